From an optimization exercise on the open Yosys and OpenROAD flow, aimed at small area; shortcuts taken in it are not production practice.
At most, simulation tests tie the RTL to the original design; equivalence was not proved.
The runs stand in the order in which they began. Some may have run side by side, so a run need not build on the results above it, and the first need not be the original design.
Some runs may be left out. An edit can pass the tests and still lose a function that they never use.
Function not checked in runs 1, 5, 6 and 23: the RTL went through the layout flow alone.
Power figures rest on the tool's default switching activity, not on a simulated workload.

==> design/flow/design.v <==
module colmux_nt_col (
    input  wire [3:0]  col,
    output reg  [31:0] nt0,
    output reg  [31:0] nt1,
    output reg  [31:0] nt2,
    output reg  [31:0] nt3,
    output reg  [31:0] nt4
);
    always @(*) begin
        case (col)
            4'd0:  begin nt0 = 32'h4302CF5C; nt1 = 32'h4382D0A4; nt2 = 32'h4402D000; nt3 = 32'h4482D000; nt4 = 32'h4502D000; end
            4'd1:  begin nt0 = 32'h430A970A; nt1 = 32'h438A970A; nt2 = 32'h440A97AE; nt3 = 32'h448A975C; nt4 = 32'h00000000; end
            4'd2:  begin nt0 = 32'h4312D47B; nt1 = 32'h4392D47B; nt2 = 32'h4412D51F; nt3 = 32'h4492D51F; nt4 = 32'h00000000; end
            4'd3:  begin nt0 = 32'h431B8F5C; nt1 = 32'h439B90A4; nt2 = 32'h441B9000; nt3 = 32'h449B9052; nt4 = 32'h00000000; end
            4'd4:  begin nt0 = 32'h4324CF5C; nt1 = 32'h4324CF5C; nt2 = 32'h4424D0A4; nt3 = 32'h44A4D052; nt4 = 32'h00000000; end
            4'd5:  begin nt0 = 32'h432E9C29; nt1 = 32'h43AE9D71; nt2 = 32'h442E9D71; nt3 = 32'h44AE9D1F; nt4 = 32'h00000000; end
            4'd6:  begin nt0 = 32'h43390000; nt1 = 32'h43B8FEB8; nt2 = 32'h4438FF5C; nt3 = 32'h44B8FF5C; nt4 = 32'h00000000; end
            4'd7:  begin nt0 = 32'h43440000; nt1 = 32'h43C40000; nt2 = 32'h4443FF5C; nt3 = 32'h44C3FF5C; nt4 = 32'h00000000; end
            4'd8:  begin nt0 = 32'h434FA666; nt1 = 32'h43CFA666; nt2 = 32'h444FA70A; nt3 = 32'h44CFA70A; nt4 = 32'h00000000; end
            4'd9:  begin nt0 = 32'h435C0000; nt1 = 32'h43DC0000; nt2 = 32'h445C0000; nt3 = 32'h44DC0000; nt4 = 32'h00000000; end
            4'd10: begin nt0 = 32'h4369147B; nt1 = 32'h43E9147B; nt2 = 32'h4469151F; nt3 = 32'h44E9151F; nt4 = 32'h00000000; end
            4'd11: begin nt0 = 32'h4376F0A4; nt1 = 32'h43F6F0A4; nt2 = 32'h4476F148; nt3 = 32'h44F6F0F6; nt4 = 32'h00000000; end
            default: begin nt0 = 32'h0; nt1 = 32'h0; nt2 = 32'h0; nt3 = 32'h0; nt4 = 32'h0; end
        endcase
    end
endmodule
module colmux_scan (
    input  wire        clk_scan,
    input  wire        rst_scan_n,    
    input  wire [4:0]  row_i,         
    input  wire [2:0]  wave_i,        
    input  wire        ack_t_i,       
    output wire        ser_o,
    output wire        srclk_o,
    output wire        rclk_o,
    output wire [15:0] sstat_o,
    output wire        req_t_o,       
    output wire [43:0] bundle_o       
);
    localparam integer S          = 3;
    localparam integer DEBOUNCE_N = 3;
    localparam integer ROW4_COL   = 0;
    localparam         ROW_ACTIVE = 1'b1;
    localparam integer TC_W = (S > 1) ? $clog2(S) : 1;
    localparam integer DC_W = (DEBOUNCE_N > 1) ? $clog2(DEBOUNCE_N) : 1;
    localparam [TC_W-1:0] TC_LOAD = S - 1;
    localparam [DC_W-1:0] DC_MAX  = DEBOUNCE_N - 1;
    localparam [3:0] PH_RST     = 4'h0,
                     PH_LOAD    = 4'h1,
                     PH_DLOW    = 4'h2,
                     PH_DHIGH   = 4'h3,
                     PH_L1LOW   = 4'h4,
                     PH_L1HIGH  = 4'h5,
                     PH_L2LOW   = 4'h6,
                     PH_L2HIGH  = 4'h7,
                     PH_SAMPLE  = 4'h8,
                     PH_EVAL    = 4'h9,
                     PH_PUBLISH = 4'hA;
    reg [3:0]      phase;
    reg [3:0]      col;
    reg [3:0]      bitn;
    reg [TC_W-1:0] tcnt;
    reg [15:0]     frame;
    reg            ser_q, srclk_q, rclk_q;
    reg [4:0]      rs1, rs2;
    reg [4:0]      samp;
    reg [31:0]     note;
    reg            gate;
    reg [7:0]      pseq;
    reg            err;
    reg            req_t;
    reg [43:0]     src_buf;
    reg            pend;
    reg [43:0]     pend_buf;
    reg            ack_s1, ack_s2;
    reg [59:0]        km;
    reg [60*DC_W-1:0] dc;
    wire busy = (req_t != ack_s2);
    wire pub  = (phase == PH_PUBLISH);
    wire col_ok = (col <= 4'd11);
    wire [15:0] frame_c = 16'h0001 << col;
    wire [31:0] nt0, nt1, nt2, nt3, nt4;
    colmux_nt_col u_nt (
        .col(col), .nt0(nt0), .nt1(nt1), .nt2(nt2), .nt3(nt3), .nt4(nt4)
    );
    wire [159:0] nt = {nt4, nt3, nt2, nt1, nt0};    
    reg  [4:0]      kmc;         
    reg  [5*DC_W-1:0] dcc;       
    reg  [4:0]      fire;
    reg  [4:0]      kmc_n;
    reg  [5*DC_W-1:0] dcc_n;
    reg  [4:0]      press, rel;
    reg  [2:0]      rp;
    reg  [31:0]     n1;
    reg             g1;
    reg  [7:0]      p1;
    reg             m;
    integer         r;
    always @(*) begin
        for (r = 0; r < 5; r = r + 1) begin
            kmc[r] = km[r*12 + col];
            dcc[r*DC_W +: DC_W] = dc[(r*12 + col)*DC_W +: DC_W];
            if (samp[r] == kmc[r]) begin
                fire[r]  = 1'b0;
                dcc_n[r*DC_W +: DC_W] = {DC_W{1'b0}};
            end else if (dcc[r*DC_W +: DC_W] == DC_MAX) begin
                fire[r]  = 1'b1;
                dcc_n[r*DC_W +: DC_W] = {DC_W{1'b0}};
            end else begin
                fire[r]  = 1'b0;
                dcc_n[r*DC_W +: DC_W] = dcc[r*DC_W +: DC_W] + 1'b1;
            end
            kmc_n[r] = kmc[r] ^ fire[r];
        end
        press = fire & samp;
        rel   = fire & ~samp;
        rp = 3'd0;
        for (r = 0; r < 5; r = r + 1)
            if (press[r]) rp = r[2:0];
        if (press != 5'b0) begin
            n1 = nt[rp*32 +: 32];
            g1 = 1'b1;
            p1 = pseq + 8'd1;
        end else begin
            n1 = note;
            g1 = gate;
            p1 = pseq;
        end
        m = 1'b0;
        for (r = 0; r < 5; r = r + 1)
            if (rel[r] && (nt[r*32 +: 32] == n1)) m = 1'b1;
    end
    genvar gr, gc;
    generate
        for (gr = 0; gr < 5; gr = gr + 1) begin : g_row
            for (gc = 0; gc < 12; gc = gc + 1) begin : g_col
                always @(posedge clk_scan or negedge rst_scan_n) begin
                    if (!rst_scan_n) begin
                        km[gr*12 + gc] <= 1'b0;
                        dc[(gr*12 + gc)*DC_W +: DC_W] <= {DC_W{1'b0}};
                    end else if (phase == PH_EVAL && col == gc) begin
                        km[gr*12 + gc] <= kmc_n[gr];
                        dc[(gr*12 + gc)*DC_W +: DC_W] <= dcc_n[gr*DC_W +: DC_W];
                    end
                end
            end
        end
    endgenerate
    wire [4:0] row_act = (rs2 ^ {5{~ROW_ACTIVE}});
    wire [4:0] pop     = {(col == ROW4_COL), 4'b1111};
    always @(posedge clk_scan or negedge rst_scan_n) begin
        if (!rst_scan_n) begin
            rs1 <= {5{~ROW_ACTIVE}};
            rs2 <= {5{~ROW_ACTIVE}};
        end else begin
            rs1 <= row_i;
            rs2 <= rs1;
        end
    end
    always @(posedge clk_scan or negedge rst_scan_n) begin
        if (!rst_scan_n) begin
            phase   <= PH_RST;
            col     <= 4'd0;
            bitn    <= 4'd15;
            tcnt    <= {TC_W{1'b0}};
            frame   <= 16'h0000;
            ser_q   <= 1'b1;
            srclk_q <= 1'b1;
            rclk_q  <= 1'b1;
            samp    <= 5'b0;
            note    <= 32'h0;
            gate    <= 1'b0;
            pseq    <= 8'h0;
            err     <= 1'b0;
        end else begin
            case (phase)
                PH_RST: begin
                    ser_q   <= 1'b1;
                    srclk_q <= 1'b1;
                    rclk_q  <= 1'b1;
                    col     <= 4'd0;
                    phase   <= PH_LOAD;
                end
                PH_LOAD: begin
                    if (!col_ok) begin
                        ser_q <= 1'b1; srclk_q <= 1'b1; rclk_q <= 1'b1;
                        err   <= 1'b1;
                        phase <= PH_RST;
                    end else begin
                        frame   <= frame_c;
                        bitn    <= 4'd15;
                        ser_q   <= frame_c[15];
                        srclk_q <= 1'b0;
                        tcnt    <= TC_LOAD;
                        phase   <= PH_DLOW;
                    end
                end
                PH_DLOW: begin
                    if (tcnt != 0) begin
                        tcnt <= tcnt - 1'b1;
                    end else begin
                        srclk_q <= 1'b1;
                        tcnt    <= TC_LOAD;
                        phase   <= PH_DHIGH;
                    end
                end
                PH_DHIGH: begin
                    if (tcnt != 0) begin
                        tcnt <= tcnt - 1'b1;
                    end else if (bitn != 0) begin
                        bitn    <= bitn - 1'b1;
                        ser_q   <= frame[bitn - 1'b1];
                        srclk_q <= 1'b0;
                        tcnt    <= TC_LOAD;
                        phase   <= PH_DLOW;
                    end else begin
                        ser_q  <= 1'b1;
                        rclk_q <= 1'b0;
                        tcnt   <= TC_LOAD;
                        phase  <= PH_L1LOW;
                    end
                end
                PH_L1LOW: begin
                    if (tcnt != 0) begin
                        tcnt <= tcnt - 1'b1;
                    end else begin
                        rclk_q <= 1'b1;
                        tcnt   <= TC_LOAD;
                        phase  <= PH_L1HIGH;
                    end
                end
                PH_L1HIGH: begin
                    if (tcnt != 0) begin
                        tcnt <= tcnt - 1'b1;
                    end else begin
                        rclk_q <= 1'b0;
                        tcnt   <= TC_LOAD;
                        phase  <= PH_L2LOW;
                    end
                end
                PH_L2LOW: begin
                    if (tcnt != 0) begin
                        tcnt <= tcnt - 1'b1;
                    end else begin
                        rclk_q <= 1'b1;
                        tcnt   <= TC_LOAD;
                        phase  <= PH_L2HIGH;
                    end
                end
                PH_L2HIGH: begin
                    if (tcnt != 0) begin
                        tcnt <= tcnt - 1'b1;
                    end else begin
                        phase <= PH_SAMPLE;
                    end
                end
                PH_SAMPLE: begin
                    samp  <= row_act & pop;
                    phase <= PH_EVAL;
                end
                PH_EVAL: begin
                    if (!col_ok) begin
                        ser_q <= 1'b1; srclk_q <= 1'b1; rclk_q <= 1'b1;
                        err   <= 1'b1;
                        phase <= PH_RST;
                    end else begin
                        note <= n1;
                        gate <= g1 & ~m;
                        pseq <= p1;
                        if (col == 4'd11) begin
                            phase <= PH_PUBLISH;
                        end else begin
                            col   <= col + 1'b1;
                            phase <= PH_LOAD;
                        end
                    end
                end
                PH_PUBLISH: begin
                    col   <= 4'd0;
                    phase <= PH_LOAD;
                end
                default: begin   
                    ser_q <= 1'b1; srclk_q <= 1'b1; rclk_q <= 1'b1;
                    err   <= 1'b1;
                    phase <= PH_RST;
                end
            endcase
        end
    end
    wire [2:0]  wave_cl = (wave_i > 3'd4) ? 3'd4 : wave_i;
    wire [43:0] bundle  = {pseq, wave_cl, gate, note};
    always @(posedge clk_scan or negedge rst_scan_n) begin
        if (!rst_scan_n) begin
            ack_s1   <= 1'b0;
            ack_s2   <= 1'b0;
            req_t    <= 1'b0;
            src_buf  <= 44'h0;
            pend     <= 1'b0;
            pend_buf <= 44'h0;
        end else begin
            ack_s1 <= ack_t_i;
            ack_s2 <= ack_s1;
            if (pub && !busy) begin             
                src_buf <= bundle;
                req_t   <= ~req_t;
                pend    <= 1'b0;
            end else if (pub && busy) begin     
                pend_buf <= bundle;
                pend     <= 1'b1;
            end else if (!busy && pend) begin   
                src_buf <= pend_buf;
                req_t   <= ~req_t;
                pend    <= 1'b0;
            end
        end
    end
    assign ser_o    = ser_q;
    assign srclk_o  = srclk_q;
    assign rclk_o   = rclk_q;
    assign req_t_o  = req_t;
    assign bundle_o = src_buf;
    assign sstat_o  = {3'b000, req_t, err, pend, busy, gate, col, phase};
endmodule
==> design/flow/run.sh <==
#!/bin/bash
# synth_recipe.tcl (not shown) runs the flow's synth.tcl, then flattens the netlist and writes it again
# the make line also repeats each setting of config.mk as NAME=value (left out here)
make -C /OpenROAD-flow-scripts/flow DESIGN_CONFIG=/design/flow/config.mk WORK_HOME=/design/flow/orfs CLKGATE_MAP_FILE= SYNTH_SCRIPT=/design/flow/synth_recipe.tcl finish
==> design/flow/config.mk <==
export PLATFORM = sky130hd
export DESIGN_NAME = colmux_scan
export DESIGN_NICKNAME = colmux_scan
export VERILOG_FILES = /design/flow/design.v
export SDC_FILE = /design/flow/constraint.sdc
export NUM_CORES = 4
export LEC_CHECK = 0
export CAP_MARGIN = 20
export CORE_MARGIN = 2
export CORE_UTILIZATION = 40
export SLEW_MARGIN = 20
==> design/flow/constraint.sdc <==
create_clock -name core_clock -period 10.0 [get_ports {clk_scan}]
set_input_delay 2.0000 -clock core_clock [delete_from_list [all_inputs] [get_ports {clk_scan}]]
set_output_delay 2.0000 -clock core_clock [all_outputs]
set_load 0.01 [all_outputs]
==> impl_metrics.json, run 1 <==
{
  "htreeDepth": 2,
  "setup_tns_ns": 0,
  "holdBufCountCts": 0,
  "viasPerCell": 6.06,
  "antennaDiodeCount": 0,
  "end_kind": "register",
  "via_count": 15917,
  "yosysSeqAreaShare": 0.468,
  "met2_usage": 0.422,
  "gr-usage-all-layers": 0.260,
  "fillers": 4518,
  "syn_inst": 1978,
  "yosys.area.top_type": "dfrtp_1",
  "drt_first_pass_iters": 7,
  "min_period_over_period": 0.584,
  "top_usage_layer": "met2",
  "synthSimpleGateAreaFrac": 0.154,
  "cts_root_buf": "clkbuf_16",
  "yosys_warnings": 2,
  "synth_flop_cell": "dfrtp_1",
  "grt_max_degree": 179,
  "crit_fanout": 34,
  "grt_pass1_wl_um": 99300,
  "clockBufferDepth": 3,
  "hold_class": "reg -> reg",
  "place_congestion": 1.03,
  "drtIter0Drc": 1623,
  "synth_edf_count": 0,
  "crit_top_cell": "nor2_1",
  "placementRows": 80,
  "critPathBufInv": 1,
  "required_ns": 10.45,
  "synthMuxAreaShare": 0.116,
  "synthAdderAreaFrac": 0.0128,
  "async_flop_share": 1.00,
  "ys_ff_latch": 362,
  "area_growth_pct": 13.4,
  "maxCapViolCount": 0,
  "critPathSlowestCell": "dfrtp_2",
  "synth_comb_area_leader": "compound AO/OA/AOI/OAI gates",
  "io_pins": 75,
  "wire_per_inst_um": 24.8,
  "syn_area_mm2": 0.0194,
  "multi_input_area_mm2": 0.00957,
  "status": "timing/DRC/antenna clean",
  "met1_usage": 0.337,
  "met3_usage": 0.0366,
  "max-slew-margin-rel": 0.213,
  "tightest_slew_ns": 1.17,
  "finClkSkew_ns": 0.0212,
  "drtAntennaViolNets": 0,
  "finalSetupViolCount": 0,
  "netlist-cell-type-count": 97,
  "io_buffers": 71,
  "die-area_mm2": 0.0502,
  "hp-start": "rs1[2]$_DFF_PN0_",
  "grt_pass1_vias": 15845,
  "routed_wl_um": 65100,
  "path_delay_family": "compound AO/OA/AOI/OAI gates",
  "coreArea_mm2": 0.0477,
  "synth.top_cell.area_share": 0.458,
  "synthTopCellsByArea": "dfrtp_1, nand2_1, mux4_2",
  "syn_area_per_cell_um2": 9.80,
  "arrival_ns": 6.29,
  "slew_viol_final": 0,
  "start_util": 0.406,
  "hold_viol": 0,
  "fin_crit_ns": 5.84,
  "path_cells": "buf_4 -> mux4_2 -> mux2_2 -> o2bb2ai_1 -> and3_1 -> nor2_1 -> a211oi_1 -> a21oi_2 -> xnor2_1 -> o21ai_0 -> a2111oi_0 -> a41o_1 -> nor2_1",
  "numClockSinks": 362,
  "cts_resized": 0,
  "synth_xor_area_frac": 0.0240,
  "r2r_start": "col[1]$_DFFE_PN0P_",
  "antenna_found_initial": 2,
  "drc": 0,
  "nNetsFinal": 2010,
  "die_y_um": 224,
  "cts_buffers": 42,
  "worstSetupPathType": "reg -> reg",
  "seqCellArea_mm2": 0.00907,
  "synth_compound_area_frac": 0.184,
  "start_kind": "register",
  "crit_path_start": "col[1]$_DFFE_PN0P_",
  "slowest_delay_ns": 0.88,
  "rsz0062_at_grt": "false",
  "grt.overflow.total": 0,
  "clock.fmax_mhz": 171,
  "die-width_um": 224,
  "insertion_delay_ns": 0.58,
  "clkSlewWorstSetupHoldPaths_ns": 0.06,
  "cts_tree": "built",
  "cts_setup_buffers": 0,
  "layout-drive-gt1-share": 0.145,
  "hpwl_um": 46000
}
[state kept, by name, indices dropped and copies added (netlist names), 4 cells and up]
signal and count:
samp 5, src_buf 44, note 32, frame 16, bitn 4, pseq 8
km 60, rs2 5, pend_buf 44, col 4, rs1 5, phase 4
dc 120
[Yosys cell counts (6+ instances only)]
cell type and count:
xnor2_1 37, a2111oi_0 8, nor4_1 12, a211o_1 8
buf_1 6, o22ai_1 57, a221oi_1 6, nand2b_1 8
mux4_2 50, o221ai_1 9, or3_1 7, clkbuf_1 107
dfrtp_1 355, o31ai_1 55, a21o_1 10, o21ai_0 158
nand3_1 36, nor2b_1 12, a22oi_1 8, nor3_1 29
xor2_1 16, ha_1 19, nand2_1 325, a31oi_1 10
and4_1 10, and3_1 12, mux2_2 85, o211ai_1 7
nor2_1 146, nand4_1 16, buf_4 11, and2_1 15
a21oi_1 131, buf_6 6, a211oi_1 8, mux2i_1 11
dfstp_2 7, a22o_1 19, buf_2 21, inv_1 26
[worst paths after layout]
path	end	slack, ns	depth (start not counted)
max	gate$_DFFE_PN0P_	4.16	13
min	rs2[2]$_DFF_PN0_	0.35	0
max reg2reg	gate$_DFFE_PN0P_	4.16	13
min reg2reg	rs2[2]$_DFF_PN0_	0.35	0
max in group asynchronous	note[4]$_DFFE_PN0P_	6.98	2
min in group asynchronous	err$_DFFE_PN0P_	1.52	1
[stage by stage]
step | util | hold slack (ns) | setup WS [ns] | cells | instance area [um^2]
2_1_floorplan | - | 0.331 | 5.98 | 1980 | 19400
3_3_place_gp | 0.429 | 0.339 | 4.32 | 2549 | 20500
3_5_place_dp | 0.429 | 0.339 | 4.29 | 2549 | 20500
4_1_cts | 0.459 | 0.352 | 4.28 | 2626 | 21900
5_1_grt | 0.460 | 0.360 | 3.89 | 2628 | 22000
6_report | 0.460 | 0.348 | 4.16 | 2628 | 22000
[layout make-up]
cell class	count	share of cell area
Multi-Input combinational cell	1440	0.436
Inverter	26	0.00444
Clock inverter	14	0.00712
Timing Repair Buffer	108	0.0465
Tap cell	615	0.0350
Clock buffer	63	0.0583
Sequential cell	362	0.413
[layer usage]
layer | routed length, um | vias to the layer above
met5 | 0 | -
met4 | 3640 | 0
met3 | 3650 | 187
met2 | 30900 | 592
met1 | 27000 | 7944
li1 | - | 7194
[cell usage in the layout, fill, tap and decap left out, types with 8 or more instances in the layout]
cell type | synthesis | layout
a2111oi_0 | 8 | 8
a211o_1 | 8 | 8
a211oi_1 | 8 | 8
a21o_1 | 10 | 10
a21oi_1 | 131 | 131
a22o_1 | 19 | 19
a22oi_1 | 8 | 8
a31oi_1 | 10 | 10
and2_1 | 15 | 15
and3_1 | 12 | 12
and4_1 | 10 | 10
buf_4 | 11 | 34
clkbuf_16 | 0 | 43
clkbuf_8 | 0 | 13
clkdlybuf4s50_1 | 0 | 70
dfrtp_1 | 355 | 351
ha_1 | 19 | 19
inv_1 | 26 | 26
mux2_2 | 85 | 85
mux2i_1 | 11 | 10
mux4_2 | 50 | 50
nand2_1 | 325 | 323
nand2b_1 | 8 | 8
nand3_1 | 36 | 36
nand4_1 | 16 | 16
nor2_1 | 146 | 145
nor2b_1 | 12 | 11
nor3_1 | 29 | 27
nor4_1 | 12 | 12
o21ai_0 | 158 | 158
o221ai_1 | 9 | 9
o22ai_1 | 57 | 57
o31ai_1 | 55 | 55
xnor2_1 | 37 | 36
xor2_1 | 16 | 16
[kinds of logic (layout without fill, tap and decap cells)]
logic type / after synthesis / count (layout)
compound gates: 557 / 557
buf+inv: 178 / 211
other cells: 1 / 3
xor+xnor: 53 / 53
mux: 148 / 148
simple gates: 659 / 659
flops: 362 / 362
fa+ha+maj: 20 / 20
Power of run 1 is not shown: the default activity estimate is doubtful for this run.
==> run 2: changes to the inputs <==
==> design/flow/design.v (replaced) <==
module colmux_nt_col (
    input  wire [5:0]  idx,
    output reg  [31:0] code
);
    always @(*) begin
        case (idx)
            6'd0 : code = 32'h4302CF5C;  
            6'd1 : code = 32'h430A970A;  
            6'd2 : code = 32'h4312D47B;  
            6'd3 : code = 32'h431B8F5C;  
            6'd4 : code = 32'h4324CF5C;  
            6'd5 : code = 32'h432E9C29;  
            6'd6 : code = 32'h43390000;  
            6'd7 : code = 32'h43440000;  
            6'd8 : code = 32'h434FA666;  
            6'd9 : code = 32'h435C0000;  
            6'd10: code = 32'h4369147B;  
            6'd11: code = 32'h4376F0A4;  
            6'd12: code = 32'h4502D000;  
            6'd15: code = 32'h00000000;  
            6'd16: code = 32'h4382D0A4;  
            6'd17: code = 32'h438A970A;  
            6'd18: code = 32'h4392D47B;  
            6'd19: code = 32'h439B90A4;  
            6'd21: code = 32'h43AE9D71;  
            6'd22: code = 32'h43B8FEB8;  
            6'd23: code = 32'h43C40000;  
            6'd24: code = 32'h43CFA666;  
            6'd25: code = 32'h43DC0000;  
            6'd26: code = 32'h43E9147B;  
            6'd27: code = 32'h43F6F0A4;  
            6'd32: code = 32'h4402D000;  
            6'd33: code = 32'h440A97AE;  
            6'd34: code = 32'h4412D51F;  
            6'd35: code = 32'h441B9000;  
            6'd36: code = 32'h4424D0A4;  
            6'd37: code = 32'h442E9D71;  
            6'd38: code = 32'h4438FF5C;  
            6'd39: code = 32'h4443FF5C;  
            6'd40: code = 32'h444FA70A;  
            6'd41: code = 32'h445C0000;  
            6'd42: code = 32'h4469151F;  
            6'd43: code = 32'h4476F148;  
            6'd48: code = 32'h4482D000;  
            6'd49: code = 32'h448A975C;  
            6'd50: code = 32'h4492D51F;  
            6'd51: code = 32'h449B9052;  
            6'd52: code = 32'h44A4D052;  
            6'd53: code = 32'h44AE9D1F;  
            6'd54: code = 32'h44B8FF5C;  
            6'd55: code = 32'h44C3FF5C;  
            6'd56: code = 32'h44CFA70A;  
            6'd57: code = 32'h44DC0000;  
            6'd58: code = 32'h44E9151F;  
            6'd59: code = 32'h44F6F0F6;  
            default: code = 32'h00000000;
        endcase
    end
endmodule
module colmux_scan (
    input  wire        clk_scan,
    input  wire        rst_scan_n,    
    input  wire [4:0]  row_i,         
    input  wire [2:0]  wave_i,        
    input  wire        ack_t_i,       
    output wire        ser_o,
    output wire        srclk_o,
    output wire        rclk_o,
    output wire [15:0] sstat_o,
    output wire        req_t_o,       
    output wire [43:0] bundle_o       
);
    localparam [3:0] PH_RST     = 4'h0,
                     PH_LOAD    = 4'h1,
                     PH_DLOW    = 4'h2,
                     PH_DHIGH   = 4'h3,
                     PH_L1LOW   = 4'h4,
                     PH_L1HIGH  = 4'h5,
                     PH_L2LOW   = 4'h6,
                     PH_L2HIGH  = 4'h7,
                     PH_SAMPLE  = 4'h8,
                     PH_EVAL    = 4'h9,
                     PH_PUBLISH = 4'hA;
    localparam [5:0] IDX_NONE = 6'd15;    
    localparam [5:0] IDX_R4   = 6'd12;    
    reg [3:0]  phase;
    reg [3:0]  col;
    reg [3:0]  bitn;
    reg [1:0]  tcnt;
    reg        ser_q, srclk_q, rclk_q;
    reg [4:0]  rs1, rs2, rs3;             
    reg [5:0]  note;
    reg        gate;
    reg [7:0]  pseq;
    reg        fresh;                     
    reg        req_t;
    reg [17:0] src_buf;                   
    reg        pend;
    reg [17:0] pend_buf;
    reg        ack_s1, ack_s2;
    reg [35:0] ring0, ring1, ring2, ring3;
    reg [2:0]  c40;                       
    wire busy = (req_t != ack_s2);
    wire eval = (phase == PH_EVAL);
    wire pub  = (phase == PH_PUBLISH);
    wire col0 = (col == 4'd0);
    wire [2:0] cur0 = fresh ? 3'b000 : ring0[2:0];
    wire [2:0] cur1 = fresh ? 3'b000 : ring1[2:0];
    wire [2:0] cur2 = fresh ? 3'b000 : ring2[2:0];
    wire [2:0] cur3 = fresh ? 3'b000 : ring3[2:0];
    wire [2:0] cur4 = (fresh | ~col0) ? 3'b000 : c40;
    wire [14:0] cur = {cur4, cur3, cur2, cur1, cur0};
    wire [4:0]  samp = {rs3[4] & col0, rs3[3:0]};
    reg  [4:0]  fire;
    reg  [14:0] nxt;
    reg  [4:0]  press, rel;
    reg  [5:0]  n1;
    reg         m;
    integer     r;
    function [5:0] idx_of(input integer rr, input [3:0] cc);
        begin
            if (rr == 4)
                idx_of = IDX_R4;
            else if (rr == 1 && cc == 4'd4)
                idx_of = {2'd0, cc};
            else
                idx_of = {rr[1:0], cc};
        end
    endfunction
    always @(*) begin
        for (r = 0; r < 5; r = r + 1) begin
            fire[r] = (samp[r] != cur[3*r+2]) & cur[3*r+1];
            nxt[3*r+2] = cur[3*r+2] ^ fire[r];
            if (samp[r] == cur[3*r+2] || cur[3*r+1])
                nxt[3*r +: 2] = 2'b00;
            else
                nxt[3*r +: 2] = {cur[3*r], 1'b1};
        end
        press = fire & samp;
        rel   = fire & ~samp;
        n1 = note;
        for (r = 0; r < 5; r = r + 1)
            if (press[r]) n1 = idx_of(r, col);
        m = 1'b0;
        for (r = 0; r < 5; r = r + 1)
            if (rel[r] && idx_of(r, col) == n1) m = 1'b1;
    end
    always @(posedge clk_scan) begin
        if (eval) begin
            ring0 <= {nxt[2:0],   ring0[35:3]};
            ring1 <= {nxt[5:3],   ring1[35:3]};
            ring2 <= {nxt[8:6],   ring2[35:3]};
            ring3 <= {nxt[11:9],  ring3[35:3]};
            if (col0) c40 <= nxt[14:12];
        end
    end
    always @(posedge clk_scan) begin
        rs1 <= row_i;
        rs2 <= rs1;
        rs3 <= rs2;      
    end
    always @(posedge clk_scan) begin
        case (phase)
            PH_LOAD: begin
                bitn <= 4'd15;
                tcnt <= 2'd2;
            end
            PH_DLOW, PH_L1LOW, PH_L1HIGH, PH_L2LOW, PH_L2HIGH: begin
                tcnt <= (tcnt != 2'd0) ? tcnt - 1'b1 : 2'd2;
            end
            PH_DHIGH: begin
                tcnt <= (tcnt != 2'd0) ? tcnt - 1'b1 : 2'd2;
                if (tcnt == 2'd0) bitn <= bitn - 1'b1;
            end
            default: ;
        endcase
    end
    always @(posedge clk_scan or negedge rst_scan_n) begin
        if (!rst_scan_n) begin
            phase   <= PH_RST;
            col     <= 4'd0;
            ser_q   <= 1'b1;
            srclk_q <= 1'b1;
            rclk_q  <= 1'b1;
            note    <= IDX_NONE;
            gate    <= 1'b0;
            pseq    <= 8'h0;
            fresh   <= 1'b1;
        end else begin
            case (phase)
                PH_RST: begin
                    phase <= PH_LOAD;
                end
                PH_LOAD: begin
                    ser_q   <= 1'b0;
                    srclk_q <= 1'b0;
                    phase   <= PH_DLOW;
                end
                PH_DLOW: begin
                    if (tcnt == 2'd0) begin
                        srclk_q <= 1'b1;
                        phase   <= PH_DHIGH;
                    end
                end
                PH_DHIGH: begin
                    if (tcnt == 2'd0) begin
                        if (bitn != 4'd0) begin
                            ser_q   <= (bitn - 1'b1 == col);
                            srclk_q <= 1'b0;
                            phase   <= PH_DLOW;
                        end else begin
                            ser_q  <= 1'b1;
                            rclk_q <= 1'b0;
                            phase  <= PH_L1LOW;
                        end
                    end
                end
                PH_L1LOW, PH_L1HIGH, PH_L2LOW: begin
                    if (tcnt == 2'd0) begin
                        rclk_q <= ~rclk_q;
                        phase  <= phase + 1'b1;
                    end
                end
                PH_L2HIGH: begin
                    if (tcnt == 2'd0) phase <= PH_SAMPLE;
                end
                PH_SAMPLE: begin
                    phase <= PH_EVAL;
                end
                PH_EVAL: begin
                    note <= n1;
                    gate <= (gate | (|press)) & ~m;
                    pseq <= pseq + {7'd0, |press};
                    if (col == 4'd11) begin
                        phase <= PH_PUBLISH;
                        fresh <= 1'b0;
                    end else begin
                        col   <= col + 1'b1;
                        phase <= PH_LOAD;
                    end
                end
                PH_PUBLISH: begin
                    col   <= 4'd0;
                    phase <= PH_LOAD;
                end
                default: ;
            endcase
        end
    end
    wire [2:0]  wave_cl = (wave_i > 3'd4) ? 3'd4 : wave_i;
    wire [17:0] bundle  = {pseq, wave_cl, gate, note};
    always @(posedge clk_scan) begin
        if (pub && busy) pend_buf <= bundle;
    end
    always @(posedge clk_scan or negedge rst_scan_n) begin
        if (!rst_scan_n) begin
            ack_s1  <= 1'b0;
            ack_s2  <= 1'b0;
            req_t   <= 1'b0;
            src_buf <= {8'h0, 3'd0, 1'b0, IDX_NONE};
            pend    <= 1'b0;
        end else begin
            ack_s1 <= ack_t_i;
            ack_s2 <= ack_s1;
            if (pub && !busy) begin             
                src_buf <= bundle;
                req_t   <= ~req_t;
                pend    <= 1'b0;
            end else if (pub && busy) begin     
                pend    <= 1'b1;
            end else if (!busy && pend) begin   
                src_buf <= pend_buf;
                req_t   <= ~req_t;
                pend    <= 1'b0;
            end
        end
    end
    wire [31:0] note_code;
    colmux_nt_col u_nt (.idx(src_buf[5:0]), .code(note_code));
    assign ser_o    = ser_q;
    assign srclk_o  = srclk_q;
    assign rclk_o   = rclk_q;
    assign req_t_o  = req_t;
    assign bundle_o = {src_buf[17:6], note_code};
    assign sstat_o  = {3'b000, req_t, 1'b0, pend, busy, gate, col, phase};
endmodule
==> run 2 against run 1 <==
  * Register-to-register slack better by 2.7 ns
  * Die area down 49%
  * Largest cell class is now registers
  * Via count down 63%
  * Sequential cell count down 127
  * Global-route usage down 12 points
  * Non-clock buffer count down 35
  * First-iteration DRC count down 65%
  * Synthesized area down 50%
  * Worst setup slack better by 0.49 ns
  * Hold slack worse by 0.024 ns
  * Still clean
==> impl_metrics.json, run 2 <==
{
  "holdBufCountCts": 0,
  "htreeDepth": 1,
  "place_congestion": 0.849,
  "placementRows": 57,
  "wire_per_inst_um": 15.9,
  "leakage_nw": 3.78,
  "async_flop_share": 0.209,
  "yosysMostFrequentCell": "edfxtp_1",
  "viasPerCell": 5.12,
  "drt_first_pass_iters": 6,
  "clock.fmax_mhz": 187,
  "slowest_delay_ns": 0.61,
  "die_y_um": 160,
  "crit_top_cell": "nor2_1",
  "synth_common_cells": "edfxtp_1, nand2_1, nor2_1",
  "coreArea_mm2": 0.0242,
  "path_delay_family": "compound AO/OA/AOI/OAI gates",
  "netlist-cell-type-count": 70,
  "required_ns": 8.00,
  "grt_pass1_vias": 5766,
  "final_util": 0.470,
  "max-slew-margin-rel": 0.295,
  "start_kind": "register",
  "path_cells": "inv_1 -> ha_1 -> nor2_1 -> a211oi_1 -> nor2_1 -> a21oi_1 -> a21o_1 -> clkdlybuf4s50_1",
  "antenna_found_initial": 0,
  "layout_commonest_cell": "edfxtp_1",
  "finalWorstSetupSlack_ns": 4.65,
  "crit_fanout": 8,
  "min_period_over_period": 0.535,
  "antennaDiodeCount": 0,
  "ir_drop_mv": 0.183,
  "place_ws_ns": 5.23,
  "critPathSlowestCell": "a211oi_1",
  "status": "timing/DRC/antenna clean",
  "routed_wl_um": 18100,
  "synth.top_cell.area_share": 0.525,
  "grt_max_degree": 87,
  "dpl-instance-area_mm2": 0.0106,
  "io_buffers": 66,
  "grt.overflow.total": 0,
  "maxCapViolCount": 0,
  "grt_pass1_wl_um": 30200,
  "syn_area_mm2": 0.00977,
  "insertion_delay_ns": 0.52,
  "p_total_w": 0.00193,
  "synthTopCellsByArea": "edfxtp_1, dfrtp_1, dfstp_2",
  "worstSetupPathType": "reg -> out",
  "finalInstanceArea_mm2": 0.0114,
  "cts_setup_buffers": 0,
  "tightest_slew_ns": 1.06,
  "die-area_mm2": 0.0257,
  "finClkSkew_ns": 0.0200,
  "cts_buffers": 25,
  "die-width_um": 160,
  "nNetsFinal": 828,
  "ys_ff_latch": 235,
  "end_kind": "primary output",
  "critPathBufInv": 2,
  "via_count": 5844,
  "start_util": 0.404,
  "hold_class": "reg -> reg",
  "yosysSeqAreaShare": 0.683,
  "yosys.area.top_type": "edfxtp_1",
  "setup_tns_ns": 0,
  "io_pins": 75,
  "clkSlewWorstSetupHoldPaths_ns": 0.06,
  "gr-usage-all-layers": 0.142,
  "drtAntennaViolNets": 0,
  "synth_edf_count": 171,
  "drtIter0Drc": 561,
  "hpwl_um": 11300,
  "drc": 0,
  "arrival_ns": 3.35,
  "fillers": 2131,
  "hold_viol": 0,
  "syn_inst": 755,
  "finalSetupViolCount": 0,
  "clockBufferDepth": 3,
  "cts_tree": "built",
  "fin_crit_ns": 5.35,
  "numClockSinks": 235,
  "power.density_mw_per_mm2": 170,
  "area_growth_pct": 16.2,
  "final_cell_mix": "edfxtp_1, nand2_1, nor2_1",
  "cts_root_buf": "clkbuf_16",
  "synth_flop_cell": "edfxtp_1",
  "rsz0062_at_grt": "false",
  "yosys_warnings": 2,
  "layout-drive-gt1-share": 0.0880,
  "cts_resized": 0,
  "syn_area_per_cell_um2": 12.9,
  "slew_viol_final": 0
}
==> run 2: final cells by class <==
class	instances	area, um^2	area share
clock inverter	14	115	0.0101
tap	324	405	0.0357
sequential	235	6680	0.588
timing repair buffer	73	708	0.0623
clock buffer	32	672	0.0591
inverter	22	87.6	0.00771
multi-input combinational	442	2700	0.237
==> run 2: final timing paths <==
path / start / endpoint / slack (ns) / cells after the start
worst max-delay path: src_buf[1]$_DFFE_PN1P_ / bundle_o[2] / 4.65 / 8
worst min-delay path: rs2[4]$_DFF_P_ / rs3[4]$_DFF_P_ / 0.32 / 0
worst max register to register: phase[1]$_DFFE_PN0P_ / ring2[35]$_DFFE_PN_ / 6.83 / 5
worst min register to register: rs2[4]$_DFF_P_ / rs3[4]$_DFF_P_ / 0.32 / 0
max in group asynchronous: rst_scan_n / ack_s1$_DFF_PN0_ / 7.95 / 2
min in group asynchronous: rst_scan_n / src_buf[16]$_DFFE_PN0P_ / 1.61 / 2
==> run 2: per-stage QoR <==
step	hold slack, ns	instances
CTS	0.326	1142
global route	0.334	1142
detailed placement	0.312	1096
floorplan	0.310	762
global placement	0.313	1096
finish	0.324	1142
==> run 2: kinds of logic after synthesis <==
family	synth area share
flip-flops	0.683
adder cells (fa/ha/maj)	0.0230
other	0.000384
AO/OA/AOI/OAI	0.113
buffers and inverters	0.0437
XOR/XNOR	0.0152
AND/OR/NAND/NOR	0.115
multiplexers	0.00640
==> run 2: power by group <==
part | switching, W | total [W] | internal [W]
Combinational | 0.0000115 | 0.0000186 | 0.00000703
Sequential | 0.00000201 | 0.00104 | 0.00104
Clock | 0.000364 | 0.000868 | 0.000504
Total | 0.000378 | 0.00193 | 0.00155
==> run 2: metal layers <==
layer / track usage / wire length, um / vias up
li1: - / - / 2851
met4: 0.0418 / 438 / 0
met2: 0.216 / 8030 / 132
met5: 0 / 0 / -
met3: 0.0235 / 689 / 31
met1: 0.211 / 8970 / 2830
==> run 3: changes to the inputs <==
--- a/design/flow/config.mk
+++ b/design/flow/config.mk
@@ -8,4 +8,5 @@
 export CAP_MARGIN = 20
 export CORE_MARGIN = 2
 export CORE_UTILIZATION = 40
+export CTS_BUF_LIST = sky130_fd_sc_hd__clkbuf_4
 export SLEW_MARGIN = 20
==> run 3 against run 2 <==
  * Fmax is 2.8% lower
  * Sequential cell count stayed put
  * Register-to-register slack better by 0.02 ns
  * Routed wire length is 1.8% higher
  * Hold slack worse by 0.016 ns
  * Via count is 3.4% higher
  * Design area is 0.14% higher
  * Worst setup slack worse by 0.16 ns
==> impl_metrics.json, run 3 <==
{
  "status": "timing/DRC/antenna clean",
  "critPathBufInv": 2,
  "area_growth_pct": 16.4,
  "drtIter0Drc": 484,
  "yosysSeqAreaShare": 0.683,
  "drtAntennaViolNets": 0,
  "syn_area_mm2": 0.00977,
  "place_congestion": 0.849,
  "placementRows": 57,
  "drt_first_pass_iters": 5,
  "min_period_over_period": 0.551,
  "viasPerCell": 4.99,
  "hold_class": "reg -> reg",
  "final_util": 0.471,
  "ys_ff_latch": 235,
  "cts_setup_buffers": 0,
  "fin_crit_ns": 5.51,
  "nNetsFinal": 864,
  "finClkSkew_ns": 0.0415,
  "critPathSlowestCell": "a211oi_1",
  "die_y_um": 160,
  "grt_pass1_vias": 6157,
  "io_buffers": 66,
  "numClockSinks": 235,
  "grt_pass1_wl_um": 31000,
  "setup_tns_ns": 0,
  "gr-usage-all-layers": 0.147,
  "htreeDepth": 2,
  "cts_resized": 0,
  "clock.fmax_mhz": 182,
  "layout-drive-gt1-share": 0.148,
  "finalSetupViolCount": 0,
  "async_flop_share": 0.209,
  "grt.overflow.total": 0,
  "synth_common_cells": "edfxtp_1, nand2_1, nor2_1",
  "synth_edf_count": 171,
  "yosys.area.top_type": "edfxtp_1",
  "synthTopCellsByArea": "edfxtp_1, dfrtp_1, dfstp_2",
  "worstSetupPathType": "reg -> out",
  "tightest_slew_ns": 1.06,
  "hp-start": "rs2[4]$_DFF_P_",
  "die-area_mm2": 0.0257,
  "synth_flop_cell": "edfxtp_1",
  "max-slew-margin-rel": 0.293,
  "cts_root_buf": "clkbuf_4",
  "r2r_start": "phase[1]$_DFFE_PN0P_",
  "clockBufferDepth": 3,
  "layout_commonest_cell": "edfxtp_1",
  "yosysMostFrequentCell": "edfxtp_1",
  "start_util": 0.404,
  "holdBufCountCts": 0,
  "netlist-cell-type-count": 70,
  "crit_top_cell": "nor2_1",
  "clkSlewWorstSetupHoldPaths_ns": 0.07,
  "cts_tree": "built",
  "final_cell_mix": "edfxtp_1, clkbuf_4, nand2_1",
  "die-width_um": 160,
  "path_cells": "inv_1 -> ha_1 -> nor2_1 -> a211oi_1 -> nor2_1 -> a21oi_1 -> a21o_1 -> clkdlybuf4s50_1",
  "routed_wl_um": 18400,
  "insertion_delay_ns": 0.67,
  "crit_fanout": 8,
  "end_kind": "primary output",
  "wire_per_inst_um": 15.2,
  "antenna_found_initial": 0,
  "rsz0062_at_grt": "false",
  "start_kind": "register",
  "synth.top_cell.area_share": 0.525,
  "syn_area_per_cell_um2": 12.9,
  "coreArea_mm2": 0.0242,
  "arrival_ns": 3.51,
  "drc": 0,
  "required_ns": 8.00,
  "slew_viol_final": 0,
  "crit_path_start": "src_buf[1]$_DFFE_PN1P_",
  "cts_buffers": 61,
  "hold_viol": 0,
  "slowest_delay_ns": 0.62,
  "syn_inst": 755,
  "antennaDiodeCount": 0,
  "path_delay_family": "compound AO/OA/AOI/OAI gates",
  "grt_max_degree": 87,
  "hpwl_um": 11300,
  "io_pins": 75,
  "maxCapViolCount": 0,
  "via_count": 6041,
  "yosys_warnings": 2
}
-- run 3: cell counts after synthesis --
No cell type changed its count.
-- run 3: through the flow --
stage,hold WS [ns],cells,cell area (um^2),setup slack [ns]
floorplan,0.310,762,9800,6.15
global placement,0.313,1096,10600,5.30
detailed placement,0.312,1096,10600,5.23
CTS,0.283,1211,11400,4.50
global route,0.280,1211,11400,4.20
finish,0.308,1211,11400,4.49
-- run 3: layout make-up --
cell class | count | area, um^2
Fill cell | 2181 | 12800
Sequential cell | 235 | 6680
Multi-Input combinational cell | 442 | 2700
Timing Repair Buffer | 73 | 708
Clock buffer | 87 | 653
Tap cell | 324 | 405
Clock inverter | 28 | 150
Inverter | 22 | 87.6
-- run 3: final timing paths --
check | endpoint | slack [ns] | depth (start not counted)
setup / recovery | bundle_o[2] | 4.49 | 8
min in group asynchronous | pseq[4]$_DFFE_PN0N_ | 1.45 | 2
hold / removal | rs3[4]$_DFF_P_ | 0.31 | 0
hold reg to reg | rs3[4]$_DFF_P_ | 0.31 | 0
setup reg to reg | ring1[24]$_DFFE_PN_ | 6.85 | 5
max in group asynchronous | ack_s1$_DFF_PN0_ | 8.09 | 2
-- run 3: cells by family after synthesis --
kind of cell             Yosys count  share of synthesized area
buffers and inverters             85                     0.0437
adder cells (fa/ha/maj)           18                     0.0230
other                              1                   0.000384
AO/OA/AOI/OAI                    173                      0.113
XOR/XNOR                          17                     0.0152
flip-flops                       235                      0.683
AND/OR/NAND/NOR                  220                      0.115
multiplexers                       6                    0.00640
-- run 3: routing by layer --
layer / part of all wire / vias up / track usage
met4: 0.018 / 0 / 0.0577
met1: 0.49 / 2898 / 0.209
met3: 0.049 / 24 / 0.0356
met2: 0.44 / 150 / 0.219
li1: - / 2969 / -
met5: 0 / - / 0
Power of run 3 is not shown: the default activity estimate is doubtful for this run.
==> run 4: changes to the inputs <==
--- a/design/flow/config.mk
+++ b/design/flow/config.mk
@@ -8,5 +8,6 @@
 export CAP_MARGIN = 20
 export CORE_MARGIN = 2
 export CORE_UTILIZATION = 40
-export CTS_BUF_LIST = sky130_fd_sc_hd__clkbuf_4
+export CTS_BUF_LIST = sky130_fd_sc_hd__clkbuf_2 sky130_fd_sc_hd__clkbuf_4 sky130_fd_sc_hd__clkbuf_8
+export CTS_CLUSTER_SIZE = 20
 export SLEW_MARGIN = 20
==> run 4 against run 3 <==
  * Count of clock-buffer cells in the layout shrank 28
  * Final cell count is 3.8% lower
  * Global-route usage decreased by 0.20 points
  * Largest cell class unchanged
  * Synthesized cell count did not move
  * Sequential share of layout area about the same
  * Still clean on timing, DRC and antenna
  * Routed wire length fell by 0.72%
  * Register-to-register slack barely moved
  * Utilization is essentially flat
  * Critical endpoint unchanged
  * Clock skew shrank 0.021 ns
==> impl_metrics.json, run 4 <==
{
  "grt.overflow.total": 0,
  "clkSlewWorstSetupHoldPaths_ns": 0.06,
  "critPathBufInv": 2,
  "required_ns": 8.00,
  "finalSetupViolCount": 0,
  "final_cell_mix": "edfxtp_1, nand2_1, nor2_1",
  "synth_edf_count": 171,
  "synth.top_cell.area_share": 0.525,
  "clock.fmax_mhz": 188,
  "io_pins": 75,
  "async_flop_share": 0.209,
  "placementRows": 57,
  "synthTopCellsByArea": "edfxtp_1, dfrtp_1, dfstp_2",
  "fin_crit_ns": 5.33,
  "cts_buffers": 38,
  "slew_viol_final": 0,
  "slowest_delay_ns": 0.59,
  "setup_tns_ns": 0,
  "die-area_mm2": 0.0257,
  "tightest_slew_ns": 1.06,
  "start_kind": "register",
  "fillers": 2162,
  "p_clk_frac": 0.443,
  "wire_per_inst_um": 15.7,
  "insertion_delay_ns": 0.52,
  "antenna_found_initial": 0,
  "crit_fanout": 8,
  "leakage_nw": 3.83,
  "area_growth_pct": 16.3,
  "yosysMostFrequentCell": "edfxtp_1",
  "die_y_um": 160,
  "drt_first_pass_iters": 5,
  "ys_ff_latch": 235,
  "holdBufCountCts": 0,
  "via_count": 5889,
  "die-width_um": 160,
  "synth_common_cells": "edfxtp_1, nand2_1, nor2_1",
  "start_util": 0.404,
  "path_cells": "inv_1 -> ha_1 -> nor2_1 -> a211oi_1 -> nor2_1 -> a21oi_1 -> a21o_1 -> clkdlybuf4s50_1",
  "clockBufferDepth": 3,
  "cts_resized": 0,
  "nNetsFinal": 841,
  "layout-drive-gt1-share": 0.121,
  "p_seq_frac": 0.547,
  "max-slew-margin-rel": 0.295,
  "switchingPower_w": 0.000375,
  "netlist-cell-type-count": 70,
  "arrival_ns": 3.33,
  "path_delay_family": "compound AO/OA/AOI/OAI gates",
  "crit_top_cell": "nor2_1",
  "worstSetupPathType": "reg -> out",
  "numClockSinks": 235,
  "viasPerCell": 5.05,
  "p_comb_frac": 0.010,
  "swShare": 0.197,
  "synth_flop_cell": "edfxtp_1",
  "syn_area_mm2": 0.00977,
  "cts_root_buf": "clkbuf_8",
  "gr-usage-all-layers": 0.145,
  "finalInstanceArea_mm2": 0.0114,
  "place_congestion": 0.849,
  "dpl-instance-area_mm2": 0.0106,
  "status": "timing/DRC/antenna clean",
  "syn_area_per_cell_um2": 12.9,
  "yosys_warnings": 2,
  "grt_max_degree": 87,
  "min_period_over_period": 0.533,
  "io_buffers": 66,
  "layout_commonest_cell": "edfxtp_1",
  "end_kind": "primary output",
  "yosysSeqAreaShare": 0.683,
  "hold_class": "reg -> reg",
  "maxCapViolCount": 0,
  "p_int_w": 0.00153,
  "drtIter0Drc": 487,
  "drtAntennaViolNets": 0,
  "drc": 0,
  "grt_pass1_vias": 5997,
  "yosys.area.top_type": "edfxtp_1",
  "antennaDiodeCount": 0,
  "cts_setup_buffers": 0,
  "syn_inst": 755,
  "finClkSkew_ns": 0.0204,
  "routed_wl_um": 18300,
  "power.density_mw_per_mm2": 167,
  "coreArea_mm2": 0.0242,
  "hold_viol": 0,
  "ir_drop_mv": 0.114,
  "htreeDepth": 2,
  "grt_pass1_wl_um": 30700,
  "critPathSlowestCell": "dfstp_2",
  "cts_tree": "built",
  "hpwl_um": 11300,
  "p_total_w": 0.00190,
  "rsz0062_at_grt": "false",
  "fin_worst_hold_slack_ns": 0.326
}
-- run 4: cells by family (layout without fill, tap and decap cells) --
| group | after synthesis | count (layout) | share of synthesized area |
|---|---|---|---|
| DFF | 235 | 235 | 0.683 |
| and+or+nand+nor | 220 | 220 | 0.115 |
| AOI/OAI and AO/OA | 173 | 173 | 0.113 |
| buffers and inverters | 85 | 164 | 0.0437 |
| adders and majority gates | 18 | 18 | 0.0230 |
| xor gates and xnor gates | 17 | 17 | 0.0152 |
| muxes | 6 | 6 | 0.00640 |
| other | 1 | 8 | 0.000384 |
-- run 4: power groups by stage --
stage	clock network, W	registers, W	logic [W]
final	0.000842	0.00104	0.0000185
after global routing	0.000920	0.00104	0.0000209
after CTS	0.000876	0.00104	0.0000190
after detailed placement	0	0.00106	0.0000188
after global placement	0	0.00106	0.0000189
after floorplan	0	0.00106	0.0000105
-- run 4: path summary, 6_finish.rpt --
check,from,end,slack (ns),cells past startpoint
setup / recovery,src_buf[1]$_DFFE_PN1P_,bundle_o[2],4.67,8
hold / removal,rs2[1]$_DFF_P_,rs3[1]$_DFF_P_,0.33,0
setup reg to reg,phase[1]$_DFFE_PN0P_,ring1[13]$_DFFE_PN_,6.86,5
hold reg to reg,rs2[1]$_DFF_P_,rs3[1]$_DFF_P_,0.33,0
max in group asynchronous,rst_scan_n,ack_s1$_DFF_PN0_,7.96,2
min in group asynchronous,rst_scan_n,src_buf[16]$_DFFE_PN0P_,1.60,2
-- run 4: stage by stage --
| stage | utilization | instances | setup slack [ns] |
|---|---|---|---|
| after global placement | 0.437 | 1096 | 5.30 |
| final | 0.470 | 1165 | 4.67 |
| after detailed placement | 0.437 | 1096 | 5.23 |
| after global routing | 0.470 | 1165 | 4.37 |
| after floorplan | - | 762 | 6.15 |
| after CTS | 0.470 | 1165 | 4.67 |
-- run 4: layout make-up --
class,instances,area (um^2),share of cell area
Clock buffer,59,706,0.0621
Clock inverter,10,90.1,0.00792
Inverter,22,87.6,0.00770
Multi-Input combinational cell,442,2700,0.237
Sequential cell,235,6680,0.587
Tap cell,324,405,0.0357
Timing Repair Buffer,73,708,0.0623
-- run 4: worst reg2reg max path, delay by kind of cell, from the launching register on --
family                   cells  cell delay, ns
flip-flops                   1            0.42
adder cells (fa/ha/maj)      1            0.32
AND/OR/NAND/NOR              1            0.37
buffers and inverters        3            1.61
-- run 4: routing by layer --
layer  track usage  routed length (um)  up-vias
met5             0                   0        -
met4        0.0528                 418        0
met3        0.0294                 864       35
met2         0.220                8080      157
met1         0.209                8960     2824
li1              -                   -     2873
==> run 5: changes to the inputs <==
--- a/design/flow/design.v
+++ b/design/flow/design.v
@@ -88,9 +88,10 @@
     reg [3:0]  bitn;
     reg [1:0]  tcnt;
     reg        ser_q, srclk_q, rclk_q;
-    reg [4:0]  rs1, rs2, rs3;             
+    reg [4:0]  rs1, rs2;                  
     reg [5:0]  note;
     reg        gate;
+    reg        gate_nx;                   
     reg [7:0]  pseq;
     reg        fresh;                     
     reg        req_t;
@@ -102,6 +103,7 @@
     reg [2:0]  c40;                       
     wire busy = (req_t != ack_s2);
     wire eval = (phase == PH_EVAL);
+    wire smpl = (phase == PH_SAMPLE);
     wire pub  = (phase == PH_PUBLISH);
     wire col0 = (col == 4'd0);
     wire [2:0] cur0 = fresh ? 3'b000 : ring0[2:0];
@@ -110,7 +112,7 @@
     wire [2:0] cur3 = fresh ? 3'b000 : ring3[2:0];
     wire [2:0] cur4 = (fresh | ~col0) ? 3'b000 : c40;
     wire [14:0] cur = {cur4, cur3, cur2, cur1, cur0};
-    wire [4:0]  samp = {rs3[4] & col0, rs3[3:0]};
+    wire [4:0]  samp = {rs2[4] & col0, rs2[3:0]};
     reg  [4:0]  fire;
     reg  [14:0] nxt;
     reg  [4:0]  press, rel;
@@ -146,7 +148,7 @@
             if (rel[r] && idx_of(r, col) == n1) m = 1'b1;
     end
     always @(posedge clk_scan) begin
-        if (eval) begin
+        if (smpl) begin
             ring0 <= {nxt[2:0],   ring0[35:3]};
             ring1 <= {nxt[5:3],   ring1[35:3]};
             ring2 <= {nxt[8:6],   ring2[35:3]};
@@ -157,7 +159,7 @@
     always @(posedge clk_scan) begin
         rs1 <= row_i;
         rs2 <= rs1;
-        rs3 <= rs2;      
+        if (smpl) gate_nx <= (gate | (|press)) & ~m;
     end
     always @(posedge clk_scan) begin
         case (phase)
@@ -225,12 +227,12 @@
                     if (tcnt == 2'd0) phase <= PH_SAMPLE;
                 end
                 PH_SAMPLE: begin
-                    phase <= PH_EVAL;
+                    note    <= n1;
+                    pseq    <= pseq + {7'd0, |press};
+                    phase   <= PH_EVAL;
                 end
                 PH_EVAL: begin
-                    note <= n1;
-                    gate <= (gate | (|press)) & ~m;
-                    pseq <= pseq + {7'd0, |press};
+                    gate <= gate_nx;
                     if (col == 4'd11) begin
                         phase <= PH_PUBLISH;
                         fresh <= 1'b0;
==> design/flow/flow/run.sh (new file) <==
#!/bin/bash
# Standard layout, with a leaner clock tree (larger sink clusters, no dummy
# loads) and the smallest buffer on each port. Logs: flow.log and orfs/logs/.
set -euo pipefail
bash standard.sh \
  "CTS_ARGS=-sink_clustering_enable -repair_clock_nets -sink_clustering_size 16 -sink_clustering_max_diameter 60 -buf_list sky130_fd_sc_hd__clkbuf_8 -dont_use_dummy_load" \
  "BUFFER_PORTS_ARGS=-buffer_cell sky130_fd_sc_hd__buf_1" \
  finish > flow.log 2>&1
==> design/flow/standard.sh (new file) <==
#!/bin/bash
# synth_recipe.tcl (not shown) runs the flow's synth.tcl, then flattens the netlist and writes it again
# the make line also repeats each setting of config.mk as NAME=value (left out here)
make -C /OpenROAD-flow-scripts/flow DESIGN_CONFIG=/design/flow/config.mk WORK_HOME=/design/flow/orfs CLKGATE_MAP_FILE= SYNTH_SCRIPT=/design/flow/synth_recipe.tcl "${@:-finish}"
--- a/design/flow/config.mk
+++ b/design/flow/config.mk
@@ -8,6 +8,4 @@
 export CAP_MARGIN = 20
 export CORE_MARGIN = 2
 export CORE_UTILIZATION = 40
-export CTS_BUF_LIST = sky130_fd_sc_hd__clkbuf_2 sky130_fd_sc_hd__clkbuf_4 sky130_fd_sc_hd__clkbuf_8
-export CTS_CLUSTER_SIZE = 20
 export SLEW_MARGIN = 20
removed: design/flow/run.sh
==> run 5 against run 4 <==
  * Power down 21%
  * Global-route usage is 0.56 points lower
  * Synthesized area is 0.67% lower
  * Utilization fell by 4.0 points
  * Largest power group unchanged
  * Final cell count decreased by 5.6%
  * Register-to-register slack improved by 0.30 ns
  * Critical endpoint unchanged
  * Sequential cell count shrank 4
==> impl_metrics.json, run 5 <==
{
  "netlist-cell-type-count": 73,
  "finalNonFillerCells": 1100,
  "fin_crit_ns": 5.10,
  "syn_area_per_cell_um2": 13.2,
  "power.density_mw_per_mm2": 144,
  "nNetsFinal": 809,
  "arrival_ns": 3.10,
  "slowest_delay_ns": 0.71,
  "place_congestion": 0.872,
  "viasPerCell": 5.23,
  "hold_viol": 0,
  "hold_class": "reg -> reg",
  "p_comb_frac": 0.011,
  "critPathSlowestCell": "dfstp_2",
  "rsz0062_at_grt": "false",
  "htreeDepth": 1,
  "p_clk_frac": 0.306,
  "syn_inst": 734,
  "syn_area_mm2": 0.00971,
  "crit_path_start": "src_buf[0]$_DFFE_PN1P_",
  "clockBufferDepth": 3,
  "grt_pass1_vias": 5373,
  "cts_tree": "built",
  "r2r-end": "ring3[13]$_DFFE_PN_",
  "grt_pass1_wl_um": 29100,
  "grt_max_degree": 80,
  "path_delay_family": "flip-flops",
  "clock.fmax_mhz": 196,
  "synth_edf_count": 172,
  "antenna_found_initial": 0,
  "final_cell_mix": "edfxtp_1, buf_1, nor2_1",
  "p_int_w": 0.00120,
  "yosysMostFrequentCell": "edfxtp_1",
  "dpl-instance-area_mm2": 0.0101,
  "slew_viol_final": 0,
  "placementRows": 57,
  "p_total_w": 0.00150,
  "critPathBufInv": 2,
  "die-width_um": 160,
  "r2r_slack_ns": 7.16,
  "dp_cells": 1080,
  "wire_per_inst_um": 16.6,
  "coreArea_mm2": 0.0241,
  "synth.top_cell.area_share": 0.532,
  "area_growth_pct": 6.91,
  "final_util": 0.430,
  "path_cells": "inv_1 -> ha_1 -> nor2_1 -> a211o_1 -> nand2_1 -> o32ai_1 -> a21oi_1 -> buf_1",
  "io_buffers": 66,
  "seqCellArea_mm2": 0.00661,
  "yosys_warnings": 2,
  "yosysSeqAreaShare": 0.681,
  "cts_buffers": 20,
  "min_period_over_period": 0.510,
  "async_flop_share": 0.212,
  "drt_first_pass_iters": 5,
  "hp-start": "rs1[2]$_DFF_P_",
  "setup_tns_ns": 0,
  "layout-drive-gt1-share": 0.0799,
  "antennaDiodeCount": 0,
  "synth_common_cells": "edfxtp_1, nor2_1, nand2_1",
  "holdBufCountCts": 0,
  "grt.overflow.total": 0,
  "drc": 0,
  "whs_endpoint": "rs2[2]$_DFF_P_",
  "fillers": 2241,
  "hpwl_um": 11400,
  "finalInstanceArea_mm2": 0.0104,
  "clkSlewWorstSetupHoldPaths_ns": 0.09,
  "drtIter0Drc": 720,
  "r2r_start": "phase[3]$_DFFE_PN0P_",
  "multi_input_area_mm2": 0.00270,
  "ir_drop_mv": 0.113,
  "finalSetupViolCount": 0,
  "synthTopCellsByArea": "edfxtp_1, dfrtp_1, dfstp_2",
  "routed_wl_um": 18300,
  "required_ns": 8.00,
  "die-area_mm2": 0.0255,
  "worst_hold_path.num_cells": 0,
  "yosys.area.top_type": "edfxtp_1",
  "status": "timing/DRC/antenna clean",
  "cts_root_buf": "clkbuf_8",
  "switchingPower_w": 0.000291,
  "synth_flop_cell": "edfxtp_1",
  "ys_ff_latch": 231,
  "die_y_um": 160,
  "gr-usage-all-layers": 0.140,
  "worstSetupPathType": "reg -> out",
  "finClkSkew_ns": 0.0521,
  "io_pins": 75,
  "via_count": 5751,
  "drtAntennaViolNets": 0,
  "cts_resized": 0,
  "tightest_slew_ns": 0.944,
  "layout_commonest_cell": "edfxtp_1",
  "p_seq_frac": 0.683,
  "insertion_delay_ns": 0.52,
  "cts_setup_buffers": 0,
  "start_kind": "register",
  "start_util": 0.403,
  "swShare": 0.195,
  "leakage_nw": 3.26,
  "numClockSinks": 231,
  "end_kind": "primary output",
  "crit_fanout": 15,
  "maxCapViolCount": 0,
  "max-slew-margin-rel": 0.371,
  "reg2reg_depth": 4
}
-- run 5: cell count changes after synthesis, moves of 4 or more --
| cell | before | now |
|---|---|---|
| clkbuf_1 | 34 | 20 |
| nand2_1 | 68 | 57 |
| buf_2 | 2 | 8 |
| nor2_1 | 66 | 60 |
| a22oi_1 | 7 | 2 |
| dfxtp_1 | 15 | 10 |
| a2111oi_0 | 0 | 4 |
| a221o_1 | 1 | 5 |
| a31oi_1 | 8 | 4 |
| clkinv_1 | 0 | 4 |
| mux2i_1 | 4 | 8 |
-- run 5: power by group through the flow --
| stage | Clock, W | Combinational (W) | Sequential [W] |
|---|---|---|---|
| after floorplan | 0 | 0.0000107 | 0.00104 |
| after CTS | 0.000483 | 0.0000168 | 0.00102 |
| after global placement | 0 | 0.0000169 | 0.00104 |
| final | 0.000457 | 0.0000163 | 0.00102 |
| after detailed placement | 0 | 0.0000166 | 0.00104 |
| after global routing | 0.000515 | 0.0000189 | 0.00102 |
-- run 5: how the worst max path moves through the flow --
stage | to | slack [ns] | depth (start not counted)
final | bundle_o[2] | 4.90 | 8
after global routing | bundle_o[2] | 4.68 | 8
after CTS | bundle_o[3] | 4.91 | 8
after detailed placement | bundle_o[2] | 5.50 | 8
after global placement | bundle_o[3] | 5.53 | 8
after floorplan | pseq[7]$_DFFE_PN0N_ | 4.49 | 8
-- run 5: final cells by class --
| class | count | area share |
|---|---|---|
| Clock buffer | 20 | 0.0265 |
| Inverter | 24 | 0.00916 |
| Multi-Input combinational cell | 429 | 0.260 |
| Sequential cell | 231 | 0.637 |
| Tap cell | 324 | 0.0391 |
| Timing Repair Buffer | 72 | 0.0283 |
-- run 5: layer usage --
layer | up-vias | wire length (um) | GRT usage
met4 | 0 | 528 | 0.0504
met5 | - | 0 | 0
met1 | 2763 | 8800 | 0.209
met3 | 46 | 1030 | 0.0244
met2 | 186 | 7930 | 0.205
li1 | 2756 | - | -
-- run 5: through the flow --
step           hold slack (ns)  setup slack [ns]
2_1_floorplan            0.310              4.49
3_3_place_gp             0.315              5.53
3_5_place_dp             0.313              5.50
6_report                 0.332              4.90
5_1_grt                  0.338              4.68
4_1_cts                  0.336              4.91
-- run 5: logic make-up after synthesis --
group	after synthesis	synth area share
other	1	0.000386
buffers and inverters	81	0.0438
DFF	231	0.681
xor gates and xnor gates	18	0.0162
muxes	10	0.0106
AOI/OAI and AO/OA	175	0.117
adders and majority gates	20	0.0258
and+or+nand+nor	198	0.105
-- run 5: worst reg2reg max path: stages, from the launching register on --
cell,delay [ns]
dfrtp_1,0.54
nor2b_4,0.28
nand2_2,0.21
inv_6,0.53
buf_4,0.86
==> run 6: changes to the inputs <==
==> design/flow/flow/run.sh (replaced) <==
#!/bin/bash
# Standard layout, with a leaner clock tree (larger sink clusters, no dummy
# loads) and the smallest buffer on each port. Logs: flow.log and orfs/logs/.
set -euo pipefail
bash standard.sh \
  "CTS_ARGS=-sink_clustering_enable -repair_clock_nets -sink_clustering_size 24 -sink_clustering_max_diameter 80 -buf_list sky130_fd_sc_hd__clkbuf_16 -dont_use_dummy_load" \
  "BUFFER_PORTS_ARGS=-buffer_cell sky130_fd_sc_hd__buf_1" \
  finish > flow.log 2>&1
==> run 6 against run 5 <==
  * Critical endpoint is now bundle_o[3]
  * Design area increased by 0.48%
  * Power grew 3.5%
  * Global-route usage decreased by 0.20 points
  * Sequential power about the same
  * Largest power group unchanged
  * Synthesized area stayed put
  * Hold slack barely moved
  * Still clean on timing, DRC and antenna
  * Synthesized cell count stayed put
  * Sequential share of layout area down 0.31 points
  * Sequential cell count did not move
==> impl_metrics.json, run 6 <==
{
  "met2_usage": 0.205,
  "drtAntennaViolNets": 0,
  "viasPerCell": 5.26,
  "io_pins": 75,
  "top_usage_layer": "met1",
  "worstSetupPathType": "reg -> out",
  "numClockSinks": 231,
  "grt.overflow.total": 0,
  "yosysSeqAreaShare": 0.681,
  "grt_max_degree": 80,
  "ys_ff_latch": 231,
  "die-width_um": 160,
  "p_comb_frac": 0.011,
  "layout_commonest_cell": "edfxtp_1",
  "placementRows": 57,
  "max-slew-margin-rel": 0.376,
  "power.density_mw_per_mm2": 149,
  "setup_tns_ns": 0,
  "finalSetupViolCount": 0,
  "synth_compound_area_frac": 0.117,
  "status": "timing/DRC/antenna clean",
  "met3_usage": 0.0221,
  "netlist-cell-type-count": 73,
  "die-area_mm2": 0.0255,
  "crit_path_start": "src_buf[0]$_DFFE_PN1P_",
  "start_kind": "register",
  "worst_hold_path.num_cells": 0,
  "r2r_slack_ns": 7.10,
  "synthMuxAreaShare": 0.0106,
  "antenna_found_initial": 0,
  "routed_wl_um": 18100,
  "cts_resized": 0,
  "hp-start": "rs1[4]$_DFF_P_",
  "io_buffers": 66,
  "coreArea_mm2": 0.0241,
  "path_cells": "inv_1 -> ha_1 -> nor2_1 -> a211o_1 -> nand2_1 -> o32ai_1 -> a21oi_1 -> buf_1",
  "htreeDepth": 1,
  "synth.top_cell.area_share": 0.532,
  "cts_root_buf": "clkbuf_16",
  "critPathBufInv": 2,
  "cts_buffers": 13,
  "drt_first_pass_iters": 5,
  "finClkSkew_ns": 0.0179,
  "yosys_warnings": 2,
  "slowest_delay_ns": 0.71,
  "critPathSlowestCell": "dfstp_2",
  "synth_edf_count": 172,
  "rsz0062_at_grt": "false",
  "clkSlewWorstSetupHoldPaths_ns": 0.09,
  "synthTopCellsByArea": "edfxtp_1, dfrtp_1, dfstp_2",
  "end_kind": "primary output",
  "synthSimpleGateAreaFrac": 0.105,
  "p_int_w": 0.00126,
  "antennaDiodeCount": 0,
  "die_y_um": 160,
  "path_delay_family": "flip-flops",
  "yosysMostFrequentCell": "edfxtp_1",
  "crit_fanout": 15,
  "r2r-end": "pend_buf[10]$_DFFE_PP_",
  "hpwl_um": 11400,
  "holdBufCountCts": 0,
  "required_ns": 8.00,
  "syn_inst": 734,
  "hold_viol": 0,
  "layout-drive-gt1-share": 0.0715,
  "ir_drop_mv": 0.0982,
  "wire_per_inst_um": 16.6,
  "final_cell_mix": "edfxtp_1, buf_1, nor2_1",
  "p_clk_frac": 0.329,
  "area_growth_pct": 7.42,
  "r2r_start": "phase[0]$_DFFE_PN0P_",
  "drtIter0Drc": 708,
  "fillers": 2230,
  "grt_pass1_vias": 5347,
  "cts_setup_buffers": 0,
  "switchingPower_w": 0.000290,
  "via_count": 5753,
  "min_period_over_period": 0.504,
  "grt_pass1_wl_um": 28800,
  "drc": 0,
  "synth_common_cells": "edfxtp_1, nor2_1, nand2_1",
  "start_util": 0.403,
  "whs_endpoint": "rs2[4]$_DFF_P_",
  "hold_class": "reg -> reg",
  "finalNonFillerCells": 1093,
  "tightest_slew_ns": 0.934,
  "insertion_delay_ns": 0.47,
  "arrival_ns": 3.04,
  "synthAdderAreaFrac": 0.0258,
  "maxCapViolCount": 0,
  "cts_tree": "built",
  "leakage_nw": 3.28,
  "p_seq_frac": 0.660,
  "clock.fmax_mhz": 198,
  "met1_usage": 0.206,
  "async_flop_share": 0.212,
  "synth_flop_cell": "edfxtp_1",
  "nNetsFinal": 802,
  "synth_xor_area_frac": 0.0162,
  "fin_crit_ns": 5.04,
  "reg2reg_depth": 5,
  "dp_cells": 1080,
  "syn_area_mm2": 0.00971,
  "place_congestion": 0.872,
  "yosys.area.top_type": "edfxtp_1",
  "slew_viol_final": 0,
  "syn_area_per_cell_um2": 13.2,
  "synth_comb_area_leader": "compound AO/OA/AOI/OAI gates",
  "swShare": 0.187,
  "gr-usage-all-layers": 0.138,
  "clockBufferDepth": 3,
  "cp.depth": 8
}
[run 6: changes by cell type in the layout (fill, tap and decap cells not counted)]
cell,previous run,this run
clkbuf_8,20,0
clkbuf_16,0,13
[run 6: metrics by stage]
stage          total power (W)  setup slack, ns  cell area [um^2]  utilization  hold WS, ns
2_1_floorplan          0.00105             4.49              9730            -        0.310
3_3_place_gp           0.00106             5.53             10100        0.419        0.315
3_5_place_dp           0.00106             5.50             10100        0.419        0.313
4_1_cts                0.00157             4.98             10400        0.433        0.334
5_1_grt                0.00160             4.75             10400        0.433        0.339
6_report               0.00155             4.96             10400        0.433        0.332
[run 6: kinds of logic (layout without fill, tap and decap cells)]
| family | after synthesis | after routing |
|---|---|---|
| AO/OA/AOI/OAI | 175 | 175 |
| XOR/XNOR | 18 | 18 |
| adder cells (fa/ha/maj) | 20 | 20 |
| buffers and inverters | 81 | 109 |
| flip-flops | 231 | 231 |
| multiplexers | 10 | 10 |
| other | 1 | 8 |
| AND/OR/NAND/NOR | 198 | 198 |
[run 6: per-layer routing]
layer / share of wire / up-vias
met5: 0 / -
met4: 0.026 / 0
met3: 0.047 / 35
met2: 0.44 / 159
met1: 0.49 / 2816
li1: - / 2743
[run 6: worst register-to-register path: stages (launching register included)]
cell     delay (ns)
dfrtp_1        0.45
inv_1          0.14
ha_1           0.36
nand2_1        0.62
nor2_1         0.69
buf_4          0.33
[run 6: power by group through the flow]
| stage | combinational, W | sequential [W] | clock [W] |
|---|---|---|---|
| floorplan | 0.0000107 | 0.00104 | 0 |
| finish | 0.0000164 | 0.00102 | 0.000510 |
| detailed placement | 0.0000166 | 0.00104 | 0 |
| global route | 0.0000189 | 0.00102 | 0.000562 |
| CTS | 0.0000168 | 0.00102 | 0.000531 |
| global placement | 0.0000169 | 0.00104 | 0 |
[run 6: final cells by class]
type                    instances  area, um^2  share of cell area
clock buffers                  13         325              0.0312
well taps                     324         405              0.0389
repair buffers                 72         294              0.0282
flip-flops and latches        231        6610               0.634
multi-input cells             429        2700               0.259
inverters                      24        95.1             0.00912
[run 6: worst max-delay path by stage]
stage	end	slack, ns
2_1_floorplan	pseq[7]$_DFFE_PN0N_	4.49
3_3_place_gp	bundle_o[3]	5.53
3_5_place_dp	bundle_o[2]	5.50
4_1_cts	bundle_o[3]	4.98
5_1_grt	bundle_o[2]	4.75
6_report	bundle_o[3]	4.96
==> run 7: changes to the inputs <==
==> design/flow/design.v (replaced) <==
module colmux_nt_col(idx, code);
  input [5:0] idx;
  wire [5:0] idx;
  output [31:0] code;
  wire [31:0] code;
  wire _0_;
  wire _100_;
  wire _101_;
  wire _102_;
  wire _103_;
  wire _104_;
  wire _105_;
  wire _106_;
  wire _107_;
  wire _108_;
  wire _109_;
  wire _10_;
  wire _110_;
  wire _111_;
  wire _112_;
  wire _113_;
  wire _114_;
  wire _115_;
  wire _116_;
  wire _117_;
  wire _118_;
  wire _119_;
  wire _11_;
  wire _120_;
  wire _121_;
  wire _122_;
  wire _123_;
  wire _124_;
  wire _125_;
  wire _126_;
  wire _127_;
  wire _128_;
  wire _129_;
  wire _12_;
  wire _130_;
  wire _131_;
  wire _132_;
  wire _133_;
  wire _134_;
  wire _135_;
  wire _136_;
  wire _137_;
  wire _138_;
  wire _139_;
  wire _13_;
  wire _140_;
  wire _141_;
  wire _142_;
  wire _143_;
  wire _144_;
  wire _145_;
  wire _146_;
  wire _147_;
  wire _148_;
  wire _149_;
  wire _14_;
  wire _150_;
  wire _151_;
  wire _152_;
  wire _153_;
  wire _154_;
  wire _155_;
  wire _156_;
  wire _157_;
  wire _158_;
  wire _159_;
  wire _15_;
  wire _160_;
  wire _161_;
  wire _162_;
  wire _163_;
  wire _164_;
  wire _165_;
  wire _166_;
  wire _167_;
  wire _168_;
  wire _169_;
  wire _16_;
  wire _170_;
  wire _171_;
  wire _172_;
  wire _173_;
  wire _174_;
  wire _175_;
  wire _176_;
  wire _177_;
  wire _178_;
  wire _17_;
  wire _18_;
  wire _19_;
  wire _1_;
  wire _20_;
  wire _21_;
  wire _22_;
  wire _23_;
  wire _24_;
  wire _25_;
  wire _26_;
  wire _27_;
  wire _28_;
  wire _29_;
  wire _2_;
  wire _30_;
  wire _31_;
  wire _32_;
  wire _33_;
  wire _34_;
  wire _35_;
  wire _36_;
  wire _37_;
  wire _38_;
  wire _39_;
  wire _3_;
  wire _40_;
  wire _41_;
  wire _42_;
  wire _43_;
  wire _44_;
  wire _45_;
  wire _46_;
  wire _47_;
  wire _48_;
  wire _49_;
  wire _4_;
  wire _50_;
  wire _51_;
  wire _52_;
  wire _53_;
  wire _54_;
  wire _55_;
  wire _56_;
  wire _57_;
  wire _58_;
  wire _59_;
  wire _5_;
  wire _60_;
  wire _61_;
  wire _62_;
  wire _63_;
  wire _64_;
  wire _65_;
  wire _66_;
  wire _67_;
  wire _68_;
  wire _69_;
  wire _6_;
  wire _70_;
  wire _71_;
  wire _72_;
  wire _73_;
  wire _74_;
  wire _75_;
  wire _76_;
  wire _77_;
  wire _78_;
  wire _79_;
  wire _7_;
  wire _80_;
  wire _81_;
  wire _82_;
  wire _83_;
  wire _84_;
  wire _85_;
  wire _86_;
  wire _87_;
  wire _88_;
  wire _89_;
  wire _8_;
  wire _90_;
  wire _91_;
  wire _92_;
  wire _93_;
  wire _94_;
  wire _95_;
  wire _96_;
  wire _97_;
  wire _98_;
  wire _99_;
  wire _9_;
  assign _144_ = ~idx[3];
  assign _143_ = idx[2] & idx[1];
  assign _142_ = _143_ & _144_;
  assign _141_ = ~_142_;
  assign _140_ = ~idx[2];
  assign _139_ = idx[3] & _140_;
  assign _138_ = ~_139_;
  assign _137_ = _138_ & _141_;
  assign _136_ = idx[1] & idx[0];
  assign _135_ = ~_136_;
  assign _134_ = ~idx[0];
  assign _133_ = ~idx[1];
  assign _132_ = _133_ & _134_;
  assign _131_ = ~_132_;
  assign _130_ = _131_ & _135_;
  assign _129_ = _130_ & idx[3];
  assign _128_ = ~_129_;
  assign _127_ = idx[4] & _134_;
  assign _126_ = ~_127_;
  assign _125_ = _126_ & _133_;
  assign _124_ = ~_125_;
  assign _123_ = idx[1] & _134_;
  assign _122_ = _123_ & idx[4];
  assign _121_ = ~_122_;
  assign _120_ = ~idx[5];
  assign _119_ = _120_ & idx[2];
  assign _118_ = _119_ & _121_;
  assign _117_ = _118_ & _124_;
  assign _116_ = ~_117_;
  assign _115_ = _116_ & _128_;
  assign _114_ = idx[3] & idx[2];
  assign _113_ = _114_ & idx[5];
  assign _112_ = ~_113_;
  assign code[15] = _112_ & _115_;
  assign _111_ = ~code[15];
  assign _110_ = _111_ & _137_;
  assign code[30] = ~_110_;
  assign _109_ = ~_114_;
  assign code[24] = code[30] & _120_;
  assign code[25] = code[24] & _109_;
  assign _108_ = ~code[25];
  assign code[26] = _108_ & code[30];
  assign code[23] = code[30] & idx[4];
  assign _107_ = ~_137_;
  assign _106_ = _144_ & _134_;
  assign _105_ = ~_106_;
  assign code[22] = _105_ & _107_;
  assign _104_ = _144_ & _133_;
  assign _103_ = _104_ & idx[2];
  assign _102_ = _103_ & code[15];
  assign _101_ = ~_102_;
  assign _100_ = _139_ & idx[1];
  assign _99_ = ~_100_;
  assign _98_ = _142_ & _134_;
  assign _97_ = ~_98_;
  assign _96_ = _97_ & _99_;
  assign _95_ = _96_ & _101_;
  assign code[21] = ~_95_;
  assign _94_ = ~_104_;
  assign _93_ = _140_ & idx[0];
  assign _92_ = ~_93_;
  assign _91_ = _92_ & _105_;
  assign _90_ = ~_91_;
  assign code[20] = _90_ & _94_;
  assign _89_ = ~_143_;
  assign _88_ = _105_ & _89_;
  assign _87_ = _135_ & _140_;
  assign _86_ = ~_87_;
  assign _85_ = _86_ & idx[3];
  assign _84_ = ~_85_;
  assign _83_ = _84_ & _88_;
  assign _82_ = ~_83_;
  assign _81_ = _82_ & _97_;
  assign code[19] = ~_81_;
  assign _80_ = _144_ & idx[1];
  assign _79_ = _80_ & idx[5];
  assign _78_ = ~_79_;
  assign _77_ = idx[5] & idx[4];
  assign _76_ = ~_77_;
  assign _75_ = _93_ & _104_;
  assign _74_ = ~_75_;
  assign _73_ = _140_ & _134_;
  assign _72_ = _73_ & _94_;
  assign _71_ = ~_72_;
  assign _70_ = _71_ & _74_;
  assign _69_ = _70_ & _76_;
  assign _68_ = ~_69_;
  assign _67_ = ~_103_;
  assign _66_ = _140_ & idx[1];
  assign _65_ = ~_66_;
  assign _64_ = _65_ & _67_;
  assign _63_ = _71_ & _77_;
  assign _62_ = _63_ & _64_;
  assign _61_ = ~_62_;
  assign code[1] = _61_ & _68_;
  assign _60_ = ~_73_;
  assign _59_ = _65_ & _60_;
  assign _58_ = _59_ & _97_;
  assign _57_ = ~_58_;
  assign _56_ = ~_63_;
  assign _55_ = idx[5] & idx[3];
  assign _54_ = _55_ & _56_;
  assign _53_ = _54_ & _57_;
  assign _52_ = ~_53_;
  assign _51_ = _94_ & idx[2];
  assign _50_ = ~_51_;
  assign _49_ = ~idx[4];
  assign _48_ = _120_ & _49_;
  assign _47_ = _48_ & _144_;
  assign _46_ = _47_ & _50_;
  assign _45_ = ~_64_;
  assign code[0] = _45_ & _130_;
  assign _44_ = ~code[0];
  assign _43_ = _44_ & _46_;
  assign _42_ = ~_43_;
  assign _41_ = ~_88_;
  assign _40_ = _79_ & _41_;
  assign _39_ = ~_40_;
  assign _38_ = ~_48_;
  assign _37_ = _38_ & _104_;
  assign _36_ = _37_ & idx[0];
  assign _35_ = ~_36_;
  assign _34_ = _35_ & _39_;
  assign _33_ = _34_ & _42_;
  assign _32_ = _33_ & _52_;
  assign code[8] = ~_32_;
  assign _31_ = code[8] & code[1];
  assign _30_ = ~_31_;
  assign _29_ = _30_ & _78_;
  assign _28_ = ~_29_;
  assign _27_ = _28_ & idx[2];
  assign _26_ = ~_27_;
  assign _25_ = _44_ & _71_;
  assign _24_ = _57_ & idx[4];
  assign _23_ = ~_24_;
  assign _22_ = _23_ & _25_;
  assign _21_ = ~_22_;
  assign _20_ = _21_ & _123_;
  assign _19_ = ~_20_;
  assign _18_ = ~_46_;
  assign _17_ = _18_ & _74_;
  assign _16_ = _17_ & _19_;
  assign _15_ = _16_ & _26_;
  assign _14_ = _15_ & code[22];
  assign _13_ = ~_14_;
  assign _12_ = _13_ & _101_;
  assign code[18] = ~_12_;
  assign _11_ = _106_ & idx[2];
  assign _10_ = ~_11_;
  assign code[17] = _10_ & code[15];
  assign code[14] = _82_ & code[15];
  assign _9_ = ~code[14];
  assign _8_ = _9_ & _57_;
  assign _7_ = ~_8_;
  assign _6_ = _40_ & idx[0];
  assign _5_ = ~_6_;
  assign _4_ = _5_ & _7_;
  assign code[16] = ~_4_;
  assign code[13] = code[15] & _107_;
  assign _3_ = ~_130_;
  assign _2_ = _50_ & _3_;
  assign _1_ = _2_ & code[24];
  assign _0_ = ~_1_;
  assign _178_ = ~_55_;
  assign _177_ = _178_ & _115_;
  assign _176_ = _177_ & _0_;
  assign _175_ = ~_176_;
  assign _174_ = _21_ & _120_;
  assign _173_ = ~_174_;
  assign _172_ = _52_ & _100_;
  assign _171_ = ~_172_;
  assign _170_ = _60_ & _49_;
  assign _169_ = _170_ & _37_;
  assign _168_ = ~_169_;
  assign _167_ = _168_ & _171_;
  assign _166_ = _167_ & _173_;
  assign code[5] = ~_166_;
  assign code[7] = code[5] & _25_;
  assign _165_ = ~code[7];
  assign _164_ = _165_ & _99_;
  assign _163_ = _164_ & _175_;
  assign code[12] = ~_163_;
  assign _162_ = _15_ & _25_;
  assign code[10] = ~_162_;
  assign code[11] = code[10] & _70_;
  assign code[9] = code[10] & _44_;
  assign _161_ = ~code[1];
  assign _160_ = _32_ & _161_;
  assign _159_ = ~_160_;
  assign code[6] = _159_ & _30_;
  assign _158_ = code[11] & code[8];
  assign _157_ = ~_158_;
  assign _156_ = _15_ & _64_;
  assign _155_ = ~_156_;
  assign _154_ = _155_ & _77_;
  assign _153_ = ~_154_;
  assign _152_ = _153_ & _19_;
  assign _151_ = _152_ & _157_;
  assign code[4] = ~_151_;
  assign _150_ = _15_ & _52_;
  assign code[3] = ~_150_;
  assign _149_ = _165_ & _15_;
  assign _148_ = ~_149_;
  assign _147_ = _148_ & idx[5];
  assign _146_ = ~_147_;
  assign _145_ = _146_ & _0_;
  assign code[2] = ~_145_;
  assign { code[31], code[29:27] } = 4'h0;
endmodule
module colmux_scan(clk_scan, rst_scan_n, row_i, wave_i, ack_t_i, ser_o, srclk_o, rclk_o, sstat_o, req_t_o, bundle_o);
  input clk_scan;
  wire clk_scan;
  input rst_scan_n;
  wire rst_scan_n;
  input [4:0] row_i;
  wire [4:0] row_i;
  input [2:0] wave_i;
  wire [2:0] wave_i;
  input ack_t_i;
  wire ack_t_i;
  output ser_o;
  reg ser_o;
  output srclk_o;
  reg srclk_o;
  output rclk_o;
  reg rclk_o;
  output [15:0] sstat_o;
  wire [15:0] sstat_o;
  output req_t_o;
  reg req_t_o;
  output [43:0] bundle_o;
  wire [43:0] bundle_o;
  wire _0_;
  wire _100_;
  wire _101_;
  wire _102_;
  wire _103_;
  wire _104_;
  wire _105_;
  wire _106_;
  wire _107_;
  wire _108_;
  wire _109_;
  wire _10_;
  wire _110_;
  wire _111_;
  wire _112_;
  wire _113_;
  wire _114_;
  wire _115_;
  wire _116_;
  wire _117_;
  wire _118_;
  wire _119_;
  wire _11_;
  wire _120_;
  wire _121_;
  wire _122_;
  wire _123_;
  wire _124_;
  wire _125_;
  wire _126_;
  wire _127_;
  wire _128_;
  wire _129_;
  wire _12_;
  wire _130_;
  wire _131_;
  wire _132_;
  wire _133_;
  wire _134_;
  wire _135_;
  wire _136_;
  wire _137_;
  wire _138_;
  wire _139_;
  wire _13_;
  wire _140_;
  wire _141_;
  wire _142_;
  wire _143_;
  wire _144_;
  wire _145_;
  wire _146_;
  wire _147_;
  wire _148_;
  wire _149_;
  wire _14_;
  wire _150_;
  wire _151_;
  wire _152_;
  wire _153_;
  wire _154_;
  wire _155_;
  wire _156_;
  wire _157_;
  wire _158_;
  wire _159_;
  wire _15_;
  wire _160_;
  wire _161_;
  wire _162_;
  wire _163_;
  wire _164_;
  wire _165_;
  wire _166_;
  wire _167_;
  wire _168_;
  wire _169_;
  wire _16_;
  wire _170_;
  wire _171_;
  wire _172_;
  wire _173_;
  wire _174_;
  wire _175_;
  wire _176_;
  wire _177_;
  wire _178_;
  wire _179_;
  wire _17_;
  wire _180_;
  wire _181_;
  wire _182_;
  wire _183_;
  wire _184_;
  wire _185_;
  wire _186_;
  wire _187_;
  wire _188_;
  wire _189_;
  wire _18_;
  wire _190_;
  wire _191_;
  wire _192_;
  wire _193_;
  wire _194_;
  wire _195_;
  wire _196_;
  wire _197_;
  wire _198_;
  wire _199_;
  wire _19_;
  wire _1_;
  wire _200_;
  wire _201_;
  wire _202_;
  wire _203_;
  wire _204_;
  wire _205_;
  wire _206_;
  wire _207_;
  wire _208_;
  wire _209_;
  wire _20_;
  wire _210_;
  wire _211_;
  wire _212_;
  wire _213_;
  wire _214_;
  wire _215_;
  wire _216_;
  wire _217_;
  wire _218_;
  wire _219_;
  wire _21_;
  wire _220_;
  wire _221_;
  wire _222_;
  wire _223_;
  wire _224_;
  wire _225_;
  wire _226_;
  wire _227_;
  wire _228_;
  wire _229_;
  wire _22_;
  wire _230_;
  wire _231_;
  wire _232_;
  wire _233_;
  wire _234_;
  wire _235_;
  wire _236_;
  wire _237_;
  wire _238_;
  wire _239_;
  wire _23_;
  wire _240_;
  wire _241_;
  wire _242_;
  wire _243_;
  wire _244_;
  wire _245_;
  wire _246_;
  wire _247_;
  wire _248_;
  wire _249_;
  wire _24_;
  wire _250_;
  wire _251_;
  wire _252_;
  wire _253_;
  wire _254_;
  wire _255_;
  wire _256_;
  wire _257_;
  wire _258_;
  wire _259_;
  wire _25_;
  wire _260_;
  wire _261_;
  wire _262_;
  wire _263_;
  wire _264_;
  wire _265_;
  wire _266_;
  wire _267_;
  wire _268_;
  wire _269_;
  wire _26_;
  wire _270_;
  wire _271_;
  wire _272_;
  wire _273_;
  wire _274_;
  wire _275_;
  wire _276_;
  wire _277_;
  wire _278_;
  wire _279_;
  wire _27_;
  wire _280_;
  wire _281_;
  wire _282_;
  wire _283_;
  wire _284_;
  wire _285_;
  wire _286_;
  wire _287_;
  wire _288_;
  wire _289_;
  wire _28_;
  wire _290_;
  wire _291_;
  wire _292_;
  wire _293_;
  wire [7:0] _294_;
  wire _295_;
  wire _296_;
  wire _297_;
  wire _298_;
  wire _299_;
  wire _29_;
  wire _2_;
  wire _300_;
  wire _301_;
  wire [7:0] _302_;
  wire _303_;
  wire [3:0] _304_;
  wire _305_;
  wire _306_;
  wire _307_;
  wire [27:0] _308_;
  wire _309_;
  wire _30_;
  wire _310_;
  wire _311_;
  wire _312_;
  wire _313_;
  wire _314_;
  wire _315_;
  wire _316_;
  wire _317_;
  wire _318_;
  wire _319_;
  wire _31_;
  wire _320_;
  wire _321_;
  wire _322_;
  wire _323_;
  wire _324_;
  wire _325_;
  wire _326_;
  wire _327_;
  wire [3:0] _328_;
  wire _329_;
  wire _32_;
  wire _330_;
  wire _331_;
  wire _332_;
  wire _333_;
  wire _334_;
  wire _335_;
  wire _336_;
  wire _337_;
  wire _338_;
  wire _339_;
  wire _33_;
  wire _340_;
  wire _341_;
  wire _342_;
  wire _343_;
  wire _344_;
  wire [1:0] _345_;
  wire _346_;
  wire _347_;
  wire _348_;
  wire _349_;
  wire _34_;
  wire _350_;
  wire _351_;
  wire _352_;
  wire _353_;
  wire _354_;
  wire _355_;
  wire _356_;
  wire _357_;
  wire _358_;
  wire _359_;
  wire _35_;
  wire _360_;
  wire _361_;
  wire _362_;
  wire _363_;
  wire _364_;
  wire _365_;
  wire _366_;
  wire _367_;
  wire _368_;
  wire _369_;
  wire _36_;
  wire _370_;
  wire _371_;
  wire _372_;
  wire _373_;
  wire _374_;
  wire _375_;
  wire _376_;
  wire _377_;
  wire _378_;
  wire _379_;
  wire _37_;
  wire _380_;
  wire _381_;
  wire _382_;
  wire _383_;
  wire _384_;
  wire _385_;
  wire _386_;
  wire _387_;
  wire _388_;
  wire _389_;
  wire _38_;
  wire _390_;
  wire _391_;
  wire _392_;
  wire _393_;
  wire _394_;
  wire _395_;
  wire _396_;
  wire _397_;
  wire _398_;
  wire _399_;
  wire _39_;
  wire _3_;
  wire _400_;
  wire _401_;
  wire _402_;
  wire _403_;
  wire _404_;
  wire _405_;
  wire _406_;
  wire _407_;
  wire _408_;
  wire _409_;
  wire _40_;
  wire _410_;
  wire _411_;
  wire _412_;
  wire _413_;
  wire _414_;
  wire _415_;
  wire _416_;
  wire _417_;
  wire _418_;
  wire _419_;
  wire _41_;
  wire _420_;
  wire _421_;
  wire _422_;
  wire _423_;
  wire _424_;
  wire _425_;
  wire _426_;
  wire _427_;
  wire _428_;
  wire _429_;
  wire _42_;
  wire _430_;
  wire _431_;
  wire _432_;
  wire _433_;
  wire _434_;
  wire _435_;
  wire _436_;
  wire _437_;
  wire _438_;
  wire [17:0] _439_;
  wire _43_;
  wire _440_;
  wire _441_;
  wire _442_;
  wire _443_;
  wire _444_;
  wire _445_;
  wire _446_;
  wire _447_;
  wire _448_;
  wire _449_;
  wire _44_;
  wire _450_;
  wire _451_;
  wire _452_;
  wire _453_;
  wire _454_;
  wire _455_;
  wire _456_;
  wire _457_;
  wire _458_;
  wire _459_;
  wire _45_;
  wire _460_;
  wire _461_;
  wire _462_;
  wire _463_;
  wire _464_;
  wire _465_;
  wire [3:0] _466_;
  wire _467_;
  wire _468_;
  wire _469_;
  wire _46_;
  wire _470_;
  wire _471_;
  wire _472_;
  wire _473_;
  wire _474_;
  wire _475_;
  wire _476_;
  wire _477_;
  wire _478_;
  wire _479_;
  wire _47_;
  wire _480_;
  wire _481_;
  wire _482_;
  wire _483_;
  wire _484_;
  wire _485_;
  wire _486_;
  wire _487_;
  wire _488_;
  wire _489_;
  wire _48_;
  wire _490_;
  wire _491_;
  wire _492_;
  wire _493_;
  wire _494_;
  wire _495_;
  wire _496_;
  wire _497_;
  wire _498_;
  wire _499_;
  wire _49_;
  wire _4_;
  wire _500_;
  wire _501_;
  wire _502_;
  wire _503_;
  wire _504_;
  wire _505_;
  wire _506_;
  wire _507_;
  wire _508_;
  wire _509_;
  wire _50_;
  wire _510_;
  wire _511_;
  wire _512_;
  wire _513_;
  wire _514_;
  wire _515_;
  wire _51_;
  wire _52_;
  wire _53_;
  wire _54_;
  wire _55_;
  wire _56_;
  wire _57_;
  wire _58_;
  wire _59_;
  wire _5_;
  wire _60_;
  wire _61_;
  wire _62_;
  wire _63_;
  wire _64_;
  wire _65_;
  wire _66_;
  wire _67_;
  wire _68_;
  wire _69_;
  wire _6_;
  wire _70_;
  wire _71_;
  wire _72_;
  wire _73_;
  wire _74_;
  wire _75_;
  wire _76_;
  wire _77_;
  wire _78_;
  wire _79_;
  wire _7_;
  wire _80_;
  wire _81_;
  wire _82_;
  wire _83_;
  wire _84_;
  wire _85_;
  wire _86_;
  wire _87_;
  wire _88_;
  wire _89_;
  wire _8_;
  wire _90_;
  wire _91_;
  wire _92_;
  wire _93_;
  wire _94_;
  wire _95_;
  wire _96_;
  wire _97_;
  wire _98_;
  wire _99_;
  wire _9_;
  reg ack_s1;
  reg ack_s2;
  reg [3:0] bitm;
  wire [17:0] bundle;
  wire busy;
  reg [2:0] c40;
  reg fresh;
  reg gate;
  reg gate_nx;
  wire [5:0] n1;
  wire [31:0] note_code;
  wire [14:0] nxt;
  reg pend;
  reg [17:0] pend_buf;
  reg [35:0] ring0;
  reg [35:0] ring1;
  reg [35:0] ring2;
  reg [35:0] ring3;
  reg [4:0] rs1;
  reg [4:0] rs2;
  wire [17:0] src_buf;
  reg [1:0] tcnt;
  assign _166_ = _79_ & _73_;
  assign _167_ = _166_ & _453_;
  assign _168_ = ~_167_;
  assign _169_ = _168_ & _165_;
  assign _170_ = _169_ & _163_;
  assign _171_ = ~_170_;
  assign _172_ = ~n1[5];
  assign _173_ = _166_ & _454_;
  assign _174_ = ~_173_;
  assign _175_ = _174_ & n1[4];
  assign _176_ = ~_175_;
  assign _177_ = _176_ & _172_;
  assign _178_ = _177_ & _171_;
  assign _179_ = ~_178_;
  assign _180_ = _62_ & _56_;
  assign _181_ = ~_180_;
  assign _182_ = _181_ & _163_;
  assign _183_ = ~_182_;
  assign _184_ = ~_325_;
  assign _185_ = ~ring3[1];
  assign _186_ = _39_ & _185_;
  assign _187_ = ~_186_;
  assign _188_ = _187_ & _184_;
  assign _189_ = _188_ & _39_;
  assign _190_ = ~_189_;
  assign _191_ = _190_ & _467_;
  assign _192_ = ~_191_;
  assign _193_ = _192_ & n1[5];
  assign _194_ = _193_ & _183_;
  assign _195_ = ~_194_;
  assign _196_ = _195_ & _179_;
  assign _197_ = ~_196_;
  assign _198_ = _500_ & sstat_o[6];
  assign _199_ = ~_198_;
  assign _200_ = _492_ & sstat_o[7];
  assign _201_ = ~_200_;
  assign _202_ = ~bundle[1];
  assign _203_ = _202_ & sstat_o[5];
  assign _204_ = ~_203_;
  assign _205_ = _204_ & _201_;
  assign _206_ = bundle[1] & _303_;
  assign _207_ = ~_206_;
  assign _208_ = bundle[3] & _306_;
  assign _209_ = ~_208_;
  assign _210_ = _209_ & _207_;
  assign _211_ = ~bundle[0];
  assign _212_ = _211_ & sstat_o[4];
  assign _213_ = ~_212_;
  assign _214_ = bundle[0] & _305_;
  assign _215_ = ~_214_;
  assign _216_ = _215_ & _213_;
  assign _217_ = _216_ & _210_;
  assign _218_ = _217_ & _205_;
  assign _219_ = ~_218_;
  assign _220_ = _219_ & _292_;
  assign _221_ = ~_220_;
  assign _222_ = _501_ & _307_;
  assign _223_ = ~_222_;
  assign _224_ = _223_ & _221_;
  assign _225_ = _224_ & _199_;
  assign _226_ = _225_ & _197_;
  assign _227_ = ~_226_;
  assign _228_ = ~gate;
  assign _229_ = _292_ & _228_;
  assign _230_ = ~_229_;
  assign _231_ = _138_ & _470_;
  assign _232_ = _231_ & _144_;
  assign _233_ = _232_ & _163_;
  assign _234_ = _481_ & _476_;
  assign _235_ = n1[2] & n1[3];
  assign _236_ = _235_ & _234_;
  assign _237_ = _236_ & _233_;
  assign _238_ = ~_237_;
  assign _239_ = _238_ & _230_;
  assign _335_ = _239_ & _227_;
  assign _240_ = _33_ & bitm[2];
  assign _241_ = ~_240_;
  assign _242_ = _241_ & _20_;
  assign _328_[2] = ~_242_;
  assign nxt[11] = ~_188_;
  assign _243_ = ~bundle[12];
  assign _244_ = _288_ & _243_;
  assign _245_ = ~_244_;
  assign _294_[2] = _245_ & _27_;
  assign _326_ = _152_ & _5_;
  always @(posedge clk_scan)
    if (!_379_) ring1[15] <= ring1[18];
  always @(posedge clk_scan)
    if (!_379_) ring1[14] <= ring1[17];
  always @(posedge clk_scan)
    if (!_379_) ring1[13] <= ring1[16];
  always @(posedge clk_scan)
    if (!_379_) ring1[12] <= ring1[15];
  always @(posedge clk_scan)
    if (!_379_) ring1[11] <= ring1[14];
  always @(posedge clk_scan)
    if (!_379_) ring1[10] <= ring1[13];
  always @(posedge clk_scan)
    if (!_379_) ring1[9] <= ring1[12];
  always @(posedge clk_scan)
    if (!_379_) ring1[8] <= ring1[11];
  always @(posedge clk_scan)
    if (!_379_) ring1[7] <= ring1[10];
  always @(posedge clk_scan)
    if (!_379_) ring1[6] <= ring1[9];
  always @(posedge clk_scan)
    if (!_379_) ring1[5] <= ring1[8];
  always @(posedge clk_scan)
    if (!_379_) ring1[4] <= ring1[7];
  always @(posedge clk_scan)
    if (!_379_) ring1[3] <= ring1[6];
  always @(posedge clk_scan)
    if (!_379_) ring1[2] <= ring1[5];
  always @(posedge clk_scan)
    if (!_379_) ring1[1] <= ring1[4];
  always @(posedge clk_scan)
    if (!_379_) ring1[0] <= ring1[3];
  always @(posedge clk_scan)
    if (!_379_) ring3[4] <= ring3[7];
  always @(posedge clk_scan)
    rs2[3] <= rs1[3];
  always @(posedge clk_scan)
    rs2[2] <= rs1[2];
  always @(posedge clk_scan)
    if (!_379_) ring3[3] <= ring3[6];
  always @(posedge clk_scan)
    if (!_379_) ring3[2] <= ring3[5];
  always @(posedge clk_scan)
    if (!_379_) ring3[1] <= ring3[4];
  always @(posedge clk_scan)
    if (!_379_) ring3[0] <= ring3[3];
  reg _1108_;
  always @(posedge clk_scan, negedge rst_scan_n)
    if (!rst_scan_n) _1108_ <= 1'h0;
    else if (_361_) _1108_ <= _304_[2];
  assign sstat_o[2] = _1108_;
  reg _1109_;
  always @(posedge clk_scan, negedge rst_scan_n)
    if (!rst_scan_n) _1109_ <= 1'h0;
    else if (_361_) _1109_ <= _304_[1];
  assign sstat_o[1] = _1109_;
  reg _1110_;
  always @(posedge clk_scan, negedge rst_scan_n)
    if (!rst_scan_n) _1110_ <= 1'h0;
    else if (_361_) _1110_ <= _304_[0];
  assign sstat_o[0] = _1110_;
  always @(posedge clk_scan)
    if (!_379_) ring3[33] <= nxt[9];
  always @(posedge clk_scan)
    if (!_379_) ring3[32] <= ring3[35];
  always @(posedge clk_scan)
    if (!_379_) ring3[31] <= ring3[34];
  always @(posedge clk_scan)
    if (!_379_) ring3[30] <= ring3[33];
  always @(posedge clk_scan)
    if (!_379_) ring3[29] <= ring3[32];
  always @(posedge clk_scan)
    if (!_379_) ring3[28] <= ring3[31];
  always @(posedge clk_scan)
    if (!_379_) ring3[27] <= ring3[30];
  always @(posedge clk_scan)
    if (!_379_) ring3[26] <= ring3[29];
  always @(posedge clk_scan)
    rs2[1] <= rs1[1];
  always @(posedge clk_scan)
    if (!_379_) ring3[25] <= ring3[28];
  always @(posedge clk_scan)
    if (!_379_) ring3[24] <= ring3[27];
  always @(posedge clk_scan)
    if (!_379_) ring3[23] <= ring3[26];
  always @(posedge clk_scan)
    if (!_379_) ring3[22] <= ring3[25];
  always @(posedge clk_scan)
    if (!_379_) ring3[21] <= ring3[24];
  reg _1125_;
  always @(posedge clk_scan, negedge rst_scan_n)
    if (!rst_scan_n) _1125_ <= 1'h0;
    else if (!_379_) _1125_ <= n1[4];
  assign bundle[4] = _1125_;
  reg _1126_;
  always @(posedge clk_scan, negedge rst_scan_n)
    if (!rst_scan_n) _1126_ <= 1'h1;
    else if (!_379_) _1126_ <= n1[3];
  assign bundle[3] = _1126_;
  reg _1127_;
  always @(posedge clk_scan, negedge rst_scan_n)
    if (!rst_scan_n) _1127_ <= 1'h1;
    else if (!_379_) _1127_ <= n1[2];
  assign bundle[2] = _1127_;
  reg _1128_;
  always @(posedge clk_scan, negedge rst_scan_n)
    if (!rst_scan_n) _1128_ <= 1'h1;
    else if (!_379_) _1128_ <= n1[1];
  assign bundle[1] = _1128_;
  reg _1129_;
  always @(posedge clk_scan, negedge rst_scan_n)
    if (!rst_scan_n) _1129_ <= 1'h1;
    else if (!_379_) _1129_ <= n1[0];
  assign bundle[0] = _1129_;
  always @(posedge clk_scan)
    if (!_379_) ring2[33] <= nxt[6];
  always @(posedge clk_scan)
    if (!_379_) ring2[32] <= ring2[35];
  always @(posedge clk_scan)
    if (!_379_) ring2[31] <= ring2[34];
  always @(posedge clk_scan)
    if (!_379_) ring2[30] <= ring2[33];
  always @(posedge clk_scan)
    if (!_379_) ring2[29] <= ring2[32];
  always @(posedge clk_scan)
    if (!_379_) ring2[28] <= ring2[31];
  always @(posedge clk_scan)
    if (!_379_) ring2[27] <= ring2[30];
  always @(posedge clk_scan)
    rs1[2] <= row_i[2];
  always @(posedge clk_scan)
    if (_364_)
      if (!_337_) tcnt[0] <= 1'h0;
      else tcnt[0] <= _345_[0];
  always @(posedge clk_scan)
    if (_346_)
      if (!_386_) bitm[2] <= 1'h1;
      else bitm[2] <= _328_[2];
  always @(posedge clk_scan)
    if (_346_)
      if (!_386_) bitm[1] <= 1'h1;
      else bitm[1] <= _328_[1];
  always @(posedge clk_scan)
    if (_346_)
      if (!_386_) bitm[0] <= 1'h0;
      else bitm[0] <= _328_[0];
  always @(posedge clk_scan)
    if (!_379_) ring2[26] <= ring2[29];
  always @(posedge clk_scan)
    if (!_379_) ring2[25] <= ring2[28];
  always @(posedge clk_scan)
    if (!_379_) ring2[24] <= ring2[27];
  always @(posedge clk_scan)
    if (!_379_) ring2[23] <= ring2[26];
  always @(posedge clk_scan)
    if (!_379_) ring2[22] <= ring2[25];
  always @(posedge clk_scan)
    if (!_379_) ring2[21] <= ring2[24];
  always @(posedge clk_scan)
    if (!_379_) ring2[20] <= ring2[23];
  always @(posedge clk_scan)
    if (!_379_) ring2[19] <= ring2[22];
  always @(posedge clk_scan)
    if (!_379_) ring2[18] <= ring2[21];
  always @(posedge clk_scan)
    if (!_379_) ring2[17] <= ring2[20];
  always @(posedge clk_scan)
    if (!_379_) ring2[16] <= ring2[19];
  always @(posedge clk_scan)
    if (!_379_) ring2[15] <= ring2[18];
  always @(posedge clk_scan)
    if (!_379_) ring2[14] <= ring2[17];
  always @(posedge clk_scan)
    if (!_379_) ring2[13] <= ring2[16];
  always @(posedge clk_scan)
    if (!_379_) ring2[12] <= ring2[15];
  always @(posedge clk_scan)
    if (!_379_) ring2[11] <= ring2[14];
  always @(posedge clk_scan)
    rs1[1] <= row_i[1];
  always @(posedge clk_scan)
    if (!_379_) ring2[10] <= ring2[13];
  always @(posedge clk_scan)
    if (!_379_) ring2[9] <= ring2[12];
  always @(posedge clk_scan)
    if (!_379_) ring2[8] <= ring2[11];
  always @(posedge clk_scan)
    if (!_379_) ring2[7] <= ring2[10];
  always @(posedge clk_scan)
    if (!_379_) ring2[6] <= ring2[9];
  always @(posedge clk_scan)
    if (!_379_) ring2[5] <= ring2[8];
  always @(posedge clk_scan)
    if (!_379_) ring2[4] <= ring2[7];
  always @(posedge clk_scan)
    if (!_379_) ring2[3] <= ring2[6];
  always @(posedge clk_scan)
    if (!_379_) ring2[2] <= ring2[5];
  always @(posedge clk_scan)
    if (!_379_) ring2[1] <= ring2[4];
  always @(posedge clk_scan)
    if (!_379_) ring2[0] <= ring2[3];
  always @(posedge clk_scan)
    if (!_379_) ring3[20] <= ring3[23];
  reg _1171_;
  always @(posedge clk_scan, negedge rst_scan_n)
    if (!rst_scan_n) _1171_ <= 1'h0;
    else if (_352_) _1171_ <= _466_[2];
  assign sstat_o[6] = _1171_;
  always @(posedge clk_scan)
    if (!_379_) ring2[35] <= nxt[8];
  reg _1173_;
  always @(posedge clk_scan, negedge rst_scan_n)
    if (!rst_scan_n) _1173_ <= 1'h0;
    else if (_352_) _1173_ <= _466_[1];
  assign sstat_o[5] = _1173_;
  reg _1174_;
  always @(posedge clk_scan, negedge rst_scan_n)
    if (!rst_scan_n) _1174_ <= 1'h0;
    else if (_352_) _1174_ <= _466_[0];
  assign sstat_o[4] = _1174_;
  always @(posedge clk_scan)
    rs2[0] <= rs1[0];
  always @(posedge clk_scan)
    if (!_379_) ring3[19] <= ring3[22];
  always @(posedge clk_scan)
    if (_351_) c40[0] <= nxt[12];
  always @(posedge clk_scan)
    if (!_379_) ring3[18] <= ring3[21];
  always @(posedge clk_scan)
    if (!_379_) ring3[17] <= ring3[20];
  always @(posedge clk_scan)
    if (!_379_) ring3[16] <= ring3[19];
  always @(posedge clk_scan)
    if (!_379_)
      if (_344_) ring1[34] <= 1'h0;
      else ring1[34] <= ring1[0];
  always @(posedge clk_scan)
    if (!_379_) ring3[15] <= ring3[18];
  always @(posedge clk_scan)
    if (!_379_) ring3[35] <= nxt[11];
  always @(posedge clk_scan)
    if (_346_)
      if (!_386_) bitm[3] <= 1'h1;
      else bitm[3] <= _328_[3];
  always @(posedge clk_scan)
    if (!_379_) ring3[14] <= ring3[17];
  always @(posedge clk_scan)
    if (!_379_) ring3[13] <= ring3[16];
  reg _1187_;
  always @(posedge clk_scan, negedge rst_scan_n)
    if (!rst_scan_n) _1187_ <= 1'h0;
    else if (!_379_) _1187_ <= _294_[7];
  assign bundle[17] = _1187_;
  always @(posedge clk_scan)
    if (!_379_) ring3[12] <= ring3[15];
  always @(posedge clk_scan)
    if (_437_) pend_buf[16] <= bundle[16];
  always @(posedge clk_scan)
    if (_437_) pend_buf[15] <= bundle[15];
  always @(posedge clk_scan)
    if (_437_) pend_buf[14] <= bundle[14];
  always @(posedge clk_scan)
    if (_437_) pend_buf[13] <= bundle[13];
  always @(posedge clk_scan)
    if (_437_) pend_buf[12] <= bundle[12];
  always @(posedge clk_scan)
    if (_437_) pend_buf[11] <= bundle[11];
  always @(posedge clk_scan)
    if (_351_) c40[2] <= nxt[14];
  always @(posedge clk_scan)
    if (_437_) pend_buf[10] <= bundle[10];
  always @(posedge clk_scan, negedge rst_scan_n)
    if (!rst_scan_n) rclk_o <= 1'h1;
    else if (_363_) rclk_o <= _463_;
  always @(posedge clk_scan)
    if (_437_) pend_buf[9] <= wave_i[2];
  always @(posedge clk_scan, negedge rst_scan_n)
    if (!rst_scan_n) req_t_o <= 1'h0;
    else if (_341_) req_t_o <= _440_;
  always @(posedge clk_scan)
    if (_437_) pend_buf[8] <= bundle[8];
  always @(posedge clk_scan, negedge rst_scan_n)
    if (!rst_scan_n) ack_s2 <= 1'h0;
    else ack_s2 <= ack_s1;
  always @(posedge clk_scan)
    if (_437_) pend_buf[7] <= bundle[7];
  always @(posedge clk_scan)
    if (!_379_) ring1[35] <= nxt[5];
  always @(posedge clk_scan)
    if (!_379_) ring0[35] <= nxt[2];
  always @(posedge clk_scan)
    if (_437_) pend_buf[6] <= gate;
  always @(posedge clk_scan)
    if (_437_) pend_buf[5] <= bundle[5];
  always @(posedge clk_scan)
    if (_437_) pend_buf[4] <= bundle[4];
  always @(posedge clk_scan)
    if (_437_) pend_buf[3] <= bundle[3];
  always @(posedge clk_scan)
    if (_437_) pend_buf[2] <= bundle[2];
  always @(posedge clk_scan)
    if (_437_) pend_buf[1] <= bundle[1];
  always @(posedge clk_scan)
    if (_437_) pend_buf[0] <= bundle[0];
  always @(posedge clk_scan)
    if (!_379_) ring3[11] <= ring3[14];
  always @(posedge clk_scan)
    if (!_379_) ring3[10] <= ring3[13];
  reg _1214_;
  always @(posedge clk_scan, negedge rst_scan_n)
    if (!rst_scan_n) _1214_ <= 1'h0;
    else if (_341_) _1214_ <= _439_[16];
  assign bundle_o[42] = _1214_;
  reg _1215_;
  always @(posedge clk_scan, negedge rst_scan_n)
    if (!rst_scan_n) _1215_ <= 1'h0;
    else if (_341_) _1215_ <= _439_[15];
  assign bundle_o[41] = _1215_;
  reg _1216_;
  always @(posedge clk_scan, negedge rst_scan_n)
    if (!rst_scan_n) _1216_ <= 1'h0;
    else if (_341_) _1216_ <= _439_[14];
  assign bundle_o[40] = _1216_;
  reg _1217_;
  always @(posedge clk_scan, negedge rst_scan_n)
    if (!rst_scan_n) _1217_ <= 1'h0;
    else if (_341_) _1217_ <= _439_[13];
  assign bundle_o[39] = _1217_;
  reg _1218_;
  always @(posedge clk_scan, negedge rst_scan_n)
    if (!rst_scan_n) _1218_ <= 1'h0;
    else if (_341_) _1218_ <= _439_[12];
  assign bundle_o[38] = _1218_;
  reg _1219_;
  always @(posedge clk_scan, negedge rst_scan_n)
    if (!rst_scan_n) _1219_ <= 1'h0;
    else if (_341_) _1219_ <= _439_[11];
  assign bundle_o[37] = _1219_;
  always @(posedge clk_scan)
    if (!_379_) gate_nx <= _335_;
  reg _1221_;
  always @(posedge clk_scan, negedge rst_scan_n)
    if (!rst_scan_n) _1221_ <= 1'h0;
    else if (_341_) _1221_ <= _439_[10];
  assign bundle_o[36] = _1221_;
  reg _1222_;
  always @(posedge clk_scan, negedge rst_scan_n)
    if (!rst_scan_n) _1222_ <= 1'h0;
    else if (_341_) _1222_ <= _439_[9];
  assign bundle_o[35] = _1222_;
  reg _1223_;
  always @(posedge clk_scan, negedge rst_scan_n)
    if (!rst_scan_n) _1223_ <= 1'h0;
    else if (_341_) _1223_ <= _439_[8];
  assign bundle_o[34] = _1223_;
  reg _1224_;
  always @(posedge clk_scan, negedge rst_scan_n)
    if (!rst_scan_n) _1224_ <= 1'h0;
    else if (_341_) _1224_ <= _439_[7];
  assign bundle_o[33] = _1224_;
  reg _1225_;
  always @(posedge clk_scan, negedge rst_scan_n)
    if (!rst_scan_n) _1225_ <= 1'h0;
    else if (_341_) _1225_ <= _439_[6];
  assign bundle_o[32] = _1225_;
  reg _1226_;
  always @(posedge clk_scan, negedge rst_scan_n)
    if (!rst_scan_n) _1226_ <= 1'h0;
    else if (_341_) _1226_ <= _439_[5];
  assign src_buf[5] = _1226_;
  reg _1227_;
  always @(posedge clk_scan, negedge rst_scan_n)
    if (!rst_scan_n) _1227_ <= 1'h0;
    else if (_341_) _1227_ <= _439_[4];
  assign src_buf[4] = _1227_;
  reg _1228_;
  always @(posedge clk_scan, negedge rst_scan_n)
    if (!rst_scan_n) _1228_ <= 1'h1;
    else if (_341_) _1228_ <= _439_[3];
  assign src_buf[3] = _1228_;
  always @(posedge clk_scan)
    rs1[0] <= row_i[0];
  reg _1230_;
  always @(posedge clk_scan, negedge rst_scan_n)
    if (!rst_scan_n) _1230_ <= 1'h1;
    else if (_341_) _1230_ <= _439_[2];
  assign src_buf[2] = _1230_;
  reg _1231_;
  always @(posedge clk_scan, negedge rst_scan_n)
    if (!rst_scan_n) _1231_ <= 1'h1;
    else if (_341_) _1231_ <= _439_[1];
  assign src_buf[1] = _1231_;
  reg _1232_;
  always @(posedge clk_scan, negedge rst_scan_n)
    if (!rst_scan_n) _1232_ <= 1'h1;
    else if (_341_) _1232_ <= _439_[0];
  assign src_buf[0] = _1232_;
  always @(posedge clk_scan)
    if (!_379_) ring3[9] <= ring3[12];
  always @(posedge clk_scan)
    if (!_379_) ring3[8] <= ring3[11];
  always @(posedge clk_scan)
    if (!_379_)
      if (_348_) ring0[34] <= 1'h0;
      else ring0[34] <= ring0[0];
  reg _1236_;
  always @(posedge clk_scan, negedge rst_scan_n)
    if (!rst_scan_n) _1236_ <= 1'h0;
    else if (_341_) _1236_ <= _439_[17];
  assign bundle_o[43] = _1236_;
  always @(posedge clk_scan)
    if (!_379_) ring0[33] <= nxt[0];
  always @(posedge clk_scan)
    if (!_379_) ring0[32] <= ring0[35];
  always @(posedge clk_scan)
    if (!_379_) ring0[31] <= ring0[34];
  always @(posedge clk_scan)
    if (!_379_) ring0[30] <= ring0[33];
  always @(posedge clk_scan)
    if (!_379_) ring0[29] <= ring0[32];
  always @(posedge clk_scan)
    if (!_379_) ring0[28] <= ring0[31];
  always @(posedge clk_scan, negedge rst_scan_n)
    if (!rst_scan_n) ser_o <= 1'h1;
    else if (_346_) ser_o <= _465_;
  always @(posedge clk_scan)
    if (!_379_) ring0[27] <= ring0[30];
  always @(posedge clk_scan)
    if (!_379_) ring0[26] <= ring0[29];
  always @(posedge clk_scan)
    if (!_379_) ring0[25] <= ring0[28];
  always @(posedge clk_scan)
    if (!_379_) ring0[24] <= ring0[27];
  always @(posedge clk_scan)
    if (!_379_) ring0[23] <= ring0[26];
  always @(posedge clk_scan)
    if (!_379_) ring0[22] <= ring0[25];
  always @(posedge clk_scan)
    if (!_379_) ring0[21] <= ring0[24];
  always @(posedge clk_scan)
    if (!_379_) ring0[20] <= ring0[23];
  always @(posedge clk_scan)
    if (!_379_) ring0[19] <= ring0[22];
  always @(posedge clk_scan)
    rs1[4] <= row_i[4];
  always @(posedge clk_scan)
    if (_437_) pend_buf[17] <= bundle[17];
  always @(posedge clk_scan)
    if (!_379_) ring0[18] <= ring0[21];
  always @(posedge clk_scan)
    if (!_379_) ring0[17] <= ring0[20];
  always @(posedge clk_scan, negedge rst_scan_n)
    if (!rst_scan_n) srclk_o <= 1'h1;
    else if (_326_) srclk_o <= _308_[24];
  always @(posedge clk_scan)
    if (_351_)
      if (_350_) c40[1] <= 1'h0;
      else c40[1] <= c40[0];
  always @(posedge clk_scan)
    if (!_379_) ring0[16] <= ring0[19];
  always @(posedge clk_scan)
    if (!_379_) ring0[15] <= ring0[18];
  always @(posedge clk_scan)
    rs2[4] <= rs1[4];
  always @(posedge clk_scan)
    if (!_379_) ring0[14] <= ring0[17];
  always @(posedge clk_scan)
    if (!_379_) ring0[13] <= ring0[16];
  always @(posedge clk_scan)
    if (!_379_) ring0[12] <= ring0[15];
  reg _1265_;
  always @(posedge clk_scan, negedge rst_scan_n)
    if (!rst_scan_n) _1265_ <= 1'h0;
    else if (_352_) _1265_ <= _466_[3];
  assign sstat_o[7] = _1265_;
  always @(posedge clk_scan, negedge rst_scan_n)
    if (!rst_scan_n) pend <= 1'h0;
    else if (_353_) pend <= _437_;
  always @(posedge clk_scan)
    if (!_379_)
      if (_358_) ring2[34] <= 1'h0;
      else ring2[34] <= ring2[0];
  always @(posedge clk_scan, negedge rst_scan_n)
    if (!rst_scan_n) gate <= 1'h0;
    else if (_354_) gate <= gate_nx;
  reg _1269_;
  always @(posedge clk_scan, negedge rst_scan_n)
    if (!rst_scan_n) _1269_ <= 1'h0;
    else if (!_379_) _1269_ <= n1[5];
  assign bundle[5] = _1269_;
  always @(posedge clk_scan, negedge rst_scan_n)
    if (!rst_scan_n) fresh <= 1'h1;
    else if (_308_[5]) fresh <= 1'h0;
  reg _1271_;
  always @(posedge clk_scan, negedge rst_scan_n)
    if (!rst_scan_n) _1271_ <= 1'h0;
    else if (_361_) _1271_ <= _304_[3];
  assign sstat_o[3] = _1271_;
  always @(posedge clk_scan)
    if (!_379_) ring0[11] <= ring0[14];
  always @(posedge clk_scan)
    if (!_379_)
      if (_365_) ring3[34] <= 1'h0;
      else ring3[34] <= ring3[0];
  always @(posedge clk_scan, negedge rst_scan_n)
    if (!rst_scan_n) ack_s1 <= 1'h0;
    else ack_s1 <= ack_t_i;
  always @(posedge clk_scan)
    if (!_379_) ring0[10] <= ring0[13];
  always @(posedge clk_scan)
    if (!_379_) ring0[9] <= ring0[12];
  always @(posedge clk_scan)
    if (!_379_) ring0[8] <= ring0[11];
  always @(posedge clk_scan)
    if (!_379_) ring0[7] <= ring0[10];
  always @(posedge clk_scan)
    if (!_379_) ring0[6] <= ring0[9];
  always @(posedge clk_scan)
    if (!_379_) ring0[5] <= ring0[8];
  always @(posedge clk_scan)
    if (!_379_) ring0[4] <= ring0[7];
  always @(posedge clk_scan)
    if (!_379_) ring0[3] <= ring0[6];
  always @(posedge clk_scan)
    if (!_379_) ring0[2] <= ring0[5];
  always @(posedge clk_scan)
    if (!_379_) ring0[1] <= ring0[4];
  always @(posedge clk_scan)
    if (!_379_) ring0[0] <= ring0[3];
  always @(posedge clk_scan)
    if (!_379_) ring3[7] <= ring3[10];
  always @(posedge clk_scan)
    if (!_379_) ring3[6] <= ring3[9];
  always @(posedge clk_scan)
    rs1[3] <= row_i[3];
  always @(posedge clk_scan)
    if (!_379_) ring3[5] <= ring3[8];
  reg _1290_;
  always @(posedge clk_scan, negedge rst_scan_n)
    if (!rst_scan_n) _1290_ <= 1'h0;
    else if (!_379_) _1290_ <= _294_[6];
  assign bundle[16] = _1290_;
  reg _1291_;
  always @(posedge clk_scan, negedge rst_scan_n)
    if (!rst_scan_n) _1291_ <= 1'h0;
    else if (!_379_) _1291_ <= _294_[5];
  assign bundle[15] = _1291_;
  reg _1292_;
  always @(posedge clk_scan, negedge rst_scan_n)
    if (!rst_scan_n) _1292_ <= 1'h0;
    else if (!_379_) _1292_ <= _294_[4];
  assign bundle[14] = _1292_;
  reg _1293_;
  always @(posedge clk_scan, negedge rst_scan_n)
    if (!rst_scan_n) _1293_ <= 1'h0;
    else if (!_379_) _1293_ <= _294_[3];
  assign bundle[13] = _1293_;
  reg _1294_;
  always @(posedge clk_scan, negedge rst_scan_n)
    if (!rst_scan_n) _1294_ <= 1'h0;
    else if (!_379_) _1294_ <= _294_[2];
  assign bundle[12] = _1294_;
  reg _1295_;
  always @(posedge clk_scan, negedge rst_scan_n)
    if (!rst_scan_n) _1295_ <= 1'h0;
    else if (!_379_) _1295_ <= _294_[1];
  assign bundle[11] = _1295_;
  reg _1296_;
  always @(posedge clk_scan, negedge rst_scan_n)
    if (!rst_scan_n) _1296_ <= 1'h0;
    else if (!_379_) _1296_ <= _302_[0];
  assign bundle[10] = _1296_;
  always @(posedge clk_scan)
    if (!_379_) ring1[33] <= nxt[3];
  always @(posedge clk_scan)
    if (!_379_) ring1[32] <= ring1[35];
  always @(posedge clk_scan)
    if (!_379_) ring1[31] <= ring1[34];
  always @(posedge clk_scan)
    if (!_379_) ring1[30] <= ring1[33];
  always @(posedge clk_scan)
    if (!_379_) ring1[29] <= ring1[32];
  always @(posedge clk_scan)
    if (!_379_) ring1[28] <= ring1[31];
  always @(posedge clk_scan)
    if (!_379_) ring1[27] <= ring1[30];
  always @(posedge clk_scan)
    if (!_379_) ring1[26] <= ring1[29];
  always @(posedge clk_scan)
    if (!_379_) ring1[25] <= ring1[28];
  always @(posedge clk_scan)
    if (!_379_) ring1[24] <= ring1[27];
  always @(posedge clk_scan)
    if (!_379_) ring1[23] <= ring1[26];
  always @(posedge clk_scan)
    if (!_379_) ring1[22] <= ring1[25];
  always @(posedge clk_scan)
    if (!_379_) ring1[21] <= ring1[24];
  always @(posedge clk_scan)
    if (!_379_) ring1[20] <= ring1[23];
  always @(posedge clk_scan)
    if (!_379_) ring1[19] <= ring1[22];
  always @(posedge clk_scan)
    if (!_379_) ring1[18] <= ring1[21];
  always @(posedge clk_scan)
    if (!_379_) ring1[17] <= ring1[20];
  always @(posedge clk_scan)
    if (_364_)
      if (!_337_) tcnt[1] <= 1'h1;
      else tcnt[1] <= _345_[1];
  always @(posedge clk_scan)
    if (!_379_) ring1[16] <= ring1[19];
  assign _336_ = ~ring2[2];
  assign _334_ = ~fresh;
  assign _333_ = rs2[2] & _334_;
  assign _332_ = _333_ & ring2[1];
  assign _331_ = _332_ & _336_;
  assign _330_ = ~_331_;
  assign _329_ = ~ring3[2];
  assign _327_ = ring3[1] & _334_;
  assign _325_ = _327_ & rs2[3];
  assign _324_ = _325_ & _329_;
  assign _323_ = ~_324_;
  assign _322_ = _323_ & _330_;
  assign _321_ = ~ring1[2];
  assign _320_ = rs2[1] & _334_;
  assign _319_ = _320_ & ring1[1];
  assign _318_ = _319_ & _321_;
  assign _317_ = ~_318_;
  assign _316_ = ~ring0[2];
  assign _315_ = _334_ & ring0[1];
  assign _314_ = _315_ & rs2[0];
  assign _313_ = _314_ & _316_;
  assign _312_ = ~_313_;
  assign _311_ = _312_ & _317_;
  assign _310_ = _311_ & _322_;
  assign _309_ = ~c40[2];
  assign _307_ = ~sstat_o[6];
  assign _306_ = ~sstat_o[7];
  assign _305_ = ~sstat_o[4];
  assign _303_ = ~sstat_o[5];
  assign _301_ = _303_ & _305_;
  assign _300_ = _301_ & _306_;
  assign _299_ = _300_ & _307_;
  assign _298_ = _299_ & rs2[4];
  assign _297_ = c40[1] & _334_;
  assign _296_ = _297_ & _298_;
  assign _295_ = _296_ & _309_;
  assign _293_ = ~_295_;
  assign _292_ = _293_ & _310_;
  assign _291_ = ~_292_;
  assign _290_ = _291_ & bundle[10];
  assign _289_ = _290_ & bundle[11];
  assign _288_ = ~_289_;
  assign _287_ = ~bundle[11];
  assign _286_ = ~_290_;
  assign _285_ = _286_ & _287_;
  assign _284_ = ~_285_;
  assign _294_[1] = _284_ & _288_;
  assign _283_ = ~sstat_o[1];
  assign _282_ = ~sstat_o[2];
  assign _281_ = _282_ & _283_;
  assign _280_ = sstat_o[3] & sstat_o[0];
  assign _354_ = _280_ & _281_;
  assign _279_ = sstat_o[5] & sstat_o[4];
  assign _278_ = _279_ & sstat_o[6];
  assign _277_ = ~_278_;
  assign _276_ = _277_ & sstat_o[7];
  assign _275_ = _276_ & _279_;
  assign _308_[5] = _275_ & _354_;
  assign _274_ = ~sstat_o[0];
  assign _273_ = sstat_o[3] & _274_;
  assign _272_ = _273_ & _281_;
  assign _379_ = ~_272_;
  assign _271_ = sstat_o[1] & sstat_o[0];
  assign _270_ = ~sstat_o[3];
  assign _269_ = _270_ & _282_;
  assign _386_ = _269_ & _271_;
  assign _268_ = ~_271_;
  assign _267_ = _268_ & _282_;
  assign _266_ = ~_281_;
  assign _265_ = _266_ & _270_;
  assign _308_[24] = _265_ & _267_;
  assign _264_ = ~_308_[5];
  assign _263_ = _282_ & sstat_o[1];
  assign _262_ = ~_263_;
  assign _261_ = _268_ & sstat_o[2];
  assign _260_ = ~_261_;
  assign _259_ = _260_ & _262_;
  assign _258_ = _259_ & _265_;
  assign _257_ = ~_258_;
  assign _256_ = _257_ & _379_;
  assign _255_ = _256_ & _264_;
  assign _304_[3] = ~_255_;
  assign _254_ = ~_279_;
  assign _253_ = _254_ & _307_;
  assign _252_ = ~_253_;
  assign _251_ = _263_ & _273_;
  assign _250_ = ~_251_;
  assign _249_ = _250_ & _277_;
  assign _466_[2] = _249_ & _252_;
  assign _248_ = ~_301_;
  assign _247_ = _254_ & _248_;
  assign _466_[1] = _247_ & _250_;
  assign _466_[0] = _250_ & _305_;
  assign _246_ = ~ack_s2;
  assign _440_ = ~req_t_o;
  assign _338_ = _440_ & _246_;
  assign _339_ = ~_338_;
  assign _340_ = req_t_o & ack_s2;
  assign _342_ = ~_340_;
  assign busy = _342_ & _339_;
  assign _343_ = ~busy;
  assign _347_ = _343_ & _251_;
  assign _349_ = ~_347_;
  assign _355_ = _349_ & pend_buf[16];
  assign _356_ = ~_355_;
  assign _357_ = _347_ & bundle[16];
  assign _359_ = ~_357_;
  assign _360_ = _359_ & _356_;
  assign _439_[16] = ~_360_;
  assign _362_ = _349_ & pend_buf[15];
  assign _366_ = ~_362_;
  assign _367_ = _347_ & bundle[15];
  assign _368_ = ~_367_;
  assign _369_ = _368_ & _366_;
  assign _439_[15] = ~_369_;
  assign _370_ = _349_ & pend_buf[14];
  assign _371_ = ~_370_;
  assign _372_ = _347_ & bundle[14];
  assign _373_ = ~_372_;
  assign _374_ = _373_ & _371_;
  assign _439_[14] = ~_374_;
  assign _375_ = _349_ & pend_buf[13];
  assign _376_ = ~_375_;
  assign _377_ = _347_ & bundle[13];
  assign _378_ = ~_377_;
  assign _380_ = _378_ & _376_;
  assign _439_[13] = ~_380_;
  assign _381_ = _349_ & pend_buf[12];
  assign _382_ = ~_381_;
  assign _383_ = _347_ & bundle[12];
  assign _384_ = ~_383_;
  assign _385_ = _384_ & _382_;
  assign _439_[12] = ~_385_;
  assign _387_ = _349_ & pend_buf[11];
  assign _388_ = ~_387_;
  assign _389_ = _347_ & bundle[11];
  assign _390_ = ~_389_;
  assign _391_ = _390_ & _388_;
  assign _439_[11] = ~_391_;
  assign _392_ = _349_ & pend_buf[10];
  assign _393_ = ~_392_;
  assign _394_ = _347_ & bundle[10];
  assign _395_ = ~_394_;
  assign _396_ = _395_ & _393_;
  assign _439_[10] = ~_396_;
  assign _397_ = _349_ & pend_buf[9];
  assign _398_ = ~_397_;
  assign _399_ = _347_ & wave_i[2];
  assign _400_ = ~_399_;
  assign _401_ = _400_ & _398_;
  assign _439_[9] = ~_401_;
  assign _402_ = ~wave_i[2];
  assign bundle[8] = _402_ & wave_i[1];
  assign _403_ = ~bundle[8];
  assign _404_ = _403_ & _347_;
  assign _405_ = ~_404_;
  assign _406_ = ~pend_buf[8];
  assign _407_ = _349_ & _406_;
  assign _408_ = ~_407_;
  assign _439_[8] = _408_ & _405_;
  assign bundle[7] = _402_ & wave_i[0];
  assign _409_ = ~bundle[7];
  assign _410_ = _409_ & _347_;
  assign _411_ = ~_410_;
  assign _412_ = ~pend_buf[7];
  assign _413_ = _349_ & _412_;
  assign _414_ = ~_413_;
  assign _439_[7] = _414_ & _411_;
  assign _415_ = _349_ & pend_buf[6];
  assign _416_ = ~_415_;
  assign _417_ = _347_ & gate;
  assign _418_ = ~_417_;
  assign _419_ = _418_ & _416_;
  assign _439_[6] = ~_419_;
  assign _420_ = _349_ & pend_buf[5];
  assign _421_ = ~_420_;
  assign _422_ = _347_ & bundle[5];
  assign _423_ = ~_422_;
  assign _424_ = _423_ & _421_;
  assign _439_[5] = ~_424_;
  assign _425_ = _349_ & pend_buf[4];
  assign _426_ = ~_425_;
  assign _427_ = _347_ & bundle[4];
  assign _428_ = ~_427_;
  assign _429_ = _428_ & _426_;
  assign _439_[4] = ~_429_;
  assign _430_ = _349_ & pend_buf[3];
  assign _431_ = ~_430_;
  assign _432_ = _347_ & bundle[3];
  assign _433_ = ~_432_;
  assign _434_ = _433_ & _431_;
  assign _439_[3] = ~_434_;
  assign _435_ = _349_ & pend_buf[2];
  assign _436_ = ~_435_;
  assign _438_ = _347_ & bundle[2];
  assign _441_ = ~_438_;
  assign _442_ = _441_ & _436_;
  assign _439_[2] = ~_442_;
  assign _443_ = _349_ & pend_buf[1];
  assign _444_ = ~_443_;
  assign _445_ = _347_ & bundle[1];
  assign _446_ = ~_445_;
  assign _447_ = _446_ & _444_;
  assign _439_[1] = ~_447_;
  assign _448_ = _349_ & pend_buf[0];
  assign _449_ = ~_448_;
  assign _450_ = _347_ & bundle[0];
  assign _451_ = ~_450_;
  assign _452_ = _451_ & _449_;
  assign _439_[0] = ~_452_;
  assign _328_[0] = ~bitm[0];
  assign _453_ = _300_ & sstat_o[6];
  assign _454_ = ~_453_;
  assign _455_ = _454_ & _318_;
  assign _456_ = ~_455_;
  assign _457_ = _311_ & bundle[4];
  assign _458_ = ~_457_;
  assign _459_ = _458_ & _456_;
  assign _460_ = ~_459_;
  assign _461_ = _460_ & _330_;
  assign _462_ = ~_461_;
  assign _464_ = _462_ & _323_;
  assign _467_ = ~_464_;
  assign n1[4] = _467_ & _293_;
  assign _468_ = _311_ & bundle[5];
  assign _469_ = ~_468_;
  assign _470_ = _469_ & _322_;
  assign _471_ = ~_470_;
  assign n1[5] = _471_ & _293_;
  assign _472_ = _291_ & sstat_o[4];
  assign _473_ = ~_472_;
  assign _474_ = _292_ & bundle[0];
  assign _475_ = ~_474_;
  assign _476_ = _475_ & _473_;
  assign n1[0] = ~_476_;
  assign _477_ = _291_ & sstat_o[5];
  assign _478_ = ~_477_;
  assign _479_ = _292_ & bundle[1];
  assign _480_ = ~_479_;
  assign _481_ = _480_ & _478_;
  assign n1[1] = ~_481_;
  assign _482_ = _289_ & bundle[12];
  assign _483_ = _482_ & bundle[13];
  assign _484_ = _483_ & bundle[14];
  assign _485_ = _484_ & bundle[15];
  assign _486_ = _485_ & bundle[16];
  assign _487_ = ~_486_;
  assign _488_ = ~bundle[16];
  assign _489_ = ~_485_;
  assign _490_ = _489_ & _488_;
  assign _491_ = ~_490_;
  assign _294_[6] = _491_ & _487_;
  assign _492_ = ~bundle[3];
  assign _493_ = _292_ & _492_;
  assign _494_ = ~_493_;
  assign _495_ = ~_310_;
  assign _496_ = _293_ & _495_;
  assign _497_ = _496_ & _306_;
  assign _498_ = ~_497_;
  assign n1[3] = _498_ & _494_;
  assign _499_ = ~bundle[2];
  assign _500_ = _292_ & _499_;
  assign _501_ = ~_500_;
  assign _502_ = _496_ & _307_;
  assign _503_ = ~_502_;
  assign n1[2] = _503_ & _501_;
  assign _345_[0] = ~tcnt[0];
  assign _504_ = ~bundle[10];
  assign _505_ = _292_ & _504_;
  assign _506_ = ~_505_;
  assign _302_[0] = _506_ & _286_;
  assign _437_ = busy & _251_;
  assign _507_ = ~_267_;
  assign _508_ = _507_ & sstat_o[3];
  assign _509_ = ~_508_;
  assign _510_ = _509_ & _264_;
  assign _511_ = _283_ & _274_;
  assign _512_ = ~_511_;
  assign _513_ = _512_ & _261_;
  assign _514_ = ~_513_;
  assign _515_ = bitm[1] & bitm[0];
  assign _0_ = bitm[2] & bitm[3];
  assign _1_ = _0_ & _515_;
  assign _2_ = _1_ & _271_;
  assign _3_ = ~_2_;
  assign _4_ = _512_ & _269_;
  assign _5_ = _4_ & _3_;
  assign _6_ = ~_5_;
  assign _7_ = _6_ & _514_;
  assign _8_ = _7_ & _510_;
  assign _304_[1] = ~_8_;
  assign _9_ = ~tcnt[1];
  assign _10_ = _9_ & _345_[0];
  assign _11_ = ~_10_;
  assign _12_ = tcnt[1] & tcnt[0];
  assign _13_ = ~_12_;
  assign _14_ = _13_ & _11_;
  assign _345_[1] = ~_14_;
  assign _15_ = ~bitm[3];
  assign _16_ = ~bitm[2];
  assign _17_ = ~bitm[1];
  assign _18_ = _17_ & _328_[0];
  assign _19_ = _18_ & _16_;
  assign _20_ = ~_19_;
  assign _21_ = _20_ & _15_;
  assign _22_ = ~_21_;
  assign _23_ = _19_ & bitm[3];
  assign _24_ = ~_23_;
  assign _328_[3] = _24_ & _22_;
  assign _25_ = ~_483_;
  assign _26_ = ~bundle[13];
  assign _27_ = ~_482_;
  assign _28_ = _27_ & _26_;
  assign _29_ = ~_28_;
  assign _294_[3] = _29_ & _25_;
  assign _30_ = ~_259_;
  assign _31_ = _30_ & _270_;
  assign _304_[2] = _31_ & _6_;
  assign _32_ = ~_515_;
  assign _33_ = ~_18_;
  assign _34_ = _33_ & _32_;
  assign _328_[1] = ~_34_;
  assign _35_ = ~_484_;
  assign _36_ = ~bundle[14];
  assign _37_ = _25_ & _36_;
  assign _38_ = ~_37_;
  assign _294_[4] = _38_ & _35_;
  assign _39_ = ring3[2] & _334_;
  assign _40_ = _39_ & rs2[3];
  assign _41_ = ~_40_;
  assign _42_ = ~_327_;
  assign _43_ = ~rs2[3];
  assign _44_ = ~_39_;
  assign _45_ = _44_ & _43_;
  assign _46_ = ~_45_;
  assign _47_ = _46_ & _42_;
  assign nxt[9] = _47_ & _41_;
  assign _48_ = nxt[9] & _334_;
  assign _365_ = ~_48_;
  assign _49_ = ~_265_;
  assign _50_ = _270_ & sstat_o[0];
  assign _51_ = ~_50_;
  assign _52_ = _51_ & _49_;
  assign _364_ = ~_52_;
  assign _363_ = _304_[2] & _10_;
  assign _337_ = _11_ & _265_;
  assign _53_ = ~_337_;
  assign _361_ = _53_ & _509_;
  assign _54_ = ~rs2[2];
  assign _55_ = ~ring2[1];
  assign _56_ = ring2[2] & _334_;
  assign _57_ = _56_ & _55_;
  assign _58_ = ~_57_;
  assign _59_ = _58_ & _54_;
  assign _60_ = ~_59_;
  assign _61_ = ~_332_;
  assign _62_ = _58_ & _61_;
  assign nxt[8] = ~_62_;
  assign _63_ = nxt[8] & rs2[2];
  assign _64_ = ~_63_;
  assign nxt[6] = _64_ & _60_;
  assign _65_ = ~bundle[17];
  assign _66_ = _487_ & _65_;
  assign _67_ = ~_66_;
  assign _68_ = _486_ & bundle[17];
  assign _69_ = ~_68_;
  assign _294_[7] = _69_ & _67_;
  assign _70_ = nxt[6] & _334_;
  assign _358_ = ~_70_;
  assign _71_ = ~rs2[1];
  assign _72_ = ~ring1[1];
  assign _73_ = ring1[2] & _334_;
  assign _74_ = _73_ & _72_;
  assign _75_ = ~_74_;
  assign _76_ = _75_ & _71_;
  assign _77_ = ~_76_;
  assign _78_ = ~_319_;
  assign _79_ = _75_ & _78_;
  assign nxt[5] = ~_79_;
  assign _80_ = nxt[5] & rs2[1];
  assign _81_ = ~_80_;
  assign nxt[3] = _81_ & _77_;
  assign _82_ = ~_276_;
  assign _83_ = _278_ & _306_;
  assign _84_ = ~_83_;
  assign _85_ = _84_ & _82_;
  assign _86_ = ~_85_;
  assign _466_[3] = _86_ & _250_;
  assign _87_ = ~rs2[0];
  assign _88_ = ~ring0[1];
  assign _89_ = ring0[2] & _334_;
  assign _90_ = _89_ & _88_;
  assign _91_ = ~_90_;
  assign _92_ = _91_ & _87_;
  assign _93_ = ~_92_;
  assign _94_ = ~_314_;
  assign _95_ = _91_ & _94_;
  assign nxt[2] = ~_95_;
  assign _96_ = nxt[2] & rs2[0];
  assign _97_ = ~_96_;
  assign nxt[0] = _97_ & _93_;
  assign _98_ = ~_1_;
  assign _99_ = _328_[0] & sstat_o[4];
  assign _100_ = ~_99_;
  assign _101_ = bitm[0] & _305_;
  assign _102_ = ~_101_;
  assign _103_ = _102_ & _100_;
  assign _104_ = _15_ & sstat_o[7];
  assign _105_ = ~_104_;
  assign _106_ = bitm[3] & _306_;
  assign _107_ = ~_106_;
  assign _108_ = _107_ & _105_;
  assign _109_ = _108_ & _103_;
  assign _110_ = _16_ & _307_;
  assign _111_ = ~_110_;
  assign _112_ = bitm[2] & sstat_o[6];
  assign _113_ = ~_112_;
  assign _114_ = _113_ & _111_;
  assign _115_ = ~_114_;
  assign _116_ = _17_ & sstat_o[5];
  assign _117_ = ~_116_;
  assign _118_ = bitm[1] & _303_;
  assign _119_ = ~_118_;
  assign _120_ = _119_ & _117_;
  assign _121_ = _120_ & _115_;
  assign _122_ = _121_ & _109_;
  assign _123_ = ~_122_;
  assign _124_ = _123_ & _98_;
  assign _125_ = ~_124_;
  assign _465_ = _125_ & _386_;
  assign _126_ = ~pend;
  assign _127_ = _250_ & _126_;
  assign _128_ = ~_127_;
  assign _341_ = _128_ & _343_;
  assign _129_ = ~_341_;
  assign _130_ = _129_ & _250_;
  assign _353_ = ~_130_;
  assign _131_ = ~_275_;
  assign _132_ = _131_ & _354_;
  assign _133_ = ~_132_;
  assign _134_ = _133_ & _250_;
  assign _352_ = ~_134_;
  assign _351_ = _272_ & _299_;
  assign _135_ = ~_298_;
  assign _136_ = ~c40[1];
  assign _137_ = c40[2] & _334_;
  assign _138_ = _137_ & _299_;
  assign _139_ = _138_ & _136_;
  assign _140_ = ~_139_;
  assign _141_ = _140_ & _135_;
  assign _142_ = ~_141_;
  assign _143_ = ~_296_;
  assign _144_ = _140_ & _143_;
  assign nxt[14] = ~_144_;
  assign _145_ = nxt[14] & rs2[4];
  assign _146_ = ~_145_;
  assign nxt[12] = _146_ & _142_;
  assign _147_ = nxt[12] & _334_;
  assign _350_ = ~_147_;
  assign _148_ = ~rclk_o;
  assign _149_ = _148_ & _270_;
  assign _463_ = _149_ & _261_;
  assign _150_ = nxt[0] & _334_;
  assign _348_ = ~_150_;
  assign _151_ = _11_ & sstat_o[1];
  assign _152_ = ~_151_;
  assign _153_ = _269_ & sstat_o[0];
  assign _346_ = _153_ & _152_;
  assign _154_ = nxt[3] & _334_;
  assign _344_ = ~_154_;
  assign _155_ = _349_ & pend_buf[17];
  assign _156_ = ~_155_;
  assign _157_ = _347_ & bundle[17];
  assign _158_ = ~_157_;
  assign _159_ = _158_ & _156_;
  assign _439_[17] = ~_159_;
  assign _160_ = ~bundle[15];
  assign _161_ = _35_ & _160_;
  assign _162_ = ~_161_;
  assign _294_[5] = _162_ & _489_;
  assign _304_[0] = _51_ & _510_;
  assign _163_ = ~n1[4];
  assign _164_ = _92_ & _89_;
  assign _165_ = ~_164_;
  colmux_nt_col u_nt (
    .code(note_code),
    .idx(src_buf[5:0])
  );
  assign _294_[0] = _302_[0];
  assign _302_[7:1] = bundle[17:11];
  assign { _308_[27:25], _308_[23], _308_[20], _308_[14:12], _308_[10:9], _308_[7:6], _308_[3:1] } = { 2'h0, _308_[24], 7'h00, _308_[5], 4'h0 };
  assign { bundle[9], bundle[6] } = { wave_i[2], gate };
  assign { nxt[13], nxt[10], nxt[7], nxt[4], nxt[1] } = 5'hxx;
  assign src_buf[17:6] = bundle_o[43:32];
  assign bundle_o[31:0] = note_code;
  assign sstat_o[15:8] = { 3'h0, req_t_o, 1'h0, pend, busy, gate };
endmodule
==> design/flow/flow/run.sh (replaced) <==
#!/bin/bash
# Standard layout, with a leaner clock tree (larger sink clusters, no dummy
# loads) and the smallest buffer on each port. Logs: flow.log and orfs/logs/.
set -euo pipefail
bash standard.sh \
  "CTS_ARGS=-sink_clustering_enable -repair_clock_nets -sink_clustering_size 16 -sink_clustering_max_diameter 60 -buf_list sky130_fd_sc_hd__clkbuf_8 -dont_use_dummy_load" \
  "BUFFER_PORTS_ARGS=-buffer_cell sky130_fd_sc_hd__buf_1" \
  finish > flow.log 2>&1
--- a/design/flow/config.mk
+++ b/design/flow/config.mk
@@ -5,6 +5,7 @@
 export SDC_FILE = /design/flow/constraint.sdc
 export NUM_CORES = 4
 export LEC_CHECK = 0
+export ABC_AREA = 1
 export CAP_MARGIN = 20
 export CORE_MARGIN = 2
 export CORE_UTILIZATION = 40
==> run 7 against run 6 <==
  * Via count is 8.9% lower
  * Non-clock buffer count down 2
  * Sequential cell count unchanged
  * Critical path type unchanged
  * Combinational power rose by 32%
  * Utilization increased by 0.31 points
  * Largest cell class unchanged
  * Hold slack gained 0.0053 ns
  * Count of clock-buffer cells in the layout is 6 higher
  * Still clean on timing, DRC and antenna
==> impl_metrics.json, run 7 <==
{
  "cts_resized": 0,
  "io_buffers": 66,
  "slowest_delay_ns": 0.58,
  "htreeDepth": 1,
  "coreArea_mm2": 0.0226,
  "async_flop_share": 0.212,
  "synth_common_cells": "edfxtp_1, nand2_1, inv_1",
  "yosysSeqAreaShare": 0.715,
  "hold_class": "reg -> reg",
  "netlist-cell-type-count": 46,
  "final_util": 0.436,
  "syn_area_per_cell_um2": 12.4,
  "area_growth_pct": 6.71,
  "drtIter0Drc": 362,
  "yosysMostFrequentCell": "edfxtp_1",
  "rsz0062_at_grt": "false",
  "crit_path_start": "_1232_$_DFFE_PN1P_",
  "clock.fmax_mhz": 199,
  "grt.overflow.total": 0,
  "synth.top_cell.area_share": 0.559,
  "antennaDiodeCount": 0,
  "layout_commonest_cell": "edfxtp_1",
  "cts_root_buf": "clkbuf_8",
  "holdBufCountCts": 0,
  "power.density_mw_per_mm2": 151,
  "grt_pass1_wl_um": 25000,
  "crit_fanout": 7,
  "die_y_um": 156,
  "io_pins": 75,
  "end_kind": "primary output",
  "yosys.area.top_type": "edfxtp_1",
  "finalSetupViolCount": 0,
  "ir_drop_mv": 0.101,
  "synth_flop_cell": "edfxtp_1",
  "min_period_over_period": 0.504,
  "antenna_found_initial": 0,
  "start_util": 0.408,
  "finClkSkew_ns": 0.0509,
  "grt_pass1_vias": 4941,
  "drtAntennaViolNets": 0,
  "reg2reg_depth": 14,
  "max-slew-margin-rel": 0.427,
  "viasPerCell": 4.86,
  "tightest_slew_ns": 0.854,
  "clkSlewWorstSetupHoldPaths_ns": 0.09,
  "layout-drive-gt1-share": 0.0821,
  "cts_tree": "built",
  "nNetsFinal": 822,
  "setup_tns_ns": 0,
  "place_congestion": 0.814,
  "ys_ff_latch": 231,
  "hold_viol": 0,
  "leakage_nw": 3.83,
  "fin_crit_ns": 5.04,
  "cp-endpoint": "bundle_o[4]",
  "status": "timing/DRC/antenna clean",
  "drt_first_pass_iters": 4,
  "maxCapViolCount": 0,
  "via_count": 5239,
  "synth_edf_count": 172,
  "die-width_um": 156,
  "gr-usage-all-layers": 0.127,
  "cts_buffers": 19,
  "required_ns": 8.00,
  "worstSetupPathType": "reg -> out",
  "r2r_slack_ns": 6.97,
  "path_cells": "inv_1 -> ha_1 -> nor2_2 -> o2111ai_1 -> ha_1 -> nor2_1 -> nor2_1 -> nor3_1 -> and2_4 -> nand2_2 -> nand3_1 -> nand3_1 -> buf_1",
  "syn_area_mm2": 0.00924,
  "drc": 0,
  "synthTopCellsByArea": "edfxtp_1, dfrtp_1, nand2_1",
  "wire_per_inst_um": 14.4,
  "clockBufferDepth": 3,
  "start_kind": "register",
  "die-area_mm2": 0.0243,
  "r2r-end": "_1290_$_DFFE_PN0P_",
  "insertion_delay_ns": 0.50,
  "routed_wl_um": 15500,
  "slew_viol_final": 0,
  "grt_max_degree": 90,
  "placementRows": 55,
  "critPathSlowestCell": "dfstp_2",
  "cts_setup_buffers": 0,
  "numClockSinks": 231,
  "final_cell_mix": "edfxtp_1, nand2_1, inv_1",
  "hpwl_um": 9960,
  "r2r_start": "fresh$_DFFE_PN1P_",
  "syn_inst": 743,
  "arrival_ns": 3.04,
  "yosys_warnings": 1
}
## run 7: cell types whose count changed after synthesis, sizes merged, moves of 6 or more
cell / delta
clkbuf: -12
o21ai: +34
xnor2: -13
a21oi: -21
o22ai: -13
nand2b: -6
a22o: -7
nand2: +75
nor2b: -15
nand3: +27
inv: +52
mux2i: -8
## run 7: kinds of logic (layout without fill, tap and decap cells)
logic type / count (synthesis) / in the layout / synth area share
compound gates: 116 / 116 / 0.0684
xor+xnor: 9 / 9 / 0.00853
fa+ha+maj: 17 / 17 / 0.0230
buf+inv: 120 / 162 / 0.0635
flops: 231 / 231 / 0.715
other cells: 1 / 8 / 0.000406
simple gates: 249 / 249 / 0.122
## run 7: how the worst min path moves through the flow
| stage | to | slack, ns | start | cells past startpoint |
|---|---|---|---|---|
| after detailed placement | rs2[4]$_DFF_P_ | 0.31 | rs1[4]$_DFF_P_ | 0 |
| after floorplan | rs2[0]$_DFF_P_ | 0.31 | rs1[0]$_DFF_P_ | 0 |
| after global placement | rs2[4]$_DFF_P_ | 0.31 | rs1[4]$_DFF_P_ | 0 |
| final | rs2[2]$_DFF_P_ | 0.34 | rs1[2]$_DFF_P_ | 0 |
| after global routing | rs2[0]$_DFF_P_ | 0.35 | rs1[0]$_DFF_P_ | 0 |
| after CTS | rs2[2]$_DFF_P_ | 0.34 | rs1[2]$_DFF_P_ | 0 |
## run 7: layout make-up
| type | count | area [um^2] |
|---|---|---|
| clock buffers | 19 | 262 |
| fillers | 2149 | 12800 |
| inverters | 73 | 280 |
| multi-input cells | 399 | 2080 |
| flip-flops and latches | 231 | 6610 |
| well taps | 285 | 357 |
| repair buffers | 70 | 283 |
## run 7: per-layer routing
metal  share of wire  GRT usage  up-vias
li1                -          -     2614
met1            0.51      0.187     2477
met2            0.42      0.194      123
met3           0.045     0.0222       25
met4           0.020     0.0349        0
met5               0          0        -
## run 7: metrics by stage
step | std cells | instance area [um^2] | worst slack (ns) | power [W] | hold WS [ns]
after floorplan | 750 | 9270 | 4.54 | 0.00106 | 0.310
after global placement | 1058 | 9600 | 5.53 | 0.00107 | 0.312
after detailed placement | 1058 | 9600 | 5.41 | 0.00107 | 0.312
after CTS | 1077 | 9860 | 4.91 | 0.00151 | 0.337
after global routing | 1077 | 9860 | 4.73 | 0.00155 | 0.348
final | 1077 | 9860 | 4.96 | 0.00149 | 0.337
## run 7: power by group
part | switching [W] | total, W | internal [W] | leakage [nW]
sequential | 0.00000392 | 0.00103 | 0.00102 | 2.22
clock | 0.000268 | 0.000439 | 0.000171 | 0.137
combinational | 0.0000157 | 0.0000216 | 0.00000585 | 1.47
total | 0.000287 | 0.00149 | 0.00120 | 3.83
## run 7: worst max-delay path, delay by kind of cell (launching register included)
kind            cells  cell delay, ns
compound gates      1            0.24
flops               1            0.58
fa+ha+maj           2            0.61
buf+inv             2            0.23
simple gates        8            0.95
==> run 8: changes to the inputs <==
==> design/flow/flow/run.sh (replaced) <==
#!/bin/bash
# Standard layout, with a leaner clock tree (larger sink clusters, no dummy
# loads) and the smallest buffer on each port. Logs: flow.log and orfs/logs/.
set -euo pipefail
bash standard.sh \
  "CTS_ARGS=-sink_clustering_enable -repair_clock_nets -sink_clustering_size 10 -sink_clustering_max_diameter 50 -buf_list sky130_fd_sc_hd__clkbuf_4 -dont_use_dummy_load" \
  "BUFFER_PORTS_ARGS=-buffer_cell sky130_fd_sc_hd__buf_1" \
  finish > flow.log 2>&1
==> run 8 against run 7 <==
  * Utilization shrank 0.18 points
  * Sequential cell count is the same
  * Die area is the same
  * Register-to-register slack gained 0.02 ns
  * Largest cell class unchanged
  * Worst setup slack lost 0.16 ns
==> impl_metrics.json, run 8 <==
{
  "area_growth_pct": 6.27,
  "met2WireLength_um": 6630,
  "syn_area_mm2": 0.00924,
  "yosys_warnings": 1,
  "worst_hold_path.num_cells": 0,
  "gr-usage-all-layers": 0.129,
  "finalInstanceArea_mm2": 0.00982,
  "placementRows": 55,
  "cts_tree": "built",
  "clkSlewWorstSetupHoldPaths_ns": 0.09,
  "drc": 0,
  "start_kind": "register",
  "routed_wl_um": 15800,
  "hold_viol": 0,
  "cts_buffers": 29,
  "setup_tns_ns": 0,
  "final_cell_mix": "edfxtp_1, nand2_1, inv_1",
  "fin_crit_ns": 5.19,
  "wire_per_inst_um": 14.5,
  "cts_resized": 0,
  "status": "timing/DRC/antenna clean",
  "coreArea_mm2": 0.0226,
  "finalSetupViolCount": 0,
  "numClockSinks": 231,
  "hpwl_um": 9960,
  "synth.top_cell.area_share": 0.559,
  "insertion_delay_ns": 0.65,
  "maxUsedRoutingLayer": "met4",
  "via_count": 5289,
  "layout_commonest_cell": "edfxtp_1",
  "syn_area_per_cell_um2": 12.4,
  "yosys.area.top_type": "edfxtp_1",
  "ir_drop_mv": 0.0760,
  "crit_fanout": 7,
  "drt-met1-wl_um": 8080,
  "tightest_slew_ns": 0.821,
  "synth_common_cells": "edfxtp_1, nand2_1, inv_1",
  "clockBufferDepth": 3,
  "synth_edf_count": 172,
  "worstSetupPathType": "reg -> out",
  "clock.fmax_mhz": 193,
  "grt.overflow.total": 0,
  "hold_class": "reg -> reg",
  "p_clk_frac": 0.280,
  "p_int_w": 0.00116,
  "io_buffers": 66,
  "required_ns": 8.00,
  "die-area_mm2": 0.0243,
  "ys_ff_latch": 231,
  "reg2reg_depth": 14,
  "max-slew-margin-rel": 0.449,
  "end_kind": "primary output",
  "finClkSkew_ns": 0.0420,
  "drtAntennaViolNets": 0,
  "dpl-instance-area_mm2": 0.00960,
  "io_pins": 75,
  "netlist-cell-type-count": 46,
  "power.density_mw_per_mm2": 148,
  "grt_pass1_vias": 5014,
  "viasPerCell": 4.86,
  "arrival_ns": 3.19,
  "swShare": 0.203,
  "dr_wl_met3_um": 659,
  "switchingPower_w": 0.000296,
  "async_flop_share": 0.212,
  "drtIter0Drc": 405,
  "start_util": 0.408,
  "antenna_found_initial": 1,
  "min_period_over_period": 0.519,
  "holdBufCountCts": 0,
  "die-width_um": 156,
  "cts_setup_buffers": 0,
  "yosysMostFrequentCell": "edfxtp_1",
  "cts_root_buf": "clkbuf_4",
  "slew_viol_final": 0,
  "nNetsFinal": 832,
  "p_seq_frac": 0.705,
  "p_comb_frac": 0.015,
  "place_congestion": 0.814,
  "die_y_um": 156,
  "grt_max_degree": 90,
  "syn_inst": 743,
  "leakage_nw": 3.83,
  "layout-drive-gt1-share": 0.0935,
  "drt_first_pass_iters": 4,
  "yosysSeqAreaShare": 0.715,
  "synth_flop_cell": "edfxtp_1",
  "maxCapViolCount": 0,
  "synthTopCellsByArea": "edfxtp_1, dfrtp_1, nand2_1",
  "htreeDepth": 1,
  "rsz0062_at_grt": "false",
  "grt_pass1_wl_um": 25300,
  "fillers": 2173
}
[run 8: logic make-up after synthesis]
logic type | after synthesis | share of synthesized area
flops | 231 | 0.715
simple gates | 249 | 0.122
other cells | 1 | 0.000406
compound gates | 116 | 0.0684
buf+inv | 120 | 0.0635
xor+xnor | 9 | 0.00853
fa+ha+maj | 17 | 0.0230
[run 8: final cells by class]
| class | count | area (um^2) | area share |
|---|---|---|---|
| diodes | 1 | 2.50 | 0.000255 |
| flip-flops and latches | 231 | 6610 | 0.673 |
| well taps | 285 | 357 | 0.0363 |
| clock buffers | 29 | 218 | 0.0222 |
| multi-input cells | 399 | 2080 | 0.211 |
| repair buffers | 70 | 283 | 0.0288 |
| inverters | 73 | 280 | 0.0285 |
[run 8: power groups by stage]
stage	Sequential, W	Clock (W)	Combinational [W]
floorplan	0.00105	0	0.0000153
global placement	0.00105	0	0.0000220
detailed placement	0.00105	0	0.0000220
CTS	0.00103	0.000435	0.0000221
global route	0.00103	0.000468	0.0000255
finish	0.00103	0.000409	0.0000217
[run 8: per-layer routing]
| metal | GRT usage | up-vias |
|---|---|---|
| met5 | 0 | - |
| met4 | 0.0419 | 0 |
| met3 | 0.0244 | 31 |
| met2 | 0.192 | 120 |
| met1 | 0.191 | 2485 |
| li1 | - | 2653 |
[run 8: path summary, 6_finish.rpt]
| path | start | end | slack, ns |
|---|---|---|---|
| max | _1232_$_DFFE_PN1P_ | bundle_o[4] | 4.81 |
| max reg2reg | fresh$_DFFE_PN1P_ | _1290_$_DFFE_PN0P_ | 6.99 |
| min | rs1[2]$_DFF_P_ | rs2[2]$_DFF_P_ | 0.34 |
| min reg2reg | rs1[2]$_DFF_P_ | rs2[2]$_DFF_P_ | 0.34 |
| min in group asynchronous | rst_scan_n | ack_s1$_DFF_PN0_ | 1.46 |
| max in group asynchronous | rst_scan_n | _1110_$_DFFE_PN0P_ | 8.05 |
[run 8: worst max-delay path, stage by stage, from the launching register on]
cell	delay, ns
dfstp_2	0.58
inv_1	0.10
ha_1	0.35
nor2_2	0.24
o2111ai_1	0.23
ha_1	0.25
nor2_1	0.10
nor2_1	0.05
nor3_1	0.15
and2_4	0.20
nand2_2	0.07
nand3_1	0.07
nand3_1	0.08
buf_1	0.13
[run 8: metrics by stage]
step           setup WS (ns)  utilization  hold slack [ns]  instances  total power (W)
4_1_cts                 4.72        0.434            0.338       1087          0.00148
3_3_place_gp            5.53        0.424            0.312       1058          0.00107
5_1_grt                 4.57        0.434            0.349       1088          0.00152
3_5_place_dp            5.41        0.424            0.312       1058          0.00107
6_report                4.81        0.434            0.337       1088          0.00146
2_1_floorplan           4.54            -            0.310        750          0.00106
==> run 9: changes to the inputs <==
==> design/flow/design.v (replaced) <==
module colmux_nt_col(idx, code);
  input [5:0] idx;
  wire [5:0] idx;
  output [31:0] code;
  wire [31:0] code;
  wire _0_;
  wire _100_;
  wire _101_;
  wire _102_;
  wire _103_;
  wire _104_;
  wire _105_;
  wire _106_;
  wire _107_;
  wire _108_;
  wire _109_;
  wire _10_;
  wire _110_;
  wire _111_;
  wire _112_;
  wire _113_;
  wire _114_;
  wire _115_;
  wire _116_;
  wire _117_;
  wire _118_;
  wire _119_;
  wire _11_;
  wire _120_;
  wire _121_;
  wire _122_;
  wire _123_;
  wire _124_;
  wire _125_;
  wire _126_;
  wire _127_;
  wire _128_;
  wire _129_;
  wire _12_;
  wire _130_;
  wire _131_;
  wire _132_;
  wire _133_;
  wire _134_;
  wire _135_;
  wire _136_;
  wire _137_;
  wire _138_;
  wire _139_;
  wire _13_;
  wire _140_;
  wire _141_;
  wire _142_;
  wire _143_;
  wire _144_;
  wire _145_;
  wire _146_;
  wire _147_;
  wire _148_;
  wire _149_;
  wire _14_;
  wire _150_;
  wire _151_;
  wire _152_;
  wire _153_;
  wire _154_;
  wire _155_;
  wire _156_;
  wire _157_;
  wire _158_;
  wire _159_;
  wire _15_;
  wire _160_;
  wire _161_;
  wire _162_;
  wire _163_;
  wire _164_;
  wire _165_;
  wire _166_;
  wire _167_;
  wire _168_;
  wire _169_;
  wire _16_;
  wire _170_;
  wire _171_;
  wire _172_;
  wire _173_;
  wire _174_;
  wire _175_;
  wire _176_;
  wire _177_;
  wire _17_;
  wire _18_;
  wire _19_;
  wire _1_;
  wire _20_;
  wire _21_;
  wire _22_;
  wire _23_;
  wire _24_;
  wire _25_;
  wire _26_;
  wire _27_;
  wire _28_;
  wire _29_;
  wire _2_;
  wire _30_;
  wire _31_;
  wire _32_;
  wire _33_;
  wire _34_;
  wire _35_;
  wire _36_;
  wire _37_;
  wire _38_;
  wire _39_;
  wire _3_;
  wire _40_;
  wire _41_;
  wire _42_;
  wire _43_;
  wire _44_;
  wire _45_;
  wire _46_;
  wire _47_;
  wire _48_;
  wire _49_;
  wire _4_;
  wire _50_;
  wire _51_;
  wire _52_;
  wire _53_;
  wire _54_;
  wire _55_;
  wire _56_;
  wire _57_;
  wire _58_;
  wire _59_;
  wire _5_;
  wire _60_;
  wire _61_;
  wire _62_;
  wire _63_;
  wire _64_;
  wire _65_;
  wire _66_;
  wire _67_;
  wire _68_;
  wire _69_;
  wire _6_;
  wire _70_;
  wire _71_;
  wire _72_;
  wire _73_;
  wire _74_;
  wire _75_;
  wire _76_;
  wire _77_;
  wire _78_;
  wire _79_;
  wire _7_;
  wire _80_;
  wire _81_;
  wire _82_;
  wire _83_;
  wire _84_;
  wire _85_;
  wire _86_;
  wire _87_;
  wire _88_;
  wire _89_;
  wire _8_;
  wire _90_;
  wire _91_;
  wire _92_;
  wire _93_;
  wire _94_;
  wire _95_;
  wire _96_;
  wire _97_;
  wire _98_;
  wire _99_;
  wire _9_;
  assign _143_ = idx[1] & idx[0];
  assign _142_ = ~_143_;
  assign _141_ = ~idx[3];
  assign _140_ = _141_ & idx[2];
  assign _139_ = ~_140_;
  assign _138_ = ~idx[2];
  assign _137_ = idx[3] & _138_;
  assign _136_ = ~_137_;
  assign _135_ = _136_ & _139_;
  assign _134_ = ~_135_;
  assign _133_ = ~idx[1];
  assign _132_ = _141_ & _133_;
  assign _131_ = ~_132_;
  assign _130_ = _131_ & _134_;
  assign _129_ = _130_ & _142_;
  assign _128_ = ~_129_;
  assign _127_ = idx[2] & idx[1];
  assign _126_ = ~_127_;
  assign _125_ = _141_ & idx[0];
  assign _124_ = _125_ & _126_;
  assign _123_ = ~_124_;
  assign _122_ = _123_ & _128_;
  assign code[19] = ~_122_;
  assign _121_ = ~_130_;
  assign _120_ = ~idx[4];
  assign _119_ = _126_ & _120_;
  assign _118_ = ~_119_;
  assign _117_ = ~idx[0];
  assign _116_ = idx[1] & _117_;
  assign _115_ = ~_116_;
  assign _114_ = _115_ & idx[2];
  assign _113_ = ~_114_;
  assign _112_ = _113_ & idx[4];
  assign _111_ = ~_112_;
  assign _110_ = ~idx[5];
  assign _109_ = _133_ & idx[0];
  assign _108_ = ~_109_;
  assign _107_ = _108_ & _110_;
  assign _106_ = _107_ & _111_;
  assign _105_ = _106_ & _118_;
  assign _104_ = ~_105_;
  assign _103_ = idx[5] & idx[2];
  assign _102_ = ~_103_;
  assign _101_ = _108_ & _115_;
  assign _100_ = _101_ & _102_;
  assign _99_ = ~_100_;
  assign _98_ = _99_ & idx[3];
  assign _97_ = ~_98_;
  assign code[15] = _97_ & _104_;
  assign _96_ = ~code[15];
  assign _95_ = _96_ & _121_;
  assign code[30] = ~_95_;
  assign _94_ = code[30] & _134_;
  assign _93_ = _99_ & idx[1];
  assign _92_ = ~_93_;
  assign code[18] = _92_ & _94_;
  assign _91_ = _140_ & _117_;
  assign _90_ = ~_91_;
  assign code[17] = _90_ & code[15];
  assign _89_ = _124_ & idx[1];
  assign _88_ = ~_89_;
  assign _87_ = _109_ & _141_;
  assign _86_ = ~_87_;
  assign _85_ = ~_101_;
  assign _84_ = _139_ & _133_;
  assign _83_ = ~_84_;
  assign _82_ = _83_ & _126_;
  assign code[0] = _82_ & _85_;
  assign _81_ = ~code[0];
  assign _80_ = ~_106_;
  assign _79_ = _80_ & _141_;
  assign _78_ = ~_79_;
  assign _77_ = _78_ & _81_;
  assign _76_ = ~_77_;
  assign _75_ = _76_ & _93_;
  assign _74_ = ~_75_;
  assign _73_ = _109_ & _138_;
  assign _72_ = ~_73_;
  assign _71_ = _119_ & _110_;
  assign _70_ = ~_71_;
  assign _69_ = _70_ & _72_;
  assign _68_ = ~_69_;
  assign _67_ = _68_ & _141_;
  assign _66_ = ~_67_;
  assign _65_ = idx[5] & idx[4];
  assign _64_ = _140_ & idx[0];
  assign _63_ = _64_ & _65_;
  assign _62_ = ~_63_;
  assign _61_ = _62_ & _66_;
  assign _60_ = _61_ & _74_;
  assign _59_ = _60_ & _86_;
  assign _58_ = ~_59_;
  assign _57_ = _86_ & _115_;
  assign _56_ = ~_57_;
  assign _55_ = _56_ & _138_;
  assign _54_ = ~_55_;
  assign code[11] = _54_ & _58_;
  assign _53_ = code[11] & _117_;
  assign _52_ = ~_53_;
  assign _51_ = ~code[11];
  assign _50_ = _51_ & idx[0];
  assign _49_ = ~_50_;
  assign _48_ = _49_ & _130_;
  assign _47_ = _48_ & _52_;
  assign _46_ = ~_47_;
  assign _45_ = _46_ & _88_;
  assign code[16] = ~_45_;
  assign _44_ = _115_ & code[19];
  assign _43_ = ~_44_;
  assign code[14] = _43_ & code[15];
  assign code[13] = code[15] & _130_;
  assign _42_ = code[14] & idx[3];
  assign _41_ = ~_42_;
  assign _40_ = _41_ & _77_;
  assign code[12] = ~_40_;
  assign _39_ = _138_ & _117_;
  assign _38_ = _39_ & _131_;
  assign _37_ = ~_38_;
  assign _36_ = _37_ & _59_;
  assign code[10] = ~_36_;
  assign code[9] = code[10] & _81_;
  assign _35_ = ~_60_;
  assign code[24] = code[30] & _110_;
  assign _34_ = idx[3] & idx[2];
  assign _33_ = ~_34_;
  assign code[25] = _33_ & code[24];
  assign _32_ = _77_ & _141_;
  assign _31_ = ~_32_;
  assign _30_ = _31_ & _72_;
  assign _29_ = _30_ & code[25];
  assign _28_ = _29_ & _35_;
  assign _27_ = ~_28_;
  assign _26_ = _27_ & _58_;
  assign _25_ = ~_26_;
  assign _24_ = ~_29_;
  assign _23_ = _137_ & idx[1];
  assign _22_ = ~_23_;
  assign _21_ = _22_ & idx[4];
  assign _20_ = ~_21_;
  assign _19_ = ~_65_;
  assign _18_ = _19_ & _131_;
  assign _17_ = ~_18_;
  assign _16_ = ~_39_;
  assign _15_ = _16_ & idx[5];
  assign _14_ = _15_ & _17_;
  assign _13_ = _14_ & _20_;
  assign _12_ = ~_13_;
  assign _11_ = _12_ & _24_;
  assign _10_ = _108_ & _137_;
  assign _9_ = _10_ & _11_;
  assign _8_ = ~_9_;
  assign _7_ = _8_ & _25_;
  assign code[8] = ~_7_;
  assign code[5] = ~_11_;
  assign _6_ = _141_ & _117_;
  assign _5_ = ~_6_;
  assign _4_ = _138_ & idx[0];
  assign _3_ = ~_4_;
  assign _2_ = _3_ & _5_;
  assign _1_ = ~_2_;
  assign _0_ = _1_ & _37_;
  assign code[7] = _0_ & code[5];
  assign _177_ = _19_ & _132_;
  assign _176_ = ~_177_;
  assign _175_ = _176_ & _35_;
  assign _174_ = ~_175_;
  assign _173_ = _174_ & _55_;
  assign _172_ = ~_173_;
  assign _171_ = _65_ & _82_;
  assign _170_ = ~_171_;
  assign _169_ = _170_ & _37_;
  assign _168_ = _169_ & _172_;
  assign code[1] = ~_168_;
  assign _167_ = code[1] & code[8];
  assign _166_ = ~_167_;
  assign _165_ = _168_ & _7_;
  assign _164_ = ~_165_;
  assign code[6] = _164_ & _166_;
  assign _163_ = code[6] & _17_;
  assign _162_ = ~_163_;
  assign _161_ = _162_ & _174_;
  assign code[4] = ~_161_;
  assign _160_ = _8_ & _60_;
  assign code[3] = ~_160_;
  assign _159_ = ~code[7];
  assign _158_ = _159_ & _54_;
  assign _157_ = _8_ & code[9];
  assign _156_ = _157_ & _158_;
  assign _155_ = ~_156_;
  assign _154_ = ~_158_;
  assign _153_ = code[10] & _110_;
  assign _152_ = ~_153_;
  assign _151_ = _152_ & _154_;
  assign _150_ = ~_151_;
  assign _149_ = _150_ & _62_;
  assign _148_ = _149_ & _155_;
  assign code[2] = ~_148_;
  assign _147_ = ~code[25];
  assign code[26] = _147_ & code[30];
  assign code[23] = code[30] & idx[4];
  assign code[22] = _90_ & _130_;
  assign _146_ = ~_82_;
  assign _145_ = _146_ & _115_;
  assign _144_ = ~_145_;
  assign code[21] = _144_ & _94_;
  assign code[20] = _1_ & _131_;
  assign { code[31], code[29:27] } = 4'h0;
endmodule
module colmux_scan(clk_scan, rst_scan_n, row_i, wave_i, ack_t_i, ser_o, srclk_o, rclk_o, sstat_o, req_t_o, bundle_o);
  input clk_scan;
  wire clk_scan;
  input rst_scan_n;
  wire rst_scan_n;
  input [4:0] row_i;
  wire [4:0] row_i;
  input [2:0] wave_i;
  wire [2:0] wave_i;
  input ack_t_i;
  wire ack_t_i;
  output ser_o;
  reg ser_o;
  output srclk_o;
  reg srclk_o;
  output rclk_o;
  reg rclk_o;
  output [15:0] sstat_o;
  wire [15:0] sstat_o;
  output req_t_o;
  reg req_t_o;
  output [43:0] bundle_o;
  wire [43:0] bundle_o;
  wire _0_;
  wire _100_;
  wire _101_;
  wire _102_;
  wire _103_;
  wire _104_;
  wire _105_;
  wire _106_;
  wire _107_;
  wire _108_;
  wire _109_;
  wire _10_;
  wire _110_;
  wire _111_;
  wire _112_;
  wire _113_;
  wire _114_;
  wire _115_;
  wire _116_;
  wire _117_;
  wire _118_;
  wire _119_;
  wire _11_;
  wire _120_;
  wire _121_;
  wire _122_;
  wire _123_;
  wire _124_;
  wire _125_;
  wire _126_;
  wire _127_;
  wire _128_;
  wire _129_;
  wire _12_;
  wire _130_;
  wire _131_;
  wire _132_;
  wire _133_;
  wire _134_;
  wire _135_;
  wire _136_;
  wire _137_;
  wire _138_;
  wire _139_;
  wire _13_;
  wire _140_;
  wire _141_;
  wire _142_;
  wire _143_;
  wire _144_;
  wire _145_;
  wire _146_;
  wire _147_;
  wire _148_;
  wire _149_;
  wire _14_;
  wire _150_;
  wire _151_;
  wire _152_;
  wire _153_;
  wire _154_;
  wire _155_;
  wire _156_;
  wire _157_;
  wire _158_;
  wire _159_;
  wire _15_;
  wire _160_;
  wire _161_;
  wire _162_;
  wire _163_;
  wire _164_;
  wire _165_;
  wire _166_;
  wire _167_;
  wire _168_;
  wire _169_;
  wire _16_;
  wire _170_;
  wire _171_;
  wire _172_;
  wire _173_;
  wire _174_;
  wire _175_;
  wire _176_;
  wire _177_;
  wire _178_;
  wire _179_;
  wire _17_;
  wire _180_;
  wire _181_;
  wire _182_;
  wire _183_;
  wire _184_;
  wire _185_;
  wire _186_;
  wire _187_;
  wire _188_;
  wire _189_;
  wire _18_;
  wire _190_;
  wire _191_;
  wire _192_;
  wire _193_;
  wire _194_;
  wire _195_;
  wire _196_;
  wire _197_;
  wire _198_;
  wire _199_;
  wire _19_;
  wire _1_;
  wire _200_;
  wire _201_;
  wire _202_;
  wire _203_;
  wire _204_;
  wire _205_;
  wire _206_;
  wire _207_;
  wire _208_;
  wire _209_;
  wire _20_;
  wire _210_;
  wire _211_;
  wire _212_;
  wire _213_;
  wire _214_;
  wire _215_;
  wire [7:0] _216_;
  wire _217_;
  wire _218_;
  wire _219_;
  wire _21_;
  wire _220_;
  wire _221_;
  wire _222_;
  wire _223_;
  wire [7:0] _224_;
  wire _225_;
  wire _226_;
  wire _227_;
  wire _228_;
  wire _229_;
  wire _22_;
  wire _230_;
  wire _231_;
  wire _232_;
  wire [3:0] _233_;
  wire _234_;
  wire _235_;
  wire _236_;
  wire _237_;
  wire _238_;
  wire _239_;
  wire _23_;
  wire _240_;
  wire _241_;
  wire _242_;
  wire _243_;
  wire _244_;
  wire _245_;
  wire _246_;
  wire _247_;
  wire _248_;
  wire _249_;
  wire _24_;
  wire [1:0] _250_;
  wire _251_;
  wire _252_;
  wire _253_;
  wire _254_;
  wire _255_;
  wire _256_;
  wire _257_;
  wire _258_;
  wire _259_;
  wire _25_;
  wire _260_;
  wire _261_;
  wire _262_;
  wire _263_;
  wire _264_;
  wire _265_;
  wire _266_;
  wire _267_;
  wire _268_;
  wire _269_;
  wire _26_;
  wire _270_;
  wire _271_;
  wire _272_;
  wire _273_;
  wire _274_;
  wire _275_;
  wire _276_;
  wire _277_;
  wire _278_;
  wire _279_;
  wire _27_;
  wire _280_;
  wire _281_;
  wire _282_;
  wire _283_;
  wire _284_;
  wire _285_;
  wire _286_;
  wire _287_;
  wire _288_;
  wire _289_;
  wire _28_;
  wire _290_;
  wire _291_;
  wire _292_;
  wire _293_;
  wire _294_;
  wire _295_;
  wire _296_;
  wire [35:0] _297_;
  wire _298_;
  wire _299_;
  wire _29_;
  wire _2_;
  wire _300_;
  wire _301_;
  wire _302_;
  wire _303_;
  wire _304_;
  wire _305_;
  wire _306_;
  wire _307_;
  wire _308_;
  wire _309_;
  wire _30_;
  wire _310_;
  wire _311_;
  wire _312_;
  wire _313_;
  wire _314_;
  wire _315_;
  wire _316_;
  wire _317_;
  wire _318_;
  wire _319_;
  wire _31_;
  wire _320_;
  wire [2:0] _321_;
  wire _322_;
  wire _323_;
  wire _324_;
  wire _325_;
  wire _326_;
  wire _327_;
  wire _328_;
  wire _329_;
  wire _32_;
  wire _330_;
  wire _331_;
  wire _332_;
  wire _333_;
  wire _334_;
  wire _335_;
  wire _336_;
  wire _337_;
  wire _338_;
  wire _339_;
  wire _33_;
  wire _340_;
  wire _341_;
  wire _342_;
  wire _343_;
  wire _344_;
  wire _345_;
  wire _346_;
  wire _347_;
  wire _348_;
  wire _349_;
  wire _34_;
  wire _350_;
  wire _351_;
  wire _352_;
  wire _353_;
  wire _354_;
  wire _355_;
  wire _356_;
  wire _357_;
  wire _358_;
  wire _359_;
  wire _35_;
  wire _360_;
  wire _361_;
  wire _362_;
  wire _363_;
  wire _364_;
  wire _365_;
  wire _366_;
  wire [3:0] _367_;
  wire _368_;
  wire _369_;
  wire _36_;
  wire _370_;
  wire _371_;
  wire _372_;
  wire _373_;
  wire _374_;
  wire _375_;
  wire _376_;
  wire _377_;
  wire _378_;
  wire _379_;
  wire _37_;
  wire _380_;
  wire _381_;
  wire _382_;
  wire _383_;
  wire _384_;
  wire _385_;
  wire _386_;
  wire _387_;
  wire _388_;
  wire _389_;
  wire _38_;
  wire _390_;
  wire _391_;
  wire _392_;
  wire _393_;
  wire _394_;
  wire _395_;
  wire _396_;
  wire _397_;
  wire _398_;
  wire _399_;
  wire _39_;
  wire _3_;
  wire _400_;
  wire _401_;
  wire _402_;
  wire _403_;
  wire _404_;
  wire _40_;
  wire _41_;
  wire _42_;
  wire _43_;
  wire _44_;
  wire _45_;
  wire _46_;
  wire _47_;
  wire _48_;
  wire _49_;
  wire _4_;
  wire _50_;
  wire _51_;
  wire _52_;
  wire _53_;
  wire _54_;
  wire _55_;
  wire _56_;
  wire _57_;
  wire _58_;
  wire _59_;
  wire _5_;
  wire _60_;
  wire _61_;
  wire _62_;
  wire _63_;
  wire _64_;
  wire _65_;
  wire _66_;
  wire _67_;
  wire _68_;
  wire _69_;
  wire _6_;
  wire _70_;
  wire _71_;
  wire _72_;
  wire _73_;
  wire _74_;
  wire _75_;
  wire _76_;
  wire _77_;
  wire _78_;
  wire _79_;
  wire _7_;
  wire _80_;
  wire _81_;
  wire _82_;
  wire _83_;
  wire _84_;
  wire _85_;
  wire _86_;
  wire _87_;
  wire _88_;
  wire _89_;
  wire _8_;
  wire _90_;
  wire _91_;
  wire _92_;
  wire _93_;
  wire _94_;
  wire _95_;
  wire _96_;
  wire _97_;
  wire _98_;
  wire _99_;
  wire _9_;
  reg ack_s1;
  reg ack_s2;
  reg [3:0] bitm;
  wire busy;
  reg [2:0] c40;
  reg fresh;
  reg gate;
  reg gate_nx;
  wire launch;
  wire [5:0] n_idx;
  reg [5:0] note;
  wire [31:0] note_code;
  wire [14:0] nxt;
  reg [14:0] pb;
  reg pend;
  wire [3:0] ph_n;
  reg [7:0] pseq;
  reg [2:0] pw;
  reg [35:0] ring0;
  reg [35:0] ring1;
  reg [35:0] ring2;
  reg [35:0] ring3;
  reg [4:0] rs1;
  reg [4:0] rs2;
  wire [17:0] src_buf;
  reg [1:0] tcnt;
  always @(posedge clk_scan)
    if (_236_) ring2[2] <= ring2[5];
  always @(posedge clk_scan)
    if (_236_) ring2[1] <= ring2[4];
  always @(posedge clk_scan)
    if (_236_) ring2[0] <= ring2[3];
  always @(posedge clk_scan)
    if (_236_) ring1[33] <= nxt[3];
  always @(posedge clk_scan)
    if (_236_) ring1[32] <= ring1[35];
  always @(posedge clk_scan)
    if (_236_) ring1[31] <= ring1[34];
  always @(posedge clk_scan)
    if (_236_) ring1[30] <= ring1[33];
  always @(posedge clk_scan)
    if (_236_) ring1[29] <= ring1[32];
  always @(posedge clk_scan)
    if (_236_) ring1[28] <= ring1[31];
  always @(posedge clk_scan)
    if (_236_) ring1[27] <= ring1[30];
  always @(posedge clk_scan)
    if (_236_) ring1[26] <= ring1[29];
  always @(posedge clk_scan)
    if (_236_) ring1[25] <= ring1[28];
  always @(posedge clk_scan)
    if (_236_) ring1[24] <= ring1[27];
  always @(posedge clk_scan)
    if (_236_) ring1[23] <= ring1[26];
  always @(posedge clk_scan)
    if (_236_) ring1[22] <= ring1[25];
  always @(posedge clk_scan)
    if (_236_) ring1[21] <= ring1[24];
  always @(posedge clk_scan)
    if (_236_) ring1[20] <= ring1[23];
  always @(posedge clk_scan)
    if (_236_) ring1[19] <= ring1[22];
  always @(posedge clk_scan)
    if (_236_) ring1[18] <= ring1[21];
  always @(posedge clk_scan)
    if (_236_) ring1[17] <= ring1[20];
  always @(posedge clk_scan)
    if (_236_) ring1[16] <= ring1[19];
  always @(posedge clk_scan)
    if (_297_[5]) pb[14] <= pseq[7];
  always @(posedge clk_scan)
    if (_236_) ring1[15] <= ring1[18];
  always @(posedge clk_scan, negedge rst_scan_n)
    if (!rst_scan_n) ack_s2 <= 1'h0;
    else ack_s2 <= ack_s1;
  always @(posedge clk_scan)
    if (_236_) ring1[14] <= ring1[17];
  always @(posedge clk_scan)
    if (_355_) bitm[3] <= 1'h1;
    else if (_286_) bitm[3] <= _233_[3];
  always @(posedge clk_scan)
    if (_236_) ring1[13] <= ring1[16];
  always @(posedge clk_scan)
    if (_236_)
      if (_290_) ring0[34] <= 1'h0;
      else ring0[34] <= ring0[0];
  always @(posedge clk_scan)
    if (_236_) ring1[12] <= ring1[15];
  always @(posedge clk_scan, negedge rst_scan_n)
    if (!rst_scan_n) ack_s1 <= 1'h0;
    else ack_s1 <= ack_t_i;
  always @(posedge clk_scan)
    if (_236_) ring1[11] <= ring1[14];
  always @(posedge clk_scan, negedge rst_scan_n)
    if (!rst_scan_n) fresh <= 1'h1;
    else if (_297_[5]) fresh <= 1'h0;
  always @(posedge clk_scan)
    if (_236_) ring1[10] <= ring1[13];
  always @(posedge clk_scan)
    if (_236_) ring1[9] <= ring1[12];
  always @(posedge clk_scan)
    if (_236_) ring1[8] <= ring1[11];
  always @(posedge clk_scan)
    if (_236_) ring1[7] <= ring1[10];
  always @(posedge clk_scan)
    if (_236_) ring1[6] <= ring1[9];
  always @(posedge clk_scan)
    if (_236_) ring1[5] <= ring1[8];
  always @(posedge clk_scan)
    if (_236_) ring1[4] <= ring1[7];
  always @(posedge clk_scan)
    if (_236_) ring1[3] <= ring1[6];
  always @(posedge clk_scan)
    if (_236_) ring1[2] <= ring1[5];
  always @(posedge clk_scan)
    if (_236_) ring1[1] <= ring1[4];
  always @(posedge clk_scan)
    if (_236_) ring1[0] <= ring1[3];
  always @(posedge clk_scan, negedge rst_scan_n)
    if (!rst_scan_n) pseq[6] <= 1'h0;
    else if (_276_) pseq[6] <= _216_[6];
  always @(posedge clk_scan, negedge rst_scan_n)
    if (!rst_scan_n) pseq[5] <= 1'h0;
    else if (_276_) pseq[5] <= _216_[5];
  always @(posedge clk_scan, negedge rst_scan_n)
    if (!rst_scan_n) pseq[4] <= 1'h0;
    else if (_276_) pseq[4] <= _216_[4];
  always @(posedge clk_scan, negedge rst_scan_n)
    if (!rst_scan_n) pseq[3] <= 1'h0;
    else if (_276_) pseq[3] <= _216_[3];
  always @(posedge clk_scan, negedge rst_scan_n)
    if (!rst_scan_n) pseq[2] <= 1'h0;
    else if (_276_) pseq[2] <= _216_[2];
  always @(posedge clk_scan, negedge rst_scan_n)
    if (!rst_scan_n) pseq[1] <= 1'h0;
    else if (_276_) pseq[1] <= _216_[1];
  always @(posedge clk_scan, negedge rst_scan_n)
    if (!rst_scan_n) pseq[0] <= 1'h0;
    else if (_276_) pseq[0] <= _224_[0];
  always @(posedge clk_scan)
    if (_236_) ring3[33] <= nxt[9];
  always @(posedge clk_scan)
    if (_236_) ring3[32] <= ring3[35];
  always @(posedge clk_scan)
    if (_236_) ring3[31] <= ring3[34];
  always @(posedge clk_scan)
    if (_236_) ring3[30] <= ring3[33];
  always @(posedge clk_scan)
    if (_236_) ring3[29] <= ring3[32];
  always @(posedge clk_scan)
    if (_236_) ring3[28] <= ring3[31];
  always @(posedge clk_scan)
    if (_236_) ring3[27] <= ring3[30];
  always @(posedge clk_scan)
    if (_236_) ring3[26] <= ring3[29];
  always @(posedge clk_scan)
    if (_236_) ring3[25] <= ring3[28];
  always @(posedge clk_scan)
    if (_236_) ring3[24] <= ring3[27];
  always @(posedge clk_scan)
    if (_236_) ring3[23] <= ring3[26];
  always @(posedge clk_scan)
    if (_236_) ring3[22] <= ring3[25];
  always @(posedge clk_scan)
    if (_236_) ring3[21] <= ring3[24];
  always @(posedge clk_scan)
    if (_236_) ring3[20] <= ring3[23];
  always @(posedge clk_scan)
    if (_236_) ring3[19] <= ring3[22];
  always @(posedge clk_scan)
    if (_236_) ring3[18] <= ring3[21];
  always @(posedge clk_scan)
    if (_236_) ring3[17] <= ring3[20];
  always @(posedge clk_scan)
    if (_236_) ring3[16] <= ring3[19];
  always @(posedge clk_scan)
    if (_236_) ring3[15] <= ring3[18];
  always @(posedge clk_scan)
    if (_236_) ring3[14] <= ring3[17];
  always @(posedge clk_scan)
    if (_236_) ring3[13] <= ring3[16];
  always @(posedge clk_scan)
    if (_236_) ring3[12] <= ring3[15];
  always @(posedge clk_scan, negedge rst_scan_n)
    if (!rst_scan_n) note[5] <= 1'h0;
    else if (_276_) note[5] <= n_idx[5];
  always @(posedge clk_scan, negedge rst_scan_n)
    if (!rst_scan_n) pend <= 1'h0;
    else pend <= _312_;
  always @(posedge clk_scan)
    if (_294_)
      if (_293_) c40[1] <= 1'h0;
      else c40[1] <= c40[0];
  always @(posedge clk_scan)
    if (_236_) ring3[11] <= ring3[14];
  assign _264_ = ~sstat_o[1];
  assign _263_ = ~sstat_o[2];
  assign _262_ = _263_ & _264_;
  assign _261_ = _262_ & sstat_o[0];
  assign _260_ = _261_ & sstat_o[3];
  assign _332_ = ~_260_;
  assign _259_ = ~sstat_o[0];
  assign _258_ = sstat_o[3] & _259_;
  assign _236_ = _258_ & _262_;
  assign _257_ = bitm[1] & bitm[0];
  assign _256_ = bitm[2] & bitm[3];
  assign _255_ = _256_ & _257_;
  assign _254_ = ~tcnt[1];
  assign _250_[0] = ~tcnt[0];
  assign _253_ = _250_[0] & _254_;
  assign _252_ = _253_ & sstat_o[0];
  assign _251_ = ~sstat_o[3];
  assign _249_ = _263_ & sstat_o[1];
  assign _248_ = _249_ & _251_;
  assign _286_ = _248_ & _252_;
  assign _247_ = _286_ & _255_;
  assign _246_ = ~_247_;
  assign _245_ = _252_ & sstat_o[1];
  assign _244_ = ~_245_;
  assign _243_ = sstat_o[2] & _251_;
  assign _242_ = _243_ & _244_;
  assign _241_ = ~_242_;
  assign _240_ = _241_ & _246_;
  assign ph_n[2] = ~_240_;
  assign _239_ = ~_253_;
  assign _238_ = tcnt[0] & tcnt[1];
  assign _237_ = ~_238_;
  assign _235_ = _237_ & _239_;
  assign _250_[1] = ~_235_;
  assign _234_ = sstat_o[5] & sstat_o[4];
  assign _232_ = _234_ & _260_;
  assign _231_ = ~sstat_o[6];
  assign _230_ = sstat_o[7] & _231_;
  assign _297_[5] = _230_ & _232_;
  assign _229_ = ~_297_[5];
  assign _228_ = ~_236_;
  assign _227_ = _243_ & _245_;
  assign _226_ = ~_227_;
  assign _225_ = _226_ & _228_;
  assign _223_ = _225_ & _229_;
  assign ph_n[3] = ~_223_;
  assign _222_ = ~bitm[2];
  assign _233_[0] = ~bitm[0];
  assign _221_ = ~bitm[1];
  assign _220_ = _221_ & _233_[0];
  assign _219_ = _220_ & _222_;
  assign _218_ = ~_219_;
  assign _217_ = _218_ & bitm[3];
  assign _215_ = ~_217_;
  assign _214_ = ~bitm[3];
  assign _213_ = _219_ & _214_;
  assign _212_ = ~_213_;
  assign _211_ = _212_ & _215_;
  assign _233_[3] = ~_211_;
  assign _210_ = ~sstat_o[7];
  assign _209_ = _210_ & _231_;
  assign _208_ = _209_ & _232_;
  assign _207_ = ~_208_;
  assign _206_ = ~_234_;
  assign _205_ = _206_ & _260_;
  assign _204_ = _205_ & sstat_o[6];
  assign _203_ = ~_204_;
  assign _202_ = _203_ & _207_;
  assign _367_[2] = ~_202_;
  assign _201_ = ~sstat_o[4];
  assign _200_ = ~sstat_o[5];
  assign _199_ = _200_ & _201_;
  assign _198_ = ~_199_;
  assign _367_[1] = _198_ & _205_;
  assign _367_[0] = _260_ & _201_;
  assign _197_ = ~wave_i[2];
  assign _196_ = _249_ & _258_;
  assign _195_ = _196_ & _197_;
  assign _194_ = _195_ & wave_i[1];
  assign _193_ = ~_194_;
  assign _192_ = ~_196_;
  assign _191_ = _192_ & pw[1];
  assign _190_ = ~_191_;
  assign _265_ = _190_ & _193_;
  assign _321_[1] = ~_265_;
  assign _266_ = _195_ & wave_i[0];
  assign _267_ = ~_266_;
  assign _268_ = _192_ & pw[0];
  assign _269_ = ~_268_;
  assign _270_ = _269_ & _267_;
  assign _321_[0] = ~_270_;
  assign _271_ = _229_ & _260_;
  assign _272_ = ~_271_;
  assign _275_ = _272_ & _192_;
  assign _277_ = ~_262_;
  assign _278_ = _277_ & sstat_o[3];
  assign _279_ = ~_278_;
  assign _282_ = ~_261_;
  assign _288_ = ~_252_;
  assign _289_ = _288_ & _282_;
  assign _291_ = _289_ & _279_;
  assign _292_ = _277_ & _259_;
  assign _295_ = _292_ & _239_;
  assign _296_ = ~_295_;
  assign _298_ = _296_ & _291_;
  assign _299_ = ~_298_;
  assign _300_ = _299_ & _275_;
  assign ph_n[0] = ~_300_;
  assign _301_ = _291_ & _264_;
  assign _302_ = ~_301_;
  assign _303_ = _226_ & _246_;
  assign _304_ = _303_ & _302_;
  assign ph_n[1] = _304_ & _275_;
  assign _305_ = pseq[1] & pseq[0];
  assign _306_ = _305_ & pseq[2];
  assign _307_ = _306_ & pseq[3];
  assign _308_ = _307_ & pseq[4];
  assign _309_ = _308_ & pseq[5];
  assign _310_ = _309_ & pseq[6];
  assign _311_ = ~_310_;
  assign _313_ = ~pseq[6];
  assign _314_ = ~_309_;
  assign _315_ = _314_ & _313_;
  assign _316_ = ~_315_;
  assign _216_[6] = _316_ & _311_;
  assign _317_ = _311_ & pseq[7];
  assign _318_ = ~_317_;
  assign _319_ = ~pseq[7];
  assign _320_ = _310_ & _319_;
  assign _322_ = ~_320_;
  assign _323_ = _322_ & _318_;
  assign _216_[7] = ~_323_;
  assign _324_ = ~_308_;
  assign _325_ = ~pseq[4];
  assign _326_ = ~_307_;
  assign _327_ = _326_ & _325_;
  assign _328_ = ~_327_;
  assign _216_[4] = _328_ & _324_;
  assign _329_ = ~pseq[3];
  assign _330_ = ~_306_;
  assign _331_ = _330_ & _329_;
  assign _333_ = ~_331_;
  assign _216_[3] = _333_ & _326_;
  assign _334_ = ~pseq[5];
  assign _335_ = _324_ & _334_;
  assign _336_ = ~_335_;
  assign _216_[5] = _336_ & _314_;
  assign _337_ = _223_ & _240_;
  assign _338_ = _337_ & _300_;
  assign _365_ = ~_338_;
  assign _339_ = ~_305_;
  assign _224_[0] = ~pseq[0];
  assign _340_ = ~pseq[1];
  assign _341_ = _340_ & _224_[0];
  assign _342_ = ~_341_;
  assign _216_[1] = _342_ & _339_;
  assign _343_ = ~pseq[2];
  assign _344_ = _339_ & _343_;
  assign _345_ = ~_344_;
  assign _216_[2] = _345_ & _330_;
  assign _346_ = ~c40[2];
  assign _347_ = ~fresh;
  assign _348_ = _199_ & _209_;
  assign _349_ = _348_ & _347_;
  assign _350_ = _349_ & c40[1];
  assign _351_ = _350_ & rs2[4];
  assign _352_ = _351_ & _346_;
  assign _353_ = ~_352_;
  assign _354_ = ~ring3[2];
  assign _356_ = rs2[3] & _347_;
  assign _357_ = _356_ & ring3[1];
  assign _358_ = _357_ & _354_;
  assign _359_ = ~_358_;
  assign _360_ = ~ring1[2];
  assign _361_ = rs2[1] & _347_;
  assign _362_ = _361_ & ring1[1];
  assign _363_ = _362_ & _360_;
  assign _368_ = _210_ & sstat_o[6];
  assign _369_ = _368_ & _199_;
  assign _370_ = ~_369_;
  assign _371_ = ~ring2[2];
  assign _372_ = _371_ & rs2[2];
  assign _373_ = _372_ & ring2[1];
  assign _374_ = ~_373_;
  assign _375_ = _374_ & _370_;
  assign _376_ = _375_ & _363_;
  assign _377_ = ~_376_;
  assign _378_ = _377_ & _359_;
  assign _379_ = ~_378_;
  assign n_idx[4] = _379_ & _353_;
  assign _380_ = _353_ & _210_;
  assign n_idx[3] = ~_380_;
  assign _381_ = _353_ & _231_;
  assign n_idx[2] = ~_381_;
  assign _382_ = ~rs2[0];
  assign _383_ = ~ring0[2];
  assign _384_ = ~ring0[1];
  assign _385_ = _384_ & _383_;
  assign _386_ = ~_385_;
  assign _387_ = _386_ & _347_;
  assign _388_ = ring0[1] & _382_;
  assign _389_ = ~_388_;
  assign nxt[2] = _389_ & _387_;
  assign _390_ = ~nxt[2];
  assign _391_ = _390_ & _382_;
  assign _392_ = ~_391_;
  assign _393_ = _387_ & rs2[0];
  assign _394_ = ~_393_;
  assign nxt[0] = _394_ & _392_;
  assign _395_ = ~rs2[1];
  assign _396_ = ~ring1[1];
  assign _397_ = ring1[2] & _347_;
  assign _398_ = _397_ & _396_;
  assign _399_ = ~_398_;
  assign _400_ = _399_ & _395_;
  assign _401_ = ~_400_;
  assign _402_ = ~_362_;
  assign _403_ = _399_ & _402_;
  assign nxt[5] = ~_403_;
  assign _404_ = nxt[5] & rs2[1];
  assign _0_ = ~_404_;
  assign nxt[3] = _0_ & _401_;
  assign _1_ = ~rs2[2];
  assign _2_ = ~ring2[1];
  assign _3_ = _2_ & _371_;
  assign _4_ = ~_3_;
  assign _5_ = _4_ & _347_;
  assign _6_ = ring2[1] & _1_;
  assign _7_ = ~_6_;
  assign nxt[8] = _7_ & _5_;
  assign _8_ = ~nxt[8];
  assign _9_ = _8_ & _1_;
  assign _10_ = ~_9_;
  assign _11_ = _5_ & rs2[2];
  assign _12_ = ~_11_;
  assign nxt[6] = _12_ & _10_;
  assign _13_ = ~rs2[3];
  assign _14_ = ~ring3[1];
  assign _15_ = ring3[2] & _347_;
  assign _16_ = _15_ & _14_;
  assign _17_ = ~_16_;
  assign _18_ = _17_ & _13_;
  assign _19_ = ~_18_;
  assign _20_ = ~_357_;
  assign _21_ = _17_ & _20_;
  assign nxt[11] = ~_21_;
  assign _22_ = nxt[11] & rs2[3];
  assign _23_ = ~_22_;
  assign nxt[9] = _23_ & _19_;
  assign _24_ = _349_ & c40[2];
  assign _25_ = _24_ & rs2[4];
  assign _26_ = ~_25_;
  assign _27_ = ~_350_;
  assign _28_ = ~rs2[4];
  assign _29_ = ~_24_;
  assign _30_ = _29_ & _28_;
  assign _31_ = ~_30_;
  assign _32_ = _31_ & _27_;
  assign nxt[12] = _32_ & _26_;
  assign _294_ = _348_ & _236_;
  assign _33_ = nxt[12] & _349_;
  assign _293_ = ~_33_;
  assign _355_ = _261_ & _251_;
  assign _34_ = ~_220_;
  assign _35_ = _34_ & bitm[2];
  assign _36_ = ~_35_;
  assign _37_ = _36_ & _218_;
  assign _233_[2] = ~_37_;
  assign _38_ = nxt[0] & _347_;
  assign _290_ = ~_38_;
  assign _39_ = _368_ & _232_;
  assign _40_ = ~_39_;
  assign _41_ = _205_ & sstat_o[7];
  assign _42_ = ~_41_;
  assign _43_ = _42_ & _40_;
  assign _367_[3] = ~_43_;
  assign _44_ = ~_355_;
  assign _45_ = ~_255_;
  assign _46_ = _210_ & bitm[3];
  assign _47_ = ~_46_;
  assign _48_ = sstat_o[7] & _214_;
  assign _49_ = ~_48_;
  assign _50_ = _49_ & _47_;
  assign _51_ = _200_ & bitm[1];
  assign _52_ = ~_51_;
  assign _53_ = sstat_o[5] & _221_;
  assign _54_ = ~_53_;
  assign _55_ = _54_ & _52_;
  assign _56_ = _55_ & _50_;
  assign _57_ = _231_ & _222_;
  assign _58_ = ~_57_;
  assign _59_ = sstat_o[6] & bitm[2];
  assign _60_ = ~_59_;
  assign _61_ = _60_ & _58_;
  assign _62_ = ~_61_;
  assign _63_ = _201_ & bitm[0];
  assign _64_ = ~_63_;
  assign _65_ = sstat_o[4] & _233_[0];
  assign _66_ = ~_65_;
  assign _67_ = _66_ & _64_;
  assign _68_ = _67_ & _62_;
  assign _69_ = _68_ & _56_;
  assign _70_ = ~_69_;
  assign _71_ = _70_ & _45_;
  assign _72_ = ~_71_;
  assign _366_ = _72_ & _44_;
  assign _287_ = ~_275_;
  assign _73_ = ~_286_;
  assign _74_ = _44_ & _73_;
  assign _285_ = ~_74_;
  assign _75_ = nxt[6] & _347_;
  assign _284_ = ~_75_;
  assign _76_ = nxt[3] & _347_;
  assign _283_ = ~_76_;
  assign _77_ = ~_195_;
  assign _78_ = ~pw[2];
  assign _79_ = _192_ & _78_;
  assign _80_ = ~_79_;
  assign _321_[2] = _80_ & _77_;
  assign _81_ = nxt[9] & _347_;
  assign _281_ = ~_81_;
  assign _280_ = ~req_t_o;
  assign _82_ = ~ack_s2;
  assign _83_ = _82_ & req_t_o;
  assign _84_ = ~_83_;
  assign _85_ = ack_s2 & _280_;
  assign _86_ = ~_85_;
  assign _87_ = _86_ & _84_;
  assign busy = ~_87_;
  assign _88_ = ~pend;
  assign _89_ = _192_ & _88_;
  assign _90_ = ~_89_;
  assign _312_ = _90_ & busy;
  assign launch = _90_ & _87_;
  assign _91_ = _373_ & _347_;
  assign _92_ = ~_91_;
  assign _93_ = _92_ & _359_;
  assign _94_ = ~_363_;
  assign _95_ = nxt[2] & _383_;
  assign _96_ = ~_95_;
  assign _97_ = _96_ & _94_;
  assign _98_ = _97_ & _93_;
  assign _99_ = _98_ & _353_;
  assign _100_ = ~_99_;
  assign _276_ = _100_ & _236_;
  assign _101_ = _300_ & ph_n[2];
  assign _364_ = ~_101_;
  assign _102_ = _44_ & _239_;
  assign _274_ = ~_102_;
  assign _103_ = ~note[4];
  assign _104_ = _103_ & _347_;
  assign _105_ = _6_ & ring2[2];
  assign _106_ = _105_ & _104_;
  assign _107_ = ~_106_;
  assign _108_ = _15_ & note[4];
  assign _109_ = _108_ & _21_;
  assign _110_ = ~_109_;
  assign _111_ = _110_ & _107_;
  assign _112_ = ~_111_;
  assign _113_ = _112_ & note[5];
  assign _114_ = ~_113_;
  assign _115_ = ~note[5];
  assign _116_ = _390_ & ring0[2];
  assign _117_ = _116_ & _104_;
  assign _118_ = ~_117_;
  assign _119_ = _403_ & _397_;
  assign _120_ = _370_ & _103_;
  assign _121_ = ~_120_;
  assign _122_ = _121_ & _119_;
  assign _123_ = ~_122_;
  assign _124_ = _123_ & _118_;
  assign _125_ = ~_124_;
  assign _126_ = _125_ & _115_;
  assign _127_ = ~_126_;
  assign _128_ = _127_ & _114_;
  assign _129_ = ~_128_;
  assign _130_ = ~note[1];
  assign _131_ = _130_ & sstat_o[5];
  assign _132_ = ~_131_;
  assign _133_ = note[1] & _200_;
  assign _134_ = ~_133_;
  assign _135_ = _134_ & _132_;
  assign _136_ = ~note[2];
  assign _137_ = _136_ & sstat_o[6];
  assign _138_ = ~_137_;
  assign _139_ = note[2] & _231_;
  assign _140_ = ~_139_;
  assign _141_ = _140_ & _138_;
  assign _142_ = _141_ & _135_;
  assign _143_ = ~note[0];
  assign _144_ = _143_ & _201_;
  assign _145_ = ~_144_;
  assign _146_ = note[0] & sstat_o[4];
  assign _147_ = ~_146_;
  assign _148_ = _147_ & _145_;
  assign _149_ = ~_148_;
  assign _150_ = ~note[3];
  assign _151_ = _150_ & sstat_o[7];
  assign _152_ = ~_151_;
  assign _153_ = note[3] & _210_;
  assign _154_ = ~_153_;
  assign _155_ = _154_ & _152_;
  assign _156_ = _155_ & _149_;
  assign _157_ = _156_ & _142_;
  assign _158_ = _157_ & _129_;
  assign _159_ = ~_158_;
  assign _160_ = note[3] & note[2];
  assign _161_ = _115_ & _103_;
  assign _162_ = _161_ & _160_;
  assign _163_ = c40[1] & _28_;
  assign _164_ = _130_ & _143_;
  assign _165_ = _164_ & _163_;
  assign _166_ = _165_ & _162_;
  assign _167_ = _166_ & _24_;
  assign _168_ = ~_167_;
  assign _169_ = _168_ & gate;
  assign _170_ = _169_ & _159_;
  assign _171_ = ~_170_;
  assign _172_ = _171_ & _99_;
  assign _173_ = ~_172_;
  assign _174_ = ~_116_;
  assign _175_ = ~_119_;
  assign _176_ = _175_ & _174_;
  assign _177_ = ~_176_;
  assign _178_ = _93_ & _369_;
  assign _179_ = _178_ & _177_;
  assign _180_ = _179_ & _100_;
  assign _181_ = ~_180_;
  assign _273_ = _181_ & _173_;
  assign _182_ = ~_93_;
  assign n_idx[5] = _182_ & _353_;
  assign _183_ = ~_257_;
  assign _184_ = _34_ & _183_;
  assign _233_[1] = ~_184_;
  assign _185_ = ~_351_;
  assign _186_ = ~c40[1];
  assign _187_ = _24_ & _186_;
  assign _188_ = ~_187_;
  assign _189_ = _188_ & _185_;
  assign nxt[14] = ~_189_;
  always @(posedge clk_scan)
    if (_236_) ring3[10] <= ring3[13];
  always @(posedge clk_scan)
    if (_236_) ring3[9] <= ring3[12];
  always @(posedge clk_scan)
    if (_236_) ring3[8] <= ring3[11];
  always @(posedge clk_scan)
    if (_236_) ring3[7] <= ring3[10];
  always @(posedge clk_scan)
    if (_236_) ring3[6] <= ring3[9];
  always @(posedge clk_scan)
    if (_236_) ring3[5] <= ring3[8];
  always @(posedge clk_scan)
    if (_236_) ring3[4] <= ring3[7];
  always @(posedge clk_scan)
    if (_236_) ring3[3] <= ring3[6];
  always @(posedge clk_scan)
    if (_236_) ring3[2] <= ring3[5];
  always @(posedge clk_scan)
    if (_236_) ring3[1] <= ring3[4];
  always @(posedge clk_scan)
    if (_236_) ring3[0] <= ring3[3];
  reg _856_;
  always @(posedge clk_scan, negedge rst_scan_n)
    if (!rst_scan_n) _856_ <= 1'h0;
    else if (launch) _856_ <= pb[13];
  assign bundle_o[42] = _856_;
  reg _857_;
  always @(posedge clk_scan, negedge rst_scan_n)
    if (!rst_scan_n) _857_ <= 1'h0;
    else if (launch) _857_ <= pb[12];
  assign bundle_o[41] = _857_;
  reg _858_;
  always @(posedge clk_scan, negedge rst_scan_n)
    if (!rst_scan_n) _858_ <= 1'h0;
    else if (launch) _858_ <= pb[11];
  assign bundle_o[40] = _858_;
  reg _859_;
  always @(posedge clk_scan, negedge rst_scan_n)
    if (!rst_scan_n) _859_ <= 1'h0;
    else if (launch) _859_ <= pb[10];
  assign bundle_o[39] = _859_;
  reg _860_;
  always @(posedge clk_scan, negedge rst_scan_n)
    if (!rst_scan_n) _860_ <= 1'h0;
    else if (launch) _860_ <= pb[9];
  assign bundle_o[38] = _860_;
  reg _861_;
  always @(posedge clk_scan, negedge rst_scan_n)
    if (!rst_scan_n) _861_ <= 1'h0;
    else if (launch) _861_ <= pb[8];
  assign bundle_o[37] = _861_;
  reg _862_;
  always @(posedge clk_scan, negedge rst_scan_n)
    if (!rst_scan_n) _862_ <= 1'h0;
    else if (launch) _862_ <= pb[7];
  assign bundle_o[36] = _862_;
  reg _863_;
  always @(posedge clk_scan, negedge rst_scan_n)
    if (!rst_scan_n) _863_ <= 1'h0;
    else if (launch) _863_ <= _321_[2];
  assign bundle_o[35] = _863_;
  reg _864_;
  always @(posedge clk_scan, negedge rst_scan_n)
    if (!rst_scan_n) _864_ <= 1'h0;
    else if (launch) _864_ <= _321_[1];
  assign bundle_o[34] = _864_;
  reg _865_;
  always @(posedge clk_scan, negedge rst_scan_n)
    if (!rst_scan_n) _865_ <= 1'h0;
    else if (launch) _865_ <= _321_[0];
  assign bundle_o[33] = _865_;
  reg _866_;
  always @(posedge clk_scan, negedge rst_scan_n)
    if (!rst_scan_n) _866_ <= 1'h0;
    else if (launch) _866_ <= pb[6];
  assign bundle_o[32] = _866_;
  reg _867_;
  always @(posedge clk_scan, negedge rst_scan_n)
    if (!rst_scan_n) _867_ <= 1'h0;
    else if (launch) _867_ <= pb[5];
  assign src_buf[5] = _867_;
  reg _868_;
  always @(posedge clk_scan, negedge rst_scan_n)
    if (!rst_scan_n) _868_ <= 1'h0;
    else if (launch) _868_ <= pb[4];
  assign src_buf[4] = _868_;
  reg _869_;
  always @(posedge clk_scan, negedge rst_scan_n)
    if (!rst_scan_n) _869_ <= 1'h1;
    else if (launch) _869_ <= pb[3];
  assign src_buf[3] = _869_;
  reg _870_;
  always @(posedge clk_scan, negedge rst_scan_n)
    if (!rst_scan_n) _870_ <= 1'h1;
    else if (launch) _870_ <= pb[2];
  assign src_buf[2] = _870_;
  reg _871_;
  always @(posedge clk_scan, negedge rst_scan_n)
    if (!rst_scan_n) _871_ <= 1'h1;
    else if (launch) _871_ <= pb[1];
  assign src_buf[1] = _871_;
  reg _872_;
  always @(posedge clk_scan, negedge rst_scan_n)
    if (!rst_scan_n) _872_ <= 1'h1;
    else if (launch) _872_ <= pb[0];
  assign src_buf[0] = _872_;
  always @(posedge clk_scan)
    rs2[0] <= rs1[0];
  always @(posedge clk_scan)
    rs2[3] <= rs1[3];
  always @(posedge clk_scan)
    pw[1] <= _321_[1];
  always @(posedge clk_scan)
    pw[0] <= _321_[0];
  always @(posedge clk_scan)
    rs1[3] <= row_i[3];
  always @(posedge clk_scan)
    rs2[1] <= rs1[1];
  reg _879_;
  always @(posedge clk_scan, negedge rst_scan_n)
    if (!rst_scan_n) _879_ <= 1'h0;
    else _879_ <= ph_n[1];
  assign sstat_o[1] = _879_;
  always @(posedge clk_scan)
    rs1[2] <= row_i[2];
  always @(posedge clk_scan)
    rs1[1] <= row_i[1];
  always @(posedge clk_scan)
    rs2[2] <= rs1[2];
  always @(posedge clk_scan)
    rs1[0] <= row_i[0];
  reg _884_;
  always @(posedge clk_scan, negedge rst_scan_n)
    if (!rst_scan_n) _884_ <= 1'h0;
    else _884_ <= ph_n[2];
  assign sstat_o[2] = _884_;
  reg _885_;
  always @(posedge clk_scan, negedge rst_scan_n)
    if (!rst_scan_n) _885_ <= 1'h0;
    else _885_ <= ph_n[0];
  assign sstat_o[0] = _885_;
  always @(posedge clk_scan)
    if (_294_) c40[0] <= nxt[12];
  always @(posedge clk_scan, negedge rst_scan_n)
    if (!rst_scan_n) note[4] <= 1'h0;
    else if (_276_) note[4] <= n_idx[4];
  always @(posedge clk_scan, negedge rst_scan_n)
    if (!rst_scan_n) note[3] <= 1'h1;
    else if (_276_) note[3] <= n_idx[3];
  always @(posedge clk_scan, negedge rst_scan_n)
    if (!rst_scan_n) note[2] <= 1'h1;
    else if (_276_) note[2] <= n_idx[2];
  always @(posedge clk_scan, negedge rst_scan_n)
    if (!rst_scan_n) note[1] <= 1'h1;
    else if (_276_) note[1] <= sstat_o[5];
  always @(posedge clk_scan, negedge rst_scan_n)
    if (!rst_scan_n) note[0] <= 1'h1;
    else if (_276_) note[0] <= sstat_o[4];
  always @(posedge clk_scan)
    if (_236_) ring0[33] <= nxt[0];
  always @(posedge clk_scan)
    if (_236_) ring0[32] <= ring0[35];
  always @(posedge clk_scan)
    if (_236_) ring0[31] <= ring0[34];
  always @(posedge clk_scan)
    if (_236_) ring0[30] <= ring0[33];
  always @(posedge clk_scan)
    if (_236_) ring0[29] <= ring0[32];
  always @(posedge clk_scan)
    if (_236_) ring0[28] <= ring0[31];
  always @(posedge clk_scan)
    if (_236_) ring0[27] <= ring0[30];
  always @(posedge clk_scan)
    if (_236_) ring0[26] <= ring0[29];
  always @(posedge clk_scan)
    if (_236_) ring0[25] <= ring0[28];
  always @(posedge clk_scan)
    if (_236_) ring0[24] <= ring0[27];
  always @(posedge clk_scan)
    if (_236_) ring0[23] <= ring0[26];
  always @(posedge clk_scan)
    if (_236_) ring0[22] <= ring0[25];
  always @(posedge clk_scan)
    if (_236_) ring0[21] <= ring0[24];
  always @(posedge clk_scan)
    if (_236_) ring0[20] <= ring0[23];
  always @(posedge clk_scan)
    if (_236_) ring0[19] <= ring0[22];
  always @(posedge clk_scan)
    if (_236_) ring0[18] <= ring0[21];
  always @(posedge clk_scan)
    if (_236_) ring0[17] <= ring0[20];
  always @(posedge clk_scan, negedge rst_scan_n)
    if (!rst_scan_n) req_t_o <= 1'h0;
    else if (launch) req_t_o <= _280_;
  always @(posedge clk_scan)
    if (_236_) gate_nx <= _273_;
  always @(posedge clk_scan)
    if (_236_)
      if (_281_) ring3[34] <= 1'h0;
      else ring3[34] <= ring3[0];
  reg _912_;
  always @(posedge clk_scan, negedge rst_scan_n)
    if (!rst_scan_n) _912_ <= 1'h0;
    else if (launch) _912_ <= pb[14];
  assign bundle_o[43] = _912_;
  always @(posedge clk_scan)
    if (_236_) ring0[16] <= ring0[19];
  always @(posedge clk_scan)
    if (_236_) ring0[15] <= ring0[18];
  always @(posedge clk_scan)
    if (_294_) c40[2] <= nxt[14];
  always @(posedge clk_scan)
    if (_236_) ring0[14] <= ring0[17];
  always @(posedge clk_scan)
    if (_236_) ring0[13] <= ring0[16];
  always @(posedge clk_scan)
    if (_236_) ring0[12] <= ring0[15];
  always @(posedge clk_scan)
    if (_236_) ring0[11] <= ring0[14];
  always @(posedge clk_scan)
    if (_236_) ring0[10] <= ring0[13];
  always @(posedge clk_scan)
    if (_236_) ring0[9] <= ring0[12];
  always @(posedge clk_scan)
    if (_236_) ring0[8] <= ring0[11];
  always @(posedge clk_scan)
    if (_236_) ring0[7] <= ring0[10];
  always @(posedge clk_scan)
    if (_236_) ring0[6] <= ring0[9];
  always @(posedge clk_scan)
    if (_236_) ring0[5] <= ring0[8];
  always @(posedge clk_scan)
    if (_236_) ring0[4] <= ring0[7];
  always @(posedge clk_scan)
    if (_236_) ring0[3] <= ring0[6];
  always @(posedge clk_scan)
    if (_236_) ring0[2] <= ring0[5];
  always @(posedge clk_scan)
    if (_236_) ring0[1] <= ring0[4];
  always @(posedge clk_scan)
    if (_236_) ring0[35] <= nxt[2];
  always @(posedge clk_scan)
    if (_236_) ring0[0] <= ring0[3];
  always @(posedge clk_scan, negedge rst_scan_n)
    if (!rst_scan_n) pseq[7] <= 1'h0;
    else if (_276_) pseq[7] <= _216_[7];
  always @(posedge clk_scan)
    if (_355_) bitm[2] <= 1'h1;
    else if (_286_) bitm[2] <= _233_[2];
  always @(posedge clk_scan)
    if (_355_) bitm[1] <= 1'h1;
    else if (_286_) bitm[1] <= _233_[1];
  always @(posedge clk_scan)
    if (_355_) bitm[0] <= 1'h0;
    else if (_286_) bitm[0] <= _233_[0];
  always @(posedge clk_scan)
    if (_297_[5]) pb[13] <= pseq[6];
  always @(posedge clk_scan)
    if (_297_[5]) pb[12] <= pseq[5];
  always @(posedge clk_scan)
    if (_236_) ring2[35] <= nxt[8];
  always @(posedge clk_scan)
    if (_297_[5]) pb[11] <= pseq[4];
  always @(posedge clk_scan)
    if (_297_[5]) pb[10] <= pseq[3];
  always @(posedge clk_scan)
    if (_236_) ring1[35] <= nxt[5];
  always @(posedge clk_scan)
    if (_297_[5]) pb[9] <= pseq[2];
  always @(posedge clk_scan)
    if (_297_[5]) pb[8] <= pseq[1];
  always @(posedge clk_scan)
    if (_297_[5]) pb[7] <= pseq[0];
  always @(posedge clk_scan)
    if (_297_[5]) pb[6] <= gate_nx;
  always @(posedge clk_scan)
    if (_297_[5]) pb[5] <= note[5];
  always @(posedge clk_scan)
    if (_236_)
      if (_283_) ring1[34] <= 1'h0;
      else ring1[34] <= ring1[0];
  always @(posedge clk_scan)
    if (_297_[5]) pb[4] <= note[4];
  always @(posedge clk_scan)
    if (_297_[5]) pb[3] <= note[3];
  always @(posedge clk_scan)
    if (_297_[5]) pb[2] <= note[2];
  reg _951_;
  always @(posedge clk_scan, negedge rst_scan_n)
    if (!rst_scan_n) _951_ <= 1'h0;
    else _951_ <= ph_n[3];
  assign sstat_o[3] = _951_;
  always @(posedge clk_scan)
    if (_297_[5]) pb[1] <= note[1];
  always @(posedge clk_scan)
    if (_297_[5]) pb[0] <= note[0];
  reg _954_;
  always @(posedge clk_scan, negedge rst_scan_n)
    if (!rst_scan_n) _954_ <= 1'h0;
    else if (_287_) _954_ <= _367_[2];
  assign sstat_o[6] = _954_;
  reg _955_;
  always @(posedge clk_scan, negedge rst_scan_n)
    if (!rst_scan_n) _955_ <= 1'h0;
    else if (_287_) _955_ <= _367_[1];
  assign sstat_o[5] = _955_;
  reg _956_;
  always @(posedge clk_scan, negedge rst_scan_n)
    if (!rst_scan_n) _956_ <= 1'h0;
    else if (_287_) _956_ <= _367_[0];
  assign sstat_o[4] = _956_;
  always @(posedge clk_scan)
    if (_274_) tcnt[0] <= 1'h0;
    else tcnt[0] <= _250_[0];
  always @(posedge clk_scan)
    if (_236_) ring2[33] <= nxt[6];
  always @(posedge clk_scan)
    if (_236_) ring2[32] <= ring2[35];
  always @(posedge clk_scan)
    if (_236_) ring2[31] <= ring2[34];
  always @(posedge clk_scan)
    if (_236_) ring2[30] <= ring2[33];
  always @(posedge clk_scan)
    if (_236_) ring2[29] <= ring2[32];
  always @(posedge clk_scan)
    rs1[4] <= row_i[4];
  always @(posedge clk_scan)
    if (_236_)
      if (_284_) ring2[34] <= 1'h0;
      else ring2[34] <= ring2[0];
  always @(posedge clk_scan)
    if (_236_) ring2[28] <= ring2[31];
  always @(posedge clk_scan)
    if (_236_) ring2[27] <= ring2[30];
  always @(posedge clk_scan)
    if (_236_) ring2[26] <= ring2[29];
  always @(posedge clk_scan)
    if (_236_) ring2[25] <= ring2[28];
  always @(posedge clk_scan)
    rs2[4] <= rs1[4];
  always @(posedge clk_scan)
    if (_236_) ring2[24] <= ring2[27];
  always @(posedge clk_scan, negedge rst_scan_n)
    if (!rst_scan_n) ser_o <= 1'h1;
    else if (_285_) ser_o <= _366_;
  always @(posedge clk_scan, negedge rst_scan_n)
    if (!rst_scan_n) gate <= 1'h0;
    else if (!_332_) gate <= gate_nx;
  always @(posedge clk_scan)
    if (_274_) tcnt[1] <= 1'h1;
    else tcnt[1] <= _250_[1];
  always @(posedge clk_scan)
    if (_236_) ring3[35] <= nxt[11];
  always @(posedge clk_scan)
    if (_236_) ring2[23] <= ring2[26];
  always @(posedge clk_scan)
    if (_236_) ring2[22] <= ring2[25];
  always @(posedge clk_scan, negedge rst_scan_n)
    if (!rst_scan_n) srclk_o <= 1'h1;
    else srclk_o <= _365_;
  always @(posedge clk_scan)
    if (_236_) ring2[21] <= ring2[24];
  always @(posedge clk_scan)
    if (_236_) ring2[20] <= ring2[23];
  always @(posedge clk_scan)
    if (_236_) ring2[19] <= ring2[22];
  always @(posedge clk_scan, negedge rst_scan_n)
    if (!rst_scan_n) rclk_o <= 1'h1;
    else rclk_o <= _364_;
  always @(posedge clk_scan)
    if (_236_) ring2[18] <= ring2[21];
  always @(posedge clk_scan)
    if (_236_) ring2[17] <= ring2[20];
  always @(posedge clk_scan)
    if (_236_) ring2[16] <= ring2[19];
  always @(posedge clk_scan)
    pw[2] <= _321_[2];
  reg _986_;
  always @(posedge clk_scan, negedge rst_scan_n)
    if (!rst_scan_n) _986_ <= 1'h0;
    else if (_287_) _986_ <= _367_[3];
  assign sstat_o[7] = _986_;
  always @(posedge clk_scan)
    if (_236_) ring2[15] <= ring2[18];
  always @(posedge clk_scan)
    if (_236_) ring2[14] <= ring2[17];
  always @(posedge clk_scan)
    if (_236_) ring2[13] <= ring2[16];
  always @(posedge clk_scan)
    if (_236_) ring2[12] <= ring2[15];
  always @(posedge clk_scan)
    if (_236_) ring2[11] <= ring2[14];
  always @(posedge clk_scan)
    if (_236_) ring2[10] <= ring2[13];
  always @(posedge clk_scan)
    if (_236_) ring2[9] <= ring2[12];
  always @(posedge clk_scan)
    if (_236_) ring2[8] <= ring2[11];
  always @(posedge clk_scan)
    if (_236_) ring2[7] <= ring2[10];
  always @(posedge clk_scan)
    if (_236_) ring2[6] <= ring2[9];
  always @(posedge clk_scan)
    if (_236_) ring2[5] <= ring2[8];
  always @(posedge clk_scan)
    if (_236_) ring2[4] <= ring2[7];
  always @(posedge clk_scan)
    if (_236_) ring2[3] <= ring2[6];
  colmux_nt_col u_nt (
    .code(note_code),
    .idx(src_buf[5:0])
  );
  assign _216_[0] = _224_[0];
  assign _224_[7:1] = pseq[7:1];
  assign { _297_[35:34], _297_[31], _297_[27], _297_[25], _297_[23], _297_[19:18], _297_[14:13], _297_[10:9], _297_[7:6], _297_[3:1] } = { 7'h00, _297_[17], _297_[12], _297_[12], 2'h0, _297_[5], 4'h0 };
  assign n_idx[1:0] = sstat_o[5:4];
  assign { nxt[13], nxt[10], nxt[7], nxt[4], nxt[1] } = 5'hxx;
  assign src_buf[17:6] = bundle_o[43:32];
  assign bundle_o[31:0] = note_code;
  assign sstat_o[15:8] = { 3'h0, req_t_o, 1'h0, pend, busy, gate };
endmodule
==> run 9 against run 8 <==
  * Still clean
  * Routed wire length shrank 8.3%
  * Die area shrank 3.1%
  * Synthesized area shrank 3.2%
  * Count of clock-buffer cells in the layout shrank 1
  * Clock skew grew 0.0021 ns
  * Fmax grew 7.3%
  * Via count shrank 7.8%
  * Utilization grew 0.11 points
  * Critical path type unchanged
  * Critical endpoint is now bundle_o[6]
  * Largest cell class unchanged
  * Highest routed layer unchanged
==> impl_metrics.json, run 9 <==
{
  "clkSlewWorstSetupHoldPaths_ns": 0.10,
  "tightest_slew_ns": 1.01,
  "hold_viol": 0,
  "grt_pass1_wl_um": 23500,
  "slowest_delay_ns": 0.64,
  "cts_buffers": 28,
  "cts_resized": 0,
  "worstSetupPathType": "reg -> out",
  "routed_wl_um": 14500,
  "min_period_over_period": 0.484,
  "antennaDiodeCount": 0,
  "clock.fmax_mhz": 207,
  "grt_pass1_vias": 4591,
  "yosys.area.top_type": "edfxtp_1",
  "fin_crit_ns": 4.84,
  "clockBufferDepth": 3,
  "layout_commonest_cell": "edfxtp_1",
  "hold_class": "reg -> reg",
  "cts_setup_buffers": 0,
  "die-area_mm2": 0.0236,
  "power.density_mw_per_mm2": 150,
  "yosysMostFrequentCell": "edfxtp_1",
  "dpl-instance-area_mm2": 0.00931,
  "io_buffers": 66,
  "place_ws_ns": 5.79,
  "finClkSkew_ns": 0.0441,
  "htreeDepth": 1,
  "drt_first_pass_iters": 4,
  "finalSetupViolCount": 0,
  "grt_max_degree": 84,
  "finalInstanceArea_mm2": 0.00952,
  "final_cell_mix": "edfxtp_1, nand2_1, buf_1",
  "start_kind": "register",
  "status": "timing/DRC/antenna clean",
  "synth_common_cells": "edfxtp_1, nand2_1, inv_1",
  "nNetsFinal": 776,
  "ir_drop_mv": 0.0760,
  "arrival_ns": 2.84,
  "insertion_delay_ns": 0.62,
  "end_kind": "primary output",
  "hpwl_um": 9520,
  "netlist-cell-type-count": 48,
  "async_flop_share": 0.212,
  "syn_area_per_cell_um2": 13.1,
  "synth_flop_cell": "edfxtp_1",
  "drtIter0Drc": 324,
  "start_util": 0.409,
  "ys_ff_latch": 231,
  "viasPerCell": 4.75,
  "path_cells": "inv_1 -> ha_1 -> inv_1 -> nand2_4 -> nand3b_4 -> nand3_2 -> nand2_2 -> inv_2 -> nand3_2 -> nand3_2 -> nand2_2 -> nand2_2 -> and2_1 -> buf_1",
  "wire_per_inst_um": 14.1,
  "rsz0062_at_grt": "false",
  "synth.top_cell.area_share": 0.547,
  "gr-usage-all-layers": 0.122,
  "antenna_found_initial": 0,
  "max-slew-margin-rel": 0.324,
  "area_growth_pct": 6.43,
  "drtAntennaViolNets": 0,
  "holdBufCountCts": 0,
  "cts_tree": "built",
  "grt.overflow.total": 0,
  "synth_edf_count": 163,
  "numClockSinks": 231,
  "maxCapViolCount": 0,
  "drc": 0,
  "leakage_nw": 3.74,
  "fillers": 2036,
  "syn_inst": 683,
  "place_congestion": 0.825,
  "finalWorstSetupSlack_ns": 5.16,
  "die-width_um": 154,
  "placementRows": 54,
  "coreArea_mm2": 0.0219,
  "syn_area_mm2": 0.00895,
  "via_count": 4877,
  "crit_fanout": 8,
  "io_pins": 75,
  "synthTopCellsByArea": "edfxtp_1, dfrtp_1, nand2_1",
  "yosys_warnings": 1,
  "setup_tns_ns": 0,
  "cts_root_buf": "clkbuf_4",
  "slew_viol_final": 0,
  "critPathSlowestCell": "dfstp_2",
  "die_y_um": 154,
  "required_ns": 8.00,
  "yosysSeqAreaShare": 0.728,
  "layout-drive-gt1-share": 0.126
}
==> run 9: final cells by class <==
cell class / instances / area (um^2) / share of cell area
well taps: 280 / 350 / 0.0368
flip-flops and latches: 231 / 6520 / 0.684
multi-input cells: 347 / 1900 / 0.199
inverters: 71 / 270 / 0.0284
clock buffers: 28 / 210 / 0.0221
repair buffers: 70 / 279 / 0.0293
==> run 9: per-stage QoR <==
| step | utilization | hold slack, ns | power (W) | std cells |
|---|---|---|---|---|
| 2_1_floorplan | - | 0.310 | 0.00105 | 690 |
| 3_3_place_gp | 0.425 | 0.312 | 0.00105 | 999 |
| 3_5_place_dp | 0.425 | 0.312 | 0.00105 | 999 |
| 4_1_cts | 0.435 | 0.331 | 0.00146 | 1027 |
| 5_1_grt | 0.435 | 0.351 | 0.00149 | 1027 |
| 6_report | 0.435 | 0.330 | 0.00143 | 1027 |
==> run 9: critical path, delay by kind of cell, from the launching register on <==
kind | cells | cell delay [ns]
adder cells (fa/ha/maj) | 1 | 0.27
buffers and inverters | 4 | 0.45
flip-flops | 1 | 0.64
AND/OR/NAND/NOR | 9 | 0.89
==> run 9: cells by family after synthesis <==
kind of cell             synth area share
AND/OR/NAND/NOR                     0.132
other                            0.000419
buffers and inverters              0.0634
AO/OA/AOI/OAI                      0.0427
adder cells (fa/ha/maj)            0.0224
XOR/XNOR                           0.0108
flip-flops                          0.728
==> run 9: final timing paths <==
kind / start / cells past startpoint / slack (ns) / endpoint
worst max-delay path: _869_$_DFFE_PN1P_ / 14 / 5.16 / bundle_o[6]
worst min-delay path: rs1[4]$_DFF_P_ / 0 / 0.33 / rs2[4]$_DFF_P_
worst max register to register: _884_$_DFF_PN0_ / 9 / 6.56 / pseq[7]$_DFFE_PN0P_
worst min register to register: rs1[4]$_DFF_P_ / 0 / 0.33 / rs2[4]$_DFF_P_
max in group asynchronous: rst_scan_n / 2 / 8.08 / gate$_DFFE_PN0P_
min in group asynchronous: rst_scan_n / 2 / 1.48 / _864_$_DFFE_PN0P_
==> run 9: metal layers <==
metal	up-vias	global-route usage	share of wire	wire [um]
li1	2395	-	-	-
met1	2340	0.179	0.50	7270
met2	116	0.183	0.43	6230
met3	26	0.0248	0.045	648
met4	0	0.0367	0.022	315
met5	-	0	0	0
==> run 9: where the power goes <==
group,internal [W],switching [W]
Combinational,0.00000317,0.00000976
Sequential,0.00102,0.00000157
Clock,0.000128,0.000267
==> run 10: changes to the inputs <==
==> design/flow/flow/run.sh (replaced) <==
#!/bin/bash
# Standard layout, with three changes: every combinational cell starts from
# its smallest drive after floorplan (flow/downsize.tcl; repair_design later
# upsizes or buffers where needed), a leaner clock tree (clkbuf_4 clusters of
# at most 10 sinks, no dummy loads) and the smallest buffer on each port.
# Logs: flow.log here and ORFS's own logs under orfs/logs/.
set -euo pipefail
bash standard.sh \
  "POST_FLOORPLAN_TCL=$PWD/flow/downsize.tcl" \
  "CTS_ARGS=-sink_clustering_enable -repair_clock_nets -sink_clustering_size 10 -sink_clustering_max_diameter 50 -buf_list sky130_fd_sc_hd__clkbuf_4 -dont_use_dummy_load" \
  "BUFFER_PORTS_ARGS=-buffer_cell sky130_fd_sc_hd__buf_1" \
  finish > flow.log 2>&1
==> design/flow/flow/downsize.tcl (new file) <==
# Run after floorplan (POST_FLOORPLAN_TCL): give every combinational cell the
# smallest drive strength of its family. Timing has ample slack at this
# period; placement's repair_design then restores drive wherever slew,
# capacitance or fanout call for it. Registers and clock cells are left alone.
set db [ord::get_db]
set block [ord::get_db_block]
set dont_use $::env(DONT_USE_CELLS)
set swapped 0
set saved 0
foreach inst [$block getInsts] {
  set master [$inst getMaster]
  set name [$master getName]
  if {![regexp {^(sky130_fd_sc_hd__[a-z0-9]+?)_([0-9]+)$} $name -> base drive]} { continue }
  if {[regexp {__(df|edf|sdf|dl|tap|fill|decap|conb|clk|lpflow|probe)} $base]} { continue }
  set best $master
  set best_area [expr {[$master getWidth] * [$master getHeight]}]
  foreach d {0 1 2 3 4 6 8 12 16} {
    set cand_name ${base}_$d
    if {[lsearch -exact $dont_use $cand_name] >= 0} { continue }
    set cand [$db findMaster $cand_name]
    if {$cand eq "NULL"} { continue }
    set a [expr {[$cand getWidth] * [$cand getHeight]}]
    if {$a < $best_area} {
      set best $cand
      set best_area $a
    }
  }
  if {$best ne $master} {
    set saved [expr {$saved + [$master getWidth] * [$master getHeight] - $best_area}]
    $inst swapMaster $best
    incr swapped
  }
}
puts "downsize: $swapped cells swapped to their smallest drive, [expr {$saved / 1e6}] um2 saved"
==> run 10 against run 9 <==
  * Synthesized cell count is the same
  * Final cell count grew 0.19%
  * Largest cell class unchanged
  * Still clean
  * Hold slack better by 0.0041 ns
==> impl_metrics.json, run 10 <==
{
  "status": "timing/DRC/antenna clean",
  "gr-usage-all-layers": 0.120,
  "path_cells": "inv_1 -> ha_1 -> inv_1 -> o21ai_0 -> nand2_1 -> nand3_1 -> nor2_1 -> nand2_1 -> nand2_1 -> nand2_1 -> nand2_1 -> nand3_1 -> nand2_1 -> buf_1",
  "async_flop_share": 0.212,
  "yosys_warnings": 1,
  "start_kind": "register",
  "viasPerCell": 4.65,
  "end_kind": "primary output",
  "syn_area_per_cell_um2": 13.1,
  "drtAntennaViolNets": 0,
  "cp.depth": 14,
  "yosysSeqAreaShare": 0.728,
  "die-area_mm2": 0.0236,
  "drc": 0,
  "coreArea_mm2": 0.0219,
  "maxCapViolCount": 0,
  "p_total_w": 0.00143,
  "fin_worst_hold_slack_ns": 0.334,
  "final_cell_mix": "edfxtp_1, nand2_1, buf_1",
  "io_pins": 75,
  "place_congestion": 0.872,
  "antenna_found_initial": 1,
  "fillers": 2075,
  "max-slew-margin-rel": 0.512,
  "slowest_delay_ns": 0.61,
  "finalSetupViolCount": 0,
  "holdBufCountCts": 0,
  "finalNonFillerCells": 1029,
  "hold_viol": 0,
  "power.density_mw_per_mm2": 153,
  "r2r_start": "_884_$_DFF_PN0_",
  "met1_usage": 0.176,
  "netlist-cell-type-count": 48,
  "cts_resized": 0,
  "final_util": 0.427,
  "grt_max_degree": 90,
  "slew_viol_final": 0,
  "synth.top_cell.area_share": 0.547,
  "area_growth_pct": 4.59,
  "min_period_over_period": 0.494,
  "start_util": 0.409,
  "ir_drop_mv": 0.0962,
  "cts_buffers": 28,
  "drt_first_pass_iters": 4,
  "hold_class": "reg -> reg",
  "r2r_slack_ns": 7.35,
  "wire_per_inst_um": 13.7,
  "crit_path_start": "_869_$_DFFE_PN1P_",
  "met3_usage": 0.0245,
  "leakage_nw": 3.67,
  "yosys.area.top_type": "edfxtp_1",
  "hp-start": "rs1[1]$_DFF_P_",
  "rsz0062_at_grt": "false",
  "placementRows": 54,
  "die-width_um": 154,
  "path_delay_family": "simple AND/OR/NAND/NOR gates",
  "io_buffers": 66,
  "critPathBufInv": 3,
  "routed_wl_um": 14100,
  "synthTopCellsByArea": "edfxtp_1, dfrtp_1, nand2_1",
  "layout_commonest_cell": "edfxtp_1",
  "numClockSinks": 231,
  "critPathSlowestCell": "dfstp_2",
  "yosysMostFrequentCell": "edfxtp_1",
  "htreeDepth": 1,
  "switchingPower_w": 0.000285,
  "grt_pass1_wl_um": 23000,
  "synth_edf_count": 163,
  "setup_tns_ns": 0,
  "p_int_w": 0.00115,
  "r2r-end": "ring2[14]$_DFFE_PP_",
  "hpwl_um": 9020,
  "clockBufferDepth": 3,
  "grt_pass1_vias": 4484,
  "synth_flop_cell": "edfxtp_1",
  "insertion_delay_ns": 0.66,
  "ys_ff_latch": 231,
  "required_ns": 8.00,
  "p_seq_frac": 0.710,
  "top_usage_layer": "met2",
  "cts_root_buf": "clkbuf_4",
  "cts_tree": "built",
  "met2_usage": 0.177,
  "reg2reg_depth": 6,
  "arrival_ns": 2.94,
  "synth_common_cells": "edfxtp_1, nand2_1, inv_1",
  "via_count": 4789,
  "drtIter0Drc": 321,
  "tightest_slew_ns": 0.733,
  "nNetsFinal": 777,
  "swShare": 0.199,
  "p_comb_frac": 0.009,
  "cp-endpoint": "bundle_o[4]",
  "syn_area_mm2": 0.00895,
  "finClkSkew_ns": 0.0814,
  "clkSlewWorstSetupHoldPaths_ns": 0.10,
  "cts_setup_buffers": 0,
  "fin_crit_ns": 4.94,
  "syn_inst": 683,
  "layout-drive-gt1-share": 0.0749,
  "crit_top_cell": "nand2_1",
  "p_clk_frac": 0.281,
  "crit_fanout": 8,
  "die_y_um": 154,
  "clock.fmax_mhz": 202,
  "dp_cells": 999,
  "grt.overflow.total": 0,
  "worstSetupPathType": "reg -> out"
}
[run 10: routing by layer]
layer,share of wire,wire length [um]
met5,0,0
met2,0.41,5820
met4,0.029,410
met1,0.51,7170
met3,0.048,673
[run 10: power groups by stage]
| stage | logic [W] | registers (W) | clock network [W] |
|---|---|---|---|
| finish | 0.0000127 | 0.00102 | 0.000402 |
| global route | 0.0000150 | 0.00102 | 0.000459 |
| CTS | 0.0000132 | 0.00102 | 0.000426 |
| detailed placement | 0.0000131 | 0.00104 | 0 |
| global placement | 0.0000131 | 0.00104 | 0 |
| floorplan | 0.00000826 | 0.00104 | 0 |
[run 10: kinds of logic after synthesis]
group	after synthesis	share of synthesized area
and+or+nand+nor	251	0.132
DFF	231	0.728
buffers and inverters	112	0.0634
AOI/OAI and AO/OA	61	0.0427
adders and majority gates	16	0.0224
xor gates and xnor gates	11	0.0108
other	1	0.000419
[run 10: final cells by class]
| type | instances | area [um^2] | area share |
|---|---|---|---|
| Sequential cell | 231 | 6520 | 0.696 |
| Multi-Input combinational cell | 347 | 1700 | 0.182 |
| Tap cell | 280 | 350 | 0.0374 |
| Timing Repair Buffer | 71 | 307 | 0.0328 |
| Inverter | 71 | 268 | 0.0286 |
| Clock buffer | 28 | 210 | 0.0225 |
| Antenna cell | 1 | 2.50 | 0.000267 |
[run 10: metrics by stage]
stage          setup slack, ns  instance area, um^2
2_1_floorplan             2.78                 8970
4_1_cts                   5.00                 9330
6_report                  5.06                 9360
3_5_place_dp              5.70                 9120
3_3_place_gp              5.75                 9120
5_1_grt                   4.71                 9360
[run 10: worst min-delay path by stage]
stage,end,slack [ns],depth (start not counted)
3_3_place_gp,rs2[0]$_DFF_P_,0.31,0
2_1_floorplan,rs2[0]$_DFF_P_,0.31,0
3_5_place_dp,rs2[0]$_DFF_P_,0.31,0
4_1_cts,rs2[0]$_DFF_P_,0.34,0
5_1_grt,rs2[1]$_DFF_P_,0.35,0
6_report,rs2[1]$_DFF_P_,0.33,0
==> run 11: changes to the inputs <==
==> design/flow/flow/run.sh (replaced) <==
#!/bin/bash
# Standard layout, with four changes:
# - synthesis is the standard flow's own, but ABC maps with an area-oriented script
#   (flow/synth.tcl, flow/abc_amap.script);
# - every combinational cell starts from its smallest drive after floorplan
#   (flow/downsize.tcl; repair_design later upsizes or buffers where needed);
# - a leaner clock tree (clkbuf_4 clusters of at most 10 sinks, no dummy loads);
# - the smallest buffer on each port.
# Logs: flow.log here and ORFS's own logs under orfs/logs/.
set -euo pipefail
bash standard.sh \
  "SYNTH_SCRIPT=$PWD/flow/synth.tcl" \
  "POST_FLOORPLAN_TCL=$PWD/flow/downsize.tcl" \
  "CTS_ARGS=-sink_clustering_enable -repair_clock_nets -sink_clustering_size 10 -sink_clustering_max_diameter 50 -buf_list {sky130_fd_sc_hd__clkbuf_4 sky130_fd_sc_hd__clkbuf_8} -dont_use_dummy_load" \
  "BUFFER_PORTS_ARGS=-buffer_cell sky130_fd_sc_hd__buf_1" \
  finish > flow.log 2>&1
==> design/flow/flow/abc_amap.script (new file) <==
strash
dch -f
amap
topo
==> design/flow/flow/synth.tcl (new file) <==
# The standard synthesis (synth_recipe.tcl in the work folder, run
# unchanged), except that ABC maps the combinational logic with an
# area-oriented script (abc_amap.script beside this file) instead of ORFS's
# abc_area/abc_speed script. Registers are mapped before ABC runs, so their
# names and cell types are those of the standard synthesis.
set flow_dir [file dirname [file normalize [info script]]]
set ::amap_script [file join $flow_dir abc_amap.script]
proc abc {args} {
  set i [lsearch -exact $args -script]
  if {$i >= 0 && [regexp {abc_(area|speed)\.script$} [lindex $args [expr {$i + 1}]]]} {
    lset args [expr {$i + 1}] $::amap_script
    puts "flow/synth.tcl: ABC script replaced by $::amap_script"
  }
  yosys abc {*}$args
}
source [file join [file dirname $flow_dir] synth_recipe.tcl]
==> run 11 against run 10 <==
  * Synthesized area fell by 5.3%
  * Highest routed layer unchanged
  * Still clean on timing, DRC and antenna
  * Global-route usage rose by 1.6 points
  * Clock skew fell by 0.038 ns
  * Critical endpoint unchanged
  * Sequential cell count did not move
  * Power rose by 9.5%
  * Critical path depth rose by 1
  * Utilization rose by 1.7 points
  * Design area fell by 0.79%
==> impl_metrics.json, run 11 <==
{
  "drtAntennaViolNets": 0,
  "synth_common_cells": "edfxtp_1, nor2_1, clkinv_1",
  "antennaDiodeCount": 0,
  "setup_tns_ns": 0,
  "p_total_w": 0.00157,
  "rsz0062_at_grt": "false",
  "synth_edf_count": 163,
  "yosysMostFrequentCell": "edfxtp_1",
  "nNetsFinal": 670,
  "layout-drive-gt1-share": 0.0749,
  "r2r_slack_ns": 6.47,
  "maxCapViolCount": 0,
  "final_cell_mix": "edfxtp_1, nor2_1, buf_1",
  "antenna_found_initial": 0,
  "die-width_um": 150,
  "syn_area_mm2": 0.00847,
  "clkSlewWorstSetupHoldPaths_ns": 0.06,
  "max-slew-margin-rel": 0.316,
  "finClkSkew_ns": 0.0433,
  "clock.fmax_mhz": 163,
  "arrival_ns": 4.12,
  "required_ns": 8.00,
  "drtIter0Drc": 289,
  "cts_resized": 0,
  "crit_fanout": 8,
  "r2r-end": "_864_$_DFFE_PN0P_",
  "yosysSeqAreaShare": 0.769,
  "async_flop_share": 0.212,
  "routed_wl_um": 15000,
  "synth_flop_cell": "edfxtp_1",
  "cts_root_buf": "clkbuf_8",
  "crit_path_start": "_872_$_DFFE_PN1P_",
  "cts_setup_buffers": 0,
  "holdBufCountCts": 0,
  "start_kind": "register",
  "finalWorstSetupSlack_ns": 3.88,
  "die-area_mm2": 0.0224,
  "hold_viol": 0,
  "drc": 0,
  "power.density_mw_per_mm2": 169,
  "ir_drop_mv": 0.109,
  "via_count": 4660,
  "status": "timing/DRC/antenna clean",
  "gr-usage-all-layers": 0.136,
  "area_growth_pct": 9.60,
  "tightest_slew_ns": 1.03,
  "hold_class": "reg -> reg",
  "slew_viol_final": 0,
  "grt_pass1_wl_um": 24300,
  "synth_xor_area_frac": 0,
  "min_period_over_period": 0.612,
  "syn_inst": 567,
  "grt_pass1_vias": 4716,
  "synth_compound_area_frac": 0.0836,
  "place_congestion": 0.784,
  "grt_max_degree": 86,
  "fin_crit_ns": 6.12,
  "numClockSinks": 231,
  "io_pins": 75,
  "yosys_warnings": 1,
  "io_buffers": 66,
  "viasPerCell": 5.09,
  "end_kind": "primary output",
  "synth.top_cell.area_share": 0.578,
  "syn_area_per_cell_um2": 14.9,
  "ys_ff_latch": 231,
  "worstSetupPathType": "reg -> out",
  "clockBufferDepth": 3,
  "netlist-cell-type-count": 43,
  "place_ws_ns": 4.43,
  "grt.overflow.total": 0,
  "coreArea_mm2": 0.0209,
  "synth_comb_area_leader": "compound AO/OA/AOI/OAI gates",
  "insertion_delay_ns": 0.54,
  "hpwl_um": 9580,
  "cp-endpoint": "bundle_o[4]",
  "placementRows": 53,
  "layout_commonest_cell": "edfxtp_1",
  "synthMuxAreaShare": 0,
  "synthAdderAreaFrac": 0.0236,
  "cts_buffers": 28,
  "synthSimpleGateAreaFrac": 0.0724,
  "finalSetupViolCount": 0,
  "r2r_start": "_951_$_DFF_PN0_",
  "die_y_um": 150,
  "leakage_nw": 3.23,
  "reg2reg_depth": 6,
  "cts_tree": "built",
  "wire_per_inst_um": 16.3,
  "yosys.area.top_type": "edfxtp_1",
  "start_util": 0.405,
  "htreeDepth": 1,
  "drt_first_pass_iters": 6,
  "synthTopCellsByArea": "edfxtp_1, dfrtp_1, dfxtp_1"
}
==> run 11: cell count changes after synthesis, moves of 8 or more <==
cell	delta
o22a_1	+20
clkinv_1	+50
nand3_1	-19
nand3_2	-8
nand2_2	-13
nor3_1	+10
nand2_1	-115
inv_1	-63
xnor2_1	-9
nor2_1	+25
==> run 11: through the flow <==
stage               hold WS [ns]  cell area (um^2)  cells  utilization
detailed placement         0.318              8900    888        0.426
finish                     0.328              9280    916        0.444
global route               0.339              9280    916        0.444
global placement           0.315              8900    888        0.426
floorplan                  0.310              8510    574            -
CTS                        0.335              9280    916        0.444
==> run 11: cell families after synthesis <==
group | Yosys count
DFF | 231
and+or+nand+nor | 135
AOI/OAI and AO/OA | 102
adders and majority gates | 16
other | 1
buffers and inverters | 82
==> run 11: per-layer routing <==
layer / vias to the layer above / share of wire / track usage
met1: 2286 / 0.47 / 0.192
met4: 0 / 0.026 / 0.0467
met2: 147 / 0.45 / 0.211
li1: 2193 / - / -
met5: - / 0 / 0
met3: 34 / 0.062 / 0.0302
==> run 11: how the worst min path moves through the flow <==
stage	from	end	slack, ns	cells after the start
finish	rs1[2]$_DFF_P_	rs2[2]$_DFF_P_	0.33	0
global route	rs1[0]$_DFF_P_	rs2[0]$_DFF_P_	0.34	0
CTS	rs1[2]$_DFF_P_	rs2[2]$_DFF_P_	0.33	0
detailed placement	rs1[2]$_DFF_P_	rs2[2]$_DFF_P_	0.32	0
global placement	rs1[2]$_DFF_P_	rs2[2]$_DFF_P_	0.31	0
floorplan	rs1[0]$_DFF_P_	rs2[0]$_DFF_P_	0.31	0
==> run 11: worst max-delay path: stages, from the launching register on <==
cell	delay (ns)
dfstp_2	0.61
clkinv_1	0.21
ha_1	0.30
nor2_1	0.11
o211ai_1	0.11
o22ai_1	0.28
clkinv_1	0.16
nor2_1	0.38
nor3_1	0.16
o221ai_1	0.13
o21ai_0	0.20
nor3_1	0.32
a221o_1	0.20
o21ai_0	0.11
o21ai_0	0.17
buf_1	0.18
==> run 11: power breakdown <==
part	internal (W)	total, W	switching, W
combinational	0.00000339	0.0000125	0.00000916
clock	0.000248	0.000537	0.000290
sequential	0.00102	0.00102	0.00000171
total	0.00127	0.00157	0.000301
==> run 11: final cells by class <==
type | count | area (um^2)
inverters | 50 | 188
fillers | 1903 | 11600
multi-input cells | 261 | 1560
clock buffers | 28 | 385
repair buffers | 71 | 287
flip-flops and latches | 231 | 6520
well taps | 275 | 344
==> run 12: changes to the inputs <==
--- a/design/flow/flow/run.sh
+++ b/design/flow/flow/run.sh
@@ -11,6 +11,6 @@
 bash standard.sh \
   "SYNTH_SCRIPT=$PWD/flow/synth.tcl" \
   "POST_FLOORPLAN_TCL=$PWD/flow/downsize.tcl" \
-  "CTS_ARGS=-sink_clustering_enable -repair_clock_nets -sink_clustering_size 10 -sink_clustering_max_diameter 50 -buf_list {sky130_fd_sc_hd__clkbuf_4 sky130_fd_sc_hd__clkbuf_8} -dont_use_dummy_load" \
+  "CTS_ARGS=-sink_clustering_enable -repair_clock_nets -sink_clustering_size 9 -sink_clustering_max_diameter 45 -buf_list sky130_fd_sc_hd__clkbuf_4 -dont_use_dummy_load" \
   "BUFFER_PORTS_ARGS=-buffer_cell sky130_fd_sc_hd__buf_1" \
   finish > flow.log 2>&1
==> run 12 against run 11 <==
  * Count of clock-buffer cells in the layout increased by 3
  * Synthesized cell count unchanged
  * Highest routed layer unchanged
  * Global-route usage about the same
==> impl_metrics.json, run 12 <==
{
  "clkSlewWorstSetupHoldPaths_ns": 0.10,
  "power.density_mw_per_mm2": 159,
  "antenna_found_initial": 0,
  "synth_xor_area_frac": 0,
  "synth_compound_area_frac": 0.0836,
  "die-area_mm2": 0.0224,
  "cts_root_buf": "clkbuf_4",
  "gr-usage-all-layers": 0.136,
  "synth_common_cells": "edfxtp_1, nor2_1, clkinv_1",
  "seqCellArea_mm2": 0.00652,
  "max-slew-margin-rel": 0.314,
  "cts_tree": "built",
  "hpwl_um": 9580,
  "final_cell_mix": "edfxtp_1, nor2_1, buf_1",
  "required_ns": 8.00,
  "yosys.area.top_type": "edfxtp_1",
  "holdBufCountCts": 0,
  "slew_viol_final": 0,
  "tightest_slew_ns": 1.03,
  "synth.top_cell.area_share": 0.578,
  "setup_tns_ns": 0,
  "io_pins": 75,
  "synth_flop_cell": "edfxtp_1",
  "start_kind": "register",
  "drtIter0Drc": 247,
  "io_buffers": 66,
  "drt_first_pass_iters": 4,
  "clock.fmax_mhz": 159,
  "syn_inst": 567,
  "cts_setup_buffers": 0,
  "grt_pass1_vias": 4764,
  "fin_crit_ns": 6.27,
  "nNetsFinal": 673,
  "clockBufferDepth": 3,
  "hold_class": "reg -> reg",
  "multi_input_area_mm2": 0.00156,
  "end_kind": "primary output",
  "finClkSkew_ns": 0.0747,
  "finalSetupViolCount": 0,
  "ir_drop_mv": 0.0859,
  "numClockSinks": 231,
  "grt_max_degree": 86,
  "maxCapViolCount": 0,
  "cts_resized": 0,
  "final_util": 0.437,
  "grt_pass1_wl_um": 24300,
  "placementRows": 53,
  "drc": 0,
  "die-width_um": 150,
  "hold_viol": 0,
  "netlist-cell-type-count": 43,
  "grt.overflow.total": 0,
  "synthMuxAreaShare": 0,
  "layout_commonest_cell": "edfxtp_1",
  "worstSetupPathType": "reg -> out",
  "arrival_ns": 4.27,
  "start_util": 0.405,
  "yosysSeqAreaShare": 0.769,
  "coreArea_mm2": 0.0209,
  "syn_area_mm2": 0.00847,
  "fin_worst_hold_slack_ns": 0.336,
  "yosys_warnings": 1,
  "htreeDepth": 1,
  "antennaDiodeCount": 0,
  "place_congestion": 0.784,
  "fillers": 1928,
  "synthTopCellsByArea": "edfxtp_1, dfrtp_1, dfxtp_1",
  "synthSimpleGateAreaFrac": 0.0724,
  "routed_wl_um": 15000,
  "cts_buffers": 31,
  "p_total_w": 0.00145,
  "die_y_um": 150,
  "ys_ff_latch": 231,
  "layout-drive-gt1-share": 0.0792,
  "async_flop_share": 0.212,
  "min_period_over_period": 0.627,
  "crit_fanout": 8,
  "synthAdderAreaFrac": 0.0236,
  "area_growth_pct": 7.80,
  "synth_comb_area_leader": "compound AO/OA/AOI/OAI gates",
  "yosysMostFrequentCell": "edfxtp_1",
  "viasPerCell": 5.14,
  "insertion_delay_ns": 0.67,
  "rsz0062_at_grt": "false",
  "status": "timing/DRC/antenna clean",
  "via_count": 4728,
  "synth_edf_count": 163,
  "wire_per_inst_um": 16.3,
  "leakage_nw": 3.17,
  "syn_area_per_cell_um2": 14.9,
  "drtAntennaViolNets": 0
}
[run 12: cell counts after synthesis]
Identical to the previous run, type by type.
[run 12: path summary, 6_finish.rpt]
check,start,cells past startpoint,to,slack [ns]
max reg2reg,_951_$_DFF_PN0_,6,_865_$_DFFE_PN0P_,6.54
max in group asynchronous,rst_scan_n,2,_860_$_DFFE_PN0P_,8.07
min,rs1[2]$_DFF_P_,0,rs2[2]$_DFF_P_,0.34
max,_872_$_DFFE_PN1P_,15,bundle_o[4],3.73
min reg2reg,rs1[2]$_DFF_P_,0,rs2[2]$_DFF_P_,0.34
min in group asynchronous,rst_scan_n,2,note[5]$_DFFE_PN0P_,1.44
[run 12: layer usage]
layer  vias to the layer above  share of wire  GRT usage
li1                       2220              -          -
met1                      2323           0.46      0.189
met2                       149           0.45      0.212
met3                        36          0.059     0.0308
met4                         0          0.030     0.0481
met5                         -              0          0
[run 12: worst max-delay path, stage by stage, from the launching register on]
cell,delay [ns]
dfstp_2,0.62
clkinv_1,0.21
ha_1,0.30
nor2_1,0.11
o211ai_1,0.11
o22ai_1,0.28
clkinv_1,0.16
nor2_1,0.38
nor3_1,0.16
o221ai_1,0.13
o21ai_0,0.22
nor3_1,0.33
a221o_1,0.20
o21ai_0,0.11
o21ai_0,0.17
buf_1,0.18
[run 12: metrics by stage]
| step | setup slack (ns) | cells | cell area (um^2) |
|---|---|---|---|
| 3_5_place_dp | 4.43 | 888 | 8900 |
| 2_1_floorplan | 2.59 | 574 | 8510 |
| 6_report | 3.73 | 919 | 9130 |
| 5_1_grt | 3.23 | 919 | 9130 |
| 4_1_cts | 3.69 | 919 | 9130 |
| 3_3_place_gp | 4.59 | 888 | 8900 |
[run 12: where the power goes]
part	leakage (nW)	internal (W)	switching [W]
combinational	0.811	0.00000339	0.00000911
sequential	2.22	0.00102	0.00000171
clock	0.143	0.000142	0.000277
[run 12: logic make-up after synthesis]
| family | count (synthesis) |
|---|---|
| AO/OA/AOI/OAI | 102 |
| flip-flops | 231 |
| other | 1 |
| adder cells (fa/ha/maj) | 16 |
| AND/OR/NAND/NOR | 135 |
| buffers and inverters | 82 |
[run 12: layout make-up]
type,count,area share
Clock buffer,31,0.0255
Inverter,50,0.0206
Tap cell,275,0.0377
Timing Repair Buffer,71,0.0314
Sequential cell,231,0.714
Multi-Input combinational cell,261,0.171
==> run 13: changes to the inputs <==
--- a/design/flow/flow/run.sh
+++ b/design/flow/flow/run.sh
@@ -1,6 +1,7 @@
 #!/bin/bash
 # Standard layout, with four changes:
-# - synthesis is the standard flow's own, but ABC maps with an area-oriented script
+# - synthesis is the standard flow's own, but extract_fa is skipped and ABC maps with an
+#   area-oriented script
 #   (flow/synth.tcl, flow/abc_amap.script);
 # - every combinational cell starts from its smallest drive after floorplan
 #   (flow/downsize.tcl; repair_design later upsizes or buffers where needed);
==> design/flow/flow/synth.tcl (replaced) <==
# The standard synthesis (synth_recipe.tcl in the work folder, run
# unchanged), except for the combinational mapping: Yosys's extract_fa (which
# pulls XOR/AND pairs out as half/full adder cells before ABC sees them) is
# skipped, and ABC maps with an area-oriented script (abc_amap.script beside
# this file) instead of ORFS's abc_area/abc_speed script. Registers are
# mapped before ABC runs, so their names and cell types are those of the
# standard synthesis.
set flow_dir [file dirname [file normalize [info script]]]
set ::amap_script [file join $flow_dir abc_amap.script]
proc abc {args} {
  set i [lsearch -exact $args -script]
  if {$i >= 0 && [regexp {abc_(area|speed)\.script$} [lindex $args [expr {$i + 1}]]]} {
    lset args [expr {$i + 1}] $::amap_script
    puts "flow/synth.tcl: ABC script replaced by $::amap_script"
  }
  yosys abc {*}$args
}
proc extract_fa {args} {
  puts "flow/synth.tcl: extract_fa skipped"
}
source [file join [file dirname $flow_dir] synth_recipe.tcl]
==> run 13 against run 12 <==
  * Register-to-register slack lost 0.33 ns
  * Synthesized area shrank 1.5%
  * Hold slack lost 0.0027 ns
  * Routed wire length shrank 5.5%
  * Non-clock buffer count shrank 1
  * Worst setup slack gained 0.10 ns
  * Largest power group unchanged
==> impl_metrics.json, run 13 <==
{
  "area_growth_pct": 7.80,
  "r2r-end": "pseq[4]$_DFFE_PN0P_",
  "synth_flop_cell": "edfxtp_1",
  "power.density_mw_per_mm2": 161,
  "tightest_slew_ns": 0.990,
  "cts_buffers": 31,
  "hold_class": "reg -> reg",
  "clkSlewWorstSetupHoldPaths_ns": 0.09,
  "r2r_start": "_956_$_DFFE_PN0N_",
  "fin_crit_ns": 6.17,
  "whs_endpoint": "rs2[0]$_DFF_P_",
  "reg2reg_depth": 16,
  "finalNonFillerCells": 920,
  "layout_commonest_cell": "edfxtp_1",
  "antenna_found_initial": 0,
  "finalSetupViolCount": 0,
  "io_buffers": 66,
  "rsz0062_at_grt": "false",
  "nNetsFinal": 663,
  "clock.fmax_mhz": 162,
  "yosys.area.top_type": "edfxtp_1",
  "cts_tree": "built",
  "syn_area_mm2": 0.00834,
  "insertion_delay_ns": 0.64,
  "layout-drive-gt1-share": 0.0769,
  "synth_common_cells": "edfxtp_1, nor2_1, clkinv_1",
  "final_cell_mix": "edfxtp_1, nor2_1, buf_1",
  "fillers": 1855,
  "arrival_ns": 4.17,
  "r2r_slack_ns": 6.21,
  "leakage_nw": 3.03,
  "place_congestion": 0.787,
  "min_period_over_period": 0.617,
  "die_y_um": 148,
  "cts_root_buf": "clkbuf_4",
  "crit_fanout": 9,
  "gr-usage-all-layers": 0.129,
  "netlist-cell-type-count": 43,
  "worstSetupPathType": "reg -> out",
  "synth_xor_area_frac": 0,
  "finClkSkew_ns": 0.0442,
  "holdBufCountCts": 0,
  "grt_pass1_vias": 4517,
  "viasPerCell": 5.11,
  "hp-start": "rs1[0]$_DFF_P_",
  "synth_comb_area_leader": "compound AO/OA/AOI/OAI gates",
  "dp_cells": 889,
  "end_kind": "primary output",
  "ys_ff_latch": 231,
  "clockBufferDepth": 3,
  "cts_resized": 0,
  "cts_setup_buffers": 0,
  "grt.overflow.total": 0,
  "synthAdderAreaFrac": 0,
  "start_util": 0.409,
  "drc": 0,
  "hold_viol": 0,
  "required_ns": 8.00,
  "wire_per_inst_um": 15.4,
  "syn_inst": 574,
  "drtAntennaViolNets": 0,
  "coreArea_mm2": 0.0204,
  "grt_max_degree": 100,
  "yosysSeqAreaShare": 0.781,
  "synthMuxAreaShare": 0,
  "synth_compound_area_frac": 0.0837,
  "grt_pass1_wl_um": 23000,
  "setup_tns_ns": 0,
  "io_pins": 75,
  "status": "timing/DRC/antenna clean",
  "synth.top_cell.area_share": 0.587,
  "numClockSinks": 231,
  "die-width_um": 148,
  "placementRows": 52,
  "maxCapViolCount": 0,
  "antennaDiodeCount": 0,
  "drtIter0Drc": 238,
  "routed_wl_um": 14100,
  "multi_input_area_mm2": 0.00142,
  "slew_viol_final": 0,
  "worst_hold_path.num_cells": 0,
  "die-area_mm2": 0.0220,
  "max-slew-margin-rel": 0.338,
  "start_kind": "register",
  "syn_area_per_cell_um2": 14.5,
  "synthTopCellsByArea": "edfxtp_1, dfrtp_1, dfxtp_1",
  "synthSimpleGateAreaFrac": 0.0813,
  "yosysMostFrequentCell": "edfxtp_1",
  "hpwl_um": 9160,
  "seqCellArea_mm2": 0.00652,
  "htreeDepth": 1,
  "yosys_warnings": 1,
  "synth_edf_count": 163,
  "drt_first_pass_iters": 7,
  "via_count": 4697,
  "async_flop_share": 0.212,
  "ir_drop_mv": 0.0872
}
run 13: cell types whose count changed in the layout (fill, tap and decap cells not counted), sizes merged, moves of 2 or more:
| cell | change |
|---|---|
| clkinv | +4 |
| nand2 | +2 |
| nor3 | +3 |
| a22oi | -2 |
| ha | -16 |
| o22ai | +2 |
| nor2 | +13 |
| a21oi | +5 |
| o22a | -6 |
run 13: worst max-delay path, stage by stage (launching register included):
cell,delay [ns]
dfstp_2,0.59
clkinv_1,0.23
nor2_1,0.34
clkinv_1,0.17
o211ai_1,0.15
o22ai_1,0.17
clkinv_1,0.09
nor2_1,0.11
a211oi_1,0.38
nand2_1,0.13
o21ai_0,0.17
nor3b_1,0.32
or2_0,0.19
o21a_1,0.14
nor2_1,0.05
o41ai_1,0.09
buf_1,0.20
run 13: power by group:
part            total, W  switching (W)  leakage, nW  internal, W
registers        0.00102     0.00000181         2.22      0.00102
logic          0.0000124     0.00000897        0.673   0.00000342
clock network   0.000416       0.000274        0.143     0.000142
total            0.00145       0.000285         3.03      0.00116
run 13: kinds of logic after synthesis:
group	Yosys count
flip-flops	231
other	1
buffers and inverters	86
AND/OR/NAND/NOR	152
AO/OA/AOI/OAI	104
run 13: metal layers:
| metal | vias up | wire length, um | part of all wire | track usage |
|---|---|---|---|---|
| li1 | 2214 | - | - | - |
| met1 | 2275 | 6380 | 0.45 | 0.179 |
| met2 | 165 | 6400 | 0.45 | 0.203 |
| met3 | 43 | 917 | 0.065 | 0.0276 |
| met4 | 0 | 436 | 0.031 | 0.0486 |
| met5 | - | 0 | 0 | 0 |
run 13: cell type report:
type | count | share of cell area
Multi-Input combinational cell | 264 | 0.158
Inverter | 54 | 0.0225
Tap cell | 270 | 0.0376
Clock buffer | 31 | 0.0259
Timing Repair Buffer | 70 | 0.0315
Sequential cell | 231 | 0.725
run 13: worst max path at each step:
stage,start,end,slack [ns],cells past startpoint
floorplan,_951_$_DFF_PN0_,pseq[4]$_DFFE_PN0P_,2.61,11
global placement,_872_$_DFFE_PN1P_,bundle_o[4],4.76,16
detailed placement,_872_$_DFFE_PN1P_,bundle_o[4],4.59,14
CTS,_872_$_DFFE_PN1P_,bundle_o[4],3.82,14
global route,_872_$_DFFE_PN1P_,bundle_o[4],3.32,14
finish,_872_$_DFFE_PN1P_,bundle_o[2],3.83,16
run 13: per-stage QoR:
| step | setup slack, ns | cell area (um^2) | utilization | hold slack (ns) | power [W] |
|---|---|---|---|---|---|
| detailed placement | 4.59 | 8750 | 0.430 | 0.312 | 0.00105 |
| global route | 3.32 | 8990 | 0.441 | 0.340 | 0.00151 |
| floorplan | 2.61 | 8380 | - | 0.310 | 0.00105 |
| CTS | 3.82 | 8990 | 0.441 | 0.335 | 0.00148 |
| global placement | 4.76 | 8750 | 0.430 | 0.316 | 0.00105 |
| finish | 3.83 | 8990 | 0.441 | 0.334 | 0.00145 |
==> run 14: changes to the inputs <==
--- a/design/flow/config.mk
+++ b/design/flow/config.mk
@@ -8,5 +8,5 @@
 export ABC_AREA = 1
 export CAP_MARGIN = 20
 export CORE_MARGIN = 2
-export CORE_UTILIZATION = 40
+export CORE_UTILIZATION = 65
 export SLEW_MARGIN = 20
==> run 14 against run 13 <==
  * Global-route usage increased by 7.3 points
  * Synthesized area unchanged
  * Final cell count shrank 11%
  * Utilization grew 26 points
  * Hold slack improved by 0.0084 ns
  * Sequential cell count is the same
==> impl_metrics.json, run 14 <==
{
  "status": "timing/DRC/antenna clean",
  "via_count": 4648,
  "syn_area_mm2": 0.00834,
  "wire_per_inst_um": 16.5,
  "drtAntennaViolNets": 0,
  "crit_path_start": "_871_$_DFFE_PN1P_",
  "hpwl_um": 8610,
  "grt_max_degree": 88,
  "finalInstanceArea_mm2": 0.00886,
  "cts_buffers": 30,
  "tightest_slew_ns": 1.02,
  "yosysMostFrequentCell": "edfxtp_1",
  "antennaDiodeCount": 0,
  "place_congestion": 1.07,
  "drt_first_pass_iters": 5,
  "r2r-end": "pseq[4]$_DFFE_PN0P_",
  "drtIter0Drc": 534,
  "grt_pass1_vias": 4323,
  "yosys_warnings": 1,
  "yosys.area.top_type": "edfxtp_1",
  "holdBufCountCts": 0,
  "antenna_found_initial": 0,
  "p_clk_frac": 0.282,
  "nNetsFinal": 662,
  "power.density_mw_per_mm2": 162,
  "cts_tree": "built",
  "maxCapViolCount": 0,
  "insertion_delay_ns": 0.62,
  "slew_viol_final": 0,
  "r2r_slack_ns": 6.35,
  "crit_fanout": 8,
  "synth_compound_area_frac": 0.0837,
  "p_seq_frac": 0.709,
  "clock.fmax_mhz": 167,
  "end_kind": "primary output",
  "layout-drive-gt1-share": 0.0755,
  "synth_flop_cell": "edfxtp_1",
  "start_kind": "register",
  "start_util": 0.664,
  "r2r_start": "_986_$_DFFE_PN0N_",
  "syn_inst": 574,
  "placementRows": 41,
  "met2_usage": 0.314,
  "synth_common_cells": "edfxtp_1, nor2_1, clkinv_1",
  "layout_commonest_cell": "edfxtp_1",
  "cts_resized": 0,
  "swShare": 0.194,
  "p_comb_frac": 0.009,
  "met3_usage": 0.0438,
  "final_cell_mix": "edfxtp_1, nor2_1, buf_1",
  "synth_comb_area_leader": "compound AO/OA/AOI/OAI gates",
  "max-slew-margin-rel": 0.318,
  "cts_setup_buffers": 0,
  "synth_edf_count": 163,
  "clkSlewWorstSetupHoldPaths_ns": 0.10,
  "synthTopCellsByArea": "edfxtp_1, dfrtp_1, dfxtp_1",
  "grt_pass1_wl_um": 21400,
  "htreeDepth": 1,
  "hold_viol": 0,
  "rsz0062_at_grt": "false",
  "io_buffers": 66,
  "die-area_mm2": 0.0138,
  "viasPerCell": 5.66,
  "clockBufferDepth": 3,
  "synth.top_cell.area_share": 0.587,
  "top_usage_layer": "met2",
  "leakage_nw": 3.03,
  "min_period_over_period": 0.600,
  "fin_crit_ns": 6.00,
  "p_total_w": 0.00144,
  "dpl-instance-area_mm2": 0.00863,
  "die-width_um": 117,
  "area_growth_pct": 6.20,
  "required_ns": 8.00,
  "cp-endpoint": "bundle_o[2]",
  "synthAdderAreaFrac": 0,
  "switchingPower_w": 0.000278,
  "routed_wl_um": 13500,
  "numClockSinks": 231,
  "synthMuxAreaShare": 0,
  "coreArea_mm2": 0.0126,
  "finalSetupViolCount": 0,
  "gr-usage-all-layers": 0.202,
  "reg2reg_depth": 16,
  "hold_class": "reg -> reg",
  "grt.overflow.total": 0,
  "async_flop_share": 0.212,
  "finClkSkew_ns": 0.0247,
  "setup_tns_ns": 0,
  "die_y_um": 117,
  "ir_drop_mv": 0.111,
  "syn_area_per_cell_um2": 14.5,
  "cts_root_buf": "clkbuf_4",
  "drc": 0,
  "arrival_ns": 4.00,
  "met1_usage": 0.298,
  "synth_xor_area_frac": 0,
  "io_pins": 75,
  "synthSimpleGateAreaFrac": 0.0813,
  "yosysSeqAreaShare": 0.781,
  "netlist-cell-type-count": 43,
  "worstSetupPathType": "reg -> out",
  "final_util": 0.705,
  "ys_ff_latch": 231,
  "p_int_w": 0.00116
}
==> run 14: changes by cell type in the layout (fill, tap and decap cells not counted) <==
cell,delta
buf_4,+1
clkbuf_4,-1
buf_6,-1
==> run 14: power by group through the flow <==
stage	logic [W]	clock network [W]	registers [W]
detailed placement	0.0000127	0	0.00104
finish	0.0000125	0.000405	0.00102
global placement	0.0000124	0	0.00104
floorplan	0.00000795	0	0.00104
CTS	0.0000129	0.000421	0.00102
global route	0.0000145	0.000464	0.00102
==> run 14: layout make-up <==
class	instances	area, um^2
Sequential cell	231	6520
Fill cell	838	3710
Multi-Input combinational cell	264	1420
Timing Repair Buffer	70	279
Clock buffer	30	225
Tap cell	172	215
Inverter	54	203
==> run 14: worst min path at each step <==
stage / start / end / cells past startpoint
floorplan: rs1[0]$_DFF_P_ / rs2[0]$_DFF_P_ / 0
global placement: rs1[2]$_DFF_P_ / rs2[2]$_DFF_P_ / 0
detailed placement: rs1[2]$_DFF_P_ / rs2[2]$_DFF_P_ / 0
CTS: rs1[2]$_DFF_P_ / rs2[2]$_DFF_P_ / 0
global route: rs1[2]$_DFF_P_ / rs2[2]$_DFF_P_ / 0
finish: rs1[2]$_DFF_P_ / rs2[2]$_DFF_P_ / 0
==> run 14: worst max-delay path, cell delays in order, from the launching register on <==
cell,delay (ns)
dfstp_2,0.56
clkinv_1,0.18
nor2_1,0.39
nor2_1,0.07
o211ai_1,0.27
o22ai_1,0.17
clkinv_1,0.10
nor2_1,0.10
a211oi_1,0.32
nand2_1,0.11
o21ai_0,0.16
nor3b_1,0.33
or2_0,0.20
o21a_1,0.13
nor2_1,0.04
o41ai_1,0.07
buf_1,0.19
==> run 14: metrics by stage <==
stage,instances,worst slack (ns),hold slack (ns)
floorplan,581,2.61,0.310
global placement,791,4.93,0.315
detailed placement,791,4.71,0.325
CTS,821,4.00,0.347
global route,821,3.50,0.348
finish,821,4.00,0.342
==> run 14: cell families after synthesis <==
group / after synthesis
compound gates: 104
flops: 231
other cells: 1
simple gates: 152
buf+inv: 86
==> run 14: metal layers <==
layer / vias to the layer above / share of wire
met5: - / 0
met2: 169 / 0.47
met4: 0 / 0.010
li1: 2222 / -
met1: 2238 / 0.46
met3: 19 / 0.057
==> run 15: changes to the inputs <==
--- a/design/flow/flow/run.sh
+++ b/design/flow/flow/run.sh
@@ -12,6 +12,6 @@
 bash standard.sh \
   "SYNTH_SCRIPT=$PWD/flow/synth.tcl" \
   "POST_FLOORPLAN_TCL=$PWD/flow/downsize.tcl" \
-  "CTS_ARGS=-sink_clustering_enable -repair_clock_nets -sink_clustering_size 9 -sink_clustering_max_diameter 45 -buf_list sky130_fd_sc_hd__clkbuf_4 -dont_use_dummy_load" \
+  "CTS_ARGS=-sink_clustering_enable -repair_clock_nets -sink_clustering_size 20 -sink_clustering_max_diameter 40 -buf_list sky130_fd_sc_hd__clkbuf_8 -dont_use_dummy_load" \
   "BUFFER_PORTS_ARGS=-buffer_cell sky130_fd_sc_hd__buf_1" \
   finish > flow.log 2>&1
==> run 15 against run 14 <==
  * Still clean
  * Synthesized area unchanged
  * Utilization increased by 0.95 points
  * Design area up 1.3%
  * First-iteration DRC count up 4.7%
  * Sequential power is essentially flat
  * Sequential share of layout area shrank 0.97 points
  * Critical path type unchanged
  * Critical endpoint unchanged
  * Largest cell class unchanged
  * Highest routed layer unchanged
==> impl_metrics.json, run 15 <==
{
  "status": "timing/DRC/antenna clean",
  "area_growth_pct": 7.62,
  "viasPerCell": 5.73,
  "worstSetupPathType": "reg -> out",
  "ir_drop_mv": 0.142,
  "synth_common_cells": "edfxtp_1, nor2_1, clkinv_1",
  "insertion_delay_ns": 0.52,
  "finClkSkew_ns": 0.0514,
  "synth.top_cell.area_share": 0.587,
  "synth_edf_count": 163,
  "via_count": 4673,
  "numClockSinks": 231,
  "syn_area_mm2": 0.00834,
  "syn_area_per_cell_um2": 14.5,
  "finalSetupViolCount": 0,
  "io_pins": 75,
  "io_buffers": 66,
  "arrival_ns": 3.88,
  "syn_inst": 574,
  "fin_crit_ns": 5.88,
  "hold_class": "reg -> reg",
  "min_period_over_period": 0.588,
  "coreArea_mm2": 0.0126,
  "max-slew-margin-rel": 0.318,
  "required_ns": 8.00,
  "end_kind": "primary output",
  "grt_pass1_wl_um": 21400,
  "yosysSeqAreaShare": 0.781,
  "clkSlewWorstSetupHoldPaths_ns": 0.08,
  "holdBufCountCts": 0,
  "cts_setup_buffers": 0,
  "antenna_found_initial": 0,
  "maxCapViolCount": 0,
  "yosys_warnings": 1,
  "setup_tns_ns": 0,
  "synthTopCellsByArea": "edfxtp_1, dfrtp_1, dfxtp_1",
  "slew_viol_final": 0,
  "place_ws_ns": 4.71,
  "fillers": 828,
  "wire_per_inst_um": 16.7,
  "yosys.area.top_type": "edfxtp_1",
  "htreeDepth": 1,
  "yosysMostFrequentCell": "edfxtp_1",
  "cts_root_buf": "clkbuf_8",
  "clockBufferDepth": 3,
  "cts_resized": 0,
  "leakage_nw": 3.07,
  "drtAntennaViolNets": 0,
  "grt_max_degree": 88,
  "hpwl_um": 8610,
  "start_util": 0.664,
  "drt_first_pass_iters": 8,
  "layout_commonest_cell": "edfxtp_1",
  "async_flop_share": 0.212,
  "tightest_slew_ns": 1.02,
  "final_cell_mix": "edfxtp_1, nor2_1, buf_1",
  "grt.overflow.total": 0,
  "gr-usage-all-layers": 0.202,
  "nNetsFinal": 657,
  "ys_ff_latch": 231,
  "crit_fanout": 8,
  "die_y_um": 117,
  "die-area_mm2": 0.0138,
  "cts_buffers": 25,
  "drtIter0Drc": 559,
  "routed_wl_um": 13600,
  "power.density_mw_per_mm2": 170,
  "antennaDiodeCount": 0,
  "cts_tree": "built",
  "drc": 0,
  "die-width_um": 117,
  "finalWorstSetupSlack_ns": 4.12,
  "netlist-cell-type-count": 43,
  "placementRows": 41,
  "clock.fmax_mhz": 170,
  "grt_pass1_vias": 4268,
  "hold_viol": 0,
  "start_kind": "register",
  "place_congestion": 1.07,
  "layout-drive-gt1-share": 0.0683,
  "synth_flop_cell": "edfxtp_1",
  "rsz0062_at_grt": "false"
}
## run 15: changes by cell type in the layout (fill, tap and decap cells not counted), sizes merged
cell	change
clkbuf	-5
## run 15: critical path, stage by stage (launching register included)
cell      delay, ns
dfstp_2        0.54
clkinv_1       0.18
nor2_1         0.39
nor2_1         0.07
o211ai_1       0.27
o22ai_1        0.17
clkinv_1       0.10
nor2_1         0.10
a211oi_1       0.32
nand2_1        0.11
o21ai_0        0.16
nor3b_1        0.33
or2_0          0.20
o21a_1         0.13
nor2_1         0.04
o41ai_1        0.07
buf_1          0.19
## run 15: per-layer routing
metal | global-route usage | part of all wire
met5 | 0 | 0
met2 | 0.316 | 0.46
met3 | 0.0355 | 0.061
met1 | 0.297 | 0.45
met4 | 0.0588 | 0.026
## run 15: kinds of logic (layout without fill, tap and decap cells)
logic type,after synthesis,in the layout,share of synthesized area
compound gates,104,104,0.0837
flops,231,231,0.781
buf+inv,86,149,0.0531
other cells,1,8,0.000450
simple gates,152,152,0.0813
## run 15: worst paths after layout
path	slack, ns	cells past startpoint	end	start
max in group asynchronous	7.92	2	_986_$_DFFE_PN0N_	rst_scan_n
min in group asynchronous	1.60	2	_955_$_DFFE_PN0N_	rst_scan_n
min	0.34	0	rs2[2]$_DFF_P_	rs1[2]$_DFF_P_
min reg2reg	0.34	0	rs2[2]$_DFF_P_	rs1[2]$_DFF_P_
max	4.12	16	bundle_o[2]	_871_$_DFFE_PN1P_
max reg2reg	6.40	16	pseq[4]$_DFFE_PN0P_	_986_$_DFFE_PN0N_
## run 15: per-stage QoR
step	total power, W	utilization	hold slack (ns)	area, um^2	std cells
after detailed placement	0.00105	0.687	0.325	8630	791
final	0.00153	0.714	0.340	8970	816
after floorplan	0.00105	-	0.310	8380	581
after CTS	0.00154	0.714	0.345	8970	816
after global routing	0.00158	0.714	0.347	8970	816
after global placement	0.00105	0.687	0.315	8630	791
## run 15: cell type report
cell class,count,area (um^2),share of cell area
tap,172,215,0.0240
timing repair buffer,70,279,0.0311
inverter,54,203,0.0226
multi-input combinational,264,1420,0.158
sequential,231,6520,0.726
clock buffer,25,344,0.0383
## run 15: power by group
part           switching [W]  internal (W)  total (W)
logic             0.00000910    0.00000343  0.0000125
registers         0.00000159       0.00102    0.00102
clock network       0.000275      0.000222   0.000496
==> run 16: changes to the inputs <==
--- a/design/flow/flow/run.sh
+++ b/design/flow/flow/run.sh
@@ -12,6 +12,6 @@
 bash standard.sh \
   "SYNTH_SCRIPT=$PWD/flow/synth.tcl" \
   "POST_FLOORPLAN_TCL=$PWD/flow/downsize.tcl" \
-  "CTS_ARGS=-sink_clustering_enable -repair_clock_nets -sink_clustering_size 20 -sink_clustering_max_diameter 40 -buf_list sky130_fd_sc_hd__clkbuf_8 -dont_use_dummy_load" \
+  "CTS_ARGS=-sink_clustering_enable -repair_clock_nets -sink_clustering_size 6 -sink_clustering_max_diameter 30 -buf_list sky130_fd_sc_hd__clkbuf_2 -dont_use_dummy_load" \
   "BUFFER_PORTS_ARGS=-buffer_cell sky130_fd_sc_hd__buf_1" \
   finish > flow.log 2>&1
==> run 16 against run 15 <==
  * Non-clock buffer count unchanged
  * Global-route usage rose by 1.2 points
  * Worst setup slack got worse by 0.30 ns
  * Synthesized cell count stayed put
  * Design area down 1.2%
  * Largest power group unchanged
  * Highest routed layer unchanged
==> impl_metrics.json, run 16 <==
{
  "crit_fanout": 8,
  "grt_max_degree": 88,
  "grt.overflow.total": 0,
  "grt_pass1_wl_um": 22200,
  "ir_drop_mv": 0.108,
  "io_pins": 75,
  "grt_pass1_vias": 4551,
  "drt_first_pass_iters": 9,
  "synthTopCellsByArea": "edfxtp_1, dfrtp_1, dfxtp_1",
  "antenna_found_initial": 0,
  "yosys.area.top_type": "edfxtp_1",
  "clkSlewWorstSetupHoldPaths_ns": 0.10,
  "hold_class": "reg -> reg",
  "layout_commonest_cell": "edfxtp_1",
  "htreeDepth": 2,
  "slew_viol_final": 0,
  "fin_crit_ns": 6.18,
  "hpwl_um": 8610,
  "synth.top_cell.area_share": 0.587,
  "die-area_mm2": 0.0138,
  "insertion_delay_ns": 0.75,
  "drtAntennaViolNets": 0,
  "routed_wl_um": 13900,
  "cts_setup_buffers": 0,
  "tightest_slew_ns": 1.02,
  "wire_per_inst_um": 16.6,
  "die_y_um": 117,
  "die-width_um": 117,
  "required_ns": 8.00,
  "clock.fmax_mhz": 162,
  "cts_root_buf": "clkbuf_2",
  "synth_common_cells": "edfxtp_1, nor2_1, clkinv_1",
  "status": "timing/DRC/antenna clean",
  "finalInstanceArea_mm2": 0.00887,
  "power.density_mw_per_mm2": 163,
  "finalSetupViolCount": 0,
  "place_congestion": 1.07,
  "maxCapViolCount": 0,
  "cts_buffers": 47,
  "drtIter0Drc": 476,
  "cts_resized": 0,
  "hold_viol": 0,
  "final_cell_mix": "edfxtp_1, nor2_1, buf_1",
  "setup_tns_ns": 0,
  "cts_tree": "built",
  "ys_ff_latch": 231,
  "holdBufCountCts": 0,
  "min_period_over_period": 0.618,
  "clockBufferDepth": 3,
  "placementRows": 41,
  "viasPerCell": 5.66,
  "layout-drive-gt1-share": 0.0991,
  "arrival_ns": 4.18,
  "coreArea_mm2": 0.0126,
  "synth_edf_count": 163,
  "finClkSkew_ns": 0.0868,
  "syn_area_per_cell_um2": 14.5,
  "syn_inst": 574,
  "leakage_nw": 3.08,
  "syn_area_mm2": 0.00834,
  "rsz0062_at_grt": "false",
  "nNetsFinal": 679,
  "drc": 0,
  "max-slew-margin-rel": 0.318,
  "gr-usage-all-layers": 0.213,
  "worstSetupPathType": "reg -> out",
  "via_count": 4745,
  "netlist-cell-type-count": 43,
  "dpl-instance-area_mm2": 0.00863,
  "fin_worst_hold_slack_ns": 0.336,
  "area_growth_pct": 6.32,
  "synth_flop_cell": "edfxtp_1",
  "yosysMostFrequentCell": "edfxtp_1",
  "start_kind": "register",
  "antennaDiodeCount": 0,
  "async_flop_share": 0.212,
  "start_util": 0.664,
  "yosys_warnings": 1,
  "yosysSeqAreaShare": 0.781,
  "numClockSinks": 231,
  "end_kind": "primary output",
  "io_buffers": 66
}
[run 16: cell type report]
class,instances,area [um^2]
clock buffer,47,235
fill,866,3700
inverter,54,203
multi-input combinational,264,1420
sequential,231,6520
tap,172,215
timing repair buffer,70,279
[run 16: power breakdown]
part           switching, W  internal, W
logic            0.00000909   0.00000343
registers        0.00000157      0.00102
clock network      0.000291     0.000122
[run 16: worst max-delay path, stage by stage, from the launching register on]
cell and delay [ns]:
dfstp_2 0.56, clkinv_1 0.19, nor2_1 0.41, nor2_1 0.07, o211ai_1 0.28, o22ai_1 0.19
clkinv_1 0.11, nor2_1 0.10, a211oi_1 0.32, nand2_1 0.12, o21ai_0 0.16, nor3b_1 0.34
or2_0 0.20, o21a_1 0.13, nor2_1 0.04, o41ai_1 0.07, buf_1 0.19
[run 16: through the flow]
stage / power [W] / std cells / util / setup WS (ns)
2_1_floorplan: 0.00105 / 581 / - / 2.61
3_3_place_gp: 0.00105 / 791 / 0.687 / 4.93
3_5_place_dp: 0.00105 / 791 / 0.687 / 4.71
4_1_cts: 0.00147 / 838 / 0.705 / 3.86
5_1_grt: 0.00151 / 838 / 0.705 / 3.37
6_report: 0.00144 / 838 / 0.705 / 3.82
[run 16: final timing paths]
path	cells past startpoint	endpoint	slack, ns	from
setup / recovery	16	bundle_o[2]	3.82	_871_$_DFFE_PN1P_
hold / removal	0	rs2[2]$_DFF_P_	0.34	rs1[2]$_DFF_P_
setup reg to reg	16	pseq[4]$_DFFE_PN0P_	6.32	_954_$_DFFE_PN0N_
hold reg to reg	0	rs2[2]$_DFF_P_	0.34	rs1[2]$_DFF_P_
max in group asynchronous	2	_867_$_DFFE_PN0P_	8.15	rst_scan_n
min in group asynchronous	2	note[5]$_DFFE_PN0P_	1.36	rst_scan_n
[run 16: metal layers]
metal / vias up / global-route usage / wire [um] / share of wire
li1: 2260 / - / - / -
met5: - / 0 / 0 / 0
met2: 207 / 0.321 / 6430 / 0.46
met4: 0 / 0.0871 / 300 / 0.022
met1: 2247 / 0.298 / 6260 / 0.45
met3: 31 / 0.0623 / 923 / 0.066
[run 16: cell families after synthesis]
family | Yosys count | share of synthesized area
AOI/OAI and AO/OA | 104 | 0.0837
other | 1 | 0.000450
and+or+nand+nor | 152 | 0.0813
DFF | 231 | 0.781
buffers and inverters | 86 | 0.0531
==> run 17: changes to the inputs <==
--- a/design/flow/flow/run.sh
+++ b/design/flow/flow/run.sh
@@ -12,6 +12,6 @@
 bash standard.sh \
   "SYNTH_SCRIPT=$PWD/flow/synth.tcl" \
   "POST_FLOORPLAN_TCL=$PWD/flow/downsize.tcl" \
-  "CTS_ARGS=-sink_clustering_enable -repair_clock_nets -sink_clustering_size 6 -sink_clustering_max_diameter 30 -buf_list sky130_fd_sc_hd__clkbuf_2 -dont_use_dummy_load" \
+  "CTS_ARGS=-sink_clustering_enable -repair_clock_nets -sink_clustering_size 12 -sink_clustering_max_diameter 35 -buf_list sky130_fd_sc_hd__clkbuf_4 -dont_use_dummy_load" \
   "BUFFER_PORTS_ARGS=-buffer_cell sky130_fd_sc_hd__buf_1" \
   finish > flow.log 2>&1
==> run 17 against run 16 <==
  * Global-route usage decreased by 0.75 points
  * Routed wire length decreased by 2.4%
  * Still clean
  * Design area increased by 0.23%
  * Critical path type unchanged
  * Final cell count decreased by 1.6%
  * Clock power increased by 4%
  * Synthesized cell count unchanged
  * Non-clock buffer count unchanged
  * First-iteration DRC count increased by 0.84%
  * Register-to-register slack improved by 0.10 ns
  * Clock skew decreased by 0.037 ns
==> impl_metrics.json, run 17 <==
{
  "synth.top_cell.area_share": 0.587,
  "grt.overflow.total": 0,
  "synth_edf_count": 163,
  "hold_class": "reg -> reg",
  "cts_root_buf": "clkbuf_4",
  "antenna_found_initial": 0,
  "synth_xor_area_frac": 0,
  "start_kind": "register",
  "ir_drop_mv": 0.128,
  "syn_inst": 574,
  "yosys.area.top_type": "edfxtp_1",
  "io_pins": 75,
  "htreeDepth": 2,
  "syn_area_per_cell_um2": 14.5,
  "finClkSkew_ns": 0.0495,
  "antennaDiodeCount": 0,
  "die_y_um": 117,
  "clockBufferDepth": 3,
  "end_kind": "primary output",
  "slew_viol_final": 0,
  "async_flop_share": 0.212,
  "syn_area_mm2": 0.00834,
  "required_ns": 8.00,
  "hpwl_um": 8610,
  "clock.fmax_mhz": 168,
  "clkSlewWorstSetupHoldPaths_ns": 0.10,
  "start_util": 0.664,
  "cts_setup_buffers": 0,
  "synth_flop_cell": "edfxtp_1",
  "switchingPower_w": 0.000283,
  "routed_wl_um": 13600,
  "synth_comb_area_leader": "compound AO/OA/AOI/OAI gates",
  "synthSimpleGateAreaFrac": 0.0813,
  "numClockSinks": 231,
  "drc": 0,
  "holdBufCountCts": 0,
  "ys_ff_latch": 231,
  "coreArea_mm2": 0.0126,
  "synthMuxAreaShare": 0,
  "status": "timing/DRC/antenna clean",
  "cts_buffers": 34,
  "power.density_mw_per_mm2": 164,
  "place_congestion": 1.07,
  "grt_pass1_vias": 4359,
  "p_comb_frac": 0.009,
  "finalSetupViolCount": 0,
  "worstSetupPathType": "reg -> out",
  "min_period_over_period": 0.596,
  "setup_tns_ns": 0,
  "cts_resized": 0,
  "drtIter0Drc": 480,
  "via_count": 4706,
  "leakage_nw": 3.05,
  "maxCapViolCount": 0,
  "netlist-cell-type-count": 43,
  "gr-usage-all-layers": 0.206,
  "synth_common_cells": "edfxtp_1, nor2_1, clkinv_1",
  "synthAdderAreaFrac": 0,
  "arrival_ns": 3.96,
  "nNetsFinal": 666,
  "area_growth_pct": 6.56,
  "placementRows": 41,
  "swShare": 0.194,
  "grt_pass1_wl_um": 21600,
  "p_seq_frac": 0.697,
  "max-slew-margin-rel": 0.316,
  "die-width_um": 117,
  "wire_per_inst_um": 16.5,
  "io_buffers": 66,
  "layout-drive-gt1-share": 0.0812,
  "finalInstanceArea_mm2": 0.00889,
  "crit_fanout": 8,
  "fillers": 840,
  "yosysSeqAreaShare": 0.781,
  "drtAntennaViolNets": 0,
  "rsz0062_at_grt": "false",
  "cts_tree": "built",
  "dpl-instance-area_mm2": 0.00863,
  "drt_first_pass_iters": 6,
  "insertion_delay_ns": 0.56,
  "synth_compound_area_frac": 0.0837,
  "die-area_mm2": 0.0138,
  "p_int_w": 0.00118,
  "grt_max_degree": 88,
  "p_clk_frac": 0.294,
  "yosys_warnings": 1,
  "yosysMostFrequentCell": "edfxtp_1",
  "final_util": 0.707,
  "synthTopCellsByArea": "edfxtp_1, dfrtp_1, dfxtp_1",
  "tightest_slew_ns": 1.03,
  "final_cell_mix": "edfxtp_1, nor2_1, buf_1",
  "layout_commonest_cell": "edfxtp_1",
  "fin_crit_ns": 5.96,
  "hold_viol": 0,
  "viasPerCell": 5.70
}
-- run 17: cell types whose count changed in the layout (fill, tap and decap cells not counted), sizes merged --
cell,previous run,this run
clkbuf,48,35
-- run 17: stage by stage --
stage	hold WS [ns]	worst slack, ns	cells	total power [W]
3_3_place_gp	0.315	4.93	791	0.00105
5_1_grt	0.350	3.59	825	0.00152
4_1_cts	0.350	4.08	825	0.00148
2_1_floorplan	0.310	2.61	581	0.00105
3_5_place_dp	0.325	4.71	791	0.00105
6_report	0.345	4.04	825	0.00146
-- run 17: power groups by stage --
| stage | sequential [W] | clock [W] | combinational, W |
|---|---|---|---|
| 5_1_grt | 0.00102 | 0.000488 | 0.0000145 |
| 4_1_cts | 0.00102 | 0.000449 | 0.0000129 |
| 6_report | 0.00102 | 0.000429 | 0.0000125 |
| 3_5_place_dp | 0.00104 | 0 | 0.0000127 |
| 3_3_place_gp | 0.00104 | 0 | 0.0000124 |
| 2_1_floorplan | 0.00104 | 0 | 0.00000795 |
-- run 17: area by class of cell --
class / count / area, um^2 / share of cell area
Tap cell: 172 / 215 / 0.0242
Inverter: 54 / 203 / 0.0228
Clock buffer: 34 / 255 / 0.0287
Timing Repair Buffer: 70 / 279 / 0.0314
Sequential cell: 231 / 6520 / 0.733
Multi-Input combinational cell: 264 / 1420 / 0.160
-- run 17: path summary, 6_finish.rpt --
kind,slack [ns],startpoint,end,cells past startpoint
max,4.04,_871_$_DFFE_PN1P_,bundle_o[4],14
min,0.35,rs1[2]$_DFF_P_,rs2[2]$_DFF_P_,0
max reg2reg,6.42,_986_$_DFFE_PN0N_,pseq[4]$_DFFE_PN0P_,16
min reg2reg,0.35,rs1[2]$_DFF_P_,rs2[2]$_DFF_P_,0
max in group asynchronous,8.00,rst_scan_n,pseq[7]$_DFFE_PN0P_,2
min in group asynchronous,1.53,rst_scan_n,_879_$_DFF_PN0_,2
-- run 17: layer usage --
metal,vias up,part of all wire,track usage
li1,2233,-,-
met2,201,0.46,0.311
met3,43,0.063,0.0469
met1,2229,0.45,0.298
met5,-,0,0
met4,0,0.029,0.0800
-- run 17: logic make-up after synthesis --
kind of cell | Yosys count
compound gates | 104
buf+inv | 86
flops | 231
other cells | 1
simple gates | 152
-- run 17: worst max-delay path, stage by stage (launching register included) --
cell and delay [ns]:
dfstp_2 0.55, clkinv_1 0.19, nor2_1 0.41, a211oi_1 0.14, o22ai_1 0.29, clkinv_1 0.16
nor2_1 0.36, a211oi_1 0.13, nand2_1 0.10, o21ai_0 0.13, nor3_1 0.30, a221o_1 0.21
o21ai_0 0.11, o21ai_0 0.16, buf_1 0.17
==> run 18: changes to the inputs <==
--- a/design/flow/flow/run.sh
+++ b/design/flow/flow/run.sh
@@ -12,6 +12,6 @@
 bash standard.sh \
   "SYNTH_SCRIPT=$PWD/flow/synth.tcl" \
   "POST_FLOORPLAN_TCL=$PWD/flow/downsize.tcl" \
-  "CTS_ARGS=-sink_clustering_enable -repair_clock_nets -sink_clustering_size 12 -sink_clustering_max_diameter 35 -buf_list sky130_fd_sc_hd__clkbuf_4 -dont_use_dummy_load" \
+  "CTS_ARGS=-sink_clustering_enable -repair_clock_nets -sink_clustering_size 10 -sink_clustering_max_diameter 80 -buf_list sky130_fd_sc_hd__clkbuf_4 -dont_use_dummy_load" \
   "BUFFER_PORTS_ARGS=-buffer_cell sky130_fd_sc_hd__buf_1" \
   finish > flow.log 2>&1
==> run 18 against run 17 <==
  * Non-clock buffer count unchanged
  * Sequential share of layout area increased by 0.44 points
  * Utilization decreased by 0.42 points
  * Hold slack got worse by 0.0020 ns
  * First-iteration DRC count increased by 1.3%
  * Design area decreased by 0.59%
  * Count of clock-buffer cells in the layout decreased by 7
  * Routed wire length decreased by 0.88%
  * Largest cell class unchanged
  * Global-route usage decreased by 0.49 points
  * Still clean
==> impl_metrics.json, run 18 <==
{
  "grt_pass1_vias": 4253,
  "finClkSkew_ns": 0.0477,
  "fillers": 856,
  "hp-start": "rs1[2]$_DFF_P_",
  "area_growth_pct": 5.93,
  "die-area_mm2": 0.0138,
  "finalNonFillerCells": 818,
  "netlist-cell-type-count": 43,
  "dp_cells": 791,
  "drt_first_pass_iters": 6,
  "swShare": 0.191,
  "yosys_warnings": 1,
  "switchingPower_w": 0.000270,
  "tightest_slew_ns": 1.04,
  "gr-usage-all-layers": 0.201,
  "die_y_um": 117,
  "final_cell_mix": "edfxtp_1, nor2_1, buf_1",
  "finalSetupViolCount": 0,
  "hold_viol": 0,
  "wire_per_inst_um": 16.4,
  "hpwl_um": 8610,
  "holdBufCountCts": 0,
  "layout-drive-gt1-share": 0.0712,
  "slew_viol_final": 0,
  "yosysMostFrequentCell": "edfxtp_1",
  "clockBufferDepth": 3,
  "cts_setup_buffers": 0,
  "io_buffers": 66,
  "drtAntennaViolNets": 0,
  "nNetsFinal": 659,
  "power.density_mw_per_mm2": 160,
  "end_kind": "primary output",
  "arrival_ns": 4.02,
  "p_seq_frac": 0.720,
  "yosysSeqAreaShare": 0.781,
  "insertion_delay_ns": 0.62,
  "cts_buffers": 27,
  "max-slew-margin-rel": 0.309,
  "grt_max_degree": 88,
  "ys_ff_latch": 231,
  "grt.overflow.total": 0,
  "placementRows": 41,
  "routed_wl_um": 13500,
  "p_clk_frac": 0.271,
  "syn_area_mm2": 0.00834,
  "htreeDepth": 1,
  "synth.top_cell.area_share": 0.587,
  "status": "timing/DRC/antenna clean",
  "ir_drop_mv": 0.128,
  "worstSetupPathType": "reg -> out",
  "synth_common_cells": "edfxtp_1, nor2_1, clkinv_1",
  "synth_flop_cell": "edfxtp_1",
  "crit_path_start": "_871_$_DFFE_PN1P_",
  "clock.fmax_mhz": 166,
  "leakage_nw": 3.01,
  "antenna_found_initial": 0,
  "coreArea_mm2": 0.0126,
  "async_flop_share": 0.212,
  "min_period_over_period": 0.602,
  "die-width_um": 117,
  "setup_tns_ns": 0,
  "start_util": 0.664,
  "crit_fanout": 8,
  "io_pins": 75,
  "syn_inst": 574,
  "clkSlewWorstSetupHoldPaths_ns": 0.11,
  "rsz0062_at_grt": "false",
  "start_kind": "register",
  "synthTopCellsByArea": "edfxtp_1, dfrtp_1, dfxtp_1",
  "yosys.area.top_type": "edfxtp_1",
  "required_ns": 8.00,
  "drtIter0Drc": 486,
  "viasPerCell": 5.68,
  "cts_tree": "built",
  "grt_pass1_wl_um": 21300,
  "place_congestion": 1.07,
  "p_int_w": 0.00114,
  "via_count": 4643,
  "p_comb_frac": 0.009,
  "hold_class": "reg -> reg",
  "r2r_start": "_986_$_DFFE_PN0N_",
  "cts_resized": 0,
  "numClockSinks": 231,
  "layout_commonest_cell": "edfxtp_1",
  "syn_area_per_cell_um2": 14.5,
  "synth_edf_count": 163,
  "cts_root_buf": "clkbuf_4",
  "drc": 0,
  "maxCapViolCount": 0,
  "fin_crit_ns": 6.02,
  "antennaDiodeCount": 0
}
==> run 18: cell counts after synthesis <==
Identical to the previous run, type by type.
==> run 18: power by group through the flow <==
stage / clock (W) / sequential (W) / combinational [W]
5_1_grt: 0.000439 / 0.00102 / 0.0000145
4_1_cts: 0.000405 / 0.00102 / 0.0000129
2_1_floorplan: 0 / 0.00104 / 0.00000795
6_report: 0.000384 / 0.00102 / 0.0000125
3_5_place_dp: 0 / 0.00104 / 0.0000127
3_3_place_gp: 0 / 0.00104 / 0.0000124
==> run 18: layout make-up <==
class / instances / area, um^2 / area share
clock buffer: 27 / 203 / 0.0229
inverter: 54 / 203 / 0.0229
multi-input combinational: 264 / 1420 / 0.160
sequential: 231 / 6520 / 0.738
tap: 172 / 215 / 0.0244
timing repair buffer: 70 / 279 / 0.0316
==> run 18: stage by stage <==
stage	utilization	hold slack (ns)	total power [W]	area, um^2	setup slack [ns]
finish	0.703	0.343	0.00141	8830	3.98
global route	0.703	0.350	0.00147	8830	3.53
CTS	0.703	0.349	0.00144	8830	4.00
detailed placement	0.687	0.325	0.00105	8630	4.71
floorplan	-	0.310	0.00105	8380	2.61
global placement	0.687	0.315	0.00105	8630	4.93
==> run 18: layer usage <==
layer / up-vias / global-route usage / wire length [um] / part of all wire
met3: 26 / 0.0396 / 853 / 0.063
met4: 0 / 0.0596 / 262 / 0.019
met2: 181 / 0.309 / 6220 / 0.46
met5: - / 0 / 0 / 0
met1: 2223 / 0.298 / 6120 / 0.45
li1: 2213 / - / - / -
==> run 18: cell families (layout without fill, tap and decap cells) <==
family	after synthesis	after routing	synth area share
compound gates	104	104	0.0837
simple gates	152	152	0.0813
flops	231	231	0.781
buf+inv	86	151	0.0531
other cells	1	8	0.000450
==> run 18: path summary, 6_finish.rpt <==
path | to | slack, ns | cells past startpoint
max | bundle_o[2] | 3.98 | 16
min | rs2[2]$_DFF_P_ | 0.34 | 0
max reg2reg | pseq[4]$_DFFE_PN0P_ | 6.37 | 16
min reg2reg | rs2[2]$_DFF_P_ | 0.34 | 0
max in group asynchronous | req_t_o$_DFFE_PN0P_ | 8.08 | 2
min in group asynchronous | note[5]$_DFFE_PN0P_ | 1.49 | 2
==> run 18: worst max-delay path: stages, from the launching register on <==
cell and delay [ns]:
dfstp_2 0.56, clkinv_1 0.19, nor2_1 0.38, nor2_1 0.07
o211ai_1 0.27, o22ai_1 0.17, clkinv_1 0.10, nor2_1 0.10
a211oi_1 0.32, nand2_1 0.12, o21ai_0 0.16, nor3b_1 0.33
or2_0 0.20, o21a_1 0.14, nor2_1 0.04, o41ai_1 0.07
buf_1 0.19
==> run 19: changes to the inputs <==
--- a/design/flow/flow/run.sh
+++ b/design/flow/flow/run.sh
@@ -12,6 +12,6 @@
 bash standard.sh \
   "SYNTH_SCRIPT=$PWD/flow/synth.tcl" \
   "POST_FLOORPLAN_TCL=$PWD/flow/downsize.tcl" \
-  "CTS_ARGS=-sink_clustering_enable -repair_clock_nets -sink_clustering_size 10 -sink_clustering_max_diameter 80 -buf_list sky130_fd_sc_hd__clkbuf_4 -dont_use_dummy_load" \
+  "CTS_ARGS=-sink_clustering_enable -repair_clock_nets -sink_clustering_size 18 -sink_clustering_max_diameter 80 -buf_list sky130_fd_sc_hd__clkbuf_8 -dont_use_dummy_load" \
   "BUFFER_PORTS_ARGS=-buffer_cell sky130_fd_sc_hd__buf_1" \
   finish > flow.log 2>&1
==> run 19 against run 18 <==
  * Still clean
  * Non-clock buffer count unchanged
  * Sequential cell count unchanged
  * Fmax increased by 2.0%
  * Die area unchanged
  * Critical path depth unchanged
  * Register-to-register slack got worse by 0.05 ns
  * Power increased by 1.2%
  * Worst setup slack improved by 0.12 ns
  * Critical endpoint unchanged
  * Highest routed layer unchanged
==> impl_metrics.json, run 19 <==
{
  "finalSetupViolCount": 0,
  "p_comb_frac": 0.009,
  "slew_viol_final": 0,
  "min_period_over_period": 0.590,
  "cts_setup_buffers": 0,
  "cts_tree": "built",
  "clockBufferDepth": 3,
  "drtAntennaViolNets": 0,
  "routed_wl_um": 13400,
  "area_growth_pct": 6.14,
  "synth_edf_count": 163,
  "synthTopCellsByArea": "edfxtp_1, dfrtp_1, dfxtp_1",
  "syn_area_mm2": 0.00834,
  "finalInstanceArea_mm2": 0.00885,
  "netlist-cell-type-count": 43,
  "coreArea_mm2": 0.0126,
  "place_congestion": 1.07,
  "yosysMostFrequentCell": "edfxtp_1",
  "synth.top_cell.area_share": 0.587,
  "grt.overflow.total": 0,
  "place_ws_ns": 4.71,
  "start_kind": "register",
  "maxCapViolCount": 0,
  "ys_ff_latch": 231,
  "max-slew-margin-rel": 0.320,
  "yosys_warnings": 1,
  "die_y_um": 117,
  "leakage_nw": 3.00,
  "clkSlewWorstSetupHoldPaths_ns": 0.11,
  "viasPerCell": 5.70,
  "tightest_slew_ns": 1.02,
  "placementRows": 41,
  "synth_common_cells": "edfxtp_1, nor2_1, clkinv_1",
  "layout-drive-gt1-share": 0.0551,
  "cts_root_buf": "clkbuf_8",
  "die-width_um": 117,
  "antennaDiodeCount": 0,
  "dpl-instance-area_mm2": 0.00863,
  "drt_first_pass_iters": 8,
  "numClockSinks": 231,
  "switchingPower_w": 0.000266,
  "synth_flop_cell": "edfxtp_1",
  "p_seq_frac": 0.711,
  "dp_cells": 791,
  "end_kind": "primary output",
  "grt_pass1_vias": 4189,
  "start_util": 0.664,
  "finClkSkew_ns": 0.0378,
  "crit_fanout": 9,
  "insertion_delay_ns": 0.51,
  "antenna_found_initial": 0,
  "finalWorstSetupSlack_ns": 4.10,
  "io_buffers": 66,
  "power.density_mw_per_mm2": 162,
  "holdBufCountCts": 0,
  "yosys.area.top_type": "edfxtp_1",
  "p_int_w": 0.00117,
  "required_ns": 8.00,
  "wire_per_inst_um": 16.6,
  "drtIter0Drc": 496,
  "nNetsFinal": 648,
  "status": "timing/DRC/antenna clean",
  "cts_buffers": 16,
  "grt_pass1_wl_um": 21000,
  "layout_commonest_cell": "edfxtp_1",
  "drc": 0,
  "finalNonFillerCells": 807,
  "grt_max_degree": 88,
  "syn_area_per_cell_um2": 14.5,
  "gr-usage-all-layers": 0.199,
  "fillers": 834,
  "worstSetupPathType": "reg -> out",
  "hold_viol": 0,
  "ir_drop_mv": 0.143,
  "htreeDepth": 1,
  "hold_class": "reg -> reg",
  "arrival_ns": 3.90,
  "async_flop_share": 0.212,
  "rsz0062_at_grt": "false",
  "clock.fmax_mhz": 169,
  "fin_crit_ns": 5.90,
  "setup_tns_ns": 0,
  "cts_resized": 0,
  "p_clk_frac": 0.280,
  "io_pins": 75,
  "swShare": 0.186,
  "yosysSeqAreaShare": 0.781,
  "final_cell_mix": "edfxtp_1, nor2_1, buf_1",
  "syn_inst": 574,
  "via_count": 4597,
  "die-area_mm2": 0.0138,
  "hpwl_um": 8610
}
[run 19: cell families after synthesis]
logic type / share of synthesized area
and+or+nand+nor: 0.0813
other: 0.000450
DFF: 0.781
AOI/OAI and AO/OA: 0.0837
buffers and inverters: 0.0531
[run 19: path summary, 6_finish.rpt]
| kind | start | end | slack, ns | depth (start not counted) |
|---|---|---|---|---|
| worst min-delay path | rs1[2]$_DFF_P_ | rs2[2]$_DFF_P_ | 0.34 | 0 |
| min in group asynchronous | rst_scan_n | _951_$_DFF_PN0_ | 1.58 | 2 |
| worst min register to register | rs1[2]$_DFF_P_ | rs2[2]$_DFF_P_ | 0.34 | 0 |
| max in group asynchronous | rst_scan_n | _863_$_DFFE_PN0P_ | 7.95 | 2 |
| worst max-delay path | _872_$_DFFE_PN1P_ | bundle_o[2] | 4.10 | 16 |
| worst max register to register | _986_$_DFFE_PN0N_ | pseq[4]$_DFFE_PN0P_ | 6.32 | 16 |
[run 19: critical path: stages (launching register included)]
cell	delay, ns
dfstp_2	0.59
clkinv_1	0.22
nor2_1	0.33
clkinv_1	0.16
o211ai_1	0.16
o22ai_1	0.17
clkinv_1	0.10
nor2_1	0.10
a211oi_1	0.32
nand2_1	0.11
o21ai_0	0.15
nor3b_1	0.33
or2_0	0.20
o21a_1	0.14
nor2_1	0.04
o41ai_1	0.07
buf_1	0.19
[run 19: per-layer routing]
layer | routed length, um | part of all wire | track usage | vias to the layer above
met4 | 214 | 0.016 | 0.0525 | 0
met3 | 820 | 0.061 | 0.0345 | 26
met5 | 0 | 0 | 0 | -
met2 | 6270 | 0.47 | 0.312 | 170
met1 | 6090 | 0.45 | 0.296 | 2224
li1 | - | - | - | 2177
[run 19: metrics by stage]
step	power (W)	utilization	hold WS, ns
final	0.00143	0.704	0.345
after global routing	0.00149	0.704	0.351
after CTS	0.00145	0.704	0.350
after detailed placement	0.00105	0.687	0.325
after global placement	0.00105	0.687	0.315
after floorplan	0.00105	-	0.310
[run 19: area by class of cell]
cell class / instances / area [um^2] / area share
Sequential cell: 231 / 6520 / 0.736
Multi-Input combinational cell: 264 / 1420 / 0.160
Timing Repair Buffer: 70 / 279 / 0.0315
Tap cell: 172 / 215 / 0.0243
Clock buffer: 16 / 220 / 0.0249
Inverter: 54 / 203 / 0.0229
[run 19: power groups by stage]
stage | clock [W] | sequential [W] | combinational (W)
after floorplan | 0 | 0.00104 | 0.00000795
after global placement | 0 | 0.00104 | 0.0000124
after detailed placement | 0 | 0.00104 | 0.0000127
after CTS | 0.000419 | 0.00102 | 0.0000129
after global routing | 0.000452 | 0.00102 | 0.0000145
final | 0.000401 | 0.00102 | 0.0000125
==> run 20: changes to the inputs <==
--- a/design/flow/flow/run.sh
+++ b/design/flow/flow/run.sh
@@ -12,6 +12,6 @@
 bash standard.sh \
   "SYNTH_SCRIPT=$PWD/flow/synth.tcl" \
   "POST_FLOORPLAN_TCL=$PWD/flow/downsize.tcl" \
-  "CTS_ARGS=-sink_clustering_enable -repair_clock_nets -sink_clustering_size 18 -sink_clustering_max_diameter 80 -buf_list sky130_fd_sc_hd__clkbuf_8 -dont_use_dummy_load" \
+  "CTS_ARGS=-sink_clustering_enable -repair_clock_nets -sink_clustering_size 30 -sink_clustering_max_diameter 80 -buf_list sky130_fd_sc_hd__clkbuf_16 -dont_use_dummy_load" \
   "BUFFER_PORTS_ARGS=-buffer_cell sky130_fd_sc_hd__buf_1" \
   finish > flow.log 2>&1
==> run 20 against run 19 <==
  * Highest routed layer unchanged
  * Die area unchanged
  * Final cell count fell by 0.50%
  * Sequential share of layout area shrank 0.66 points
  * Sequential cell count stayed put
  * Hold slack improved by 0.0078 ns
  * Global-route usage up 0.12 points
  * Critical path depth stayed put
  * Via count fell by 0.46%
  * Count of clock-buffer cells in the layout decreased by 4
  * Critical endpoint unchanged
  * Design area increased by 0.90%
  * First-iteration DRC count increased by 6.7%
  * Routed wire length up 1.3%
==> impl_metrics.json, run 20 <==
{
  "grt.overflow.total": 0,
  "antenna_found_initial": 0,
  "yosysSeqAreaShare": 0.781,
  "wire_per_inst_um": 16.9,
  "synthTopCellsByArea": "edfxtp_1, dfrtp_1, dfxtp_1",
  "final_cell_mix": "edfxtp_1, nor2_1, buf_1",
  "status": "timing/DRC/antenna clean",
  "nNetsFinal": 644,
  "drc": 0,
  "viasPerCell": 5.70,
  "place_congestion": 1.07,
  "grt_pass1_vias": 4143,
  "dp_cells": 791,
  "yosys.area.top_type": "edfxtp_1",
  "area_growth_pct": 7.10,
  "grt_pass1_wl_um": 21200,
  "gr-usage-all-layers": 0.200,
  "synth_compound_area_frac": 0.0837,
  "ir_drop_mv": 0.155,
  "via_count": 4576,
  "finClkSkew_ns": 0.0595,
  "finalSetupViolCount": 0,
  "drt_first_pass_iters": 5,
  "crit_top_cell": "nor2_1",
  "grt_max_degree": 88,
  "synthSimpleGateAreaFrac": 0.0813,
  "fillers": 819,
  "cts_root_buf": "clkbuf_16",
  "yosysMostFrequentCell": "edfxtp_1",
  "path_delay_family": "simple AND/OR/NAND/NOR gates",
  "cts_resized": 0,
  "hold_viol": 0,
  "synth_common_cells": "edfxtp_1, nor2_1, clkinv_1",
  "fin_crit_ns": 5.93,
  "hold_class": "reg -> reg",
  "synth_xor_area_frac": 0,
  "die-area_mm2": 0.0138,
  "syn_area_mm2": 0.00834,
  "syn_inst": 574,
  "clockBufferDepth": 3,
  "path_cells": "clkinv_1 -> nor2_1 -> nor2_1 -> o211ai_1 -> o22ai_1 -> clkinv_1 -> nor2_1 -> a211oi_1 -> nand2_1 -> o21ai_0 -> nor3b_1 -> or2_0 -> o21a_1 -> nor2_1 -> o41ai_1 -> buf_1",
  "critPathBufInv": 3,
  "synthMuxAreaShare": 0,
  "max-slew-margin-rel": 0.313,
  "syn_area_per_cell_um2": 14.5,
  "netlist-cell-type-count": 43,
  "synth_flop_cell": "edfxtp_1",
  "numClockSinks": 231,
  "end_kind": "primary output",
  "io_pins": 75,
  "rsz0062_at_grt": "false",
  "placementRows": 41,
  "fin_worst_hold_slack_ns": 0.353,
  "die_y_um": 117,
  "slew_viol_final": 0,
  "yosys_warnings": 1,
  "required_ns": 8.00,
  "layout-drive-gt1-share": 0.0491,
  "dpl-instance-area_mm2": 0.00863,
  "hpwl_um": 8610,
  "synth_comb_area_leader": "compound AO/OA/AOI/OAI gates",
  "ys_ff_latch": 231,
  "start_util": 0.664,
  "layout_commonest_cell": "edfxtp_1",
  "finalInstanceArea_mm2": 0.00893,
  "clkSlewWorstSetupHoldPaths_ns": 0.11,
  "power.density_mw_per_mm2": 169,
  "cts_buffers": 12,
  "htreeDepth": 1,
  "drtIter0Drc": 529,
  "cts_setup_buffers": 0,
  "setup_tns_ns": 0,
  "worstSetupPathType": "reg -> out",
  "slowest_delay_ns": 0.55,
  "die-width_um": 117,
  "tightest_slew_ns": 1.03,
  "maxCapViolCount": 0,
  "crit_fanout": 8,
  "cts_tree": "built",
  "min_period_over_period": 0.593,
  "drtAntennaViolNets": 0,
  "synth_edf_count": 163,
  "routed_wl_um": 13600,
  "leakage_nw": 3.04,
  "synth.top_cell.area_share": 0.587,
  "finalNonFillerCells": 803,
  "holdBufCountCts": 0,
  "clock.fmax_mhz": 169,
  "synthAdderAreaFrac": 0,
  "io_buffers": 66,
  "final_util": 0.711,
  "start_kind": "register",
  "antennaDiodeCount": 0,
  "insertion_delay_ns": 0.47,
  "async_flop_share": 0.212,
  "coreArea_mm2": 0.0126,
  "arrival_ns": 3.93,
  "critPathSlowestCell": "dfstp_2"
}
run 20: cell counts after synthesis:
No cell type changed its count.
run 20: worst paths after layout:
| path | slack [ns] | depth (start not counted) | start | endpoint |
|---|---|---|---|---|
| min reg2reg | 0.35 | 0 | rs1[0]$_DFF_P_ | rs2[0]$_DFF_P_ |
| max reg2reg | 6.22 | 16 | _986_$_DFFE_PN0N_ | pseq[4]$_DFFE_PN0P_ |
| max | 4.07 | 16 | _871_$_DFFE_PN1P_ | bundle_o[2] |
| min in group asynchronous | 1.64 | 2 | rst_scan_n | _955_$_DFFE_PN0N_ |
| min | 0.35 | 0 | rs1[0]$_DFF_P_ | rs2[0]$_DFF_P_ |
| max in group asynchronous | 7.87 | 2 | rst_scan_n | req_t_o$_DFFE_PN0P_ |
run 20: worst register-to-register path, cell delays in order, from the launching register on:
cell and delay, ns:
dfrtp_1 0.45, clkinv_1 0.18, nand4_1 0.14, or2_0 0.26, nor2_1 0.18, nand2_1 0.10, nor2_1 0.22, clkinv_1 0.18
o2111a_1 0.19, nor2_1 0.48, clkinv_1 0.41, nor2_1 0.26, nand2_1 0.12, nor2_1 0.16, and2_0 0.21, nor2_1 0.06
a21oi_1 0.11
run 20: final cells by class:
class | instances | area [um^2] | area share
Multi-Input combinational cell | 264 | 1420 | 0.159
Tap cell | 172 | 215 | 0.0241
Timing Repair Buffer | 70 | 279 | 0.0312
Clock buffer | 12 | 300 | 0.0336
Inverter | 54 | 203 | 0.0227
Sequential cell | 231 | 6520 | 0.730
run 20: through the flow:
stage          total power (W)  setup slack (ns)
3_5_place_dp           0.00105              4.71
6_report               0.00151              4.07
5_1_grt                0.00156              3.70
3_3_place_gp           0.00105              4.93
4_1_cts                0.00152              4.18
2_1_floorplan          0.00105              2.61
run 20: kinds of logic after synthesis:
| kind of cell | Yosys count |
|---|---|
| other | 1 |
| buffers and inverters | 86 |
| AO/OA/AOI/OAI | 104 |
| flip-flops | 231 |
| AND/OR/NAND/NOR | 152 |
run 20: power breakdown:
part	internal, W	leakage [nW]	switching (W)
Clock	0.000216	0.148	0.000262
Combinational	0.00000343	0.672	0.00000919
Sequential	0.00102	2.22	0.00000160
Total	0.00124	3.04	0.000272
run 20: layer usage:
metal / routed length (um) / share of wire / vias up / track usage
met5: 0 / 0 / - / 0
met4: 264 / 0.019 / 0 / 0.0494
met3: 727 / 0.054 / 36 / 0.0309
met2: 6290 / 0.46 / 168 / 0.313
met1: 6280 / 0.46 / 2202 / 0.302
li1: - / - / 2170 / -
==> run 21: changes to the inputs <==
==> design/flow/flow/run.sh (replaced) <==
#!/bin/bash
# Standard layout, with four changes:
# - synthesis is the standard flow's own, but extract_fa is skipped and ABC maps with an
#   area-oriented script
#   (flow/synth.tcl, flow/abc_amap.script);
# - every combinational cell starts from its smallest drive after floorplan
#   (flow/downsize.tcl; repair_design later upsizes or buffers where needed);
# - a leaner clock tree (clkbuf_4 clusters of at most 10 sinks within 80 um,
#   no dummy loads);
# - the smallest buffer on each port.
# Logs: flow.log here and ORFS's own logs under orfs/logs/.
set -euo pipefail
bash standard.sh \
  "SYNTH_SCRIPT=$PWD/flow/synth.tcl" \
  "POST_FLOORPLAN_TCL=$PWD/flow/downsize.tcl" \
  "CTS_ARGS=-sink_clustering_enable -repair_clock_nets -sink_clustering_size 10 -sink_clustering_max_diameter 80 -buf_list sky130_fd_sc_hd__clkbuf_4 -dont_use_dummy_load" \
  "BUFFER_PORTS_ARGS=-buffer_cell sky130_fd_sc_hd__buf_1" \
  finish > flow.log 2>&1
==> design/flow/flow/abc_amap.script (replaced) <==
strash
dch -f
amap
mfs3 -ae
topo
==> run 21 against run 20 <==
  * Non-clock buffer count increased by 1
  * Utilization fell by 0.80 points
  * Final cell count up 0.87%
  * Sequential share of layout area is 0.83 points higher
  * Count of clock-buffer cells in the layout up 15
  * First-iteration DRC count is 14% lower
  * Via count decreased by 0.57%
  * Synthesized cell count fell by 1.6%
  * Global-route usage down 0.50 points
==> impl_metrics.json, run 21 <==
{
  "insertion_delay_ns": 0.63,
  "yosys_warnings": 1,
  "io_buffers": 66,
  "holdBufCountCts": 0,
  "synth_common_cells": "edfxtp_1, nor2_1, clkinv_1",
  "drt_first_pass_iters": 4,
  "layout_commonest_cell": "edfxtp_1",
  "synthTopCellsByArea": "edfxtp_1, dfrtp_1, dfxtp_1",
  "grt.overflow.total": 0,
  "io_pins": 75,
  "crit_fanout": 8,
  "antennaDiodeCount": 0,
  "coreArea_mm2": 0.0126,
  "leakage_nw": 3.02,
  "area_growth_pct": 6.02,
  "syn_area_mm2": 0.00833,
  "arrival_ns": 4.06,
  "grt_pass1_vias": 4235,
  "drtAntennaViolNets": 0,
  "final_cell_mix": "edfxtp_1, nor2_1, buf_1",
  "switchingPower_w": 0.000270,
  "synth.top_cell.area_share": 0.588,
  "antenna_found_initial": 0,
  "cts_buffers": 27,
  "hpwl_um": 8440,
  "yosys.area.top_type": "edfxtp_1",
  "slew_viol_final": 0,
  "wire_per_inst_um": 16.4,
  "fillers": 847,
  "end_kind": "primary output",
  "cts_resized": 0,
  "swShare": 0.191,
  "drc": 0,
  "rsz0062_at_grt": "false",
  "hold_viol": 0,
  "numClockSinks": 231,
  "p_comb_frac": 0.009,
  "p_seq_frac": 0.720,
  "hold_class": "reg -> reg",
  "htreeDepth": 1,
  "drtIter0Drc": 456,
  "worst_hold_path.num_cells": 0,
  "die-width_um": 117,
  "finalWorstSetupSlack_ns": 3.94,
  "syn_area_per_cell_um2": 14.7,
  "finClkSkew_ns": 0.0597,
  "clkSlewWorstSetupHoldPaths_ns": 0.11,
  "min_period_over_period": 0.606,
  "place_congestion": 1.09,
  "whs_endpoint": "rs2[1]$_DFF_P_",
  "cts_tree": "built",
  "die-area_mm2": 0.0137,
  "tightest_slew_ns": 0.933,
  "start_util": 0.663,
  "ir_drop_mv": 0.113,
  "die_y_um": 117,
  "cts_root_buf": "clkbuf_4",
  "fin_crit_ns": 6.06,
  "clockBufferDepth": 3,
  "grt_max_degree": 78,
  "place_ws_ns": 4.71,
  "hp-start": "rs1[1]$_DFF_P_",
  "layout-drive-gt1-share": 0.0737,
  "netlist-cell-type-count": 43,
  "p_clk_frac": 0.271,
  "synth_flop_cell": "edfxtp_1",
  "cts_setup_buffers": 0,
  "gr-usage-all-layers": 0.195,
  "setup_tns_ns": 0,
  "clock.fmax_mhz": 165,
  "r2r_start": "_956_$_DFFE_PN0N_",
  "via_count": 4550,
  "r2r_slack_ns": 6.22,
  "r2r-end": "pseq[4]$_DFFE_PN0P_",
  "status": "timing/DRC/antenna clean",
  "async_flop_share": 0.212,
  "start_kind": "register",
  "syn_inst": 565,
  "grt_pass1_wl_um": 20800,
  "viasPerCell": 5.62,
  "nNetsFinal": 651,
  "routed_wl_um": 13300,
  "yosysMostFrequentCell": "edfxtp_1",
  "max-slew-margin-rel": 0.376,
  "maxCapViolCount": 0,
  "p_int_w": 0.00114,
  "finalSetupViolCount": 0,
  "worstSetupPathType": "reg -> out",
  "yosysSeqAreaShare": 0.782,
  "reg2reg_depth": 16,
  "ys_ff_latch": 231,
  "final_util": 0.703,
  "placementRows": 41,
  "power.density_mw_per_mm2": 160,
  "required_ns": 8.00,
  "synth_edf_count": 163
}
run 21: power groups by stage:
stage               Sequential, W  Combinational [W]  Clock [W]
finish                    0.00102          0.0000124   0.000384
global route              0.00102          0.0000144   0.000441
CTS                       0.00102          0.0000127   0.000405
detailed placement        0.00104          0.0000125          0
global placement          0.00104          0.0000123          0
floorplan                 0.00104         0.00000791          0
run 21: how the worst max path moves through the flow:
stage                                endpoint         startpoint  cells past startpoint  slack [ns]
after floorplan           pseq[4]$_DFFE_PN0P_    _951_$_DFF_PN0_                     10        3.16
after global placement            bundle_o[4]  _871_$_DFFE_PN1P_                     16        4.95
after detailed placement          bundle_o[2]  _871_$_DFFE_PN1P_                     16        4.71
after CTS                         bundle_o[2]  _871_$_DFFE_PN1P_                     16        4.02
after global routing              bundle_o[4]  _872_$_DFFE_PN1P_                     16        3.49
final                             bundle_o[2]  _871_$_DFFE_PN1P_                     16        3.94
run 21: layer usage:
metal,up-vias,global-route usage,wire length (um)
met4,0,0.0659,342
met1,2183,0.286,6330
met2,143,0.298,5880
met3,33,0.0407,714
met5,-,0,0
li1,2191,-,-
run 21: kinds of logic after synthesis:
| kind of cell | Yosys count | synth area share |
|---|---|---|
| AOI/OAI and AO/OA | 107 | 0.0865 |
| DFF | 231 | 0.782 |
| and+or+nand+nor | 149 | 0.0816 |
| other | 1 | 0.000450 |
| buffers and inverters | 77 | 0.0491 |
run 21: layout make-up:
cell class / count / area, um^2 / share of cell area
multi-input combinational: 264 / 1440 / 0.163
tap: 172 / 215 / 0.0244
clock buffer: 27 / 203 / 0.0230
timing repair buffer: 71 / 287 / 0.0324
inverter: 45 / 169 / 0.0191
sequential: 231 / 6520 / 0.738
run 21: critical path, stage by stage (launching register included):
cell and delay (ns):
dfstp_2 0.57, clkinv_1 0.19, nor2_1 0.38, nor2_1 0.10
o211ai_1 0.25, o22ai_1 0.16, clkinv_1 0.09, nor2_1 0.10
a211oi_1 0.34, nand2_1 0.14, o21ai_0 0.16, nor3b_1 0.34
or2_0 0.20, o21a_1 0.14, nor2_1 0.04, o41ai_1 0.06
buf_1 0.19
run 21: metrics by stage:
step	total power, W	instance area, um^2	instances	hold WS [ns]
6_report	0.00141	8830	810	0.329
4_1_cts	0.00144	8830	810	0.332
2_1_floorplan	0.00105	8370	572	0.310
3_3_place_gp	0.00105	8630	783	0.314
5_1_grt	0.00147	8830	810	0.335
3_5_place_dp	0.00105	8630	783	0.313
==> run 22: changes to the inputs <==
--- a/design/flow/config.mk
+++ b/design/flow/config.mk
@@ -8,5 +8,5 @@
 export ABC_AREA = 1
 export CAP_MARGIN = 20
 export CORE_MARGIN = 2
-export CORE_UTILIZATION = 65
+export CORE_UTILIZATION = 80
 export SLEW_MARGIN = 20
==> run 22 against run 21 <==
  * Via count increased by 12%
  * Power increased by 1.3%
  * Design area decreased by 0.51%
  * Synthesized cell count unchanged
  * Largest power group unchanged
  * First-iteration DRC count increased by 19%
  * Synthesized area unchanged
  * Worst setup slack got worse by 0.098 ns
  * Register-to-register slack got worse by 0.71 ns
==> impl_metrics.json, run 22 <==
{
  "insertion_delay_ns": 0.60,
  "clockBufferDepth": 3,
  "coreArea_mm2": 0.0102,
  "layout-drive-gt1-share": 0.0737,
  "drtAntennaViolNets": 0,
  "synthTopCellsByArea": "edfxtp_1, dfrtp_1, dfxtp_1",
  "ir_drop_mv": 0.149,
  "leakage_nw": 3.02,
  "end_kind": "primary output",
  "r2r_start": "_956_$_DFFE_PN0N_",
  "cts_setup_buffers": 0,
  "max-slew-margin-rel": 0.390,
  "numClockSinks": 231,
  "rsz0062_at_grt": "false",
  "drc": 0,
  "yosys_warnings": 1,
  "io_buffers": 66,
  "viasPerCell": 6.59,
  "r2r_slack_ns": 5.51,
  "hp-start": "rs1[1]$_DFF_P_",
  "worstSetupPathType": "reg -> out",
  "status": "timing/DRC/antenna clean",
  "seqCellArea_mm2": 0.00652,
  "p_total_w": 0.00143,
  "reg2reg_depth": 16,
  "required_ns": 8.00,
  "syn_area_per_cell_um2": 14.7,
  "cts_tree": "built",
  "start_util": 0.814,
  "wire_per_inst_um": 22.6,
  "holdBufCountCts": 0,
  "multi_input_area_mm2": 0.00144,
  "dp_cells": 747,
  "tightest_slew_ns": 0.914,
  "clock.fmax_mhz": 163,
  "cts_buffers": 27,
  "die_y_um": 106,
  "netlist-cell-type-count": 43,
  "setup_tns_ns": 0,
  "dpl-instance-area_mm2": 0.00858,
  "synth.top_cell.area_share": 0.588,
  "ys_ff_latch": 231,
  "hold_class": "reg -> reg",
  "finalSetupViolCount": 0,
  "area_growth_pct": 5.48,
  "fin_crit_ns": 6.15,
  "yosys.area.top_type": "edfxtp_1",
  "io_pins": 75,
  "async_flop_share": 0.212,
  "clkSlewWorstSetupHoldPaths_ns": 0.11,
  "finalNonFillerCells": 774,
  "final_cell_mix": "edfxtp_1, nor2_1, buf_1",
  "die-width_um": 106,
  "antenna_found_initial": 0,
  "place_congestion": 0.906,
  "routed_wl_um": 17500,
  "worst_hold_path.num_cells": 0,
  "cts_resized": 0,
  "grt_pass1_wl_um": 27400,
  "htreeDepth": 1,
  "finClkSkew_ns": 0.0567,
  "slew_viol_final": 0,
  "arrival_ns": 4.15,
  "drtIter0Drc": 542,
  "finalInstanceArea_mm2": 0.00879,
  "maxCapViolCount": 0,
  "grt_max_degree": 77,
  "fillers": 448,
  "grt_pass1_vias": 5040,
  "r2r-end": "pseq[4]$_DFFE_PN0P_",
  "placementRows": 37,
  "grt.overflow.total": 0,
  "min_period_over_period": 0.615,
  "hpwl_um": 10800,
  "crit_fanout": 8,
  "hold_viol": 0,
  "antennaDiodeCount": 0,
  "die-area_mm2": 0.0112,
  "synth_edf_count": 163,
  "drt_first_pass_iters": 6,
  "whs_endpoint": "rs2[1]$_DFF_P_",
  "nNetsFinal": 651,
  "gr-usage-all-layers": 0.327,
  "start_kind": "register",
  "synth_common_cells": "edfxtp_1, nor2_1, clkinv_1",
  "syn_area_mm2": 0.00833,
  "yosysMostFrequentCell": "edfxtp_1",
  "yosysSeqAreaShare": 0.782,
  "layout_commonest_cell": "edfxtp_1",
  "synth_flop_cell": "edfxtp_1",
  "via_count": 5102,
  "cts_root_buf": "clkbuf_4",
  "power.density_mw_per_mm2": 163,
  "syn_inst": 565
}
==> run 22: cell counts in the layout (fill, tap and decap cells not counted) <==
Identical to the previous run, type by type.
==> run 22: metal layers <==
| metal | up-vias | track usage | part of all wire |
|---|---|---|---|
| li1 | 2178 | - | - |
| met5 | - | 0 | 0 |
| met1 | 2409 | 0.455 | 0.37 |
| met2 | 426 | 0.529 | 0.48 |
| met3 | 89 | 0.0540 | 0.092 |
| met4 | 0 | 0.139 | 0.050 |
==> run 22: area by class of cell <==
type | count | share of cell area
Multi-Input combinational cell | 264 | 0.164
Timing Repair Buffer | 71 | 0.0326
Tap cell | 136 | 0.0194
Inverter | 45 | 0.0192
Sequential cell | 231 | 0.742
Clock buffer | 27 | 0.0231
==> run 22: how the worst max path moves through the flow <==
stage,end,slack [ns],start
floorplan,pseq[4]$_DFFE_PN0P_,3.16,_951_$_DFF_PN0_
global placement,bundle_o[4],4.78,_871_$_DFFE_PN1P_
detailed placement,bundle_o[4],4.57,_871_$_DFFE_PN1P_
CTS,bundle_o[4],3.92,_871_$_DFFE_PN1P_
global route,bundle_o[4],3.42,_871_$_DFFE_PN1P_
finish,bundle_o[4],3.85,_871_$_DFFE_PN1P_
==> run 22: through the flow <==
step	hold WS, ns	util	worst slack, ns
floorplan	0.310	-	3.16
global placement	0.313	0.839	4.78
detailed placement	0.312	0.839	4.57
CTS	0.326	0.859	3.92
global route	0.336	0.859	3.42
finish	0.321	0.859	3.85
==> run 22: kinds of logic (layout without fill, tap and decap cells) <==
kind of cell | count (synthesis) | in the layout | share of synthesized area
flops | 231 | 231 | 0.782
simple gates | 149 | 149 | 0.0816
compound gates | 107 | 107 | 0.0865
buf+inv | 77 | 143 | 0.0491
other cells | 1 | 8 | 0.000450
==> run 22: worst max-delay path, cell delays in order, from the launching register on <==
cell      delay, ns
dfstp_2        0.57
clkinv_1       0.20
nor2_1         0.41
nor2_1         0.09
o211ai_1       0.26
o22ai_1        0.17
clkinv_1       0.09
nor2_1         0.10
a211oi_1       0.37
nand2_1        0.13
o21ai_0        0.19
nor3_1         0.15
a221o_1        0.32
nand2_1        0.07
o21ai_0        0.10
o21ai_0        0.18
buf_1          0.17
==> run 22: report_power, final <==
part | leakage (nW) | switching, W | internal [W]
sequential | 2.22 | 0.00000199 | 0.00102
clock | 0.124 | 0.000276 | 0.000124
combinational | 0.681 | 0.00000984 | 0.00000340
total | 3.02 | 0.000288 | 0.00114
==> run 23: changes to the inputs <==
--- a/design/flow/design.v
+++ b/design/flow/design.v
@@ -78,17 +78,7 @@
   wire _165_;
   wire _166_;
   wire _167_;
-  wire _168_;
-  wire _169_;
   wire _16_;
-  wire _170_;
-  wire _171_;
-  wire _172_;
-  wire _173_;
-  wire _174_;
-  wire _175_;
-  wire _176_;
-  wire _177_;
   wire _17_;
   wire _18_;
   wire _19_;
@@ -181,212 +171,202 @@
   wire _98_;
   wire _99_;
   wire _9_;
-  assign _143_ = idx[1] & idx[0];
-  assign _142_ = ~_143_;
-  assign _141_ = ~idx[3];
-  assign _140_ = _141_ & idx[2];
-  assign _139_ = ~_140_;
-  assign _138_ = ~idx[2];
-  assign _137_ = idx[3] & _138_;
-  assign _136_ = ~_137_;
-  assign _135_ = _136_ & _139_;
-  assign _134_ = ~_135_;
-  assign _133_ = ~idx[1];
-  assign _132_ = _141_ & _133_;
+  assign _133_ = ~idx[2];
+  assign _132_ = idx[3] & _133_;
   assign _131_ = ~_132_;
-  assign _130_ = _131_ & _134_;
-  assign _129_ = _130_ & _142_;
+  assign _130_ = ~idx[3];
+  assign _129_ = _130_ & idx[2];
   assign _128_ = ~_129_;
-  assign _127_ = idx[2] & idx[1];
+  assign _127_ = _128_ & _131_;
   assign _126_ = ~_127_;
-  assign _125_ = _141_ & idx[0];
-  assign _124_ = _125_ & _126_;
+  assign _125_ = ~idx[1];
+  assign _124_ = _130_ & _125_;
   assign _123_ = ~_124_;
-  assign _122_ = _123_ & _128_;
-  assign code[19] = ~_122_;
-  assign _121_ = ~_130_;
-  assign _120_ = ~idx[4];
-  assign _119_ = _126_ & _120_;
+  assign _122_ = _123_ & _126_;
+  assign _121_ = ~_122_;
+  assign _120_ = ~idx[0];
+  assign _119_ = idx[1] & _120_;
   assign _118_ = ~_119_;
-  assign _117_ = ~idx[0];
-  assign _116_ = idx[1] & _117_;
-  assign _115_ = ~_116_;
-  assign _114_ = _115_ & idx[2];
-  assign _113_ = ~_114_;
-  assign _112_ = _113_ & idx[4];
-  assign _111_ = ~_112_;
-  assign _110_ = ~idx[5];
-  assign _109_ = _133_ & idx[0];
-  assign _108_ = ~_109_;
-  assign _107_ = _108_ & _110_;
-  assign _106_ = _107_ & _111_;
-  assign _105_ = _106_ & _118_;
-  assign _104_ = ~_105_;
-  assign _103_ = idx[5] & idx[2];
+  assign _117_ = _125_ & idx[0];
+  assign _116_ = ~_117_;
+  assign _115_ = _116_ & _118_;
+  assign _114_ = ~_115_;
+  assign _113_ = _114_ & idx[3];
+  assign _112_ = ~_113_;
+  assign _111_ = ~idx[4];
+  assign _110_ = _120_ & _133_;
+  assign _109_ = ~_110_;
+  assign _108_ = _109_ & _111_;
+  assign _107_ = ~_108_;
+  assign _106_ = idx[3] & idx[2];
+  assign _105_ = ~_106_;
+  assign _104_ = _105_ & _119_;
+  assign _103_ = _104_ & _107_;
   assign _102_ = ~_103_;
-  assign _101_ = _108_ & _115_;
-  assign _100_ = _101_ & _102_;
-  assign _99_ = ~_100_;
-  assign _98_ = _99_ & idx[3];
-  assign _97_ = ~_98_;
-  assign code[15] = _97_ & _104_;
-  assign _96_ = ~code[15];
-  assign _95_ = _96_ & _121_;
-  assign code[30] = ~_95_;
-  assign _94_ = code[30] & _134_;
-  assign _93_ = _99_ & idx[1];
-  assign _92_ = ~_93_;
-  assign code[18] = _92_ & _94_;
-  assign _91_ = _140_ & _117_;
+  assign _101_ = idx[5] & _130_;
+  assign _100_ = ~_101_;
+  assign _99_ = _124_ & idx[0];
+  assign _98_ = ~_99_;
+  assign _97_ = _98_ & _100_;
+  assign _96_ = _97_ & _102_;
+  assign _95_ = idx[1] & idx[2];
+  assign _94_ = ~_95_;
+  assign _93_ = ~idx[5];
+  assign _92_ = _93_ & _111_;
+  assign _91_ = _92_ & _94_;
   assign _90_ = ~_91_;
-  assign code[17] = _90_ & code[15];
-  assign _89_ = _124_ & idx[1];
-  assign _88_ = ~_89_;
-  assign _87_ = _109_ & _141_;
-  assign _86_ = ~_87_;
-  assign _85_ = ~_101_;
-  assign _84_ = _139_ & _133_;
-  assign _83_ = ~_84_;
-  assign _82_ = _83_ & _126_;
-  assign code[0] = _82_ & _85_;
-  assign _81_ = ~code[0];
-  assign _80_ = ~_106_;
-  assign _79_ = _80_ & _141_;
+  assign _89_ = _90_ & idx[2];
+  assign _88_ = _89_ & _96_;
+  assign _87_ = ~_88_;
+  assign code[15] = _87_ & _112_;
+  assign _86_ = ~code[15];
+  assign _85_ = _86_ & _121_;
+  assign code[30] = ~_85_;
+  assign _84_ = code[30] & _126_;
+  assign _83_ = _130_ & _120_;
+  assign _82_ = ~_83_;
+  assign _81_ = _128_ & _125_;
+  assign _80_ = ~_81_;
+  assign _79_ = _80_ & _94_;
   assign _78_ = ~_79_;
-  assign _77_ = _78_ & _81_;
+  assign _77_ = _78_ & _82_;
   assign _76_ = ~_77_;
-  assign _75_ = _76_ & _93_;
+  assign code[21] = _76_ & _84_;
+  assign _75_ = idx[0] & _133_;
   assign _74_ = ~_75_;
-  assign _73_ = _109_ & _138_;
+  assign _73_ = _74_ & _82_;
   assign _72_ = ~_73_;
-  assign _71_ = _119_ & _110_;
+  assign code[20] = _72_ & _123_;
+  assign _71_ = _123_ & idx[2];
   assign _70_ = ~_71_;
-  assign _69_ = _70_ & _72_;
-  assign _68_ = ~_69_;
-  assign _67_ = _68_ & _141_;
-  assign _66_ = ~_67_;
-  assign _65_ = idx[5] & idx[4];
-  assign _64_ = _140_ & idx[0];
-  assign _63_ = _64_ & _65_;
+  assign _69_ = idx[1] & idx[0];
+  assign _68_ = _69_ & idx[3];
+  assign _67_ = ~_68_;
+  assign _66_ = _67_ & _82_;
+  assign _65_ = _66_ & _70_;
+  assign _64_ = ~_65_;
+  assign _63_ = _83_ & _95_;
   assign _62_ = ~_63_;
-  assign _61_ = _62_ & _66_;
-  assign _60_ = _61_ & _74_;
-  assign _59_ = _60_ & _86_;
-  assign _58_ = ~_59_;
-  assign _57_ = _86_ & _115_;
+  assign _61_ = _62_ & _64_;
+  assign code[19] = ~_61_;
+  assign _60_ = _95_ & _101_;
+  assign _59_ = ~_60_;
+  assign _58_ = _59_ & _118_;
+  assign code[18] = _58_ & _84_;
+  assign _57_ = _83_ & idx[2];
   assign _56_ = ~_57_;
-  assign _55_ = _56_ & _138_;
-  assign _54_ = ~_55_;
-  assign code[11] = _54_ & _58_;
-  assign _53_ = code[11] & _117_;
-  assign _52_ = ~_53_;
-  assign _51_ = ~code[11];
-  assign _50_ = _51_ & idx[0];
+  assign code[17] = _56_ & code[15];
+  assign code[14] = _64_ & code[15];
+  assign _55_ = ~code[14];
+  assign _54_ = _55_ & code[19];
+  assign _53_ = ~_54_;
+  assign _52_ = _60_ & idx[0];
+  assign _51_ = ~_52_;
+  assign _50_ = _51_ & _53_;
   assign _49_ = ~_50_;
-  assign _48_ = _49_ & _130_;
-  assign _47_ = _48_ & _52_;
-  assign _46_ = ~_47_;
-  assign _45_ = _46_ & _88_;
-  assign code[16] = ~_45_;
-  assign _44_ = _115_ & code[19];
-  assign _43_ = ~_44_;
-  assign code[14] = _43_ & code[15];
-  assign code[13] = code[15] & _130_;
-  assign _42_ = code[14] & idx[3];
-  assign _41_ = ~_42_;
-  assign _40_ = _41_ & _77_;
-  assign code[12] = ~_40_;
-  assign _39_ = _138_ & _117_;
-  assign _38_ = _39_ & _131_;
-  assign _37_ = ~_38_;
-  assign _36_ = _37_ & _59_;
-  assign code[10] = ~_36_;
-  assign code[9] = code[10] & _81_;
-  assign _35_ = ~_60_;
-  assign code[24] = code[30] & _110_;
-  assign _34_ = idx[3] & idx[2];
-  assign _33_ = ~_34_;
-  assign code[25] = _33_ & code[24];
-  assign _32_ = _77_ & _141_;
-  assign _31_ = ~_32_;
-  assign _30_ = _31_ & _72_;
-  assign _29_ = _30_ & code[25];
-  assign _28_ = _29_ & _35_;
-  assign _27_ = ~_28_;
-  assign _26_ = _27_ & _58_;
-  assign _25_ = ~_26_;
-  assign _24_ = ~_29_;
-  assign _23_ = _137_ & idx[1];
+  assign code[16] = _49_ & _116_;
+  assign code[13] = code[15] & _122_;
+  assign _48_ = ~_92_;
+  assign _47_ = idx[5] & idx[4];
+  assign _46_ = _47_ & _99_;
+  assign _45_ = ~_46_;
+  assign _44_ = _45_ & _59_;
+  assign _43_ = _91_ & _130_;
+  assign _42_ = ~_43_;
+  assign _41_ = _75_ & _124_;
+  assign _40_ = ~_41_;
+  assign _39_ = _40_ & _102_;
+  assign _38_ = _39_ & _42_;
+  assign _37_ = _38_ & _44_;
+  assign _36_ = _37_ & _98_;
+  assign _35_ = ~_36_;
+  assign _34_ = ~_37_;
+  assign _33_ = _34_ & _99_;
+  assign _32_ = ~_33_;
+  assign _31_ = _32_ & _35_;
+  assign _30_ = ~_31_;
+  assign _29_ = _47_ & _79_;
+  assign _28_ = ~_29_;
+  assign _27_ = _28_ & _44_;
+  assign _26_ = _27_ & _30_;
+  assign code[4] = ~_26_;
+  assign _25_ = code[4] & _96_;
+  assign _24_ = ~_25_;
+  assign _23_ = _108_ & _124_;
   assign _22_ = ~_23_;
-  assign _21_ = _22_ & idx[4];
-  assign _20_ = ~_21_;
-  assign _19_ = ~_65_;
-  assign _18_ = _19_ & _131_;
-  assign _17_ = ~_18_;
-  assign _16_ = ~_39_;
-  assign _15_ = _16_ & idx[5];
-  assign _14_ = _15_ & _17_;
-  assign _13_ = _14_ & _20_;
-  assign _12_ = ~_13_;
-  assign _11_ = _12_ & _24_;
-  assign _10_ = _108_ & _137_;
-  assign _9_ = _10_ & _11_;
+  assign _21_ = _93_ & _133_;
+  assign _20_ = _21_ & _116_;
+  assign _19_ = ~_20_;
+  assign _18_ = _19_ & _22_;
+  assign _17_ = _18_ & _24_;
+  assign _16_ = ~_17_;
+  assign _15_ = _16_ & _48_;
+  assign _14_ = ~_15_;
+  assign _13_ = ~code[13];
+  assign code[0] = _79_ & _114_;
+  assign _12_ = ~code[0];
+  assign _11_ = _12_ & _13_;
+  assign _10_ = ~_11_;
+  assign _9_ = _10_ & _93_;
   assign _8_ = ~_9_;
-  assign _7_ = _8_ & _25_;
-  assign code[8] = ~_7_;
-  assign code[5] = ~_11_;
-  assign _6_ = _141_ & _117_;
+  assign _7_ = _8_ & _14_;
+  assign code[5] = ~_7_;
+  assign _6_ = _110_ & _123_;
   assign _5_ = ~_6_;
-  assign _4_ = _138_ & idx[0];
-  assign _3_ = ~_4_;
-  assign _2_ = _3_ & _5_;
+  assign _4_ = _5_ & _72_;
+  assign code[7] = _4_ & code[5];
+  assign _3_ = ~code[7];
+  assign _2_ = code[14] & idx[3];
   assign _1_ = ~_2_;
-  assign _0_ = _1_ & _37_;
-  assign code[7] = _0_ & code[5];
-  assign _177_ = _19_ & _132_;
-  assign _176_ = ~_177_;
-  assign _175_ = _176_ & _35_;
-  assign _174_ = ~_175_;
-  assign _173_ = _174_ & _55_;
-  assign _172_ = ~_173_;
-  assign _171_ = _65_ & _82_;
-  assign _170_ = ~_171_;
-  assign _169_ = _170_ & _37_;
-  assign _168_ = _169_ & _172_;
-  assign code[1] = ~_168_;
-  assign _167_ = code[1] & code[8];
-  assign _166_ = ~_167_;
-  assign _165_ = _168_ & _7_;
-  assign _164_ = ~_165_;
-  assign code[6] = _164_ & _166_;
-  assign _163_ = code[6] & _17_;
+  assign _0_ = _1_ & _96_;
+  assign _167_ = _0_ & _3_;
+  assign code[12] = ~_167_;
+  assign _166_ = _114_ & _133_;
+  assign _165_ = ~_166_;
+  assign code[11] = _165_ & _35_;
+  assign _164_ = _5_ & _36_;
+  assign code[10] = ~_164_;
+  assign code[9] = code[10] & _12_;
+  assign _163_ = _48_ & _117_;
   assign _162_ = ~_163_;
-  assign _161_ = _162_ & _174_;
-  assign code[4] = ~_161_;
-  assign _160_ = _8_ & _60_;
-  assign code[3] = ~_160_;
-  assign _159_ = ~code[7];
-  assign _158_ = _159_ & _54_;
-  assign _157_ = _8_ & code[9];
-  assign _156_ = _157_ & _158_;
+  assign _161_ = _162_ & code[5];
+  assign _160_ = ~_161_;
+  assign _159_ = _160_ & code[10];
+  assign _158_ = ~_159_;
+  assign _157_ = _116_ & _132_;
+  assign _156_ = _157_ & _7_;
   assign _155_ = ~_156_;
-  assign _154_ = ~_158_;
-  assign _153_ = code[10] & _110_;
-  assign _152_ = ~_153_;
-  assign _151_ = _152_ & _154_;
-  assign _150_ = ~_151_;
-  assign _149_ = _150_ & _62_;
-  assign _148_ = _149_ & _155_;
-  assign code[2] = ~_148_;
-  assign _147_ = ~code[25];
-  assign code[26] = _147_ & code[30];
+  assign _154_ = _155_ & _158_;
+  assign code[8] = ~_154_;
+  assign _153_ = ~_47_;
+  assign _152_ = _41_ & _153_;
+  assign _151_ = ~_152_;
+  assign _150_ = _151_ & _5_;
+  assign _149_ = _150_ & _28_;
+  assign code[1] = ~_149_;
+  assign _148_ = code[1] & _154_;
+  assign _147_ = ~_148_;
+  assign _146_ = _149_ & code[8];
+  assign _145_ = ~_146_;
+  assign _144_ = _145_ & _147_;
+  assign code[6] = ~_144_;
+  assign _143_ = _155_ & _37_;
+  assign code[3] = ~_143_;
+  assign _142_ = _3_ & _37_;
+  assign _141_ = ~_142_;
+  assign _140_ = _141_ & idx[5];
+  assign _139_ = ~_140_;
+  assign _138_ = ~_18_;
+  assign _137_ = _138_ & _96_;
+  assign _136_ = ~_137_;
+  assign _135_ = _136_ & _139_;
+  assign code[2] = ~_135_;
+  assign code[24] = code[30] & _93_;
+  assign code[25] = code[24] & _105_;
+  assign _134_ = ~code[25];
+  assign code[26] = _134_ & code[30];
   assign code[23] = code[30] & idx[4];
-  assign code[22] = _90_ & _130_;
-  assign _146_ = ~_82_;
-  assign _145_ = _146_ & _115_;
-  assign _144_ = ~_145_;
-  assign code[21] = _144_ & _94_;
-  assign code[20] = _1_ & _131_;
+  assign code[22] = _82_ & _122_;
   assign { code[31], code[29:27] } = 4'h0;
 endmodule
 module colmux_scan(clk_scan, rst_scan_n, row_i, wave_i, ack_t_i, ser_o, srclk_o, rclk_o, sstat_o, req_t_o, bundle_o);
@@ -655,10 +635,10 @@
   wire _316_;
   wire _317_;
   wire _318_;
-  wire _319_;
+  wire [2:0] _319_;
   wire _31_;
   wire _320_;
-  wire [2:0] _321_;
+  wire _321_;
   wire _322_;
   wire _323_;
   wire _324_;
@@ -707,8 +687,8 @@
   wire _363_;
   wire _364_;
   wire _365_;
-  wire _366_;
-  wire [3:0] _367_;
+  wire [3:0] _366_;
+  wire _367_;
   wire _368_;
   wire _369_;
   wire _36_;
@@ -844,174 +824,174 @@
   wire [17:0] src_buf;
   reg [1:0] tcnt;
   always @(posedge clk_scan)
-    if (_236_) ring2[2] <= ring2[5];
+    if (_235_) ring2[2] <= ring2[5];
   always @(posedge clk_scan)
-    if (_236_) ring2[1] <= ring2[4];
+    if (_235_) ring2[1] <= ring2[4];
   always @(posedge clk_scan)
-    if (_236_) ring2[0] <= ring2[3];
+    if (_235_) ring2[0] <= ring2[3];
   always @(posedge clk_scan)
-    if (_236_) ring1[33] <= nxt[3];
+    if (_235_) ring1[33] <= nxt[3];
   always @(posedge clk_scan)
-    if (_236_) ring1[32] <= ring1[35];
+    if (_235_) ring1[32] <= ring1[35];
   always @(posedge clk_scan)
-    if (_236_) ring1[31] <= ring1[34];
+    if (_235_) ring1[31] <= ring1[34];
   always @(posedge clk_scan)
-    if (_236_) ring1[30] <= ring1[33];
+    if (_235_) ring1[30] <= ring1[33];
   always @(posedge clk_scan)
-    if (_236_) ring1[29] <= ring1[32];
+    if (_235_) ring1[29] <= ring1[32];
   always @(posedge clk_scan)
-    if (_236_) ring1[28] <= ring1[31];
+    if (_235_) ring1[28] <= ring1[31];
   always @(posedge clk_scan)
-    if (_236_) ring1[27] <= ring1[30];
+    if (_235_) ring1[27] <= ring1[30];
   always @(posedge clk_scan)
-    if (_236_) ring1[26] <= ring1[29];
+    if (_235_) ring1[26] <= ring1[29];
   always @(posedge clk_scan)
-    if (_236_) ring1[25] <= ring1[28];
+    if (_235_) ring1[25] <= ring1[28];
   always @(posedge clk_scan)
-    if (_236_) ring1[24] <= ring1[27];
+    if (_235_) ring1[24] <= ring1[27];
   always @(posedge clk_scan)
-    if (_236_) ring1[23] <= ring1[26];
+    if (_235_) ring1[23] <= ring1[26];
   always @(posedge clk_scan)
-    if (_236_) ring1[22] <= ring1[25];
+    if (_235_) ring1[22] <= ring1[25];
   always @(posedge clk_scan)
-    if (_236_) ring1[21] <= ring1[24];
+    if (_235_) ring1[21] <= ring1[24];
   always @(posedge clk_scan)
-    if (_236_) ring1[20] <= ring1[23];
+    if (_235_) ring1[20] <= ring1[23];
   always @(posedge clk_scan)
-    if (_236_) ring1[19] <= ring1[22];
+    if (_235_) ring1[19] <= ring1[22];
   always @(posedge clk_scan)
-    if (_236_) ring1[18] <= ring1[21];
+    if (_235_) ring1[18] <= ring1[21];
   always @(posedge clk_scan)
-    if (_236_) ring1[17] <= ring1[20];
+    if (_235_) ring1[17] <= ring1[20];
   always @(posedge clk_scan)
-    if (_236_) ring1[16] <= ring1[19];
+    if (_235_) ring1[16] <= ring1[19];
   always @(posedge clk_scan)
     if (_297_[5]) pb[14] <= pseq[7];
   always @(posedge clk_scan)
-    if (_236_) ring1[15] <= ring1[18];
+    if (_235_) ring1[15] <= ring1[18];
   always @(posedge clk_scan, negedge rst_scan_n)
     if (!rst_scan_n) ack_s2 <= 1'h0;
     else ack_s2 <= ack_s1;
   always @(posedge clk_scan)
-    if (_236_) ring1[14] <= ring1[17];
+    if (_235_) ring1[14] <= ring1[17];
   always @(posedge clk_scan)
     if (_355_) bitm[3] <= 1'h1;
     else if (_286_) bitm[3] <= _233_[3];
   always @(posedge clk_scan)
-    if (_236_) ring1[13] <= ring1[16];
+    if (_235_) ring1[13] <= ring1[16];
   always @(posedge clk_scan)
-    if (_236_)
+    if (_235_)
       if (_290_) ring0[34] <= 1'h0;
       else ring0[34] <= ring0[0];
   always @(posedge clk_scan)
-    if (_236_) ring1[12] <= ring1[15];
+    if (_235_) ring1[12] <= ring1[15];
   always @(posedge clk_scan, negedge rst_scan_n)
     if (!rst_scan_n) ack_s1 <= 1'h0;
     else ack_s1 <= ack_t_i;
   always @(posedge clk_scan)
-    if (_236_) ring1[11] <= ring1[14];
+    if (_235_) ring1[11] <= ring1[14];
   always @(posedge clk_scan, negedge rst_scan_n)
     if (!rst_scan_n) fresh <= 1'h1;
     else if (_297_[5]) fresh <= 1'h0;
   always @(posedge clk_scan)
-    if (_236_) ring1[10] <= ring1[13];
+    if (_235_) ring1[10] <= ring1[13];
   always @(posedge clk_scan)
-    if (_236_) ring1[9] <= ring1[12];
+    if (_235_) ring1[9] <= ring1[12];
   always @(posedge clk_scan)
-    if (_236_) ring1[8] <= ring1[11];
+    if (_235_) ring1[8] <= ring1[11];
   always @(posedge clk_scan)
-    if (_236_) ring1[7] <= ring1[10];
+    if (_235_) ring1[7] <= ring1[10];
   always @(posedge clk_scan)
-    if (_236_) ring1[6] <= ring1[9];
+    if (_235_) ring1[6] <= ring1[9];
   always @(posedge clk_scan)
-    if (_236_) ring1[5] <= ring1[8];
+    if (_235_) ring1[5] <= ring1[8];
   always @(posedge clk_scan)
-    if (_236_) ring1[4] <= ring1[7];
+    if (_235_) ring1[4] <= ring1[7];
   always @(posedge clk_scan)
-    if (_236_) ring1[3] <= ring1[6];
+    if (_235_) ring1[3] <= ring1[6];
   always @(posedge clk_scan)
-    if (_236_) ring1[2] <= ring1[5];
+    if (_235_) ring1[2] <= ring1[5];
   always @(posedge clk_scan)
-    if (_236_) ring1[1] <= ring1[4];
+    if (_235_) ring1[1] <= ring1[4];
   always @(posedge clk_scan)
-    if (_236_) ring1[0] <= ring1[3];
+    if (_235_) ring1[0] <= ring1[3];
   always @(posedge clk_scan, negedge rst_scan_n)
     if (!rst_scan_n) pseq[6] <= 1'h0;
-    else if (_276_) pseq[6] <= _216_[6];
+    else if (_275_) pseq[6] <= _216_[6];
   always @(posedge clk_scan, negedge rst_scan_n)
     if (!rst_scan_n) pseq[5] <= 1'h0;
-    else if (_276_) pseq[5] <= _216_[5];
+    else if (_275_) pseq[5] <= _216_[5];
   always @(posedge clk_scan, negedge rst_scan_n)
     if (!rst_scan_n) pseq[4] <= 1'h0;
-    else if (_276_) pseq[4] <= _216_[4];
+    else if (_275_) pseq[4] <= _216_[4];
   always @(posedge clk_scan, negedge rst_scan_n)
     if (!rst_scan_n) pseq[3] <= 1'h0;
-    else if (_276_) pseq[3] <= _216_[3];
+    else if (_275_) pseq[3] <= _216_[3];
   always @(posedge clk_scan, negedge rst_scan_n)
     if (!rst_scan_n) pseq[2] <= 1'h0;
-    else if (_276_) pseq[2] <= _216_[2];
+    else if (_275_) pseq[2] <= _216_[2];
   always @(posedge clk_scan, negedge rst_scan_n)
     if (!rst_scan_n) pseq[1] <= 1'h0;
-    else if (_276_) pseq[1] <= _216_[1];
+    else if (_275_) pseq[1] <= _216_[1];
   always @(posedge clk_scan, negedge rst_scan_n)
     if (!rst_scan_n) pseq[0] <= 1'h0;
-    else if (_276_) pseq[0] <= _224_[0];
+    else if (_275_) pseq[0] <= _224_[0];
   always @(posedge clk_scan)
-    if (_236_) ring3[33] <= nxt[9];
+    if (_235_) ring3[33] <= nxt[9];
   always @(posedge clk_scan)
-    if (_236_) ring3[32] <= ring3[35];
+    if (_235_) ring3[32] <= ring3[35];
   always @(posedge clk_scan)
-    if (_236_) ring3[31] <= ring3[34];
+    if (_235_) ring3[31] <= ring3[34];
   always @(posedge clk_scan)
-    if (_236_) ring3[30] <= ring3[33];
+    if (_235_) ring3[30] <= ring3[33];
   always @(posedge clk_scan)
-    if (_236_) ring3[29] <= ring3[32];
+    if (_235_) ring3[29] <= ring3[32];
   always @(posedge clk_scan)
-    if (_236_) ring3[28] <= ring3[31];
+    if (_235_) ring3[28] <= ring3[31];
   always @(posedge clk_scan)
-    if (_236_) ring3[27] <= ring3[30];
+    if (_235_) ring3[27] <= ring3[30];
   always @(posedge clk_scan)
-    if (_236_) ring3[26] <= ring3[29];
+    if (_235_) ring3[26] <= ring3[29];
   always @(posedge clk_scan)
-    if (_236_) ring3[25] <= ring3[28];
+    if (_235_) ring3[25] <= ring3[28];
   always @(posedge clk_scan)
-    if (_236_) ring3[24] <= ring3[27];
+    if (_235_) ring3[24] <= ring3[27];
   always @(posedge clk_scan)
-    if (_236_) ring3[23] <= ring3[26];
+    if (_235_) ring3[23] <= ring3[26];
   always @(posedge clk_scan)
-    if (_236_) ring3[22] <= ring3[25];
+    if (_235_) ring3[22] <= ring3[25];
   always @(posedge clk_scan)
-    if (_236_) ring3[21] <= ring3[24];
+    if (_235_) ring3[21] <= ring3[24];
   always @(posedge clk_scan)
-    if (_236_) ring3[20] <= ring3[23];
+    if (_235_) ring3[20] <= ring3[23];
   always @(posedge clk_scan)
-    if (_236_) ring3[19] <= ring3[22];
+    if (_235_) ring3[19] <= ring3[22];
   always @(posedge clk_scan)
-    if (_236_) ring3[18] <= ring3[21];
+    if (_235_) ring3[18] <= ring3[21];
   always @(posedge clk_scan)
-    if (_236_) ring3[17] <= ring3[20];
+    if (_235_) ring3[17] <= ring3[20];
   always @(posedge clk_scan)
-    if (_236_) ring3[16] <= ring3[19];
+    if (_235_) ring3[16] <= ring3[19];
   always @(posedge clk_scan)
-    if (_236_) ring3[15] <= ring3[18];
+    if (_235_) ring3[15] <= ring3[18];
   always @(posedge clk_scan)
-    if (_236_) ring3[14] <= ring3[17];
+    if (_235_) ring3[14] <= ring3[17];
   always @(posedge clk_scan)
-    if (_236_) ring3[13] <= ring3[16];
+    if (_235_) ring3[13] <= ring3[16];
   always @(posedge clk_scan)
-    if (_236_) ring3[12] <= ring3[15];
+    if (_235_) ring3[12] <= ring3[15];
   always @(posedge clk_scan, negedge rst_scan_n)
     if (!rst_scan_n) note[5] <= 1'h0;
-    else if (_276_) note[5] <= n_idx[5];
+    else if (_275_) note[5] <= n_idx[5];
   always @(posedge clk_scan, negedge rst_scan_n)
     if (!rst_scan_n) pend <= 1'h0;
-    else pend <= _312_;
+    else pend <= _306_;
   always @(posedge clk_scan)
     if (_294_)
       if (_293_) c40[1] <= 1'h0;
       else c40[1] <= c40[0];
   always @(posedge clk_scan)
-    if (_236_) ring3[11] <= ring3[14];
+    if (_235_) ring3[11] <= ring3[14];
   assign _264_ = ~sstat_o[1];
   assign _263_ = ~sstat_o[2];
   assign _262_ = _263_ & _264_;
@@ -1020,7 +1000,7 @@
   assign _332_ = ~_260_;
   assign _259_ = ~sstat_o[0];
   assign _258_ = sstat_o[3] & _259_;
-  assign _236_ = _258_ & _262_;
+  assign _235_ = _258_ & _262_;
   assign _257_ = bitm[1] & bitm[0];
   assign _256_ = bitm[2] & bitm[3];
   assign _255_ = _256_ & _257_;
@@ -1044,15 +1024,15 @@
   assign _239_ = ~_253_;
   assign _238_ = tcnt[0] & tcnt[1];
   assign _237_ = ~_238_;
-  assign _235_ = _237_ & _239_;
-  assign _250_[1] = ~_235_;
+  assign _236_ = _237_ & _239_;
+  assign _250_[1] = ~_236_;
   assign _234_ = sstat_o[5] & sstat_o[4];
   assign _232_ = _234_ & _260_;
   assign _231_ = ~sstat_o[6];
   assign _230_ = sstat_o[7] & _231_;
   assign _297_[5] = _230_ & _232_;
   assign _229_ = ~_297_[5];
-  assign _228_ = ~_236_;
+  assign _228_ = ~_235_;
   assign _227_ = _243_ & _245_;
   assign _226_ = ~_227_;
   assign _225_ = _226_ & _228_;
@@ -1080,13 +1060,13 @@
   assign _204_ = _205_ & sstat_o[6];
   assign _203_ = ~_204_;
   assign _202_ = _203_ & _207_;
-  assign _367_[2] = ~_202_;
+  assign _366_[2] = ~_202_;
   assign _201_ = ~sstat_o[4];
   assign _200_ = ~sstat_o[5];
   assign _199_ = _200_ & _201_;
   assign _198_ = ~_199_;
-  assign _367_[1] = _198_ & _205_;
-  assign _367_[0] = _260_ & _201_;
+  assign _366_[1] = _198_ & _205_;
+  assign _366_[0] = _260_ & _201_;
   assign _197_ = ~wave_i[2];
   assign _196_ = _249_ & _258_;
   assign _195_ = _196_ & _197_;
@@ -1096,16 +1076,16 @@
   assign _191_ = _192_ & pw[1];
   assign _190_ = ~_191_;
   assign _265_ = _190_ & _193_;
-  assign _321_[1] = ~_265_;
+  assign _319_[1] = ~_265_;
   assign _266_ = _195_ & wave_i[0];
   assign _267_ = ~_266_;
   assign _268_ = _192_ & pw[0];
   assign _269_ = ~_268_;
   assign _270_ = _269_ & _267_;
-  assign _321_[0] = ~_270_;
+  assign _319_[0] = ~_270_;
   assign _271_ = _229_ & _260_;
   assign _272_ = ~_271_;
-  assign _275_ = _272_ & _192_;
+  assign _274_ = _272_ & _192_;
   assign _277_ = ~_262_;
   assign _278_ = _277_ & sstat_o[3];
   assign _279_ = ~_278_;
@@ -1118,40 +1098,40 @@
   assign _296_ = ~_295_;
   assign _298_ = _296_ & _291_;
   assign _299_ = ~_298_;
-  assign _300_ = _299_ & _275_;
+  assign _300_ = _299_ & _274_;
   assign ph_n[0] = ~_300_;
   assign _301_ = _291_ & _264_;
   assign _302_ = ~_301_;
   assign _303_ = _226_ & _246_;
   assign _304_ = _303_ & _302_;
-  assign ph_n[1] = _304_ & _275_;
+  assign ph_n[1] = _304_ & _274_;
   assign _305_ = pseq[1] & pseq[0];
-  assign _306_ = _305_ & pseq[2];
-  assign _307_ = _306_ & pseq[3];
-  assign _308_ = _307_ & pseq[4];
-  assign _309_ = _308_ & pseq[5];
-  assign _310_ = _309_ & pseq[6];
-  assign _311_ = ~_310_;
+  assign _307_ = _305_ & pseq[2];
+  assign _308_ = _307_ & pseq[3];
+  assign _309_ = _308_ & pseq[4];
+  assign _310_ = _309_ & pseq[5];
+  assign _311_ = _310_ & pseq[6];
+  assign _312_ = ~_311_;
   assign _313_ = ~pseq[6];
-  assign _314_ = ~_309_;
+  assign _314_ = ~_310_;
   assign _315_ = _314_ & _313_;
   assign _316_ = ~_315_;
-  assign _216_[6] = _316_ & _311_;
-  assign _317_ = _311_ & pseq[7];
+  assign _216_[6] = _316_ & _312_;
+  assign _317_ = _312_ & pseq[7];
   assign _318_ = ~_317_;
-  assign _319_ = ~pseq[7];
-  assign _320_ = _310_ & _319_;
-  assign _322_ = ~_320_;
+  assign _320_ = ~pseq[7];
+  assign _321_ = _311_ & _320_;
+  assign _322_ = ~_321_;
   assign _323_ = _322_ & _318_;
   assign _216_[7] = ~_323_;
-  assign _324_ = ~_308_;
+  assign _324_ = ~_309_;
   assign _325_ = ~pseq[4];
-  assign _326_ = ~_307_;
+  assign _326_ = ~_308_;
   assign _327_ = _326_ & _325_;
   assign _328_ = ~_327_;
   assign _216_[4] = _328_ & _324_;
   assign _329_ = ~pseq[3];
-  assign _330_ = ~_306_;
+  assign _330_ = ~_307_;
   assign _331_ = _330_ & _329_;
   assign _333_ = ~_331_;
   assign _216_[3] = _333_ & _326_;
@@ -1161,7 +1141,7 @@
   assign _216_[5] = _336_ & _314_;
   assign _337_ = _223_ & _240_;
   assign _338_ = _337_ & _300_;
-  assign _365_ = ~_338_;
+  assign _364_ = ~_338_;
   assign _339_ = ~_305_;
   assign _224_[0] = ~pseq[0];
   assign _340_ = ~pseq[1];
@@ -1188,7 +1168,7 @@
   assign _360_ = ~ring1[2];
   assign _361_ = rs2[1] & _347_;
   assign _362_ = _361_ & ring1[1];
-  assign _363_ = _362_ & _360_;
+  assign _367_ = _362_ & _360_;
   assign _368_ = _210_ & sstat_o[6];
   assign _369_ = _368_ & _199_;
   assign _370_ = ~_369_;
@@ -1197,7 +1177,7 @@
   assign _373_ = _372_ & ring2[1];
   assign _374_ = ~_373_;
   assign _375_ = _374_ & _370_;
-  assign _376_ = _375_ & _363_;
+  assign _376_ = _375_ & _367_;
   assign _377_ = ~_376_;
   assign _378_ = _377_ & _359_;
   assign _379_ = ~_378_;
@@ -1271,7 +1251,7 @@
   assign _31_ = ~_30_;
   assign _32_ = _31_ & _27_;
   assign nxt[12] = _32_ & _26_;
-  assign _294_ = _348_ & _236_;
+  assign _294_ = _348_ & _235_;
   assign _33_ = nxt[12] & _349_;
   assign _293_ = ~_33_;
   assign _355_ = _261_ & _251_;
@@ -1287,7 +1267,7 @@
   assign _41_ = _205_ & sstat_o[7];
   assign _42_ = ~_41_;
   assign _43_ = _42_ & _40_;
-  assign _367_[3] = ~_43_;
+  assign _366_[3] = ~_43_;
   assign _44_ = ~_355_;
   assign _45_ = ~_255_;
   assign _46_ = _210_ & bitm[3];
@@ -1317,8 +1297,8 @@
   assign _70_ = ~_69_;
   assign _71_ = _70_ & _45_;
   assign _72_ = ~_71_;
-  assign _366_ = _72_ & _44_;
-  assign _287_ = ~_275_;
+  assign _365_ = _72_ & _44_;
+  assign _287_ = ~_274_;
   assign _73_ = ~_286_;
   assign _74_ = _44_ & _73_;
   assign _285_ = ~_74_;
@@ -1330,7 +1310,7 @@
   assign _78_ = ~pw[2];
   assign _79_ = _192_ & _78_;
   assign _80_ = ~_79_;
-  assign _321_[2] = _80_ & _77_;
+  assign _319_[2] = _80_ & _77_;
   assign _81_ = nxt[9] & _347_;
   assign _281_ = ~_81_;
   assign _280_ = ~req_t_o;
@@ -1344,23 +1324,23 @@
   assign _88_ = ~pend;
   assign _89_ = _192_ & _88_;
   assign _90_ = ~_89_;
-  assign _312_ = _90_ & busy;
+  assign _306_ = _90_ & busy;
   assign launch = _90_ & _87_;
   assign _91_ = _373_ & _347_;
   assign _92_ = ~_91_;
   assign _93_ = _92_ & _359_;
-  assign _94_ = ~_363_;
+  assign _94_ = ~_367_;
   assign _95_ = nxt[2] & _383_;
   assign _96_ = ~_95_;
   assign _97_ = _96_ & _94_;
   assign _98_ = _97_ & _93_;
   assign _99_ = _98_ & _353_;
   assign _100_ = ~_99_;
-  assign _276_ = _100_ & _236_;
+  assign _275_ = _100_ & _235_;
   assign _101_ = _300_ & ph_n[2];
-  assign _364_ = ~_101_;
+  assign _363_ = ~_101_;
   assign _102_ = _44_ & _239_;
-  assign _274_ = ~_102_;
+  assign _273_ = ~_102_;
   assign _103_ = ~note[4];
   assign _104_ = _103_ & _347_;
   assign _105_ = _6_ & ring2[2];
@@ -1440,7 +1420,7 @@
   assign _179_ = _178_ & _177_;
   assign _180_ = _179_ & _100_;
   assign _181_ = ~_180_;
-  assign _273_ = _181_ & _173_;
+  assign _276_ = _181_ & _173_;
   assign _182_ = ~_93_;
   assign n_idx[5] = _182_ & _353_;
   assign _183_ = ~_257_;
@@ -1453,27 +1433,27 @@
   assign _189_ = _188_ & _185_;
   assign nxt[14] = ~_189_;
   always @(posedge clk_scan)
-    if (_236_) ring3[10] <= ring3[13];
+    if (_235_) ring3[10] <= ring3[13];
   always @(posedge clk_scan)
-    if (_236_) ring3[9] <= ring3[12];
+    if (_235_) ring3[9] <= ring3[12];
   always @(posedge clk_scan)
-    if (_236_) ring3[8] <= ring3[11];
+    if (_235_) ring3[8] <= ring3[11];
   always @(posedge clk_scan)
-    if (_236_) ring3[7] <= ring3[10];
+    if (_235_) ring3[7] <= ring3[10];
   always @(posedge clk_scan)
-    if (_236_) ring3[6] <= ring3[9];
+    if (_235_) ring3[6] <= ring3[9];
   always @(posedge clk_scan)
-    if (_236_) ring3[5] <= ring3[8];
+    if (_235_) ring3[5] <= ring3[8];
   always @(posedge clk_scan)
-    if (_236_) ring3[4] <= ring3[7];
+    if (_235_) ring3[4] <= ring3[7];
   always @(posedge clk_scan)
-    if (_236_) ring3[3] <= ring3[6];
+    if (_235_) ring3[3] <= ring3[6];
   always @(posedge clk_scan)
-    if (_236_) ring3[2] <= ring3[5];
+    if (_235_) ring3[2] <= ring3[5];
   always @(posedge clk_scan)
-    if (_236_) ring3[1] <= ring3[4];
+    if (_235_) ring3[1] <= ring3[4];
   always @(posedge clk_scan)
-    if (_236_) ring3[0] <= ring3[3];
+    if (_235_) ring3[0] <= ring3[3];
   reg _856_;
   always @(posedge clk_scan, negedge rst_scan_n)
     if (!rst_scan_n) _856_ <= 1'h0;
@@ -1512,17 +1492,17 @@
   reg _863_;
   always @(posedge clk_scan, negedge rst_scan_n)
     if (!rst_scan_n) _863_ <= 1'h0;
-    else if (launch) _863_ <= _321_[2];
+    else if (launch) _863_ <= _319_[2];
   assign bundle_o[35] = _863_;
   reg _864_;
   always @(posedge clk_scan, negedge rst_scan_n)
     if (!rst_scan_n) _864_ <= 1'h0;
-    else if (launch) _864_ <= _321_[1];
+    else if (launch) _864_ <= _319_[1];
   assign bundle_o[34] = _864_;
   reg _865_;
   always @(posedge clk_scan, negedge rst_scan_n)
     if (!rst_scan_n) _865_ <= 1'h0;
-    else if (launch) _865_ <= _321_[0];
+    else if (launch) _865_ <= _319_[0];
   assign bundle_o[33] = _865_;
   reg _866_;
   always @(posedge clk_scan, negedge rst_scan_n)
@@ -1564,9 +1544,9 @@
   always @(posedge clk_scan)
     rs2[3] <= rs1[3];
   always @(posedge clk_scan)
-    pw[1] <= _321_[1];
+    pw[1] <= _319_[1];
   always @(posedge clk_scan)
-    pw[0] <= _321_[0];
+    pw[0] <= _319_[0];
   always @(posedge clk_scan)
     rs1[3] <= row_i[3];
   always @(posedge clk_scan)
@@ -1598,60 +1578,60 @@
     if (_294_) c40[0] <= nxt[12];
   always @(posedge clk_scan, negedge rst_scan_n)
     if (!rst_scan_n) note[4] <= 1'h0;
-    else if (_276_) note[4] <= n_idx[4];
+    else if (_275_) note[4] <= n_idx[4];
   always @(posedge clk_scan, negedge rst_scan_n)
     if (!rst_scan_n) note[3] <= 1'h1;
-    else if (_276_) note[3] <= n_idx[3];
+    else if (_275_) note[3] <= n_idx[3];
   always @(posedge clk_scan, negedge rst_scan_n)
     if (!rst_scan_n) note[2] <= 1'h1;
-    else if (_276_) note[2] <= n_idx[2];
+    else if (_275_) note[2] <= n_idx[2];
   always @(posedge clk_scan, negedge rst_scan_n)
     if (!rst_scan_n) note[1] <= 1'h1;
-    else if (_276_) note[1] <= sstat_o[5];
+    else if (_275_) note[1] <= sstat_o[5];
   always @(posedge clk_scan, negedge rst_scan_n)
     if (!rst_scan_n) note[0] <= 1'h1;
-    else if (_276_) note[0] <= sstat_o[4];
+    else if (_275_) note[0] <= sstat_o[4];
   always @(posedge clk_scan)
-    if (_236_) ring0[33] <= nxt[0];
+    if (_235_) ring0[33] <= nxt[0];
   always @(posedge clk_scan)
-    if (_236_) ring0[32] <= ring0[35];
+    if (_235_) ring0[32] <= ring0[35];
   always @(posedge clk_scan)
-    if (_236_) ring0[31] <= ring0[34];
+    if (_235_) ring0[31] <= ring0[34];
   always @(posedge clk_scan)
-    if (_236_) ring0[30] <= ring0[33];
+    if (_235_) ring0[30] <= ring0[33];
   always @(posedge clk_scan)
-    if (_236_) ring0[29] <= ring0[32];
+    if (_235_) ring0[29] <= ring0[32];
   always @(posedge clk_scan)
-    if (_236_) ring0[28] <= ring0[31];
+    if (_235_) ring0[28] <= ring0[31];
   always @(posedge clk_scan)
-    if (_236_) ring0[27] <= ring0[30];
+    if (_235_) ring0[27] <= ring0[30];
   always @(posedge clk_scan)
-    if (_236_) ring0[26] <= ring0[29];
+    if (_235_) ring0[26] <= ring0[29];
   always @(posedge clk_scan)
-    if (_236_) ring0[25] <= ring0[28];
+    if (_235_) ring0[25] <= ring0[28];
   always @(posedge clk_scan)
-    if (_236_) ring0[24] <= ring0[27];
+    if (_235_) ring0[24] <= ring0[27];
   always @(posedge clk_scan)
-    if (_236_) ring0[23] <= ring0[26];
+    if (_235_) ring0[23] <= ring0[26];
   always @(posedge clk_scan)
-    if (_236_) ring0[22] <= ring0[25];
+    if (_235_) ring0[22] <= ring0[25];
+  always @(posedge clk_scan, negedge rst_scan_n)
+    if (!rst_scan_n) rclk_o <= 1'h1;
+    else rclk_o <= _363_;
   always @(posedge clk_scan)
-    if (_236_) ring0[21] <= ring0[24];
+    if (_235_) ring0[21] <= ring0[24];
   always @(posedge clk_scan)
-    if (_236_) ring0[20] <= ring0[23];
+    if (_235_) ring0[20] <= ring0[23];
   always @(posedge clk_scan)
-    if (_236_) ring0[19] <= ring0[22];
+    if (_235_) ring0[19] <= ring0[22];
   always @(posedge clk_scan)
-    if (_236_) ring0[18] <= ring0[21];
+    if (_235_) ring0[18] <= ring0[21];
   always @(posedge clk_scan)
-    if (_236_) ring0[17] <= ring0[20];
-  always @(posedge clk_scan, negedge rst_scan_n)
-    if (!rst_scan_n) req_t_o <= 1'h0;
-    else if (launch) req_t_o <= _280_;
+    if (_235_) ring0[17] <= ring0[20];
   always @(posedge clk_scan)
-    if (_236_) gate_nx <= _273_;
+    gate_nx <= _276_;
   always @(posedge clk_scan)
-    if (_236_)
+    if (_235_)
       if (_281_) ring3[34] <= 1'h0;
       else ring3[34] <= ring3[0];
   reg _912_;
@@ -1660,46 +1640,46 @@
     else if (launch) _912_ <= pb[14];
   assign bundle_o[43] = _912_;
   always @(posedge clk_scan)
-    if (_236_) ring0[16] <= ring0[19];
+    if (_235_) ring0[16] <= ring0[19];
   always @(posedge clk_scan)
-    if (_236_) ring0[15] <= ring0[18];
+    if (_235_) ring0[15] <= ring0[18];
   always @(posedge clk_scan)
     if (_294_) c40[2] <= nxt[14];
   always @(posedge clk_scan)
-    if (_236_) ring0[14] <= ring0[17];
+    if (_235_) ring0[14] <= ring0[17];
   always @(posedge clk_scan)
-    if (_236_) ring0[13] <= ring0[16];
+    if (_235_) ring0[13] <= ring0[16];
   always @(posedge clk_scan)
-    if (_236_) ring0[12] <= ring0[15];
+    if (_235_) ring0[12] <= ring0[15];
   always @(posedge clk_scan)
-    if (_236_) ring0[11] <= ring0[14];
+    if (_235_) ring0[11] <= ring0[14];
   always @(posedge clk_scan)
-    if (_236_) ring0[10] <= ring0[13];
+    if (_235_) ring0[10] <= ring0[13];
   always @(posedge clk_scan)
-    if (_236_) ring0[9] <= ring0[12];
+    if (_235_) ring0[9] <= ring0[12];
   always @(posedge clk_scan)
-    if (_236_) ring0[8] <= ring0[11];
+    if (_235_) ring0[8] <= ring0[11];
   always @(posedge clk_scan)
-    if (_236_) ring0[7] <= ring0[10];
+    if (_235_) ring0[7] <= ring0[10];
   always @(posedge clk_scan)
-    if (_236_) ring0[6] <= ring0[9];
+    if (_235_) ring0[6] <= ring0[9];
   always @(posedge clk_scan)
-    if (_236_) ring0[5] <= ring0[8];
+    if (_235_) ring0[5] <= ring0[8];
   always @(posedge clk_scan)
-    if (_236_) ring0[4] <= ring0[7];
+    if (_235_) ring0[4] <= ring0[7];
   always @(posedge clk_scan)
-    if (_236_) ring0[3] <= ring0[6];
+    if (_235_) ring0[3] <= ring0[6];
   always @(posedge clk_scan)
-    if (_236_) ring0[2] <= ring0[5];
+    if (_235_) ring0[2] <= ring0[5];
   always @(posedge clk_scan)
-    if (_236_) ring0[1] <= ring0[4];
+    if (_235_) ring0[1] <= ring0[4];
   always @(posedge clk_scan)
-    if (_236_) ring0[35] <= nxt[2];
+    if (_235_) ring0[35] <= nxt[2];
   always @(posedge clk_scan)
-    if (_236_) ring0[0] <= ring0[3];
+    if (_235_) ring0[0] <= ring0[3];
   always @(posedge clk_scan, negedge rst_scan_n)
-    if (!rst_scan_n) pseq[7] <= 1'h0;
-    else if (_276_) pseq[7] <= _216_[7];
+    if (!rst_scan_n) req_t_o <= 1'h0;
+    else if (launch) req_t_o <= _280_;
   always @(posedge clk_scan)
     if (_355_) bitm[2] <= 1'h1;
     else if (_286_) bitm[2] <= _233_[2];
@@ -1714,13 +1694,13 @@
   always @(posedge clk_scan)
     if (_297_[5]) pb[12] <= pseq[5];
   always @(posedge clk_scan)
-    if (_236_) ring2[35] <= nxt[8];
+    if (_235_) ring2[35] <= nxt[8];
   always @(posedge clk_scan)
     if (_297_[5]) pb[11] <= pseq[4];
   always @(posedge clk_scan)
     if (_297_[5]) pb[10] <= pseq[3];
   always @(posedge clk_scan)
-    if (_236_) ring1[35] <= nxt[5];
+    if (_235_) ring1[35] <= nxt[5];
   always @(posedge clk_scan)
     if (_297_[5]) pb[9] <= pseq[2];
   always @(posedge clk_scan)
@@ -1732,7 +1712,7 @@
   always @(posedge clk_scan)
     if (_297_[5]) pb[5] <= note[5];
   always @(posedge clk_scan)
-    if (_236_)
+    if (_235_)
       if (_283_) ring1[34] <= 1'h0;
       else ring1[34] <= ring1[0];
   always @(posedge clk_scan)
@@ -1753,115 +1733,115 @@
   reg _954_;
   always @(posedge clk_scan, negedge rst_scan_n)
     if (!rst_scan_n) _954_ <= 1'h0;
-    else if (_287_) _954_ <= _367_[2];
+    else if (_287_) _954_ <= _366_[2];
   assign sstat_o[6] = _954_;
   reg _955_;
   always @(posedge clk_scan, negedge rst_scan_n)
     if (!rst_scan_n) _955_ <= 1'h0;
-    else if (_287_) _955_ <= _367_[1];
+    else if (_287_) _955_ <= _366_[1];
   assign sstat_o[5] = _955_;
   reg _956_;
   always @(posedge clk_scan, negedge rst_scan_n)
     if (!rst_scan_n) _956_ <= 1'h0;
-    else if (_287_) _956_ <= _367_[0];
+    else if (_287_) _956_ <= _366_[0];
   assign sstat_o[4] = _956_;
   always @(posedge clk_scan)
-    if (_274_) tcnt[0] <= 1'h0;
+    if (_273_) tcnt[0] <= 1'h0;
     else tcnt[0] <= _250_[0];
   always @(posedge clk_scan)
-    if (_236_) ring2[33] <= nxt[6];
+    if (_235_) ring2[33] <= nxt[6];
   always @(posedge clk_scan)
-    if (_236_) ring2[32] <= ring2[35];
+    if (_235_) ring2[32] <= ring2[35];
   always @(posedge clk_scan)
-    if (_236_) ring2[31] <= ring2[34];
+    if (_235_) ring2[31] <= ring2[34];
   always @(posedge clk_scan)
-    if (_236_) ring2[30] <= ring2[33];
+    if (_235_) ring2[30] <= ring2[33];
   always @(posedge clk_scan)
-    if (_236_) ring2[29] <= ring2[32];
+    if (_235_) ring2[29] <= ring2[32];
   always @(posedge clk_scan)
     rs1[4] <= row_i[4];
   always @(posedge clk_scan)
-    if (_236_)
+    if (_235_)
       if (_284_) ring2[34] <= 1'h0;
       else ring2[34] <= ring2[0];
   always @(posedge clk_scan)
-    if (_236_) ring2[28] <= ring2[31];
+    if (_235_) ring2[28] <= ring2[31];
   always @(posedge clk_scan)
-    if (_236_) ring2[27] <= ring2[30];
+    if (_235_) ring2[27] <= ring2[30];
   always @(posedge clk_scan)
-    if (_236_) ring2[26] <= ring2[29];
+    if (_235_) ring2[26] <= ring2[29];
   always @(posedge clk_scan)
-    if (_236_) ring2[25] <= ring2[28];
+    if (_235_) ring2[25] <= ring2[28];
   always @(posedge clk_scan)
     rs2[4] <= rs1[4];
   always @(posedge clk_scan)
-    if (_236_) ring2[24] <= ring2[27];
+    if (_235_) ring2[24] <= ring2[27];
   always @(posedge clk_scan, negedge rst_scan_n)
     if (!rst_scan_n) ser_o <= 1'h1;
-    else if (_285_) ser_o <= _366_;
+    else if (_285_) ser_o <= _365_;
   always @(posedge clk_scan, negedge rst_scan_n)
     if (!rst_scan_n) gate <= 1'h0;
     else if (!_332_) gate <= gate_nx;
   always @(posedge clk_scan)
-    if (_274_) tcnt[1] <= 1'h1;
+    if (_273_) tcnt[1] <= 1'h1;
     else tcnt[1] <= _250_[1];
   always @(posedge clk_scan)
-    if (_236_) ring3[35] <= nxt[11];
+    if (_235_) ring3[35] <= nxt[11];
   always @(posedge clk_scan)
-    if (_236_) ring2[23] <= ring2[26];
+    if (_235_) ring2[23] <= ring2[26];
   always @(posedge clk_scan)
-    if (_236_) ring2[22] <= ring2[25];
+    if (_235_) ring2[22] <= ring2[25];
   always @(posedge clk_scan, negedge rst_scan_n)
     if (!rst_scan_n) srclk_o <= 1'h1;
-    else srclk_o <= _365_;
+    else srclk_o <= _364_;
   always @(posedge clk_scan)
-    if (_236_) ring2[21] <= ring2[24];
+    if (_235_) ring2[21] <= ring2[24];
   always @(posedge clk_scan)
-    if (_236_) ring2[20] <= ring2[23];
+    if (_235_) ring2[20] <= ring2[23];
   always @(posedge clk_scan)
-    if (_236_) ring2[19] <= ring2[22];
+    if (_235_) ring2[19] <= ring2[22];
   always @(posedge clk_scan, negedge rst_scan_n)
-    if (!rst_scan_n) rclk_o <= 1'h1;
-    else rclk_o <= _364_;
+    if (!rst_scan_n) pseq[7] <= 1'h0;
+    else if (_275_) pseq[7] <= _216_[7];
   always @(posedge clk_scan)
-    if (_236_) ring2[18] <= ring2[21];
+    if (_235_) ring2[18] <= ring2[21];
   always @(posedge clk_scan)
-    if (_236_) ring2[17] <= ring2[20];
+    if (_235_) ring2[17] <= ring2[20];
   always @(posedge clk_scan)
-    if (_236_) ring2[16] <= ring2[19];
+    if (_235_) ring2[16] <= ring2[19];
   always @(posedge clk_scan)
-    pw[2] <= _321_[2];
+    pw[2] <= _319_[2];
   reg _986_;
   always @(posedge clk_scan, negedge rst_scan_n)
     if (!rst_scan_n) _986_ <= 1'h0;
-    else if (_287_) _986_ <= _367_[3];
+    else if (_287_) _986_ <= _366_[3];
   assign sstat_o[7] = _986_;
   always @(posedge clk_scan)
-    if (_236_) ring2[15] <= ring2[18];
+    if (_235_) ring2[15] <= ring2[18];
   always @(posedge clk_scan)
-    if (_236_) ring2[14] <= ring2[17];
+    if (_235_) ring2[14] <= ring2[17];
   always @(posedge clk_scan)
-    if (_236_) ring2[13] <= ring2[16];
+    if (_235_) ring2[13] <= ring2[16];
   always @(posedge clk_scan)
-    if (_236_) ring2[12] <= ring2[15];
+    if (_235_) ring2[12] <= ring2[15];
   always @(posedge clk_scan)
-    if (_236_) ring2[11] <= ring2[14];
+    if (_235_) ring2[11] <= ring2[14];
   always @(posedge clk_scan)
-    if (_236_) ring2[10] <= ring2[13];
+    if (_235_) ring2[10] <= ring2[13];
   always @(posedge clk_scan)
-    if (_236_) ring2[9] <= ring2[12];
+    if (_235_) ring2[9] <= ring2[12];
   always @(posedge clk_scan)
-    if (_236_) ring2[8] <= ring2[11];
+    if (_235_) ring2[8] <= ring2[11];
   always @(posedge clk_scan)
-    if (_236_) ring2[7] <= ring2[10];
+    if (_235_) ring2[7] <= ring2[10];
   always @(posedge clk_scan)
-    if (_236_) ring2[6] <= ring2[9];
+    if (_235_) ring2[6] <= ring2[9];
   always @(posedge clk_scan)
-    if (_236_) ring2[5] <= ring2[8];
+    if (_235_) ring2[5] <= ring2[8];
   always @(posedge clk_scan)
-    if (_236_) ring2[4] <= ring2[7];
+    if (_235_) ring2[4] <= ring2[7];
   always @(posedge clk_scan)
-    if (_236_) ring2[3] <= ring2[6];
+    if (_235_) ring2[3] <= ring2[6];
   colmux_nt_col u_nt (
     .code(note_code),
     .idx(src_buf[5:0])
--- a/design/flow/config.mk
+++ b/design/flow/config.mk
@@ -8,5 +8,5 @@
 export ABC_AREA = 1
 export CAP_MARGIN = 20
 export CORE_MARGIN = 2
-export CORE_UTILIZATION = 80
+export CORE_UTILIZATION = 65
 export SLEW_MARGIN = 20
==> run 23 against run 22 <==
  * Clock skew shrank 0.0018 ns
  * Register-to-register slack gained 0.51 ns
  * First-iteration DRC count shrank 18%
  * Synthesized cell count is the same
  * Die area grew 22%
  * Power shrank 1.2%
  * Hold slack gained 0.0045 ns
  * Largest power group unchanged
  * Highest routed layer unchanged
==> impl_metrics.json, run 23 <==
{
  "final_cell_mix": "edfxtp_1, nor2_1, buf_1",
  "clkSlewWorstSetupHoldPaths_ns": 0.12,
  "ir_drop_mv": 0.145,
  "insertion_delay_ns": 0.60,
  "routed_wl_um": 13300,
  "status": "timing/DRC/antenna clean",
  "htreeDepth": 1,
  "yosysSeqAreaShare": 0.783,
  "hpwl_um": 8360,
  "end_kind": "primary output",
  "layout_commonest_cell": "edfxtp_1",
  "fin_worst_hold_slack_ns": 0.325,
  "cts_root_buf": "clkbuf_4",
  "drc": 0,
  "switchingPower_w": 0.000272,
  "met3_usage": 0.0381,
  "start_util": 0.661,
  "power.density_mw_per_mm2": 161,
  "nNetsFinal": 651,
  "p_comb_frac": 0.009,
  "yosysMostFrequentCell": "edfxtp_1",
  "required_ns": 8.00,
  "coreArea_mm2": 0.0126,
  "netlist-cell-type-count": 42,
  "synth.top_cell.area_share": 0.586,
  "grt.overflow.total": 0,
  "leakage_nw": 3.03,
  "max-slew-margin-rel": 0.413,
  "layout-drive-gt1-share": 0.0737,
  "rsz0062_at_grt": "false",
  "fin_crit_ns": 6.61,
  "top_usage_layer": "met2",
  "clock.fmax_mhz": 151,
  "synth_flop_cell": "edfxtp_1",
  "placementRows": 41,
  "via_count": 4638,
  "grt_pass1_vias": 4351,
  "met1_usage": 0.294,
  "slew_viol_final": 0,
  "cts_resized": 0,
  "io_pins": 75,
  "grt_max_degree": 101,
  "swShare": 0.192,
  "yosys.area.top_type": "edfxtp_1",
  "drt_first_pass_iters": 5,
  "io_buffers": 66,
  "synth_edf_count": 162,
  "tightest_slew_ns": 0.858,
  "syn_inst": 565,
  "p_clk_frac": 0.272,
  "cts_buffers": 27,
  "p_seq_frac": 0.719,
  "drtAntennaViolNets": 0,
  "met2_usage": 0.306,
  "arrival_ns": 4.61,
  "die-width_um": 117,
  "p_int_w": 0.00114,
  "syn_area_per_cell_um2": 14.7,
  "maxCapViolCount": 0,
  "synthTopCellsByArea": "edfxtp_1, dfrtp_1, dfxtp_1",
  "wire_per_inst_um": 16.4,
  "place_congestion": 1.03,
  "setup_tns_ns": 0,
  "async_flop_share": 0.212,
  "finClkSkew_ns": 0.0550,
  "min_period_over_period": 0.661,
  "gr-usage-all-layers": 0.198,
  "dpl-instance-area_mm2": 0.00861,
  "die_y_um": 117,
  "cts_tree": "built",
  "clockBufferDepth": 3,
  "hold_class": "reg -> reg",
  "finalInstanceArea_mm2": 0.00881,
  "antenna_found_initial": 0,
  "finalSetupViolCount": 0,
  "cts_setup_buffers": 0,
  "die-area_mm2": 0.0137,
  "worstSetupPathType": "reg -> out",
  "ys_ff_latch": 231,
  "hold_viol": 0,
  "grt_pass1_wl_um": 21200,
  "final_util": 0.701,
  "start_kind": "register",
  "syn_area_mm2": 0.00831,
  "area_growth_pct": 6.12,
  "yosys_warnings": 1,
  "viasPerCell": 5.72,
  "synth_common_cells": "edfxtp_1, nor2_1, clkinv_1",
  "drtIter0Drc": 447,
  "holdBufCountCts": 0,
  "numClockSinks": 231,
  "crit_fanout": 9
}
-- run 23: cell count changes after synthesis, moves of 2 or more --
cell / before / now
a31oi_1: 0 / 2
clkinv_1: 45 / 50
nand2_1: 18 / 23
nand3_1: 2 / 4
nor2_1: 75 / 67
nor2b_1: 8 / 11
o21ai_0: 19 / 16
-- run 23: cells by family after synthesis --
logic type | count (synthesis) | share of synthesized area
flops | 231 | 0.783
other cells | 1 | 0.000451
simple gates | 148 | 0.0815
compound gates | 103 | 0.0833
buf+inv | 82 | 0.0515
-- run 23: final timing paths --
kind                       cells after the start                  end  slack, ns               from
max                                           14          bundle_o[6]       3.39  _870_$_DFFE_PN1P_
min                                            0       rs2[4]$_DFF_P_       0.33     rs1[4]$_DFF_P_
max reg2reg                                   17  pseq[7]$_DFFE_PN0P_       6.02  _986_$_DFFE_PN0N_
min reg2reg                                    0       rs2[4]$_DFF_P_       0.33     rs1[4]$_DFF_P_
max in group asynchronous                      2  pseq[0]$_DFFE_PN0P_       8.08         rst_scan_n
min in group asynchronous                      2    _956_$_DFFE_PN0N_       1.48         rst_scan_n
-- run 23: metal layers --
layer	wire (um)	up-vias	part of all wire
li1	-	2180	-
met1	6180	2218	0.46
met2	5940	198	0.45
met3	929	42	0.070
met4	267	0	0.020
met5	0	-	0
-- run 23: metrics by stage --
step           worst slack [ns]  std cells  total power, W
2_1_floorplan              3.03        572         0.00105
3_3_place_gp               4.43        783         0.00105
3_5_place_dp               4.20        783         0.00105
4_1_cts                    3.48        810         0.00143
5_1_grt                    3.01        810         0.00148
6_report                   3.39        811         0.00142
-- run 23: area by class of cell --
| type | instances | area (um^2) |
|---|---|---|
| flip-flops and latches | 231 | 6510 |
| fillers | 893 | 3750 |
| multi-input cells | 259 | 1410 |
| repair buffers | 71 | 290 |
| well taps | 172 | 215 |
| clock buffers | 27 | 203 |
| inverters | 50 | 188 |
| diodes | 1 | 2.50 |
-- run 23: critical path: stages (launching register included) --
cell and delay [ns]:
dfstp_2 0.64, clkinv_1 0.22, nor2_1 0.30, nor3_1 0.12, a2111oi_0 0.80, clkinv_1 0.25, o22ai_1 0.21, nor3_1 0.09
o21a_1 0.17, o21ai_0 0.32, clkinv_1 0.17, o22ai_1 0.25, clkinv_1 0.11, o22ai_1 0.17, buf_1 0.17
-- run 23: power groups by stage --
| stage | sequential (W) | clock (W) | combinational (W) |
|---|---|---|---|
| finish | 0.00102 | 0.000386 | 0.0000123 |
| global route | 0.00102 | 0.000444 | 0.0000145 |
| CTS | 0.00102 | 0.000404 | 0.0000126 |
| detailed placement | 0.00104 | 0 | 0.0000124 |
| global placement | 0.00104 | 0 | 0.0000123 |
| floorplan | 0.00104 | 0 | 0.00000787 |
==> run 24: changes to the inputs <==
==> design/flow/design.v (replaced) <==
module colmux_nt_col(idx, code);
  input [5:0] idx;
  wire [5:0] idx;
  output [31:0] code;
  wire [31:0] code;
  wire _0_;
  wire _100_;
  wire _101_;
  wire _102_;
  wire _103_;
  wire _104_;
  wire _105_;
  wire _106_;
  wire _107_;
  wire _108_;
  wire _109_;
  wire _10_;
  wire _110_;
  wire _111_;
  wire _112_;
  wire _113_;
  wire _114_;
  wire _115_;
  wire _116_;
  wire _117_;
  wire _118_;
  wire _119_;
  wire _11_;
  wire _120_;
  wire _121_;
  wire _122_;
  wire _123_;
  wire _124_;
  wire _125_;
  wire _126_;
  wire _127_;
  wire _128_;
  wire _129_;
  wire _12_;
  wire _130_;
  wire _131_;
  wire _132_;
  wire _133_;
  wire _134_;
  wire _135_;
  wire _136_;
  wire _137_;
  wire _138_;
  wire _139_;
  wire _13_;
  wire _140_;
  wire _141_;
  wire _142_;
  wire _143_;
  wire _144_;
  wire _145_;
  wire _146_;
  wire _147_;
  wire _148_;
  wire _149_;
  wire _14_;
  wire _150_;
  wire _151_;
  wire _152_;
  wire _153_;
  wire _154_;
  wire _155_;
  wire _156_;
  wire _157_;
  wire _158_;
  wire _159_;
  wire _15_;
  wire _160_;
  wire _161_;
  wire _162_;
  wire _163_;
  wire _164_;
  wire _165_;
  wire _166_;
  wire _167_;
  wire _168_;
  wire _169_;
  wire _16_;
  wire _170_;
  wire _171_;
  wire _172_;
  wire _173_;
  wire _174_;
  wire _175_;
  wire _176_;
  wire _17_;
  wire _18_;
  wire _19_;
  wire _1_;
  wire _20_;
  wire _21_;
  wire _22_;
  wire _23_;
  wire _24_;
  wire _25_;
  wire _26_;
  wire _27_;
  wire _28_;
  wire _29_;
  wire _2_;
  wire _30_;
  wire _31_;
  wire _32_;
  wire _33_;
  wire _34_;
  wire _35_;
  wire _36_;
  wire _37_;
  wire _38_;
  wire _39_;
  wire _3_;
  wire _40_;
  wire _41_;
  wire _42_;
  wire _43_;
  wire _44_;
  wire _45_;
  wire _46_;
  wire _47_;
  wire _48_;
  wire _49_;
  wire _4_;
  wire _50_;
  wire _51_;
  wire _52_;
  wire _53_;
  wire _54_;
  wire _55_;
  wire _56_;
  wire _57_;
  wire _58_;
  wire _59_;
  wire _5_;
  wire _60_;
  wire _61_;
  wire _62_;
  wire _63_;
  wire _64_;
  wire _65_;
  wire _66_;
  wire _67_;
  wire _68_;
  wire _69_;
  wire _6_;
  wire _70_;
  wire _71_;
  wire _72_;
  wire _73_;
  wire _74_;
  wire _75_;
  wire _76_;
  wire _77_;
  wire _78_;
  wire _79_;
  wire _7_;
  wire _80_;
  wire _81_;
  wire _82_;
  wire _83_;
  wire _84_;
  wire _85_;
  wire _86_;
  wire _87_;
  wire _88_;
  wire _89_;
  wire _8_;
  wire _90_;
  wire _91_;
  wire _92_;
  wire _93_;
  wire _94_;
  wire _95_;
  wire _96_;
  wire _97_;
  wire _98_;
  wire _99_;
  wire _9_;
  assign _142_ = ~idx[3];
  assign _141_ = _142_ & idx[2];
  assign _140_ = _141_ & idx[0];
  assign _139_ = ~_140_;
  assign _138_ = ~idx[0];
  assign _137_ = idx[3] & _138_;
  assign _136_ = _137_ & idx[1];
  assign _135_ = ~_136_;
  assign _134_ = ~idx[2];
  assign _133_ = ~idx[1];
  assign _132_ = _133_ & _134_;
  assign _131_ = _132_ & idx[3];
  assign _130_ = _131_ & idx[5];
  assign _129_ = ~_130_;
  assign _128_ = _129_ & _135_;
  assign _127_ = _133_ & idx[0];
  assign _126_ = ~_127_;
  assign _125_ = _126_ & _135_;
  assign _124_ = ~_125_;
  assign _123_ = _124_ & idx[2];
  assign _122_ = ~_123_;
  assign _121_ = _127_ & idx[3];
  assign _120_ = _121_ & idx[4];
  assign _119_ = ~_120_;
  assign _118_ = ~idx[5];
  assign _117_ = ~_132_;
  assign _116_ = _117_ & _118_;
  assign _115_ = ~idx[4];
  assign _114_ = _115_ & idx[3];
  assign _113_ = _114_ & _116_;
  assign _112_ = ~_113_;
  assign _111_ = _112_ & _119_;
  assign _110_ = _111_ & _122_;
  assign _109_ = _110_ & _128_;
  assign _108_ = _109_ & _139_;
  assign code[10] = ~_108_;
  assign _107_ = idx[3] & _134_;
  assign _106_ = _107_ & idx[1];
  assign _105_ = ~_106_;
  assign _104_ = _133_ & idx[2];
  assign _103_ = ~_104_;
  assign _102_ = _103_ & _105_;
  assign _101_ = ~_102_;
  assign code[0] = _101_ & _124_;
  assign _100_ = ~code[0];
  assign code[9] = _100_ & code[10];
  assign _99_ = ~code[9];
  assign _98_ = ~_128_;
  assign _97_ = _136_ & _115_;
  assign _96_ = ~_97_;
  assign _95_ = _96_ & idx[5];
  assign _94_ = _95_ & _98_;
  assign _93_ = ~_94_;
  assign _92_ = _93_ & _110_;
  assign _91_ = idx[1] & _138_;
  assign _90_ = ~_91_;
  assign _89_ = _90_ & _118_;
  assign _88_ = _126_ & idx[2];
  assign _87_ = _88_ & _89_;
  assign _86_ = ~_87_;
  assign _85_ = _115_ & idx[0];
  assign _84_ = _85_ & _106_;
  assign _83_ = ~_84_;
  assign _82_ = _133_ & _138_;
  assign _81_ = _141_ & idx[4];
  assign _80_ = _81_ & _82_;
  assign _79_ = ~_80_;
  assign _78_ = _79_ & _83_;
  assign _77_ = _78_ & _86_;
  assign _76_ = ~_77_;
  assign _75_ = _76_ & _92_;
  assign _74_ = ~_75_;
  assign _73_ = ~_95_;
  assign _72_ = _119_ & _118_;
  assign _71_ = _72_ & _100_;
  assign _70_ = ~_71_;
  assign _69_ = _70_ & _73_;
  assign _68_ = ~_69_;
  assign _67_ = _68_ & _74_;
  assign code[5] = ~_67_;
  assign _66_ = _104_ & idx[0];
  assign _65_ = ~_66_;
  assign _64_ = _138_ & _134_;
  assign _63_ = ~_64_;
  assign _62_ = _63_ & _139_;
  assign _61_ = _62_ & _65_;
  assign code[7] = _61_ & code[5];
  assign _60_ = ~code[7];
  assign _59_ = _142_ & _134_;
  assign _58_ = _59_ & _85_;
  assign _57_ = _58_ & _116_;
  assign _56_ = ~_57_;
  assign _55_ = ~_137_;
  assign _54_ = _104_ & _55_;
  assign _53_ = ~_54_;
  assign _52_ = ~_89_;
  assign _51_ = _52_ & idx[3];
  assign _50_ = ~_51_;
  assign _49_ = _50_ & _53_;
  assign _48_ = _49_ & _56_;
  assign _47_ = _48_ & _60_;
  assign code[12] = ~_47_;
  assign _46_ = code[12] & _139_;
  assign _45_ = ~_46_;
  assign _44_ = _45_ & _99_;
  assign code[15] = ~_44_;
  assign _43_ = _117_ & _137_;
  assign _42_ = ~_43_;
  assign _41_ = _42_ & _139_;
  assign code[14] = _41_ & code[15];
  assign _40_ = ~_141_;
  assign _39_ = ~_131_;
  assign _38_ = _39_ & _40_;
  assign _37_ = ~_38_;
  assign code[13] = _37_ & code[15];
  assign _36_ = ~_109_;
  assign code[11] = _36_ & _122_;
  assign _35_ = ~code[13];
  assign _34_ = _35_ & _65_;
  assign _33_ = ~_34_;
  assign _32_ = _33_ & _67_;
  assign _31_ = ~_32_;
  assign _30_ = ~_110_;
  assign _29_ = _30_ & _98_;
  assign _28_ = ~_29_;
  assign _27_ = _28_ & _36_;
  assign _26_ = ~_27_;
  assign _25_ = _26_ & _122_;
  assign _24_ = ~_25_;
  assign _23_ = _24_ & _34_;
  assign _22_ = ~_23_;
  assign _21_ = _22_ & _31_;
  assign code[8] = ~_21_;
  assign _20_ = idx[5] & idx[4];
  assign _19_ = _20_ & _101_;
  assign _18_ = ~_19_;
  assign _17_ = _122_ & _139_;
  assign _16_ = ~_17_;
  assign _15_ = _16_ & _93_;
  assign _14_ = ~_15_;
  assign _13_ = _14_ & _18_;
  assign _12_ = _13_ & code[8];
  assign _11_ = ~_12_;
  assign code[1] = ~_13_;
  assign _10_ = code[1] & _21_;
  assign _9_ = ~_10_;
  assign _8_ = _9_ & _11_;
  assign code[6] = ~_8_;
  assign _7_ = code[6] & _20_;
  assign _6_ = ~_7_;
  assign _5_ = _6_ & _26_;
  assign code[4] = ~_5_;
  assign _4_ = _31_ & _92_;
  assign code[3] = ~_4_;
  assign _3_ = ~_92_;
  assign _2_ = _3_ & idx[5];
  assign _1_ = ~_2_;
  assign _0_ = _1_ & _77_;
  assign code[2] = ~_0_;
  assign _176_ = _38_ & _44_;
  assign code[30] = ~_176_;
  assign _175_ = ~_59_;
  assign _174_ = _175_ & _118_;
  assign _173_ = ~_174_;
  assign code[26] = _173_ & code[30];
  assign code[24] = code[30] & _118_;
  assign code[25] = code[24] & _175_;
  assign code[23] = code[30] & idx[4];
  assign _172_ = ~_121_;
  assign code[22] = _37_ & _172_;
  assign _171_ = code[15] & _106_;
  assign _170_ = ~_171_;
  assign _169_ = _107_ & idx[0];
  assign _168_ = ~_169_;
  assign _167_ = _168_ & _40_;
  assign _166_ = ~_167_;
  assign _165_ = _166_ & _133_;
  assign _164_ = ~_165_;
  assign _163_ = _164_ & _170_;
  assign code[21] = ~_163_;
  assign _162_ = ~_82_;
  assign _161_ = _37_ & _162_;
  assign _160_ = ~_161_;
  assign _159_ = _160_ & _103_;
  assign _158_ = ~_159_;
  assign code[20] = _158_ & _139_;
  assign _157_ = _160_ & _42_;
  assign code[19] = ~_157_;
  assign _156_ = code[15] & idx[3];
  assign _155_ = ~_156_;
  assign _154_ = _155_ & _175_;
  assign _153_ = ~_154_;
  assign _152_ = _153_ & _105_;
  assign _151_ = ~_152_;
  assign _150_ = _44_ & idx[0];
  assign _149_ = ~_150_;
  assign code[18] = _149_ & _151_;
  assign code[17] = _168_ & code[15];
  assign _148_ = _156_ & _82_;
  assign _147_ = ~_148_;
  assign _146_ = _44_ & _121_;
  assign _145_ = ~_146_;
  assign _144_ = _145_ & _139_;
  assign _143_ = _144_ & _147_;
  assign code[16] = ~_143_;
  assign { code[31], code[29:27] } = 4'h0;
endmodule
module colmux_scan(clk_scan, rst_scan_n, row_i, wave_i, ack_t_i, ser_o, srclk_o, rclk_o, sstat_o, req_t_o, bundle_o);
  input clk_scan;
  wire clk_scan;
  input rst_scan_n;
  wire rst_scan_n;
  input [4:0] row_i;
  wire [4:0] row_i;
  input [2:0] wave_i;
  wire [2:0] wave_i;
  input ack_t_i;
  wire ack_t_i;
  output ser_o;
  reg ser_o;
  output srclk_o;
  reg srclk_o;
  output rclk_o;
  reg rclk_o;
  output [15:0] sstat_o;
  wire [15:0] sstat_o;
  output req_t_o;
  reg req_t_o;
  output [43:0] bundle_o;
  wire [43:0] bundle_o;
  wire _0_;
  wire _100_;
  wire _101_;
  wire _102_;
  wire _103_;
  wire _104_;
  wire _105_;
  wire _106_;
  wire _107_;
  wire _108_;
  wire _109_;
  wire _10_;
  wire _110_;
  wire _111_;
  wire _112_;
  wire _113_;
  wire _114_;
  wire _115_;
  wire _116_;
  wire _117_;
  wire _118_;
  wire _119_;
  wire _11_;
  wire _120_;
  wire _121_;
  wire _122_;
  wire _123_;
  wire _124_;
  wire _125_;
  wire _126_;
  wire _127_;
  wire _128_;
  wire _129_;
  wire _12_;
  wire _130_;
  wire _131_;
  wire _132_;
  wire _133_;
  wire _134_;
  wire _135_;
  wire _136_;
  wire _137_;
  wire _138_;
  wire _139_;
  wire _13_;
  wire _140_;
  wire _141_;
  wire _142_;
  wire _143_;
  wire _144_;
  wire _145_;
  wire _146_;
  wire _147_;
  wire _148_;
  wire _149_;
  wire _14_;
  wire _150_;
  wire _151_;
  wire _152_;
  wire _153_;
  wire _154_;
  wire _155_;
  wire _156_;
  wire _157_;
  wire _158_;
  wire _159_;
  wire _15_;
  wire _160_;
  wire _161_;
  wire _162_;
  wire _163_;
  wire _164_;
  wire _165_;
  wire _166_;
  wire _167_;
  wire _168_;
  wire _169_;
  wire _16_;
  wire _170_;
  wire _171_;
  wire _172_;
  wire _173_;
  wire _174_;
  wire _175_;
  wire _176_;
  wire _177_;
  wire _178_;
  wire _179_;
  wire _17_;
  wire _180_;
  wire _181_;
  wire _182_;
  wire _183_;
  wire _184_;
  wire _185_;
  wire _186_;
  wire _187_;
  wire _188_;
  wire _189_;
  wire _18_;
  wire _190_;
  wire _191_;
  wire _192_;
  wire _193_;
  wire _194_;
  wire _195_;
  wire _196_;
  wire _197_;
  wire _198_;
  wire _199_;
  wire _19_;
  wire _1_;
  wire _200_;
  wire _201_;
  wire _202_;
  wire _203_;
  wire _204_;
  wire _205_;
  wire _206_;
  wire _207_;
  wire _208_;
  wire [7:0] _209_;
  wire _20_;
  wire _210_;
  wire _211_;
  wire _212_;
  wire _213_;
  wire _214_;
  wire _215_;
  wire _216_;
  wire [7:0] _217_;
  wire _218_;
  wire _219_;
  wire _21_;
  wire _220_;
  wire _221_;
  wire _222_;
  wire _223_;
  wire _224_;
  wire _225_;
  wire [3:0] _226_;
  wire _227_;
  wire _228_;
  wire _229_;
  wire _22_;
  wire _230_;
  wire _231_;
  wire _232_;
  wire _233_;
  wire _234_;
  wire _235_;
  wire _236_;
  wire _237_;
  wire _238_;
  wire _239_;
  wire _23_;
  wire _240_;
  wire _241_;
  wire _242_;
  wire [1:0] _243_;
  wire _244_;
  wire _245_;
  wire _246_;
  wire _247_;
  wire _248_;
  wire _249_;
  wire _24_;
  wire _250_;
  wire _251_;
  wire _252_;
  wire _253_;
  wire _254_;
  wire _255_;
  wire _256_;
  wire _257_;
  wire _258_;
  wire _259_;
  wire _25_;
  wire _260_;
  wire _261_;
  wire _262_;
  wire _263_;
  wire _264_;
  wire _265_;
  wire _266_;
  wire _267_;
  wire _268_;
  wire _269_;
  wire _26_;
  wire _270_;
  wire _271_;
  wire _272_;
  wire _273_;
  wire _274_;
  wire _275_;
  wire _276_;
  wire _277_;
  wire _278_;
  wire _279_;
  wire _27_;
  wire _280_;
  wire _281_;
  wire _282_;
  wire _283_;
  wire _284_;
  wire _285_;
  wire _286_;
  wire _287_;
  wire _288_;
  wire _289_;
  wire _28_;
  wire _290_;
  wire [35:0] _291_;
  wire _292_;
  wire _293_;
  wire _294_;
  wire _295_;
  wire _296_;
  wire _297_;
  wire _298_;
  wire _299_;
  wire _29_;
  wire _2_;
  wire _300_;
  wire _301_;
  wire _302_;
  wire _303_;
  wire _304_;
  wire _305_;
  wire _306_;
  wire _307_;
  wire _308_;
  wire _309_;
  wire _30_;
  wire _310_;
  wire _311_;
  wire _312_;
  wire [2:0] _313_;
  wire _314_;
  wire _315_;
  wire _316_;
  wire _317_;
  wire _318_;
  wire _319_;
  wire _31_;
  wire _320_;
  wire _321_;
  wire _322_;
  wire _323_;
  wire _324_;
  wire _325_;
  wire _326_;
  wire _327_;
  wire _328_;
  wire _329_;
  wire _32_;
  wire _330_;
  wire _331_;
  wire _332_;
  wire _333_;
  wire _334_;
  wire _335_;
  wire _336_;
  wire _337_;
  wire _338_;
  wire _339_;
  wire _33_;
  wire _340_;
  wire _341_;
  wire _342_;
  wire _343_;
  wire _344_;
  wire _345_;
  wire _346_;
  wire _347_;
  wire _348_;
  wire _349_;
  wire _34_;
  wire _350_;
  wire _351_;
  wire _352_;
  wire _353_;
  wire _354_;
  wire _355_;
  wire _356_;
  wire _357_;
  wire _358_;
  wire _359_;
  wire _35_;
  wire [3:0] _360_;
  wire _361_;
  wire _362_;
  wire _363_;
  wire _364_;
  wire _365_;
  wire _366_;
  wire _367_;
  wire _368_;
  wire _369_;
  wire _36_;
  wire _370_;
  wire _371_;
  wire _372_;
  wire _373_;
  wire _374_;
  wire _375_;
  wire _376_;
  wire _377_;
  wire _378_;
  wire _379_;
  wire _37_;
  wire _380_;
  wire _381_;
  wire _382_;
  wire _383_;
  wire _384_;
  wire _385_;
  wire _386_;
  wire _387_;
  wire _388_;
  wire _389_;
  wire _38_;
  wire _390_;
  wire _391_;
  wire _392_;
  wire _393_;
  wire _394_;
  wire _395_;
  wire _396_;
  wire _397_;
  wire _398_;
  wire _39_;
  wire _3_;
  wire _40_;
  wire _41_;
  wire _42_;
  wire _43_;
  wire _44_;
  wire _45_;
  wire _46_;
  wire _47_;
  wire _48_;
  wire _49_;
  wire _4_;
  wire _50_;
  wire _51_;
  wire _52_;
  wire _53_;
  wire _54_;
  wire _55_;
  wire _56_;
  wire _57_;
  wire _58_;
  wire _59_;
  wire _5_;
  wire _60_;
  wire _61_;
  wire _62_;
  wire _63_;
  wire _64_;
  wire _65_;
  wire _66_;
  wire _67_;
  wire _68_;
  wire _69_;
  wire _6_;
  wire _70_;
  wire _71_;
  wire _72_;
  wire _73_;
  wire _74_;
  wire _75_;
  wire _76_;
  wire _77_;
  wire _78_;
  wire _79_;
  wire _7_;
  wire _80_;
  wire _81_;
  wire _82_;
  wire _83_;
  wire _84_;
  wire _85_;
  wire _86_;
  wire _87_;
  wire _88_;
  wire _89_;
  wire _8_;
  wire _90_;
  wire _91_;
  wire _92_;
  wire _93_;
  wire _94_;
  wire _95_;
  wire _96_;
  wire _97_;
  wire _98_;
  wire _99_;
  wire _9_;
  reg ack_s1;
  reg ack_s2;
  reg [3:0] bitm;
  wire busy;
  reg [2:0] c40;
  reg fresh;
  reg gate;
  reg gate_nx;
  wire launch;
  wire [5:0] n_idx;
  reg [5:0] note;
  wire [31:0] note_code;
  wire [14:0] nxt;
  reg [14:0] pb;
  reg pend;
  wire [3:0] ph_n;
  reg [7:0] pseq;
  reg [2:0] pw;
  reg [35:0] ring0;
  reg [35:0] ring1;
  reg [35:0] ring2;
  reg [35:0] ring3;
  reg [4:0] rs1;
  reg [4:0] rs2;
  wire [17:0] src_buf;
  reg [1:0] tcnt;
  always @(posedge clk_scan)
    if (_252_) ring2[8] <= ring2[11];
  always @(posedge clk_scan)
    if (_252_) ring2[7] <= ring2[10];
  always @(posedge clk_scan)
    if (_252_) ring2[6] <= ring2[9];
  always @(posedge clk_scan)
    if (_252_) ring2[5] <= ring2[8];
  always @(posedge clk_scan)
    if (_252_) ring2[4] <= ring2[7];
  always @(posedge clk_scan)
    if (_252_) ring2[3] <= ring2[6];
  always @(posedge clk_scan)
    if (_252_) ring2[2] <= ring2[5];
  always @(posedge clk_scan)
    if (_252_) ring2[1] <= ring2[4];
  always @(posedge clk_scan)
    if (_252_) ring2[0] <= ring2[3];
  always @(posedge clk_scan)
    if (_252_) ring1[33] <= nxt[3];
  always @(posedge clk_scan)
    if (_252_) ring1[32] <= ring1[35];
  always @(posedge clk_scan, negedge rst_scan_n)
    if (!rst_scan_n) ack_s2 <= 1'h0;
    else ack_s2 <= ack_s1;
  always @(posedge clk_scan)
    if (_252_) ring1[31] <= ring1[34];
  always @(posedge clk_scan)
    if (_347_) bitm[3] <= 1'h1;
    else if (_286_) bitm[3] <= _226_[3];
  always @(posedge clk_scan)
    if (_252_) ring1[30] <= ring1[33];
  always @(posedge clk_scan)
    if (_252_)
      if (_282_) ring0[34] <= 1'h0;
      else ring0[34] <= ring0[0];
  always @(posedge clk_scan)
    if (_252_) ring1[29] <= ring1[32];
  always @(posedge clk_scan, negedge rst_scan_n)
    if (!rst_scan_n) ack_s1 <= 1'h0;
    else ack_s1 <= ack_t_i;
  always @(posedge clk_scan)
    if (_252_) ring1[28] <= ring1[31];
  always @(posedge clk_scan, negedge rst_scan_n)
    if (!rst_scan_n) fresh <= 1'h1;
    else if (_291_[5]) fresh <= 1'h0;
  always @(posedge clk_scan)
    if (_252_) ring1[27] <= ring1[30];
  always @(posedge clk_scan, negedge rst_scan_n)
    if (!rst_scan_n) note[5] <= 1'h0;
    else if (_270_) note[5] <= n_idx[5];
  always @(posedge clk_scan)
    if (_252_) ring1[26] <= ring1[29];
  always @(posedge clk_scan)
    if (_252_) ring1[25] <= ring1[28];
  always @(posedge clk_scan)
    if (_252_) ring1[24] <= ring1[27];
  always @(posedge clk_scan)
    if (_252_) ring1[23] <= ring1[26];
  always @(posedge clk_scan)
    if (_252_) ring1[22] <= ring1[25];
  always @(posedge clk_scan)
    if (_252_) ring1[21] <= ring1[24];
  always @(posedge clk_scan)
    if (_252_) ring1[20] <= ring1[23];
  always @(posedge clk_scan)
    if (_252_) ring1[19] <= ring1[22];
  always @(posedge clk_scan)
    if (_252_) ring1[18] <= ring1[21];
  always @(posedge clk_scan)
    if (_252_) ring1[17] <= ring1[20];
  always @(posedge clk_scan)
    if (_252_) ring1[16] <= ring1[19];
  always @(posedge clk_scan)
    if (_252_) ring1[15] <= ring1[18];
  always @(posedge clk_scan)
    if (_252_) ring1[14] <= ring1[17];
  always @(posedge clk_scan)
    if (_252_) ring1[13] <= ring1[16];
  always @(posedge clk_scan)
    if (_252_) ring1[12] <= ring1[15];
  always @(posedge clk_scan)
    if (_252_) ring1[11] <= ring1[14];
  always @(posedge clk_scan)
    if (_252_) ring1[10] <= ring1[13];
  always @(posedge clk_scan)
    if (_252_) ring1[9] <= ring1[12];
  always @(posedge clk_scan)
    if (_252_) ring1[8] <= ring1[11];
  always @(posedge clk_scan)
    if (_252_) ring1[7] <= ring1[10];
  always @(posedge clk_scan)
    if (_252_) ring1[6] <= ring1[9];
  always @(posedge clk_scan)
    if (_252_) ring1[5] <= ring1[8];
  always @(posedge clk_scan)
    if (_252_) ring1[4] <= ring1[7];
  always @(posedge clk_scan)
    if (_252_) ring1[3] <= ring1[6];
  always @(posedge clk_scan)
    if (_252_) ring1[2] <= ring1[5];
  always @(posedge clk_scan)
    if (_252_) ring1[1] <= ring1[4];
  always @(posedge clk_scan)
    if (_252_) ring1[0] <= ring1[3];
  always @(posedge clk_scan, negedge rst_scan_n)
    if (!rst_scan_n) pseq[6] <= 1'h0;
    else if (_270_) pseq[6] <= _209_[6];
  always @(posedge clk_scan, negedge rst_scan_n)
    if (!rst_scan_n) pseq[5] <= 1'h0;
    else if (_270_) pseq[5] <= _209_[5];
  always @(posedge clk_scan, negedge rst_scan_n)
    if (!rst_scan_n) pseq[4] <= 1'h0;
    else if (_270_) pseq[4] <= _209_[4];
  always @(posedge clk_scan, negedge rst_scan_n)
    if (!rst_scan_n) pseq[3] <= 1'h0;
    else if (_270_) pseq[3] <= _209_[3];
  always @(posedge clk_scan, negedge rst_scan_n)
    if (!rst_scan_n) pseq[2] <= 1'h0;
    else if (_270_) pseq[2] <= _209_[2];
  always @(posedge clk_scan, negedge rst_scan_n)
    if (!rst_scan_n) pseq[1] <= 1'h0;
    else if (_270_) pseq[1] <= _209_[1];
  always @(posedge clk_scan, negedge rst_scan_n)
    if (!rst_scan_n) pseq[0] <= 1'h0;
    else if (_270_) pseq[0] <= _217_[0];
  always @(posedge clk_scan)
    if (_252_) ring3[33] <= nxt[9];
  always @(posedge clk_scan)
    if (_252_) ring3[32] <= ring3[35];
  always @(posedge clk_scan)
    if (_252_) ring3[31] <= ring3[34];
  always @(posedge clk_scan)
    if (_252_) ring3[30] <= ring3[33];
  always @(posedge clk_scan)
    if (_252_) ring3[29] <= ring3[32];
  always @(posedge clk_scan)
    if (_252_) ring3[28] <= ring3[31];
  always @(posedge clk_scan, negedge rst_scan_n)
    if (!rst_scan_n) pend <= 1'h0;
    else pend <= _300_;
  always @(posedge clk_scan)
    if (_284_)
      if (_283_) c40[1] <= 1'h0;
      else c40[1] <= c40[0];
  always @(posedge clk_scan, negedge rst_scan_n)
    if (!rst_scan_n) ser_o <= 1'h1;
    else if (_285_) ser_o <= _359_;
  always @(posedge clk_scan)
    if (_252_) ring3[27] <= ring3[30];
  assign _258_ = ~sstat_o[2];
  assign _257_ = sstat_o[3] & _258_;
  assign _256_ = ~sstat_o[1];
  assign _255_ = _256_ & sstat_o[0];
  assign _254_ = _255_ & _257_;
  assign _296_ = ~_254_;
  assign _253_ = sstat_o[5] & sstat_o[4];
  assign _251_ = ~sstat_o[6];
  assign _250_ = ~sstat_o[7];
  assign _249_ = _250_ & _251_;
  assign _248_ = ~_249_;
  assign _247_ = _248_ & _253_;
  assign _246_ = ~_247_;
  assign _245_ = _246_ & _254_;
  assign _244_ = ~_245_;
  assign _242_ = _254_ & _251_;
  assign _291_[5] = _242_ & _244_;
  assign _241_ = ~sstat_o[0];
  assign _240_ = _256_ & _241_;
  assign _239_ = _240_ & _258_;
  assign _252_ = _239_ & sstat_o[3];
  assign _238_ = ~tcnt[1];
  assign _243_[0] = ~tcnt[0];
  assign _237_ = _243_[0] & _238_;
  assign _236_ = sstat_o[1] & sstat_o[0];
  assign _235_ = _236_ & _237_;
  assign _234_ = ~sstat_o[3];
  assign _233_ = _234_ & sstat_o[2];
  assign _232_ = _233_ & _235_;
  assign _231_ = ~_232_;
  assign _230_ = ~_291_[5];
  assign _229_ = ~_252_;
  assign _228_ = _229_ & _230_;
  assign _227_ = _228_ & _231_;
  assign ph_n[3] = ~_227_;
  assign _225_ = ~_237_;
  assign _224_ = tcnt[0] & tcnt[1];
  assign _223_ = ~_224_;
  assign _222_ = _223_ & _225_;
  assign _243_[1] = ~_222_;
  assign _226_[0] = ~bitm[0];
  assign _221_ = ~bitm[2];
  assign _220_ = ~bitm[1];
  assign _219_ = _220_ & _226_[0];
  assign _218_ = _219_ & _221_;
  assign _216_ = ~_218_;
  assign _215_ = ~_219_;
  assign _214_ = _215_ & bitm[2];
  assign _213_ = ~_214_;
  assign _212_ = _213_ & _216_;
  assign _226_[2] = ~_212_;
  assign _211_ = ~_253_;
  assign _210_ = _211_ & _251_;
  assign _208_ = ~_210_;
  assign _360_[2] = _208_ & _245_;
  assign n_idx[0] = ~sstat_o[4];
  assign n_idx[1] = ~sstat_o[5];
  assign _207_ = n_idx[1] & n_idx[0];
  assign _206_ = ~_207_;
  assign _205_ = _206_ & _211_;
  assign _360_[1] = _205_ & _254_;
  assign _360_[0] = _254_ & n_idx[0];
  assign _204_ = ~wave_i[2];
  assign _203_ = ~_236_;
  assign _202_ = _203_ & _257_;
  assign _201_ = _202_ & sstat_o[1];
  assign _200_ = _201_ & _204_;
  assign _199_ = _200_ & wave_i[1];
  assign _198_ = ~_199_;
  assign _197_ = ~_201_;
  assign _196_ = _197_ & pw[1];
  assign _195_ = ~_196_;
  assign _194_ = _195_ & _198_;
  assign _313_[1] = ~_194_;
  assign _193_ = _200_ & wave_i[0];
  assign _192_ = ~_193_;
  assign _191_ = _197_ & pw[0];
  assign _190_ = ~_191_;
  assign _189_ = _190_ & _192_;
  assign _313_[0] = ~_189_;
  assign _279_ = _202_ & _228_;
  assign _188_ = ~_279_;
  assign _187_ = ~_239_;
  assign _186_ = _225_ & _241_;
  assign _185_ = ~_186_;
  assign _184_ = _234_ & _258_;
  assign _347_ = _184_ & _255_;
  assign _183_ = ~_347_;
  assign _182_ = _183_ & _225_;
  assign _267_ = ~_182_;
  assign _181_ = _267_ & sstat_o[0];
  assign _259_ = ~_181_;
  assign _260_ = _259_ & _234_;
  assign _261_ = _260_ & _185_;
  assign _262_ = ~_261_;
  assign _263_ = _262_ & _187_;
  assign _264_ = _263_ & _188_;
  assign ph_n[0] = ~_264_;
  assign _286_ = _184_ & _235_;
  assign _265_ = bitm[1] & bitm[0];
  assign _266_ = bitm[3] & bitm[2];
  assign _269_ = _266_ & _265_;
  assign _271_ = _269_ & _286_;
  assign _272_ = ~_271_;
  assign _273_ = ~_235_;
  assign _276_ = _233_ & _273_;
  assign _280_ = ~_276_;
  assign _281_ = _280_ & _272_;
  assign ph_n[2] = ~_281_;
  assign _287_ = _260_ & _256_;
  assign _288_ = ~_287_;
  assign _289_ = ~_202_;
  assign _290_ = _289_ & _231_;
  assign _292_ = _290_ & _272_;
  assign _293_ = _292_ & _288_;
  assign _294_ = ~_293_;
  assign _295_ = _294_ & _230_;
  assign ph_n[1] = ~_295_;
  assign _297_ = pseq[1] & pseq[0];
  assign _298_ = _297_ & pseq[2];
  assign _299_ = _298_ & pseq[3];
  assign _301_ = _299_ & pseq[4];
  assign _302_ = _301_ & pseq[5];
  assign _303_ = _302_ & pseq[6];
  assign _304_ = ~_303_;
  assign _305_ = ~pseq[6];
  assign _306_ = ~_302_;
  assign _307_ = _306_ & _305_;
  assign _308_ = ~_307_;
  assign _209_[6] = _308_ & _304_;
  assign _309_ = ~pseq[7];
  assign _310_ = _304_ & _309_;
  assign _311_ = ~_310_;
  assign _312_ = _303_ & pseq[7];
  assign _314_ = ~_312_;
  assign _209_[7] = _314_ & _311_;
  assign _315_ = ~_301_;
  assign _316_ = ~pseq[4];
  assign _317_ = ~_299_;
  assign _318_ = _317_ & _316_;
  assign _319_ = ~_318_;
  assign _209_[4] = _319_ & _315_;
  assign _320_ = ~pseq[3];
  assign _321_ = ~_298_;
  assign _322_ = _321_ & _320_;
  assign _323_ = ~_322_;
  assign _209_[3] = _323_ & _317_;
  assign _324_ = ~pseq[5];
  assign _325_ = _315_ & _324_;
  assign _326_ = ~_325_;
  assign _209_[5] = _326_ & _306_;
  assign _327_ = _281_ & _227_;
  assign _328_ = _327_ & _264_;
  assign _358_ = ~_328_;
  assign _329_ = ~_297_;
  assign _217_[0] = ~pseq[0];
  assign _330_ = ~pseq[1];
  assign _331_ = _330_ & _217_[0];
  assign _332_ = ~_331_;
  assign _209_[1] = _332_ & _329_;
  assign _333_ = ~pseq[2];
  assign _334_ = _329_ & _333_;
  assign _335_ = ~_334_;
  assign _209_[2] = _335_ & _321_;
  assign _336_ = ~c40[2];
  assign _337_ = ~fresh;
  assign _338_ = _207_ & _249_;
  assign _339_ = _338_ & _337_;
  assign _340_ = ~c40[1];
  assign _341_ = _340_ & _336_;
  assign _342_ = ~_341_;
  assign _343_ = _342_ & _339_;
  assign _344_ = ~rs2[4];
  assign _345_ = c40[1] & _344_;
  assign _346_ = ~_345_;
  assign nxt[14] = _346_ & _343_;
  assign _348_ = nxt[14] & _336_;
  assign _349_ = ~_348_;
  assign _350_ = ~ring3[2];
  assign _351_ = rs2[3] & _337_;
  assign _352_ = _351_ & ring3[1];
  assign _353_ = _352_ & _350_;
  assign _354_ = ~_353_;
  assign _355_ = ~ring2[2];
  assign _356_ = ~ring2[1];
  assign _361_ = _356_ & _355_;
  assign _362_ = ~_361_;
  assign _363_ = rs2[2] & _337_;
  assign _364_ = _363_ & _362_;
  assign _365_ = _364_ & _355_;
  assign _366_ = ~_365_;
  assign _367_ = ~ring1[2];
  assign _368_ = ring1[1] & _337_;
  assign _369_ = _368_ & rs2[1];
  assign _370_ = _369_ & _367_;
  assign _371_ = _250_ & sstat_o[6];
  assign _372_ = _371_ & _207_;
  assign _373_ = ~_372_;
  assign _374_ = _373_ & _370_;
  assign _375_ = _374_ & _366_;
  assign _376_ = ~_375_;
  assign _377_ = _376_ & _354_;
  assign _378_ = ~_377_;
  assign n_idx[4] = _378_ & _349_;
  assign n_idx[3] = _349_ & _250_;
  assign n_idx[2] = _349_ & _251_;
  assign _379_ = ~_265_;
  assign _380_ = _379_ & _215_;
  assign _226_[1] = ~_380_;
  assign _381_ = ~rs2[0];
  assign _382_ = ~ring0[1];
  assign _383_ = ring0[2] & _337_;
  assign _384_ = _383_ & _382_;
  assign _385_ = ~_384_;
  assign _386_ = _385_ & _381_;
  assign _387_ = ~_386_;
  assign _388_ = rs2[0] & _337_;
  assign _389_ = _388_ & ring0[1];
  assign _390_ = ~_389_;
  assign _391_ = _390_ & _385_;
  assign nxt[2] = ~_391_;
  assign _392_ = nxt[2] & rs2[0];
  assign _393_ = ~_392_;
  assign nxt[0] = _393_ & _387_;
  assign _394_ = ~rs2[1];
  assign _395_ = ring1[2] & _337_;
  assign _396_ = ~_395_;
  assign _397_ = _396_ & _394_;
  assign _398_ = ~_397_;
  assign _0_ = ~_368_;
  assign _1_ = _395_ & rs2[1];
  assign _2_ = ~_1_;
  assign _3_ = _2_ & _0_;
  assign nxt[3] = _3_ & _398_;
  assign _4_ = ~_364_;
  assign _5_ = ~rs2[2];
  assign _6_ = ring2[2] & _337_;
  assign _7_ = _6_ & _356_;
  assign _8_ = ~_7_;
  assign _9_ = _8_ & _5_;
  assign _10_ = ~_9_;
  assign nxt[6] = _10_ & _4_;
  assign _11_ = ~_352_;
  assign _12_ = ~ring3[1];
  assign _13_ = ring3[2] & _337_;
  assign _14_ = _13_ & _12_;
  assign _15_ = ~_14_;
  assign _16_ = _15_ & _11_;
  assign nxt[11] = ~_16_;
  assign _17_ = nxt[11] & rs2[3];
  assign _18_ = ~_17_;
  assign _19_ = ~rs2[3];
  assign _20_ = _15_ & _19_;
  assign _21_ = ~_20_;
  assign nxt[9] = _21_ & _18_;
  assign _22_ = ~_343_;
  assign _23_ = _22_ & rs2[4];
  assign _24_ = ~_23_;
  assign _25_ = nxt[14] & _344_;
  assign _26_ = ~_25_;
  assign _27_ = _26_ & _24_;
  assign nxt[12] = ~_27_;
  assign _28_ = ~_286_;
  assign _29_ = _28_ & _183_;
  assign _285_ = ~_29_;
  assign _284_ = _338_ & _252_;
  assign _30_ = nxt[12] & _339_;
  assign _283_ = ~_30_;
  assign _31_ = nxt[0] & _337_;
  assign _282_ = ~_31_;
  assign _32_ = ~_371_;
  assign _33_ = _32_ & _253_;
  assign _34_ = ~_33_;
  assign _35_ = _211_ & _250_;
  assign _36_ = ~_35_;
  assign _37_ = _36_ & _254_;
  assign _360_[3] = _37_ & _34_;
  assign _38_ = ~_269_;
  assign _39_ = ~bitm[3];
  assign _40_ = _39_ & sstat_o[7];
  assign _41_ = ~_40_;
  assign _42_ = bitm[3] & _250_;
  assign _43_ = ~_42_;
  assign _44_ = _43_ & _41_;
  assign _45_ = n_idx[1] & bitm[1];
  assign _46_ = ~_45_;
  assign _47_ = sstat_o[5] & _220_;
  assign _48_ = ~_47_;
  assign _49_ = _48_ & _46_;
  assign _50_ = _49_ & _44_;
  assign _51_ = n_idx[0] & _226_[0];
  assign _52_ = ~_51_;
  assign _53_ = sstat_o[4] & bitm[0];
  assign _54_ = ~_53_;
  assign _55_ = _54_ & _52_;
  assign _56_ = ~_55_;
  assign _57_ = _221_ & sstat_o[6];
  assign _58_ = ~_57_;
  assign _59_ = bitm[2] & _251_;
  assign _60_ = ~_59_;
  assign _61_ = _60_ & _58_;
  assign _62_ = _61_ & _56_;
  assign _63_ = _62_ & _50_;
  assign _64_ = ~_63_;
  assign _65_ = _64_ & _38_;
  assign _66_ = ~_65_;
  assign _359_ = _66_ & _183_;
  assign _67_ = nxt[6] & _337_;
  assign _278_ = ~_67_;
  assign _68_ = nxt[3] & _337_;
  assign _277_ = ~_68_;
  assign _69_ = ~_200_;
  assign _70_ = ~pw[2];
  assign _71_ = _197_ & _70_;
  assign _72_ = ~_71_;
  assign _313_[2] = _72_ & _69_;
  assign _73_ = nxt[9] & _337_;
  assign _275_ = ~_73_;
  assign _274_ = ~req_t_o;
  assign _74_ = ~ack_s2;
  assign _75_ = _74_ & _274_;
  assign _76_ = ~_75_;
  assign _77_ = ack_s2 & req_t_o;
  assign _78_ = ~_77_;
  assign busy = _78_ & _76_;
  assign _79_ = ~pend;
  assign _80_ = _197_ & _79_;
  assign _81_ = ~_80_;
  assign _300_ = _81_ & busy;
  assign _82_ = ~busy;
  assign launch = _81_ & _82_;
  assign _83_ = _366_ & _354_;
  assign _84_ = ~_370_;
  assign _85_ = ~ring0[2];
  assign _86_ = _389_ & _85_;
  assign _87_ = ~_86_;
  assign _88_ = _87_ & _84_;
  assign _89_ = _88_ & _83_;
  assign _90_ = _89_ & _349_;
  assign _91_ = ~_90_;
  assign _270_ = _91_ & _252_;
  assign _92_ = ph_n[2] & _264_;
  assign _357_ = ~_92_;
  assign _93_ = ~note[4];
  assign _94_ = _6_ & _93_;
  assign _95_ = _94_ & _9_;
  assign _96_ = ~_95_;
  assign _97_ = _13_ & note[4];
  assign _98_ = _97_ & _16_;
  assign _99_ = ~_98_;
  assign _100_ = _99_ & _96_;
  assign _101_ = ~_100_;
  assign _102_ = _101_ & note[5];
  assign _103_ = ~_102_;
  assign _104_ = ~note[5];
  assign _105_ = _391_ & _383_;
  assign _106_ = _105_ & _93_;
  assign _107_ = ~_106_;
  assign _108_ = ~_369_;
  assign _109_ = ~ring1[1];
  assign _110_ = _395_ & _109_;
  assign _111_ = ~_110_;
  assign _112_ = _111_ & _108_;
  assign _113_ = _112_ & _395_;
  assign _114_ = _373_ & _93_;
  assign _115_ = ~_114_;
  assign _116_ = _115_ & _113_;
  assign _117_ = ~_116_;
  assign _118_ = _117_ & _107_;
  assign _119_ = ~_118_;
  assign _120_ = _119_ & _104_;
  assign _121_ = ~_120_;
  assign _122_ = _121_ & _103_;
  assign _123_ = ~_122_;
  assign _124_ = ~note[3];
  assign _125_ = _124_ & _250_;
  assign _126_ = ~_125_;
  assign _127_ = note[3] & sstat_o[7];
  assign _128_ = ~_127_;
  assign _129_ = _128_ & _126_;
  assign _130_ = ~note[1];
  assign _131_ = _130_ & n_idx[1];
  assign _132_ = ~_131_;
  assign _133_ = note[1] & sstat_o[5];
  assign _134_ = ~_133_;
  assign _135_ = _134_ & _132_;
  assign _136_ = _135_ & _129_;
  assign _137_ = ~note[0];
  assign _138_ = _137_ & n_idx[0];
  assign _139_ = ~_138_;
  assign _140_ = note[0] & sstat_o[4];
  assign _141_ = ~_140_;
  assign _142_ = _141_ & _139_;
  assign _143_ = ~note[2];
  assign _144_ = _143_ & _251_;
  assign _145_ = ~_144_;
  assign _146_ = note[2] & sstat_o[6];
  assign _147_ = ~_146_;
  assign _148_ = _147_ & _145_;
  assign _149_ = _148_ & _142_;
  assign _150_ = _149_ & _136_;
  assign _151_ = _150_ & _123_;
  assign _152_ = ~_151_;
  assign _153_ = _93_ & _124_;
  assign _154_ = _153_ & _104_;
  assign _155_ = note[0] & c40[2];
  assign _156_ = _143_ & note[1];
  assign _157_ = _156_ & _155_;
  assign _158_ = _157_ & _345_;
  assign _159_ = _158_ & _154_;
  assign _160_ = _159_ & _339_;
  assign _161_ = ~_160_;
  assign _162_ = _161_ & gate;
  assign _163_ = _162_ & _152_;
  assign _164_ = ~_163_;
  assign _165_ = _164_ & _90_;
  assign _166_ = ~_165_;
  assign _167_ = ~_105_;
  assign _168_ = ~_113_;
  assign _169_ = _168_ & _167_;
  assign _170_ = ~_169_;
  assign _171_ = _83_ & _372_;
  assign _172_ = _171_ & _170_;
  assign _173_ = _172_ & _91_;
  assign _174_ = ~_173_;
  assign _268_ = _174_ & _166_;
  assign _175_ = _216_ & _39_;
  assign _176_ = ~_175_;
  assign _177_ = _218_ & bitm[3];
  assign _178_ = ~_177_;
  assign _226_[3] = _178_ & _176_;
  assign _179_ = ~_83_;
  assign n_idx[5] = _179_ & _349_;
  assign _180_ = _8_ & _4_;
  assign nxt[8] = ~_180_;
  assign nxt[5] = ~_112_;
  always @(posedge clk_scan)
    if (_252_) ring3[26] <= ring3[29];
  always @(posedge clk_scan)
    if (_252_) ring3[25] <= ring3[28];
  always @(posedge clk_scan)
    if (_252_) ring3[24] <= ring3[27];
  always @(posedge clk_scan)
    if (_252_) ring3[23] <= ring3[26];
  always @(posedge clk_scan)
    if (_252_) ring3[22] <= ring3[25];
  always @(posedge clk_scan)
    if (_252_) ring3[21] <= ring3[24];
  always @(posedge clk_scan)
    if (_252_) ring3[20] <= ring3[23];
  always @(posedge clk_scan)
    if (_252_) ring3[19] <= ring3[22];
  always @(posedge clk_scan)
    if (_252_) ring3[18] <= ring3[21];
  always @(posedge clk_scan)
    if (_252_) ring3[17] <= ring3[20];
  always @(posedge clk_scan)
    if (_252_) ring3[16] <= ring3[19];
  always @(posedge clk_scan)
    if (_252_) ring3[15] <= ring3[18];
  always @(posedge clk_scan)
    if (_252_) ring3[14] <= ring3[17];
  always @(posedge clk_scan)
    if (_252_) ring3[13] <= ring3[16];
  always @(posedge clk_scan)
    if (_252_) ring3[12] <= ring3[15];
  always @(posedge clk_scan)
    if (_252_) ring3[11] <= ring3[14];
  always @(posedge clk_scan)
    if (_252_) ring3[10] <= ring3[13];
  always @(posedge clk_scan)
    if (_252_) ring3[9] <= ring3[12];
  always @(posedge clk_scan)
    if (_252_) ring3[8] <= ring3[11];
  always @(posedge clk_scan)
    if (_252_) ring3[7] <= ring3[10];
  always @(posedge clk_scan)
    if (_252_) ring3[6] <= ring3[9];
  always @(posedge clk_scan)
    if (_252_) ring3[5] <= ring3[8];
  always @(posedge clk_scan)
    if (_252_) ring3[4] <= ring3[7];
  always @(posedge clk_scan)
    if (_252_) ring3[3] <= ring3[6];
  always @(posedge clk_scan)
    if (_252_) ring3[2] <= ring3[5];
  always @(posedge clk_scan)
    if (_252_) ring3[1] <= ring3[4];
  always @(posedge clk_scan)
    if (_252_) ring3[0] <= ring3[3];
  reg _862_;
  always @(posedge clk_scan, negedge rst_scan_n)
    if (!rst_scan_n) _862_ <= 1'h0;
    else _862_ <= ph_n[0];
  assign sstat_o[0] = _862_;
  always @(posedge clk_scan)
    pw[1] <= _313_[1];
  always @(posedge clk_scan)
    rs1[3] <= row_i[3];
  always @(posedge clk_scan)
    rs2[1] <= rs1[1];
  always @(posedge clk_scan)
    rs1[2] <= row_i[2];
  always @(posedge clk_scan)
    rs1[1] <= row_i[1];
  always @(posedge clk_scan)
    pw[0] <= _313_[0];
  always @(posedge clk_scan)
    rs2[2] <= rs1[2];
  always @(posedge clk_scan)
    rs1[0] <= row_i[0];
  reg _871_;
  always @(posedge clk_scan, negedge rst_scan_n)
    if (!rst_scan_n) _871_ <= 1'h0;
    else _871_ <= ph_n[2];
  assign sstat_o[2] = _871_;
  reg _872_;
  always @(posedge clk_scan, negedge rst_scan_n)
    if (!rst_scan_n) _872_ <= 1'h0;
    else _872_ <= ph_n[1];
  assign sstat_o[1] = _872_;
  always @(posedge clk_scan)
    rs2[0] <= rs1[0];
  always @(posedge clk_scan)
    rs2[3] <= rs1[3];
  always @(posedge clk_scan)
    if (_284_) c40[0] <= nxt[12];
  always @(posedge clk_scan, negedge rst_scan_n)
    if (!rst_scan_n) note[4] <= 1'h0;
    else if (_270_) note[4] <= n_idx[4];
  always @(posedge clk_scan, negedge rst_scan_n)
    if (!rst_scan_n) note[3] <= 1'h0;
    else if (_270_) note[3] <= n_idx[3];
  always @(posedge clk_scan, negedge rst_scan_n)
    if (!rst_scan_n) note[2] <= 1'h0;
    else if (_270_) note[2] <= n_idx[2];
  always @(posedge clk_scan, negedge rst_scan_n)
    if (!rst_scan_n) note[1] <= 1'h0;
    else if (_270_) note[1] <= n_idx[1];
  always @(posedge clk_scan, negedge rst_scan_n)
    if (!rst_scan_n) note[0] <= 1'h0;
    else if (_270_) note[0] <= n_idx[0];
  always @(posedge clk_scan)
    if (_252_) ring0[33] <= nxt[0];
  always @(posedge clk_scan)
    if (_252_) ring0[32] <= ring0[35];
  always @(posedge clk_scan)
    if (_252_) ring0[31] <= ring0[34];
  always @(posedge clk_scan)
    if (_252_) ring0[30] <= ring0[33];
  always @(posedge clk_scan)
    if (_252_) ring0[29] <= ring0[32];
  always @(posedge clk_scan)
    if (_252_) ring0[28] <= ring0[31];
  always @(posedge clk_scan)
    if (_252_) ring0[27] <= ring0[30];
  always @(posedge clk_scan)
    if (_252_) ring0[26] <= ring0[29];
  always @(posedge clk_scan)
    if (_252_) ring0[25] <= ring0[28];
  always @(posedge clk_scan)
    if (_252_) ring0[24] <= ring0[27];
  always @(posedge clk_scan)
    if (_252_) ring0[23] <= ring0[26];
  always @(posedge clk_scan)
    if (_252_) ring0[22] <= ring0[25];
  always @(posedge clk_scan)
    if (_252_) ring0[21] <= ring0[24];
  always @(posedge clk_scan)
    if (_252_) ring0[20] <= ring0[23];
  always @(posedge clk_scan)
    if (_252_) ring0[19] <= ring0[22];
  always @(posedge clk_scan)
    if (_252_) ring0[18] <= ring0[21];
  always @(posedge clk_scan)
    if (_252_) ring0[17] <= ring0[20];
  always @(posedge clk_scan, negedge rst_scan_n)
    if (!rst_scan_n) req_t_o <= 1'h0;
    else if (launch) req_t_o <= _274_;
  always @(posedge clk_scan)
    gate_nx <= _268_;
  always @(posedge clk_scan)
    if (_252_)
      if (_275_) ring3[34] <= 1'h0;
      else ring3[34] <= ring3[0];
  always @(posedge clk_scan)
    if (_252_) ring0[16] <= ring0[19];
  always @(posedge clk_scan)
    if (_252_) ring0[15] <= ring0[18];
  always @(posedge clk_scan)
    if (_252_) ring0[14] <= ring0[17];
  always @(posedge clk_scan)
    if (_252_) ring0[13] <= ring0[16];
  always @(posedge clk_scan)
    if (_252_) ring0[12] <= ring0[15];
  always @(posedge clk_scan)
    if (_252_) ring0[11] <= ring0[14];
  always @(posedge clk_scan)
    if (_252_) ring0[10] <= ring0[13];
  always @(posedge clk_scan)
    if (_252_) ring0[9] <= ring0[12];
  always @(posedge clk_scan)
    if (_252_) ring0[8] <= ring0[11];
  always @(posedge clk_scan)
    if (_252_) ring0[7] <= ring0[10];
  always @(posedge clk_scan)
    if (_252_) ring0[6] <= ring0[9];
  always @(posedge clk_scan)
    if (_252_) ring0[5] <= ring0[8];
  always @(posedge clk_scan)
    if (_252_) ring0[4] <= ring0[7];
  always @(posedge clk_scan)
    if (_252_) ring0[3] <= ring0[6];
  always @(posedge clk_scan)
    if (_252_) ring0[2] <= ring0[5];
  always @(posedge clk_scan)
    if (_284_) c40[2] <= nxt[14];
  always @(posedge clk_scan)
    if (_252_) ring0[1] <= ring0[4];
  always @(posedge clk_scan)
    if (_252_) ring0[0] <= ring0[3];
  always @(posedge clk_scan)
    if (_347_) bitm[2] <= 1'h1;
    else if (_286_) bitm[2] <= _226_[2];
  always @(posedge clk_scan, negedge rst_scan_n)
    if (!rst_scan_n) pseq[7] <= 1'h0;
    else if (_270_) pseq[7] <= _209_[7];
  always @(posedge clk_scan)
    if (_347_) bitm[1] <= 1'h1;
    else if (_286_) bitm[1] <= _226_[1];
  always @(posedge clk_scan)
    if (_347_) bitm[0] <= 1'h0;
    else if (_286_) bitm[0] <= _226_[0];
  always @(posedge clk_scan)
    if (_252_) ring0[35] <= nxt[2];
  always @(posedge clk_scan)
    if (_291_[5]) pb[13] <= pseq[6];
  always @(posedge clk_scan)
    if (_291_[5]) pb[12] <= pseq[5];
  always @(posedge clk_scan)
    if (_252_) ring2[35] <= nxt[8];
  always @(posedge clk_scan)
    if (_291_[5]) pb[11] <= pseq[4];
  always @(posedge clk_scan)
    if (_291_[5]) pb[10] <= pseq[3];
  always @(posedge clk_scan)
    if (_252_) ring1[35] <= nxt[5];
  always @(posedge clk_scan)
    if (_291_[5]) pb[9] <= pseq[2];
  always @(posedge clk_scan)
    if (_291_[5]) pb[8] <= pseq[1];
  always @(posedge clk_scan)
    if (_291_[5]) pb[7] <= pseq[0];
  always @(posedge clk_scan)
    if (_291_[5]) pb[6] <= gate_nx;
  always @(posedge clk_scan)
    if (_291_[5]) pb[5] <= note[5];
  always @(posedge clk_scan)
    if (_252_)
      if (_277_) ring1[34] <= 1'h0;
      else ring1[34] <= ring1[0];
  always @(posedge clk_scan)
    if (_291_[5]) pb[4] <= note[4];
  always @(posedge clk_scan)
    if (_291_[5]) pb[3] <= note[3];
  always @(posedge clk_scan)
    if (_291_[5]) pb[2] <= note[2];
  reg _939_;
  always @(posedge clk_scan, negedge rst_scan_n)
    if (!rst_scan_n) _939_ <= 1'h0;
    else _939_ <= ph_n[3];
  assign sstat_o[3] = _939_;
  always @(posedge clk_scan)
    if (_291_[5]) pb[1] <= note[1];
  always @(posedge clk_scan)
    if (_291_[5]) pb[0] <= note[0];
  reg _942_;
  always @(posedge clk_scan, negedge rst_scan_n)
    if (!rst_scan_n) _942_ <= 1'h0;
    else if (_279_) _942_ <= _360_[2];
  assign sstat_o[6] = _942_;
  reg _943_;
  always @(posedge clk_scan, negedge rst_scan_n)
    if (!rst_scan_n) _943_ <= 1'h0;
    else if (_279_) _943_ <= _360_[1];
  assign sstat_o[5] = _943_;
  reg _944_;
  always @(posedge clk_scan, negedge rst_scan_n)
    if (!rst_scan_n) _944_ <= 1'h0;
    else if (_279_) _944_ <= _360_[0];
  assign sstat_o[4] = _944_;
  always @(posedge clk_scan)
    if (_267_) tcnt[0] <= 1'h0;
    else tcnt[0] <= _243_[0];
  reg _946_;
  always @(posedge clk_scan, negedge rst_scan_n)
    if (!rst_scan_n) _946_ <= 1'h0;
    else if (launch) _946_ <= pb[13];
  assign bundle_o[42] = _946_;
  reg _947_;
  always @(posedge clk_scan, negedge rst_scan_n)
    if (!rst_scan_n) _947_ <= 1'h0;
    else if (launch) _947_ <= pb[12];
  assign bundle_o[41] = _947_;
  reg _948_;
  always @(posedge clk_scan, negedge rst_scan_n)
    if (!rst_scan_n) _948_ <= 1'h0;
    else if (launch) _948_ <= pb[11];
  assign bundle_o[40] = _948_;
  reg _949_;
  always @(posedge clk_scan, negedge rst_scan_n)
    if (!rst_scan_n) _949_ <= 1'h0;
    else if (launch) _949_ <= pb[10];
  assign bundle_o[39] = _949_;
  reg _950_;
  always @(posedge clk_scan, negedge rst_scan_n)
    if (!rst_scan_n) _950_ <= 1'h0;
    else if (launch) _950_ <= pb[9];
  assign bundle_o[38] = _950_;
  always @(posedge clk_scan)
    rs1[4] <= row_i[4];
  always @(posedge clk_scan)
    if (_252_)
      if (_278_) ring2[34] <= 1'h0;
      else ring2[34] <= ring2[0];
  reg _953_;
  always @(posedge clk_scan, negedge rst_scan_n)
    if (!rst_scan_n) _953_ <= 1'h0;
    else if (launch) _953_ <= pb[8];
  assign bundle_o[37] = _953_;
  reg _954_;
  always @(posedge clk_scan, negedge rst_scan_n)
    if (!rst_scan_n) _954_ <= 1'h0;
    else if (launch) _954_ <= pb[7];
  assign bundle_o[36] = _954_;
  reg _955_;
  always @(posedge clk_scan, negedge rst_scan_n)
    if (!rst_scan_n) _955_ <= 1'h0;
    else if (launch) _955_ <= _313_[2];
  assign bundle_o[35] = _955_;
  reg _956_;
  always @(posedge clk_scan, negedge rst_scan_n)
    if (!rst_scan_n) _956_ <= 1'h0;
    else if (launch) _956_ <= _313_[1];
  assign bundle_o[34] = _956_;
  always @(posedge clk_scan)
    rs2[4] <= rs1[4];
  reg _958_;
  always @(posedge clk_scan, negedge rst_scan_n)
    if (!rst_scan_n) _958_ <= 1'h0;
    else if (launch) _958_ <= _313_[0];
  assign bundle_o[33] = _958_;
  reg _959_;
  always @(posedge clk_scan, negedge rst_scan_n)
    if (!rst_scan_n) _959_ <= 1'h0;
    else if (launch) _959_ <= pb[14];
  assign bundle_o[43] = _959_;
  always @(posedge clk_scan, negedge rst_scan_n)
    if (!rst_scan_n) gate <= 1'h0;
    else if (!_296_) gate <= gate_nx;
  always @(posedge clk_scan)
    if (_267_) tcnt[1] <= 1'h1;
    else tcnt[1] <= _243_[1];
  always @(posedge clk_scan)
    if (_252_) ring3[35] <= nxt[11];
  reg _963_;
  always @(posedge clk_scan, negedge rst_scan_n)
    if (!rst_scan_n) _963_ <= 1'h0;
    else if (launch) _963_ <= pb[6];
  assign bundle_o[32] = _963_;
  reg _964_;
  always @(posedge clk_scan, negedge rst_scan_n)
    if (!rst_scan_n) _964_ <= 1'h0;
    else if (launch) _964_ <= pb[5];
  assign src_buf[5] = _964_;
  always @(posedge clk_scan, negedge rst_scan_n)
    if (!rst_scan_n) srclk_o <= 1'h1;
    else srclk_o <= _358_;
  reg _966_;
  always @(posedge clk_scan, negedge rst_scan_n)
    if (!rst_scan_n) _966_ <= 1'h0;
    else if (launch) _966_ <= pb[4];
  assign src_buf[4] = _966_;
  reg _967_;
  always @(posedge clk_scan, negedge rst_scan_n)
    if (!rst_scan_n) _967_ <= 1'h0;
    else if (launch) _967_ <= pb[3];
  assign src_buf[3] = _967_;
  reg _968_;
  always @(posedge clk_scan, negedge rst_scan_n)
    if (!rst_scan_n) _968_ <= 1'h0;
    else if (launch) _968_ <= pb[2];
  assign src_buf[2] = _968_;
  always @(posedge clk_scan, negedge rst_scan_n)
    if (!rst_scan_n) rclk_o <= 1'h1;
    else rclk_o <= _357_;
  reg _970_;
  always @(posedge clk_scan, negedge rst_scan_n)
    if (!rst_scan_n) _970_ <= 1'h0;
    else if (launch) _970_ <= pb[1];
  assign src_buf[1] = _970_;
  reg _971_;
  always @(posedge clk_scan, negedge rst_scan_n)
    if (!rst_scan_n) _971_ <= 1'h0;
    else if (launch) _971_ <= pb[0];
  assign src_buf[0] = _971_;
  always @(posedge clk_scan)
    if (_252_) ring2[33] <= nxt[6];
  always @(posedge clk_scan)
    pw[2] <= _313_[2];
  reg _974_;
  always @(posedge clk_scan, negedge rst_scan_n)
    if (!rst_scan_n) _974_ <= 1'h0;
    else if (_279_) _974_ <= _360_[3];
  assign sstat_o[7] = _974_;
  always @(posedge clk_scan)
    if (_252_) ring2[32] <= ring2[35];
  always @(posedge clk_scan)
    if (_252_) ring2[31] <= ring2[34];
  always @(posedge clk_scan)
    if (_252_) ring2[30] <= ring2[33];
  always @(posedge clk_scan)
    if (_252_) ring2[29] <= ring2[32];
  always @(posedge clk_scan)
    if (_252_) ring2[28] <= ring2[31];
  always @(posedge clk_scan)
    if (_252_) ring2[27] <= ring2[30];
  always @(posedge clk_scan)
    if (_252_) ring2[26] <= ring2[29];
  always @(posedge clk_scan)
    if (_252_) ring2[25] <= ring2[28];
  always @(posedge clk_scan)
    if (_252_) ring2[24] <= ring2[27];
  always @(posedge clk_scan)
    if (_252_) ring2[23] <= ring2[26];
  always @(posedge clk_scan)
    if (_252_) ring2[22] <= ring2[25];
  always @(posedge clk_scan)
    if (_252_) ring2[21] <= ring2[24];
  always @(posedge clk_scan)
    if (_252_) ring2[20] <= ring2[23];
  always @(posedge clk_scan)
    if (_252_) ring2[19] <= ring2[22];
  always @(posedge clk_scan)
    if (_252_) ring2[18] <= ring2[21];
  always @(posedge clk_scan)
    if (_252_) ring2[17] <= ring2[20];
  always @(posedge clk_scan)
    if (_252_) ring2[16] <= ring2[19];
  always @(posedge clk_scan)
    if (_252_) ring2[15] <= ring2[18];
  always @(posedge clk_scan)
    if (_252_) ring2[14] <= ring2[17];
  always @(posedge clk_scan)
    if (_252_) ring2[13] <= ring2[16];
  always @(posedge clk_scan)
    if (_252_) ring2[12] <= ring2[15];
  always @(posedge clk_scan)
    if (_291_[5]) pb[14] <= pseq[7];
  always @(posedge clk_scan)
    if (_252_) ring2[11] <= ring2[14];
  always @(posedge clk_scan)
    if (_252_) ring2[10] <= ring2[13];
  always @(posedge clk_scan)
    if (_252_) ring2[9] <= ring2[12];
  colmux_nt_col u_nt (
    .code(note_code),
    .idx(src_buf[5:0])
  );
  assign _209_[0] = _217_[0];
  assign _217_[7:1] = pseq[7:1];
  assign { _291_[35:34], _291_[31], _291_[27], _291_[25], _291_[23], _291_[19:18], _291_[14:13], _291_[10:9], _291_[7:6], _291_[3:1] } = { 7'h00, _291_[17], _291_[12], _291_[12], 2'h0, _291_[5], 4'h0 };
  assign { nxt[13], nxt[10], nxt[7], nxt[4], nxt[1] } = 5'hxx;
  assign src_buf[17:6] = bundle_o[43:32];
  assign bundle_o[31:0] = note_code;
  assign sstat_o[15:8] = { 3'h0, req_t_o, 1'h0, pend, busy, gate };
endmodule
==> run 24 against run 23 <==
  * Largest power group unchanged
  * Sequential power barely moved
  * Worst setup slack better by 0.29 ns
  * Sequential share of layout area up 0.086 points
  * Largest cell class unchanged
  * Synthesized area is essentially flat
  * Fmax rose by 4.7%
  * Final cell count up 0.74%
  * Critical endpoint is now bundle_o[4]
  * Routed wire length shrank 1.2%
==> impl_metrics.json, run 24 <==
{
  "status": "timing/DRC/antenna clean",
  "final_cell_mix": "edfxtp_1, nor2_1, buf_1",
  "antennaDiodeCount": 0,
  "die-area_mm2": 0.0137,
  "slowest_delay_ns": 0.50,
  "whs_endpoint": "rs2[1]$_DFF_P_",
  "async_flop_share": 0.212,
  "place_congestion": 0.825,
  "insertion_delay_ns": 0.63,
  "area_growth_pct": 5.81,
  "leakage_nw": 3.06,
  "clock.fmax_mhz": 158,
  "drtAntennaViolNets": 0,
  "grt_max_degree": 93,
  "ys_ff_latch": 231,
  "slew_viol_final": 0,
  "yosys.area.top_type": "edfxtp_1",
  "ir_drop_mv": 0.114,
  "grt.overflow.total": 0,
  "yosysMostFrequentCell": "edfxtp_1",
  "r2r_start": "_939_$_DFF_PN0_",
  "layout_commonest_cell": "edfxtp_1",
  "min_period_over_period": 0.631,
  "max-slew-margin-rel": 0.305,
  "finClkSkew_ns": 0.0870,
  "synth_edf_count": 162,
  "cts_resized": 0,
  "layout-drive-gt1-share": 0.0574,
  "path_cells": "clkinv_1 -> nor2_1 -> clkinv_1 -> nor2_1 -> nand2_1 -> o31ai_1 -> o22ai_1 -> nor3b_1 -> a2111o_1 -> a21oi_1 -> nor2_1 -> nor3_1 -> nand2_1 -> o21ai_0 -> nor2_1 -> a21oi_1 -> a31o_1 -> buf_1",
  "clkSlewWorstSetupHoldPaths_ns": 0.10,
  "finalSetupViolCount": 0,
  "hold_class": "reg -> reg",
  "drt_first_pass_iters": 5,
  "syn_area_per_cell_um2": 14.5,
  "numClockSinks": 231,
  "synth.top_cell.area_share": 0.586,
  "critPathBufInv": 3,
  "reg2reg_depth": 8,
  "routed_wl_um": 13200,
  "hold_viol": 0,
  "start_util": 0.661,
  "synth_common_cells": "edfxtp_1, nor2_1, clkinv_1",
  "power.density_mw_per_mm2": 161,
  "io_buffers": 66,
  "coreArea_mm2": 0.0126,
  "die_y_um": 117,
  "die-width_um": 117,
  "crit_top_cell": "nor2_1",
  "critPathSlowestCell": "a21oi_1",
  "viasPerCell": 5.58,
  "io_pins": 75,
  "clockBufferDepth": 3,
  "maxCapViolCount": 0,
  "path_delay_family": "compound AO/OA/AOI/OAI gates",
  "netlist-cell-type-count": 41,
  "worst_hold_path.num_cells": 0,
  "required_ns": 8.00,
  "finalInstanceArea_mm2": 0.00879,
  "r2r_slack_ns": 6.46,
  "syn_inst": 574,
  "arrival_ns": 4.31,
  "synthTopCellsByArea": "edfxtp_1, dfrtp_1, dfxtp_1",
  "fin_crit_ns": 6.31,
  "hpwl_um": 8590,
  "htreeDepth": 1,
  "nNetsFinal": 658,
  "cts_buffers": 27,
  "tightest_slew_ns": 1.04,
  "grt_pass1_vias": 4194,
  "crit_fanout": 8,
  "r2r-end": "_958_$_DFFE_PN0P_",
  "yosysSeqAreaShare": 0.782,
  "multi_input_area_mm2": 0.00142,
  "start_kind": "register",
  "setup_tns_ns": 0,
  "gr-usage-all-layers": 0.191,
  "hp-start": "rs1[1]$_DFF_P_",
  "fillers": 881,
  "dpl-instance-area_mm2": 0.00859,
  "rsz0062_at_grt": "false",
  "syn_area_mm2": 0.00831,
  "synth_flop_cell": "edfxtp_1",
  "cts_tree": "built",
  "antenna_found_initial": 0,
  "fin_worst_hold_slack_ns": 0.315,
  "holdBufCountCts": 0,
  "grt_pass1_wl_um": 20200,
  "cts_setup_buffers": 0,
  "via_count": 4562,
  "cts_root_buf": "clkbuf_4",
  "drtIter0Drc": 306,
  "worstSetupPathType": "reg -> out",
  "seqCellArea_mm2": 0.00650,
  "yosys_warnings": 1,
  "wire_per_inst_um": 16.1,
  "drc": 0,
  "end_kind": "primary output",
  "placementRows": 41
}
==> run 24: layer usage <==
layer,up-vias,track usage,routed length [um]
met3,22,0.0360,717
met5,-,0,0
met2,138,0.318,6190
met4,0,0.0612,229
li1,2195,-,-
met1,2207,0.262,6020
==> run 24: report_power, final <==
part           switching, W  total [W]  internal (W)  leakage [nW]
clock network      0.000261   0.000385      0.000124         0.124
registers        0.00000124    0.00102       0.00102          2.24
logic            0.00000875  0.0000117    0.00000298         0.696
total              0.000271    0.00141       0.00114          3.06
==> run 24: kinds of logic after synthesis <==
logic type | share of synthesized area
flops | 0.782
compound gates | 0.0807
buf+inv | 0.0515
other cells | 0.000451
simple gates | 0.0843
xor+xnor | 0.00105
==> run 24: final cells by class <==
class / count / share of cell area
repair buffers: 69 / 0.0309
well taps: 172 / 0.0245
multi-input cells: 268 / 0.161
flip-flops and latches: 231 / 0.739
inverters: 50 / 0.0216
clock buffers: 27 / 0.0231
==> run 24: worst max path at each step <==
stage | from | end | slack, ns | cells after the start
6_report | _971_$_DFFE_PN0P_ | bundle_o[4] | 3.69 | 18
5_1_grt | _971_$_DFFE_PN0P_ | bundle_o[4] | 3.16 | 18
4_1_cts | _971_$_DFFE_PN0P_ | bundle_o[4] | 3.66 | 18
3_3_place_gp | _971_$_DFFE_PN0P_ | bundle_o[4] | 4.43 | 18
2_1_floorplan | _968_$_DFFE_PN0P_ | bundle_o[4] | 4.44 | 15
3_5_place_dp | _971_$_DFFE_PN0P_ | bundle_o[4] | 4.35 | 18
==> run 24: stage by stage <==
stage / cells / power [W] / worst slack [ns] / utilization
6_report: 817 / 0.00141 / 3.69 / 0.699
5_1_grt: 817 / 0.00147 / 3.16 / 0.699
4_1_cts: 817 / 0.00143 / 3.66 / 0.699
3_5_place_dp: 790 / 0.00105 / 4.35 / 0.683
3_3_place_gp: 790 / 0.00105 / 4.43 / 0.683
2_1_floorplan: 581 / 0.00104 / 4.44 / -
==> run 25: changes to the inputs <==
--- a/design/flow/config.mk
+++ b/design/flow/config.mk
@@ -6,7 +6,7 @@
 export NUM_CORES = 4
 export LEC_CHECK = 0
 export ABC_AREA = 1
-export CAP_MARGIN = 20
+export CAP_MARGIN = 0
 export CORE_MARGIN = 2
 export CORE_UTILIZATION = 65
-export SLEW_MARGIN = 20
+export SLEW_MARGIN = 0
==> run 25 against run 24 <==
  * Utilization stayed put
  * Register-to-register slack barely moved
  * Power stayed put
  * Largest cell class unchanged
  * Highest routed layer unchanged
==> impl_metrics.json, run 25 <==
{
  "coreArea_mm2": 0.0126,
  "wire_per_inst_um": 16.1,
  "synthMuxAreaShare": 0,
  "power.density_mw_per_mm2": 161,
  "worstSetupPathType": "reg -> out",
  "worst_hold_path.num_cells": 0,
  "p_total_w": 0.00141,
  "cts_buffers": 27,
  "netlist-cell-type-count": 41,
  "syn_area_per_cell_um2": 14.5,
  "routed_wl_um": 13200,
  "reg2reg_depth": 8,
  "cts_root_buf": "clkbuf_4",
  "antenna_found_initial": 0,
  "clkSlewWorstSetupHoldPaths_ns": 0.10,
  "synth.top_cell.area_share": 0.586,
  "dpl-instance-area_mm2": 0.00859,
  "synth_xor_area_frac": 0.00105,
  "r2r-end": "_958_$_DFFE_PN0P_",
  "layout-drive-gt1-share": 0.0574,
  "syn_area_mm2": 0.00831,
  "end_kind": "primary output",
  "status": "timing/DRC/antenna clean",
  "synth_common_cells": "edfxtp_1, nor2_1, clkinv_1",
  "r2r_slack_ns": 6.46,
  "viasPerCell": 5.58,
  "arrival_ns": 4.31,
  "clockBufferDepth": 3,
  "placementRows": 41,
  "tightest_slew_ns": 1.04,
  "grt_pass1_wl_um": 20200,
  "r2r_start": "_939_$_DFF_PN0_",
  "maxCapViolCount": 0,
  "final_util": 0.699,
  "holdBufCountCts": 0,
  "synth_comb_area_leader": "simple AND/OR/NAND/NOR gates",
  "finalWorstSetupSlack_ns": 3.69,
  "layout_commonest_cell": "edfxtp_1",
  "cts_tree": "built",
  "finClkSkew_ns": 0.0870,
  "cts_resized": 0,
  "antennaDiodeCount": 0,
  "yosys.area.top_type": "edfxtp_1",
  "drt_first_pass_iters": 5,
  "grt_pass1_vias": 4194,
  "drc": 0,
  "required_ns": 8.00,
  "die-width_um": 117,
  "yosys_warnings": 1,
  "nNetsFinal": 658,
  "htreeDepth": 1,
  "final_cell_mix": "edfxtp_1, nor2_1, buf_1",
  "ys_ff_latch": 231,
  "syn_inst": 574,
  "start_kind": "register",
  "yosysMostFrequentCell": "edfxtp_1",
  "grt.overflow.total": 0,
  "ir_drop_mv": 0.114,
  "hold_class": "reg -> reg",
  "hpwl_um": 8590,
  "start_util": 0.661,
  "rsz0062_at_grt": "false",
  "synthAdderAreaFrac": 0,
  "synth_edf_count": 162,
  "finalInstanceArea_mm2": 0.00879,
  "drtAntennaViolNets": 0,
  "leakage_nw": 3.06,
  "io_pins": 75,
  "grt_max_degree": 93,
  "die-area_mm2": 0.0137,
  "io_buffers": 66,
  "min_period_over_period": 0.631,
  "synthTopCellsByArea": "edfxtp_1, dfrtp_1, dfxtp_1",
  "async_flop_share": 0.212,
  "hp-start": "rs1[1]$_DFF_P_",
  "drtIter0Drc": 306,
  "fin_crit_ns": 6.31,
  "place_ws_ns": 4.35,
  "crit_fanout": 8,
  "cts_setup_buffers": 0,
  "fillers": 881,
  "hold_viol": 0,
  "slew_viol_final": 0,
  "whs_endpoint": "rs2[1]$_DFF_P_",
  "setup_tns_ns": 0,
  "finalSetupViolCount": 0,
  "die_y_um": 117,
  "synthSimpleGateAreaFrac": 0.0843,
  "place_congestion": 0.825,
  "via_count": 4562,
  "synth_flop_cell": "edfxtp_1",
  "max-slew-margin-rel": 0.305,
  "gr-usage-all-layers": 0.191,
  "insertion_delay_ns": 0.63,
  "synth_compound_area_frac": 0.0807,
  "area_growth_pct": 5.81,
  "clock.fmax_mhz": 158,
  "yosysSeqAreaShare": 0.782,
  "numClockSinks": 231
}
run 25: cell counts in the layout (fill, tap and decap cells not counted):
Identical to the previous run, type by type.
run 25: cell type report:
class	instances	area (um^2)	share of cell area
flip-flops and latches	231	6500	0.739
inverters	50	190	0.0216
repair buffers	69	272	0.0309
clock buffers	27	203	0.0231
multi-input cells	268	1420	0.161
well taps	172	215	0.0245
run 25: worst max-delay path by stage:
stage	start	end	slack, ns	cells past startpoint
after global placement	_971_$_DFFE_PN0P_	bundle_o[4]	4.43	18
after detailed placement	_971_$_DFFE_PN0P_	bundle_o[4]	4.35	18
after CTS	_971_$_DFFE_PN0P_	bundle_o[4]	3.66	18
after floorplan	_968_$_DFFE_PN0P_	bundle_o[4]	4.44	15
final	_971_$_DFFE_PN0P_	bundle_o[4]	3.69	18
after global routing	_971_$_DFFE_PN0P_	bundle_o[4]	3.16	18
run 25: power breakdown:
group	leakage, nW	internal (W)	switching [W]
Combinational	0.696	0.00000298	0.00000875
Sequential	2.24	0.00102	0.00000124
Clock	0.124	0.000124	0.000261
run 25: logic make-up (layout without fill, tap and decap cells):
family | Yosys count | count (layout)
AOI/OAI and AO/OA | 102 | 102
xor gates and xnor gates | 1 | 1
buffers and inverters | 82 | 146
DFF | 231 | 231
other | 1 | 8
and+or+nand+nor | 157 | 157
run 25: worst max-delay path: stages, from the launching register on:
cell,delay (ns)
dfrtp_1,0.39
clkinv_1,0.19
nor2_1,0.18
clkinv_1,0.10
nor2_1,0.20
nand2_1,0.10
o31ai_1,0.15
o22ai_1,0.20
nor3b_1,0.20
a2111o_1,0.34
a21oi_1,0.50
nor2_1,0.15
nor3_1,0.24
nand2_1,0.08
o21ai_0,0.13
nor2_1,0.09
a21oi_1,0.17
a31o_1,0.16
buf_1,0.15
run 25: stage by stage:
stage / hold slack, ns / instances
6_report: 0.315 / 817
2_1_floorplan: 0.310 / 581
3_3_place_gp: 0.317 / 790
4_1_cts: 0.315 / 817
3_5_place_dp: 0.312 / 790
5_1_grt: 0.321 / 817
run 25: layer usage:
metal,vias to the layer above,GRT usage,share of wire
met5,-,0,0
met4,0,0.0612,0.017
met3,22,0.0360,0.054
met2,138,0.318,0.47
met1,2207,0.262,0.46
li1,2195,-,-
==> run 26: changes to the inputs <==
--- a/design/flow/flow/run.sh
+++ b/design/flow/flow/run.sh
@@ -1,8 +1,8 @@
 #!/bin/bash
 # Standard layout, with four changes:
-# - synthesis is the standard flow's own, but extract_fa is skipped and ABC maps with an
-#   area-oriented script
-#   (flow/synth.tcl, flow/abc_amap.script);
+# - synthesis is the standard flow's own, except for the combinational mapping: no quick
+#   ABC pass inside Yosys's synth, no extract_fa, and ABC maps with an
+#   area-oriented script (flow/synth.tcl, flow/abc_amap.script);
 # - every combinational cell starts from its smallest drive after floorplan
 #   (flow/downsize.tcl; repair_design later upsizes or buffers where needed);
 # - a leaner clock tree (clkbuf_4 clusters of at most 10 sinks within 80 um,
==> design/flow/flow/synth.tcl (replaced) <==
# The standard synthesis (the commands of synth_recipe.tcl, around ORFS's
# synth.tcl), with three changes to the combinational mapping only:
# - Yosys's synth runs with -noabc (no quick ABC pass on generic gates);
# - Yosys's extract_fa is skipped (it would pull XOR/AND pairs out as
#   half/full adder cells before ABC sees them);
# - ABC maps with an area-oriented script (abc_amap.script beside this file)
#   instead of ORFS's abc_area/abc_speed script.
# fsm and share stay off, and registers are mapped before ABC runs, so their
# names and cell types are those of the standard synthesis.
set flow_dir [file dirname [file normalize [info script]]]
set ::amap_script [file join $flow_dir abc_amap.script]
proc abc {args} {
  set i [lsearch -exact $args -script]
  if {$i >= 0 && [regexp {abc_(area|speed)\.script$} [lindex $args [expr {$i + 1}]]]} {
    lset args [expr {$i + 1}] $::amap_script
    puts "flow/synth.tcl: ABC script replaced by $::amap_script"
  }
  yosys abc {*}$args
}
proc extract_fa {args} {
  puts "flow/synth.tcl: extract_fa skipped"
}
proc synth {args} { yosys synth -nofsm -noshare -noabc {*}$args }
source $::env(SCRIPTS_DIR)/synth.tcl
# left out here: clear keep_hierarchy, flatten, clean up, hide names made inside functions, write 1_2_yosys.v
--- a/design/flow/config.mk
+++ b/design/flow/config.mk
@@ -6,7 +6,7 @@
 export NUM_CORES = 4
 export LEC_CHECK = 0
 export ABC_AREA = 1
-export CAP_MARGIN = 0
+export CAP_MARGIN = 20
 export CORE_MARGIN = 2
 export CORE_UTILIZATION = 65
-export SLEW_MARGIN = 0
+export SLEW_MARGIN = 20
==> run 26 against run 25 <==
  * Die area is 0.17% lower
  * Synthesized area is 0.18% lower
  * Utilization is 0.28 points higher
  * Critical path type unchanged
  * Sequential power hardly changed
  * Clock power hardly changed
  * Highest routed layer unchanged
  * Via count is 2.1% higher
==> impl_metrics.json, run 26 <==
{
  "status": "timing/DRC/antenna clean",
  "leakage_nw": 3.04,
  "final_cell_mix": "edfxtp_1, nor2_1, buf_1",
  "finalInstanceArea_mm2": 0.00879,
  "htreeDepth": 1,
  "nNetsFinal": 657,
  "drt_first_pass_iters": 7,
  "worst_hold_path.num_cells": 0,
  "hold_class": "reg -> reg",
  "tightest_slew_ns": 1.04,
  "cts_tree": "built",
  "start_kind": "register",
  "yosys_warnings": 1,
  "whs_endpoint": "rs2[0]$_DFF_P_",
  "syn_area_mm2": 0.00829,
  "fin_crit_ns": 6.29,
  "async_flop_share": 0.212,
  "insertion_delay_ns": 0.61,
  "r2r-end": "_958_$_DFFE_PN0P_",
  "finalSetupViolCount": 0,
  "wire_per_inst_um": 16.2,
  "hpwl_um": 8330,
  "clkSlewWorstSetupHoldPaths_ns": 0.10,
  "synth_flop_cell": "edfxtp_1",
  "power.density_mw_per_mm2": 161,
  "setup_tns_ns": 0,
  "place_congestion": 1.03,
  "via_count": 4658,
  "p_total_w": 0.00142,
  "finClkSkew_ns": 0.0542,
  "cts_root_buf": "clkbuf_4",
  "grt_pass1_wl_um": 20400,
  "drtAntennaViolNets": 0,
  "reg2reg_depth": 13,
  "drc": 0,
  "layout_commonest_cell": "edfxtp_1",
  "finalWorstSetupSlack_ns": 3.71,
  "required_ns": 8.00,
  "ys_ff_latch": 231,
  "netlist-cell-type-count": 42,
  "synth.top_cell.area_share": 0.587,
  "placementRows": 41,
  "io_buffers": 66,
  "coreArea_mm2": 0.0125,
  "worstSetupPathType": "reg -> out",
  "maxCapViolCount": 0,
  "end_kind": "primary output",
  "antennaDiodeCount": 0,
  "start_util": 0.663,
  "gr-usage-all-layers": 0.192,
  "crit_fanout": 8,
  "die_y_um": 117,
  "viasPerCell": 5.71,
  "holdBufCountCts": 0,
  "r2r_start": "_939_$_DFF_PN0_",
  "max-slew-margin-rel": 0.303,
  "yosysMostFrequentCell": "edfxtp_1",
  "area_growth_pct": 5.99,
  "final_util": 0.702,
  "dpl-instance-area_mm2": 0.00858,
  "layout-drive-gt1-share": 0.0606,
  "syn_inst": 572,
  "synth_edf_count": 162,
  "grt_pass1_vias": 4234,
  "antenna_found_initial": 0,
  "cts_resized": 0,
  "hp-start": "rs1[0]$_DFF_P_",
  "yosysSeqAreaShare": 0.783,
  "arrival_ns": 4.29,
  "yosys.area.top_type": "edfxtp_1",
  "io_pins": 75,
  "hold_viol": 0,
  "grt.overflow.total": 0,
  "numClockSinks": 231,
  "syn_area_per_cell_um2": 14.5,
  "fillers": 852,
  "slew_viol_final": 0,
  "min_period_over_period": 0.629,
  "clockBufferDepth": 3,
  "synthTopCellsByArea": "edfxtp_1, dfrtp_1, dfxtp_1",
  "cts_buffers": 27,
  "cts_setup_buffers": 0,
  "r2r_slack_ns": 5.65,
  "die-width_um": 117,
  "routed_wl_um": 13200,
  "die-area_mm2": 0.0137,
  "rsz0062_at_grt": "false",
  "ir_drop_mv": 0.129,
  "place_ws_ns": 4.55,
  "grt_max_degree": 93,
  "clock.fmax_mhz": 159,
  "drtIter0Drc": 380,
  "synth_common_cells": "edfxtp_1, nor2_1, clkinv_1"
}
[run 26: changes by cell type in the layout (fill, tap and decap cells not counted), moves of 2 or more]
cell,delta
o21ai_0,+8
a21oi_1,-5
nor3b_1,-4
a31oi_1,-3
nand3_1,+3
nor2_1,-3
nand2_1,+2
o32ai_1,+2
[run 26: final cells by class]
class,count,area (um^2),area share
multi-input combinational,267,1410,0.160
clock buffer,27,203,0.0231
sequential,231,6500,0.739
inverter,49,186,0.0212
timing repair buffer,70,279,0.0317
tap,172,215,0.0245
[run 26: layer usage]
metal | vias to the layer above | part of all wire | global-route usage
li1 | 2179 | - | -
met1 | 2246 | 0.46 | 0.278
met2 | 195 | 0.45 | 0.299
met3 | 38 | 0.067 | 0.0427
met4 | 0 | 0.024 | 0.0573
met5 | - | 0 | 0
[run 26: power by group]
group | internal (W) | switching [W] | total, W
combinational | 0.00000302 | 0.00000888 | 0.0000119
sequential | 0.00102 | 0.00000110 | 0.00102
clock | 0.000124 | 0.000263 | 0.000387
total | 0.00114 | 0.000273 | 0.00142
[run 26: critical path, stage by stage (launching register included)]
cell and delay (ns):
dfrtp_1 0.49, clkinv_1 0.21, o21ai_0 0.27, nor3_1 0.11, a311oi_1 0.36, o22ai_1 0.22, nand3b_1 0.15, o311ai_0 0.20
a21oi_1 0.52, nor2_1 0.15, nor2_1 0.19, o21ai_0 0.10, o21ai_0 0.15, nor2_1 0.09, a21oi_1 0.18, a31o_1 0.17
buf_1 0.15
[run 26: metrics by stage]
stage          hold WS [ns]  std cells
2_1_floorplan         0.310        579
3_3_place_gp          0.314        789
3_5_place_dp          0.318        789
4_1_cts               0.339        816
5_1_grt               0.346        816
6_report              0.329        816
[run 26: logic make-up after synthesis]
logic type	synth area share
buffers and inverters	0.0511
AOI/OAI and AO/OA	0.0824
other	0.000452
DFF	0.783
xor gates and xnor gates	0.00106
and+or+nand+nor	0.0816
[run 26: worst max path at each step]
| stage | start | endpoint | slack (ns) | cells past startpoint |
|---|---|---|---|---|
| global route | _970_$_DFFE_PN0P_ | bundle_o[4] | 3.30 | 16 |
| detailed placement | _970_$_DFFE_PN0P_ | bundle_o[4] | 4.55 | 16 |
| global placement | _970_$_DFFE_PN0P_ | bundle_o[4] | 4.87 | 16 |
| floorplan | _970_$_DFFE_PN0P_ | bundle_o[4] | 4.58 | 15 |
| CTS | _970_$_DFFE_PN0P_ | bundle_o[4] | 3.85 | 16 |
| finish | _970_$_DFFE_PN0P_ | bundle_o[4] | 3.71 | 16 |

## re-timing with driven ports
No port has a modelled driver above. Below, the same layouts with a new extraction and two added sets of constraints. Step 1 assumes that a clkbuf_16 drives the clock port and a buf_2 every other input. Step 2 adds t to the input delays and takes it off the output delays; t is the mean of the earliest and latest rising clock arrival at the registers after step 1. Input paths then give back, and output paths get back, about the clock's delay inside the block. a / b / c = ideal ports / drivers / drivers and shift; a / b = the first two.
| run | t (ns) | slack for setup (ns) | cell pins on the clock port's net |
|---|---|---|---|
| run 1 | 0.623 | 4.160 / 4.160 / 4.160 | 1 |
| run 2 | 0.551 | 4.648 / 4.604 / 5.155 | 1 |
| run 3 | 0.691 | 4.493 / 4.456 / 5.147 | 1 |
| run 4 | 0.548 | 4.672 / 4.633 / 5.182 | 1 |
| run 5 | 0.528 | 4.902 / 4.867 / 5.395 | 1 |
| run 6 | 0.498 | 4.958 / 4.918 / 5.416 | 1 |
| run 7 | 0.517 | 4.964 / 4.926 / 5.443 | 1 |
| run 8 | 0.664 | 4.808 / 4.771 / 5.435 | 1 |
| run 9 | 0.632 | 5.160 / 5.127 / 5.759 | 1 |
| run 10 | 0.657 | 5.057 / 5.021 / 5.679 | 1 |
| run 11 | 0.551 | 3.878 / 3.841 / 4.392 | 1 |
| run 12 | 0.664 | 3.729 / 3.695 / 4.359 | 1 |
| run 13 | 0.659 | 3.832 / 3.798 / 4.457 | 1 |
| run 14 | 0.639 | 3.997 / 3.966 / 4.605 | 1 |
| run 15 | 0.533 | 4.120 / 4.083 / 4.616 | 1 |
| run 16 | 0.740 | 3.824 / 3.791 / 4.531 | 1 |
| run 17 | 0.579 | 4.041 / 4.008 / 4.587 | 1 |
| run 18 | 0.629 | 3.982 / 3.951 / 4.580 | 1 |
| run 19 | 0.525 | 4.099 / 4.060 / 4.585 | 1 |
| run 20 | 0.485 | 4.072 / 4.031 / 4.516 | 1 |
| run 21 | 0.629 | 3.944 / 3.914 / 4.544 | 1 |
| run 22 | 0.615 | 3.847 / 3.812 / 4.426 | 1 |
| run 23 | 0.610 | 3.394 / 3.361 / 3.971 | 1 |
| run 24 | 0.623 | 3.689 / 3.657 / 4.279 | 1 |
| run 25 | 0.623 | 3.689 / 3.657 / 4.279 | 1 |
| run 26 | 0.619 | 3.708 / 3.677 / 4.296 | 1 |
After both steps setup and hold are still met in every run listed.
